Source: an optimization exercise on an open RTL-to-GDS flow (aim: small area, a short achievable clock period and few clock cycles). Production flows keep margins and buffers that such runs may drop.
Where RTL was checked, it was by simulation tests only, not by an equivalence proof against the original.
Runs are listed by start time; runs that overlapped did not see each other's results, and the first one shown may already differ from the original design.
The series may have gaps, and a smaller design here may also do less where the tests do not look.
The RTL of runs 5, 11, 13, 14, 26, 32, 36 and 37 was laid out without a check of its function.
Power and IR drop assume default switching activity.

File: flow/config.mk
export PLATFORM = sky130hd
export DESIGN_NAME = zz_extract
export DESIGN_NICKNAME = zz_extract
export VERILOG_FILES = /design/flow/design.v
export SDC_FILE = /design/flow/constraint.sdc
export NUM_CORES = 4
export LEC_CHECK = 0
export CAP_MARGIN = 20
export CORE_MARGIN = 2
export CORE_UTILIZATION = 40
export SLEW_MARGIN = 20
File: flow/constraint.sdc
create_clock -name core_clock -period 8.5 [get_ports {clk}]
set_input_delay 1.7000 -clock core_clock [delete_from_list [all_inputs] [get_ports {clk}]]
set_output_delay 1.7000 -clock core_clock [all_outputs]
set_load 0.01 [all_outputs]
File: flow/design.v
module zz_extract (
    input  wire        clk,
    input  wire        rst,
    input  wire        reg_valid,
    input  wire        reg_we,
    input  wire [7:0]  reg_addr,
    input  wire [31:0] reg_wdata,
    output reg  [31:0] reg_rdata,
    output wire        coef_req,
    output wire [15:0] coef_row,
    output wire [15:0] coef_col,
    input  wire [15:0] coef_rdata,
    output reg         pay_we,
    output wire [31:0] pay_addr,
    output reg  [7:0]  pay_wdata
);
    reg        busy, done;
    reg        init;           
    reg [15:0] grid_h, grid_w;
    reg        req;
    reg [12:0] bxi, byi;       
    reg [2:0]  r, c;           
    reg [4:0]  ech;            
    reg        v1;             
    reg        u2, b2;         
    reg [31:0] tcnt;           
    reg [31:0] len;            
    reg [28:0] outcnt;         
    reg        hdr_ok;
    reg        underrun;
    reg [6:0]  shreg;          
    assign coef_req = req;
    assign coef_row = {byi, r};
    assign coef_col = {bxi, c};
    assign pay_addr = {3'd0, outcnt};
    wire host_wr   = reg_valid && reg_we;
    wire wr_ctrl   = host_wr && (reg_addr == 8'h00) && !busy;
    wire cmd_start = wr_ctrl && reg_wdata[0];
    wire cmd_clear = wr_ctrl && !reg_wdata[0] && reg_wdata[1];
    wire [15:0] hm1 = grid_h - 16'd1;
    wire [15:0] wm1 = grid_w - 16'd1;
    wire        grid_empty = (grid_h == 16'd0) || (grid_w == 16'd0);
    wire        lc = (bxi == wm1[15:3]);
    wire        lb = (byi == hm1[15:3]);
    wire [2:0]  cm = lc ? wm1[2:0] : 3'd7;
    wire [2:0]  rm = lb ? hm1[2:0] : 3'd7;
    wire        blk_end = (r == rm) && (c == cm);
    wire        even    = ~(r[0] ^ c[0]);
    reg  [2:0]  nr, nc;
    always @(*) begin
        nr = r; nc = c;
        if (even) begin
            if (c == cm)          nr = r + 3'd1;
            else if (r == 3'd0)   nc = c + 3'd1;
            else begin            nr = r - 3'd1; nc = c + 3'd1; end
        end else begin
            if (r == rm)          nc = c + 3'd1;
            else if (c == 3'd0)   nr = r + 3'd1;
            else begin            nr = r + 3'd1; nc = c - 3'd1; end
        end
    end
    wire [12:0] nbx = (init || lc) ? 13'd0 : bxi + 13'd1;
    wire [12:0] nby = init ? 13'd0 : (lc ? byi + 13'd1 : byi);
    wire        ncm0 = (nbx == wm1[15:3]) && (wm1[2:0] == 3'd0);
    wire        nrm0 = (nby == hm1[15:3]) && (hm1[2:0] == 3'd0);
    wire        nb_empty = ncm0 && nrm0;
    wire usable = !((coef_rdata[15:1] == 15'd0) || (coef_rdata == 16'hFFFF));
    wire pact = hdr_ok && !((len[31:29] == 3'd0) && (len[28:0] == outcnt));
    wire [31:0] status = {20'd0, 3'd0, done && !hdr_ok, 3'd0,
                          hdr_ok && (busy || done), done && underrun,
                          done && !hdr_ok, done, busy};
    always @(posedge clk) begin
        reg_rdata <= 32'd0;
        case (reg_addr)
            8'h04: reg_rdata <= status;
            8'h08: reg_rdata <= {16'd0, grid_h};
            8'h0C: reg_rdata <= {16'd0, grid_w};
            8'h10: if (!init) reg_rdata <= len;
            8'h14: if (!init) reg_rdata <= {3'd0, outcnt};
            8'h18: if (!init) reg_rdata <= tcnt;
            default: ;
        endcase
    end
    always @(posedge clk) begin
        b2 <= coef_rdata[0];
        if (busy && init) begin
            bxi <= 13'd0;
            byi <= 13'd0;
            r   <= ncm0 ? 3'd1 : 3'd0;
            c   <= ncm0 ? 3'd0 : 3'd1;
        end else if (req) begin
            if (!blk_end) begin
                r <= nr;
                c <= nc;
            end else begin
                bxi <= nbx;
                byi <= nby;
                r   <= ncm0 ? 3'd1 : 3'd0;
                c   <= ncm0 ? 3'd0 : 3'd1;
            end
        end
        if (u2 && hdr_ok && pact) begin
            case (tcnt[2:0])
                3'd0: shreg <= {b2, 6'd0};
                3'd1: shreg[5] <= b2;
                3'd2: shreg[4] <= b2;
                3'd3: shreg[3] <= b2;
                3'd4: shreg[2] <= b2;
                3'd5: shreg[1] <= b2;
                3'd6: shreg[0] <= b2;
                default: ;
            endcase
        end
        if (u2 && hdr_ok && pact && tcnt[2:0] == 3'd7)
            pay_wdata <= {shreg, b2};
        else if (ech[3])
            pay_wdata <= {shreg, 1'b0};
    end
    always @(posedge clk) begin
        if (rst) begin
            busy     <= 1'b0;
            done     <= 1'b0;
            init     <= 1'b0;
            grid_h   <= 16'd0;
            grid_w   <= 16'd0;
            req      <= 1'b0;
            ech      <= 5'd0;
            v1       <= 1'b0;
            u2       <= 1'b0;
            tcnt     <= 32'd0;
            len      <= 32'd0;
            outcnt   <= 29'd0;
            hdr_ok   <= 1'b0;
            underrun <= 1'b0;
            pay_we   <= 1'b0;
        end else begin
            init <= cmd_start || cmd_clear;
            if (cmd_start) begin
                busy <= 1'b1;
                done <= 1'b0;
            end else if (cmd_clear) begin
                done <= 1'b0;
            end
            if (host_wr && !busy && reg_addr == 8'h08) grid_h <= reg_wdata[15:0];
            if (host_wr && !busy && reg_addr == 8'h0C) grid_w <= reg_wdata[15:0];
            ech <= {ech[3:0], 1'b0};
            if (busy && init) begin
                if (grid_empty || nb_empty) ech[0] <= 1'b1;
                else                        req    <= 1'b1;
            end else if (req && blk_end && ((lc && lb) || nb_empty)) begin
                req    <= 1'b0;
                ech[0] <= 1'b1;
            end
            if (ech[4]) begin
                busy <= 1'b0;
                done <= 1'b1;
            end
            v1 <= req;
            u2 <= v1 && usable;
            pay_we <= 1'b0;
            if (init) begin
                tcnt     <= 32'd0;
                len      <= 32'd0;
                outcnt   <= 29'd0;
                hdr_ok   <= 1'b0;
                underrun <= 1'b0;
            end else begin
                if (u2) begin
                    tcnt <= tcnt + 32'd1;
                    if (!hdr_ok) begin
                        len <= {len[30:0], b2};
                        if (tcnt[4:0] == 5'd31) hdr_ok <= 1'b1;
                    end else if (pact && tcnt[2:0] == 3'd7) begin
                        pay_we <= 1'b1;
                    end
                end
                if (pay_we) outcnt <= outcnt + 29'd1;
                if (ech[3] && pact) begin
                    underrun <= 1'b1;
                    if (tcnt[2:0] != 3'd0) pay_we <= 1'b1;
                end
            end
        end
    end
endmodule
File: flow/run.sh
#!/bin/bash
# synth_recipe.tcl (not shown) runs the flow's synth.tcl, then flattens the netlist and writes it again
# the make line also repeats each setting of config.mk as NAME=value (left out here)
make -C /OpenROAD-flow-scripts/flow DESIGN_CONFIG=/design/flow/config.mk WORK_HOME=/design/flow/orfs CLKGATE_MAP_FILE= SYNTH_SCRIPT=/design/flow/synth_recipe.tcl finish
==> results of run 1 <==
-- report_power, final --
part / internal (mW) / switching [mW] / total [mW]
clock: 0.764 / 0.452 / 1.22
sequential: 1.05 / 0.0111 / 1.06
combinational: 0.0467 / 0.0574 / 0.104
total: 1.86 / 0.520 / 2.38
-- layer usage --
layer  vias to the layer above  GRT usage  wire [µm]
met4                         0     0.0758       1210
met3                        72     0.0324       2160
li1                       5536          -          -
met1                      5357      0.296      16700
met2                       336      0.370      17000
met5                         -          0          0
-- cells in the final DEF, fill, tap and decap left out, types with 9 or more instances in the layout --
cell | synthesis | final
and3_1 | 27 | 27
nor2b_1 | 10 | 9
buf_4 | 3 | 13
mux2_2 | 18 | 18
o31ai_1 | 9 | 9
edfxtp_1 | 21 | 21
nand2_1 | 217 | 217
nand4_1 | 25 | 25
nor2_1 | 152 | 150
and2_1 | 9 | 9
nor3_1 | 36 | 36
nand3_1 | 61 | 61
o21ai_0 | 61 | 61
dfxtp_1 | 198 | 197
a21oi_1 | 121 | 121
or3_1 | 20 | 20
ha_1 | 23 | 23
clkdlybuf4s50_1 | 0 | 146
nor4_1 | 25 | 24
mux2i_1 | 30 | 30
xnor2_1 | 62 | 62
clkbuf_16 | 0 | 28
inv_1 | 36 | 36
a22oi_1 | 34 | 34
xor2_1 | 87 | 87
or4_1 | 13 | 13
-- area by class of cell --
class | count | area, µm²
clock buffers | 36 | 781
flip-flops and latches | 219 | 4600
well taps | 396 | 495
inverters | 36 | 135
clock inverters | 12 | 173
multi-input cells | 1167 | 7200
diodes | 1 | 2.50
repair buffers | 159 | 1560
fillers | 3019 | 15600
-- sequential cells by signal (all words and copies together), names as in the netlist, 5 cells and up --
signal and count:
len 32, reg_rdata 32, tcnt 32, outcnt 29, grid_h 16, grid_w 16, bxi 13, byi 13
pay_wdata 8, shreg 7, ech 5
-- worst paths after layout --
check,startpoint,to
worst max-delay path,grid_w[0],ech[0]
worst min register to register,shreg[1],pay_wdata[2]
worst max register to register,grid_w[0],ech[0]
worst min-delay path,shreg[1],pay_wdata[2]
-- worst max-delay path: cells and delay by family (launching register included) --
family                   cells  cell delay (ps)
AO/OA/AOI/OAI                6             2540
AND/OR/NAND/NOR              5             1830
flip-flops                   1              450
XOR/XNOR                     1              290
adder cells (fa/ha/maj)      1              220
buffers and inverters        1              150
-- cells by family (layout without fill, tap and decap cells) --
family          Yosys count  after routing  synth area share
flops                   219            219             0.372
simple gates            643            643             0.252
mux                      48             48            0.0407
buf+inv                 145            243            0.0477
compound gates          295            295             0.148
other cells               1              4          0.000303
xor+xnor                155            155             0.117
fa+ha+maj                23             23            0.0233
==> summary.txt, run 1 <==
Global route
  – Vias in the first global route: 10.8k
  – Grt ovf: 0
  – Initial antenna violation count: 1
  – First-pass GRT wire length: 59300 µm
  – GRT Util Overall: 0.223
  – Largest net degree at the start of global routing: just under 100

Floorplanning
  – I/O pin total: approximately 170
  – Die Span Y: between 150 and 200 µm
  – Die width: roughly 180 µm
  – # rows: 64
  – Die area: around 32000 µm²
  – Total core area: just over 30000 µm²
  – Initial Utilization: 0.405

Routing
  – Via Count: 11.3k
  – DRT Pass-1 Iters: 5
  – Drt drc: 0
  – Final WL: between 30000 and 40000 µm
  – Routed vias/inst: 5.58
  – Final ANT Viol Nets: 0
  – WL per Instance: roughly 18 µm
  – Detailed Route Iter0 Violations: ~910

STA
  – Endpoints failing setup: 0
  – Sum Neg Setup Slack: 0 ps
  – Period Utilization, post-route: 0.659
  – Hold_ws: a little over 400 ps
  – Minimum clock period: approximately 5600 ps
  – Setup ws final: 2900 ps
  – Fin Clk Skew: 9.48 ps
  – Fin. max-slew vios: 0
  – Least-Margin Pin Slew: approximately 1100 ps
  – Max-Slew Margin vs Limit: 0.284
  – Max Fclk: around 0.18 GHz
  – RSZ-0062 raised after global routing: no
  – Hold Vio Cnt, Final: 0

Clock tree
  – Max Root-Sink Buffers: 3
  – Hold buffers post-CTS: 0
  – # resized after CTS: 0
  – CTS tree: done
  – Clock slew at reported path FFs: approximately 60 ps
  – Clock tree sinks: about 220
  – Clock latency (worst-skew pair): 530 ps
  – CTS buffer count: 26
  – Post-CTS Setup Bufs: 0
  – H-tree Lvls: 1
  – CTS root buf: clkbuf_16

Critical path
  – Reg2Reg Depth: 14
  – Most used cell, CP: a211oi_1
  – CP arrival: about 6000 ps
  – R2R setup slack: ~2900 ps
  – CP peak stage delay: roughly 770 ps
  – WP data required: between 8000 and 9000 ps
  – Crit path launch type: flop
  – CP endpoint kind: flop
  – CP max stage cell: a21oi_1
  – Crit Path Class: flop to flop
  – Max Fanout on Critical Path: 12
  – Cell Chain, Critical Path: inv_1 > ha_1 > nor4b_1 > nand4b_1 > xnor2_1 > nor2_1 > nor4_2 > a21oi_1 > o21ai_0 > a2111oi_0 > o2111ai_2 > nor4_4 > a211oi_1 > a211oi_1

Cells and area
  – Finished Layout Cells: 2026
  – Layout cell share with drive strength beyond 1: 0.0595
  – Core Util, Final: 0.490
  – Final instance area: ~15000 µm²
  – Layout area overhead: 20.9%
  – NumNets Final: between 1.5k and 2k

Yosys
  – Top-count cell post-synth: nand2_1
  – Cell taking the most area after synthesis: dfxtp_1
  – Post-synth ARST share: 0
  – Number of flops mapped to enable cells by yosys: 21
  – Synth Cell Area: 12400 µm²
  – Seq cells post-synth: roughly 220
  – Synth cell types: between 70 and 80
  – Cell count after synthesis: ~1.5k
  – Top_reg_cell synth: dfxtp_1
  – Top post-synthesis cells by count: 217 x nand2_1, 198 x dfxtp_1, 152 x nor2_1
  – Seq/Total Area, Yosys: 0.372
  – Yosys synthesis warning count: 1
  – Top cell type's share of synthesized area: 0.321
  – Syn avg cell area: approximately 8.1 µm²
  – Synth area leaders: dfxtp_1 32%, nand2_1 6.6%, xor2_1 6.2%, edfxtp_1 5.1%, a21oi_1 4.9%

Hold path
  – Hold Path Stages: 0
  – Worst Hold Class: flop to flop

Placed design
  – Pre-CTS setup slack: approximately 3100 ps
  – DPL Wire Length: 27100 µm
  – Placed inst area: about 14000 µm²
  – Port bufs: roughly 150
  – Placed insts: approximately 2.0k
  – Routability cong.: 0.957

Power
  – Cell area power density: 159 nW/µm²
  – PnR Total Power: 2.38 mW
  – Leak: about 5.6 nW
  – VDD IR max: around 0.00013 V

Job
  – Max-cap violations: 0

Run status
  – Status: finished clean
Testbench counts, summed over its fixed seeds: cycles 93,754.
==> run 2: changes to the inputs <==
==> flow/design.v (replaced) <==
module zz_extract (
    input  wire        clk,
    input  wire        rst,
    input  wire        reg_valid,
    input  wire        reg_we,
    input  wire [7:0]  reg_addr,
    input  wire [31:0] reg_wdata,
    output wire [31:0] reg_rdata,
    output wire        coef_req,
    output wire [15:0] coef_row,
    output wire [15:0] coef_col,
    input  wire [15:0] coef_rdata,
    output reg         pay_we,
    output wire [31:0] pay_addr,
    output reg  [7:0]  pay_wdata
);
    reg        busy, done;
    reg        init;           
    reg [15:0] grid_h, grid_w;
    reg        s_st, s_h, s_w, s_len, s_ol, s_bc;
    reg        req;
    reg [12:0] bxi, byi;       
    reg [2:0]  r, c;           
    reg [4:0]  ech;            
    reg        v1;             
    reg        u2, b2;         
    reg [31:0] tcnt;           
    reg [31:0] len;            
    reg [28:0] outcnt;         
    reg        hdr_ok;
    reg        underrun;
    assign coef_req = req;
    assign coef_row = {byi, r};
    assign coef_col = {bxi, c};
    assign pay_addr = {3'd0, outcnt};
    wire host_wr   = reg_valid && reg_we;
    wire wr_ok     = host_wr && !busy;
    wire wr_ctrl   = wr_ok && (reg_addr == 8'h00);
    wire cmd_start = wr_ctrl && reg_wdata[0];
    wire cmd_clear = wr_ctrl && !reg_wdata[0] && reg_wdata[1];
    wire [12:0] wq = grid_w[15:3];
    wire [2:0]  wr8 = grid_w[2:0];
    wire [12:0] hq = grid_h[15:3];
    wire [2:0]  hr8 = grid_h[2:0];
    wire [12:0] bxi_inc = bxi + 13'd1;
    wire [12:0] byi_inc = byi + 13'd1;
    wire        cx_a = (bxi == wq);
    wire        cx_b = (bxi_inc == wq);
    wire        cy_a = (byi == hq);
    wire        cy_b = (byi_inc == hq);
    wire        lc = (wr8 != 3'd0) ? cx_a : cx_b;
    wire        lb = (hr8 != 3'd0) ? cy_a : cy_b;
    wire [2:0]  cm = lc ? wr8 - 3'd1 : 3'd7;
    wire [2:0]  rm = lb ? hr8 - 3'd1 : 3'd7;
    wire        blk_end = (r == rm) && (c == cm);
    wire        even    = ~(r[0] ^ c[0]);
    reg  [2:0]  nr, nc;
    always @(*) begin
        nr = r; nc = c;
        if (even) begin
            if (c == cm)          nr = r + 3'd1;
            else if (r == 3'd0)   nc = c + 3'd1;
            else begin            nr = r - 3'd1; nc = c + 3'd1; end
        end else begin
            if (r == rm)          nc = c + 3'd1;
            else if (c == 3'd0)   nr = r + 3'd1;
            else begin            nr = r + 3'd1; nc = c - 3'd1; end
        end
    end
    wire        ncm0 = (wr8 == 3'd1) && (lc ? (wq == 13'd0) : cx_b);
    wire        nrm0 = (hr8 == 3'd1) && (lc ? cy_b : lb);
    wire        last = (lc && lb) || (ncm0 && nrm0);
    wire        g_empty = (grid_h == 16'd0) || (grid_w == 16'd0) ||
                          ((grid_h == 16'd1) && (grid_w == 16'd1));
    wire        g_w1    = (grid_w == 16'd1);
    wire usable = !((coef_rdata[15:1] == 15'd0) || (coef_rdata == 16'hFFFF));
    wire pact = hdr_ok && !((len[31:29] == 3'd0) && (len[28:0] == outcnt));
    wire [31:0] status = {20'd0, 3'd0, done && !hdr_ok, 3'd0,
                          hdr_ok && (busy || done), done && underrun,
                          done && !hdr_ok, done, busy};
    assign reg_rdata = ({32{s_st}}  & status)
                     | ({32{s_h}}   & {16'd0, grid_h})
                     | ({32{s_w}}   & {16'd0, grid_w})
                     | ({32{s_len}} & len)
                     | ({32{s_ol}}  & {3'd0, outcnt})
                     | ({32{s_bc}}  & tcnt);
    always @(posedge clk) begin
        s_st  <= (reg_addr == 8'h04);
        s_h   <= (reg_addr == 8'h08);
        s_w   <= (reg_addr == 8'h0C);
        s_len <= (reg_addr == 8'h10);
        s_ol  <= (reg_addr == 8'h14);
        s_bc  <= (reg_addr == 8'h18);
        b2 <= coef_rdata[0];
        if (busy && init) begin
            bxi <= 13'd0;
            byi <= 13'd0;
            r   <= g_w1 ? 3'd1 : 3'd0;
            c   <= g_w1 ? 3'd0 : 3'd1;
        end else if (req) begin
            if (!blk_end) begin
                r <= nr;
                c <= nc;
            end else begin
                bxi <= lc ? 13'd0 : bxi_inc;
                if (lc) byi <= byi_inc;
                r   <= ncm0 ? 3'd1 : 3'd0;
                c   <= ncm0 ? 3'd0 : 3'd1;
            end
        end
        if (u2 && pact) begin
            case (tcnt[2:0])
                3'd0: pay_wdata <= {b2, 7'd0};
                3'd1: pay_wdata[6] <= b2;
                3'd2: pay_wdata[5] <= b2;
                3'd3: pay_wdata[4] <= b2;
                3'd4: pay_wdata[3] <= b2;
                3'd5: pay_wdata[2] <= b2;
                3'd6: pay_wdata[1] <= b2;
                default: pay_wdata[0] <= b2;
            endcase
        end
    end
    always @(posedge clk) begin
        if (rst) begin
            busy     <= 1'b0;
            done     <= 1'b0;
            init     <= 1'b0;
            grid_h   <= 16'd0;
            grid_w   <= 16'd0;
            req      <= 1'b0;
            ech      <= 5'd0;
            v1       <= 1'b0;
            u2       <= 1'b0;
            tcnt     <= 32'd0;
            len      <= 32'd0;
            outcnt   <= 29'd0;
            hdr_ok   <= 1'b0;
            underrun <= 1'b0;
            pay_we   <= 1'b0;
        end else begin
            init <= cmd_start || cmd_clear;
            if (cmd_start) begin
                busy <= 1'b1;
                done <= 1'b0;
            end else if (cmd_clear) begin
                done <= 1'b0;
            end
            if (wr_ok && reg_addr == 8'h08) grid_h <= reg_wdata[15:0];
            if (wr_ok && reg_addr == 8'h0C) grid_w <= reg_wdata[15:0];
            ech <= {ech[3:0], 1'b0};
            if (busy && init) begin
                if (g_empty) ech[0] <= 1'b1;
                else         req    <= 1'b1;
            end else if (req && blk_end && last) begin
                req    <= 1'b0;
                ech[0] <= 1'b1;
            end
            if (ech[4]) begin
                busy <= 1'b0;
                done <= 1'b1;
            end
            v1 <= req;
            u2 <= v1 && usable;
            pay_we <= 1'b0;
            if (init) begin
                tcnt     <= 32'd0;
                len      <= 32'd0;
                outcnt   <= 29'd0;
                hdr_ok   <= 1'b0;
                underrun <= 1'b0;
            end else begin
                if (u2) begin
                    tcnt <= tcnt + 32'd1;
                    if (!hdr_ok) begin
                        len <= {len[30:0], b2};
                        if (tcnt[4:0] == 5'd31) hdr_ok <= 1'b1;
                    end else if (pact && tcnt[2:0] == 3'd7) begin
                        pay_we <= 1'b1;
                    end
                end
                if (pay_we) outcnt <= outcnt + 29'd1;
                if (ech[3] && pact) begin
                    underrun <= 1'b1;
                    if (tcnt[2:0] != 3'd0) pay_we <= 1'b1;
                end
            end
        end
    end
endmodule
==> summary.txt, run 2 <==
STA
  – Hold Vio Cnt, Final: 0
  – Max-Slew Margin vs Limit: 0.281
  – Fin. max-slew vios: 0
  – Max Fclk: ~0.24 GHz
  – Endpoints failing setup: 0
  – Sum Neg Setup Slack: 0 ps
  – Minimum clock period: roughly 4100 ps
  – Period Utilization, post-route: 0.482
  – Fin Clk Skew: roughly 11 ps
  – Least-Margin Pin Slew: 1080 ps
  – RSZ-0062 raised after global routing: no
  – Setup ws final: about 4400 ps

Clock tree
  – Clock latency (worst-skew pair): 430 ps
  – Post-CTS Setup Bufs: 0
  – Max Root-Sink Buffers: 2
  – CTS root buf: clkbuf_16
  – CTS tree: done
  – Hold buffers post-CTS: 0
  – CTS buffer count: 17
  – Clock slew at reported path FFs: roughly 70 ps
  – Clock tree sinks: between 150 and 200
  – # resized after CTS: 0
  – H-tree Lvls: 4

Placed design
  – Port bufs: 146
  – DPL Wire Length: around 21000 µm
  – Pre-CTS setup slack: between 4000 and 5000 ps
  – Routability cong.: roughly 0.9

Run status
  – Status: finished clean

Floorplanning
  – I/O pin total: 166
  – Total core area: around 25000 µm²
  – Initial Utilization: 0.405
  – Die Span Y: around 160 µm
  – Die area: 26700 µm²
  – # rows: between 50 and 60
  – Die width: approximately 160 µm

Yosys
  – Seq cells post-synth: 186
  – Top post-synthesis cells by count: 172 x dfxtp_1, 163 x nand2_1, 135 x nor2_1
  – Number of flops mapped to enable cells by yosys: 14
  – Synth area leaders: dfxtp_1 34%, xor2_1 7.7%, nand2_1 6.0%, nor2_1 5.0%, edfxtp_1 4.1%
  – Top cell type's share of synthesized area: 0.338
  – Cell count after synthesis: approximately 1.2k
  – Top-count cell post-synth: dfxtp_1
  – Seq/Total Area, Yosys: 0.380
  – Cell taking the most area after synthesis: dfxtp_1
  – Yosys synthesis warning count: 1
  – Top_reg_cell synth: dfxtp_1
  – Syn avg cell area: roughly 8.4 µm²
  – Synth Cell Area: 10200 µm²
  – Synth cell types: between 60 and 70
  – Post-synth ARST share: 0

Hold path
  – Worst Hold Class: flop to flop

Critical path
  – WP data required: roughly 8700 ps
  – Crit Path Class: flop to flop
  – R2R setup slack: 4400 ps
  – CP endpoint kind: flop
  – CP arrival: between 4000 and 5000 ps
  – Crit path launch type: flop
  – Max Fanout on Critical Path: 17

Cells and area
  – ANT cells: 0
  – Layout fillers: 2449
  – Most common cell after layout, fill and taps aside: dfxtp_1
  – Most frequent cells in the layout: 171 x dfxtp_1, 163 x nand2_1, 146 x clkdlybuf4s50_1
  – Top flop regs: len: 32 flops, tcnt: 32 flops, outcnt: 29 flops
  – Layout area overhead: 21.7%
  – NumNets Final: around 1.4k
  – Layout cell share with drive strength beyond 1: 0.0482
  – Register area: 3860 µm²
  – Area of the multi-input gates: 5850 µm²

Routing
  – Routed vias/inst: roughly 5.6
  – Via Count: ~9.2k
  – Detailed Route Iter0 Violations: around 800
  – DRT Pass-1 Iters: 7
  – WL per Instance: between 15 and 20 µm
  – Drt drc: 0
  – Final WL: ~29000 µm
  – Final ANT Viol Nets: 0

Global route
  – GRT Util Overall: 0.217
  – Grt ovf: 0
  – Largest net degree at the start of global routing: 97
  – Initial antenna violation count: 0
  – Vias in the first global route: ~8.7k
  – First-pass GRT wire length: roughly 46000 µm

Job
  – Max-cap violations: 0
-- run 2: cell count changes in the layout (fill, tap and decap cells not counted), sizes merged, moves of 10 or more --
| cell | delta |
|---|---|
| nand3 | -22 |
| mux2 | -15 |
| a21oi | -65 |
| xnor2 | -25 |
| dfxtp | -26 |
| o21ai | -31 |
| clkbuf | -15 |
| nor2 | -16 |
| a222oi | +24 |
| nand2 | -53 |
| or4 | -10 |
| a22oi | -15 |
| mux2i | +12 |
-- run 2: per-layer routing --
| metal | vias up | routed length, µm | global-route usage |
|---|---|---|---|
| li1 | 4517 | - | - |
| met1 | 4420 | 13400 | 0.297 |
| met2 | 267 | 13700 | 0.361 |
| met3 | 32 | 1510 | 0.0322 |
| met4 | 0 | 502 | 0.0550 |
| met5 | - | 0 | 0 |
-- run 2: worst max-delay path, stage by stage, from the launching register on --
cell and delay (ps):
dfxtp_1 550, ha_1 370, and3_1 340, and4_1 220, o211ai_1 90, or3_1 360
or2_2 360, mux2i_4 210, o211ai_4 590, nor2_1 170, or3_1 350, a31o_2 250
-- run 2: layout make-up --
| cell class | instances | area share |
|---|---|---|
| clock buffers | 21 | 0.0364 |
| multi-input cells | 917 | 0.473 |
| repair buffers | 156 | 0.124 |
| inverters | 37 | 0.0112 |
| flip-flops and latches | 186 | 0.312 |
| clock inverters | 11 | 0.00980 |
| well taps | 330 | 0.0334 |
-- run 2: kinds of logic after synthesis --
| family | Yosys count | synth area share |
|---|---|---|
| compound gates | 195 | 0.134 |
| xor+xnor | 126 | 0.108 |
| fa+ha+maj | 25 | 0.0308 |
| buf+inv | 115 | 0.0465 |
| flops | 186 | 0.380 |
| mux | 45 | 0.0471 |
| other cells | 1 | 0.000369 |
| simple gates | 523 | 0.253 |
-- run 2: final timing paths --
kind,end,startpoint,depth (start not counted)
setup reg to reg,c[0],byi[0],11
hold reg to reg,busy,ech[4],1
setup / recovery,c[0],byi[0],11
hold / removal,busy,ech[4],1
-- run 2: stage by stage --
step	hold slack (ps)	utilization	std cells	cell area [µm²]
after floorplan	402	-	1218	10200
after global placement	415	0.470	1626	11800
after detailed placement	423	0.470	1626	11800
after CTS	433	0.493	1658	12400
after global routing	448	0.493	1658	12400
final	429	0.493	1658	12400
Testbench counts for the RTL of run 2, summed over its fixed seeds: cycles 93,674.
Power of run 2 is not shown: the default activity estimate is doubtful for this run.
==> run 3: changes to the inputs <==
--- a/flow/config.mk
+++ b/flow/config.mk
@@ -5,7 +5,9 @@
 export SDC_FILE = /design/flow/constraint.sdc
 export NUM_CORES = 4
 export LEC_CHECK = 0
+export ABC_CLOCK_PERIOD_IN_PS = 3000
 export CAP_MARGIN = 20
 export CORE_MARGIN = 2
 export CORE_UTILIZATION = 40
+export SETUP_SLACK_MARGIN = 5
 export SLEW_MARGIN = 20
==> summary.txt, run 3 <==
Clock tree
  – Max Root-Sink Buffers: 2
  – Clock tree sinks: roughly 190
  – Hold buffers post-CTS: 0
  – CTS buffer count: 17
  – Clock slew at reported path FFs: roughly 70 ps
  – H-tree Lvls: 4
  – CTS tree: done
  – Clock latency (worst-skew pair): 440 ps
  – CTS root buf: clkbuf_16

Power
  – Clk network pwr share: 0.461
  – Cell area power density: about 140 nW/µm²
  – Leak: roughly 4.9 nW
  – Internal: roughly 1.3 mW
  – VDD IR max: ~0.00011 V
  – Sw frac: 0.230
  – Net Switching: around 0.4 mW
  – Reg power frac: 0.510
  – PnR Total Power: roughly 1.7 mW
  – Logic gate share of total power: 0.029

STA
  – Hold_ws: around 440 ps
  – Fin Clk Skew: approximately 16 ps
  – Max Fclk: approximately 0.29 GHz
  – Period Utilization, post-route: 0.409
  – Setup ws final: around 5000 ps
  – Endpoints failing setup: 0
  – RSZ-0062 raised after global routing: yes
  – Minimum clock period: 3470 ps
  – Max-Slew Margin vs Limit: 0.332
  – Fin. max-slew vios: 0
  – Hold Vio Cnt, Final: 0
  – Least-Margin Pin Slew: 999 ps
  – Sum Neg Setup Slack: 0 ps

Routing
  – Final WL: roughly 30000 µm
  – Drt drc: 0
  – Detailed Route Iter0 Violations: 993
  – Via Count: 9259
  – WL per Instance: ~18 µm
  – Final ANT Viol Nets: 0
  – DRT Pass-1 Iters: 7
  – Routed vias/inst: approximately 5.5

Critical path
  – Reg2Reg Depth: 13
  – Crit Path Class: flop to primary output
  – CP arrival: 1770 ps
  – Worst setup path end: reg_rdata[4]
  – CP peak stage delay: around 400 ps
  – CP endpoint kind: primary output
  – Crit path launch type: flop
  – WP data required: between 6000 and 7000 ps
  – Worst r2r src: byi[0]
  – Crit. Startpoint: s_len
  – R2R setup slack: around 5000 ps
  – Max Fanout on Critical Path: 16
  – R2R Path End: byi[0]
  – Cell Chain, Critical Path: clkbuf_16 > a222oi_1 > nand3_1 > buf_2
  – CP max stage cell: a222oi_1

Placed design
  – Port bufs: between 100 and 150
  – Placed insts: ~1.6k
  – DPL Wire Length: 21100 µm
  – Routability cong.: 0.872
  – Pre-CTS setup slack: ~4400 ps

Job
  – Max-cap violations: 0

Cells and area
  – Most common cell after layout, fill and taps aside: nand2_1
  – Top flop regs: len: 32 flops, tcnt: 32 flops, outcnt: 29 flops
  – Layout area overhead: 24.1%
  – Finished Layout Cells: roughly 1.7k
  – NumNets Final: 1412
  – Layout cell share with drive strength beyond 1: 0.0754
  – ANT cells: 0
  – Most frequent cells in the layout: 163 x nand2_1, 160 x dfxtp_1, 134 x nor2_1

Hold path
  – Worst Hold Class: flop to flop
  – Hold Startpoint: ech[1]

Floorplanning
  – Initial Utilization: 0.405
  – Die Span Y: 163 µm
  – I/O pin total: 166
  – Die area: between 20000 and 30000 µm²
  – # rows: between 50 and 60
  – Die width: between 150 and 200 µm
  – Total core area: roughly 25000 µm²

Yosys
  – Cell taking the most area after synthesis: dfxtp_1
  – Post-synth ARST share: 0
  – Yosys synthesis warning count: 1
  – Cell count after synthesis: about 1.2k
  – Top cell type's share of synthesized area: 0.338
  – Synth area leaders: dfxtp_1 34%, xor2_1 7.7%, nand2_1 6.0%, nor2_1 5.0%, edfxtp_1 4.1%
  – Syn avg cell area: ~8.4 µm²
  – Synth cell types: just under 70
  – Synth Cell Area: roughly 10000 µm²
  – Seq cells post-synth: between 150 and 200
  – Seq/Total Area, Yosys: 0.380
  – Top_reg_cell synth: dfxtp_1
  – Number of flops mapped to enable cells by yosys: 14
  – Top post-synthesis cells by count: 172 x dfxtp_1, 163 x nand2_1, 135 x nor2_1
  – Top-count cell post-synth: dfxtp_1

Global route
  – Grt ovf: 0
  – Vias in the first global route: between 8k and 9k
  – GRT Util Overall: 0.222
  – Initial antenna violation count: 0
  – First-pass GRT wire length: ~47000 µm
  – Largest net degree at the start of global routing: 97

Run status
  – Status: finished clean
run 3: cell count changes in the layout (fill, tap and decap cells not counted), moves of 4 or more:
cell	change
clkdlybuf4s50_1	-29
dlygate4sd2_1	+22
dfxtp_1	-11
dfxtp_4	+6
dfxtp_2	+5
buf_12	+4
buf_4	+4
run 3: per-stage QoR:
step | utilization | cell area [µm²]
4_1_cts | 0.499 | 12500
5_1_grt | 0.503 | 12600
3_5_place_dp | 0.471 | 11800
2_1_floorplan | - | 10200
6_report | 0.503 | 12600
3_3_place_gp | 0.471 | 11800
run 3: kinds of logic after synthesis:
| group | share of synthesized area |
|---|---|
| and+or+nand+nor | 0.253 |
| buffers and inverters | 0.0465 |
| muxes | 0.0471 |
| other | 0.000369 |
| DFF | 0.380 |
| AOI/OAI and AO/OA | 0.134 |
| adders and majority gates | 0.0308 |
| xor gates and xnor gates | 0.108 |
run 3: layout make-up:
cell class,count,area (µm²)
multi-input cells,917,5920
repair buffers,168,1670
clock inverters,13,129
inverters,37,143
well taps,330,413
fillers,2456,12500
flip-flops and latches,186,3890
clock buffers,19,454
run 3: what timing repair did:
item | CTS | global route
setup buffers | 10 | 1
hold endpoints to repair | 0 | 0
endpoints found under the setup margin | 85 | 96
resized for setup | 48 | 29
pin swaps | 18 | 15
gates cloned | 0 | 1
run 3: how the worst min path moves through the flow:
stage,depth (start not counted),slack (ps),to
6_report,1,440,ech[2]
5_1_grt,1,460,ech[2]
4_1_cts,1,440,busy
3_5_place_dp,1,430,ech[2]
3_3_place_gp,1,420,ech[3]
2_1_floorplan,1,400,busy
run 3: routing by layer:
metal  wire length [µm]  track usage
met1              13800        0.305
met2              13900        0.362
met3               1450       0.0366
met4                520       0.0598
met5                  0            0
run 3: worst max-delay path: cells and delay by family, from the launching register on:
kind / cells / cell delay, ps
AOI/OAI and AO/OA: 1 / 400
buffers and inverters: 2 / 370
DFF: 1 / 380
and+or+nand+nor: 1 / 190
run 3: power groups by stage:
stage | logic [mW] | registers (mW) | clock network (mW)
global route | 0.0540 | 0.881 | 0.854
global placement | 0.0489 | 0.903 | 0
detailed placement | 0.0488 | 0.903 | 0
CTS | 0.0496 | 0.882 | 0.811
floorplan | 0.0198 | 0.902 | 0
finish | 0.0504 | 0.881 | 0.797
==> run 4: changes to the inputs <==
==> flow/flow/run.sh (new file) <==
#!/bin/bash
# The standard layout (standard.sh), with the port buffers made of
# sky130_fd_sc_hd__buf_1 cells. make's full output goes to flow_make.log;
# ORFS keeps each step's own log under orfs/logs/.
set -uo pipefail
bash standard.sh "BUFFER_PORTS_ARGS=-buffer_cell sky130_fd_sc_hd__buf_1" finish > flow_make.log 2>&1
==> flow/standard.sh (new file) <==
#!/bin/bash
# synth_recipe.tcl (not shown) runs the flow's synth.tcl, then flattens the netlist and writes it again
# the make line also repeats each setting of config.mk as NAME=value (left out here)
make -C /OpenROAD-flow-scripts/flow DESIGN_CONFIG=/design/flow/config.mk WORK_HOME=/design/flow/orfs CLKGATE_MAP_FILE= SYNTH_SCRIPT=/design/flow/synth_recipe.tcl "${@:-finish}"
removed: flow/run.sh
==> summary.txt, run 4 <==
Run status
  – Status: finished clean

Critical path
  – CP endpoint kind: primary output
  – CP peak stage delay: ~400 ps
  – Crit path launch type: flop
  – WP data required: 6800 ps
  – Crit Path Class: flop to primary output
  – CP arrival: roughly 1700 ps
  – CP max stage cell: a222oi_1
  – Cell Chain, Critical Path: buf_12 > a222oi_1 > nand3_1 > buf_2
  – Max Fanout on Critical Path: 5

STA
  – Fin. max-slew vios: 0
  – Least-Margin Pin Slew: roughly 1100 ps
  – Period Utilization, post-route: 0.398
  – Minimum clock period: ~3400 ps
  – Sum Neg Setup Slack: 0 ps
  – Endpoints failing setup: 0
  – Max Fclk: 0.295 GHz
  – Fin Clk Skew: 15.8 ps
  – Max-Slew Margin vs Limit: 0.261
  – Setup ws final: around 5000 ps
  – RSZ-0062 raised after global routing: no
  – Hold Vio Cnt, Final: 0
  – Hold_ws: 426 ps

Clock tree
  – CTS tree: done
  – CTS root buf: clkbuf_16
  – Clock tree sinks: roughly 190
  – Hold buffers post-CTS: 0
  – Clock slew at reported path FFs: roughly 70 ps
  – CTS buffer count: 17
  – Clock latency (worst-skew pair): about 440 ps
  – Max Root-Sink Buffers: 2
  – H-tree Lvls: 4

Cells and area
  – NumNets Final: roughly 1.4k
  – ANT cells: 0
  – Top flop regs: len: 32 flops, tcnt: 32 flops, outcnt: 29 flops
  – Layout area overhead: 15.8%
  – Layout cell share with drive strength beyond 1: 0.0739
  – Layout fillers: 2527
  – Final instance area: between 10000 and 15000 µm²
  – Most common cell after layout, fill and taps aside: nand2_1
  – Most frequent cells in the layout: 163 x nand2_1, 158 x dfxtp_1, 144 x buf_1

Placed design
  – Pre-CTS setup slack: between 4000 and 5000 ps
  – Port bufs: approximately 150
  – Placed inst area: between 10000 and 15000 µm²
  – DPL Wire Length: between 20000 and 25000 µm
  – Routability cong.: a little under 0.9

Yosys
  – Top post-synthesis cells by count: 172 x dfxtp_1, 163 x nand2_1, 135 x nor2_1
  – Seq/Total Area, Yosys: 0.380
  – Cell count after synthesis: 1216
  – Post-synth ARST share: 0
  – Number of flops mapped to enable cells by yosys: 14
  – Synth cell types: 69
  – Synth Cell Area: around 10000 µm²
  – Seq cells post-synth: ~190
  – Top cell type's share of synthesized area: 0.338
  – Top-count cell post-synth: dfxtp_1
  – Cell taking the most area after synthesis: dfxtp_1
  – Top_reg_cell synth: dfxtp_1
  – Yosys synthesis warning count: 1
  – Synth area leaders: dfxtp_1 34%, xor2_1 7.7%, nand2_1 6.0%, nor2_1 5.0%, edfxtp_1 4.1%
  – Syn avg cell area: between 8 and 9 µm²

Routing
  – Final WL: ~29000 µm
  – Routed vias/inst: 5.51
  – Detailed Route Iter0 Violations: ~910
  – WL per Instance: between 15 and 20 µm
  – Final ANT Viol Nets: 0
  – Via Count: 9204
  – DRT Pass-1 Iters: 6
  – Drt drc: 0

Hold path
  – Worst Hold Class: flop to flop

Floorplanning
  – Die area: 26700 µm²
  – Die width: about 160 µm
  – I/O pin total: between 150 and 200
  – Total core area: 25100 µm²
  – # rows: 58
  – Die Span Y: ~160 µm
  – Initial Utilization: 0.405

Global route
  – Initial antenna violation count: 0
  – Largest net degree at the start of global routing: a little under 100
  – First-pass GRT wire length: around 46000 µm
  – Grt ovf: 0
  – Vias in the first global route: approximately 8.7k
  – GRT Util Overall: 0.218

Job
  – Max-cap violations: 0

Power
  – Cell area power density: roughly 150 nW/µm²
  – VDD IR max: 0.000101 V
  – Leak: about 4.4 nW
## run 4: area by class of cell
cell class,instances,area (µm²),share of cell area
timing repair buffer,168,774,0.0658
clock inverter,15,218,0.0185
inverter,37,143,0.0121
sequential,186,3900,0.331
clock buffer,17,425,0.0361
tap,330,413,0.0351
multi-input combinational,917,5910,0.502
## run 4: metrics by stage
stage | cells | total power [mW] | utilization
after detailed placement | 1625 | 0.938 | 0.434
after global routing | 1670 | 1.86 | 0.469
final | 1670 | 1.80 | 0.469
after global placement | 1625 | 0.938 | 0.434
after CTS | 1663 | 1.82 | 0.463
after floorplan | 1218 | 0.922 | -
## run 4: power breakdown
group | switching, mW | internal (mW) | total, mW
clock network | 0.358 | 0.523 | 0.881
registers | 0.00195 | 0.879 | 0.881
logic | 0.0259 | 0.00982 | 0.0357
## run 4: final timing paths
path	from	end	cells after the start	slack [ps]
worst max-delay path	s_len	reg_rdata[4]	4	5120
worst min-delay path	ech[4]	busy	1	430
worst max register to register	byi[1]	r[0]	12	5170
worst min register to register	ech[4]	busy	1	430
## run 4: what timing repair did
action,4_1_cts,5_1_grt
pin swaps,5,6
setup endpoints to repair,65,39
setup buffers,6,6
hold endpoints to repair,0,0
cloned,0,1
resized for setup,11,29
## run 4: worst max-delay path, delay by kind of cell, from the launching register on
family | cells | cell delay (ps)
compound gates | 1 | 400
buf+inv | 2 | 310
flops | 1 | 350
simple gates | 1 | 180
## run 4: layer usage
layer | vias to the layer above | part of all wire | global-route usage
met2 | 278 | 0.48 | 0.363
met1 | 4369 | 0.45 | 0.289
li1 | 4541 | - | -
met5 | - | 0 | 0
met4 | 0 | 0.012 | 0.0498
met3 | 16 | 0.060 | 0.0447
## run 4: cell families (layout without fill, tap and decap cells)
group | count (synthesis) | after routing | synth area share
xor+xnor | 126 | 126 | 0.108
other cells | 1 | 3 | 0.000369
flops | 186 | 186 | 0.380
buf+inv | 115 | 237 | 0.0465
fa+ha+maj | 25 | 25 | 0.0308
compound gates | 195 | 195 | 0.134
simple gates | 523 | 523 | 0.253
mux | 45 | 45 | 0.0471
==> run 5: changes to the inputs <==
--- a/flow/design.v
+++ b/flow/design.v
@@ -5,7 +5,7 @@
     input  wire        reg_we,
     input  wire [7:0]  reg_addr,
     input  wire [31:0] reg_wdata,
-    output wire [31:0] reg_rdata,
+    output reg  [31:0] reg_rdata,
     output wire        coef_req,
     output wire [15:0] coef_row,
     output wire [15:0] coef_col,
@@ -17,7 +17,6 @@
     reg        busy, done;
     reg        init;           
     reg [15:0] grid_h, grid_w;
-    reg        s_st, s_h, s_w, s_len, s_ol, s_bc;
     reg        req;
     reg [12:0] bxi, byi;       
     reg [2:0]  r, c;           
@@ -38,20 +37,13 @@
     wire wr_ctrl   = wr_ok && (reg_addr == 8'h00);
     wire cmd_start = wr_ctrl && reg_wdata[0];
     wire cmd_clear = wr_ctrl && !reg_wdata[0] && reg_wdata[1];
-    wire [12:0] wq = grid_w[15:3];
-    wire [2:0]  wr8 = grid_w[2:0];
-    wire [12:0] hq = grid_h[15:3];
-    wire [2:0]  hr8 = grid_h[2:0];
-    wire [12:0] bxi_inc = bxi + 13'd1;
-    wire [12:0] byi_inc = byi + 13'd1;
-    wire        cx_a = (bxi == wq);
-    wire        cx_b = (bxi_inc == wq);
-    wire        cy_a = (byi == hq);
-    wire        cy_b = (byi_inc == hq);
-    wire        lc = (wr8 != 3'd0) ? cx_a : cx_b;
-    wire        lb = (hr8 != 3'd0) ? cy_a : cy_b;
-    wire [2:0]  cm = lc ? wr8 - 3'd1 : 3'd7;
-    wire [2:0]  rm = lb ? hr8 - 3'd1 : 3'd7;
+    wire [15:0] wm1 = grid_w - 16'd1;
+    wire [15:0] hm1 = grid_h - 16'd1;
+    wire [12:0] wl  = wm1[15:3];       
+    wire [12:0] hl  = hm1[15:3];       
+    reg         lc, lb;                
+    wire [2:0]  cm = lc ? wm1[2:0] : 3'd7;
+    wire [2:0]  rm = lb ? hm1[2:0] : 3'd7;
     wire        blk_end = (r == rm) && (c == cm);
     wire        even    = ~(r[0] ^ c[0]);
     reg  [2:0]  nr, nc;
@@ -67,36 +59,42 @@
             else begin            nr = r + 3'd1; nc = c - 3'd1; end
         end
     end
-    wire        ncm0 = (wr8 == 3'd1) && (lc ? (wq == 13'd0) : cx_b);
-    wire        nrm0 = (hr8 == 3'd1) && (lc ? cy_b : lb);
+    wire        first   = busy && init;
+    wire [12:0] bxi_inc = bxi + 13'd1;
+    wire [12:0] byi_inc = byi + 13'd1;
+    wire        nlc  = (first || lc) ? (wl == 13'd0) : (bxi_inc == wl);
+    wire        nlb  = first ? (hl == 13'd0) : (lc ? (byi_inc == hl) : lb);
+    wire        ncm0 = nlc && (wm1[2:0] == 3'd0);
+    wire        nrm0 = nlb && (hm1[2:0] == 3'd0);
     wire        last = (lc && lb) || (ncm0 && nrm0);
     wire        g_empty = (grid_h == 16'd0) || (grid_w == 16'd0) ||
-                          ((grid_h == 16'd1) && (grid_w == 16'd1));
-    wire        g_w1    = (grid_w == 16'd1);
+                          (ncm0 && nrm0);
     wire usable = !((coef_rdata[15:1] == 15'd0) || (coef_rdata == 16'hFFFF));
     wire pact = hdr_ok && !((len[31:29] == 3'd0) && (len[28:0] == outcnt));
     wire [31:0] status = {20'd0, 3'd0, done && !hdr_ok, 3'd0,
                           hdr_ok && (busy || done), done && underrun,
                           done && !hdr_ok, done, busy};
-    assign reg_rdata = ({32{s_st}}  & status)
-                     | ({32{s_h}}   & {16'd0, grid_h})
-                     | ({32{s_w}}   & {16'd0, grid_w})
-                     | ({32{s_len}} & len)
-                     | ({32{s_ol}}  & {3'd0, outcnt})
-                     | ({32{s_bc}}  & tcnt);
     always @(posedge clk) begin
-        s_st  <= (reg_addr == 8'h04);
-        s_h   <= (reg_addr == 8'h08);
-        s_w   <= (reg_addr == 8'h0C);
-        s_len <= (reg_addr == 8'h10);
-        s_ol  <= (reg_addr == 8'h14);
-        s_bc  <= (reg_addr == 8'h18);
+        reg_rdata <= 32'd0;
+        case (reg_addr)
+            8'h04: reg_rdata <= status;
+            8'h08: reg_rdata <= {16'd0, grid_h};
+            8'h0C: reg_rdata <= {16'd0, grid_w};
+            8'h10: if (!init) reg_rdata <= len;
+            8'h14: if (!init) reg_rdata <= {3'd0, outcnt};
+            8'h18: if (!init) reg_rdata <= tcnt;
+            default: ;
+        endcase
+    end
+    always @(posedge clk) begin
         b2 <= coef_rdata[0];
-        if (busy && init) begin
+        if (first) begin
             bxi <= 13'd0;
             byi <= 13'd0;
-            r   <= g_w1 ? 3'd1 : 3'd0;
-            c   <= g_w1 ? 3'd0 : 3'd1;
+            lc  <= nlc;
+            lb  <= nlb;
+            r   <= ncm0 ? 3'd1 : 3'd0;
+            c   <= ncm0 ? 3'd0 : 3'd1;
         end else if (req) begin
             if (!blk_end) begin
                 r <= nr;
@@ -104,6 +102,8 @@
             end else begin
                 bxi <= lc ? 13'd0 : bxi_inc;
                 if (lc) byi <= byi_inc;
+                lc  <= nlc;
+                lb  <= nlb;
                 r   <= ncm0 ? 3'd1 : 3'd0;
                 c   <= ncm0 ? 3'd0 : 3'd1;
             end
@@ -149,7 +149,7 @@
             if (wr_ok && reg_addr == 8'h08) grid_h <= reg_wdata[15:0];
             if (wr_ok && reg_addr == 8'h0C) grid_w <= reg_wdata[15:0];
             ech <= {ech[3:0], 1'b0};
-            if (busy && init) begin
+            if (first) begin
                 if (g_empty) ech[0] <= 1'b1;
                 else         req    <= 1'b1;
             end else if (req && blk_end && last) begin
==> flow/flow/run.sh (replaced) <==
#!/bin/bash
# The standard layout (standard.sh), with the port buffers made of
# sky130_fd_sc_hd__buf_1 cells and a larger setup repair margin.
# make's full output goes to flow_make.log; ORFS keeps each step's own log
# under orfs/logs/.
set -uo pipefail
bash standard.sh "BUFFER_PORTS_ARGS=-buffer_cell sky130_fd_sc_hd__buf_1" SETUP_SLACK_MARGIN=5.8 finish > flow_make.log 2>&1
--- a/flow/config.mk
+++ b/flow/config.mk
@@ -5,7 +5,6 @@
 export SDC_FILE = /design/flow/constraint.sdc
 export NUM_CORES = 4
 export LEC_CHECK = 0
-export ABC_CLOCK_PERIOD_IN_PS = 3000
 export CAP_MARGIN = 20
 export CORE_MARGIN = 2
 export CORE_UTILIZATION = 40
==> summary.txt, run 5 <==
Cells and area
  – Core Util, Final: 0.566
  – Most frequent cells in the layout: 143 x nand2_1, 131 x nor2_1, 119 x dfxtp_1
  – Top flop regs: len: 32 flops, reg_rdata: 32 flops, tcnt: 32 flops
  – Layout cell share with drive strength beyond 1: 0.344
  – NumNets Final: around 1.7k
  – Layout area overhead: 39.9%
  – Most common cell after layout, fill and taps aside: nand2_1
  – Final instance area: approximately 16000 µm²
  – Layout fillers: between 2k and 2.5k

Clock tree
  – H-tree Lvls: 1
  – CTS root buf: clkbuf_16
  – Max Root-Sink Buffers: 3
  – CTS tree: done
  – Clock slew at reported path FFs: roughly 60 ps
  – Clock tree sinks: around 210
  – CTS buffer count: 24
  – Clock latency (worst-skew pair): ~530 ps

Placed design
  – Routability cong.: between 0.9 and 1
  – Placed inst area: about 12000 µm²
  – DPL Wire Length: roughly 22000 µm
  – Port bufs: about 150

Floorplanning
  – Die Span Y: about 170 µm
  – Total core area: 27700 µm²
  – Initial Utilization: 0.405
  – # rows: 61
  – I/O pin total: 166
  – Die area: a little under 30000 µm²
  – Die width: approximately 170 µm

Power
  – Internal: between 1.5 and 2 mW
  – Net Switching: ~0.47 mW
  – Sw frac: 0.222
  – Reg power frac: 0.472
  – Leak: 6.02 nW
  – Logic gate share of total power: 0.025
  – Cell area power density: about 130 nW/µm²
  – Clk network pwr share: 0.504
  – PnR Total Power: around 2.1 mW
  – VDD IR max: 0.000136 V

Yosys
  – Post-synth ARST share: 0
  – Cell count after synthesis: 1346
  – Top post-synthesis cells by count: 198 x dfxtp_1, 186 x nand2_1, 144 x nor2_1
  – Synth area leaders: dfxtp_1 35%, xnor2_1 7.3%, nand2_1 6.2%, xor2_1 5.4%, nor2_1 4.8%
  – Syn avg cell area: approximately 8.3 µm²
  – Synth cell types: 63
  – Seq cells post-synth: 214
  – Top-count cell post-synth: dfxtp_1
  – Synth Cell Area: around 11000 µm²
  – Cell taking the most area after synthesis: dfxtp_1
  – Seq/Total Area, Yosys: 0.396
  – Top cell type's share of synthesized area: 0.354
  – Number of flops mapped to enable cells by yosys: 16
  – Top_reg_cell synth: dfxtp_1
  – Yosys synthesis warning count: 1

STA
  – Hold Vio Cnt, Final: 0
  – Fin Clk Skew: 16.6 ps
  – RSZ-0062 raised after global routing: yes
  – Period Utilization, post-route: 0.385
  – Sum Neg Setup Slack: 0 ps
  – Fin. max-slew vios: 0
  – Minimum clock period: about 3300 ps
  – Endpoints failing setup: 0
  – Least-Margin Pin Slew: 751 ps
  – Max Fclk: ~0.31 GHz
  – Max-Slew Margin vs Limit: 0.498

Run status
  – Status: finished clean

Job
  – Max-cap violations: 0

Critical path
  – CP endpoint kind: flop
  – Crit Path Class: flop to flop
  – Crit path launch type: flop
  – CP arrival: 3680 ps
  – WP data required: 8910 ps
  – Max Fanout on Critical Path: 7

Hold path
  – Worst Hold Class: flop to flop

Global route
  – Largest net degree at the start of global routing: 64
  – Vias in the first global route: between 9k and 10k
  – Grt ovf: 0
  – GRT Util Overall: 0.231
  – Initial antenna violation count: 2
  – First-pass GRT wire length: around 54000 µm

Routing
  – Final ANT Viol Nets: 0
  – WL per Instance: 18.3 µm
  – Drt drc: 0
  – Via Count: 10.8k
  – Final WL: between 30000 and 40000 µm
  – DRT Pass-1 Iters: 6
  – Routed vias/inst: approximately 5.5
  – Detailed Route Iter0 Violations: between 700 and 800
## run 5: critical path, stage by stage, from the launching register on
cell       delay (ps)
dfxtp_4           390
inv_4              70
ha_4              150
or4b_4            520
or3_4             350
a211oi_2          210
a2bb2oi_2          70
or4_4             430
o41ai_4           340
buf_6             180
o211ai_4           90
buf_4             150
a22o_1            200
## run 5: final cells by class
cell class                 count  area, µm²  share of cell area
antenna                        2       5.00            0.000319
multi-input combinational   1038       7270               0.464
inverter                      19       76.3             0.00487
tap                          378        473              0.0302
clock buffer                  34        739              0.0472
timing repair buffer         269       2350               0.150
sequential                   214       4680               0.299
clock inverter                 8       80.1             0.00511
## run 5: what timing repair did
item | CTS | global route
setup endpoints to repair | 278 | 237
gates resized for setup | 367 | 165
pin swaps | 41 | 84
gates cloned | 8 | 3
setup buffers | 95 | 17
hold buffers | 0 | 0
## run 5: final timing paths
path	start	end	slack (ps)	depth (start not counted)
worst max-delay path	grid_w[0]	req	5230	12
worst min-delay path	ech[4]	busy	420	1
worst max register to register	grid_w[0]	req	5230	12
worst min register to register	ech[4]	busy	420	1
## run 5: power by group through the flow
stage	Clock, mW	Sequential [mW]	Combinational, mW
2_1_floorplan	0	1.04	0.0239
3_3_place_gp	0	1.04	0.0365
3_5_place_dp	0	1.04	0.0369
4_1_cts	1.08	0.997	0.0443
5_1_grt	1.13	0.996	0.0556
6_report	1.06	0.997	0.0524
## run 5: metal layers
layer,routed length (µm),vias to the layer above,share of wire,GRT usage
li1,-,5152,-,-
met1,15500,5182,0.43,0.303
met3,2240,84,0.062,0.0366
met2,16900,371,0.47,0.380
met5,0,-,0,0
met4,1320,0,0.037,0.0914
## run 5: stage by stage
stage,std cells,hold WS [ps],setup WS (ps)
after floorplan,1348,402,5140
after global placement,1795,414,4430
after detailed placement,1795,416,4400
after CTS,1940,424,5240
after global routing,1960,448,5150
final,1962,421,5230
## run 5: kinds of logic (layout without fill, tap and decap cells)
family,after synthesis,count (layout),synth area share
compound gates,232,232,0.129
xor+xnor,163,163,0.129
fa+ha+maj,24,24,0.0268
buf+inv,101,330,0.0363
flops,214,214,0.396
mux,38,38,0.0374
other cells,1,5,0.000335
simple gates,573,578,0.245
==> run 6: changes to the inputs <==
==> flow/design.v: back to that of run 2 <==
==> flow/flow/run.sh (replaced) <==
#!/bin/bash
# The standard layout (standard.sh), with the port buffers made of
# sky130_fd_sc_hd__buf_1 cells and a larger setup repair margin.
# make's full output goes to flow_make.log; ORFS keeps each step's own log
# under orfs/logs/.
set -uo pipefail
bash standard.sh "BUFFER_PORTS_ARGS=-buffer_cell sky130_fd_sc_hd__buf_1" SETUP_SLACK_MARGIN=6 finish > flow_make.log 2>&1
==> summary.txt, run 6 <==
Run status
  – Status: finished clean

Routing
  – Detailed Route Iter0 Violations: between 1k and 1.5k
  – Drt drc: 0
  – Via Count: just under 10k
  – DRT Pass-1 Iters: 7
  – Routed vias/inst: ~5.6
  – Final ANT Viol Nets: 0
  – Final WL: 32600 µm
  – WL per Instance: 18.4 µm

Critical path
  – Crit Path Class: flop to primary output
  – Crit path launch type: flop
  – Crit. Startpoint: s_bc
  – WP data required: roughly 7000 ps
  – Reg2Reg Depth: 12
  – CP arrival: between 1500 and 2000 ps
  – Max Fanout on Critical Path: 8
  – Worst r2r src: byi[1]
  – CP endpoint kind: primary output

Yosys
  – Syn avg cell area: about 8.4 µm²
  – Synth Cell Area: 10200 µm²
  – Post-synth ARST share: 0
  – Seq cells post-synth: between 150 and 200
  – Synth cell types: just under 70
  – Yosys synthesis warning count: 1
  – Top cell type's share of synthesized area: 0.338
  – Seq/Total Area, Yosys: 0.380
  – Top post-synthesis cells by count: 172 x dfxtp_1, 163 x nand2_1, 135 x nor2_1
  – Cell taking the most area after synthesis: dfxtp_1
  – Top-count cell post-synth: dfxtp_1
  – Number of flops mapped to enable cells by yosys: 14
  – Top_reg_cell synth: dfxtp_1
  – Synth area leaders: dfxtp_1 34%, xor2_1 7.7%, nand2_1 6.0%, nor2_1 5.0%, edfxtp_1 4.1%
  – Cell count after synthesis: about 1.2k

Global route
  – Grt ovf: 0
  – Initial antenna violation count: 0
  – GRT Util Overall: 0.238
  – Vias in the first global route: around 9.3k
  – Largest net degree at the start of global routing: 97
  – First-pass GRT wire length: about 50000 µm

Power
  – Cell area power density: 126 nW/µm²
  – VDD IR max: about 0.00012 V
  – Leak: between 5 and 6 nW
  – Clk network pwr share: 0.484
  – Reg power frac: 0.490
  – Sw frac: 0.238
  – Internal: approximately 1.3 mW
  – Net Switching: between 0.4 and 0.5 mW
  – Logic gate share of total power: 0.026

Cells and area
  – Core Util, Final: 0.557
  – Area of the multi-input gates: 6440 µm²
  – Top flop regs: len: 32 flops, tcnt: 32 flops, outcnt: 29 flops
  – Finished Layout Cells: between 1.5k and 2k
  – Most common cell after layout, fill and taps aside: nand2_1
  – ANT cells: 0
  – Layout cell share with drive strength beyond 1: 0.300
  – Register area: around 4100 µm²
  – Layout fillers: between 2k and 2.5k
  – Most frequent cells in the layout: 155 x nand2_1, 127 x nor2_1, 101 x dfxtp_1
  – Layout area overhead: 37.6%
  – NumNets Final: around 1.5k

Floorplanning
  – Die width: roughly 160 µm
  – Initial Utilization: 0.405
  – # rows: 58
  – I/O pin total: between 150 and 200
  – Total core area: 25100 µm²
  – Die Span Y: roughly 160 µm
  – Die area: 26700 µm²

Placed design
  – Pre-CTS setup slack: 4710 ps
  – Port bufs: between 100 and 150
  – DPL Wire Length: roughly 21000 µm
  – Placed insts: approximately 1.6k
  – Routability cong.: 0.877

Clock tree
  – CTS root buf: clkbuf_16
  – Clock latency (worst-skew pair): 440 ps
  – CTS tree: done
  – Clock tree sinks: 186
  – Max Root-Sink Buffers: 2
  – CTS buffer count: 17
  – H-tree Lvls: 4
  – Clock slew at reported path FFs: 70 ps
  – Hold buffers post-CTS: 0

STA
  – Hold_ws: 433 ps
  – Setup ws final: just over 5000 ps
  – Max-Slew Margin vs Limit: 0.543
  – Least-Margin Pin Slew: between 600 and 700 ps
  – Max Fclk: around 0.30 GHz
  – Minimum clock period: about 3300 ps
  – Fin. max-slew vios: 0
  – Period Utilization, post-route: 0.394
  – RSZ-0062 raised after global routing: yes
  – Fin Clk Skew: around 15 ps
  – Sum Neg Setup Slack: 0 ps
  – Endpoints failing setup: 0
  – Hold Vio Cnt, Final: 0

Job
  – Max-cap violations: 0

Hold path
  – Hold Path Stages: 1
  – Worst Hold Class: flop to flop
  – Hold Startpoint: ech[4]
## run 6: path summary, 6_finish.rpt
kind                            slack (ps)            to
worst max-delay path                  5150  reg_rdata[2]
worst min-delay path                   430          busy
worst min register to register         430          busy
worst max register to register        5270          c[0]
## run 6: metal layers
layer / track usage / vias up / wire length, µm
li1: - / 4762 / -
met1: 0.311 / 4746 / 13900
met2: 0.404 / 328 / 16400
met3: 0.0381 / 36 / 1740
met4: 0.0718 / 0 / 578
met5: 0 / - / 0
## run 6: timing repair
action,4_1_cts,5_1_grt
cloned,4,1
setup buffers,65,52
endpoints found under the setup margin,271,191
pin swaps,42,43
gates resized for setup,271,116
## run 6: kinds of logic (layout without fill, tap and decap cells)
| family | after synthesis | count (layout) | synth area share |
|---|---|---|---|
| and+or+nand+nor | 523 | 523 | 0.253 |
| DFF | 186 | 186 | 0.380 |
| muxes | 45 | 45 | 0.0471 |
| buffers and inverters | 115 | 345 | 0.0465 |
| xor gates and xnor gates | 126 | 126 | 0.108 |
| other | 1 | 3 | 0.000369 |
| adders and majority gates | 25 | 25 | 0.0308 |
| AOI/OAI and AO/OA | 195 | 195 | 0.134 |
## run 6: per-stage QoR
step | cell area [µm²] | total power [mW]
4_1_cts | 13200 | 1.77
6_report | 14000 | 1.76
3_5_place_dp | 11100 | 0.938
2_1_floorplan | 10700 | 0.925
5_1_grt | 14000 | 1.82
3_3_place_gp | 11100 | 0.938
## run 6: power by group through the flow
stage	Clock (mW)	Combinational, mW	Sequential (mW)
5_1_grt	0.906	0.0494	0.863
4_1_cts	0.866	0.0443	0.863
3_5_place_dp	0	0.0367	0.902
2_1_floorplan	0	0.0243	0.901
6_report	0.853	0.0457	0.863
3_3_place_gp	0	0.0367	0.902
## run 6: area by class of cell
type | count | share of cell area
Clock inverter | 14 | 0.0124
Sequential cell | 186 | 0.293
Clock buffer | 18 | 0.0322
Multi-Input combinational cell | 917 | 0.460
Inverter | 37 | 0.00993
Timing Repair Buffer | 276 | 0.162
Tap cell | 330 | 0.0295
## run 6: worst max-delay path: stages, from the launching register on
cell and delay [ps]:
dfxtp_4 390, buf_12 160, buf_12 140, a221oi_2 250
nand2_1 120, buf_2 160
Testbench counts for the RTL of run 6, summed over its fixed seeds: cycles 93,674.
==> run 7: changes to the inputs <==
--- a/flow/design.v
+++ b/flow/design.v
@@ -5,7 +5,7 @@
     input  wire        reg_we,
     input  wire [7:0]  reg_addr,
     input  wire [31:0] reg_wdata,
-    output wire [31:0] reg_rdata,
+    output reg  [31:0] reg_rdata,
     output wire        coef_req,
     output wire [15:0] coef_row,
     output wire [15:0] coef_col,
@@ -17,7 +17,6 @@
     reg        busy, done;
     reg        init;           
     reg [15:0] grid_h, grid_w;
-    reg        s_st, s_h, s_w, s_len, s_ol, s_bc;
     reg        req;
     reg [12:0] bxi, byi;       
     reg [2:0]  r, c;           
@@ -38,18 +37,11 @@
     wire wr_ctrl   = wr_ok && (reg_addr == 8'h00);
     wire cmd_start = wr_ctrl && reg_wdata[0];
     wire cmd_clear = wr_ctrl && !reg_wdata[0] && reg_wdata[1];
-    wire [12:0] wq = grid_w[15:3];
+    wire [12:0] wq  = grid_w[15:3];
     wire [2:0]  wr8 = grid_w[2:0];
-    wire [12:0] hq = grid_h[15:3];
+    wire [12:0] hq  = grid_h[15:3];
     wire [2:0]  hr8 = grid_h[2:0];
-    wire [12:0] bxi_inc = bxi + 13'd1;
-    wire [12:0] byi_inc = byi + 13'd1;
-    wire        cx_a = (bxi == wq);
-    wire        cx_b = (bxi_inc == wq);
-    wire        cy_a = (byi == hq);
-    wire        cy_b = (byi_inc == hq);
-    wire        lc = (wr8 != 3'd0) ? cx_a : cx_b;
-    wire        lb = (hr8 != 3'd0) ? cy_a : cy_b;
+    reg         lc, lb;                
     wire [2:0]  cm = lc ? wr8 - 3'd1 : 3'd7;
     wire [2:0]  rm = lb ? hr8 - 3'd1 : 3'd7;
     wire        blk_end = (r == rm) && (c == cm);
@@ -67,36 +59,48 @@
             else begin            nr = r + 3'd1; nc = c - 3'd1; end
         end
     end
-    wire        ncm0 = (wr8 == 3'd1) && (lc ? (wq == 13'd0) : cx_b);
-    wire        nrm0 = (hr8 == 3'd1) && (lc ? cy_b : lb);
+    wire        first   = busy && init;
+    wire [12:0] bxi_inc = bxi + 13'd1;
+    wire [12:0] byi_inc = byi + 13'd1;
+    wire [12:0] bxi_p2  = {bxi[12:1] + 12'd1, bxi[0]};
+    wire [12:0] byi_p2  = {byi[12:1] + 12'd1, byi[0]};
+    wire        w_le8 = (wq == 13'd0) || ((wq == 13'd1) && (wr8 == 3'd0));
+    wire        h_le8 = (hq == 13'd0) || ((hq == 13'd1) && (hr8 == 3'd0));
+    wire        x1_last = (wr8 != 3'd0) ? (bxi_inc == wq) : (bxi_p2 == wq);
+    wire        y1_last = (hr8 != 3'd0) ? (byi_inc == hq) : (byi_p2 == hq);
+    wire        nlc  = (first || lc) ? w_le8 : x1_last;
+    wire        nlb  = first ? h_le8 : (lc ? y1_last : lb);
+    wire        ncm0 = nlc && (wr8 == 3'd1);
+    wire        nrm0 = nlb && (hr8 == 3'd1);
     wire        last = (lc && lb) || (ncm0 && nrm0);
     wire        g_empty = (grid_h == 16'd0) || (grid_w == 16'd0) ||
-                          ((grid_h == 16'd1) && (grid_w == 16'd1));
-    wire        g_w1    = (grid_w == 16'd1);
+                          (ncm0 && nrm0);
     wire usable = !((coef_rdata[15:1] == 15'd0) || (coef_rdata == 16'hFFFF));
     wire pact = hdr_ok && !((len[31:29] == 3'd0) && (len[28:0] == outcnt));
     wire [31:0] status = {20'd0, 3'd0, done && !hdr_ok, 3'd0,
                           hdr_ok && (busy || done), done && underrun,
                           done && !hdr_ok, done, busy};
-    assign reg_rdata = ({32{s_st}}  & status)
-                     | ({32{s_h}}   & {16'd0, grid_h})
-                     | ({32{s_w}}   & {16'd0, grid_w})
-                     | ({32{s_len}} & len)
-                     | ({32{s_ol}}  & {3'd0, outcnt})
-                     | ({32{s_bc}}  & tcnt);
     always @(posedge clk) begin
-        s_st  <= (reg_addr == 8'h04);
-        s_h   <= (reg_addr == 8'h08);
-        s_w   <= (reg_addr == 8'h0C);
-        s_len <= (reg_addr == 8'h10);
-        s_ol  <= (reg_addr == 8'h14);
-        s_bc  <= (reg_addr == 8'h18);
+        reg_rdata <= 32'd0;
+        case (reg_addr)
+            8'h04: reg_rdata <= status;
+            8'h08: reg_rdata <= {16'd0, grid_h};
+            8'h0C: reg_rdata <= {16'd0, grid_w};
+            8'h10: if (!init) reg_rdata <= len;
+            8'h14: if (!init) reg_rdata <= {3'd0, outcnt};
+            8'h18: if (!init) reg_rdata <= tcnt;
+            default: ;
+        endcase
+    end
+    always @(posedge clk) begin
         b2 <= coef_rdata[0];
-        if (busy && init) begin
+        if (first) begin
             bxi <= 13'd0;
             byi <= 13'd0;
-            r   <= g_w1 ? 3'd1 : 3'd0;
-            c   <= g_w1 ? 3'd0 : 3'd1;
+            lc  <= nlc;
+            lb  <= nlb;
+            r   <= ncm0 ? 3'd1 : 3'd0;
+            c   <= ncm0 ? 3'd0 : 3'd1;
         end else if (req) begin
             if (!blk_end) begin
                 r <= nr;
@@ -104,6 +108,8 @@
             end else begin
                 bxi <= lc ? 13'd0 : bxi_inc;
                 if (lc) byi <= byi_inc;
+                lc  <= nlc;
+                lb  <= nlb;
                 r   <= ncm0 ? 3'd1 : 3'd0;
                 c   <= ncm0 ? 3'd0 : 3'd1;
             end
@@ -149,7 +155,7 @@
             if (wr_ok && reg_addr == 8'h08) grid_h <= reg_wdata[15:0];
             if (wr_ok && reg_addr == 8'h0C) grid_w <= reg_wdata[15:0];
             ech <= {ech[3:0], 1'b0};
-            if (busy && init) begin
+            if (first) begin
                 if (g_empty) ech[0] <= 1'b1;
                 else         req    <= 1'b1;
             end else if (req && blk_end && last) begin
==> flow/flow/run.sh (replaced) <==
#!/bin/bash
# The standard layout (standard.sh), with the port buffers made of
# sky130_fd_sc_hd__buf_1 cells and a larger setup repair margin.
# make's full output goes to flow_make.log; ORFS keeps each step's own log
# under orfs/logs/.
set -uo pipefail
bash standard.sh "BUFFER_PORTS_ARGS=-buffer_cell sky130_fd_sc_hd__buf_1" SETUP_SLACK_MARGIN=5.5 finish > flow_make.log 2>&1
==> summary.txt, run 7 <==
Critical path
  – Worst r2r src: grid_w[0]
  – R2R setup slack: 5620 ps
  – Largest delay contributor family on the critical path: flip-flops
  – Reg2Reg Depth: 10
  – CP peak stage delay: about 540 ps
  – Max Fanout on Critical Path: 8
  – Crit Path Class: flop to primary output
  – CP max stage cell: dfxtp_1
  – R2R Path End: ech[0]
  – WP data required: 6800 ps
  – Crit path launch type: flop
  – Buffers and inverters on the worst path: 1
  – CP endpoint kind: primary output
  – CP arrival: 1250 ps
  – Cell Chain, Critical Path: buf_1

STA
  – Setup ws final: between 5000 and 6000 ps
  – Least-Margin Pin Slew: between 700 and 800 ps
  – Fin Clk Skew: ~11 ps
  – Max-Slew Margin vs Limit: 0.512
  – Endpoints failing setup: 0
  – Fin. max-slew vios: 0
  – Period Utilization, post-route: 0.347
  – Hold_ws: approximately 430 ps
  – Hold Vio Cnt, Final: 0
  – Max Fclk: between 0.3 and 0.4 GHz
  – Sum Neg Setup Slack: 0 ps
  – RSZ-0062 raised after global routing: no
  – Minimum clock period: roughly 3000 ps

Power
  – PnR Total Power: 2.14 mW
  – Logic gate share of total power: 0.017
  – Reg power frac: 0.475
  – Leak: around 4.4 nW
  – Sw frac: 0.210
  – Net Switching: around 0.45 mW
  – Clk network pwr share: 0.508
  – Cell area power density: about 170 nW/µm²
  – Internal: ~1.7 mW
  – VDD IR max: 0.000118 V

Cells and area
  – Most common cell after layout, fill and taps aside: nand2_1
  – Layout area overhead: 16.9%
  – Layout cell share with drive strength beyond 1: 0.0781
  – Finished Layout Cells: roughly 1.7k
  – Top flop regs: len: 32 flops, reg_rdata: 32 flops, tcnt: 32 flops
  – Most frequent cells in the layout: 200 x nand2_1, 192 x dfxtp_1, 144 x buf_1
  – NumNets Final: roughly 1.5k

Hold path
  – Worst Hold Class: flop to flop
  – Hold Startpoint: ech[4]
  – Worst hold endpoint: busy
  – Hold Path Stages: 1

Routing
  – Final WL: around 30000 µm
  – Final ANT Viol Nets: 0
  – Detailed Route Iter0 Violations: a little under 800
  – Drt drc: 0
  – Routed vias/inst: ~5.5
  – Via Count: 9510
  – DRT Pass-1 Iters: 8
  – WL per Instance: roughly 17 µm

Floorplanning
  – Total core area: approximately 26000 µm²
  – # rows: 59
  – Die Span Y: ~170 µm
  – Initial Utilization: 0.410
  – I/O pin total: ~170
  – Die width: 168 µm
  – Die area: ~28000 µm²

Yosys
  – Seq cells post-synth: around 210
  – Top post-synthesis cells by count: 200 x nand2_1, 198 x dfxtp_1, 127 x nor2_1
  – Cell taking the most area after synthesis: dfxtp_1
  – Top cell type's share of synthesized area: 0.369
  – Seq/Total Area, Yosys: 0.414
  – Synth Cell Area: about 11000 µm²
  – Syn avg cell area: 8.53 µm²
  – Top-count cell post-synth: nand2_1
  – Number of flops mapped to enable cells by yosys: 16
  – Synth cell types: 76
  – Yosys synthesis warning count: 1
  – Post-synth ARST share: 0
  – Synth area leaders: dfxtp_1 37%, nand2_1 7.0%, xor2_1 6.5%, edfxtp_1 4.5%, nor2_1 4.4%
  – Cell count after synthesis: 1259
  – Top_reg_cell synth: dfxtp_1

Global route
  – Largest net degree at the start of global routing: 97
  – Vias in the first global route: 8699
  – Grt ovf: 0
  – Initial antenna violation count: 4
  – GRT Util Overall: 0.207
  – First-pass GRT wire length: ~47000 µm

Clock tree
  – Max Root-Sink Buffers: 3
  – Clock slew at reported path FFs: ~60 ps
  – H-tree Lvls: 1
  – CTS tree: done
  – CTS buffer count: 25
  – Clock tree sinks: roughly 210
  – Clock latency (worst-skew pair): between 500 and 600 ps
  – CTS root buf: clkbuf_16

Placed design
  – DPL Wire Length: 21300 µm
  – Placed insts: between 1.5k and 2k
  – Pre-CTS setup slack: 4360 ps
  – Port bufs: between 100 and 150
  – Routability cong.: just over 0.8

Run status
  – Status: finished clean

Job
  – Max-cap violations: 0
[run 7: cell types whose count changed in the layout (fill, tap and decap cells not counted), moves of 15 or more]
cell	before	now
buf_1	54	144
buf_4	89	11
dfxtp_4	60	2
buf_2	31	0
clkbuf_2	20	0
xnor2_1	35	53
nand2_1	155	200
buf_6	58	2
a21oi_1	55	93
dfxtp_1	101	192
o21ai_0	23	38
[run 7: final cells by class]
class | instances | area [µm²]
diodes | 1 | 2.50
clock buffers | 37 | 744
clock inverters | 8 | 92.6
fillers | 2551 | 13700
inverters | 23 | 86.3
multi-input cells | 953 | 6050
flip-flops and latches | 214 | 4460
well taps | 335 | 419
repair buffers | 161 | 701
[run 7: per-layer routing]
layer	track usage	routed length (µm)
met5	0	40
met4	0.0658	806
met3	0.0376	1780
met2	0.317	13100
met1	0.296	14200
[run 7: timing repair]
item	CTS	global route
endpoints found under the setup margin	167	133
pin swaps	2	10
gates cloned	0	0
hold buffers	0	0
setup buffers	3	5
resized for setup	15	23
[run 7: through the flow]
stage / util / cell area, µm²
2_1_floorplan: - / 10800
3_3_place_gp: 0.438 / 11500
3_5_place_dp: 0.438 / 11500
4_1_cts: 0.473 / 12400
5_1_grt: 0.479 / 12500
6_report: 0.479 / 12500
[run 7: cells by family after synthesis]
group / after synthesis / synth area share
other: 1 / 0.000349
flip-flops: 214 / 0.414
XOR/XNOR: 133 / 0.109
AO/OA/AOI/OAI: 220 / 0.134
AND/OR/NAND/NOR: 538 / 0.242
multiplexers: 32 / 0.0304
buffers and inverters: 94 / 0.0394
adder cells (fa/ha/maj): 27 / 0.0315
[run 7: power groups by stage]
stage	clock [mW]	sequential, mW	combinational [mW]
2_1_floorplan	0	1.04	0.0207
3_3_place_gp	0	1.04	0.0353
3_5_place_dp	0	1.04	0.0352
4_1_cts	1.11	1.01	0.0366
5_1_grt	1.15	1.01	0.0412
6_report	1.09	1.01	0.0373
[run 7: worst max-delay path by stage]
stage / endpoint / from / slack [ps] / cells past startpoint
after detailed placement: grid_h[12] / reg_addr[4] / 4360 / 6
after CTS: reg_rdata[0] / reg_addr[2] / 5500 / 5
after global placement: grid_h[8] / reg_addr[4] / 4360 / 6
final: pay_addr[13] / outcnt[13] / 5550 / 1
after global routing: pay_addr[0] / outcnt[0] / 5500 / 1
after floorplan: reg_rdata[16] / reg_addr[2] / 5460 / 6
Testbench counts for the RTL of run 7, summed over its fixed seeds: cycles 93,754.
==> run 8: changes to the inputs <==
==> flow/flow/run.sh (replaced) <==
#!/bin/bash
# The standard layout (standard.sh), with the port buffers made of
# sky130_fd_sc_hd__buf_1 cells, a larger setup repair margin, and a clock
# tree of small clock buffers without dummy loads.
# make's full output goes to flow_make.log; ORFS keeps each step's own log
# under orfs/logs/.
set -uo pipefail
bash standard.sh "BUFFER_PORTS_ARGS=-buffer_cell sky130_fd_sc_hd__buf_1" SETUP_SLACK_MARGIN=5.5 \
  "CTS_ARGS=-sink_clustering_enable -repair_clock_nets -root_buf sky130_fd_sc_hd__clkbuf_8 -buf_list sky130_fd_sc_hd__clkbuf_4 -dont_use_dummy_load" \
  finish > flow_make.log 2>&1
==> summary.txt, run 8 <==
Routing
  – Via Count: 9666
  – Drt drc: 0
  – WL per Instance: ~17 µm
  – Routed vias/inst: 5.53
  – Detailed Route Iter0 Violations: a little under 800
  – DRT Pass-1 Iters: 8
  – Final WL: roughly 30000 µm
  – Final ANT Viol Nets: 0

Critical path
  – CP max stage cell: dfxtp_2
  – Crit path launch type: flop
  – Largest delay contributor family on the critical path: flip-flops
  – CP arrival: 1260 ps
  – CP endpoint kind: primary output
  – CP peak stage delay: roughly 530 ps
  – Crit Path Class: flop to primary output
  – WP data required: ~6800 ps
  – Buffers and inverters on the worst path: 1
  – Cell Chain, Critical Path: buf_1
  – Max Fanout on Critical Path: 11

Yosys
  – Synth Cell Area: 10700 µm²
  – Syn avg cell area: 8.53 µm²
  – Top-count cell post-synth: nand2_1
  – Mux cell area share after synthesis: 0.0304
  – Top cell type's share of synthesized area: 0.369
  – Post-synth ARST share: 0
  – Synth area leaders: dfxtp_1 37%, nand2_1 7.0%, xor2_1 6.5%, edfxtp_1 4.5%, nor2_1 4.4%
  – Simple-gate portion of the synthesized area: 0.242
  – Synth cell types: between 70 and 80
  – Compound-gate portion of the synthesized area: 0.134
  – Yosys synthesis warning count: 1
  – Top_reg_cell synth: dfxtp_1
  – Top post-synthesis cells by count: 200 x nand2_1, 198 x dfxtp_1, 127 x nor2_1
  – Seq cells post-synth: 214
  – Adder-Cell Fraction of Synth Area: 0.0315
  – Seq/Total Area, Yosys: 0.414
  – XOR/XNOR Fraction of Synth Area: 0.109
  – Main combinational cell family by area after synthesis: simple AND/OR/NAND/NOR gates
  – Number of flops mapped to enable cells by yosys: 16
  – Cell count after synthesis: around 1.3k
  – Cell taking the most area after synthesis: dfxtp_1

Cells and area
  – Final instance area: between 10000 and 15000 µm²
  – Layout fillers: 2613
  – Most common cell after layout, fill and taps aside: nand2_1
  – Most frequent cells in the layout: 200 x nand2_1, 183 x dfxtp_1, 144 x buf_1
  – Area of the multi-input gates: 6080 µm²
  – Register area: between 4000 and 5000 µm²
  – Top flop regs: len: 32 flops, reg_rdata: 32 flops, tcnt: 32 flops
  – NumNets Final: 1500
  – Layout area overhead: 14.0%
  – Core Util, Final: 0.467
  – Layout cell share with drive strength beyond 1: 0.0999

Clock tree
  – CTS root buf: clkbuf_8
  – Clock latency (worst-skew pair): between 500 and 600 ps
  – Clock tree sinks: 214
  – Hold buffers post-CTS: 0
  – Max Root-Sink Buffers: 3
  – CTS tree: done
  – CTS buffer count: roughly 60
  – H-tree Lvls: 2
  – Clock slew at reported path FFs: about 60 ps

Global route
  – GR Util met2: 0.313
  – First-pass GRT wire length: ~47000 µm
  – Met3 global-route usage: 0.0515
  – GRT busiest layer: met2
  – Grt ovf: 0
  – Initial antenna violation count: 5
  – Largest net degree at the start of global routing: 97
  – Met1 GRT Util: 0.288
  – Vias in the first global route: slightly below 9k
  – GRT Util Overall: 0.208

Placed design
  – Port bufs: around 150
  – Pre-CTS setup slack: between 4000 and 5000 ps
  – Routability cong.: 0.814
  – Placed inst area: 11500 µm²
  – DPL Wire Length: approximately 21000 µm

Floorplanning
  – Total core area: roughly 26000 µm²
  – # rows: roughly 60
  – Die Span Y: 168 µm
  – Initial Utilization: 0.410
  – I/O pin total: 166
  – Die area: approximately 28000 µm²
  – Die width: between 150 and 200 µm

STA
  – Max Fclk: about 0.34 GHz
  – Period Utilization, post-route: 0.348
  – Endpoints failing setup: 0
  – Hold Vio Cnt, Final: 0
  – Minimum clock period: 2960 ps
  – RSZ-0062 raised after global routing: yes
  – Fin. max-slew vios: 0
  – Fin Clk Skew: 58.1 ps
  – Setup ws final: 5540 ps
  – Max-Slew Margin vs Limit: 0.415
  – Least-Margin Pin Slew: 877 ps
  – Sum Neg Setup Slack: 0 ps
  – Hold_ws: around 430 ps

Power
  – Internal: 1.36 mW
  – Net Switching: slightly above 0.4 mW
  – Reg power frac: 0.574
  – Cell area power density: about 140 nW/µm²
  – Logic gate share of total power: 0.021
  – Sw frac: 0.228
  – VDD IR max: about 0.000077 V
  – Leak: about 4.4 nW
  – Clk network pwr share: 0.405

Hold path
  – Worst Hold Class: flop to flop

Run status
  – Status: finished clean

Job
  – Max-cap violations: 0
[run 8: changes by cell type in the layout (fill, tap and decap cells not counted), sizes merged]
| cell | delta |
|---|---|
| clkbuf | +22 |
| clkinv | -5 |
| bufinv | -2 |
| buf | +1 |
| clkinvlp | -1 |
| diode | +1 |
[run 8: final cells by class]
cell class                 instances  area share
sequential                       214       0.365
inverter                          23     0.00706
timing repair buffer             162      0.0575
antenna                            2    0.000409
clock buffer                      59      0.0388
tap                              335      0.0343
multi-input combinational        953       0.497
[run 8: path summary, 6_finish.rpt]
| path | from | endpoint | slack, ps | cells past startpoint |
|---|---|---|---|---|
| max reg2reg | bxi[0] | ech[0] | 5600 | 9 |
| min reg2reg | ech[2] | ech[3] | 430 | 1 |
| min | ech[2] | ech[3] | 430 | 1 |
| max | req | coef_req | 5540 | 1 |
[run 8: per-layer routing]
metal  up-vias  part of all wire
met5         -            0.0011
met4         6             0.031
met3        69             0.071
met1      4501              0.47
li1       4762                 -
met2       328              0.43
[run 8: what timing repair did]
| item | CTS | global route |
|---|---|---|
| pin swaps | 2 | 10 |
| setup buffers | 4 | 5 |
| setup endpoints to repair | 163 | 131 |
| cloned | 0 | 0 |
| gates resized for setup | 17 | 34 |
[run 8: cell families after synthesis]
group | count (synthesis)
xor gates and xnor gates | 133
muxes | 32
DFF | 214
adders and majority gates | 27
and+or+nand+nor | 538
AOI/OAI and AO/OA | 220
buffers and inverters | 94
other | 1
[run 8: stage by stage]
| step | instances | power (mW) |
|---|---|---|
| after floorplan | 1261 | 1.06 |
| after global placement | 1678 | 1.07 |
| after detailed placement | 1678 | 1.07 |
| after CTS | 1741 | 1.80 |
| after global routing | 1747 | 1.84 |
| final | 1748 | 1.77 |
[run 8: power by group through the flow]
stage | Clock (mW) | Combinational, mW | Sequential [mW]
floorplan | 0 | 0.0207 | 1.04
global placement | 0 | 0.0353 | 1.04
detailed placement | 0 | 0.0352 | 1.04
finish | 0.715 | 0.0373 | 1.02
global route | 0.788 | 0.0409 | 1.01
CTS | 0.743 | 0.0365 | 1.02
==> run 9: changes to the inputs <==
--- a/flow/design.v
+++ b/flow/design.v
@@ -20,7 +20,7 @@
     reg        req;
     reg [12:0] bxi, byi;       
     reg [2:0]  r, c;           
-    reg [4:0]  ech;            
+    reg [3:0]  ech;            
     reg        v1;             
     reg        u2, b2;         
     reg [31:0] tcnt;           
@@ -135,7 +135,7 @@
             grid_h   <= 16'd0;
             grid_w   <= 16'd0;
             req      <= 1'b0;
-            ech      <= 5'd0;
+            ech      <= 4'd0;
             v1       <= 1'b0;
             u2       <= 1'b0;
             tcnt     <= 32'd0;
@@ -154,7 +154,7 @@
             end
             if (wr_ok && reg_addr == 8'h08) grid_h <= reg_wdata[15:0];
             if (wr_ok && reg_addr == 8'h0C) grid_w <= reg_wdata[15:0];
-            ech <= {ech[3:0], 1'b0};
+            ech <= {ech[2:0], 1'b0};
             if (first) begin
                 if (g_empty) ech[0] <= 1'b1;
                 else         req    <= 1'b1;
@@ -162,7 +162,7 @@
                 req    <= 1'b0;
                 ech[0] <= 1'b1;
             end
-            if (ech[4]) begin
+            if (ech[3]) begin
                 busy <= 1'b0;
                 done <= 1'b1;
             end
==> flow/flow/run.sh (replaced) <==
#!/bin/bash
# The standard layout (standard.sh), with the port buffers made of
# sky130_fd_sc_hd__buf_1 cells, a larger setup repair margin, and a clock
# tree of small clock buffers without dummy loads.
# make's full output goes to flow_make.log; ORFS keeps each step's own log
# under orfs/logs/.
set -uo pipefail
bash standard.sh "BUFFER_PORTS_ARGS=-buffer_cell sky130_fd_sc_hd__buf_1" SETUP_SLACK_MARGIN=5.7 \
  "CTS_ARGS=-sink_clustering_enable -repair_clock_nets -root_buf sky130_fd_sc_hd__clkbuf_8 -buf_list sky130_fd_sc_hd__clkbuf_8 -dont_use_dummy_load" \
  finish > flow_make.log 2>&1
==> summary.txt, run 9 <==
Power
  – Leak: slightly above 5 nW
  – Cell area power density: 134 nW/µm²
  – VDD IR max: between 0.00008 and 0.00009 V
  – PnR Total Power: 1.82 mW

Critical path
  – CP endpoint kind: flop
  – Crit path launch type: input port
  – Max Fanout on Critical Path: 8
  – Crit Path Class: input port to flop
  – WP data required: between 8000 and 9000 ps
  – CP arrival: approximately 3400 ps

Floorplanning
  – Die area: approximately 29000 µm²
  – Initial Utilization: 0.405
  – Die Span Y: 169 µm
  – Die width: 169 µm
  – Total core area: 26900 µm²
  – # rows: 60
  – I/O pin total: between 150 and 200

STA
  – RSZ-0062 raised after global routing: yes
  – Fin. max-slew vios: 0
  – Sum Neg Setup Slack: 0 ps
  – Fin Clk Skew: roughly 53 ps
  – Hold Vio Cnt, Final: 0
  – Hold_ws: approximately 440 ps
  – Least-Margin Pin Slew: 654 ps
  – Setup ws final: 5540 ps
  – Endpoints failing setup: 0
  – Max-Slew Margin vs Limit: 0.564
  – Period Utilization, post-route: 0.349
  – Max Fclk: approximately 0.34 GHz
  – Minimum clock period: around 3000 ps

Run status
  – Status: finished clean

Global route
  – GRT Util Overall: 0.224
  – Vias in the first global route: 9492
  – Grt ovf: 0
  – First-pass GRT wire length: approximately 50000 µm
  – Largest net degree at the start of global routing: 97
  – Initial antenna violation count: 1

Cells and area
  – Most frequent cells in the layout: 164 x nand2_1, 139 x nor2_1, 134 x dfxtp_1
  – Area of the multi-input gates: 6650 µm²
  – NumNets Final: roughly 1.6k
  – Layout cell share with drive strength beyond 1: 0.220
  – Core Util, Final: 0.505
  – Register area: about 4600 µm²
  – Top flop regs: len: 32 flops, reg_rdata: 32 flops, tcnt: 32 flops
  – Most common cell after layout, fill and taps aside: nand2_1
  – ANT cells: 0
  – Layout fillers: around 2.6k
  – Finished Layout Cells: approximately 1.8k
  – Final instance area: around 14000 µm²
  – Layout area overhead: 24.6%

Clock tree
  – Clock latency (worst-skew pair): 530 ps
  – Clock slew at reported path FFs: roughly 50 ps
  – Hold buffers post-CTS: 0
  – CTS tree: done
  – CTS buffer count: 38
  – Max Root-Sink Buffers: 3
  – Clock tree sinks: about 210
  – H-tree Lvls: 2
  – CTS root buf: clkbuf_8

Routing
  – Final WL: 32900 µm
  – Detailed Route Iter0 Violations: roughly 640
  – Via Count: about 10k
  – Drt drc: 0
  – Routed vias/inst: 5.50
  – DRT Pass-1 Iters: 5
  – WL per Instance: ~18 µm
  – Final ANT Viol Nets: 0

Yosys
  – Cell taking the most area after synthesis: dfxtp_1
  – Synth area leaders: dfxtp_1 36%, xor2_1 6.5%, nand2_1 6.2%, a21oi_1 6.1%, nor2_1 5.5%
  – Post-synth ARST share: 0
  – Top cell type's share of synthesized area: 0.362
  – Top-count cell post-synth: dfxtp_1
  – Top post-synthesis cells by count: 197 x dfxtp_1, 180 x nand2_1, 159 x nor2_1
  – Syn avg cell area: approximately 8.3 µm²
  – Seq cells post-synth: 213
  – Synth Cell Area: between 10000 and 15000 µm²
  – Synth cell types: 69
  – Top_reg_cell synth: dfxtp_1
  – Number of flops mapped to enable cells by yosys: 16
  – Yosys synthesis warning count: 1
  – Cell count after synthesis: 1319
  – Seq/Total Area, Yosys: 0.406

Job
  – Max-cap violations: 0

Hold path
  – Worst Hold Class: flop to flop

Placed design
  – Placed insts: roughly 1.7k
  – DPL Wire Length: 21800 µm
  – Routability cong.: ~0.86
  – Placed inst area: around 12000 µm²
  – Pre-CTS setup slack: between 3000 and 4000 ps
  – Port bufs: around 150
==> run 9: path summary, 6_finish.rpt <==
kind | slack (ps) | from | to | cells past startpoint
worst max-delay path | 5540 | reg_addr[0] | reg_rdata[8] | 6
worst min-delay path | 440 | ech[2] | ech[3] | 1
worst max register to register | 5660 | grid_h[0] | ech[0] | 10
worst min register to register | 440 | ech[2] | ech[3] | 1
==> run 9: worst max-delay path: stages <==
cell and delay (ps):
buf_1 70, or4_4 580, or4b_4 630, buf_6 170
o21bai_4 130, a221o_1 120
==> run 9: timing repair <==
action,4_1_cts,5_1_grt
hold endpoints to repair,0,0
pin swaps,31,55
resized for setup,208,81
setup endpoints to repair,243,121
setup buffers,26,35
gates cloned,7,1
==> run 9: kinds of logic after synthesis <==
kind of cell / after synthesis / share of synthesized area
and+or+nand+nor: 571 / 0.251
AOI/OAI and AO/OA: 235 / 0.130
DFF: 213 / 0.406
xor gates and xnor gates: 123 / 0.0989
buffers and inverters: 101 / 0.0366
muxes: 48 / 0.0463
adders and majority gates: 27 / 0.0310
other: 1 / 0.000344
==> run 9: final cells by class <==
| type | instances | area share |
|---|---|---|
| Tap cell | 341 | 0.0314 |
| Inverter | 20 | 0.00590 |
| Timing Repair Buffer | 218 | 0.0947 |
| Multi-Input combinational cell | 1014 | 0.490 |
| Sequential cell | 213 | 0.340 |
| Clock buffer | 38 | 0.0385 |
==> run 9: per-layer routing <==
metal / routed length, µm / vias up / track usage
li1: - / 4955 / -
met5: 8 / - / 0
met4: 878 / 2 / 0.0788
met3: 1810 / 48 / 0.0409
met2: 16100 / 285 / 0.383
met1: 14100 / 4846 / 0.284
==> run 9: power by group <==
group	switching (mW)	leakage [nW]	total (mW)	internal (mW)
combinational	0.0392	3.00	0.0549	0.0157
clock	0.372	0.273	0.766	0.394
sequential	0.00106	1.77	0.998	0.996
Testbench counts for the RTL of run 9, summed over its fixed seeds: cycles 93,674.
==> run 10: changes to the inputs <==
--- a/flow/config.mk
+++ b/flow/config.mk
@@ -7,6 +7,6 @@
 export LEC_CHECK = 0
 export CAP_MARGIN = 20
 export CORE_MARGIN = 2
-export CORE_UTILIZATION = 40
+export CORE_UTILIZATION = 65
 export SETUP_SLACK_MARGIN = 5
 export SLEW_MARGIN = 20
==> summary.txt, run 10 <==
Critical path
  – Crit Path Class: input port to flop
  – WP data required: slightly below 9000 ps
  – CP max stage cell: or4_4
  – Buffers and inverters on the worst path: 3
  – CP endpoint kind: flop
  – Largest delay contributor family on the critical path: simple AND/OR/NAND/NOR gates
  – Crit path launch type: input port
  – Cell Chain, Critical Path: buf_1 > or4_4 > nor3_4 > buf_6 > and3_4 > buf_12 > nand2_8 > nand2_1 > a21oi_1
  – CP arrival: between 3000 and 4000 ps
  – CP peak stage delay: between 500 and 600 ps
  – Max Fanout on Critical Path: 8

STA
  – Least-Margin Pin Slew: about 660 ps
  – Max Fclk: 0.330 GHz
  – Period Utilization, post-route: 0.357
  – Fin Clk Skew: 51.0 ps
  – Minimum clock period: slightly above 3000 ps
  – Hold Vio Cnt, Final: 0
  – Sum Neg Setup Slack: 0 ps
  – Fin. max-slew vios: 0
  – Max-Slew Margin vs Limit: 0.563
  – Setup ws final: about 5500 ps
  – Hold_ws: ~460 ps
  – Endpoints failing setup: 0
  – RSZ-0062 raised after global routing: yes

Yosys
  – Main combinational cell family by area after synthesis: simple AND/OR/NAND/NOR gates
  – Top_reg_cell synth: dfxtp_1
  – Synth area leaders: dfxtp_1 36%, xor2_1 6.5%, nand2_1 6.2%, a21oi_1 6.1%, nor2_1 5.5%
  – XOR/XNOR Fraction of Synth Area: 0.0989
  – Top cell type's share of synthesized area: 0.362
  – Seq cells post-synth: roughly 210
  – Simple-gate portion of the synthesized area: 0.251
  – Cell taking the most area after synthesis: dfxtp_1
  – Top post-synthesis cells by count: 197 x dfxtp_1, 180 x nand2_1, 159 x nor2_1
  – Yosys synthesis warning count: 1
  – Synth Cell Area: roughly 11000 µm²
  – Adder-Cell Fraction of Synth Area: 0.0310
  – Number of flops mapped to enable cells by yosys: 16
  – Post-synth ARST share: 0
  – Top-count cell post-synth: dfxtp_1
  – Synth cell types: 69
  – Cell count after synthesis: approximately 1.3k
  – Seq/Total Area, Yosys: 0.406
  – Syn avg cell area: about 8.3 µm²
  – Compound-gate portion of the synthesized area: 0.130
  – Mux cell area share after synthesis: 0.0463

Global route
  – Grt ovf: 0
  – Met3 global-route usage: 0.0449
  – GR Util met2: 0.552
  – Largest net degree at the start of global routing: 97
  – GRT Util Overall: 0.340
  – Vias in the first global route: about 9.5k
  – First-pass GRT wire length: roughly 49000 µm
  – Initial antenna violation count: 0
  – Met1 GRT Util: 0.442
  – GRT busiest layer: met2

Floorplanning
  – I/O pin total: approximately 170
  – # rows: 47
  – Total core area: roughly 16000 µm²
  – Die Span Y: approximately 130 µm
  – Die area: between 15000 and 20000 µm²
  – Initial Utilization: 0.661
  – Die width: around 130 µm

Placed design
  – Routability cong.: between 0.8 and 0.9
  – Port bufs: 146
  – Placed inst area: 11500 µm²
  – Pre-CTS setup slack: 3930 ps
  – DPL Wire Length: between 20000 and 25000 µm

Cells and area
  – ANT cells: 0
  – Most common cell after layout, fill and taps aside: nor2_1
  – Core Util, Final: 0.795
  – Final instance area: between 10000 and 15000 µm²
  – Layout area overhead: 20.2%
  – Top flop regs: len: 32 flops, reg_rdata: 32 flops, tcnt: 32 flops
  – NumNets Final: about 1.6k
  – Most frequent cells in the layout: 159 x nor2_1, 151 x nand2_1, 135 x dfxtp_1
  – Layout cell share with drive strength beyond 1: 0.197

Routing
  – WL per Instance: approximately 19 µm
  – Final ANT Viol Nets: 0
  – DRT Pass-1 Iters: 5
  – Via Count: 10.4k
  – Final WL: between 30000 and 40000 µm
  – Drt drc: 0
  – Detailed Route Iter0 Violations: ~980
  – Routed vias/inst: a little over 6

Clock tree
  – CTS root buf: clkbuf_8
  – Clock latency (worst-skew pair): 530 ps
  – Max Root-Sink Buffers: 3
  – CTS buffer count: 36
  – Clock slew at reported path FFs: 60 ps
  – Clock tree sinks: about 210
  – Hold buffers post-CTS: 0
  – CTS tree: done
  – H-tree Lvls: 2

Run status
  – Status: finished clean

Power
  – Cell area power density: 137 nW/µm²
  – Leak: about 5 nW
  – VDD IR max: 0.000152 V

Job
  – Max-cap violations: 0

Hold path
  – Worst Hold Class: flop to flop
## run 10: cell counts after synthesis
Identical to the previous run, type by type.
## run 10: path summary, 6_finish.rpt
| check | slack (ps) | startpoint | to | cells past startpoint |
|---|---|---|---|---|
| max reg2reg | 5700 | byi[1] | req | 9 |
| max | 5470 | reg_addr[0] | grid_w[0] | 9 |
| min | 460 | ech[1] | ech[2] | 1 |
| min reg2reg | 460 | ech[1] | ech[2] | 1 |
## run 10: cell type report
| class | instances | area [µm²] |
|---|---|---|
| Tap cell | 220 | 275 |
| Clock buffer | 36 | 495 |
| Sequential cell | 213 | 4600 |
| Multi-Input combinational cell | 1013 | 6560 |
| Inverter | 20 | 80.1 |
| Timing Repair Buffer | 192 | 1080 |
| Fill cell | 1171 | 3370 |
## run 10: power by group
group          switching, mW  total (mW)  internal, mW
sequential           0.00106       0.998         0.997
combinational         0.0382      0.0527        0.0144
clock                  0.369       0.743         0.374
total                  0.408        1.79          1.39
## run 10: cell families after synthesis
logic type | count (synthesis)
AO/OA/AOI/OAI | 235
XOR/XNOR | 123
adder cells (fa/ha/maj) | 27
buffers and inverters | 101
flip-flops | 213
multiplexers | 48
other | 1
AND/OR/NAND/NOR | 571
## run 10: per-stage QoR
stage               power, mW  instances
floorplan                1.06       1321
CTS                      1.80       1684
finish                   1.79       1694
global placement         1.08       1616
global route             1.84       1694
detailed placement       1.08       1616
## run 10: worst register-to-register path, delay by kind of cell (launching register included)
family | cells | cell delay (ps)
compound gates | 4 | 940
simple gates | 3 | 930
flops | 1 | 410
fa+ha+maj | 1 | 220
xor+xnor | 1 | 140
## run 10: layer usage
layer	wire length, µm	vias to the layer above
met5	0	-
met4	1600	0
met3	2080	98
met2	15100	483
met1	12900	4919
li1	-	4911
## run 10: what timing repair did
item                                    4_1_cts  5_1_grt
resized for setup                           179       83
gates cloned                                  8        0
setup buffers                                24       10
endpoints found under the setup margin      221      112
pin swaps                                    47       27
==> run 11: changes to the inputs <==
--- a/flow/design.v
+++ b/flow/design.v
@@ -20,7 +20,7 @@
     reg        req;
     reg [12:0] bxi, byi;       
     reg [2:0]  r, c;           
-    reg [3:0]  ech;            
+    reg        sdone;          
     reg        v1;             
     reg        u2, b2;         
     reg [31:0] tcnt;           
@@ -76,22 +76,24 @@
     wire        g_empty = (grid_h == 16'd0) || (grid_w == 16'd0) ||
                           (ncm0 && nrm0);
     wire usable = !((coef_rdata[15:1] == 15'd0) || (coef_rdata == 16'hFFFF));
+    wire fin  = sdone && !v1 && !u2 && !pay_we;
     wire pact = hdr_ok && !((len[31:29] == 3'd0) && (len[28:0] == outcnt));
     wire [31:0] status = {20'd0, 3'd0, done && !hdr_ok, 3'd0,
                           hdr_ok && (busy || done), done && underrun,
                           done && !hdr_ok, done, busy};
-    always @(posedge clk) begin
-        reg_rdata <= 32'd0;
-        case (reg_addr)
-            8'h04: reg_rdata <= status;
-            8'h08: reg_rdata <= {16'd0, grid_h};
-            8'h0C: reg_rdata <= {16'd0, grid_w};
-            8'h10: if (!init) reg_rdata <= len;
-            8'h14: if (!init) reg_rdata <= {3'd0, outcnt};
-            8'h18: if (!init) reg_rdata <= tcnt;
-            default: ;
-        endcase
-    end
+    wire [31:0] rd_len = init ? 32'd0 : len;
+    wire [31:0] rd_ol  = init ? 32'd0 : {3'd0, outcnt};
+    wire [31:0] rd_bc  = init ? 32'd0 : tcnt;
+    wire        a_ok   = (reg_addr[7:5] == 3'd0) && (reg_addr[1:0] == 2'd0);
+    wire [31:0] m_lo0  = reg_addr[2] ? status           : 32'd0;
+    wire [31:0] m_lo1  = reg_addr[2] ? {16'd0, grid_w}  : {16'd0, grid_h};
+    wire [31:0] m_hi0  = reg_addr[2] ? rd_ol            : rd_len;
+    wire [31:0] m_hi1  = reg_addr[2] ? 32'd0            : rd_bc;
+    wire [31:0] m_lo   = reg_addr[3] ? m_lo1 : m_lo0;
+    wire [31:0] m_hi   = reg_addr[3] ? m_hi1 : m_hi0;
+    wire [31:0] m_all  = reg_addr[4] ? m_hi  : m_lo;
+    always @(posedge clk)
+        reg_rdata <= a_ok ? m_all : 32'd0;
     always @(posedge clk) begin
         b2 <= coef_rdata[0];
         if (first) begin
@@ -135,7 +137,7 @@
             grid_h   <= 16'd0;
             grid_w   <= 16'd0;
             req      <= 1'b0;
-            ech      <= 4'd0;
+            sdone    <= 1'b0;
             v1       <= 1'b0;
             u2       <= 1'b0;
             tcnt     <= 32'd0;
@@ -154,17 +156,17 @@
             end
             if (wr_ok && reg_addr == 8'h08) grid_h <= reg_wdata[15:0];
             if (wr_ok && reg_addr == 8'h0C) grid_w <= reg_wdata[15:0];
-            ech <= {ech[2:0], 1'b0};
             if (first) begin
-                if (g_empty) ech[0] <= 1'b1;
-                else         req    <= 1'b1;
+                if (g_empty) sdone <= 1'b1;
+                else         req   <= 1'b1;
             end else if (req && blk_end && last) begin
-                req    <= 1'b0;
-                ech[0] <= 1'b1;
+                req   <= 1'b0;
+                sdone <= 1'b1;
             end
-            if (ech[3]) begin
-                busy <= 1'b0;
-                done <= 1'b1;
+            if (fin) begin
+                sdone <= 1'b0;
+                busy  <= 1'b0;
+                done  <= 1'b1;
             end
             v1 <= req;
             u2 <= v1 && usable;
@@ -186,7 +188,7 @@
                     end
                 end
                 if (pay_we) outcnt <= outcnt + 29'd1;
-                if (ech[3] && pact) begin
+                if (fin && pact) begin
                     underrun <= 1'b1;
                     if (tcnt[2:0] != 3'd0) pay_we <= 1'b1;
                 end
--- a/flow/config.mk
+++ b/flow/config.mk
@@ -7,6 +7,6 @@
 export LEC_CHECK = 0
 export CAP_MARGIN = 20
 export CORE_MARGIN = 2
-export CORE_UTILIZATION = 65
+export CORE_UTILIZATION = 40
 export SETUP_SLACK_MARGIN = 5
 export SLEW_MARGIN = 20
==> summary.txt, run 11 <==
STA
  – Least-Margin Pin Slew: between 900 and 1000 ps
  – Hold Vio Cnt, Final: 0
  – Max-Slew Margin vs Limit: 0.337
  – Sum Neg Setup Slack: 0 ps
  – Fin Clk Skew: approximately 56 ps
  – Max Fclk: roughly 0.36 GHz
  – Period Utilization, post-route: 0.328
  – Endpoints failing setup: 0
  – Minimum clock period: between 2000 and 3000 ps
  – RSZ-0062 raised after global routing: yes
  – Fin. max-slew vios: 0

Critical path
  – Reg2Reg Depth: 10
  – Cell Chain, Critical Path: buf_1
  – R2R setup slack: 5800 ps
  – Crit path launch type: flop
  – CP endpoint kind: primary output
  – Buffers and inverters on the worst path: 1
  – WP data required: just under 7000 ps
  – Max Fanout on Critical Path: 9
  – CP arrival: about 1100 ps
  – Crit. Startpoint: bxi[0]
  – CP max stage cell: dfxtp_4
  – CP peak stage delay: approximately 420 ps
  – Worst r2r src: grid_w[0]
  – Largest delay contributor family on the critical path: flip-flops
  – R2R Path End: c[0]
  – Crit Path Class: flop to primary output

Yosys
  – Top-count cell post-synth: nand2_1
  – Number of flops mapped to enable cells by yosys: 16
  – Synth cell types: 67
  – Top post-synthesis cells by count: 209 x nand2_1, 194 x dfxtp_1, 146 x nor2_1
  – Seq/Total Area, Yosys: 0.400
  – Post-synth ARST share: 0
  – Cell taking the most area after synthesis: dfxtp_1
  – Seq cells post-synth: between 200 and 250
  – Synth Cell Area: about 11000 µm²
  – Yosys synthesis warning count: 1
  – Cell count after synthesis: ~1.3k
  – Top cell type's share of synthesized area: 0.356
  – Syn avg cell area: roughly 8.1 µm²
  – Top_reg_cell synth: dfxtp_1
  – Synth area leaders: dfxtp_1 36%, nand2_1 7.2%, xor2_1 6.3%, a21oi_1 5.9%, nor2_1 5.0%

Power
  – Internal: ~1.4 mW
  – Net Switching: approximately 0.43 mW
  – Reg power frac: 0.537
  – Leak: approximately 4.9 nW
  – Logic gate share of total power: 0.030
  – Cell area power density: around 140 nW/µm²
  – Sw frac: 0.234
  – VDD IR max: between 0.00008 and 0.00009 V
  – Clk network pwr share: 0.433

Floorplanning
  – Initial Utilization: 0.406
  – Die Span Y: 169 µm
  – I/O pin total: between 150 and 200
  – Die width: between 150 and 200 µm
  – Total core area: roughly 27000 µm²
  – # rows: 60
  – Die area: 28600 µm²

Global route
  – Largest net degree at the start of global routing: 97
  – Initial antenna violation count: 1
  – First-pass GRT wire length: around 50000 µm
  – Grt ovf: 0
  – GRT Util Overall: 0.217
  – Vias in the first global route: about 9.4k

Clock tree
  – CTS buffer count: 39
  – H-tree Lvls: 2
  – CTS root buf: clkbuf_8
  – Clock tree sinks: 210
  – Clock latency (worst-skew pair): around 540 ps
  – Clock slew at reported path FFs: roughly 60 ps
  – Max Root-Sink Buffers: 3
  – CTS tree: done

Cells and area
  – Most frequent cells in the layout: 206 x nand2_1, 144 x nor2_1, 134 x dfxtp_1
  – Most common cell after layout, fill and taps aside: nand2_1
  – Top flop regs: len: 32 flops, reg_rdata: 32 flops, tcnt: 32 flops
  – Layout area overhead: 20.9%
  – NumNets Final: ~1.6k
  – ANT cells: 0
  – Layout cell share with drive strength beyond 1: 0.182
  – Finished Layout Cells: about 1.9k

Placed design
  – DPL Wire Length: 22400 µm
  – Port bufs: 146
  – Routability cong.: around 0.90
  – Placed insts: 1758

Job
  – Max-cap violations: 0

Routing
  – Routed vias/inst: approximately 5.5
  – Via Count: between 10k and 15k
  – DRT Pass-1 Iters: 8
  – Drt drc: 0
  – Final ANT Viol Nets: 0
  – WL per Instance: roughly 17 µm
  – Final WL: ~32000 µm
  – Detailed Route Iter0 Violations: 854

Hold path
  – Worst Hold Class: flop to flop
  – Hold Startpoint: len[10]
  – Hold Path Stages: 2
  – Worst hold endpoint: len[11]

Run status
  – Status: finished clean
==> run 11: worst reg2reg max path, cell delays in order (launching register included) <==
cell,delay [ps]
dfxtp_2,350
inv_2,100
ha_4,150
nor2b_4,230
o2111ai_4,140
or4b_1,560
o311ai_2,120
o2111ai_2,210
o31ai_4,330
nand3_2,130
o31a_1,120
==> run 11: power groups by stage <==
stage / Sequential (mW) / Combinational [mW] / Clock (mW)
floorplan: 1.02 / 0.0315 / 0
global placement: 1.02 / 0.0480 / 0
detailed placement: 1.02 / 0.0483 / 0
CTS: 0.985 / 0.0519 / 0.813
global route: 0.981 / 0.0588 / 0.852
finish: 0.982 / 0.0555 / 0.791
==> run 11: through the flow <==
step | hold slack [ps] | util | instance area (µm²) | power [mW] | setup WS [ps]
final | 465 | 0.491 | 13200 | 1.83 | 5710
after CTS | 454 | 0.472 | 12700 | 1.85 | 5690
after floorplan | 436 | - | 11000 | 1.05 | 5680
after detailed placement | 454 | 0.434 | 11700 | 1.07 | 4000
after global routing | 475 | 0.491 | 13200 | 1.89 | 5690
after global placement | 447 | 0.434 | 11700 | 1.07 | 4130
==> run 11: how the worst max path moves through the flow <==
stage,endpoint,slack (ps),cells after the start
2_1_floorplan,grid_h[0],5680,8
3_3_place_gp,grid_h[0],4130,6
3_5_place_dp,grid_h[0],4000,6
4_1_cts,grid_h[0],5690,7
5_1_grt,coef_col[3],5690,1
6_report,coef_col[3],5710,1
==> run 11: cell type report <==
type | count | area [µm²]
fill | 2608 | 13700
timing repair buffer | 211 | 1160
tap | 341 | 427
multi-input combinational | 1025 | 6390
sequential | 210 | 4570
inverter | 28 | 105
clock buffer | 39 | 537
==> run 11: repair_timing <==
action / in CTS / in global routing
pin swaps: 4 / 8
setup buffers: 18 / 38
setup endpoints to repair: 250 / 90
hold buffers: 0 / 0
cloned: 0 / 1
gates resized for setup: 169 / 51
==> run 11: logic make-up after synthesis <==
group	after synthesis	share of synthesized area
AO/OA/AOI/OAI	248	0.133
XOR/XNOR	126	0.101
adder cells (fa/ha/maj)	27	0.0310
buffers and inverters	106	0.0404
flip-flops	210	0.400
multiplexers	50	0.0468
other	1	0.000344
AND/OR/NAND/NOR	571	0.247
==> run 11: routing by layer <==
layer	wire length, µm	vias up	track usage
met4	801	2	0.0699
met3	1970	62	0.0381
met5	13	-	0
met1	15100	4848	0.304
met2	14500	340	0.340
li1	-	4991	-
==> run 12: changes to the inputs <==
==> flow/design.v: back to that of run 7 <==
==> summary.txt, run 12 <==
Run status
  – Status: finished clean

Cells and area
  – Most frequent cells in the layout: 198 x nand2_1, 137 x dfxtp_1, 126 x nor2_1
  – Most common cell after layout, fill and taps aside: nand2_1
  – Top flop regs: len: 32 flops, reg_rdata: 32 flops, tcnt: 32 flops
  – ANT cells: 0
  – Finished Layout Cells: 1767
  – NumNets Final: ~1.5k
  – Final instance area: between 10000 and 15000 µm²
  – Layout fillers: approximately 2.6k
  – Core Util, Final: 0.491
  – Layout cell share with drive strength beyond 1: 0.188
  – Layout area overhead: 19.8%

Power
  – Cell area power density: about 140 nW/µm²
  – VDD IR max: roughly 0.00010 V
  – Leak: approximately 4.8 nW
  – PnR Total Power: between 1.5 and 2 mW

Yosys
  – Synth cell types: 76
  – Top cell type's share of synthesized area: 0.369
  – Post-synth ARST share: 0
  – Top-count cell post-synth: nand2_1
  – Number of flops mapped to enable cells by yosys: 16
  – Synth area leaders: dfxtp_1 37%, nand2_1 7.0%, xor2_1 6.5%, edfxtp_1 4.5%, nor2_1 4.4%
  – Cell taking the most area after synthesis: dfxtp_1
  – Top post-synthesis cells by count: 200 x nand2_1, 198 x dfxtp_1, 127 x nor2_1
  – Top_reg_cell synth: dfxtp_1
  – Seq cells post-synth: 214
  – Cell count after synthesis: ~1.3k
  – Synth Cell Area: 10700 µm²
  – Syn avg cell area: roughly 8.5 µm²
  – Seq/Total Area, Yosys: 0.414
  – Yosys synthesis warning count: 1

Global route
  – First-pass GRT wire length: just under 50000 µm
  – GRT Util Overall: 0.214
  – Largest net degree at the start of global routing: 97
  – Initial antenna violation count: 0
  – Vias in the first global route: roughly 9.0k
  – Grt ovf: 0

Placed design
  – Pre-CTS setup slack: ~4700 ps
  – Routability cong.: between 0.8 and 0.9
  – DPL Wire Length: 21700 µm
  – Port bufs: 146
  – Placed insts: 1679
  – Placed inst area: 11500 µm²

Hold path
  – Worst hold endpoint: busy
  – Worst Hold Class: flop to flop
  – Hold Path Stages: 1
  – Hold Startpoint: ech[4]

Floorplanning
  – Die width: around 170 µm
  – Total core area: roughly 26000 µm²
  – Die area: ~28000 µm²
  – Die Span Y: 168 µm
  – # rows: slightly below 60
  – I/O pin total: ~170
  – Initial Utilization: 0.410

STA
  – Sum Neg Setup Slack: 0 ps
  – Least-Margin Pin Slew: approximately 670 ps
  – Hold_ws: approximately 440 ps
  – Fin. max-slew vios: 0
  – Max Fclk: ~0.36 GHz
  – Minimum clock period: 2780 ps
  – Setup ws final: around 5700 ps
  – Period Utilization, post-route: 0.328
  – Endpoints failing setup: 0
  – Fin Clk Skew: between 40 and 50 ps
  – RSZ-0062 raised after global routing: yes
  – Hold Vio Cnt, Final: 0
  – Max-Slew Margin vs Limit: 0.551

Routing
  – WL per Instance: around 18 µm
  – Detailed Route Iter0 Violations: roughly 650
  – Final ANT Viol Nets: 0
  – Drt drc: 0
  – Final WL: approximately 31000 µm
  – DRT Pass-1 Iters: 9
  – Via Count: about 10k
  – Routed vias/inst: ~5.5

Critical path
  – CP peak stage delay: 410 ps
  – WP data required: 6800 ps
  – Worst r2r src: grid_w[0]
  – R2R setup slack: roughly 5800 ps
  – Crit. Startpoint: c[0]
  – CP max stage cell: edfxtp_1
  – CP endpoint kind: primary output
  – Buffers and inverters on the worst path: 1
  – Crit Path Class: flop to primary output
  – R2R Path End: c[0]
  – Max Fanout on Critical Path: 2
  – CP arrival: 1080 ps
  – Reg2Reg Depth: 10
  – Crit path launch type: flop
  – Largest delay contributor family on the critical path: flip-flops
  – Cell Chain, Critical Path: buf_1

Clock tree
  – H-tree Lvls: 2
  – CTS tree: done
  – Max Root-Sink Buffers: 3
  – Clock tree sinks: roughly 210
  – Clock latency (worst-skew pair): about 530 ps
  – Hold buffers post-CTS: 0
  – Clock slew at reported path FFs: roughly 60 ps
  – CTS root buf: clkbuf_8
  – CTS buffer count: 39

Job
  – Max-cap violations: 0
==> run 12: changes by cell type after synthesis, sizes merged, moves of 7 or more <==
cell / previous run / this run
a21oi: 129 / 94
a222oi: 10 / 29
mux2i: 45 / 27
nand2: 210 / 201
nor2: 146 / 127
nor3: 26 / 18
nor4: 23 / 30
o21ai: 63 / 38
o221ai: 0 / 7
o22ai: 0 / 10
or3: 24 / 16
==> run 12: cells by family (layout without fill, tap and decap cells) <==
group / after synthesis / after routing / share of synthesized area
simple gates: 538 / 539 / 0.242
compound gates: 220 / 220 / 0.134
flops: 214 / 214 / 0.414
xor+xnor: 133 / 133 / 0.109
buf+inv: 94 / 264 / 0.0394
mux: 32 / 32 / 0.0304
fa+ha+maj: 27 / 27 / 0.0315
other cells: 1 / 3 / 0.000349
==> run 12: area by class of cell <==
type | instances | area [µm²] | area share
inverter | 23 | 86.3 | 0.00671
sequential | 214 | 4640 | 0.360
clock buffer | 39 | 537 | 0.0417
tap | 335 | 419 | 0.0326
timing repair buffer | 202 | 1070 | 0.0835
multi-input combinational | 954 | 6110 | 0.475
==> run 12: worst max-delay path by stage <==
stage | to | slack, ps | depth (start not counted)
2_1_floorplan | grid_h[10] | 5590 | 6
3_3_place_gp | reg_rdata[0] | 4330 | 5
3_5_place_dp | reg_rdata[0] | 4690 | 5
4_1_cts | reg_rdata[0] | 5610 | 6
5_1_grt | reg_rdata[0] | 5630 | 7
6_report | coef_col[0] | 5720 | 1
==> run 12: timing repair <==
item,4_1_cts,5_1_grt
setup buffers,22,26
pin swaps,9,10
endpoints found under the hold margin,0,0
gates resized for setup,151,50
gates cloned,1,0
endpoints found under the setup margin,241,149
==> run 12: worst reg2reg max path: cells and delay by family, from the launching register on <==
| kind | cells | cell delay [ps] |
|---|---|---|
| compound gates | 4 | 1060 |
| flops | 1 | 390 |
| fa+ha+maj | 1 | 170 |
| buf+inv | 1 | 70 |
| simple gates | 4 | 760 |
==> run 12: report_power, final <==
group	switching, mW	leakage [nW]	internal (mW)
Combinational	0.0288	2.73	0.0114
Sequential	0.000816	1.78	1.00
Clock	0.380	0.280	0.404
Total	0.410	4.78	1.42
==> run 12: layer usage <==
layer  up-vias  part of all wire  track usage  wire [µm]
met5         -                 0            0          0
met4         0             0.021       0.0669        658
met3        50             0.069       0.0383       2130
met2       343              0.47        0.350      14400
met1      4587              0.44        0.287      13800
li1       4797                 -            -          -
Testbench counts for the RTL of run 12, summed over its fixed seeds: cycles 93,754.
==> run 13: changes to the inputs <==
--- a/flow/design.v
+++ b/flow/design.v
@@ -20,7 +20,7 @@
     reg        req;
     reg [12:0] bxi, byi;       
     reg [2:0]  r, c;           
-    reg [4:0]  ech;            
+    reg        sdone;          
     reg        v1;             
     reg        u2, b2;         
     reg [31:0] tcnt;           
@@ -62,12 +62,15 @@
     wire        first   = busy && init;
     wire [12:0] bxi_inc = bxi + 13'd1;
     wire [12:0] byi_inc = byi + 13'd1;
-    wire [12:0] bxi_p2  = {bxi[12:1] + 12'd1, bxi[0]};
-    wire [12:0] byi_p2  = {byi[12:1] + 12'd1, byi[0]};
-    wire        w_le8 = (wq == 13'd0) || ((wq == 13'd1) && (wr8 == 3'd0));
-    wire        h_le8 = (hq == 13'd0) || ((hq == 13'd1) && (hr8 == 3'd0));
-    wire        x1_last = (wr8 != 3'd0) ? (bxi_inc == wq) : (bxi_p2 == wq);
-    wire        y1_last = (hr8 != 3'd0) ? (byi_inc == hq) : (byi_p2 == hq);
+    wire [12:0] wl = (wr8 != 3'd0) ? wq : wq - 13'd1;
+    wire [12:0] hl = (hr8 != 3'd0) ? hq : hq - 13'd1;
+    wire        w_le8 = (wl == 13'd0);
+    wire        h_le8 = (hl == 13'd0);
+    reg         x1_last, y1_last;
+    always @(posedge clk) begin
+        x1_last <= (bxi_inc == wl);
+        y1_last <= (byi_inc == hl);
+    end
     wire        nlc  = (first || lc) ? w_le8 : x1_last;
     wire        nlb  = first ? h_le8 : (lc ? y1_last : lb);
     wire        ncm0 = nlc && (wr8 == 3'd1);
@@ -76,22 +79,24 @@
     wire        g_empty = (grid_h == 16'd0) || (grid_w == 16'd0) ||
                           (ncm0 && nrm0);
     wire usable = !((coef_rdata[15:1] == 15'd0) || (coef_rdata == 16'hFFFF));
+    wire fin  = sdone && !v1 && !u2 && !pay_we;
     wire pact = hdr_ok && !((len[31:29] == 3'd0) && (len[28:0] == outcnt));
     wire [31:0] status = {20'd0, 3'd0, done && !hdr_ok, 3'd0,
                           hdr_ok && (busy || done), done && underrun,
                           done && !hdr_ok, done, busy};
-    always @(posedge clk) begin
-        reg_rdata <= 32'd0;
-        case (reg_addr)
-            8'h04: reg_rdata <= status;
-            8'h08: reg_rdata <= {16'd0, grid_h};
-            8'h0C: reg_rdata <= {16'd0, grid_w};
-            8'h10: if (!init) reg_rdata <= len;
-            8'h14: if (!init) reg_rdata <= {3'd0, outcnt};
-            8'h18: if (!init) reg_rdata <= tcnt;
-            default: ;
-        endcase
-    end
+    wire [31:0] rd_len = init ? 32'd0 : len;
+    wire [31:0] rd_ol  = init ? 32'd0 : {3'd0, outcnt};
+    wire [31:0] rd_bc  = init ? 32'd0 : tcnt;
+    wire        a_ok   = (reg_addr[7:5] == 3'd0) && (reg_addr[1:0] == 2'd0);
+    wire [31:0] m_lo0  = reg_addr[2] ? status           : 32'd0;
+    wire [31:0] m_lo1  = reg_addr[2] ? {16'd0, grid_w}  : {16'd0, grid_h};
+    wire [31:0] m_hi0  = reg_addr[2] ? rd_ol            : rd_len;
+    wire [31:0] m_hi1  = reg_addr[2] ? 32'd0            : rd_bc;
+    wire [31:0] m_lo   = reg_addr[3] ? m_lo1 : m_lo0;
+    wire [31:0] m_hi   = reg_addr[3] ? m_hi1 : m_hi0;
+    wire [31:0] m_all  = reg_addr[4] ? m_hi  : m_lo;
+    always @(posedge clk)
+        reg_rdata <= a_ok ? m_all : 32'd0;
     always @(posedge clk) begin
         b2 <= coef_rdata[0];
         if (first) begin
@@ -135,7 +140,7 @@
             grid_h   <= 16'd0;
             grid_w   <= 16'd0;
             req      <= 1'b0;
-            ech      <= 5'd0;
+            sdone    <= 1'b0;
             v1       <= 1'b0;
             u2       <= 1'b0;
             tcnt     <= 32'd0;
@@ -154,17 +159,17 @@
             end
             if (wr_ok && reg_addr == 8'h08) grid_h <= reg_wdata[15:0];
             if (wr_ok && reg_addr == 8'h0C) grid_w <= reg_wdata[15:0];
-            ech <= {ech[3:0], 1'b0};
             if (first) begin
-                if (g_empty) ech[0] <= 1'b1;
-                else         req    <= 1'b1;
+                if (g_empty) sdone <= 1'b1;
+                else         req   <= 1'b1;
             end else if (req && blk_end && last) begin
-                req    <= 1'b0;
-                ech[0] <= 1'b1;
-            end
-            if (ech[4]) begin
-                busy <= 1'b0;
-                done <= 1'b1;
+                req   <= 1'b0;
+                sdone <= 1'b1;
+            end
+            if (fin) begin
+                sdone <= 1'b0;
+                busy  <= 1'b0;
+                done  <= 1'b1;
             end
             v1 <= req;
             u2 <= v1 && usable;
@@ -186,7 +191,7 @@
                     end
                 end
                 if (pay_we) outcnt <= outcnt + 29'd1;
-                if (ech[3] && pact) begin
+                if (fin && pact) begin
                     underrun <= 1'b1;
                     if (tcnt[2:0] != 3'd0) pay_we <= 1'b1;
                 end
==> summary.txt, run 13 <==
Run status
  – Status: finished clean

Cells and area
  – Layout fillers: 2741
  – Register area: roughly 4600 µm²
  – Most common cell after layout, fill and taps aside: nor2_1
  – NumNets Final: 1610
  – Core Util, Final: 0.480
  – Most frequent cells in the layout: 175 x nor2_1, 169 x nand2_1, 139 x dfxtp_1
  – Layout area overhead: 18.1%
  – Top flop regs: len: 32 flops, reg_rdata: 32 flops, tcnt: 32 flops
  – Layout cell share with drive strength beyond 1: 0.151
  – Area of the multi-input gates: 6580 µm²

Critical path
  – CP arrival: between 3000 and 4000 ps
  – Cell Chain, Critical Path: buf_6 > nor3_4 > nand2_4 > nor4_4 > and3_4 > clkbuf_16 > mux2i_1 > nor2_1
  – R2R setup slack: approximately 5800 ps
  – Buffers and inverters on the worst path: 2
  – Crit. Startpoint: reg_addr[5]
  – R2R Path End: r[0]
  – Largest delay contributor family on the critical path: simple AND/OR/NAND/NOR gates
  – CP peak stage delay: 370 ps
  – Worst r2r src: grid_w[0]
  – Worst setup path end: grid_w[5]
  – Critical Path Stages: 8
  – CP max stage cell: nor4_4
  – WP data required: between 8000 and 9000 ps
  – CP endpoint kind: flop
  – Crit Path Class: input port to flop
  – Crit path launch type: input port
  – Max Fanout on Critical Path: 6
  – Reg2Reg Depth: 10

Routing
  – Detailed Route Iter0 Violations: around 900
  – Final WL: 32200 µm
  – Via Count: 10.1k
  – Drt drc: 0
  – Routed vias/inst: around 5.3
  – Final ANT Viol Nets: 0
  – DRT Pass-1 Iters: 5
  – WL per Instance: ~17 µm

STA
  – Endpoints failing setup: 0
  – Fin Clk Skew: approximately 46 ps
  – Hold Vio Cnt, Final: 0
  – Max Fclk: 0.343 GHz
  – Minimum clock period: around 2900 ps
  – Hold_ws: 461 ps
  – Max-Slew Margin vs Limit: 0.299
  – RSZ-0062 raised after global routing: yes
  – Period Utilization, post-route: 0.343
  – Fin. max-slew vios: 0
  – Least-Margin Pin Slew: between 1000 and 1500 ps
  – Sum Neg Setup Slack: 0 ps

Floorplanning
  – Die width: around 170 µm
  – I/O pin total: between 150 and 200
  – Initial Utilization: 0.406
  – Total core area: about 28000 µm²
  – Die area: around 30000 µm²
  – # rows: 61
  – Die Span Y: 172 µm

Clock tree
  – H-tree Lvls: 2
  – Clock slew at reported path FFs: 50 ps
  – Max Root-Sink Buffers: 3
  – CTS tree: done
  – Clock tree sinks: between 200 and 250
  – Hold buffers post-CTS: 0
  – CTS buffer count: 39
  – CTS root buf: clkbuf_8
  – Clock latency (worst-skew pair): between 500 and 600 ps

Global route
  – Grt ovf: 0
  – First-pass GRT wire length: around 50000 µm
  – Vias in the first global route: about 9.3k
  – GRT Util Overall: 0.214
  – Largest net degree at the start of global routing: between 90 and 100
  – Initial antenna violation count: 1

Yosys
  – Number of flops mapped to enable cells by yosys: 16
  – Top_reg_cell synth: dfxtp_1
  – Cell taking the most area after synthesis: dfxtp_1
  – Top cell type's share of synthesized area: 0.348
  – Top post-synthesis cells by count: 196 x dfxtp_1, 176 x nor2_1, 171 x nand2_1
  – Synth cell types: 58
  – Top-count cell post-synth: dfxtp_1
  – Syn avg cell area: approximately 8 µm²
  – Synth Cell Area: between 10000 and 15000 µm²
  – Cell count after synthesis: around 1.4k
  – Synth area leaders: dfxtp_1 35%, xnor2_1 7.0%, mux2i_1 5.9%, nor2_1 5.9%, nand2_1 5.7%
  – Post-synth ARST share: 0
  – Yosys synthesis warning count: 1
  – Seq/Total Area, Yosys: 0.390
  – Seq cells post-synth: between 200 and 250

Power
  – VDD IR max: between 0.00006 and 0.00007 V
  – Leak: between 5 and 6 nW
  – Cell area power density: between 100 and 150 nW/µm²
  – PnR Total Power: 1.83 mW

Hold path
  – Worst Hold Class: flop to flop

Placed design
  – DPL Wire Length: 22400 µm
  – Port bufs: 146
  – Routability cong.: 0.837

Job
  – Max-cap violations: 0
run 13: through the flow:
stage,std cells,cell area (µm²),setup slack [ps]
2_1_floorplan,1373,11400,5540
3_3_place_gp,1816,12100,4470
3_5_place_dp,1816,12100,4440
4_1_cts,1868,13000,5660
5_1_grt,1899,13300,5530
6_report,1899,13300,5580
run 13: tightest hold or removal path: stages (launching register included):
cell,delay [ps]
dfxtp_1,300
nand2_1,50
a21oi_1,60
run 13: area by class of cell:
type	instances	area share
diodes	1	0.000188
clock buffers	39	0.0403
inverters	22	0.00619
multi-input cells	1048	0.494
flip-flops and latches	212	0.341
well taps	378	0.0355
repair buffers	199	0.0829
run 13: layer usage:
metal  up-vias  global-route usage  wire, µm
met5         -                   0         0
met4         0              0.0665       842
met3        58              0.0334      1690
met2       283               0.323     13900
met1      4782               0.312     15800
li1       4988                   -         -
run 13: power breakdown:
part	internal [mW]	total [mW]	leakage, nW	switching (mW)
logic	0.0164	0.0532	2.99	0.0368
clock network	0.404	0.781	0.280	0.377
registers	0.996	0.997	1.76	0.000889
total	1.42	1.83	5.03	0.415
run 13: repair_timing:
| action | 4_1_cts | 5_1_grt |
|---|---|---|
| setup buffers | 13 | 28 |
| cloned | 0 | 2 |
| pin swaps | 0 | 10 |
| endpoints found under the setup margin | 223 | 120 |
| gates resized for setup | 127 | 47 |
run 13: worst min-delay path by stage:
stage / start / endpoint / slack, ps / cells after the start
floorplan: grid_h[1] / grid_h[1] / 440 / 2
detailed placement: grid_h[1] / grid_h[1] / 450 / 2
global placement: grid_h[1] / grid_h[1] / 440 / 2
finish: grid_h[1] / grid_h[1] / 460 / 2
CTS: grid_h[1] / grid_h[1] / 460 / 2
global route: v1 / u2 / 500 / 1
run 13: cells by family after synthesis:
kind of cell | count (synthesis) | synth area share
and+or+nand+nor | 578 | 0.248
DFF | 212 | 0.390
AOI/OAI and AO/OA | 208 | 0.103
xor gates and xnor gates | 162 | 0.127
buffers and inverters | 114 | 0.0398
muxes | 68 | 0.0605
adders and majority gates | 28 | 0.0310
other | 1 | 0.000332
==> run 14: changes to the inputs <==
--- a/flow/flow/run.sh
+++ b/flow/flow/run.sh
@@ -6,5 +6,5 @@
 # under orfs/logs/.
 set -uo pipefail
 bash standard.sh "BUFFER_PORTS_ARGS=-buffer_cell sky130_fd_sc_hd__buf_1" SETUP_SLACK_MARGIN=5.7 \
-  "CTS_ARGS=-sink_clustering_enable -repair_clock_nets -root_buf sky130_fd_sc_hd__clkbuf_8 -buf_list sky130_fd_sc_hd__clkbuf_8 -dont_use_dummy_load" \
+  "CTS_ARGS=-sink_clustering_enable -repair_clock_nets -root_buf sky130_fd_sc_hd__clkbuf_8 -buf_list sky130_fd_sc_hd__clkbuf_8 -dont_use_dummy_load -sink_clustering_size 12 -sink_clustering_max_diameter 60" \
   finish > flow_make.log 2>&1
==> summary.txt, run 14 <==
Run status
  – Status: finished clean

Critical path
  – CP peak stage delay: ~350 ps
  – Largest delay contributor family on the critical path: simple AND/OR/NAND/NOR gates
  – Crit path launch type: input port
  – Cell Chain, Critical Path: buf_6 > nor3_4 > nand2_4 > nor4_4 > and3_4 > buf_12 > mux2i_1 > nor2_1
  – CP max stage cell: nor4_4
  – Reg2Reg Depth: 10
  – Max Fanout on Critical Path: 9
  – Crit Path Class: input port to flop
  – Critical Path Stages: 8
  – CP arrival: 3220 ps
  – CP endpoint kind: flop
  – WP data required: roughly 8900 ps
  – Buffers and inverters on the worst path: 2

STA
  – RSZ-0062 raised after global routing: yes
  – Max Fclk: approximately 0.36 GHz
  – Period Utilization, post-route: 0.331
  – Fin Clk Skew: approximately 62 ps
  – Sum Neg Setup Slack: 0 ps
  – Hold Vio Cnt, Final: 0
  – Fin. max-slew vios: 0
  – Minimum clock period: between 2000 and 3000 ps
  – Max-Slew Margin vs Limit: 0.281
  – Least-Margin Pin Slew: about 1100 ps
  – Endpoints failing setup: 0

Routing
  – Detailed Route Iter0 Violations: 845
  – Drt drc: 0
  – Final ANT Viol Nets: 0
  – Final WL: approximately 33000 µm
  – WL per Instance: about 17 µm
  – DRT Pass-1 Iters: 5
  – Via Count: around 10k
  – Routed vias/inst: around 5.3

Placed design
  – Placed insts: roughly 1.8k
  – Routability cong.: roughly 0.84
  – DPL Wire Length: approximately 22000 µm
  – Placed inst area: 12100 µm²
  – Port bufs: 146

Clock tree
  – CTS buffer count: 23
  – CTS tree: done
  – Max Root-Sink Buffers: 3
  – Clock slew at reported path FFs: ~80 ps
  – H-tree Lvls: 1
  – Hold buffers post-CTS: 0
  – CTS root buf: clkbuf_8
  – Clock latency (worst-skew pair): 570 ps
  – Clock tree sinks: between 200 and 250

Power
  – PnR Total Power: between 1.5 and 2 mW
  – Cell area power density: roughly 120 nW/µm²
  – VDD IR max: 0.0000842 V
  – Leak: around 5 nW

Floorplanning
  – Die width: around 170 µm
  – I/O pin total: about 170
  – Die Span Y: between 150 and 200 µm
  – Initial Utilization: 0.406
  – Total core area: ~28000 µm²
  – Die area: just under 30000 µm²
  – # rows: 61

Yosys
  – Cell taking the most area after synthesis: dfxtp_1
  – Top cell type's share of synthesized area: 0.348
  – Cell count after synthesis: 1371
  – Seq cells post-synth: ~210
  – Synth Cell Area: ~11000 µm²
  – Synth area leaders: dfxtp_1 35%, xnor2_1 7.0%, mux2i_1 5.9%, nor2_1 5.9%, nand2_1 5.7%
  – Top-count cell post-synth: dfxtp_1
  – Synth cell types: 58
  – Yosys synthesis warning count: 1
  – Post-synth ARST share: 0
  – Number of flops mapped to enable cells by yosys: 16
  – Top post-synthesis cells by count: 196 x dfxtp_1, 176 x nor2_1, 171 x nand2_1
  – Top_reg_cell synth: dfxtp_1
  – Syn avg cell area: a little over 8 µm²
  – Seq/Total Area, Yosys: 0.390

Cells and area
  – ANT cells: 0
  – Layout area overhead: 18.0%
  – Most common cell after layout, fill and taps aside: nor2_1
  – Finished Layout Cells: ~1.9k
  – Layout cell share with drive strength beyond 1: 0.171
  – NumNets Final: 1610
  – Top flop regs: len: 32 flops, reg_rdata: 32 flops, tcnt: 32 flops
  – Most frequent cells in the layout: 175 x nor2_1, 169 x nand2_1, 130 x dfxtp_1
  – Final instance area: roughly 13000 µm²

Hold path
  – Worst Hold Class: flop to flop
  – Hold Path Stages: 2

Global route
  – Initial antenna violation count: 0
  – Vias in the first global route: 9272
  – First-pass GRT wire length: ~50000 µm
  – GRT Util Overall: 0.213
  – Grt ovf: 0
  – Largest net degree at the start of global routing: 97

Job
  – Max-cap violations: 0
run 14: kinds of logic (layout without fill, tap and decap cells):
kind of cell | count (synthesis) | count (layout) | synth area share
AND/OR/NAND/NOR | 578 | 579 | 0.248
flip-flops | 212 | 212 | 0.390
AO/OA/AOI/OAI | 208 | 208 | 0.103
XOR/XNOR | 162 | 162 | 0.127
buffers and inverters | 114 | 260 | 0.0398
multiplexers | 68 | 68 | 0.0605
adder cells (fa/ha/maj) | 28 | 28 | 0.0310
other | 1 | 3 | 0.000332
run 14: area by class of cell:
class                      instances  area [µm²]
tap                              378         473
multi-input combinational       1048        6580
sequential                       212        4580
inverter                          22        82.6
timing repair buffer             215        1280
fill                            2759       14500
clock buffer                      23         317
run 14: power by group:
group	total (mW)	internal (mW)	leakage, nW	switching (mW)
clock	0.585	0.241	0.165	0.344
sequential	0.991	0.991	1.77	0.000896
combinational	0.0531	0.0164	3.16	0.0367
total	1.63	1.25	5.10	0.382
run 14: repair_timing:
item | CTS | global route
endpoints found under the hold margin | 0 | 0
setup buffers | 37 | 21
endpoints found under the setup margin | 164 | 104
gates cloned | 0 | 1
resized for setup | 171 | 53
pin swaps | 0 | 10
run 14: metrics by stage:
step,utilization,hold WS [ps],setup slack (ps)
floorplan,-,436,5540
global placement,0.435,443,4470
detailed placement,0.435,449,4440
CTS,0.468,461,5650
global route,0.479,500,5600
finish,0.479,468,5690
run 14: path summary, 6_finish.rpt:
path	start	end	slack, ps
worst max-delay path	reg_addr[5]	grid_w[0]	5690
worst min-delay path	grid_h[1]	grid_h[1]	470
worst max register to register	grid_h[0]	bxi[2]	5830
worst min register to register	grid_h[1]	grid_h[1]	470
run 14: layer usage:
| layer | routed length [µm] | global-route usage | vias to the layer above |
|---|---|---|---|
| li1 | - | - | 4996 |
| met1 | 16000 | 0.314 | 4776 |
| met2 | 14100 | 0.329 | 249 |
| met3 | 1750 | 0.0240 | 41 |
| met4 | 735 | 0.0614 | 0 |
| met5 | 0 | 0 | - |
run 14: worst register-to-register path, cell delays in order, from the launching register on:
cell	delay, ps
dfxtp_2	370
inv_1	90
ha_1	350
xnor2_1	140
o31ai_1	280
a32oi_2	130
nor4_4	260
buf_4	190
nand2_8	120
or4b_1	540
a21oi_1	140
==> run 15: changes to the inputs <==
==> flow/design.v: back to that of run 7 <==
--- a/flow/flow/run.sh
+++ b/flow/flow/run.sh
@@ -6,5 +6,5 @@
 # under orfs/logs/.
 set -uo pipefail
 bash standard.sh "BUFFER_PORTS_ARGS=-buffer_cell sky130_fd_sc_hd__buf_1" SETUP_SLACK_MARGIN=5.7 \
-  "CTS_ARGS=-sink_clustering_enable -repair_clock_nets -root_buf sky130_fd_sc_hd__clkbuf_8 -buf_list sky130_fd_sc_hd__clkbuf_8 -dont_use_dummy_load -sink_clustering_size 12 -sink_clustering_max_diameter 60" \
+  "CTS_ARGS=-sink_clustering_enable -repair_clock_nets -root_buf sky130_fd_sc_hd__clkbuf_8 -buf_list sky130_fd_sc_hd__clkbuf_8 -dont_use_dummy_load" \
   finish > flow_make.log 2>&1
--- a/flow/config.mk
+++ b/flow/config.mk
@@ -10,3 +10,4 @@
 export CORE_UTILIZATION = 40
 export SETUP_SLACK_MARGIN = 5
 export SLEW_MARGIN = 20
+export TNS_END_PERCENT = 0
==> summary.txt, run 15 <==
Placed design
  – Port bufs: 146
  – DPL Wire Length: about 21000 µm
  – Routability cong.: around 0.8
  – Pre-CTS setup slack: 4600 ps
  – Placed insts: ~1.7k
  – Placed inst area: 11500 µm²

Cells and area
  – Layout area overhead: 14.6%
  – Most frequent cells in the layout: 199 x nand2_1, 167 x dfxtp_1, 144 x buf_1
  – NumNets Final: between 1k and 1.5k
  – Final instance area: between 10000 and 15000 µm²
  – Most common cell after layout, fill and taps aside: nand2_1
  – Layout cell share with drive strength beyond 1: 0.103
  – ANT cells: 0
  – Layout fillers: roughly 2.6k
  – Finished Layout Cells: around 1.7k
  – Top flop regs: len: 32 flops, reg_rdata: 32 flops, tcnt: 32 flops

Power
  – Leak: 4.34 nW
  – VDD IR max: ~0.000066 V
  – Logic gate share of total power: 0.021
  – Clk network pwr share: 0.427
  – Cell area power density: ~150 nW/µm²
  – Sw frac: 0.223
  – Internal: 1.43 mW
  – Net Switching: around 0.41 mW
  – Reg power frac: 0.553

Clock tree
  – Clock slew at reported path FFs: around 60 ps
  – CTS root buf: clkbuf_8
  – CTS buffer count: 39
  – Hold buffers post-CTS: 0
  – Clock tree sinks: approximately 210
  – H-tree Lvls: 2
  – CTS tree: done
  – Max Root-Sink Buffers: 3
  – Clock latency (worst-skew pair): around 550 ps

Critical path
  – WP data required: between 6000 and 7000 ps
  – Cell Chain, Critical Path: buf_1
  – Reg2Reg Depth: 10
  – R2R Path End: c[0]
  – CP endpoint kind: primary output
  – CP arrival: 1200 ps
  – Max Fanout on Critical Path: 5
  – CP max stage cell: dfxtp_1
  – R2R setup slack: 5680 ps
  – Buffers and inverters on the worst path: 1
  – Worst r2r src: grid_w[0]
  – Crit path launch type: flop
  – Largest delay contributor family on the critical path: flip-flops
  – Crit Path Class: flop to primary output
  – CP peak stage delay: 450 ps

Floorplanning
  – Die width: 168 µm
  – Total core area: between 20000 and 30000 µm²
  – Die area: approximately 28000 µm²
  – Die Span Y: about 170 µm
  – Initial Utilization: 0.410
  – I/O pin total: around 170
  – # rows: slightly below 60

STA
  – Endpoints failing setup: 0
  – Sum Neg Setup Slack: 0 ps
  – Max Fclk: approximately 0.35 GHz
  – Hold Vio Cnt, Final: 0
  – Fin Clk Skew: between 50 and 60 ps
  – Max-Slew Margin vs Limit: 0.479
  – Period Utilization, post-route: 0.341
  – Minimum clock period: around 2900 ps
  – Setup ws final: between 5000 and 6000 ps
  – Fin. max-slew vios: 0
  – Least-Margin Pin Slew: 781 ps
  – RSZ-0062 raised after global routing: yes

Global route
  – GRT Util Overall: 0.210
  – Initial antenna violation count: 0
  – First-pass GRT wire length: 48000 µm
  – Grt ovf: 0
  – Vias in the first global route: between 8k and 9k
  – Largest net degree at the start of global routing: 97

Routing
  – Drt drc: 0
  – DRT Pass-1 Iters: 5
  – Final WL: 30200 µm
  – Detailed Route Iter0 Violations: around 930
  – Routed vias/inst: around 5.5
  – WL per Instance: 17.5 µm
  – Via Count: between 9k and 10k
  – Final ANT Viol Nets: 0

Hold path
  – Hold Startpoint: ech[4]
  – Worst hold endpoint: busy
  – Hold Path Stages: 1
  – Worst Hold Class: flop to flop

Yosys
  – Cell count after synthesis: roughly 1.3k
  – Number of flops mapped to enable cells by yosys: 16
  – Top_reg_cell synth: dfxtp_1
  – Top cell type's share of synthesized area: 0.369
  – Syn avg cell area: 8.53 µm²
  – Synth area leaders: dfxtp_1 37%, nand2_1 7.0%, xor2_1 6.5%, edfxtp_1 4.5%, nor2_1 4.4%
  – Top-count cell post-synth: nand2_1
  – Synth cell types: 76
  – Cell taking the most area after synthesis: dfxtp_1
  – Top post-synthesis cells by count: 200 x nand2_1, 198 x dfxtp_1, 127 x nor2_1
  – Post-synth ARST share: 0
  – Yosys synthesis warning count: 1
  – Seq/Total Area, Yosys: 0.414
  – Synth Cell Area: about 11000 µm²
  – Seq cells post-synth: roughly 210

Run status
  – Status: finished clean

Job
  – Max-cap violations: 0
## run 15: cell types whose count changed in the layout (fill, tap and decap cells not counted), moves of 38 or more
cell	before	now
buf_1	76	144
buf_4	66	15
nor2_1	175	126
buf_2	40	0
mux2i_1	65	27
## run 15: area by class of cell
| type | instances | area (µm²) | area share |
|---|---|---|---|
| clock buffers | 39 | 537 | 0.0436 |
| inverters | 23 | 86.3 | 0.00702 |
| multi-input cells | 953 | 6050 | 0.492 |
| flip-flops and latches | 214 | 4490 | 0.365 |
| well taps | 335 | 419 | 0.0341 |
| repair buffers | 165 | 723 | 0.0588 |
## run 15: worst max path at each step
stage,from,to,slack (ps),depth (start not counted)
2_1_floorplan,reg_addr[5],grid_h[10],5590,6
3_3_place_gp,reg_addr[2],reg_rdata[0],4630,4
3_5_place_dp,reg_addr[2],reg_rdata[0],4600,4
4_1_cts,reg_addr[5],reg_rdata[3],5540,7
5_1_grt,outcnt[18],pay_addr[18],5560,1
6_report,outcnt[26],pay_addr[26],5600,1
## run 15: power by group through the flow
stage | sequential [mW] | clock [mW] | combinational (mW)
after floorplan | 1.04 | 0 | 0.0212
after global placement | 1.04 | 0 | 0.0363
after detailed placement | 1.04 | 0 | 0.0365
after CTS | 1.02 | 0.804 | 0.0367
after global routing | 1.01 | 0.850 | 0.0410
final | 1.02 | 0.784 | 0.0380
## run 15: per-layer routing
| layer | vias up | wire length [µm] | GRT usage |
|---|---|---|---|
| met3 | 60 | 1870 | 0.0367 |
| li1 | 4698 | - | - |
| met1 | 4492 | 14200 | 0.304 |
| met4 | 0 | 762 | 0.0639 |
| met2 | 319 | 13300 | 0.321 |
| met5 | - | 0 | 0 |
## run 15: through the flow
step | hold slack [ps] | util | total power, mW
2_1_floorplan | 401 | - | 1.06
3_3_place_gp | 409 | 0.439 | 1.07
3_5_place_dp | 425 | 0.439 | 1.07
4_1_cts | 432 | 0.463 | 1.86
5_1_grt | 444 | 0.470 | 1.91
6_report | 428 | 0.470 | 1.84
## run 15: cell families (layout without fill, tap and decap cells)
group,after synthesis,in the layout,synth area share
DFF,214,214,0.414
and+or+nand+nor,538,538,0.242
AOI/OAI and AO/OA,220,220,0.134
xor gates and xnor gates,133,133,0.109
adders and majority gates,27,27,0.0315
other,1,3,0.000349
muxes,32,32,0.0304
buffers and inverters,94,227,0.0394
## run 15: what timing repair did
action,4_1_cts,5_1_grt
setup endpoints to repair,245,251
resized for setup,20,41
pin swaps,4,7
setup buffers,3,8
cloned,0,0
Testbench counts for the RTL of run 15, summed over its fixed seeds: cycles 93,754.
==> run 16: changes to the inputs <==
--- a/flow/flow/run.sh
+++ b/flow/flow/run.sh
@@ -5,6 +5,6 @@
 # make's full output goes to flow_make.log; ORFS keeps each step's own log
 # under orfs/logs/.
 set -uo pipefail
-bash standard.sh "BUFFER_PORTS_ARGS=-buffer_cell sky130_fd_sc_hd__buf_1" SETUP_SLACK_MARGIN=5.7 \
+bash standard.sh "BUFFER_PORTS_ARGS=-buffer_cell sky130_fd_sc_hd__buf_1" SETUP_SLACK_MARGIN=5.85 \
   "CTS_ARGS=-sink_clustering_enable -repair_clock_nets -root_buf sky130_fd_sc_hd__clkbuf_8 -buf_list sky130_fd_sc_hd__clkbuf_8 -dont_use_dummy_load" \
   finish > flow_make.log 2>&1
--- a/flow/config.mk
+++ b/flow/config.mk
@@ -10,4 +10,3 @@
 export CORE_UTILIZATION = 40
 export SETUP_SLACK_MARGIN = 5
 export SLEW_MARGIN = 20
-export TNS_END_PERCENT = 0
==> summary.txt, run 16 <==
Run status
  – Status: finished clean

Cells and area
  – Layout area overhead: 29.8%
  – Most frequent cells in the layout: 197 x nand2_1, 125 x nor2_1, 116 x dfxtp_1
  – Most common cell after layout, fill and taps aside: nand2_1
  – Top flop regs: len: 32 flops, reg_rdata: 32 flops, tcnt: 32 flops
  – Finished Layout Cells: 1810
  – ANT cells: 0
  – Final instance area: between 10000 and 15000 µm²
  – NumNets Final: ~1.6k
  – Core Util, Final: 0.532
  – Layout cell share with drive strength beyond 1: 0.275

Clock tree
  – CTS buffer count: 39
  – Clock slew at reported path FFs: around 60 ps
  – Max Root-Sink Buffers: 3
  – H-tree Lvls: 2
  – Clock latency (worst-skew pair): 540 ps
  – CTS root buf: clkbuf_8
  – CTS tree: done
  – Hold buffers post-CTS: 0
  – Clock tree sinks: roughly 210

Critical path
  – Cell Chain, Critical Path: clkbuf_2
  – R2R Path End: c[0]
  – CP peak stage delay: approximately 400 ps
  – Largest delay contributor family on the critical path: flip-flops
  – CP max stage cell: edfxtp_1
  – Reg2Reg Depth: 10
  – Max Fanout on Critical Path: 2
  – Worst r2r src: grid_w[0]
  – WP data required: 6800 ps
  – Crit Path Class: flop to primary output
  – CP arrival: 1060 ps
  – R2R setup slack: roughly 5800 ps
  – CP endpoint kind: primary output
  – Buffers and inverters on the worst path: 1
  – Crit path launch type: flop

Global route
  – GRT Util Overall: 0.222
  – Grt ovf: 0
  – Vias in the first global route: around 9.5k
  – Largest net degree at the start of global routing: between 40 and 50
  – First-pass GRT wire length: around 51000 µm
  – Initial antenna violation count: 0

Yosys
  – Synth area leaders: dfxtp_1 37%, nand2_1 7.0%, xor2_1 6.5%, edfxtp_1 4.5%, nor2_1 4.4%
  – Top cell type's share of synthesized area: 0.369
  – Synth cell types: 76
  – Number of flops mapped to enable cells by yosys: 16
  – Synth Cell Area: between 10000 and 15000 µm²
  – Syn avg cell area: between 8 and 9 µm²
  – Top post-synthesis cells by count: 200 x nand2_1, 198 x dfxtp_1, 127 x nor2_1
  – Seq/Total Area, Yosys: 0.414
  – Cell count after synthesis: around 1.3k
  – Top_reg_cell synth: dfxtp_1
  – Yosys synthesis warning count: 1
  – Cell taking the most area after synthesis: dfxtp_1
  – Seq cells post-synth: 214
  – Post-synth ARST share: 0
  – Top-count cell post-synth: nand2_1

Routing
  – Drt drc: 0
  – WL per Instance: around 18 µm
  – Final WL: approximately 32000 µm
  – Detailed Route Iter0 Violations: between 600 and 700
  – Routed vias/inst: 5.49
  – DRT Pass-1 Iters: 8
  – Via Count: slightly below 10k
  – Final ANT Viol Nets: 0

Placed design
  – Placed inst area: between 10000 and 15000 µm²
  – Placed insts: ~1.7k
  – Routability cong.: roughly 0.85
  – DPL Wire Length: between 20000 and 25000 µm
  – Port bufs: roughly 150

Floorplanning
  – Initial Utilization: 0.410
  – Die area: 28200 µm²
  – Die width: 168 µm
  – Total core area: 26200 µm²
  – Die Span Y: between 150 and 200 µm
  – # rows: 59
  – I/O pin total: around 170

STA
  – Period Utilization, post-route: 0.325
  – Fin Clk Skew: 55.1 ps
  – Hold Vio Cnt, Final: 0
  – Endpoints failing setup: 0
  – Least-Margin Pin Slew: 684 ps
  – Minimum clock period: between 2000 and 3000 ps
  – Fin. max-slew vios: 0
  – Max Fclk: about 0.36 GHz
  – Max-Slew Margin vs Limit: 0.544
  – Hold_ws: between 400 and 500 ps
  – Sum Neg Setup Slack: 0 ps
  – RSZ-0062 raised after global routing: yes

Power
  – Leak: between 5 and 6 nW
  – VDD IR max: 0.0000866 V
  – Cell area power density: about 130 nW/µm²

Hold path
  – Worst Hold Class: flop to flop
  – Hold Path Stages: 1
  – Worst hold endpoint: busy
  – Hold Startpoint: ech[4]

Job
  – Max-cap violations: 0
## run 16: layer usage
layer / track usage / up-vias / routed length [µm]
met5: 0 / - / 0
met4: 0.0715 / 0 / 856
met3: 0.0355 / 60 / 1830
met2: 0.380 / 275 / 15600
met1: 0.286 / 4731 / 14000
li1: - / 4862 / -
## run 16: kinds of logic (layout without fill, tap and decap cells)
family | count (synthesis) | after routing | synth area share
buffers and inverters | 94 | 306 | 0.0394
other | 1 | 3 | 0.000349
muxes | 32 | 32 | 0.0304
xor gates and xnor gates | 133 | 133 | 0.109
AOI/OAI and AO/OA | 220 | 220 | 0.134
and+or+nand+nor | 538 | 540 | 0.242
DFF | 214 | 214 | 0.414
adders and majority gates | 27 | 27 | 0.0315
## run 16: stage by stage
stage	setup WS (ps)	total power [mW]
global placement	4760	1.07
finish	5740	1.83
floorplan	5600	1.06
CTS	5710	1.85
detailed placement	4710	1.07
global route	5690	1.89
## run 16: how the worst max path moves through the flow
stage           startpoint           end  cells past startpoint
2_1_floorplan  reg_addr[5]    grid_h[10]                      6
3_3_place_gp   reg_addr[2]  reg_rdata[0]                      4
3_5_place_dp   reg_addr[5]     grid_h[6]                      6
4_1_cts               r[2]   coef_row[2]                      1
5_1_grt          grid_w[0]        ech[0]                     10
6_report              r[2]   coef_row[2]                      1
## run 16: report_power, final
group	leakage (nW)	switching, mW	internal [mW]	total, mW
registers	1.79	0.000783	0.996	0.997
clock network	0.280	0.384	0.404	0.788
logic	3.30	0.0300	0.0117	0.0417
## run 16: final cells by class
cell class,instances,area [µm²]
fillers,2433,12300
inverters,23,88.8
clock buffers,39,537
multi-input cells,955,6250
flip-flops and latches,214,4690
well taps,335,419
repair buffers,244,1950
## run 16: repair_timing
| action | in CTS | in global routing |
|---|---|---|
| gates cloned | 1 | 2 |
| gates resized for setup | 342 | 56 |
| endpoints found under the setup margin | 296 | 191 |
| pin swaps | 12 | 14 |
| setup buffers | 74 | 16 |
==> run 17: changes to the inputs <==
--- a/flow/flow/run.sh
+++ b/flow/flow/run.sh
@@ -5,6 +5,6 @@
 # make's full output goes to flow_make.log; ORFS keeps each step's own log
 # under orfs/logs/.
 set -uo pipefail
-bash standard.sh "BUFFER_PORTS_ARGS=-buffer_cell sky130_fd_sc_hd__buf_1" SETUP_SLACK_MARGIN=5.85 \
+bash standard.sh "BUFFER_PORTS_ARGS=-buffer_cell sky130_fd_sc_hd__buf_1" SETUP_SLACK_MARGIN=5.6 \
   "CTS_ARGS=-sink_clustering_enable -repair_clock_nets -root_buf sky130_fd_sc_hd__clkbuf_8 -buf_list sky130_fd_sc_hd__clkbuf_8 -dont_use_dummy_load" \
   finish > flow_make.log 2>&1
--- a/flow/config.mk
+++ b/flow/config.mk
@@ -10,3 +10,4 @@
 export CORE_UTILIZATION = 40
 export SETUP_SLACK_MARGIN = 5
 export SLEW_MARGIN = 20
+export TNS_END_PERCENT = 0
==> summary.txt, run 17 <==
Run status
  – Status: finished clean

Clock tree
  – Clock tree sinks: around 210
  – Hold buffers post-CTS: 0
  – Clock slew at reported path FFs: approximately 60 ps
  – CTS tree: done
  – Max Root-Sink Buffers: 3
  – CTS root buf: clkbuf_8
  – CTS buffer count: 39
  – Clock latency (worst-skew pair): 530 ps
  – H-tree Lvls: 2

Floorplanning
  – Die width: between 150 and 200 µm
  – Initial Utilization: 0.410
  – Die area: 28200 µm²
  – Total core area: ~26000 µm²
  – I/O pin total: 166
  – Die Span Y: between 150 and 200 µm
  – # rows: between 50 and 60

Yosys
  – Top_reg_cell synth: dfxtp_1
  – Synth area leaders: dfxtp_1 37%, nand2_1 7.0%, xor2_1 6.5%, edfxtp_1 4.5%, nor2_1 4.4%
  – Post-synth ARST share: 0
  – Cell count after synthesis: around 1.3k
  – Seq cells post-synth: 214
  – Seq/Total Area, Yosys: 0.414
  – Number of flops mapped to enable cells by yosys: 16
  – Top-count cell post-synth: nand2_1
  – Synth Cell Area: between 10000 and 15000 µm²
  – Yosys synthesis warning count: 1
  – Cell taking the most area after synthesis: dfxtp_1
  – Synth cell types: 76
  – Top post-synthesis cells by count: 200 x nand2_1, 198 x dfxtp_1, 127 x nor2_1
  – Top cell type's share of synthesized area: 0.369
  – Syn avg cell area: roughly 8.5 µm²

Routing
  – Routed vias/inst: between 5 and 6
  – Detailed Route Iter0 Violations: approximately 760
  – Drt drc: 0
  – Final WL: 29900 µm
  – DRT Pass-1 Iters: 5
  – Via Count: 9508
  – WL per Instance: 17.4 µm
  – Final ANT Viol Nets: 0

Critical path
  – CP max stage cell: dfxtp_1
  – Buffers and inverters on the worst path: 1
  – Worst setup path end: coef_row[3]
  – CP endpoint kind: primary output
  – Crit Path Class: flop to primary output
  – Crit path launch type: flop
  – WP data required: 6800 ps
  – Worst r2r src: grid_w[0]
  – Largest delay contributor family on the critical path: flip-flops
  – Crit. Startpoint: byi[0]
  – Reg2Reg Depth: 10
  – Critical Path Stages: 1
  – Max Fanout on Critical Path: 10
  – CP arrival: roughly 1300 ps
  – CP peak stage delay: ~540 ps
  – Cell Chain, Critical Path: buf_1
  – R2R Path End: c[0]
  – R2R setup slack: approximately 5600 ps

STA
  – Fin Clk Skew: between 30 and 40 ps
  – Endpoints failing setup: 0
  – Fin. max-slew vios: 0
  – Sum Neg Setup Slack: 0 ps
  – Period Utilization, post-route: 0.347
  – Max-Slew Margin vs Limit: 0.468
  – Hold Vio Cnt, Final: 0
  – Minimum clock period: 2950 ps
  – Least-Margin Pin Slew: 797 ps
  – RSZ-0062 raised after global routing: yes
  – Max Fclk: between 0.3 and 0.4 GHz

Global route
  – Vias in the first global route: ~8.8k
  – GRT Util Overall: 0.209
  – Largest net degree at the start of global routing: 97
  – Initial antenna violation count: 0
  – Grt ovf: 0
  – First-pass GRT wire length: 47600 µm

Cells and area
  – ANT cells: 0
  – Most frequent cells in the layout: 199 x nand2_1, 193 x dfxtp_1, 144 x buf_1
  – Register area: 4450 µm²
  – Area of the multi-input gates: 5970 µm²
  – Top flop regs: len: 32 flops, reg_rdata: 32 flops, tcnt: 32 flops
  – Final instance area: about 12000 µm²
  – Layout area overhead: 13.1%
  – NumNets Final: ~1.5k
  – Finished Layout Cells: around 1.7k
  – Core Util, Final: 0.463
  – Layout fillers: approximately 2.7k
  – Most common cell after layout, fill and taps aside: nand2_1
  – Layout cell share with drive strength beyond 1: 0.0728

Placed design
  – Routability cong.: between 0.8 and 0.9
  – DPL Wire Length: ~21000 µm
  – Placed inst area: about 11000 µm²
  – Port bufs: ~150
  – Placed insts: between 1.5k and 2k

Power
  – PnR Total Power: approximately 1.8 mW
  – Leak: 4.27 nW
  – Cell area power density: roughly 150 nW/µm²
  – VDD IR max: between 0.00008 and 0.00009 V

Hold path
  – Worst Hold Class: flop to flop
  – Hold Startpoint: ech[4]
  – Hold Path Stages: 1

Job
  – Max-cap violations: 0
[run 17: layout make-up]
| type | instances | area share |
|---|---|---|
| inverter | 23 | 0.00711 |
| sequential | 214 | 0.367 |
| timing repair buffer | 159 | 0.0555 |
| tap | 335 | 0.0345 |
| clock buffer | 39 | 0.0442 |
| multi-input combinational | 953 | 0.492 |
[run 17: how the worst min path moves through the flow]
stage                     endpoint  slack [ps]
after floorplan               busy         400
after global placement        busy         410
after detailed placement    ech[2]         430
after CTS                     busy         440
after global routing          busy         450
final                         busy         430
[run 17: where the power goes]
part           total, mW  internal, mW  leakage [nW]  switching [mW]
logic             0.0375        0.0101          2.26          0.0274
registers           1.02          1.02          1.73        0.000982
clock network      0.779         0.404         0.280           0.376
total               1.83          1.43          4.27           0.404
[run 17: per-layer routing]
layer  vias to the layer above  track usage  share of wire
met3                        58       0.0353          0.054
met1                      4465        0.296           0.47
li1                       4707            -              -
met2                       278        0.324           0.45
met4                         0       0.0665          0.026
met5                         -            0              0
[run 17: repair_timing]
action	CTS	global route
setup buffers	3	3
gates resized for setup	13	5
endpoints found under the setup margin	155	215
pin swaps	2	2
[run 17: worst reg2reg max path, delay by kind of cell, from the launching register on]
family                   cells  cell delay [ps]
AO/OA/AOI/OAI                4             1130
AND/OR/NAND/NOR              4              810
flip-flops                   1              390
adder cells (fa/ha/maj)      1              250
buffers and inverters        1               90
[run 17: kinds of logic (layout without fill, tap and decap cells)]
group	Yosys count	count (layout)	synth area share
buf+inv	94	221	0.0394
xor+xnor	133	133	0.109
flops	214	214	0.414
other cells	1	3	0.000349
simple gates	538	538	0.242
mux	32	32	0.0304
compound gates	220	220	0.134
fa+ha+maj	27	27	0.0315
[run 17: metrics by stage]
stage	hold WS, ps	setup WS (ps)
floorplan	401	5580
global placement	412	4680
global route	455	5390
CTS	436	5520
detailed placement	433	4590
finish	431	5550
==> run 18: changes to the inputs <==
--- a/flow/flow/run.sh
+++ b/flow/flow/run.sh
@@ -5,6 +5,6 @@
 # make's full output goes to flow_make.log; ORFS keeps each step's own log
 # under orfs/logs/.
 set -uo pipefail
-bash standard.sh "BUFFER_PORTS_ARGS=-buffer_cell sky130_fd_sc_hd__buf_1" SETUP_SLACK_MARGIN=5.6 \
+bash standard.sh "BUFFER_PORTS_ARGS=-buffer_cell sky130_fd_sc_hd__buf_1" SETUP_SLACK_MARGIN=5.8 \
   "CTS_ARGS=-sink_clustering_enable -repair_clock_nets -root_buf sky130_fd_sc_hd__clkbuf_8 -buf_list sky130_fd_sc_hd__clkbuf_8 -dont_use_dummy_load" \
   finish > flow_make.log 2>&1
==> summary.txt, run 18 <==
Routing
  – Final WL: 30600 µm
  – WL per Instance: 17.6 µm
  – Via Count: roughly 9.6k
  – Final ANT Viol Nets: 0
  – DRT Pass-1 Iters: 7
  – Drt drc: 0
  – Routed vias/inst: approximately 5.5
  – Detailed Route Iter0 Violations: around 830

Cells and area
  – ANT cells: 0
  – Layout cell share with drive strength beyond 1: 0.150
  – Most common cell after layout, fill and taps aside: nand2_1
  – Top flop regs: len: 32 flops, reg_rdata: 32 flops, tcnt: 32 flops
  – Most frequent cells in the layout: 199 x nand2_1, 138 x dfxtp_1, 126 x nor2_1
  – Layout area overhead: 17.2%
  – NumNets Final: between 1k and 1.5k
  – Finished Layout Cells: between 1.5k and 2k
  – Core Util, Final: 0.480

Placed design
  – Placed insts: 1679
  – Routability cong.: 0.823
  – Port bufs: 146
  – DPL Wire Length: 21300 µm

Clock tree
  – Clock latency (worst-skew pair): roughly 550 ps
  – CTS root buf: clkbuf_8
  – Hold buffers post-CTS: 0
  – CTS buffer count: 39
  – Clock slew at reported path FFs: ~50 ps
  – Clock tree sinks: around 210
  – H-tree Lvls: 2
  – CTS tree: done
  – Max Root-Sink Buffers: 3

Floorplanning
  – I/O pin total: around 170
  – # rows: between 50 and 60
  – Die Span Y: ~170 µm
  – Die width: approximately 170 µm
  – Total core area: 26200 µm²
  – Die area: roughly 28000 µm²
  – Initial Utilization: 0.410

STA
  – Fin. max-slew vios: 0
  – RSZ-0062 raised after global routing: yes
  – Max Fclk: about 0.35 GHz
  – Endpoints failing setup: 0
  – Sum Neg Setup Slack: 0 ps
  – Hold Vio Cnt, Final: 0
  – Period Utilization, post-route: 0.333
  – Fin Clk Skew: roughly 48 ps
  – Max-Slew Margin vs Limit: 0.501
  – Minimum clock period: 2830 ps
  – Least-Margin Pin Slew: between 700 and 800 ps

Yosys
  – Cell taking the most area after synthesis: dfxtp_1
  – Cell count after synthesis: between 1k and 1.5k
  – Synth area leaders: dfxtp_1 37%, nand2_1 7.0%, xor2_1 6.5%, edfxtp_1 4.5%, nor2_1 4.4%
  – Seq/Total Area, Yosys: 0.414
  – Synth Cell Area: around 11000 µm²
  – Top cell type's share of synthesized area: 0.369
  – Number of flops mapped to enable cells by yosys: 16
  – Top_reg_cell synth: dfxtp_1
  – Post-synth ARST share: 0
  – Synth cell types: 76
  – Seq cells post-synth: 214
  – Yosys synthesis warning count: 1
  – Top post-synthesis cells by count: 200 x nand2_1, 198 x dfxtp_1, 127 x nor2_1
  – Syn avg cell area: between 8 and 9 µm²
  – Top-count cell post-synth: nand2_1

Critical path
  – Max Fanout on Critical Path: 32
  – Cell Chain, Critical Path: clkbuf_4 > nor3b_4 > buf_12 > a222oi_1 > o221ai_1
  – CP max stage cell: a222oi_1
  – Crit. Startpoint: reg_addr[2]
  – Reg2Reg Depth: 10
  – CP endpoint kind: flop
  – R2R setup slack: between 5000 and 6000 ps
  – CP arrival: around 3200 ps
  – Worst r2r src: grid_w[0]
  – CP peak stage delay: ~490 ps
  – Crit Path Class: input port to flop
  – Crit path launch type: input port
  – WP data required: roughly 9000 ps
  – R2R Path End: c[0]

Hold path
  – Worst Hold Class: flop to flop
  – Worst hold endpoint: busy
  – Hold Startpoint: ech[4]
  – Hold Path Stages: 1

Global route
  – Grt ovf: 0
  – Initial antenna violation count: 0
  – Vias in the first global route: 8903
  – GRT Util Overall: 0.214
  – Largest net degree at the start of global routing: between 90 and 100
  – First-pass GRT wire length: 48800 µm

Power
  – Cell area power density: 145 nW/µm²
  – Leak: between 4 and 5 nW
  – VDD IR max: about 0.000066 V

Run status
  – Status: finished clean

Job
  – Max-cap violations: 0
[run 18: cell types whose count changed in the layout (fill, tap and decap cells not counted), moves of 4 or more]
cell and delta:
nor3_1 -4, dfxtp_1 -55, nor3_2 +4, dfxtp_4 +34
buf_4 +17, buf_2 +25, buf_1 -25, dfxtp_2 +21
[run 18: cells by family after synthesis]
group | Yosys count | share of synthesized area
and+or+nand+nor | 538 | 0.242
AOI/OAI and AO/OA | 220 | 0.134
DFF | 214 | 0.414
xor gates and xnor gates | 133 | 0.109
buffers and inverters | 94 | 0.0394
muxes | 32 | 0.0304
adders and majority gates | 27 | 0.0315
other | 1 | 0.000349
[run 18: routing by layer]
metal / vias to the layer above / GRT usage / wire [µm]
met5: - / 0 / 0
met4: 0 / 0.0726 / 897
met3: 63 / 0.0371 / 1880
met2: 293 / 0.324 / 13500
met1: 4556 / 0.308 / 14300
li1: 4724 / - / -
[run 18: how the worst max path moves through the flow]
stage,endpoint,cells past startpoint
6_report,reg_rdata[0],5
5_1_grt,c[0],10
2_1_floorplan,grid_h[10],6
3_3_place_gp,reg_rdata[0],4
3_5_place_dp,reg_rdata[0],4
4_1_cts,pay_addr[24],1
[run 18: layout make-up]
type                       instances  area (µm²)
sequential                       214        4600
clock buffer                      39         537
fill                            2589       13600
tap                              335         419
multi-input combinational        953        6080
inverter                          23        88.8
timing repair buffer             177         857
[run 18: what timing repair did]
item	4_1_cts	5_1_grt
resized for setup	139	17
setup buffers	19	4
pin swaps	13	6
endpoints found under the setup margin	293	284
[run 18: report_power, final]
group | leakage (nW) | internal, mW | switching (mW)
clock | 0.280 | 0.403 | 0.382
sequential | 1.77 | 1.00 | 0.00104
combinational | 2.49 | 0.0105 | 0.0284
[run 18: per-stage QoR]
stage / power, mW / setup slack, ps / instance area (µm²) / hold WS [ps]
6_report: 1.83 / 5670 / 12600 / 428
5_1_grt: 1.90 / 5620 / 12600 / 444
4_1_cts: 1.85 / 5690 / 12500 / 432
3_5_place_dp: 1.07 / 4600 / 11500 / 425
3_3_place_gp: 1.07 / 4630 / 11500 / 409
2_1_floorplan: 1.06 / 5590 / 10800 / 401
[run 18: critical path, delay by kind of cell]
family                 cells  cell delay, ps
AO/OA/AOI/OAI              2             740
buffers and inverters      2             620
AND/OR/NAND/NOR            1              90
==> run 19: changes to the inputs <==
==> flow/flow/run.sh (replaced) <==
#!/bin/bash
# The standard layout (standard.sh), with the port buffers made of
# sky130_fd_sc_hd__buf_1 cells, a larger setup repair margin, and a clock
# tree of small clock buffers without dummy loads.
# make's full output goes to flow_make.log; ORFS keeps each step's own log
# under orfs/logs/.
set -uo pipefail
bash standard.sh "BUFFER_PORTS_ARGS=-buffer_cell sky130_fd_sc_hd__buf_1" SETUP_SLACK_MARGIN=5.7 \
  "CTS_ARGS=-sink_clustering_enable -repair_clock_nets -root_buf sky130_fd_sc_hd__clkbuf_8 -buf_list sky130_fd_sc_hd__clkbuf_8 -dont_use_dummy_load -sink_clustering_size 12 -sink_clustering_max_diameter 60" \
  finish > flow_make.log 2>&1
==> summary.txt, run 19 <==
Run status
  – Status: finished clean

Routing
  – Final ANT Viol Nets: 0
  – Final WL: 29800 µm
  – Drt drc: 0
  – Routed vias/inst: approximately 5.5
  – WL per Instance: between 15 and 20 µm
  – Via Count: 9426
  – Detailed Route Iter0 Violations: around 1.0k
  – DRT Pass-1 Iters: 7

Floorplanning
  – Die Span Y: 168 µm
  – Die area: roughly 28000 µm²
  – Total core area: 26200 µm²
  – Die width: ~170 µm
  – Initial Utilization: 0.410
  – # rows: slightly below 60
  – I/O pin total: between 150 and 200

Yosys
  – Cell count after synthesis: between 1k and 1.5k
  – Top post-synthesis cells by count: 200 x nand2_1, 198 x dfxtp_1, 127 x nor2_1
  – Post-synth ARST share: 0
  – Synth Cell Area: ~11000 µm²
  – Synth area leaders: dfxtp_1 37%, nand2_1 7.0%, xor2_1 6.5%, edfxtp_1 4.5%, nor2_1 4.4%
  – Top_reg_cell synth: dfxtp_1
  – Seq/Total Area, Yosys: 0.414
  – Top cell type's share of synthesized area: 0.369
  – Seq cells post-synth: ~210
  – Top-count cell post-synth: nand2_1
  – Yosys synthesis warning count: 1
  – Synth cell types: 76
  – Number of flops mapped to enable cells by yosys: 16
  – Syn avg cell area: 8.53 µm²
  – Cell taking the most area after synthesis: dfxtp_1

Critical path
  – Largest delay contributor family on the critical path: flip-flops
  – R2R Path End: c[0]
  – CP peak stage delay: just under 500 ps
  – Buffers and inverters on the worst path: 1
  – Crit. Startpoint: byi[6]
  – WP data required: 6800 ps
  – Worst r2r src: grid_w[0]
  – Reg2Reg Depth: 10
  – CP max stage cell: dfxtp_1
  – CP arrival: about 1200 ps
  – CP endpoint kind: primary output
  – Crit Path Class: flop to primary output
  – Cell Chain, Critical Path: buf_1
  – Crit path launch type: flop
  – Max Fanout on Critical Path: 7
  – R2R setup slack: between 5000 and 6000 ps

Global route
  – Vias in the first global route: 8628
  – First-pass GRT wire length: about 48000 µm
  – Grt ovf: 0
  – Largest net degree at the start of global routing: 97
  – Initial antenna violation count: 0
  – GRT Util Overall: 0.207

Clock tree
  – Clock slew at reported path FFs: about 70 ps
  – Clock tree sinks: about 210
  – Clock latency (worst-skew pair): 570 ps
  – CTS buffer count: 25
  – CTS root buf: clkbuf_8
  – Max Root-Sink Buffers: 3
  – Hold buffers post-CTS: 0
  – CTS tree: done
  – H-tree Lvls: 1

Hold path
  – Worst Hold Class: flop to flop
  – Worst hold endpoint: busy
  – Hold Startpoint: ech[4]
  – Hold Path Stages: 1

Cells and area
  – Most common cell after layout, fill and taps aside: nand2_1
  – ANT cells: 0
  – Layout cell share with drive strength beyond 1: 0.106
  – Finished Layout Cells: roughly 1.7k
  – Top flop regs: len: 32 flops, reg_rdata: 32 flops, tcnt: 32 flops
  – Core Util, Final: 0.462
  – Layout area overhead: 12.9%
  – NumNets Final: 1468
  – Final instance area: ~12000 µm²
  – Most frequent cells in the layout: 200 x nand2_1, 145 x dfxtp_1, 144 x buf_1

STA
  – RSZ-0062 raised after global routing: yes
  – Period Utilization, post-route: 0.339
  – Least-Margin Pin Slew: 753 ps
  – Max-Slew Margin vs Limit: 0.495
  – Fin Clk Skew: between 70 and 80 ps
  – Hold Vio Cnt, Final: 0
  – Minimum clock period: 2880 ps
  – Fin. max-slew vios: 0
  – Endpoints failing setup: 0
  – Sum Neg Setup Slack: 0 ps
  – Max Fclk: ~0.35 GHz

Power
  – VDD IR max: 0.0000941 V
  – Cell area power density: 137 nW/µm²
  – Leak: roughly 4.2 nW

Placed design
  – Placed insts: ~1.7k
  – Port bufs: about 150
  – DPL Wire Length: roughly 21000 µm
  – Placed inst area: ~11000 µm²
  – Routability cong.: between 0.8 and 0.9

Job
  – Max-cap violations: 0
-- run 19: cell counts after synthesis --
Identical to the previous run, type by type.
-- run 19: through the flow --
stage	total power [mW]	hold WS [ps]	setup slack, ps
floorplan	1.06	401	5590
global placement	1.07	409	4630
detailed placement	1.07	425	4600
CTS	1.68	436	5560
global route	1.71	447	5570
finish	1.66	438	5620
-- run 19: cell families after synthesis --
| family | synth area share |
|---|---|
| adder cells (fa/ha/maj) | 0.0315 |
| XOR/XNOR | 0.109 |
| multiplexers | 0.0304 |
| AO/OA/AOI/OAI | 0.134 |
| other | 0.000349 |
| flip-flops | 0.414 |
| buffers and inverters | 0.0394 |
| AND/OR/NAND/NOR | 0.242 |
-- run 19: repair_timing --
item	CTS	global route
gates cloned	0	0
setup buffers	4	6
pin swaps	7	7
gates resized for setup	46	36
endpoints found under the hold margin	0	0
endpoints found under the setup margin	264	264
-- run 19: how the worst max path moves through the flow --
stage | end | cells after the start | slack, ps
6_report | coef_row[9] | 1 | 5620
2_1_floorplan | grid_h[10] | 6 | 5590
3_3_place_gp | reg_rdata[0] | 4 | 4630
3_5_place_dp | reg_rdata[0] | 4 | 4600
4_1_cts | grid_h[14] | 7 | 5560
5_1_grt | coef_row[0] | 1 | 5570
-- run 19: layout make-up --
type	count	area, µm²
Fill cell	2609	14100
Multi-Input combinational cell	953	6030
Sequential cell	214	4520
Timing Repair Buffer	164	719
Tap cell	335	419
Clock buffer	25	344
Inverter	23	88.8
-- run 19: power breakdown --
group / internal (mW) / switching, mW / total [mW] / leakage (nW)
sequential: 1.01 / 0.00106 / 1.01 / 1.76
clock: 0.260 / 0.346 / 0.606 / 0.180
combinational: 0.0101 / 0.0275 / 0.0377 / 2.30
-- run 19: layer usage --
layer | track usage | routed length (µm)
met2 | 0.318 | 13100
met4 | 0.0552 | 643
met1 | 0.306 | 14300
met3 | 0.0263 | 1710
met5 | 0 | 0
==> run 20: changes to the inputs <==
--- a/flow/flow/run.sh
+++ b/flow/flow/run.sh
@@ -5,6 +5,6 @@
 # make's full output goes to flow_make.log; ORFS keeps each step's own log
 # under orfs/logs/.
 set -uo pipefail
-bash standard.sh "BUFFER_PORTS_ARGS=-buffer_cell sky130_fd_sc_hd__buf_1" SETUP_SLACK_MARGIN=5.7 \
+bash standard.sh "BUFFER_PORTS_ARGS=-buffer_cell sky130_fd_sc_hd__buf_1" SETUP_SLACK_MARGIN=5.8 \
   "CTS_ARGS=-sink_clustering_enable -repair_clock_nets -root_buf sky130_fd_sc_hd__clkbuf_8 -buf_list sky130_fd_sc_hd__clkbuf_8 -dont_use_dummy_load -sink_clustering_size 12 -sink_clustering_max_diameter 60" \
   finish > flow_make.log 2>&1
==> summary.txt, run 20 <==
Cells and area
  – NumNets Final: approximately 1.5k
  – Finished Layout Cells: ~1.7k
  – Layout cell share with drive strength beyond 1: 0.133
  – Final instance area: between 10000 and 15000 µm²
  – Layout area overhead: 14.3%
  – Core Util, Final: 0.468
  – Most frequent cells in the layout: 199 x nand2_1, 142 x dfxtp_1, 126 x nor2_1
  – ANT cells: 0
  – Most common cell after layout, fill and taps aside: nand2_1
  – Top flop regs: len: 32 flops, reg_rdata: 32 flops, tcnt: 32 flops

Yosys
  – Post-synth ARST share: 0
  – Yosys synthesis warning count: 1
  – Top cell type's share of synthesized area: 0.369
  – Main combinational cell family by area after synthesis: simple AND/OR/NAND/NOR gates
  – Syn avg cell area: between 8 and 9 µm²
  – Cell taking the most area after synthesis: dfxtp_1
  – Adder-Cell Fraction of Synth Area: 0.0315
  – Top_reg_cell synth: dfxtp_1
  – Compound-gate portion of the synthesized area: 0.134
  – Top post-synthesis cells by count: 200 x nand2_1, 198 x dfxtp_1, 127 x nor2_1
  – Mux cell area share after synthesis: 0.0304
  – Synth area leaders: dfxtp_1 37%, nand2_1 7.0%, xor2_1 6.5%, edfxtp_1 4.5%, nor2_1 4.4%
  – Cell count after synthesis: 1259
  – XOR/XNOR Fraction of Synth Area: 0.109
  – Seq cells post-synth: approximately 210
  – Synth cell types: 76
  – Simple-gate portion of the synthesized area: 0.242
  – Number of flops mapped to enable cells by yosys: 16
  – Seq/Total Area, Yosys: 0.414
  – Synth Cell Area: between 10000 and 15000 µm²
  – Top-count cell post-synth: nand2_1

STA
  – Hold Vio Cnt, Final: 0
  – Endpoints failing setup: 0
  – Max-Slew Margin vs Limit: 0.495
  – Fin Clk Skew: 76.7 ps
  – Minimum clock period: roughly 2900 ps
  – Least-Margin Pin Slew: about 760 ps
  – Period Utilization, post-route: 0.337
  – RSZ-0062 raised after global routing: yes
  – Sum Neg Setup Slack: 0 ps
  – Fin. max-slew vios: 0
  – Max Fclk: 0.349 GHz

Global route
  – First-pass GRT wire length: between 40000 and 50000 µm
  – GRT Util Overall: 0.209
  – Vias in the first global route: 8671
  – Grt ovf: 0
  – Largest net degree at the start of global routing: a little under 100
  – Initial antenna violation count: 0

Routing
  – Final ANT Viol Nets: 0
  – Final WL: 30000 µm
  – Drt drc: 0
  – Detailed Route Iter0 Violations: roughly 960
  – DRT Pass-1 Iters: 9
  – Routed vias/inst: between 5 and 6
  – Via Count: between 9k and 10k
  – WL per Instance: ~17 µm

Clock tree
  – H-tree Lvls: 1
  – CTS tree: done
  – CTS root buf: clkbuf_8
  – Clock slew at reported path FFs: approximately 70 ps
  – Max Root-Sink Buffers: 3
  – Clock latency (worst-skew pair): between 500 and 600 ps
  – CTS buffer count: 25
  – Clock tree sinks: approximately 210

Power
  – Clk network pwr share: 0.368
  – Logic gate share of total power: 0.023
  – Cell area power density: roughly 130 nW/µm²
  – Leak: between 4 and 5 nW
  – VDD IR max: slightly above 0.00009 V
  – Net Switching: 0.375 mW
  – Internal: between 1 and 1.5 mW
  – Reg power frac: 0.609
  – Sw frac: 0.227

Critical path
  – Crit Path Class: input port to flop
  – Crit path launch type: input port
  – Max Fanout on Critical Path: 32
  – CP arrival: approximately 3300 ps
  – CP endpoint kind: flop
  – WP data required: 8900 ps

Placed design
  – Routability cong.: about 0.82
  – Port bufs: 146
  – Placed inst area: 11500 µm²
  – DPL Wire Length: between 20000 and 25000 µm
  – Placed insts: about 1.7k

Floorplanning
  – # rows: approximately 60
  – I/O pin total: roughly 170
  – Total core area: 26200 µm²
  – Die width: 168 µm
  – Initial Utilization: 0.410
  – Die area: 28200 µm²
  – Die Span Y: about 170 µm

Job
  – Max-cap violations: 0

Run status
  – Status: finished clean

Hold path
  – Worst Hold Class: flop to flop
run 20: cell counts after synthesis:
Identical to the previous run, type by type.
run 20: per-layer routing:
layer / part of all wire / GRT usage / vias up
met5: 0 / 0 / -
met4: 0.021 / 0.0567 / 0
met3: 0.055 / 0.0268 / 43
met2: 0.45 / 0.319 / 288
met1: 0.48 / 0.309 / 4477
li1: - / - / 4687
run 20: critical path: stages:
cell and delay [ps]:
buf_1 260, nor3_2 120, nor3b_4 170, buf_6 210, a222oi_1 540, o221ai_1 260
run 20: cells by family (layout without fill, tap and decap cells):
logic type                 after synthesis  after routing
and+or+nand+nor                        538            538
AOI/OAI and AO/OA                      220            220
DFF                                    214            214
xor gates and xnor gates               133            133
buffers and inverters                   94            219
muxes                                   32             32
adders and majority gates               27             27
other                                    1              3
run 20: worst paths after layout:
path                             startpoint           end  slack, ps  depth (start not counted)
worst max-delay path            reg_addr[3]  reg_rdata[0]       5640                          6
worst min-delay path                 ech[4]          busy        440                          1
worst max register to register    grid_w[0]          c[0]       5680                         10
worst min register to register       ech[4]          busy        440                          1
run 20: cell type report:
cell class	instances	area [µm²]
Fill cell	2609	13900
Multi-Input combinational cell	953	6040
Sequential cell	214	4580
Timing Repair Buffer	171	797
Tap cell	335	419
Clock buffer	25	344
Inverter	23	86.3
run 20: timing repair:
action / in CTS / in global routing
setup buffers: 14 / 3
setup endpoints to repair: 295 / 285
hold buffers: 0 / 0
gates resized for setup: 128 / 6
pin swaps: 7 / 6
run 20: stage by stage:
| step | hold slack (ps) | total power, mW | setup WS (ps) |
|---|---|---|---|
| after CTS | 436 | 1.67 | 5650 |
| after global routing | 447 | 1.71 | 5590 |
| final | 437 | 1.65 | 5640 |
| after floorplan | 401 | 1.06 | 5590 |
| after global placement | 409 | 1.07 | 4630 |
| after detailed placement | 425 | 1.07 | 4600 |
run 20: power groups by stage:
stage	sequential (mW)	combinational (mW)	clock [mW]
after floorplan	1.04	0.0212	0
after global placement	1.04	0.0363	0
after detailed placement	1.04	0.0365	0
after CTS	1.00	0.0376	0.625
after global routing	1.00	0.0411	0.663
final	1.00	0.0379	0.607
==> run 21: changes to the inputs <==
--- a/flow/design.v
+++ b/flow/design.v
@@ -16,11 +16,12 @@
 );
     reg        busy, done;
     reg        init;           
-    reg [15:0] grid_h, grid_w;
+    reg [15:0] grid_h, grid_w;   
+    reg        gh_ok, gw_ok;
     reg        req;
     reg [12:0] bxi, byi;       
     reg [2:0]  r, c;           
-    reg [4:0]  ech;            
+    reg        sdone;          
     reg        v1;             
     reg        u2, b2;         
     reg [31:0] tcnt;           
@@ -73,9 +74,11 @@
     wire        ncm0 = nlc && (wr8 == 3'd1);
     wire        nrm0 = nlb && (hr8 == 3'd1);
     wire        last = (lc && lb) || (ncm0 && nrm0);
-    wire        g_empty = (grid_h == 16'd0) || (grid_w == 16'd0) ||
+    wire        g_empty = !gh_ok || !gw_ok ||
+                          (grid_h == 16'd0) || (grid_w == 16'd0) ||
                           (ncm0 && nrm0);
     wire usable = !((coef_rdata[15:1] == 15'd0) || (coef_rdata == 16'hFFFF));
+    wire fin  = sdone && !v1 && !u2 && !pay_we;
     wire pact = hdr_ok && !((len[31:29] == 3'd0) && (len[28:0] == outcnt));
     wire [31:0] status = {20'd0, 3'd0, done && !hdr_ok, 3'd0,
                           hdr_ok && (busy || done), done && underrun,
@@ -84,8 +87,8 @@
         reg_rdata <= 32'd0;
         case (reg_addr)
             8'h04: reg_rdata <= status;
-            8'h08: reg_rdata <= {16'd0, grid_h};
-            8'h0C: reg_rdata <= {16'd0, grid_w};
+            8'h08: if (gh_ok) reg_rdata <= {16'd0, grid_h};
+            8'h0C: if (gw_ok) reg_rdata <= {16'd0, grid_w};
             8'h10: if (!init) reg_rdata <= len;
             8'h14: if (!init) reg_rdata <= {3'd0, outcnt};
             8'h18: if (!init) reg_rdata <= tcnt;
@@ -93,6 +96,8 @@
         endcase
     end
     always @(posedge clk) begin
+        if (wr_ok && reg_addr == 8'h08) grid_h <= reg_wdata[15:0];
+        if (wr_ok && reg_addr == 8'h0C) grid_w <= reg_wdata[15:0];
         b2 <= coef_rdata[0];
         if (first) begin
             bxi <= 13'd0;
@@ -132,10 +137,10 @@
             busy     <= 1'b0;
             done     <= 1'b0;
             init     <= 1'b0;
-            grid_h   <= 16'd0;
-            grid_w   <= 16'd0;
+            gh_ok    <= 1'b0;
+            gw_ok    <= 1'b0;
             req      <= 1'b0;
-            ech      <= 5'd0;
+            sdone    <= 1'b0;
             v1       <= 1'b0;
             u2       <= 1'b0;
             tcnt     <= 32'd0;
@@ -152,19 +157,19 @@
             end else if (cmd_clear) begin
                 done <= 1'b0;
             end
-            if (wr_ok && reg_addr == 8'h08) grid_h <= reg_wdata[15:0];
-            if (wr_ok && reg_addr == 8'h0C) grid_w <= reg_wdata[15:0];
-            ech <= {ech[3:0], 1'b0};
+            if (wr_ok && reg_addr == 8'h08) gh_ok <= 1'b1;
+            if (wr_ok && reg_addr == 8'h0C) gw_ok <= 1'b1;
             if (first) begin
-                if (g_empty) ech[0] <= 1'b1;
-                else         req    <= 1'b1;
+                if (g_empty) sdone <= 1'b1;
+                else         req   <= 1'b1;
             end else if (req && blk_end && last) begin
-                req    <= 1'b0;
-                ech[0] <= 1'b1;
-            end
-            if (ech[4]) begin
-                busy <= 1'b0;
-                done <= 1'b1;
+                req   <= 1'b0;
+                sdone <= 1'b1;
+            end
+            if (fin) begin
+                sdone <= 1'b0;
+                busy  <= 1'b0;
+                done  <= 1'b1;
             end
             v1 <= req;
             u2 <= v1 && usable;
@@ -186,7 +191,7 @@
                     end
                 end
                 if (pay_we) outcnt <= outcnt + 29'd1;
-                if (ech[3] && pact) begin
+                if (fin && pact) begin
                     underrun <= 1'b1;
                     if (tcnt[2:0] != 3'd0) pay_we <= 1'b1;
                 end
--- a/flow/flow/run.sh
+++ b/flow/flow/run.sh
@@ -5,6 +5,6 @@
 # make's full output goes to flow_make.log; ORFS keeps each step's own log
 # under orfs/logs/.
 set -uo pipefail
-bash standard.sh "BUFFER_PORTS_ARGS=-buffer_cell sky130_fd_sc_hd__buf_1" SETUP_SLACK_MARGIN=5.8 \
+bash standard.sh "BUFFER_PORTS_ARGS=-buffer_cell sky130_fd_sc_hd__buf_1" SETUP_SLACK_MARGIN=5.7 \
   "CTS_ARGS=-sink_clustering_enable -repair_clock_nets -root_buf sky130_fd_sc_hd__clkbuf_8 -buf_list sky130_fd_sc_hd__clkbuf_8 -dont_use_dummy_load -sink_clustering_size 12 -sink_clustering_max_diameter 60" \
   finish > flow_make.log 2>&1
==> summary.txt, run 21 <==
Run status
  – Status: finished clean

Placed design
  – Routability cong.: slightly below 0.9
  – DPL Wire Length: 20900 µm
  – Port bufs: between 100 and 150

Clock tree
  – Clock tree sinks: 212
  – H-tree Lvls: 1
  – Clock latency (worst-skew pair): between 500 and 600 ps
  – CTS buffer count: 23
  – CTS root buf: clkbuf_8
  – Max Root-Sink Buffers: 3
  – Clock slew at reported path FFs: 80 ps
  – CTS tree: done

Critical path
  – R2R setup slack: approximately 5700 ps
  – Crit. Startpoint: bxi[5]
  – CP peak stage delay: between 500 and 600 ps
  – CP arrival: roughly 1200 ps
  – Cell Chain, Critical Path: buf_1
  – R2R Path End: c[0]
  – Crit Path Class: flop to primary output
  – Critical Path Stages: 1
  – CP endpoint kind: primary output
  – WP data required: about 6800 ps
  – Worst r2r src: grid_w[1]
  – Largest delay contributor family on the critical path: flip-flops
  – Buffers and inverters on the worst path: 1
  – Max Fanout on Critical Path: 9
  – Worst setup path end: coef_col[8]
  – CP max stage cell: dfxtp_1
  – Crit path launch type: flop
  – Reg2Reg Depth: 10

Yosys
  – Yosys synthesis warning count: 1
  – XOR/XNOR Fraction of Synth Area: 0.107
  – Number of flops mapped to enable cells by yosys: 48
  – Top-count cell post-synth: dfxtp_1
  – Top_reg_cell synth: dfxtp_1
  – Seq/Total Area, Yosys: 0.452
  – Main combinational cell family by area after synthesis: simple AND/OR/NAND/NOR gates
  – Post-synth ARST share: 0
  – Cell count after synthesis: between 1k and 1.5k
  – Adder-Cell Fraction of Synth Area: 0.0335
  – Mux cell area share after synthesis: 0.0119
  – Syn avg cell area: 8.94 µm²
  – Top post-synthesis cells by count: 164 x dfxtp_1, 138 x nor2_1, 126 x nand2_1
  – Synth area leaders: dfxtp_1 31%, edfxtp_1 14%, xor2_1 7.1%, nor2_1 5.0%, nand2_1 4.5%
  – Synth Cell Area: about 10000 µm²
  – Cell taking the most area after synthesis: dfxtp_1
  – Simple-gate portion of the synthesized area: 0.223
  – Synth cell types: 67
  – Top cell type's share of synthesized area: 0.314
  – Compound-gate portion of the synthesized area: 0.137
  – Seq cells post-synth: around 210

Cells and area
  – Most frequent cells in the layout: 144 x buf_1, 136 x nor2_1, 135 x dfxtp_1
  – Layout area overhead: 13.2%
  – Layout cell share with drive strength beyond 1: 0.0866
  – ANT cells: 0
  – Layout fillers: roughly 2.6k
  – Top flop regs: len: 32 flops, reg_rdata: 32 flops, tcnt: 32 flops
  – NumNets Final: about 1.4k
  – Most common cell after layout, fill and taps aside: buf_1

Floorplanning
  – I/O pin total: 166
  – Total core area: 25800 µm²
  – Die area: around 27000 µm²
  – # rows: a little under 60
  – Initial Utilization: 0.404
  – Die Span Y: about 170 µm
  – Die width: 166 µm

STA
  – Fin. max-slew vios: 0
  – Max-Slew Margin vs Limit: 0.451
  – Minimum clock period: approximately 2900 ps
  – Fin Clk Skew: ~58 ps
  – RSZ-0062 raised after global routing: yes
  – Period Utilization, post-route: 0.345
  – Hold Vio Cnt, Final: 0
  – Least-Margin Pin Slew: 811 ps
  – Max Fclk: roughly 0.34 GHz
  – Sum Neg Setup Slack: 0 ps
  – Endpoints failing setup: 0

Routing
  – Final WL: between 20000 and 30000 µm
  – DRT Pass-1 Iters: 8
  – WL per Instance: approximately 18 µm
  – Drt drc: 0
  – Final ANT Viol Nets: 0
  – Detailed Route Iter0 Violations: between 700 and 800
  – Via Count: 9074
  – Routed vias/inst: around 5.6

Global route
  – Initial antenna violation count: 0
  – Vias in the first global route: around 8.5k
  – Grt ovf: 0
  – First-pass GRT wire length: ~46000 µm
  – Largest net degree at the start of global routing: 97
  – GRT Util Overall: 0.204

Job
  – Max-cap violations: 0

Hold path
  – Worst Hold Class: flop to flop
  – Hold Path Stages: 2
run 21: cell count changes in the layout (fill, tap and decap cells not counted), moves of 8 or more:
cell,change
a21oi_1,-20
a22oi_1,+10
and3_1,+10
buf_1,+26
buf_2,-26
dfxtp_4,-28
edfxtp_1,+32
mux2i_1,-18
nand2_1,-74
nand3_1,+8
nor2_1,+10
o21ai_0,+19
o22ai_1,-9
xnor2_1,-10
run 21: how the worst min path moves through the flow:
stage,startpoint,end,slack (ps)
floorplan,underrun,underrun,440
global placement,underrun,underrun,470
detailed placement,gh_ok,gh_ok,480
CTS,len[31],len[31],490
global route,len[3],len[4],510
finish,underrun,underrun,490
run 21: metrics by stage:
step | hold slack (ps) | utilization | area [µm²] | worst slack (ps) | instances
3_3_place_gp | 469 | 0.436 | 11300 | 4750 | 1594
3_5_place_dp | 477 | 0.436 | 11300 | 4750 | 1594
6_report | 492 | 0.458 | 11800 | 5570 | 1628
2_1_floorplan | 440 | - | 10500 | 5460 | 1171
5_1_grt | 513 | 0.458 | 11800 | 5510 | 1628
4_1_cts | 488 | 0.453 | 11700 | 5530 | 1622
run 21: repair_timing:
item / CTS / global route
setup buffers: 5 / 6
setup endpoints to repair: 168 / 223
gates cloned: 0 / 0
pin swaps: 2 / 4
hold buffers: 0 / 0
resized for setup: 20 / 28
run 21: cells by family (layout without fill, tap and decap cells):
kind of cell               count (synthesis)  in the layout
and+or+nand+nor                          477            477
AOI/OAI and AO/OA                        221            221
DFF                                      212            212
xor gates and xnor gates                 128            128
buffers and inverters                     90            212
adders and majority gates                 28             28
muxes                                     12             12
other                                      1              3
run 21: final cells by class:
class                      instances  area [µm²]  share of cell area
clock buffer                      23         317              0.0268
inverter                          24        90.1             0.00762
multi-input combinational        869        5510               0.466
sequential                       212        4760               0.403
tap                              335         419              0.0354
timing repair buffer             165         734              0.0621
run 21: routing by layer:
layer,part of all wire,wire length [µm],vias to the layer above,GRT usage
li1,-,-,4411,-
met1,0.44,12800,4340,0.271
met2,0.47,13600,269,0.339
met3,0.059,1710,54,0.0337
met4,0.034,1000,0,0.0707
met5,0,0,-,0
Testbench counts for the RTL of run 21, summed over its fixed seeds: cycles 93,551.
Power of run 21 is not shown: the default activity estimate is doubtful for this run.
==> run 22: changes to the inputs <==
--- a/flow/flow/run.sh
+++ b/flow/flow/run.sh
@@ -5,6 +5,6 @@
 # make's full output goes to flow_make.log; ORFS keeps each step's own log
 # under orfs/logs/.
 set -uo pipefail
-bash standard.sh "BUFFER_PORTS_ARGS=-buffer_cell sky130_fd_sc_hd__buf_1" SETUP_SLACK_MARGIN=5.7 \
+bash standard.sh "BUFFER_PORTS_ARGS=-buffer_cell sky130_fd_sc_hd__buf_1" SETUP_SLACK_MARGIN=5.8 \
   "CTS_ARGS=-sink_clustering_enable -repair_clock_nets -root_buf sky130_fd_sc_hd__clkbuf_8 -buf_list sky130_fd_sc_hd__clkbuf_8 -dont_use_dummy_load -sink_clustering_size 12 -sink_clustering_max_diameter 60" \
   finish > flow_make.log 2>&1
==> summary.txt, run 22 <==
Critical path
  – Worst setup path end: coef_row[1]
  – CP peak stage delay: 450 ps
  – WP data required: 6800 ps
  – Cell Chain, Critical Path: buf_1
  – Reg2Reg Depth: 12
  – CP max stage cell: edfxtp_1
  – Max Fanout on Critical Path: 3
  – Crit path launch type: flop
  – Largest delay contributor family on the critical path: flip-flops
  – CP arrival: ~1100 ps
  – Crit Path Class: flop to primary output
  – Buffers and inverters on the worst path: 1
  – R2R Path End: bxi[11]
  – Critical Path Stages: 1
  – R2R setup slack: 5730 ps
  – Worst r2r src: grid_w[1]
  – CP endpoint kind: primary output
  – Crit. Startpoint: r[1]

Placed design
  – DPL Wire Length: between 20000 and 25000 µm
  – Routability cong.: 0.884
  – Port bufs: 146

Cells and area
  – Layout fillers: ~2.5k
  – Most frequent cells in the layout: 136 x nor2_1, 125 x nand2_1, 119 x buf_1
  – ANT cells: 0
  – Top flop regs: len: 32 flops, reg_rdata: 32 flops, tcnt: 32 flops
  – NumNets Final: 1403
  – Layout area overhead: 16.9%
  – Most common cell after layout, fill and taps aside: nor2_1
  – Layout cell share with drive strength beyond 1: 0.149
  – Core Util, Final: 0.473

STA
  – Sum Neg Setup Slack: 0 ps
  – RSZ-0062 raised after global routing: yes
  – Fin. max-slew vios: 0
  – Period Utilization, post-route: 0.333
  – Hold Vio Cnt, Final: 0
  – Max-Slew Margin vs Limit: 0.425
  – Fin Clk Skew: between 50 and 60 ps
  – Least-Margin Pin Slew: around 850 ps
  – Endpoints failing setup: 0
  – Max Fclk: 0.353 GHz
  – Minimum clock period: about 2800 ps

Floorplanning
  – Die area: around 27000 µm²
  – Die Span Y: around 170 µm
  – Total core area: ~26000 µm²
  – I/O pin total: around 170
  – Die width: about 170 µm
  – Initial Utilization: 0.404
  – # rows: just under 60

Global route
  – Largest net degree at the start of global routing: 97
  – Initial antenna violation count: 0
  – Vias in the first global route: between 8k and 9k
  – GRT Util Overall: 0.204
  – First-pass GRT wire length: 46300 µm
  – Grt ovf: 0

Run status
  – Status: finished clean

Clock tree
  – Clock latency (worst-skew pair): 560 ps
  – CTS tree: done
  – CTS buffer count: 23
  – Max Root-Sink Buffers: 3
  – H-tree Lvls: 1
  – CTS root buf: clkbuf_8
  – Hold buffers post-CTS: 0
  – Clock tree sinks: ~210
  – Clock slew at reported path FFs: approximately 80 ps

Routing
  – Drt drc: 0
  – DRT Pass-1 Iters: 7
  – Detailed Route Iter0 Violations: between 700 and 800
  – Routed vias/inst: about 5.6
  – Via Count: 9154
  – WL per Instance: between 15 and 20 µm
  – Final WL: between 20000 and 30000 µm
  – Final ANT Viol Nets: 0

Yosys
  – Cell taking the most area after synthesis: dfxtp_1
  – Number of flops mapped to enable cells by yosys: between 40 and 50
  – Top cell type's share of synthesized area: 0.314
  – Syn avg cell area: 8.94 µm²
  – Synth cell types: 67
  – Top-count cell post-synth: dfxtp_1
  – Synth area leaders: dfxtp_1 31%, edfxtp_1 14%, xor2_1 7.1%, nor2_1 5.0%, nand2_1 4.5%
  – Seq/Total Area, Yosys: 0.452
  – Synth Cell Area: approximately 10000 µm²
  – Seq cells post-synth: between 200 and 250
  – Top_reg_cell synth: dfxtp_1
  – Cell count after synthesis: approximately 1.2k
  – Post-synth ARST share: 0
  – Top post-synthesis cells by count: 164 x dfxtp_1, 138 x nor2_1, 126 x nand2_1
  – Yosys synthesis warning count: 1

Hold path
  – Worst Hold Class: flop to flop
  – Hold Startpoint: len[3]

Job
  – Max-cap violations: 0
==> run 22: metal layers <==
metal	GRT usage	share of wire
met5	0	0
met4	0.0707	0.031
met3	0.0337	0.054
met2	0.339	0.48
met1	0.271	0.44
==> run 22: through the flow <==
step,setup slack (ps),instance area [µm²],hold WS (ps),cells
after global routing,5600,12200,513,1648
after detailed placement,4750,11300,477,1594
after floorplan,5460,10500,440,1171
final,5670,12200,494,1648
after CTS,5530,11700,488,1622
after global placement,4750,11300,469,1594
==> run 22: kinds of logic after synthesis <==
kind of cell / count (synthesis) / synth area share
flip-flops: 212 / 0.452
multiplexers: 12 / 0.0119
AND/OR/NAND/NOR: 477 / 0.223
XOR/XNOR: 128 / 0.107
adder cells (fa/ha/maj): 28 / 0.0335
AO/OA/AOI/OAI: 221 / 0.137
buffers and inverters: 90 / 0.0346
other: 1 / 0.000359
==> run 22: cell type report <==
type	instances	area [µm²]	area share
clock buffer	23	317	0.0259
inverter	24	90.1	0.00737
multi-input combinational	869	5560	0.455
sequential	212	4890	0.400
tap	335	419	0.0343
timing repair buffer	185	942	0.0771
==> run 22: timing repair <==
item,4_1_cts,5_1_grt
resized for setup,20,140
endpoints found under the setup margin,293,283
setup buffers,5,26
gates cloned,0,0
pin swaps,2,10
==> run 22: worst min path at each step <==
stage / endpoint / slack (ps) / cells past startpoint
5_1_grt: len[4] / 510 / 2
3_5_place_dp: gh_ok / 480 / 2
3_3_place_gp: underrun / 470 / 2
4_1_cts: len[31] / 490 / 2
2_1_floorplan: underrun / 440 / 2
6_report: len[4] / 490 / 2
Power of run 22 is not shown: the default activity estimate is doubtful for this run.
==> run 23: changes to the inputs <==
--- a/flow/config.mk
+++ b/flow/config.mk
@@ -7,7 +7,7 @@
 export LEC_CHECK = 0
 export CAP_MARGIN = 20
 export CORE_MARGIN = 2
-export CORE_UTILIZATION = 40
+export CORE_UTILIZATION = 50
 export SETUP_SLACK_MARGIN = 5
 export SLEW_MARGIN = 20
 export TNS_END_PERCENT = 0
==> summary.txt, run 23 <==
Critical path
  – Worst r2r src: grid_h[0]
  – CP endpoint kind: primary output
  – CP arrival: between 1000 and 1500 ps
  – CP max stage cell: edfxtp_1
  – WP data required: just under 7000 ps
  – Reg2Reg Depth: 10
  – Buffers and inverters on the worst path: 1
  – Max Fanout on Critical Path: 7
  – Crit. Startpoint: r[0]
  – Crit path launch type: flop
  – R2R Path End: req
  – Crit Path Class: flop to primary output
  – Largest delay contributor family on the critical path: flip-flops
  – R2R setup slack: approximately 5600 ps
  – Cell Chain, Critical Path: buf_1
  – CP peak stage delay: around 520 ps

STA
  – Fin. max-slew vios: 0
  – Endpoints failing setup: 0
  – Least-Margin Pin Slew: around 1000 ps
  – Period Utilization, post-route: 0.346
  – Hold Vio Cnt, Final: 0
  – Fin Clk Skew: about 24 ps
  – Minimum clock period: around 3000 ps
  – Max-Slew Margin vs Limit: 0.294
  – Sum Neg Setup Slack: 0 ps
  – Max Fclk: about 0.34 GHz
  – RSZ-0062 raised after global routing: yes

Yosys
  – Top_reg_cell synth: dfxtp_1
  – Cell taking the most area after synthesis: dfxtp_1
  – Top cell type's share of synthesized area: 0.314
  – Top post-synthesis cells by count: 164 x dfxtp_1, 138 x nor2_1, 126 x nand2_1
  – Seq cells post-synth: approximately 210
  – Top-count cell post-synth: dfxtp_1
  – Seq/Total Area, Yosys: 0.452
  – Synth area leaders: dfxtp_1 31%, edfxtp_1 14%, xor2_1 7.1%, nor2_1 5.0%, nand2_1 4.5%
  – Cell count after synthesis: 1169
  – Syn avg cell area: just under 9 µm²
  – Post-synth ARST share: 0
  – Compound-gate portion of the synthesized area: 0.137
  – Synth Cell Area: 10400 µm²
  – Number of flops mapped to enable cells by yosys: between 40 and 50
  – XOR/XNOR Fraction of Synth Area: 0.107
  – Mux cell area share after synthesis: 0.0119
  – Adder-Cell Fraction of Synth Area: 0.0335
  – Main combinational cell family by area after synthesis: simple AND/OR/NAND/NOR gates
  – Yosys synthesis warning count: 1
  – Simple-gate portion of the synthesized area: 0.223
  – Synth cell types: 67

Floorplanning
  – I/O pin total: 166
  – Total core area: between 20000 and 25000 µm²
  – Die width: 149 µm
  – Initial Utilization: 0.513
  – Die area: around 22000 µm²
  – # rows: 52
  – Die Span Y: between 100 and 150 µm

Routing
  – Routed vias/inst: roughly 5.7
  – Via Count: 8865
  – DRT Pass-1 Iters: 5
  – Drt drc: 0
  – Detailed Route Iter0 Violations: between 600 and 700
  – Final WL: 28300 µm
  – Final ANT Viol Nets: 0
  – WL per Instance: between 15 and 20 µm

Clock tree
  – CTS tree: done
  – Clock tree sinks: roughly 210
  – Clock slew at reported path FFs: about 80 ps
  – CTS root buf: clkbuf_8
  – Hold buffers post-CTS: 0
  – Clock latency (worst-skew pair): ~540 ps
  – Max Root-Sink Buffers: 3
  – CTS buffer count: 23
  – H-tree Lvls: 1

Run status
  – Status: finished clean

Placed design
  – Routability cong.: ~0.9
  – DPL Wire Length: 20100 µm
  – Port bufs: around 150

Global route
  – Largest net degree at the start of global routing: 79
  – GRT Util Overall: 0.252
  – Grt ovf: 0
  – Vias in the first global route: about 8.3k
  – First-pass GRT wire length: between 40000 and 50000 µm
  – Initial antenna violation count: 0

Cells and area
  – Layout area overhead: 11.8%
  – Layout cell share with drive strength beyond 1: 0.0712
  – Most common cell after layout, fill and taps aside: dfxtp_1
  – Most frequent cells in the layout: 150 x dfxtp_1, 146 x buf_1, 136 x nor2_1
  – ANT cells: 0
  – Top flop regs: len: 32 flops, reg_rdata: 32 flops, tcnt: 32 flops
  – NumNets Final: 1382

Job
  – Max-cap violations: 0

Hold path
  – Hold Path Stages: 2
  – Hold Startpoint: len[2]
  – Worst Hold Class: flop to flop
  – Worst hold endpoint: len[3]
## run 23: how the worst max path moves through the flow
stage                        end  slack (ps)  depth (start not counted)
floorplan              grid_h[0]        5460                          3
global placement    reg_rdata[1]        4740                          6
detailed placement  reg_rdata[1]        4790                          6
CTS                  coef_col[7]        5540                          1
global route                c[0]        5440                         10
finish               coef_row[0]        5560                          1
## run 23: layer usage
layer | wire length, µm | vias to the layer above | global-route usage
met1 | 12600 | 4178 | 0.339
met5 | 0 | - | 0
met4 | 715 | 0 | 0.0719
li1 | - | 4389 | -
met2 | 13500 | 252 | 0.424
met3 | 1510 | 46 | 0.0371
## run 23: cells by family after synthesis
group / count (synthesis)
DFF: 212
buffers and inverters: 90
adders and majority gates: 28
muxes: 12
other: 1
AOI/OAI and AO/OA: 221
and+or+nand+nor: 477
xor gates and xnor gates: 128
## run 23: stage by stage
| stage | utilization | setup WS [ps] | instances | hold slack [ps] | area [µm²] |
|---|---|---|---|---|---|
| after floorplan | - | 5460 | 1171 | 440 | 10500 |
| after global placement | 0.549 | 4740 | 1529 | 471 | 11200 |
| after detailed placement | 0.549 | 4790 | 1529 | 478 | 11200 |
| after CTS | 0.570 | 5540 | 1558 | 486 | 11600 |
| after global routing | 0.573 | 5440 | 1562 | 511 | 11700 |
| final | 0.573 | 5560 | 1562 | 481 | 11700 |
## run 23: area by class of cell
cell class	instances	area (µm²)
fillers	1923	8690
inverters	24	90.1
multi-input cells	869	5480
clock buffers	23	317
well taps	270	338
repair buffers	164	712
flip-flops and latches	212	4740
## run 23: timing repair
item / 4_1_cts / 5_1_grt
pin swaps: 2 / 5
resized for setup: 22 / 5
setup endpoints to repair: 278 / 273
setup buffers: 6 / 4
cloned: 0 / 0
endpoints found under the hold margin: 0 / 0
Power of run 23 is not shown: the default activity estimate is doubtful for this run.
==> run 24: changes to the inputs <==
--- a/flow/flow/run.sh
+++ b/flow/flow/run.sh
@@ -5,6 +5,6 @@
 # make's full output goes to flow_make.log; ORFS keeps each step's own log
 # under orfs/logs/.
 set -uo pipefail
-bash standard.sh "BUFFER_PORTS_ARGS=-buffer_cell sky130_fd_sc_hd__buf_1" SETUP_SLACK_MARGIN=5.8 \
+bash standard.sh "BUFFER_PORTS_ARGS=-buffer_cell sky130_fd_sc_hd__buf_1" SETUP_SLACK_MARGIN=5.95 \
   "CTS_ARGS=-sink_clustering_enable -repair_clock_nets -root_buf sky130_fd_sc_hd__clkbuf_8 -buf_list sky130_fd_sc_hd__clkbuf_8 -dont_use_dummy_load -sink_clustering_size 12 -sink_clustering_max_diameter 60" \
   finish > flow_make.log 2>&1
--- a/flow/config.mk
+++ b/flow/config.mk
@@ -7,7 +7,7 @@
 export LEC_CHECK = 0
 export CAP_MARGIN = 20
 export CORE_MARGIN = 2
-export CORE_UTILIZATION = 50
+export CORE_UTILIZATION = 40
 export SETUP_SLACK_MARGIN = 5
 export SLEW_MARGIN = 20
 export TNS_END_PERCENT = 0
==> summary.txt, run 24 <==
Clock tree
  – Max Root-Sink Buffers: 3
  – CTS root buf: clkbuf_8
  – Hold buffers post-CTS: 0
  – Clock latency (worst-skew pair): ~560 ps
  – CTS tree: done
  – CTS buffer count: 23
  – Clock slew at reported path FFs: around 80 ps
  – H-tree Lvls: 1
  – Clock tree sinks: around 210

Critical path
  – Crit path launch type: flop
  – Largest delay contributor family on the critical path: flip-flops
  – Worst r2r src: grid_w[1]
  – CP peak stage delay: roughly 450 ps
  – R2R Path End: bxi[11]
  – CP max stage cell: edfxtp_1
  – R2R setup slack: ~5700 ps
  – Max Fanout on Critical Path: 3
  – Buffers and inverters on the worst path: 1
  – Crit Path Class: flop to primary output
  – CP endpoint kind: primary output
  – WP data required: between 6000 and 7000 ps
  – Reg2Reg Depth: 12
  – Cell Chain, Critical Path: buf_1
  – CP arrival: between 1000 and 1500 ps

Global route
  – First-pass GRT wire length: 46300 µm
  – Vias in the first global route: roughly 8.5k
  – GRT Util Overall: 0.204
  – Grt ovf: 0
  – Initial antenna violation count: 0
  – Largest net degree at the start of global routing: between 90 and 100

Floorplanning
  – Die width: ~170 µm
  – Initial Utilization: 0.404
  – Die Span Y: about 170 µm
  – Die area: about 27000 µm²
  – Total core area: about 26000 µm²
  – # rows: 59
  – I/O pin total: approximately 170

STA
  – Hold Vio Cnt, Final: 0
  – Period Utilization, post-route: 0.333
  – RSZ-0062 raised after global routing: yes
  – Hold_ws: ~500 ps
  – Least-Margin Pin Slew: about 850 ps
  – Max Fclk: ~0.35 GHz
  – Max-Slew Margin vs Limit: 0.425
  – Sum Neg Setup Slack: 0 ps
  – Minimum clock period: about 2800 ps
  – Fin. max-slew vios: 0
  – Fin Clk Skew: about 58 ps
  – Endpoints failing setup: 0

Yosys
  – Cell taking the most area after synthesis: dfxtp_1
  – Top post-synthesis cells by count: 164 x dfxtp_1, 138 x nor2_1, 126 x nand2_1
  – Cell count after synthesis: roughly 1.2k
  – Synth Cell Area: between 10000 and 15000 µm²
  – Post-synth ARST share: 0
  – Synth cell types: 67
  – Seq/Total Area, Yosys: 0.452
  – Top cell type's share of synthesized area: 0.314
  – Syn avg cell area: approximately 8.9 µm²
  – Yosys synthesis warning count: 1
  – Top-count cell post-synth: dfxtp_1
  – Number of flops mapped to enable cells by yosys: 48
  – Top_reg_cell synth: dfxtp_1
  – Seq cells post-synth: 212
  – Synth area leaders: dfxtp_1 31%, edfxtp_1 14%, xor2_1 7.1%, nor2_1 5.0%, nand2_1 4.5%

Placed design
  – Routability cong.: ~0.88
  – Placed insts: around 1.6k
  – Placed inst area: approximately 11000 µm²
  – DPL Wire Length: 20900 µm
  – Port bufs: between 100 and 150

Cells and area
  – NumNets Final: 1403
  – Layout area overhead: 16.9%
  – Most frequent cells in the layout: 136 x nor2_1, 125 x nand2_1, 119 x buf_1
  – Finished Layout Cells: 1648
  – Final instance area: around 12000 µm²
  – ANT cells: 0
  – Layout cell share with drive strength beyond 1: 0.149
  – Top flop regs: len: 32 flops, reg_rdata: 32 flops, tcnt: 32 flops
  – Most common cell after layout, fill and taps aside: nor2_1

Routing
  – Via Count: a little over 9k
  – Final ANT Viol Nets: 0
  – Routed vias/inst: about 5.6
  – Drt drc: 0
  – WL per Instance: roughly 18 µm
  – DRT Pass-1 Iters: 7
  – Final WL: 29500 µm
  – Detailed Route Iter0 Violations: ~750

Hold path
  – Worst hold endpoint: len[4]
  – Hold Startpoint: len[3]
  – Hold Path Stages: 2
  – Worst Hold Class: flop to flop

Job
  – Max-cap violations: 0

Run status
  – Status: finished clean
run 24: changes by cell type in the layout (fill, tap and decap cells not counted), sizes merged:
cell    previous run  this run
buf              164       161
clkbuf            23        47
run 24: cell families after synthesis:
family / count (synthesis) / share of synthesized area
and+or+nand+nor: 477 / 0.223
AOI/OAI and AO/OA: 221 / 0.137
DFF: 212 / 0.452
xor gates and xnor gates: 128 / 0.107
buffers and inverters: 90 / 0.0346
adders and majority gates: 28 / 0.0335
muxes: 12 / 0.0119
other: 1 / 0.000359
run 24: worst max path at each step:
stage / startpoint / to / cells after the start
3_3_place_gp: reg_addr[4] / reg_rdata[0] / 6
5_1_grt: grid_w[0] / bxi[11] / 11
2_1_floorplan: reg_addr[5] / grid_h[0] / 3
4_1_cts: outcnt[2] / pay_addr[2] / 1
3_5_place_dp: reg_addr[4] / reg_rdata[0] / 6
6_report: r[1] / coef_row[1] / 1
run 24: routing by layer:
metal | global-route usage | vias up | part of all wire
li1 | - | 4466 | -
met1 | 0.271 | 4379 | 0.44
met2 | 0.339 | 262 | 0.48
met3 | 0.0337 | 47 | 0.054
met4 | 0.0707 | 0 | 0.031
met5 | 0 | - | 0
run 24: final cells by class:
class	instances	area, µm²
sequential	212	4890
clock buffer	23	317
inverter	24	90.1
fill	2536	13600
timing repair buffer	185	942
multi-input combinational	869	5560
tap	335	419
run 24: per-stage QoR:
stage,worst slack [ps],utilization
final,5670,0.473
after global routing,5600,0.473
after CTS,5530,0.453
after detailed placement,4750,0.436
after global placement,4750,0.436
after floorplan,5460,-
run 24: timing repair:
action	CTS	global route
endpoints found under the setup margin	302	311
resized for setup	20	140
setup buffers	5	26
hold endpoints to repair	0	0
pin swaps	2	10
Power of run 24 is not shown: the default activity estimate is doubtful for this run.
==> run 25: changes to the inputs <==
--- a/flow/flow/run.sh
+++ b/flow/flow/run.sh
@@ -5,6 +5,6 @@
 # make's full output goes to flow_make.log; ORFS keeps each step's own log
 # under orfs/logs/.
 set -uo pipefail
-bash standard.sh "BUFFER_PORTS_ARGS=-buffer_cell sky130_fd_sc_hd__buf_1" SETUP_SLACK_MARGIN=5.95 \
+bash standard.sh "BUFFER_PORTS_ARGS=-buffer_cell sky130_fd_sc_hd__buf_1" SETUP_SLACK_MARGIN=5.8 \
   "CTS_ARGS=-sink_clustering_enable -repair_clock_nets -root_buf sky130_fd_sc_hd__clkbuf_8 -buf_list sky130_fd_sc_hd__clkbuf_8 -dont_use_dummy_load -sink_clustering_size 12 -sink_clustering_max_diameter 60" \
   finish > flow_make.log 2>&1
--- a/flow/config.mk
+++ b/flow/config.mk
@@ -8,6 +8,7 @@
 export CAP_MARGIN = 20
 export CORE_MARGIN = 2
 export CORE_UTILIZATION = 40
+export PLACE_DENSITY = 0.75
 export SETUP_SLACK_MARGIN = 5
 export SLEW_MARGIN = 20
 export TNS_END_PERCENT = 0
==> summary.txt, run 25 <==
Floorplanning
  – Initial Utilization: 0.404
  – # rows: between 50 and 60
  – Die width: about 170 µm
  – Die area: between 20000 and 30000 µm²
  – I/O pin total: between 150 and 200
  – Die Span Y: ~170 µm
  – Total core area: roughly 26000 µm²

Yosys
  – Mux cell area share after synthesis: 0.0119
  – Top-count cell post-synth: dfxtp_1
  – Syn avg cell area: a little under 9 µm²
  – Seq cells post-synth: ~210
  – XOR/XNOR Fraction of Synth Area: 0.107
  – Number of flops mapped to enable cells by yosys: between 40 and 50
  – Top cell type's share of synthesized area: 0.314
  – Simple-gate portion of the synthesized area: 0.223
  – Synth Cell Area: 10400 µm²
  – Cell taking the most area after synthesis: dfxtp_1
  – Top_reg_cell synth: dfxtp_1
  – Synth area leaders: dfxtp_1 31%, edfxtp_1 14%, xor2_1 7.1%, nor2_1 5.0%, nand2_1 4.5%
  – Synth cell types: 67
  – Main combinational cell family by area after synthesis: simple AND/OR/NAND/NOR gates
  – Top post-synthesis cells by count: 164 x dfxtp_1, 138 x nor2_1, 126 x nand2_1
  – Post-synth ARST share: 0
  – Yosys synthesis warning count: 1
  – Adder-Cell Fraction of Synth Area: 0.0335
  – Compound-gate portion of the synthesized area: 0.137
  – Seq/Total Area, Yosys: 0.452
  – Cell count after synthesis: approximately 1.2k

Job
  – Max-cap violations: 0

STA
  – Fin Clk Skew: between 40 and 50 ps
  – Fin. max-slew vios: 0
  – Max Fclk: 0.355 GHz
  – Least-Margin Pin Slew: 753 ps
  – Minimum clock period: ~2800 ps
  – Hold Vio Cnt, Final: 0
  – Max-Slew Margin vs Limit: 0.491
  – RSZ-0062 raised after global routing: yes
  – Endpoints failing setup: 0
  – Period Utilization, post-route: 0.331
  – Sum Neg Setup Slack: 0 ps

Global route
  – Largest net degree at the start of global routing: just under 100
  – GRT Util Overall: 0.203
  – First-pass GRT wire length: between 40000 and 50000 µm
  – Initial antenna violation count: 0
  – Vias in the first global route: around 8.8k
  – Grt ovf: 0

Critical path
  – R2R setup slack: between 5000 and 6000 ps
  – Reg2Reg Depth: 12
  – Worst r2r src: grid_w[0]
  – Worst setup path end: coef_col[5]
  – CP peak stage delay: around 420 ps
  – Largest delay contributor family on the critical path: flip-flops
  – Crit Path Class: flop to primary output
  – Cell Chain, Critical Path: buf_1
  – CP endpoint kind: primary output
  – CP max stage cell: dfxtp_4
  – Critical Path Stages: 1
  – R2R Path End: bxi[7]
  – Max Fanout on Critical Path: 8
  – Crit path launch type: flop
  – WP data required: approximately 7000 ps
  – Buffers and inverters on the worst path: 1
  – Crit. Startpoint: bxi[2]
  – CP arrival: between 1000 and 1500 ps

Cells and area
  – Top flop regs: len: 32 flops, reg_rdata: 32 flops, tcnt: 32 flops
  – Layout cell share with drive strength beyond 1: 0.165
  – NumNets Final: between 1k and 1.5k
  – Most frequent cells in the layout: 135 x nor2_1, 125 x nand2_1, 108 x dfxtp_1, 108 x buf_1, 84 x xor2_1
  – Most common cell after layout, fill and taps aside: nor2_1
  – Layout area overhead: 18.2%

Clock tree
  – CTS buffer count: 23
  – Max Root-Sink Buffers: 3
  – Hold buffers post-CTS: 0
  – Clock latency (worst-skew pair): about 550 ps
  – H-tree Lvls: 1
  – CTS tree: done
  – CTS root buf: clkbuf_8
  – Clock slew at reported path FFs: roughly 90 ps
  – Clock tree sinks: about 210

Routing
  – Final ANT Viol Nets: 0
  – Routed vias/inst: 5.68
  – Detailed Route Iter0 Violations: 880
  – Drt drc: 0
  – WL per Instance: 17.8 µm
  – DRT Pass-1 Iters: 8
  – Final WL: about 29000 µm
  – Via Count: 9402

Hold path
  – Hold Path Stages: 2
  – Worst Hold Class: flop to flop

Placed design
  – Routability cong.: ~0.92
  – Port bufs: around 150
  – DPL Wire Length: a little over 20000 µm

Run status
  – Status: finished clean
## run 25: kinds of logic (layout without fill, tap and decap cells)
kind of cell | after synthesis | count (layout)
AND/OR/NAND/NOR | 477 | 477
AO/OA/AOI/OAI | 221 | 221
flip-flops | 212 | 212
XOR/XNOR | 128 | 128
buffers and inverters | 90 | 237
adder cells (fa/ha/maj) | 28 | 28
multiplexers | 12 | 12
other | 1 | 4
## run 25: layout make-up
type                       count  area (µm²)
inverter                      24        90.1
antenna                        1        2.50
timing repair buffer         190         988
fill                        2423       13500
tap                          335         419
multi-input combinational    869        5620
sequential                   212        4910
clock buffer                  23         317
## run 25: worst min path at each step
stage	from	to	slack, ps
after CTS	len[31]	len[31]	500
final	len[31]	len[31]	490
after global routing	v1	u2	510
after detailed placement	gh_ok	gh_ok	480
after global placement	underrun	underrun	470
after floorplan	underrun	underrun	440
## run 25: routing by layer
metal,part of all wire,routed length (µm),vias up,GRT usage
met3,0.083,2440,67,0.0416
met4,0.031,898,0,0.0628
met5,0,0,-,0
met1,0.40,11800,4472,0.259
met2,0.48,14200,397,0.344
li1,-,-,4466,-
## run 25: metrics by stage
stage / hold WS (ps) / utilization / std cells / area [µm²] / setup WS (ps)
floorplan: 440 / - / 1171 / 10500 / 5460
global placement: 471 / 0.436 / 1592 / 11300 / 4810
detailed placement: 477 / 0.436 / 1592 / 11300 / 4730
CTS: 496 / 0.454 / 1624 / 11700 / 5560
global route: 506 / 0.478 / 1653 / 12300 / 5650
finish: 490 / 0.478 / 1654 / 12300 / 5690
## run 25: what timing repair did
action / 4_1_cts / 5_1_grt
resized for setup: 37 / 155
pin swaps: 3 / 12
setup buffers: 9 / 29
endpoints found under the setup margin: 294 / 277
Power of run 25 is not shown: the default activity estimate is doubtful for this run.
==> run 26: changes to the inputs <==
--- a/flow/design.v
+++ b/flow/design.v
@@ -63,14 +63,10 @@
     wire        first   = busy && init;
     wire [12:0] bxi_inc = bxi + 13'd1;
     wire [12:0] byi_inc = byi + 13'd1;
-    wire [12:0] bxi_p2  = {bxi[12:1] + 12'd1, bxi[0]};
-    wire [12:0] byi_p2  = {byi[12:1] + 12'd1, byi[0]};
-    wire        w_le8 = (wq == 13'd0) || ((wq == 13'd1) && (wr8 == 3'd0));
-    wire        h_le8 = (hq == 13'd0) || ((hq == 13'd1) && (hr8 == 3'd0));
-    wire        x1_last = (wr8 != 3'd0) ? (bxi_inc == wq) : (bxi_p2 == wq);
-    wire        y1_last = (hr8 != 3'd0) ? (byi_inc == hq) : (byi_p2 == hq);
-    wire        nlc  = (first || lc) ? w_le8 : x1_last;
-    wire        nlb  = first ? h_le8 : (lc ? y1_last : lb);
+    wire        eqx = (bxi_inc == wq);
+    wire        eqy = (byi_inc == hq);
+    wire        nlc  = (first || lc) ? (wq == 13'd0) : eqx;
+    wire        nlb  = first ? (hq == 13'd0) : (lc ? eqy : lb);
     wire        ncm0 = nlc && (wr8 == 3'd1);
     wire        nrm0 = nlb && (hr8 == 3'd1);
     wire        last = (lc && lb) || (ncm0 && nrm0);
@@ -96,14 +92,16 @@
         endcase
     end
     always @(posedge clk) begin
+        if (wr8 == 3'd0)                 lc <= eqx;
+        else if (first || (req && blk_end)) lc <= nlc;
+        if (hr8 == 3'd0)                 lb <= eqy;
+        else if (first || (req && blk_end)) lb <= nlb;
         if (wr_ok && reg_addr == 8'h08) grid_h <= reg_wdata[15:0];
         if (wr_ok && reg_addr == 8'h0C) grid_w <= reg_wdata[15:0];
         b2 <= coef_rdata[0];
         if (first) begin
             bxi <= 13'd0;
             byi <= 13'd0;
-            lc  <= nlc;
-            lb  <= nlb;
             r   <= ncm0 ? 3'd1 : 3'd0;
             c   <= ncm0 ? 3'd0 : 3'd1;
         end else if (req) begin
@@ -113,8 +111,6 @@
             end else begin
                 bxi <= lc ? 13'd0 : bxi_inc;
                 if (lc) byi <= byi_inc;
-                lc  <= nlc;
-                lb  <= nlb;
                 r   <= ncm0 ? 3'd1 : 3'd0;
                 c   <= ncm0 ? 3'd0 : 3'd1;
             end
--- a/flow/flow/run.sh
+++ b/flow/flow/run.sh
@@ -6,5 +6,5 @@
 # under orfs/logs/.
 set -uo pipefail
 bash standard.sh "BUFFER_PORTS_ARGS=-buffer_cell sky130_fd_sc_hd__buf_1" SETUP_SLACK_MARGIN=5.8 \
-  "CTS_ARGS=-sink_clustering_enable -repair_clock_nets -root_buf sky130_fd_sc_hd__clkbuf_8 -buf_list sky130_fd_sc_hd__clkbuf_8 -dont_use_dummy_load -sink_clustering_size 12 -sink_clustering_max_diameter 60" \
+  "CTS_ARGS=-sink_clustering_enable -repair_clock_nets -root_buf sky130_fd_sc_hd__clkbuf_8 -buf_list sky130_fd_sc_hd__clkbuf_8 -dont_use_dummy_load -sink_clustering_size 16 -sink_clustering_max_diameter 70" \
   finish > flow_make.log 2>&1
--- a/flow/config.mk
+++ b/flow/config.mk
@@ -8,7 +8,6 @@
 export CAP_MARGIN = 20
 export CORE_MARGIN = 2
 export CORE_UTILIZATION = 40
-export PLACE_DENSITY = 0.75
 export SETUP_SLACK_MARGIN = 5
 export SLEW_MARGIN = 20
 export TNS_END_PERCENT = 0
==> summary.txt, run 26 <==
Critical path
  – Crit Path Class: flop to flop
  – Cell Chain, Critical Path: inv_1 > ha_2 > ha_4 > nor4bb_4 > a31o_2 > a32oi_2 > nor4_4 > buf_4 > nand4_1 > or4_1 > a21oi_2
  – Worst r2r src: grid_w[0]
  – Max Fanout on Critical Path: 4
  – CP endpoint kind: flop
  – Reg2Reg Depth: 11
  – CP max stage cell: or4_1
  – Crit path launch type: flop
  – R2R Path End: byi[11]
  – R2R setup slack: 5610 ps
  – CP arrival: 3330 ps
  – WP data required: 8950 ps
  – CP peak stage delay: 540 ps

STA
  – Endpoints failing setup: 0
  – RSZ-0062 raised after global routing: yes
  – Minimum clock period: ~2900 ps
  – Max Fclk: around 0.35 GHz
  – Least-Margin Pin Slew: 979 ps
  – Fin. max-slew vios: 0
  – Hold Vio Cnt, Final: 0
  – Period Utilization, post-route: 0.340
  – Fin Clk Skew: between 50 and 60 ps
  – Sum Neg Setup Slack: 0 ps
  – Max-Slew Margin vs Limit: 0.338

Clock tree
  – CTS buffer count: 18
  – H-tree Lvls: 1
  – Clock latency (worst-skew pair): around 530 ps
  – CTS root buf: clkbuf_8
  – Clock tree sinks: approximately 210
  – CTS tree: done
  – Max Root-Sink Buffers: 3
  – Hold buffers post-CTS: 0
  – Clock slew at reported path FFs: around 110 ps

Hold path
  – Worst Hold Class: flop to flop
  – Hold Path Stages: 2
  – Hold Startpoint: len[0]
  – Worst hold endpoint: len[1]

Routing
  – Detailed Route Iter0 Violations: between 800 and 900
  – Via Count: between 9k and 10k
  – Final WL: between 20000 and 30000 µm
  – WL per Instance: between 15 and 20 µm
  – DRT Pass-1 Iters: 6
  – Final ANT Viol Nets: 0
  – Routed vias/inst: around 5.6
  – Drt drc: 0

Global route
  – First-pass GRT wire length: about 46000 µm
  – GRT Util Overall: 0.203
  – Initial antenna violation count: 0
  – Vias in the first global route: around 8.4k
  – Grt ovf: 0
  – Largest net degree at the start of global routing: between 90 and 100

Yosys
  – Seq cells post-synth: around 210
  – Synth area leaders: dfxtp_1 31%, edfxtp_1 14%, xor2_1 6.8%, nor2_1 4.8%, nand2_1 4.4%
  – Yosys synthesis warning count: 1
  – Top cell type's share of synthesized area: 0.314
  – Post-synth ARST share: 0
  – Cell taking the most area after synthesis: dfxtp_1
  – Cell count after synthesis: approximately 1.2k
  – Top_reg_cell synth: dfxtp_1
  – Top-count cell post-synth: dfxtp_1
  – Number of flops mapped to enable cells by yosys: 48
  – Syn avg cell area: around 8.9 µm²
  – Synth Cell Area: 10500 µm²
  – Top post-synthesis cells by count: 164 x dfxtp_1, 133 x nor2_1, 122 x nand2_1
  – Seq/Total Area, Yosys: 0.451
  – Synth cell types: slightly below 70

Cells and area
  – Most common cell after layout, fill and taps aside: buf_1
  – Layout area overhead: 14.5%
  – Most frequent cells in the layout: 145 x buf_1, 128 x nor2_1, 122 x nand2_1
  – NumNets Final: roughly 1.4k
  – Layout cell share with drive strength beyond 1: 0.101
  – Top flop regs: len: 32 flops, reg_rdata: 32 flops, tcnt: 32 flops
  – ANT cells: 0

Floorplanning
  – Die Span Y: ~170 µm
  – Initial Utilization: 0.405
  – # rows: just under 60
  – I/O pin total: between 150 and 200
  – Die area: 27500 µm²
  – Die width: about 170 µm
  – Total core area: around 26000 µm²

Job
  – Max-cap violations: 0

Placed design
  – DPL Wire Length: just over 20000 µm
  – Port bufs: approximately 150
  – Routability cong.: 0.856

Run status
  – Status: finished clean
[run 26: what timing repair did]
item / CTS / global route
setup endpoints to repair: 299 / 310
resized for setup: 4 / 77
setup buffers: 5 / 15
pin swaps: 3 / 8
cloned: 0 / 1
[run 26: cells by family after synthesis]
group / after synthesis / share of synthesized area
compound gates: 232 / 0.143
xor+xnor: 114 / 0.0967
fa+ha+maj: 25 / 0.0299
buf+inv: 98 / 0.0380
flops: 212 / 0.451
mux: 8 / 0.00777
other cells: 1 / 0.000358
simple gates: 484 / 0.233
[run 26: per-stage QoR]
step | hold slack [ps] | std cells | area (µm²) | setup slack [ps] | util
global placement | 466 | 1598 | 11300 | 4770 | 0.436
floorplan | 441 | 1176 | 10500 | 5330 | -
detailed placement | 477 | 1599 | 11300 | 4770 | 0.437
global route | 492 | 1638 | 12000 | 5530 | 0.464
CTS | 486 | 1622 | 11600 | 5440 | 0.449
finish | 480 | 1638 | 12000 | 5610 | 0.464
[run 26: area by class of cell]
type | instances | area (µm²)
repair buffers | 176 | 870
well taps | 335 | 419
clock buffers | 18 | 248
flip-flops and latches | 212 | 4790
inverters | 31 | 116
fillers | 2558 | 13900
multi-input cells | 866 | 5540
[run 26: layer usage]
layer | global-route usage | routed length [µm] | vias to the layer above
li1 | - | - | 4465
met4 | 0.0582 | 707 | 0
met2 | 0.337 | 13800 | 269
met3 | 0.0355 | 1790 | 48
met5 | 0 | 0 | -
met1 | 0.272 | 12900 | 4345
[run 26: critical path: cells and delay by family, from the launching register on]
kind | cells | cell delay, ps
AOI/OAI and AO/OA | 3 | 340
and+or+nand+nor | 4 | 1270
adders and majority gates | 2 | 500
DFF | 1 | 430
buffers and inverters | 2 | 280
[run 26: how the worst max path moves through the flow]
| stage | start | slack [ps] | depth (start not counted) | to |
|---|---|---|---|---|
| after floorplan | reg_addr[1] | 5330 | 5 | grid_h[0] |
| after global placement | reg_addr[1] | 4770 | 7 | reg_rdata[14] |
| after detailed placement | reg_addr[1] | 4770 | 7 | reg_rdata[14] |
| after CTS | grid_h[0] | 5440 | 11 | byi[11] |
| after global routing | grid_w[0] | 5530 | 11 | byi[11] |
| final | grid_w[0] | 5610 | 11 | byi[11] |
Power of run 26 is not shown: the default activity estimate is doubtful for this run.
==> run 27: changes to the inputs <==
--- a/flow/design.v
+++ b/flow/design.v
@@ -63,10 +63,14 @@
     wire        first   = busy && init;
     wire [12:0] bxi_inc = bxi + 13'd1;
     wire [12:0] byi_inc = byi + 13'd1;
-    wire        eqx = (bxi_inc == wq);
-    wire        eqy = (byi_inc == hq);
-    wire        nlc  = (first || lc) ? (wq == 13'd0) : eqx;
-    wire        nlb  = first ? (hq == 13'd0) : (lc ? eqy : lb);
+    wire [12:0] bxi_p2  = {bxi[12:1] + 12'd1, bxi[0]};
+    wire [12:0] byi_p2  = {byi[12:1] + 12'd1, byi[0]};
+    wire        w_le8 = (wq == 13'd0) || ((wq == 13'd1) && (wr8 == 3'd0));
+    wire        h_le8 = (hq == 13'd0) || ((hq == 13'd1) && (hr8 == 3'd0));
+    wire        x1_last = (wr8 != 3'd0) ? (bxi_inc == wq) : (bxi_p2 == wq);
+    wire        y1_last = (hr8 != 3'd0) ? (byi_inc == hq) : (byi_p2 == hq);
+    wire        nlc  = (first || lc) ? w_le8 : x1_last;
+    wire        nlb  = first ? h_le8 : (lc ? y1_last : lb);
     wire        ncm0 = nlc && (wr8 == 3'd1);
     wire        nrm0 = nlb && (hr8 == 3'd1);
     wire        last = (lc && lb) || (ncm0 && nrm0);
@@ -92,16 +96,14 @@
         endcase
     end
     always @(posedge clk) begin
-        if (wr8 == 3'd0)                 lc <= eqx;
-        else if (first || (req && blk_end)) lc <= nlc;
-        if (hr8 == 3'd0)                 lb <= eqy;
-        else if (first || (req && blk_end)) lb <= nlb;
         if (wr_ok && reg_addr == 8'h08) grid_h <= reg_wdata[15:0];
         if (wr_ok && reg_addr == 8'h0C) grid_w <= reg_wdata[15:0];
         b2 <= coef_rdata[0];
         if (first) begin
             bxi <= 13'd0;
             byi <= 13'd0;
+            lc  <= nlc;
+            lb  <= nlb;
             r   <= ncm0 ? 3'd1 : 3'd0;
             c   <= ncm0 ? 3'd0 : 3'd1;
         end else if (req) begin
@@ -111,6 +113,8 @@
             end else begin
                 bxi <= lc ? 13'd0 : bxi_inc;
                 if (lc) byi <= byi_inc;
+                lc  <= nlc;
+                lb  <= nlb;
                 r   <= ncm0 ? 3'd1 : 3'd0;
                 c   <= ncm0 ? 3'd0 : 3'd1;
             end
==> summary.txt, run 27 <==
Run status
  – Status: finished clean

Placed design
  – DPL Wire Length: roughly 21000 µm
  – Routability cong.: around 0.88
  – Placed insts: between 1.5k and 2k
  – Placed inst area: approximately 11000 µm²
  – Port bufs: 146

Clock tree
  – Clock tree sinks: approximately 210
  – Clock latency (worst-skew pair): 530 ps
  – H-tree Lvls: 1
  – Max Root-Sink Buffers: 3
  – CTS buffer count: 18
  – Hold buffers post-CTS: 0
  – Clock slew at reported path FFs: 100 ps
  – CTS tree: done
  – CTS root buf: clkbuf_8

STA
  – Fin Clk Skew: about 32 ps
  – Minimum clock period: a little under 3000 ps
  – Least-Margin Pin Slew: around 850 ps
  – Endpoints failing setup: 0
  – Hold_ws: around 500 ps
  – Sum Neg Setup Slack: 0 ps
  – Period Utilization, post-route: 0.341
  – Max Fclk: ~0.35 GHz
  – Fin. max-slew vios: 0
  – Hold Vio Cnt, Final: 0
  – Max-Slew Margin vs Limit: 0.426
  – RSZ-0062 raised after global routing: yes

Critical path
  – Cell Chain, Critical Path: buf_1
  – WP data required: about 7000 ps
  – CP endpoint kind: primary output
  – CP max stage cell: dfxtp_1
  – Buffers and inverters on the worst path: 1
  – CP peak stage delay: roughly 500 ps
  – Max Fanout on Critical Path: 7
  – Largest delay contributor family on the critical path: flip-flops
  – Crit path launch type: flop
  – CP arrival: between 1000 and 1500 ps
  – Crit Path Class: flop to primary output

Cells and area
  – Layout fillers: approximately 2.6k
  – Final instance area: ~12000 µm²
  – Register area: around 4800 µm²
  – Area of the multi-input gates: 5530 µm²
  – Layout area overhead: 13.3%
  – Top flop regs: len: 32 flops, reg_rdata: 32 flops, tcnt: 32 flops
  – Most frequent cells in the layout: 144 x buf_1, 136 x nor2_1, 125 x nand2_1
  – Finished Layout Cells: between 1.5k and 2k
  – Most common cell after layout, fill and taps aside: buf_1
  – ANT cells: 0
  – Layout cell share with drive strength beyond 1: 0.102
  – NumNets Final: approximately 1.4k

Yosys
  – Top cell type's share of synthesized area: 0.314
  – Synth Cell Area: ~10000 µm²
  – Cell taking the most area after synthesis: dfxtp_1
  – Cell count after synthesis: approximately 1.2k
  – Top_reg_cell synth: dfxtp_1
  – Seq cells post-synth: between 200 and 250
  – Seq/Total Area, Yosys: 0.452
  – Synth area leaders: dfxtp_1 31%, edfxtp_1 14%, xor2_1 7.1%, nor2_1 5.0%, nand2_1 4.5%
  – Yosys synthesis warning count: 1
  – Syn avg cell area: around 8.9 µm²
  – Number of flops mapped to enable cells by yosys: 48
  – Post-synth ARST share: 0
  – Top post-synthesis cells by count: 164 x dfxtp_1, 138 x nor2_1, 126 x nand2_1
  – Top-count cell post-synth: dfxtp_1
  – Synth cell types: 67

Routing
  – Final ANT Viol Nets: 0
  – Drt drc: 0
  – Routed vias/inst: between 5 and 6
  – WL per Instance: between 15 and 20 µm
  – Final WL: 29200 µm
  – Via Count: roughly 9k
  – DRT Pass-1 Iters: 6
  – Detailed Route Iter0 Violations: 857

Global route
  – Largest net degree at the start of global routing: 97
  – GRT Util Overall: 0.204
  – Initial antenna violation count: 0
  – Grt ovf: 0
  – First-pass GRT wire length: 46300 µm
  – Vias in the first global route: 8487

Job
  – Max-cap violations: 0

Floorplanning
  – Die Span Y: between 150 and 200 µm
  – Initial Utilization: 0.404
  – I/O pin total: about 170
  – # rows: just under 60
  – Die width: 166 µm
  – Total core area: 25800 µm²
  – Die area: ~27000 µm²

Hold path
  – Worst Hold Class: flop to flop
[run 27: cell count changes in the layout (fill, tap and decap cells not counted), moves of 6 or more]
cell and delta:
a21oi_1 -13, a31oi_1 +6, and4_1 -6, buf_4 -6
inv_1 -10, nand3_1 +6, nand4_1 -6, nor2_1 +8
nor2b_1 -6, o21ai_0 +6, or4_1 -7, xnor2_1 +11
[run 27: logic make-up (layout without fill, tap and decap cells)]
family                     count (synthesis)  after routing  synth area share
DFF                                      212            212             0.452
other                                      1              3          0.000359
and+or+nand+nor                          477            477             0.223
xor gates and xnor gates                 128            128             0.107
AOI/OAI and AO/OA                        221            221             0.137
muxes                                     12             12            0.0119
adders and majority gates                 28             28            0.0335
buffers and inverters                     90            209            0.0346
[run 27: final cells by class]
class	count	area share
Clock buffer	18	0.0209
Inverter	24	0.00761
Multi-Input combinational cell	869	0.467
Sequential cell	212	0.404
Tap cell	335	0.0354
Timing Repair Buffer	167	0.0647
[run 27: routing by layer]
metal | wire [µm] | share of wire | track usage | vias to the layer above
li1 | - | - | - | 4417
met2 | 13800 | 0.47 | 0.341 | 265
met3 | 1790 | 0.061 | 0.0342 | 44
met5 | 0 | 0 | 0 | -
met1 | 12800 | 0.44 | 0.271 | 4317
met4 | 846 | 0.029 | 0.0597 | 0
[run 27: stage by stage]
step,setup slack [ps],utilization
global placement,4750,0.436
global route,5540,0.458
finish,5610,0.458
CTS,5540,0.450
floorplan,5460,-
detailed placement,4750,0.436
[run 27: worst paths after layout]
check / cells past startpoint / end / startpoint / slack [ps]
setup / recovery: 1 / coef_col[12] / bxi[9] / 5610
hold reg to reg: 2 / len[21] / len[20] / 490
hold / removal: 2 / len[21] / len[20] / 490
setup reg to reg: 10 / c[0] / grid_w[1] / 5680
[run 27: repair_timing]
item	4_1_cts	5_1_grt
resized for setup	20	54
setup buffers	5	8
pin swaps	2	6
setup endpoints to repair	293	281
Testbench counts for the RTL of run 27, summed over its fixed seeds: cycles 93,551.
Power of run 27 is not shown: the default activity estimate is doubtful for this run.
==> run 28: changes to the inputs <==
--- a/flow/config.mk
+++ b/flow/config.mk
@@ -7,7 +7,7 @@
 export LEC_CHECK = 0
 export CAP_MARGIN = 20
 export CORE_MARGIN = 2
-export CORE_UTILIZATION = 40
+export CORE_UTILIZATION = 50
 export SETUP_SLACK_MARGIN = 5
 export SLEW_MARGIN = 20
 export TNS_END_PERCENT = 0
==> summary.txt, run 28 <==
Placed design
  – Routability cong.: between 0.8 and 0.9
  – Port bufs: approximately 150
  – Placed inst area: 11200 µm²
  – DPL Wire Length: a little over 20000 µm

Clock tree
  – Clock tree sinks: roughly 210
  – CTS root buf: clkbuf_8
  – CTS tree: done
  – CTS buffer count: 17
  – Clock latency (worst-skew pair): roughly 530 ps
  – H-tree Lvls: 1
  – Max Root-Sink Buffers: 3
  – Clock slew at reported path FFs: 100 ps

Global route
  – Vias in the first global route: 8291
  – First-pass GRT wire length: 44500 µm
  – Initial antenna violation count: 0
  – Grt ovf: 0
  – Largest net degree at the start of global routing: a little under 80
  – GRT Util Overall: 0.251

Routing
  – Final WL: roughly 28000 µm
  – Final ANT Viol Nets: 0
  – Detailed Route Iter0 Violations: about 600
  – WL per Instance: around 18 µm
  – Via Count: between 8k and 9k
  – Drt drc: 0
  – DRT Pass-1 Iters: 5
  – Routed vias/inst: 5.73

Yosys
  – Cell taking the most area after synthesis: dfxtp_1
  – Synth cell types: 67
  – Number of flops mapped to enable cells by yosys: 48
  – Yosys synthesis warning count: 1
  – Post-synth ARST share: 0
  – Top post-synthesis cells by count: 164 x dfxtp_1, 138 x nor2_1, 126 x nand2_1
  – Synth Cell Area: 10400 µm²
  – Seq cells post-synth: between 200 and 250
  – Top cell type's share of synthesized area: 0.314
  – Seq/Total Area, Yosys: 0.452
  – Cell count after synthesis: between 1k and 1.5k
  – Top-count cell post-synth: dfxtp_1
  – Syn avg cell area: a little under 9 µm²
  – Top_reg_cell synth: dfxtp_1
  – Synth area leaders: dfxtp_1 31%, edfxtp_1 14%, xor2_1 7.1%, nor2_1 5.0%, nand2_1 4.5%

Cells and area
  – Top flop regs: len: 32 flops, reg_rdata: 32 flops, tcnt: 32 flops
  – NumNets Final: roughly 1.4k
  – Layout area overhead: 10.9%
  – Most frequent cells in the layout: 159 x dfxtp_1, 146 x buf_1, 136 x nor2_1
  – Most common cell after layout, fill and taps aside: dfxtp_1
  – ANT cells: 0
  – Final instance area: roughly 12000 µm²
  – Layout fillers: around 1.9k
  – Layout cell share with drive strength beyond 1: 0.0599

Critical path
  – Critical Path Stages: 1
  – CP peak stage delay: approximately 560 ps
  – Crit Path Class: flop to primary output
  – Reg2Reg Depth: 10
  – Largest delay contributor family on the critical path: flip-flops
  – WP data required: around 7000 ps
  – CP max stage cell: dfxtp_1
  – Max Fanout on Critical Path: 11
  – Buffers and inverters on the worst path: 1
  – Crit path launch type: flop
  – CP arrival: around 1300 ps
  – CP endpoint kind: primary output
  – Cell Chain, Critical Path: buf_1

STA
  – Minimum clock period: approximately 3000 ps
  – Least-Margin Pin Slew: about 1000 ps
  – Period Utilization, post-route: 0.349
  – RSZ-0062 raised after global routing: yes
  – Max-Slew Margin vs Limit: 0.313
  – Hold Vio Cnt, Final: 0
  – Sum Neg Setup Slack: 0 ps
  – Endpoints failing setup: 0
  – Fin Clk Skew: just under 20 ps
  – Hold_ws: 493 ps
  – Max Fclk: roughly 0.34 GHz
  – Fin. max-slew vios: 0

Floorplanning
  – Die width: 149 µm
  – I/O pin total: between 150 and 200
  – Total core area: 20400 µm²
  – Initial Utilization: 0.513
  – Die Span Y: ~150 µm
  – # rows: 52
  – Die area: ~22000 µm²

Run status
  – Status: finished clean

Hold path
  – Worst Hold Class: flop to flop
  – Hold Path Stages: 2

Job
  – Max-cap violations: 0
[run 28: path summary, 6_finish.rpt]
kind / startpoint / slack (ps) / to
hold / removal: len[31] / 490 / len[31]
setup / recovery: bxi[3] / 5530 / coef_col[6]
hold reg to reg: len[31] / 490 / len[31]
setup reg to reg: grid_h[0] / 5570 / req
[run 28: cell families (layout without fill, tap and decap cells)]
group | count (synthesis) | count (layout) | share of synthesized area
AO/OA/AOI/OAI | 221 | 221 | 0.137
XOR/XNOR | 128 | 128 | 0.107
adder cells (fa/ha/maj) | 28 | 28 | 0.0335
buffers and inverters | 90 | 205 | 0.0346
flip-flops | 212 | 212 | 0.452
multiplexers | 12 | 12 | 0.0119
other | 1 | 3 | 0.000359
AND/OR/NAND/NOR | 477 | 477 | 0.223
[run 28: cell type report]
cell class	count	area, µm²	share of cell area
Multi-Input combinational cell	869	5480	0.473
Sequential cell	212	4730	0.409
Timing Repair Buffer	164	712	0.0615
Tap cell	270	338	0.0292
Clock buffer	17	234	0.0202
Inverter	24	90.1	0.00778
[run 28: repair_timing]
| action | 4_1_cts | 5_1_grt |
|---|---|---|
| setup buffers | 6 | 4 |
| hold buffers | 0 | 0 |
| endpoints found under the hold margin | 0 | 0 |
| setup endpoints to repair | 277 | 278 |
| pin swaps | 2 | 4 |
| gates resized for setup | 13 | 4 |
[run 28: through the flow]
step	std cells	util	setup WS, ps
global route	1556	0.569	5450
global placement	1529	0.549	4740
CTS	1552	0.565	5530
detailed placement	1529	0.549	4790
floorplan	1171	-	5460
finish	1556	0.569	5530
[run 28: routing by layer]
metal / wire [µm] / track usage
met1: 12400 / 0.340
met4: 955 / 0.0814
met3: 1520 / 0.0325
met2: 13200 / 0.418
met5: 0 / 0
Power of run 28 is not shown: the default activity estimate is doubtful for this run.
==> run 29: changes to the inputs <==
--- a/flow/flow/run.sh
+++ b/flow/flow/run.sh
@@ -5,6 +5,6 @@
 # make's full output goes to flow_make.log; ORFS keeps each step's own log
 # under orfs/logs/.
 set -uo pipefail
-bash standard.sh "BUFFER_PORTS_ARGS=-buffer_cell sky130_fd_sc_hd__buf_1" SETUP_SLACK_MARGIN=5.8 \
+bash standard.sh "BUFFER_PORTS_ARGS=-buffer_cell sky130_fd_sc_hd__buf_1" SETUP_SLACK_MARGIN=5.7 \
   "CTS_ARGS=-sink_clustering_enable -repair_clock_nets -root_buf sky130_fd_sc_hd__clkbuf_8 -buf_list sky130_fd_sc_hd__clkbuf_8 -dont_use_dummy_load -sink_clustering_size 16 -sink_clustering_max_diameter 70" \
   finish > flow_make.log 2>&1
--- a/flow/config.mk
+++ b/flow/config.mk
@@ -7,7 +7,7 @@
 export LEC_CHECK = 0
 export CAP_MARGIN = 20
 export CORE_MARGIN = 2
-export CORE_UTILIZATION = 50
+export CORE_UTILIZATION = 40
 export SETUP_SLACK_MARGIN = 5
 export SLEW_MARGIN = 20
 export TNS_END_PERCENT = 0
==> summary.txt, run 29 <==
STA
  – Fin Clk Skew: between 30 and 40 ps
  – RSZ-0062 raised after global routing: yes
  – Endpoints failing setup: 0
  – Fin. max-slew vios: 0
  – Sum Neg Setup Slack: 0 ps
  – Hold Vio Cnt, Final: 0
  – Max Fclk: 0.339 GHz
  – Least-Margin Pin Slew: approximately 840 ps
  – Period Utilization, post-route: 0.347
  – Max-Slew Margin vs Limit: 0.432
  – Minimum clock period: between 2000 and 3000 ps

Critical path
  – Crit Path Class: input port to flop
  – WP data required: between 8000 and 9000 ps
  – CP max stage cell: and3_1
  – Worst r2r src: grid_w[1]
  – CP peak stage delay: around 590 ps
  – Crit path launch type: input port
  – Crit. Startpoint: reg_addr[4]
  – Max Fanout on Critical Path: 16
  – CP arrival: ~3400 ps
  – Cell Chain, Critical Path: buf_1 > nor4_4 > and3_1 > and3_1 > a222oi_1 > o21ai_0
  – Most used cell, CP: and3_1
  – CP endpoint kind: flop

Cells and area
  – Layout cell share with drive strength beyond 1: 0.0661
  – ANT cells: 0
  – Layout area overhead: 12.0%
  – NumNets Final: 1375
  – Top flop regs: len: 32 flops, reg_rdata: 32 flops, tcnt: 32 flops
  – Layout fillers: around 2.6k
  – Most frequent cells in the layout: 150 x dfxtp_1, 146 x buf_1, 136 x nor2_1
  – Most common cell after layout, fill and taps aside: dfxtp_1

Floorplanning
  – Die width: roughly 170 µm
  – # rows: 59
  – Die area: ~27000 µm²
  – Initial Utilization: 0.404
  – Die Span Y: approximately 170 µm
  – Total core area: about 26000 µm²
  – I/O pin total: 166

Yosys
  – Top-count cell post-synth: dfxtp_1
  – Top cell type's share of synthesized area: 0.314
  – Cell taking the most area after synthesis: dfxtp_1
  – Synth area leaders: dfxtp_1 31%, edfxtp_1 14%, xor2_1 7.1%, nor2_1 5.0%, nand2_1 4.5%
  – Number of flops mapped to enable cells by yosys: 48
  – Seq/Total Area, Yosys: 0.452
  – Synth Cell Area: ~10000 µm²
  – Cell count after synthesis: about 1.2k
  – Synth cell types: 67
  – Post-synth ARST share: 0
  – Yosys synthesis warning count: 1
  – Top post-synthesis cells by count: 164 x dfxtp_1, 138 x nor2_1, 126 x nand2_1
  – Seq cells post-synth: about 210
  – Top_reg_cell synth: dfxtp_1
  – Syn avg cell area: about 8.9 µm²

Routing
  – Routed vias/inst: about 5.6
  – Via Count: roughly 9.0k
  – Drt drc: 0
  – Final WL: 29000 µm
  – WL per Instance: 17.9 µm
  – DRT Pass-1 Iters: 7
  – Final ANT Viol Nets: 0
  – Detailed Route Iter0 Violations: 830

Run status
  – Status: finished clean

Clock tree
  – CTS tree: done
  – Max Root-Sink Buffers: 3
  – CTS root buf: clkbuf_8
  – Clock tree sinks: 212
  – Clock latency (worst-skew pair): roughly 530 ps
  – CTS buffer count: 18
  – Clock slew at reported path FFs: roughly 100 ps
  – H-tree Lvls: 1

Placed design
  – Routability cong.: between 0.8 and 0.9
  – Port bufs: around 150
  – DPL Wire Length: between 20000 and 25000 µm

Global route
  – Initial antenna violation count: 0
  – GRT Util Overall: 0.204
  – Grt ovf: 0
  – Vias in the first global route: approximately 8.5k
  – First-pass GRT wire length: roughly 46000 µm
  – Largest net degree at the start of global routing: 97

Job
  – Max-cap violations: 0

Hold path
  – Worst Hold Class: flop to flop
  – Hold Startpoint: len[20]
-- run 29: per-layer routing --
metal  up-vias  wire length, µm  track usage
li1       4399                -            -
met1      4305            12600        0.271
met2       278            13800        0.341
met3        44             1820       0.0342
met4         0              851       0.0597
met5         -                0            0
-- run 29: final timing paths --
check / cells past startpoint / slack, ps / to
worst min-delay path: 2 / 490 / len[21]
worst min register to register: 2 / 490 / len[21]
worst max-delay path: 6 / 5550 / reg_rdata[0]
worst max register to register: 10 / 5590 / c[0]
-- run 29: worst max-delay path: cells and delay by family --
kind,cells,cell delay [ps]
AO/OA/AOI/OAI,2,350
buffers and inverters,1,130
AND/OR/NAND/NOR,3,1170
-- run 29: cell families after synthesis --
family,Yosys count,share of synthesized area
AOI/OAI and AO/OA,221,0.137
xor gates and xnor gates,128,0.107
adders and majority gates,28,0.0335
buffers and inverters,90,0.0346
DFF,212,0.452
muxes,12,0.0119
other,1,0.000359
and+or+nand+nor,477,0.223
-- run 29: layout make-up --
class                      instances  area, µm²  area share
multi-input combinational        869       5490       0.469
timing repair buffer             162        709      0.0606
tap                              335        419      0.0358
sequential                       212       4740       0.405
clock buffer                      18        248      0.0212
inverter                          24       90.1     0.00770
-- run 29: timing repair --
action / 4_1_cts / 5_1_grt
resized for setup: 20 / 8
setup endpoints to repair: 200 / 222
pin swaps: 2 / 4
setup buffers: 5 / 3
hold buffers: 0 / 0
-- run 29: stage by stage --
step	hold slack (ps)	worst slack, ps	instances	utilization	area, µm²
after floorplan	440	5460	1171	-	10500
after global placement	469	4750	1594	0.436	11300
after detailed placement	477	4750	1594	0.436	11300
after CTS	477	5540	1617	0.450	11600
after global routing	498	5440	1620	0.453	11700
final	486	5550	1620	0.453	11700
Power of run 29 is not shown: the default activity estimate is doubtful for this run.
==> run 30: changes to the inputs <==
--- a/flow/flow/run.sh
+++ b/flow/flow/run.sh
@@ -5,6 +5,6 @@
 # make's full output goes to flow_make.log; ORFS keeps each step's own log
 # under orfs/logs/.
 set -uo pipefail
-bash standard.sh "BUFFER_PORTS_ARGS=-buffer_cell sky130_fd_sc_hd__buf_1" SETUP_SLACK_MARGIN=5.7 \
+bash standard.sh "BUFFER_PORTS_ARGS=-buffer_cell sky130_fd_sc_hd__buf_1" SETUP_SLACK_MARGIN=5.8 \
   "CTS_ARGS=-sink_clustering_enable -repair_clock_nets -root_buf sky130_fd_sc_hd__clkbuf_8 -buf_list sky130_fd_sc_hd__clkbuf_8 -dont_use_dummy_load -sink_clustering_size 16 -sink_clustering_max_diameter 70" \
   finish > flow_make.log 2>&1
--- a/flow/config.mk
+++ b/flow/config.mk
@@ -10,4 +10,4 @@
 export CORE_UTILIZATION = 40
 export SETUP_SLACK_MARGIN = 5
 export SLEW_MARGIN = 20
-export TNS_END_PERCENT = 0
+export TNS_END_PERCENT = 10
==> summary.txt, run 30 <==
Yosys
  – Cell taking the most area after synthesis: dfxtp_1
  – Top post-synthesis cells by count: 164 x dfxtp_1, 138 x nor2_1, 126 x nand2_1
  – Seq cells post-synth: approximately 210
  – Top cell type's share of synthesized area: 0.314
  – XOR/XNOR Fraction of Synth Area: 0.107
  – Synth Cell Area: 10400 µm²
  – Yosys synthesis warning count: 1
  – Post-synth ARST share: 0
  – Compound-gate portion of the synthesized area: 0.137
  – Simple-gate portion of the synthesized area: 0.223
  – Cell count after synthesis: about 1.2k
  – Top-count cell post-synth: dfxtp_1
  – Adder-Cell Fraction of Synth Area: 0.0335
  – Synth cell types: between 60 and 70
  – Synth area leaders: dfxtp_1 31%, edfxtp_1 14%, xor2_1 7.1%, nor2_1 5.0%, nand2_1 4.5%
  – Syn avg cell area: a little under 9 µm²
  – Main combinational cell family by area after synthesis: simple AND/OR/NAND/NOR gates
  – Number of flops mapped to enable cells by yosys: between 40 and 50
  – Mux cell area share after synthesis: 0.0119
  – Seq/Total Area, Yosys: 0.452
  – Top_reg_cell synth: dfxtp_1

Clock tree
  – CTS buffer count: 18
  – Max Root-Sink Buffers: 3
  – Hold buffers post-CTS: 0
  – Clock tree sinks: roughly 210
  – CTS root buf: clkbuf_8
  – CTS tree: done
  – Clock latency (worst-skew pair): between 500 and 600 ps
  – H-tree Lvls: 1
  – Clock slew at reported path FFs: around 100 ps

Run status
  – Status: finished clean

Cells and area
  – NumNets Final: 1419
  – Top flop regs: len: 32 flops, reg_rdata: 32 flops, tcnt: 32 flops
  – Most frequent cells in the layout: 136 x nor2_1, 125 x nand2_1, 125 x buf_1
  – Layout area overhead: 18.6%
  – Layout cell share with drive strength beyond 1: 0.153
  – ANT cells: 0
  – Most common cell after layout, fill and taps aside: nor2_1

Floorplanning
  – Die width: roughly 170 µm
  – Die Span Y: roughly 170 µm
  – Total core area: around 26000 µm²
  – I/O pin total: between 150 and 200
  – Die area: 27400 µm²
  – # rows: 59
  – Initial Utilization: 0.404

Critical path
  – Crit Path Class: flop to primary output
  – Crit path launch type: flop
  – CP max stage cell: dfxtp_1
  – Worst r2r src: grid_w[0]
  – Reg2Reg Depth: 12
  – R2R Path End: bxi[3]
  – Buffers and inverters on the worst path: 1
  – Critical Path Stages: 1
  – CP arrival: ~1200 ps
  – Crit. Startpoint: bxi[8]
  – Largest delay contributor family on the critical path: flip-flops
  – CP peak stage delay: roughly 470 ps
  – Worst setup path end: coef_col[11]
  – R2R setup slack: about 5700 ps
  – Cell Chain, Critical Path: buf_1
  – CP endpoint kind: primary output
  – Max Fanout on Critical Path: 7
  – WP data required: just under 7000 ps

Job
  – Max-cap violations: 0

Placed design
  – Port bufs: about 150
  – DPL Wire Length: between 20000 and 25000 µm
  – Routability cong.: between 0.8 and 0.9

STA
  – Fin. max-slew vios: 0
  – Fin Clk Skew: 33.8 ps
  – Max Fclk: between 0.3 and 0.4 GHz
  – Endpoints failing setup: 0
  – Max-Slew Margin vs Limit: 0.438
  – Least-Margin Pin Slew: just over 800 ps
  – Period Utilization, post-route: 0.336
  – Hold Vio Cnt, Final: 0
  – Minimum clock period: about 2900 ps
  – Sum Neg Setup Slack: 0 ps
  – RSZ-0062 raised after global routing: yes

Global route
  – First-pass GRT wire length: between 40000 and 50000 µm
  – GRT Util Overall: 0.206
  – Largest net degree at the start of global routing: 97
  – Initial antenna violation count: 0
  – Grt ovf: 0
  – Vias in the first global route: 8615

Routing
  – Drt drc: 0
  – Via Count: a little over 9k
  – Detailed Route Iter0 Violations: 846
  – Final WL: slightly below 30000 µm
  – Final ANT Viol Nets: 0
  – DRT Pass-1 Iters: 9
  – WL per Instance: 17.9 µm
  – Routed vias/inst: roughly 5.6

Hold path
  – Worst Hold Class: flop to flop
run 30: layout make-up:
class,count,area [µm²]
flip-flops and latches,212,4830
inverters,24,90.1
fillers,2512,13400
repair buffers,205,1190
clock buffers,18,248
multi-input cells,870,5610
well taps,335,419
run 30: what timing repair did:
| action | CTS | global route |
|---|---|---|
| endpoints found under the setup margin | 293 | 232 |
| gates cloned | 2 | 1 |
| resized for setup | 56 | 118 |
| pin swaps | 10 | 8 |
| setup buffers | 17 | 32 |
run 30: how the worst min path moves through the flow:
| stage | cells past startpoint | start | endpoint | slack, ps |
|---|---|---|---|---|
| 6_report | 2 | len[20] | len[21] | 480 |
| 5_1_grt | 2 | len[20] | len[21] | 500 |
| 4_1_cts | 2 | len[20] | len[21] | 480 |
| 3_5_place_dp | 2 | gh_ok | gh_ok | 480 |
| 3_3_place_gp | 2 | underrun | underrun | 470 |
| 2_1_floorplan | 2 | underrun | underrun | 440 |
run 30: worst register-to-register path, delay by kind of cell (launching register included):
family / cells / cell delay, ps
buf+inv: 3 / 460
flops: 1 / 440
compound gates: 3 / 350
fa+ha+maj: 1 / 210
simple gates: 5 / 1220
run 30: logic make-up after synthesis:
logic type,Yosys count
xor+xnor,128
flops,212
compound gates,221
buf+inv,90
other cells,1
simple gates,477
mux,12
fa+ha+maj,28
run 30: per-layer routing:
layer / wire length [µm] / up-vias / track usage
met2: 14400 / 268 / 0.346
met3: 1640 / 44 / 0.0327
li1: - / 4488 / -
met4: 857 / 0 / 0.0654
met5: 0 / - / 0
met1: 13000 / 4440 / 0.273
run 30: metrics by stage:
step / instance area, µm² / std cells / hold slack, ps / setup WS, ps / utilization
global placement: 11300 / 1594 / 469 / 4750 / 0.436
detailed placement: 11300 / 1594 / 477 / 4750 / 0.436
CTS: 11900 / 1631 / 477 / 5540 / 0.459
global route: 12400 / 1664 / 498 / 5590 / 0.480
finish: 12400 / 1664 / 484 / 5640 / 0.480
floorplan: 10500 / 1171 / 440 / 5460 / -
Power of run 30 is not shown: the default activity estimate is doubtful for this run.
==> run 31: changes to the inputs <==
--- a/flow/flow/run.sh
+++ b/flow/flow/run.sh
@@ -6,5 +6,5 @@
 # under orfs/logs/.
 set -uo pipefail
 bash standard.sh "BUFFER_PORTS_ARGS=-buffer_cell sky130_fd_sc_hd__buf_1" SETUP_SLACK_MARGIN=5.8 \
-  "CTS_ARGS=-sink_clustering_enable -repair_clock_nets -root_buf sky130_fd_sc_hd__clkbuf_8 -buf_list sky130_fd_sc_hd__clkbuf_8 -dont_use_dummy_load -sink_clustering_size 16 -sink_clustering_max_diameter 70" \
+  "CTS_ARGS=-sink_clustering_enable -repair_clock_nets -root_buf sky130_fd_sc_hd__clkbuf_16 -buf_list sky130_fd_sc_hd__clkbuf_8 -dont_use_dummy_load -sink_clustering_size 16 -sink_clustering_max_diameter 70" \
   finish > flow_make.log 2>&1
--- a/flow/config.mk
+++ b/flow/config.mk
@@ -10,4 +10,4 @@
 export CORE_UTILIZATION = 40
 export SETUP_SLACK_MARGIN = 5
 export SLEW_MARGIN = 20
-export TNS_END_PERCENT = 10
+export TNS_END_PERCENT = 0
==> summary.txt, run 31 <==
Critical path
  – Cell Chain, Critical Path: buf_1
  – R2R Path End: req
  – Crit Path Class: flop to primary output
  – WP data required: approximately 7000 ps
  – CP peak stage delay: 470 ps
  – Crit path launch type: flop
  – R2R setup slack: between 5000 and 6000 ps
  – CP max stage cell: dfxtp_1
  – Worst r2r src: grid_h[1]
  – Max Fanout on Critical Path: 5
  – CP arrival: roughly 1100 ps
  – Buffers and inverters on the worst path: 1
  – CP endpoint kind: primary output
  – Largest delay contributor family on the critical path: flip-flops
  – Reg2Reg Depth: 10

Clock tree
  – H-tree Lvls: 1
  – CTS root buf: clkbuf_16
  – Max Root-Sink Buffers: 3
  – Clock slew at reported path FFs: 100 ps
  – CTS buffer count: 18
  – CTS tree: done
  – Clock tree sinks: roughly 210
  – Hold buffers post-CTS: 0
  – Clock latency (worst-skew pair): 480 ps

Floorplanning
  – # rows: 59
  – Die width: approximately 170 µm
  – Total core area: about 26000 µm²
  – Die area: between 20000 and 30000 µm²
  – Die Span Y: 166 µm
  – I/O pin total: around 170
  – Initial Utilization: 0.404

Yosys
  – Synth area leaders: dfxtp_1 31%, edfxtp_1 14%, xor2_1 7.1%, nor2_1 5.0%, nand2_1 4.5%
  – Top cell type's share of synthesized area: 0.314
  – Synth Cell Area: approximately 10000 µm²
  – Yosys synthesis warning count: 1
  – Top_reg_cell synth: dfxtp_1
  – Syn avg cell area: roughly 8.9 µm²
  – Seq cells post-synth: 212
  – Top-count cell post-synth: dfxtp_1
  – Number of flops mapped to enable cells by yosys: between 40 and 50
  – Cell count after synthesis: between 1k and 1.5k
  – Cell taking the most area after synthesis: dfxtp_1
  – Synth cell types: 67
  – Top post-synthesis cells by count: 164 x dfxtp_1, 138 x nor2_1, 126 x nand2_1
  – Post-synth ARST share: 0
  – Seq/Total Area, Yosys: 0.452

Hold path
  – Hold Startpoint: len[20]
  – Worst hold endpoint: len[21]
  – Worst Hold Class: flop to flop
  – Hold Path Stages: 2

STA
  – Fin Clk Skew: 31.9 ps
  – Max Fclk: 0.355 GHz
  – Endpoints failing setup: 0
  – Hold Vio Cnt, Final: 0
  – Max-Slew Margin vs Limit: 0.430
  – Sum Neg Setup Slack: 0 ps
  – Period Utilization, post-route: 0.331
  – RSZ-0062 raised after global routing: yes
  – Fin. max-slew vios: 0
  – Minimum clock period: 2820 ps
  – Least-Margin Pin Slew: roughly 840 ps

Cells and area
  – Most frequent cells in the layout: 139 x buf_1, 136 x nor2_1, 125 x nand2_1
  – Layout area overhead: 14.9%
  – NumNets Final: ~1.4k
  – Top flop regs: len: 32 flops, reg_rdata: 32 flops, tcnt: 32 flops
  – Most common cell after layout, fill and taps aside: buf_1
  – ANT cells: 0
  – Layout cell share with drive strength beyond 1: 0.121

Routing
  – Final WL: 29300 µm
  – Detailed Route Iter0 Violations: between 900 and 1k
  – DRT Pass-1 Iters: 9
  – Routed vias/inst: around 5.6
  – Drt drc: 0
  – WL per Instance: 18.0 µm
  – Via Count: slightly above 9k
  – Final ANT Viol Nets: 0

Global route
  – Vias in the first global route: around 8.5k
  – Largest net degree at the start of global routing: 97
  – GRT Util Overall: 0.204
  – First-pass GRT wire length: approximately 46000 µm
  – Grt ovf: 0
  – Initial antenna violation count: 0

Placed design
  – Routability cong.: 0.884
  – DPL Wire Length: 20900 µm
  – Port bufs: between 100 and 150

Run status
  – Status: finished clean

Job
  – Max-cap violations: 0
## run 31: cell count changes in the layout (fill, tap and decap cells not counted), sizes merged
cell | before | now
buf | 202 | 164
clkbuf | 21 | 25
## run 31: repair_timing
action,CTS,global route
setup buffers,5,12
setup endpoints to repair,270,268
gates cloned,0,1
resized for setup,6,101
pin swaps,2,13
## run 31: worst register-to-register path: stages (launching register included)
cell and delay [ps]:
edfxtp_1 410, inv_1 120, ha_1 210, nor2b_2 300
nor2_1 90, or4_1 530, a21oi_1 160, nand4_1 130
o31ai_2 400, and3_1 230, o22ai_1 70
## run 31: cell families (layout without fill, tap and decap cells)
logic type	Yosys count	count (layout)	synth area share
other	1	3	0.000359
flip-flops	212	212	0.452
XOR/XNOR	128	128	0.107
AO/OA/AOI/OAI	221	221	0.137
adder cells (fa/ha/maj)	28	28	0.0335
AND/OR/NAND/NOR	477	478	0.223
multiplexers	12	12	0.0119
buffers and inverters	90	213	0.0346
## run 31: per-stage QoR
| step | instance area, µm² | cells | util | setup slack [ps] | hold slack (ps) |
|---|---|---|---|---|---|
| after floorplan | 10500 | 1171 | - | 5460 | 440 |
| after global placement | 11300 | 1594 | 0.436 | 4750 | 469 |
| after detailed placement | 11300 | 1594 | 0.436 | 4750 | 477 |
| after CTS | 11600 | 1617 | 0.451 | 5490 | 477 |
| after global routing | 12000 | 1630 | 0.465 | 5620 | 498 |
| final | 12000 | 1630 | 0.465 | 5680 | 488 |
## run 31: worst max path at each step
stage / startpoint / slack, ps / to / depth (start not counted)
after floorplan: reg_addr[5] / 5460 / grid_h[0] / 3
after global placement: reg_addr[4] / 4750 / reg_rdata[0] / 6
after detailed placement: reg_addr[4] / 4750 / reg_rdata[0] / 6
after CTS: outcnt[11] / 5490 / pay_addr[11] / 1
after global routing: grid_w[0] / 5620 / c[0] / 10
final: bxi[11] / 5680 / coef_col[14] / 1
## run 31: final cells by class
cell class / instances / area, µm²
clock buffer: 18 / 282
fill: 2556 / 13800
inverter: 24 / 90.1
multi-input combinational: 870 / 5600
sequential: 212 / 4800
tap: 335 / 419
timing repair buffer: 171 / 818
## run 31: layer usage
metal / track usage / share of wire / vias up
met3: 0.0332 / 0.059 / 52
met5: 0 / 0 / -
li1: - / - / 4426
met1: 0.271 / 0.44 / 4313
met4: 0.0628 / 0.031 / 0
met2: 0.340 / 0.47 / 285
Power of run 31 is not shown: the default activity estimate is doubtful for this run.
==> run 32: changes to the inputs <==
--- a/flow/design.v
+++ b/flow/design.v
@@ -136,18 +136,13 @@
         if (rst) begin
             busy     <= 1'b0;
             done     <= 1'b0;
-            init     <= 1'b0;
+            init     <= 1'b1;           
             gh_ok    <= 1'b0;
             gw_ok    <= 1'b0;
             req      <= 1'b0;
             sdone    <= 1'b0;
             v1       <= 1'b0;
             u2       <= 1'b0;
-            tcnt     <= 32'd0;
-            len      <= 32'd0;
-            outcnt   <= 29'd0;
-            hdr_ok   <= 1'b0;
-            underrun <= 1'b0;
             pay_we   <= 1'b0;
         end else begin
             init <= cmd_start || cmd_clear;
@@ -174,28 +169,29 @@
             v1 <= req;
             u2 <= v1 && usable;
             pay_we <= 1'b0;
-            if (init) begin
-                tcnt     <= 32'd0;
-                len      <= 32'd0;
-                outcnt   <= 29'd0;
-                hdr_ok   <= 1'b0;
-                underrun <= 1'b0;
-            end else begin
-                if (u2) begin
-                    tcnt <= tcnt + 32'd1;
-                    if (!hdr_ok) begin
-                        len <= {len[30:0], b2};
-                        if (tcnt[4:0] == 5'd31) hdr_ok <= 1'b1;
-                    end else if (pact && tcnt[2:0] == 3'd7) begin
-                        pay_we <= 1'b1;
-                    end
-                end
-                if (pay_we) outcnt <= outcnt + 29'd1;
-                if (fin && pact) begin
-                    underrun <= 1'b1;
-                    if (tcnt[2:0] != 3'd0) pay_we <= 1'b1;
-                end
+            if (!init) begin
+                if (u2 && hdr_ok && pact && tcnt[2:0] == 3'd7) pay_we <= 1'b1;
+                if (fin && pact && tcnt[2:0] != 3'd0)          pay_we <= 1'b1;
             end
         end
     end
+    always @(posedge clk) begin
+        if (init) begin
+            tcnt     <= 32'd0;
+            len      <= 32'd0;
+            outcnt   <= 29'd0;
+            hdr_ok   <= 1'b0;
+            underrun <= 1'b0;
+        end else begin
+            if (u2) begin
+                tcnt <= tcnt + 32'd1;
+                if (!hdr_ok) begin
+                    len <= {len[30:0], b2};
+                    if (tcnt[4:0] == 5'd31) hdr_ok <= 1'b1;
+                end
+            end
+            if (pay_we) outcnt <= outcnt + 29'd1;
+            if (fin && pact) underrun <= 1'b1;
+        end
+    end
 endmodule
==> summary.txt, run 32 <==
Critical path
  – CP peak stage delay: 510 ps
  – Cell Chain, Critical Path: buf_1
  – Max Fanout on Critical Path: 6
  – Crit path launch type: flop
  – R2R Path End: byi[11]
  – Largest delay contributor family on the critical path: flip-flops
  – Worst r2r src: grid_w[0]
  – CP max stage cell: dfxtp_1
  – CP endpoint kind: primary output
  – CP arrival: between 1000 and 1500 ps
  – R2R setup slack: around 5700 ps
  – Crit Path Class: flop to primary output
  – WP data required: 6800 ps
  – Buffers and inverters on the worst path: 1
  – Reg2Reg Depth: 10

Placed design
  – Pre-CTS setup slack: just under 5000 ps
  – DPL Wire Length: 20800 µm
  – Routability cong.: between 0.8 and 0.9
  – Port bufs: roughly 150

Clock tree
  – Clock latency (worst-skew pair): between 400 and 500 ps
  – CTS root buf: clkbuf_16
  – CTS tree: done
  – Hold buffers post-CTS: 0
  – Clock slew at reported path FFs: 110 ps
  – Max Root-Sink Buffers: 3
  – CTS buffer count: 19
  – H-tree Lvls: 1
  – Clock tree sinks: approximately 210

Routing
  – Via Count: slightly above 9k
  – WL per Instance: 17.8 µm
  – DRT Pass-1 Iters: 7
  – Drt drc: 0
  – Final ANT Viol Nets: 0
  – Final WL: 29000 µm
  – Detailed Route Iter0 Violations: ~850
  – Routed vias/inst: between 5 and 6

STA
  – Period Utilization, post-route: 0.339
  – RSZ-0062 raised after global routing: yes
  – Max-Slew Margin vs Limit: 0.275
  – Least-Margin Pin Slew: between 1000 and 1500 ps
  – Endpoints failing setup: 0
  – Max Fclk: approximately 0.35 GHz
  – Fin Clk Skew: roughly 50 ps
  – Sum Neg Setup Slack: 0 ps
  – Minimum clock period: 2880 ps
  – Setup ws final: 5620 ps
  – Hold Vio Cnt, Final: 0
  – Fin. max-slew vios: 0
  – Hold_ws: 448 ps

Floorplanning
  – Total core area: 26000 µm²
  – Initial Utilization: 0.405
  – I/O pin total: 166
  – # rows: 59
  – Die width: ~170 µm
  – Die area: around 28000 µm²
  – Die Span Y: roughly 170 µm

Yosys
  – Syn avg cell area: between 9 and 10 µm²
  – Seq/Total Area, Yosys: 0.449
  – Cell taking the most area after synthesis: dfxtp_1
  – Cell count after synthesis: 1169
  – Yosys synthesis warning count: 1
  – Number of flops mapped to enable cells by yosys: 48
  – Top_reg_cell synth: dfxtp_1
  – Synth Cell Area: between 10000 and 15000 µm²
  – Top-count cell post-synth: dfxtp_1
  – Top post-synthesis cells by count: 164 x dfxtp_1, 129 x nand2_1, 117 x nor2_1
  – Synth area leaders: dfxtp_1 31%, edfxtp_1 14%, xor2_1 7.6%, nand2_1 4.6%, nor2_1 4.2%
  – Top cell type's share of synthesized area: 0.312
  – Synth cell types: 73
  – Seq cells post-synth: around 210
  – Post-synth ARST share: 0

Cells and area
  – Layout cell share with drive strength beyond 1: 0.0969
  – NumNets Final: approximately 1.4k
  – Layout fillers: roughly 2.6k
  – ANT cells: 0
  – Most common cell after layout, fill and taps aside: buf_1
  – Top flop regs: len: 32 flops, reg_rdata: 32 flops, tcnt: 32 flops
  – Core Util, Final: 0.461
  – Layout area overhead: 13.7%
  – Most frequent cells in the layout: 146 x buf_1, 133 x dfxtp_1, 128 x nand2_1

Hold path
  – Hold Path Stages: 2
  – Hold Startpoint: len[0]
  – Worst Hold Class: flop to flop
  – Worst hold endpoint: len[1]

Run status
  – Status: finished clean

Global route
  – GRT Util Overall: 0.203
  – Initial antenna violation count: 0
  – Vias in the first global route: just under 9k
  – Largest net degree at the start of global routing: roughly 110
  – First-pass GRT wire length: 46200 µm
  – Grt ovf: 0

Job
  – Max-cap violations: 0
==> run 32: changes by cell type in the layout (fill, tap and decap cells not counted), sizes merged, moves of 8 or more <==
| cell | previous run | this run |
|---|---|---|
| and3 | 30 | 22 |
| nor2 | 138 | 119 |
| buf | 164 | 172 |
| xnor2 | 43 | 32 |
==> run 32: layout make-up <==
| type | instances | area (µm²) | share of cell area |
|---|---|---|---|
| clock buffer | 19 | 295 | 0.0247 |
| timing repair buffer | 172 | 779 | 0.0651 |
| tap | 335 | 419 | 0.0350 |
| inverter | 25 | 93.8 | 0.00784 |
| multi-input combinational | 862 | 5620 | 0.469 |
| sequential | 212 | 4770 | 0.398 |
==> run 32: repair_timing <==
item / in CTS / in global routing
cloned: 0 / 0
endpoints found under the setup margin: 186 / 194
gates resized for setup: 4 / 69
setup buffers: 4 / 12
pin swaps: 4 / 13
==> run 32: worst max-delay path by stage <==
stage / start / endpoint / cells past startpoint
floorplan: reg_addr[5] / grid_w[0] / 4
global placement: reg_addr[4] / grid_w[11] / 5
detailed placement: reg_addr[4] / grid_w[11] / 5
CTS: reg_addr[2] / reg_rdata[23] / 4
global route: grid_w[0] / byi[11] / 10
finish: outcnt[10] / pay_addr[10] / 1
==> run 32: cell families (layout without fill, tap and decap cells) <==
kind of cell	after synthesis	in the layout	synth area share
compound gates	227	227	0.143
xor+xnor	123	123	0.102
fa+ha+maj	27	27	0.0321
buf+inv	97	216	0.0367
flops	212	212	0.449
mux	12	12	0.0120
other cells	1	3	0.000356
simple gates	470	470	0.225
==> run 32: per-layer routing <==
metal	wire length, µm	part of all wire	global-route usage
met5	0	0	0
met4	1030	0.036	0.0791
met2	13500	0.47	0.330
met1	12900	0.45	0.275
met3	1540	0.053	0.0284
==> run 32: tightest hold or removal path: stages (launching register included) <==
cell and delay [ps]:
dfxtp_1 340, nand2_1 60, a21oi_1 50
==> run 32: metrics by stage <==
stage / area, µm² / std cells
2_1_floorplan: 10600 / 1171
3_3_place_gp: 11300 / 1590
3_5_place_dp: 11300 / 1590
4_1_cts: 11700 / 1613
5_1_grt: 12000 / 1625
6_report: 12000 / 1625
Power of run 32 is not shown: the default activity estimate is doubtful for this run.
==> run 33: changes to the inputs <==
--- a/flow/design.v
+++ b/flow/design.v
@@ -136,13 +136,18 @@
         if (rst) begin
             busy     <= 1'b0;
             done     <= 1'b0;
-            init     <= 1'b1;           
+            init     <= 1'b0;
             gh_ok    <= 1'b0;
             gw_ok    <= 1'b0;
             req      <= 1'b0;
             sdone    <= 1'b0;
             v1       <= 1'b0;
             u2       <= 1'b0;
+            tcnt     <= 32'd0;
+            len      <= 32'd0;
+            outcnt   <= 29'd0;
+            hdr_ok   <= 1'b0;
+            underrun <= 1'b0;
             pay_we   <= 1'b0;
         end else begin
             init <= cmd_start || cmd_clear;
@@ -169,29 +174,28 @@
             v1 <= req;
             u2 <= v1 && usable;
             pay_we <= 1'b0;
-            if (!init) begin
-                if (u2 && hdr_ok && pact && tcnt[2:0] == 3'd7) pay_we <= 1'b1;
-                if (fin && pact && tcnt[2:0] != 3'd0)          pay_we <= 1'b1;
-            end
-        end
-    end
-    always @(posedge clk) begin
-        if (init) begin
-            tcnt     <= 32'd0;
-            len      <= 32'd0;
-            outcnt   <= 29'd0;
-            hdr_ok   <= 1'b0;
-            underrun <= 1'b0;
-        end else begin
-            if (u2) begin
-                tcnt <= tcnt + 32'd1;
-                if (!hdr_ok) begin
-                    len <= {len[30:0], b2};
-                    if (tcnt[4:0] == 5'd31) hdr_ok <= 1'b1;
+            if (init) begin
+                tcnt     <= 32'd0;
+                len      <= 32'd0;
+                outcnt   <= 29'd0;
+                hdr_ok   <= 1'b0;
+                underrun <= 1'b0;
+            end else begin
+                if (u2) begin
+                    tcnt <= tcnt + 32'd1;
+                    if (!hdr_ok) begin
+                        len <= {len[30:0], b2};
+                        if (tcnt[4:0] == 5'd31) hdr_ok <= 1'b1;
+                    end else if (pact && tcnt[2:0] == 3'd7) begin
+                        pay_we <= 1'b1;
+                    end
                 end
-            end
-            if (pay_we) outcnt <= outcnt + 29'd1;
-            if (fin && pact) underrun <= 1'b1;
+                if (pay_we) outcnt <= outcnt + 29'd1;
+                if (fin && pact) begin
+                    underrun <= 1'b1;
+                    if (tcnt[2:0] != 3'd0) pay_we <= 1'b1;
+                end
+            end
         end
     end
 endmodule
--- a/flow/flow/run.sh
+++ b/flow/flow/run.sh
@@ -6,5 +6,5 @@
 # under orfs/logs/.
 set -uo pipefail
 bash standard.sh "BUFFER_PORTS_ARGS=-buffer_cell sky130_fd_sc_hd__buf_1" SETUP_SLACK_MARGIN=5.8 \
-  "CTS_ARGS=-sink_clustering_enable -repair_clock_nets -root_buf sky130_fd_sc_hd__clkbuf_16 -buf_list sky130_fd_sc_hd__clkbuf_8 -dont_use_dummy_load -sink_clustering_size 16 -sink_clustering_max_diameter 70" \
+  "CTS_ARGS=-sink_clustering_enable -repair_clock_nets -root_buf sky130_fd_sc_hd__clkbuf_16 -buf_list sky130_fd_sc_hd__clkbuf_8 -dont_use_dummy_load -sink_clustering_size 20 -sink_clustering_max_diameter 80" \
   finish > flow_make.log 2>&1
==> summary.txt, run 33 <==
Run status
  – Status: finished clean

Critical path
  – Largest delay contributor family on the critical path: flip-flops
  – Crit. Startpoint: bxi[11]
  – CP peak stage delay: between 400 and 500 ps
  – Worst setup path end: coef_col[14]
  – CP endpoint kind: primary output
  – WP data required: around 7000 ps
  – Reg2Reg Depth: 12
  – Crit Path Class: flop to primary output
  – Buffers and inverters on the worst path: 1
  – Crit path launch type: flop
  – Worst r2r src: grid_w[1]
  – CP arrival: about 1100 ps
  – Critical Path Stages: 1
  – R2R Path End: byi[5]
  – Max Fanout on Critical Path: 5
  – R2R setup slack: approximately 5700 ps
  – CP max stage cell: dfxtp_1
  – Cell Chain, Critical Path: buf_1

Clock tree
  – CTS tree: done
  – CTS root buf: clkbuf_16
  – Hold buffers post-CTS: 0
  – Clock latency (worst-skew pair): 480 ps
  – H-tree Lvls: 1
  – Clock tree sinks: roughly 210
  – CTS buffer count: 15
  – Max Root-Sink Buffers: 3
  – Clock slew at reported path FFs: approximately 120 ps

Yosys
  – Top cell type's share of synthesized area: 0.314
  – Top_reg_cell synth: dfxtp_1
  – Main combinational cell family by area after synthesis: simple AND/OR/NAND/NOR gates
  – Seq/Total Area, Yosys: 0.452
  – Top post-synthesis cells by count: 164 x dfxtp_1, 138 x nor2_1, 126 x nand2_1
  – Cell count after synthesis: ~1.2k
  – Mux cell area share after synthesis: 0.0119
  – Seq cells post-synth: approximately 210
  – Compound-gate portion of the synthesized area: 0.137
  – Yosys synthesis warning count: 1
  – Post-synth ARST share: 0
  – Synth cell types: 67
  – Synth area leaders: dfxtp_1 31%, edfxtp_1 14%, xor2_1 7.1%, nor2_1 5.0%, nand2_1 4.5%
  – XOR/XNOR Fraction of Synth Area: 0.107
  – Top-count cell post-synth: dfxtp_1
  – Number of flops mapped to enable cells by yosys: 48
  – Cell taking the most area after synthesis: dfxtp_1
  – Synth Cell Area: 10400 µm²
  – Simple-gate portion of the synthesized area: 0.223
  – Syn avg cell area: 8.94 µm²
  – Adder-Cell Fraction of Synth Area: 0.0335

STA
  – Hold Vio Cnt, Final: 0
  – RSZ-0062 raised after global routing: yes
  – Fin Clk Skew: roughly 48 ps
  – Sum Neg Setup Slack: 0 ps
  – Fin. max-slew vios: 0
  – Max-Slew Margin vs Limit: 0.418
  – Endpoints failing setup: 0
  – Least-Margin Pin Slew: 861 ps
  – Setup ws final: 5680 ps
  – Period Utilization, post-route: 0.332
  – Max Fclk: 0.354 GHz
  – Minimum clock period: ~2800 ps

Global route
  – Vias in the first global route: about 8.5k
  – First-pass GRT wire length: around 46000 µm
  – GRT Util Overall: 0.204
  – Initial antenna violation count: 0
  – Grt ovf: 0
  – Largest net degree at the start of global routing: 97

Cells and area
  – ANT cells: 0
  – Final instance area: 12000 µm²
  – Layout cell share with drive strength beyond 1: 0.119
  – Top flop regs: len: 32 flops, reg_rdata: 32 flops, tcnt: 32 flops
  – Most common cell after layout, fill and taps aside: buf_1
  – NumNets Final: roughly 1.4k
  – Finished Layout Cells: about 1.6k
  – Layout area overhead: 14.8%
  – Most frequent cells in the layout: 142 x buf_1, 135 x nor2_1, 125 x nand2_1

Routing
  – Final ANT Viol Nets: 0
  – DRT Pass-1 Iters: 5
  – Final WL: roughly 29000 µm
  – Via Count: ~9.1k
  – WL per Instance: between 15 and 20 µm
  – Drt drc: 0
  – Routed vias/inst: approximately 5.6
  – Detailed Route Iter0 Violations: approximately 810

Job
  – Max-cap violations: 0

Floorplanning
  – Initial Utilization: 0.404
  – I/O pin total: 166
  – Die area: 27400 µm²
  – Die width: between 150 and 200 µm
  – Total core area: roughly 26000 µm²
  – Die Span Y: between 150 and 200 µm
  – # rows: 59

Placed design
  – Placed inst area: 11300 µm²
  – Port bufs: 146
  – Pre-CTS setup slack: 4750 ps
  – Placed insts: between 1.5k and 2k
  – DPL Wire Length: about 21000 µm
  – Routability cong.: roughly 0.88

Hold path
  – Worst Hold Class: flop to flop
-- run 33: cell types whose count changed in the layout (fill, tap and decap cells not counted), moves of 5 or more --
| cell | previous run | this run |
|---|---|---|
| a21oi_1 | 77 | 70 |
| and3_1 | 20 | 29 |
| and4_1 | 8 | 3 |
| dfxtp_1 | 133 | 113 |
| dfxtp_2 | 30 | 46 |
| nor2_1 | 115 | 135 |
| o21ai_0 | 50 | 56 |
| xnor2_1 | 32 | 42 |
| xor2_1 | 91 | 85 |
-- run 33: cell type report --
| class | count | area (µm²) |
|---|---|---|
| tap | 335 | 419 |
| sequential | 212 | 4800 |
| timing repair buffer | 172 | 822 |
| clock buffer | 15 | 240 |
| multi-input combinational | 870 | 5620 |
| fill | 2560 | 13800 |
| inverter | 24 | 90.1 |
-- run 33: kinds of logic after synthesis --
logic type      Yosys count
xor+xnor                128
mux                      12
simple gates            477
compound gates          221
flops                   212
buf+inv                  90
fa+ha+maj                28
other cells               1
-- run 33: what timing repair did --
item / in CTS / in global routing
pin swaps: 2 / 18
setup buffers: 5 / 13
setup endpoints to repair: 276 / 276
resized for setup: 6 / 100
gates cloned: 0 / 1
-- run 33: worst min path at each step --
stage,from,end,slack [ps],depth (start not counted)
2_1_floorplan,underrun,underrun,440,2
3_3_place_gp,underrun,underrun,470,2
3_5_place_dp,gh_ok,gh_ok,480,2
4_1_cts,len[31],len[31],500,2
5_1_grt,v1,u2,520,1
6_report,len[29],len[30],500,2
-- run 33: metrics by stage --
step	hold slack, ps	util
global route	524	0.464
floorplan	440	-
global placement	469	0.436
detailed placement	477	0.436
finish	499	0.464
CTS	497	0.449
-- run 33: layer usage --
metal  vias up  global-route usage  share of wire
met5         -             0.00522              0
met4         0              0.0620          0.030
met3        46              0.0318          0.057
met2       256               0.341           0.48
met1      4348               0.271           0.44
li1       4415                   -              -
Testbench counts for the RTL of run 33, summed over its fixed seeds: cycles 93,551.
Power of run 33 is not shown: the default activity estimate is doubtful for this run.
==> run 34: changes to the inputs <==
--- a/flow/flow/run.sh
+++ b/flow/flow/run.sh
@@ -6,5 +6,5 @@
 # under orfs/logs/.
 set -uo pipefail
 bash standard.sh "BUFFER_PORTS_ARGS=-buffer_cell sky130_fd_sc_hd__buf_1" SETUP_SLACK_MARGIN=5.8 \
-  "CTS_ARGS=-sink_clustering_enable -repair_clock_nets -root_buf sky130_fd_sc_hd__clkbuf_16 -buf_list sky130_fd_sc_hd__clkbuf_8 -dont_use_dummy_load -sink_clustering_size 20 -sink_clustering_max_diameter 80" \
+  "CTS_ARGS=-sink_clustering_enable -repair_clock_nets -root_buf sky130_fd_sc_hd__clkbuf_16 -buf_list sky130_fd_sc_hd__clkbuf_8 -dont_use_dummy_load -sink_clustering_size 12 -sink_clustering_max_diameter 60" \
   finish > flow_make.log 2>&1
==> summary.txt, run 34 <==
Run status
  – Status: finished clean

Placed design
  – Placed inst area: 11300 µm²
  – DPL Wire Length: ~21000 µm
  – Port bufs: roughly 150
  – Routability cong.: 0.884

STA
  – Fin. max-slew vios: 0
  – Least-Margin Pin Slew: roughly 850 ps
  – Fin Clk Skew: about 44 ps
  – Minimum clock period: between 2000 and 3000 ps
  – Sum Neg Setup Slack: 0 ps
  – Hold_ws: slightly below 500 ps
  – RSZ-0062 raised after global routing: yes
  – Endpoints failing setup: 0
  – Max Fclk: around 0.36 GHz
  – Period Utilization, post-route: 0.327
  – Hold Vio Cnt, Final: 0
  – Max-Slew Margin vs Limit: 0.425

Cells and area
  – ANT cells: 0
  – Final instance area: 12300 µm²
  – Layout cell share with drive strength beyond 1: 0.151
  – Layout area overhead: 18.2%
  – Layout fillers: approximately 2.5k
  – Most common cell after layout, fill and taps aside: nor2_1
  – Most frequent cells in the layout: 135 x nor2_1, 126 x buf_1, 125 x nand2_1
  – Top flop regs: len: 32 flops, reg_rdata: 32 flops, tcnt: 32 flops
  – NumNets Final: 1404
  – Core Util, Final: 0.478

Yosys
  – Synth area leaders: dfxtp_1 31%, edfxtp_1 14%, xor2_1 7.1%, nor2_1 5.0%, nand2_1 4.5%
  – Top cell type's share of synthesized area: 0.314
  – Cell count after synthesis: around 1.2k
  – Post-synth ARST share: 0
  – Top_reg_cell synth: dfxtp_1
  – Seq cells post-synth: roughly 210
  – Yosys synthesis warning count: 1
  – Number of flops mapped to enable cells by yosys: 48
  – Top post-synthesis cells by count: 164 x dfxtp_1, 138 x nor2_1, 126 x nand2_1
  – Synth Cell Area: about 10000 µm²
  – Top-count cell post-synth: dfxtp_1
  – Cell taking the most area after synthesis: dfxtp_1
  – Seq/Total Area, Yosys: 0.452
  – Syn avg cell area: a little under 9 µm²
  – Synth cell types: 67

Routing
  – Routed vias/inst: between 5 and 6
  – Final WL: about 30000 µm
  – Detailed Route Iter0 Violations: 810
  – WL per Instance: roughly 18 µm
  – Drt drc: 0
  – Via Count: 9175
  – DRT Pass-1 Iters: 7
  – Final ANT Viol Nets: 0

Floorplanning
  – Die width: between 150 and 200 µm
  – Die Span Y: between 150 and 200 µm
  – Total core area: about 26000 µm²
  – Initial Utilization: 0.404
  – I/O pin total: 166
  – # rows: between 50 and 60
  – Die area: ~27000 µm²

Critical path
  – Max Fanout on Critical Path: 3
  – Largest delay contributor family on the critical path: flip-flops
  – CP arrival: 1080 ps
  – Cell Chain, Critical Path: buf_1
  – CP endpoint kind: primary output
  – Crit Path Class: flop to primary output
  – WP data required: around 6800 ps
  – CP peak stage delay: 450 ps
  – Buffers and inverters on the worst path: 1
  – CP max stage cell: edfxtp_1
  – Crit path launch type: flop

Clock tree
  – CTS buffer count: 23
  – Clock slew at reported path FFs: 80 ps
  – H-tree Lvls: 1
  – Max Root-Sink Buffers: 3
  – Clock tree sinks: around 210
  – CTS tree: done
  – CTS root buf: clkbuf_16
  – Clock latency (worst-skew pair): ~500 ps
  – Hold buffers post-CTS: 0

Global route
  – Largest net degree at the start of global routing: 97
  – GRT Util Overall: 0.204
  – Initial antenna violation count: 0
  – Vias in the first global route: approximately 8.5k
  – First-pass GRT wire length: 46200 µm
  – Grt ovf: 0

Hold path
  – Worst Hold Class: flop to flop

Job
  – Max-cap violations: 0
==> run 34: changes by cell type in the layout (fill, tap and decap cells not counted), moves of 7 or more <==
cell,previous run,this run
clkbuf_8,12,21
dfxtp_4,5,32
buf_1,142,126
dfxtp_1,113,106
dfxtp_2,46,26
buf_4,19,31
clkbuf_2,4,19
==> run 34: worst paths after layout <==
| kind | from | cells after the start | slack, ps | to |
|---|---|---|---|---|
| min | underrun | 2 | 490 | underrun |
| max | r[1] | 1 | 5720 | coef_row[1] |
| min reg2reg | underrun | 2 | 490 | underrun |
| max reg2reg | grid_w[0] | 10 | 5790 | req |
==> run 34: layout make-up <==
class                      instances  area [µm²]  area share
multi-input combinational        870        5650       0.457
inverter                          24        90.1     0.00730
timing repair buffer             185         962      0.0779
tap                              335         419      0.0340
sequential                       212        4880       0.395
clock buffer                      23         350      0.0284
==> run 34: worst register-to-register path, stage by stage, from the launching register on <==
cell and delay (ps):
edfxtp_1 460, inv_2 120, ha_4 140, nand3b_1 110
a21boi_4 160, or4_4 550, a2111oi_4 320, nand4_1 190
o21ai_0 270, and3_1 200, o22ai_1 70
==> run 34: routing by layer <==
metal,up-vias,share of wire,wire length [µm],GRT usage
met1,4390,0.43,12800,0.270
li1,4470,-,-,-
met2,271,0.48,14200,0.339
met3,44,0.059,1740,0.0346
met5,-,0,0,0
met4,0,0.028,834,0.0669
==> run 34: through the flow <==
stage          cells  worst slack, ps
4_1_cts         1621             5480
6_report        1649             5720
5_1_grt         1649             5670
2_1_floorplan   1171             5460
3_5_place_dp    1594             4750
3_3_place_gp    1594             4750
==> run 34: cells by family after synthesis <==
logic type | share of synthesized area
other | 0.000359
multiplexers | 0.0119
AO/OA/AOI/OAI | 0.137
XOR/XNOR | 0.107
AND/OR/NAND/NOR | 0.223
adder cells (fa/ha/maj) | 0.0335
buffers and inverters | 0.0346
flip-flops | 0.452
==> run 34: repair_timing <==
item	in CTS	in global routing
endpoints found under the hold margin	0	0
cloned	0	2
setup endpoints to repair	270	274
pin swaps	2	17
setup buffers	4	26
gates resized for setup	6	161
Power of run 34 is not shown: the default activity estimate is doubtful for this run.
==> run 35: changes to the inputs <==
==> flow/flow/run.sh (replaced) <==
#!/bin/bash
# The standard layout (standard.sh), with the port buffers made of
# sky130_fd_sc_hd__buf_1 cells, a larger setup repair margin, and a clock
# tree of small clock buffers without dummy loads.
# make's full output goes to flow_make.log; ORFS keeps each step's own log
# under orfs/logs/.
set -uo pipefail
bash standard.sh "BUFFER_PORTS_ARGS=-buffer_cell sky130_fd_sc_hd__buf_1" SETUP_SLACK_MARGIN=5.8 RECOVER_POWER=100 \
  "CTS_ARGS=-sink_clustering_enable -repair_clock_nets -root_buf sky130_fd_sc_hd__clkbuf_16 -buf_list sky130_fd_sc_hd__clkbuf_8 -dont_use_dummy_load -sink_clustering_size 16 -sink_clustering_max_diameter 70" \
  finish > flow_make.log 2>&1
==> summary.txt, run 35 <==
Run status
  – Status: finished with violations
  – SO Viols: max-capacitance violations, max-slew violations

Clock tree
  – CTS buffer count: 18
  – H-tree Lvls: 1
  – Clock tree sinks: about 210
  – CTS root buf: clkbuf_16
  – CTS tree: done
  – Clock latency (worst-skew pair): 480 ps
  – Clock slew at reported path FFs: about 100 ps
  – Max Root-Sink Buffers: 3

Yosys
  – Top cell type's share of synthesized area: 0.314
  – Synth cell types: between 60 and 70
  – Synth area leaders: dfxtp_1 31%, edfxtp_1 14%, xor2_1 7.1%, nor2_1 5.0%, nand2_1 4.5%
  – Cell count after synthesis: 1169
  – Top_reg_cell synth: dfxtp_1
  – Number of flops mapped to enable cells by yosys: 48
  – Cell taking the most area after synthesis: dfxtp_1
  – Post-synth ARST share: 0
  – Yosys synthesis warning count: 1
  – Seq/Total Area, Yosys: 0.452
  – Top post-synthesis cells by count: 164 x dfxtp_1, 138 x nor2_1, 126 x nand2_1
  – Syn avg cell area: just under 9 µm²
  – Synth Cell Area: 10400 µm²
  – Top-count cell post-synth: dfxtp_1
  – Seq cells post-synth: between 200 and 250

Routing
  – Final ANT Viol Nets: 0
  – Final WL: ~29000 µm
  – WL per Instance: approximately 18 µm
  – Met3 wire len: approximately 1800 µm
  – Wl on met1: approximately 13000 µm
  – Routed length on met2: 13900 µm
  – Via Count: between 9k and 10k
  – Detailed Route Iter0 Violations: 876
  – DRT Pass-1 Iters: 6
  – DR top layer: met4
  – Routed vias/inst: approximately 5.6
  – Drt drc: 0

STA
  – Max Fclk: approximately 0.26 GHz
  – Sum Neg Setup Slack: 0 ps
  – Period Utilization, post-route: 0.457
  – Minimum clock period: a little under 4000 ps
  – Max-Slew Margin vs Limit: -0.0414
  – Least-Margin Pin Slew: around 1600 ps
  – Hold Vio Cnt, Final: 0
  – RSZ-0062 raised after global routing: yes
  – Fin. max-slew vios: 33
  – Endpoints failing setup: 0
  – Fin Clk Skew: between 30 and 40 ps

Floorplanning
  – Total core area: ~26000 µm²
  – Die area: about 27000 µm²
  – Initial Utilization: 0.404
  – I/O pin total: 166
  – Die Span Y: around 170 µm
  – # rows: 59
  – Die width: ~170 µm

Global route
  – Initial antenna violation count: 0
  – Grt ovf: 0
  – GRT Util Overall: 0.204
  – Vias in the first global route: 8463
  – Largest net degree at the start of global routing: between 90 and 100
  – First-pass GRT wire length: between 40000 and 50000 µm

Cells and area
  – Layout area overhead: 12.2%
  – Top flop regs: len: 32 flops, reg_rdata: 32 flops, tcnt: 32 flops
  – NumNets Final: 1385
  – Layout fillers: about 2.6k
  – Most common cell after layout, fill and taps aside: dfxtp_1
  – Layout cell share with drive strength beyond 1: 0.0602
  – Most frequent cells in the layout: 162 x dfxtp_1, 137 x buf_1, 136 x nor2_1
  – ANT cells: 0

Critical path
  – Crit Path Class: input port to flop
  – CP arrival: between 4000 and 5000 ps
  – Crit path launch type: input port
  – Worst r2r src: grid_w[0]
  – Max Fanout on Critical Path: 32
  – R2R Path End: byi[12]
  – Reg2Reg Depth: 10
  – CP endpoint kind: flop
  – WP data required: between 8000 and 9000 ps
  – R2R setup slack: slightly above 5000 ps

Placed design
  – Port bufs: between 100 and 150
  – Routability cong.: approximately 0.88
  – DPL Wire Length: 20900 µm

Hold path
  – Worst hold endpoint: len[21]
  – Hold Path Stages: 2
  – Worst Hold Class: flop to flop
  – Hold Startpoint: len[20]

Job
  – Max-cap violations: 1
run 35: cell types whose count changed in the layout (fill, tap and decap cells not counted), moves of 4 or more:
cell / previous run / this run
buf_1: 126 / 137
buf_4: 31 / 15
clkbuf_1: 0 / 9
clkbuf_2: 19 / 6
clkbuf_8: 21 / 15
dfxtp_1: 106 / 162
dfxtp_2: 26 / 2
dfxtp_4: 32 / 0
nor4_1: 21 / 26
nor4_4: 4 / 0
run 35: per-layer routing:
metal / up-vias / GRT usage
met3: 50 / 0.0332
met1: 4304 / 0.271
met5: - / 0
met2: 292 / 0.340
li1: 4425 / -
met4: 0 / 0.0628
run 35: worst max-delay path by stage:
stage	to	cells after the start	slack [ps]	from
global route	reg_rdata[0]	6	4410	reg_addr[3]
global placement	reg_rdata[0]	6	4750	reg_addr[4]
finish	reg_rdata[0]	6	4620	reg_addr[3]
CTS	pay_addr[11]	1	5490	outcnt[11]
detailed placement	reg_rdata[0]	6	4750	reg_addr[4]
floorplan	grid_h[0]	3	5460	reg_addr[5]
run 35: critical path, stage by stage:
cell      delay, ps
clkbuf_1        140
nor3_1          320
nor3b_1         240
clkbuf_1       1150
a222oi_1        400
o21ai_0         290
run 35: cell type report:
| type | count | area [µm²] | area share |
|---|---|---|---|
| multi-input combinational | 870 | 5440 | 0.464 |
| sequential | 212 | 4730 | 0.403 |
| timing repair buffer | 171 | 757 | 0.0646 |
| tap | 335 | 419 | 0.0358 |
| clock buffer | 18 | 282 | 0.0240 |
| inverter | 24 | 90.1 | 0.00769 |
run 35: per-stage QoR:
| step | setup slack [ps] | instance area (µm²) | std cells | util | hold WS [ps] |
|---|---|---|---|---|---|
| finish | 4620 | 11700 | 1630 | 0.454 | 488 |
| CTS | 5490 | 11600 | 1617 | 0.451 | 477 |
| floorplan | 5460 | 10500 | 1171 | - | 440 |
| detailed placement | 4750 | 11300 | 1594 | 0.436 | 477 |
| global placement | 4750 | 11300 | 1594 | 0.436 | 469 |
| global route | 4410 | 11700 | 1630 | 0.454 | 498 |
run 35: cell families after synthesis:
group                    count (synthesis)  share of synthesized area
adder cells (fa/ha/maj)                 28                     0.0335
multiplexers                            12                     0.0119
flip-flops                             212                      0.452
AO/OA/AOI/OAI                          221                      0.137
other                                    1                   0.000359
AND/OR/NAND/NOR                        477                      0.223
XOR/XNOR                               128                      0.107
buffers and inverters                   90                     0.0346
run 35: repair_timing:
| action | 4_1_cts | 5_1_grt |
|---|---|---|
| endpoints found under the setup margin | 270 | 268 |
| gates cloned | 0 | 1 |
| resized for setup | 6 | 101 |
| hold endpoints to repair | 0 | 0 |
| hold buffers | 0 | 0 |
| pin swaps | 2 | 13 |
| setup buffers | 5 | 12 |
Power of run 35 is not shown: the default activity estimate is doubtful for this run.
==> run 36: changes to the inputs <==
--- a/flow/design.v
+++ b/flow/design.v
@@ -23,7 +23,6 @@
     reg [2:0]  r, c;           
     reg        sdone;          
     reg        v1;             
-    reg        u2, b2;         
     reg [31:0] tcnt;           
     reg [31:0] len;            
     reg [28:0] outcnt;         
@@ -60,7 +59,7 @@
             else begin            nr = r + 3'd1; nc = c - 3'd1; end
         end
     end
-    wire        first   = busy && init;
+    wire        first   = cmd_start;
     wire [12:0] bxi_inc = bxi + 13'd1;
     wire [12:0] byi_inc = byi + 13'd1;
     wire [12:0] bxi_p2  = {bxi[12:1] + 12'd1, bxi[0]};
@@ -78,7 +77,9 @@
                           (grid_h == 16'd0) || (grid_w == 16'd0) ||
                           (ncm0 && nrm0);
     wire usable = !((coef_rdata[15:1] == 15'd0) || (coef_rdata == 16'hFFFF));
-    wire fin  = sdone && !v1 && !u2 && !pay_we;
+    wire u2 = v1 && usable;         
+    wire b2 = coef_rdata[0];
+    wire fin  = sdone && !v1 && !pay_we;
     wire pact = hdr_ok && !((len[31:29] == 3'd0) && (len[28:0] == outcnt));
     wire [31:0] status = {20'd0, 3'd0, done && !hdr_ok, 3'd0,
                           hdr_ok && (busy || done), done && underrun,
@@ -98,7 +99,6 @@
     always @(posedge clk) begin
         if (wr_ok && reg_addr == 8'h08) grid_h <= reg_wdata[15:0];
         if (wr_ok && reg_addr == 8'h0C) grid_w <= reg_wdata[15:0];
-        b2 <= coef_rdata[0];
         if (first) begin
             bxi <= 13'd0;
             byi <= 13'd0;
@@ -142,7 +142,6 @@
             req      <= 1'b0;
             sdone    <= 1'b0;
             v1       <= 1'b0;
-            u2       <= 1'b0;
             tcnt     <= 32'd0;
             len      <= 32'd0;
             outcnt   <= 29'd0;
@@ -172,7 +171,6 @@
                 done  <= 1'b1;
             end
             v1 <= req;
-            u2 <= v1 && usable;
             pay_we <= 1'b0;
             if (init) begin
                 tcnt     <= 32'd0;
--- a/flow/flow/run.sh
+++ b/flow/flow/run.sh
@@ -5,6 +5,6 @@
 # make's full output goes to flow_make.log; ORFS keeps each step's own log
 # under orfs/logs/.
 set -uo pipefail
-bash standard.sh "BUFFER_PORTS_ARGS=-buffer_cell sky130_fd_sc_hd__buf_1" SETUP_SLACK_MARGIN=5.8 RECOVER_POWER=100 \
+bash standard.sh "BUFFER_PORTS_ARGS=-buffer_cell sky130_fd_sc_hd__buf_1" SETUP_SLACK_MARGIN=5.8 \
   "CTS_ARGS=-sink_clustering_enable -repair_clock_nets -root_buf sky130_fd_sc_hd__clkbuf_16 -buf_list sky130_fd_sc_hd__clkbuf_8 -dont_use_dummy_load -sink_clustering_size 16 -sink_clustering_max_diameter 70" \
   finish > flow_make.log 2>&1
==> summary.txt, run 36 <==
Routing
  – Drt drc: 0
  – WL per Instance: 18.3 µm
  – Final ANT Viol Nets: 0
  – Routed length on met2: between 10000 and 15000 µm
  – Final WL: around 30000 µm
  – Via Count: ~9k
  – DRT Pass-1 Iters: 16
  – Wl on met1: ~13000 µm
  – Detailed Route Iter0 Violations: 696
  – Met3 wire len: around 1500 µm
  – Routed vias/inst: approximately 5.5
  – DR top layer: met4

Placed design
  – Placed insts: between 1.5k and 2k
  – Routability cong.: approximately 0.86
  – Port bufs: about 150
  – DPL Wire Length: 21400 µm
  – Pre-CTS setup slack: about 4200 ps

Yosys
  – Cell taking the most area after synthesis: dfxtp_1
  – Syn avg cell area: 9.00 µm²
  – Top-count cell post-synth: nor2_1
  – Post-synth ARST share: 0
  – Number of flops mapped to enable cells by yosys: 48
  – Synth Cell Area: ~11000 µm²
  – Synth cell types: 60
  – Synth area leaders: dfxtp_1 30%, edfxtp_1 13%, xor2_1 7.5%, nor2_1 7.2%, mux2i_1 6.9%
  – Top post-synthesis cells by count: 206 x nor2_1, 162 x dfxtp_1, 92 x xor2_1
  – Yosys synthesis warning count: 1
  – Seq cells post-synth: between 200 and 250
  – Top_reg_cell synth: dfxtp_1
  – Seq/Total Area, Yosys: 0.438
  – Cell count after synthesis: roughly 1.2k
  – Top cell type's share of synthesized area: 0.303

Global route
  – Largest net degree at the start of global routing: 97
  – Vias in the first global route: around 8.6k
  – First-pass GRT wire length: 48100 µm
  – Grt ovf: 0
  – Initial antenna violation count: 1
  – GRT Util Overall: 0.212

Clock tree
  – Clock latency (worst-skew pair): 490 ps
  – Clock slew at reported path FFs: 100 ps
  – CTS root buf: clkbuf_16
  – Hold buffers post-CTS: 0
  – H-tree Lvls: 1
  – Clock tree sinks: 210
  – CTS tree: done
  – Max Root-Sink Buffers: 3
  – CTS buffer count: 19

Cells and area
  – Most common cell after layout, fill and taps aside: nor2_1
  – Layout cell share with drive strength beyond 1: 0.0865
  – NumNets Final: between 1k and 1.5k
  – Finished Layout Cells: about 1.7k
  – Layout area overhead: 15.5%
  – Top flop regs: len: 32 flops, reg_rdata: 32 flops, tcnt: 32 flops
  – Most frequent cells in the layout: 202 x nor2_1, 154 x dfxtp_1, 142 x buf_1

STA
  – Endpoints failing setup: 0
  – Fin Clk Skew: approximately 40 ps
  – Hold Vio Cnt, Final: 0
  – Max-Slew Margin vs Limit: 0.310
  – Sum Neg Setup Slack: 0 ps
  – Period Utilization, post-route: 0.347
  – RSZ-0062 raised after global routing: yes
  – Fin. max-slew vios: 0
  – Minimum clock period: 2950 ps
  – Setup ws final: about 5600 ps
  – Max Fclk: approximately 0.34 GHz
  – Least-Margin Pin Slew: a little over 1000 ps

Critical path
  – Largest delay contributor family on the critical path: simple AND/OR/NAND/NOR gates
  – Reg2Reg Depth: 10
  – CP max stage cell: or3b_2
  – Cell Chain, Critical Path: buf_1 > nor3_2 > and3b_2 > buf_4 > nand3_2 > nor2_1 > or3b_2 > a211o_1 > o2bb2ai_1
  – Crit Path Class: input port to flop
  – Max Fanout on Critical Path: 6
  – Worst r2r src: grid_h[0]
  – Crit path launch type: input port
  – WP data required: 8860 ps
  – CP arrival: around 3300 ps
  – CP peak stage delay: between 400 and 500 ps
  – CP endpoint kind: flop
  – Buffers and inverters on the worst path: 2
  – R2R setup slack: approximately 5600 ps
  – R2R Path End: req

Power
  – PnR Total Power: around 1.7 mW
  – Leak: ~4.7 nW
  – VDD IR max: about 0.00011 V
  – Cell area power density: around 140 nW/µm²

Hold path
  – Hold Startpoint: underrun
  – Worst hold endpoint: underrun
  – Hold Path Stages: 2
  – Worst Hold Class: flop to flop

Floorplanning
  – Die width: roughly 170 µm
  – I/O pin total: 166
  – Die Span Y: roughly 170 µm
  – Die area: 28100 µm²
  – Total core area: 26100 µm²
  – # rows: between 50 and 60
  – Initial Utilization: 0.409

Job
  – Max-cap violations: 0

Run status
  – Status: finished clean
-- run 36: cell count changes after synthesis, moves of 12 or more --
cell,change
a22oi_1,-12
a222oi_1,-32
mux2i_1,+65
o21ai_0,-22
nand2_1,-61
nor2_1,+68
-- run 36: worst min-delay path: stages, from the launching register on --
cell	delay, ps
dfxtp_1	350
nor2_1	50
nor2_1	70
-- run 36: cell type report --
cell class | instances | area [µm²]
Tap cell | 335 | 419
Sequential cell | 210 | 4690
Multi-Input combinational cell | 897 | 5940
Clock buffer | 19 | 295
Timing Repair Buffer | 181 | 922
Fill cell | 2595 | 13800
Antenna cell | 1 | 2.50
Inverter | 22 | 82.6
-- run 36: how the worst max path moves through the flow --
stage                 to  slack, ps  cells past startpoint   startpoint
finish               req       5550                      9  reg_addr[0]
global route        c[0]       5480                      9  reg_addr[0]
CTS                  req       5550                      9  reg_addr[0]
detailed placement  r[0]       4210                      7  reg_addr[2]
global placement    r[0]       4310                      7  reg_addr[2]
floorplan            req       5340                      8       reg_we
-- run 36: routing by layer --
layer  vias up  GRT usage
li1       4442          -
met1      4418      0.279
met2       239      0.367
met3        39     0.0272
met4         0     0.0616
met5         -          0
-- run 36: logic make-up (layout without fill, tap and decap cells) --
| group | after synthesis | in the layout | synth area share |
|---|---|---|---|
| and+or+nand+nor | 494 | 495 | 0.224 |
| DFF | 210 | 210 | 0.438 |
| AOI/OAI and AO/OA | 156 | 156 | 0.0889 |
| xor gates and xnor gates | 139 | 139 | 0.114 |
| buffers and inverters | 84 | 222 | 0.0308 |
| muxes | 77 | 77 | 0.0724 |
| adders and majority gates | 27 | 27 | 0.0316 |
| other | 1 | 4 | 0.000351 |
-- run 36: power breakdown --
part	leakage (nW)	switching [mW]	internal, mW
Clock	0.152	0.338	0.234
Sequential	1.75	0.00780	1.02
Combinational	2.78	0.0562	0.0344
-- run 36: stage by stage --
| stage | instance area [µm²] | hold slack (ps) | util |
|---|---|---|---|
| 4_1_cts | 12200 | 482 | 0.466 |
| 3_5_place_dp | 11600 | 463 | 0.443 |
| 6_report | 12400 | 503 | 0.473 |
| 2_1_floorplan | 10800 | 441 | - |
| 3_3_place_gp | 11600 | 460 | 0.442 |
| 5_1_grt | 12400 | 549 | 0.473 |
-- run 36: timing repair --
item	in CTS	in global routing
endpoints found under the setup margin	288	268
pin swaps	10	6
setup buffers	18	10
gates cloned	2	0
resized for setup	39	20
==> run 37: changes to the inputs <==
--- a/flow/flow/run.sh
+++ b/flow/flow/run.sh
@@ -6,5 +6,5 @@
 # under orfs/logs/.
 set -uo pipefail
 bash standard.sh "BUFFER_PORTS_ARGS=-buffer_cell sky130_fd_sc_hd__buf_1" SETUP_SLACK_MARGIN=5.8 \
-  "CTS_ARGS=-sink_clustering_enable -repair_clock_nets -root_buf sky130_fd_sc_hd__clkbuf_16 -buf_list sky130_fd_sc_hd__clkbuf_8 -dont_use_dummy_load -sink_clustering_size 16 -sink_clustering_max_diameter 70" \
+  "CTS_ARGS=-sink_clustering_enable -repair_clock_nets -root_buf sky130_fd_sc_hd__clkbuf_8 -buf_list sky130_fd_sc_hd__clkbuf_8 -dont_use_dummy_load -sink_clustering_size 16 -sink_clustering_max_diameter 70" \
   finish > flow_make.log 2>&1
==> summary.txt, run 37 <==
Critical path
  – Buffers and inverters on the worst path: 2
  – Crit Path Class: input port to flop
  – CP max stage cell: or3b_2
  – Crit path launch type: input port
  – WP data required: ~8900 ps
  – Largest delay contributor family on the critical path: simple AND/OR/NAND/NOR gates
  – CP arrival: 3310 ps
  – CP peak stage delay: 430 ps
  – Max Fanout on Critical Path: 6
  – CP endpoint kind: flop
  – Cell Chain, Critical Path: buf_1 > nor3_2 > and3b_2 > buf_4 > nand3_2 > nor2_1 > or3b_2 > a211o_1 > o2bb2ai_1

Floorplanning
  – Die area: 28100 µm²
  – I/O pin total: 166
  – Die Span Y: about 170 µm
  – Total core area: approximately 26000 µm²
  – Initial Utilization: 0.409
  – # rows: 59
  – Die width: approximately 170 µm

Routing
  – DRT Pass-1 Iters: 16
  – Drt drc: 0
  – Routed vias/inst: 5.49
  – WL per Instance: between 15 and 20 µm
  – Final ANT Viol Nets: 0
  – Final WL: a little over 30000 µm
  – Via Count: 9148
  – Detailed Route Iter0 Violations: 630

Power
  – PnR Total Power: 1.65 mW
  – Cell area power density: 133 nW/µm²
  – Leak: ~4.7 nW
  – VDD IR max: between 0.0001 and 0.00015 V

Yosys
  – Synth area leaders: dfxtp_1 30%, edfxtp_1 13%, xor2_1 7.5%, nor2_1 7.2%, mux2i_1 6.9%
  – Syn avg cell area: ~9.0 µm²
  – Cell taking the most area after synthesis: dfxtp_1
  – Top post-synthesis cells by count: 206 x nor2_1, 162 x dfxtp_1, 92 x xor2_1
  – Seq cells post-synth: 210
  – Yosys synthesis warning count: 1
  – Synth Cell Area: between 10000 and 15000 µm²
  – Top-count cell post-synth: nor2_1
  – Cell count after synthesis: about 1.2k
  – Number of flops mapped to enable cells by yosys: 48
  – Top cell type's share of synthesized area: 0.303
  – Seq/Total Area, Yosys: 0.438
  – Synth cell types: 60
  – Post-synth ARST share: 0
  – Top_reg_cell synth: dfxtp_1

Clock tree
  – CTS root buf: clkbuf_8
  – CTS tree: done
  – CTS buffer count: 19
  – Clock latency (worst-skew pair): 540 ps
  – Max Root-Sink Buffers: 3
  – Clock tree sinks: between 200 and 250
  – Clock slew at reported path FFs: roughly 100 ps
  – Hold buffers post-CTS: 0
  – H-tree Lvls: 1

Global route
  – First-pass GRT wire length: a little under 50000 µm
  – GRT Util Overall: 0.213
  – Initial antenna violation count: 1
  – Vias in the first global route: 8681
  – Grt ovf: 0
  – Largest net degree at the start of global routing: 97

STA
  – Hold Vio Cnt, Final: 0
  – Minimum clock period: roughly 2900 ps
  – Period Utilization, post-route: 0.343
  – Hold_ws: approximately 510 ps
  – Max-Slew Margin vs Limit: 0.328
  – Sum Neg Setup Slack: 0 ps
  – RSZ-0062 raised after global routing: yes
  – Endpoints failing setup: 0
  – Setup ws final: ~5600 ps
  – Max Fclk: 0.343 GHz
  – Least-Margin Pin Slew: 1010 ps
  – Fin. max-slew vios: 0
  – Fin Clk Skew: between 40 and 50 ps

Placed design
  – Routability cong.: about 0.86
  – Pre-CTS setup slack: ~4200 ps
  – Port bufs: 146
  – DPL Wire Length: around 21000 µm
  – Placed insts: around 1.6k

Hold path
  – Worst Hold Class: flop to flop

Job
  – Max-cap violations: 0

Cells and area
  – NumNets Final: approximately 1.4k
  – Top flop regs: len: 32 flops, reg_rdata: 32 flops, tcnt: 32 flops
  – Most common cell after layout, fill and taps aside: nor2_1
  – Layout area overhead: 16.0%
  – Most frequent cells in the layout: 201 x nor2_1, 137 x buf_1, 117 x dfxtp_1
  – Finished Layout Cells: roughly 1.7k
  – Layout cell share with drive strength beyond 1: 0.120

Run status
  – Status: finished clean
==> run 37: cell counts after synthesis <==
Identical to the previous run, type by type.
==> run 37: worst register-to-register path, cell delays in order (launching register included) <==
cell,delay [ps]
edfxtp_1,410
inv_2,120
ha_4,190
nand2b_4,100
mux2i_2,210
nor2_1,80
xnor2_1,120
or4_1,530
or4_4,540
a211o_1,300
o2bb2ai_1,120
==> run 37: what timing repair did <==
item	CTS	global route
pin swaps	19	7
setup endpoints to repair	315	285
cloned	2	0
resized for setup	93	14
setup buffers	26	4
hold endpoints to repair	0	0
==> run 37: routing by layer <==
| metal | track usage | part of all wire | vias to the layer above |
|---|---|---|---|
| li1 | - | - | 4445 |
| met5 | 0 | 0 | - |
| met1 | 0.280 | 0.43 | 4419 |
| met3 | 0.0265 | 0.053 | 34 |
| met2 | 0.372 | 0.49 | 250 |
| met4 | 0.0567 | 0.024 | 0 |
==> run 37: logic make-up after synthesis <==
logic type               synth area share
AND/OR/NAND/NOR                     0.224
flip-flops                          0.438
AO/OA/AOI/OAI                      0.0889
XOR/XNOR                            0.114
buffers and inverters              0.0308
multiplexers                       0.0724
adder cells (fa/ha/maj)            0.0316
other                            0.000351
==> run 37: where the power goes <==
part / leakage (nW) / total [mW] / internal, mW / switching, mW
clock: 0.137 / 0.530 / 0.201 / 0.329
combinational: 2.82 / 0.0923 / 0.0357 / 0.0566
sequential: 1.75 / 1.03 / 1.02 / 0.00787
==> run 37: final timing paths <==
check	depth (start not counted)	from	slack, ps	end
setup / recovery	9	reg_addr[0]	5590	req
hold / removal	2	underrun	510	underrun
setup reg to reg	10	grid_h[1]	5660	req
hold reg to reg	2	underrun	510	underrun
==> run 37: through the flow <==
step | utilization | cell area (µm²)
4_1_cts | 0.471 | 12300
3_5_place_dp | 0.443 | 11600
3_3_place_gp | 0.442 | 11600
2_1_floorplan | - | 10800
6_report | 0.475 | 12400
5_1_grt | 0.475 | 12400
==> run 37: final cells by class <==
| type | count | area, µm² |
|---|---|---|
| Inverter | 22 | 82.6 |
| Multi-Input combinational cell | 897 | 5940 |
| Sequential cell | 210 | 4750 |
| Clock buffer | 19 | 262 |
| Timing Repair Buffer | 183 | 943 |
| Fill cell | 2592 | 13700 |
| Tap cell | 335 | 419 |
| Antenna cell | 1 | 2.50 |
==> run 38: changes to the inputs <==
--- a/flow/design.v
+++ b/flow/design.v
@@ -23,6 +23,7 @@
     reg [2:0]  r, c;           
     reg        sdone;          
     reg        v1;             
+    reg        u2, b2;         
     reg [31:0] tcnt;           
     reg [31:0] len;            
     reg [28:0] outcnt;         
@@ -59,7 +60,7 @@
             else begin            nr = r + 3'd1; nc = c - 3'd1; end
         end
     end
-    wire        first   = cmd_start;
+    wire        first   = busy && init;
     wire [12:0] bxi_inc = bxi + 13'd1;
     wire [12:0] byi_inc = byi + 13'd1;
     wire [12:0] bxi_p2  = {bxi[12:1] + 12'd1, bxi[0]};
@@ -77,9 +78,7 @@
                           (grid_h == 16'd0) || (grid_w == 16'd0) ||
                           (ncm0 && nrm0);
     wire usable = !((coef_rdata[15:1] == 15'd0) || (coef_rdata == 16'hFFFF));
-    wire u2 = v1 && usable;         
-    wire b2 = coef_rdata[0];
-    wire fin  = sdone && !v1 && !pay_we;
+    wire fin  = sdone && !v1 && !u2 && !pay_we;
     wire pact = hdr_ok && !((len[31:29] == 3'd0) && (len[28:0] == outcnt));
     wire [31:0] status = {20'd0, 3'd0, done && !hdr_ok, 3'd0,
                           hdr_ok && (busy || done), done && underrun,
@@ -99,6 +98,7 @@
     always @(posedge clk) begin
         if (wr_ok && reg_addr == 8'h08) grid_h <= reg_wdata[15:0];
         if (wr_ok && reg_addr == 8'h0C) grid_w <= reg_wdata[15:0];
+        b2 <= coef_rdata[0];
         if (first) begin
             bxi <= 13'd0;
             byi <= 13'd0;
@@ -142,6 +142,7 @@
             req      <= 1'b0;
             sdone    <= 1'b0;
             v1       <= 1'b0;
+            u2       <= 1'b0;
             tcnt     <= 32'd0;
             len      <= 32'd0;
             outcnt   <= 29'd0;
@@ -171,6 +172,7 @@
                 done  <= 1'b1;
             end
             v1 <= req;
+            u2 <= v1 && usable;
             pay_we <= 1'b0;
             if (init) begin
                 tcnt     <= 32'd0;
--- a/flow/flow/run.sh
+++ b/flow/flow/run.sh
@@ -6,5 +6,5 @@
 # under orfs/logs/.
 set -uo pipefail
 bash standard.sh "BUFFER_PORTS_ARGS=-buffer_cell sky130_fd_sc_hd__buf_1" SETUP_SLACK_MARGIN=5.8 \
-  "CTS_ARGS=-sink_clustering_enable -repair_clock_nets -root_buf sky130_fd_sc_hd__clkbuf_8 -buf_list sky130_fd_sc_hd__clkbuf_8 -dont_use_dummy_load -sink_clustering_size 16 -sink_clustering_max_diameter 70" \
+  "CTS_ARGS=-sink_clustering_enable -repair_clock_nets -root_buf sky130_fd_sc_hd__clkbuf_16 -buf_list sky130_fd_sc_hd__clkbuf_8 -dont_use_dummy_load -sink_clustering_size 16 -sink_clustering_max_diameter 70" \
   finish > flow_make.log 2>&1
--- a/flow/config.mk
+++ b/flow/config.mk
@@ -7,7 +7,7 @@
 export LEC_CHECK = 0
 export CAP_MARGIN = 20
 export CORE_MARGIN = 2
-export CORE_UTILIZATION = 40
+export CORE_UTILIZATION = 35
 export SETUP_SLACK_MARGIN = 5
 export SLEW_MARGIN = 20
 export TNS_END_PERCENT = 0
==> summary.txt, run 38 <==
Yosys
  – Synth cell types: 67
  – Number of flops mapped to enable cells by yosys: 48
  – Seq/Total Area, Yosys: 0.452
  – Yosys synthesis warning count: 1
  – Synth area leaders: dfxtp_1 31%, edfxtp_1 14%, xor2_1 7.1%, nor2_1 5.0%, nand2_1 4.5%
  – Top-count cell post-synth: dfxtp_1
  – Cell taking the most area after synthesis: dfxtp_1
  – Top_reg_cell synth: dfxtp_1
  – Seq cells post-synth: about 210
  – Post-synth ARST share: 0
  – Top cell type's share of synthesized area: 0.314
  – Syn avg cell area: ~8.9 µm²
  – Cell count after synthesis: approximately 1.2k
  – Top post-synthesis cells by count: 164 x dfxtp_1, 138 x nor2_1, 126 x nand2_1
  – Synth Cell Area: approximately 10000 µm²

STA
  – RSZ-0062 raised after global routing: yes
  – Fin Clk Skew: 20.3 ps
  – Fin. max-slew vios: 0
  – Endpoints failing setup: 0
  – Least-Margin Pin Slew: approximately 910 ps
  – Minimum clock period: about 2800 ps
  – Max Fclk: between 0.3 and 0.4 GHz
  – Hold Vio Cnt, Final: 0
  – Sum Neg Setup Slack: 0 ps
  – Max-Slew Margin vs Limit: 0.382
  – Period Utilization, post-route: 0.331

Global route
  – Initial antenna violation count: 0
  – Largest net degree at the start of global routing: 97
  – GRT Util Overall: 0.185
  – First-pass GRT wire length: between 40000 and 50000 µm
  – Grt ovf: 0
  – Vias in the first global route: approximately 8.5k

Floorplanning
  – I/O pin total: 166
  – Initial Utilization: 0.354
  – # rows: 63
  – Total core area: between 20000 and 30000 µm²
  – Die area: around 31000 µm²
  – Die Span Y: ~180 µm
  – Die width: about 180 µm

Critical path
  – Reg2Reg Depth: 10
  – Buffers and inverters on the worst path: 1
  – Cell Chain, Critical Path: clkbuf_2
  – Max Fanout on Critical Path: 5
  – Critical Path Stages: 1
  – Crit. Startpoint: r[0]
  – Largest delay contributor family on the critical path: flip-flops
  – CP arrival: between 1000 and 1500 ps
  – CP endpoint kind: primary output
  – R2R Path End: c[0]
  – CP peak stage delay: 470 ps
  – CP max stage cell: edfxtp_1
  – Crit Path Class: flop to primary output
  – Worst setup path end: coef_row[0]
  – WP data required: 6800 ps
  – Crit path launch type: flop
  – R2R setup slack: between 5000 and 6000 ps
  – Worst r2r src: grid_w[0]

Placed design
  – Placed insts: 1649
  – DPL Wire Length: 21600 µm
  – Port bufs: about 150
  – Routability cong.: approximately 0.9
  – Placed inst area: about 11000 µm²

Routing
  – Via Count: between 9k and 10k
  – Drt drc: 0
  – Detailed Route Iter0 Violations: 734
  – Routed vias/inst: 5.42
  – DRT Pass-1 Iters: 9
  – Final WL: 30100 µm
  – WL per Instance: between 15 and 20 µm
  – Final ANT Viol Nets: 0

Cells and area
  – Area of the multi-input gates: approximately 5600 µm²
  – Final instance area: 12000 µm²
  – Layout cell share with drive strength beyond 1: 0.119
  – Layout fillers: around 3.0k
  – Finished Layout Cells: approximately 1.7k
  – NumNets Final: 1384
  – Layout area overhead: 15.2%
  – Most frequent cells in the layout: 136 x nor2_1, 136 x buf_1, 125 x nand2_1
  – Top flop regs: len: 32 flops, reg_rdata: 32 flops, tcnt: 32 flops
  – Register area: 4810 µm²

Job
  – Max-cap violations: 0

Clock tree
  – CTS root buf: clkbuf_16
  – H-tree Lvls: 1
  – Clock tree sinks: 212
  – Max Root-Sink Buffers: 3
  – Clock slew at reported path FFs: between 100 and 150 ps
  – Clock latency (worst-skew pair): approximately 490 ps
  – CTS tree: done
  – CTS buffer count: 18

Run status
  – Status: finished clean

Hold path
  – Worst Hold Class: flop to flop
run 38: worst min-delay path by stage:
stage / cells after the start / endpoint / slack, ps / from
2_1_floorplan: 2 / underrun / 440 / underrun
3_3_place_gp: 2 / underrun / 460 / underrun
3_5_place_dp: 2 / underrun / 470 / underrun
4_1_cts: 2 / len[31] / 490 / len[31]
5_1_grt: 2 / len[31] / 520 / len[31]
6_report: 2 / len[26] / 480 / len[25]
run 38: routing by layer:
layer	vias to the layer above	share of wire	wire, µm	GRT usage
met1	4405	0.43	13000	0.241
met5	-	0	0	0
li1	4405	-	-	-
met2	275	0.49	14600	0.313
met4	0	0.025	765	0.0565
met3	43	0.058	1740	0.0307
run 38: area by class of cell:
type                       instances  share of cell area
inverter                          24             0.00748
multi-input combinational        869               0.463
clock buffer                      18              0.0234
tap                              390              0.0405
timing repair buffer             171              0.0664
antenna                            1            0.000208
sequential                       212               0.399
run 38: timing repair:
action / CTS / global route
setup endpoints to repair: 276 / 271
gates resized for setup: 7 / 97
setup buffers: 1 / 16
hold buffers: 0 / 0
pin swaps: 2 / 8
run 38: stage by stage:
stage / util / hold WS (ps) / worst slack [ps]
6_report: 0.408 / 483 / 5680
5_1_grt: 0.408 / 520 / 5630
4_1_cts: 0.396 / 490 / 5470
3_5_place_dp: 0.385 / 471 / 4680
3_3_place_gp: 0.385 / 460 / 4760
2_1_floorplan: - / 440 / 5460
run 38: logic make-up after synthesis:
family                     count (synthesis)  share of synthesized area
AOI/OAI and AO/OA                        221                      0.137
xor gates and xnor gates                 128                      0.107
adders and majority gates                 28                     0.0335
buffers and inverters                     90                     0.0346
DFF                                      212                      0.452
muxes                                     12                     0.0119
other                                      1                   0.000359
and+or+nand+nor                          477                      0.223
run 38: worst min-delay path, cell delays in order, from the launching register on:
cell     delay (ps)
dfxtp_1         350
nand2_1          70
a21oi_1          50
Testbench counts for the RTL of run 38, summed over its fixed seeds: cycles 93,551.
Power of run 38 is not shown: the default activity estimate is doubtful for this run.
==> run 39: changes to the inputs <==
--- a/flow/config.mk
+++ b/flow/config.mk
@@ -7,7 +7,7 @@
 export LEC_CHECK = 0
 export CAP_MARGIN = 20
 export CORE_MARGIN = 2
-export CORE_UTILIZATION = 35
+export CORE_UTILIZATION = 45
 export SETUP_SLACK_MARGIN = 5
 export SLEW_MARGIN = 20
 export TNS_END_PERCENT = 0
==> summary.txt, run 39 <==
STA
  – Minimum clock period: roughly 2800 ps
  – Period Utilization, post-route: 0.330
  – RSZ-0062 raised after global routing: yes
  – Max Fclk: 0.356 GHz
  – Hold Vio Cnt, Final: 0
  – Least-Margin Pin Slew: 985 ps
  – Sum Neg Setup Slack: 0 ps
  – Endpoints failing setup: 0
  – Fin. max-slew vios: 0
  – Hold_ws: between 400 and 500 ps
  – Fin Clk Skew: between 50 and 60 ps
  – Max-Slew Margin vs Limit: 0.334

Yosys
  – Synth cell types: 67
  – Top-count cell post-synth: dfxtp_1
  – Seq cells post-synth: 212
  – Cell taking the most area after synthesis: dfxtp_1
  – Yosys synthesis warning count: 1
  – Number of flops mapped to enable cells by yosys: 48
  – Synth area leaders: dfxtp_1 31%, edfxtp_1 14%, xor2_1 7.1%, nor2_1 5.0%, nand2_1 4.5%
  – Top post-synthesis cells by count: 164 x dfxtp_1, 138 x nor2_1, 126 x nand2_1
  – Cell count after synthesis: between 1k and 1.5k
  – Top_reg_cell synth: dfxtp_1
  – Seq/Total Area, Yosys: 0.452
  – Top cell type's share of synthesized area: 0.314
  – Synth Cell Area: ~10000 µm²
  – Syn avg cell area: about 8.9 µm²
  – Post-synth ARST share: 0

Placed design
  – DPL Wire Length: about 20000 µm
  – Placed inst area: 11200 µm²
  – Routability cong.: around 0.87
  – Placed insts: about 1.5k
  – Port bufs: between 100 and 150

Global route
  – GR Util met2: 0.395
  – Grt ovf: 0
  – Initial antenna violation count: 0
  – Vias in the first global route: around 8.2k
  – GRT Util Overall: 0.229
  – Largest net degree at the start of global routing: between 90 and 100
  – GRT busiest layer: met2
  – Met1 GRT Util: 0.305
  – First-pass GRT wire length: ~45000 µm
  – Met3 global-route usage: 0.0313

Cells and area
  – Most common cell after layout, fill and taps aside: buf_1
  – NumNets Final: approximately 1.4k
  – Register area: between 4000 and 5000 µm²
  – ANT cells: 0
  – Final instance area: 11900 µm²
  – Area of the multi-input gates: 5550 µm²
  – Layout fillers: 2192
  – Layout cell share with drive strength beyond 1: 0.116
  – Finished Layout Cells: ~1.6k
  – Top flop regs: len: 32 flops, reg_rdata: 32 flops, tcnt: 32 flops
  – Most frequent cells in the layout: 138 x buf_1, 135 x nor2_1, 125 x nand2_1
  – Layout area overhead: 14.3%

Clock tree
  – CTS root buf: clkbuf_16
  – Clock slew at reported path FFs: ~100 ps
  – CTS buffer count: 18
  – CTS tree: done
  – Clock tree sinks: between 200 and 250
  – Hold buffers post-CTS: 0
  – Max Root-Sink Buffers: 3
  – H-tree Lvls: 1
  – Clock latency (worst-skew pair): ~500 ps

Job
  – Max-cap violations: 0

Floorplanning
  – # rows: between 50 and 60
  – Total core area: roughly 23000 µm²
  – Die Span Y: roughly 160 µm
  – Die area: approximately 24000 µm²
  – I/O pin total: between 150 and 200
  – Initial Utilization: 0.460
  – Die width: 156 µm

Critical path
  – Crit. Startpoint: r[0]
  – Critical Path Stages: 1
  – WP data required: a little under 7000 ps
  – Cell Chain, Critical Path: buf_1
  – Crit path launch type: flop
  – Buffers and inverters on the worst path: 1
  – Worst setup path end: coef_row[0]
  – CP max stage cell: edfxtp_1
  – R2R Path End: req
  – Max Fanout on Critical Path: 5
  – CP endpoint kind: primary output
  – Crit Path Class: flop to primary output
  – Worst r2r src: grid_h[1]
  – R2R setup slack: ~5700 ps
  – CP peak stage delay: approximately 480 ps
  – Reg2Reg Depth: 10
  – Largest delay contributor family on the critical path: flip-flops
  – CP arrival: between 1000 and 1500 ps

Routing
  – Final ANT Viol Nets: 0
  – Via Count: 9031
  – Detailed Route Iter0 Violations: roughly 760
  – Routed vias/inst: between 5 and 6
  – DRT Pass-1 Iters: 7
  – Drt drc: 0
  – Final WL: 28600 µm
  – WL per Instance: roughly 18 µm

Hold path
  – Hold Startpoint: v1
  – Worst Hold Class: flop to flop
  – Hold Path Stages: 1

Run status
  – Status: finished clean
-- run 39: how the worst min path moves through the flow --
| stage | end | slack, ps |
|---|---|---|
| finish | u2 | 470 |
| global route | u2 | 490 |
| CTS | u2 | 480 |
| detailed placement | len[31] | 470 |
| global placement | len[31] | 470 |
| floorplan | underrun | 440 |
-- run 39: through the flow --
step | util | setup slack (ps)
final | 0.526 | 5690
after global routing | 0.526 | 5630
after CTS | 0.512 | 5560
after detailed placement | 0.494 | 4760
after global placement | 0.494 | 4780
after floorplan | - | 5460
-- run 39: routing by layer --
layer / vias up / part of all wire
li1: 4426 / -
met1: 4313 / 0.44
met2: 250 / 0.48
met3: 42 / 0.051
met4: 0 / 0.024
met5: - / 0
-- run 39: kinds of logic (layout without fill, tap and decap cells) --
logic type / Yosys count / after routing / synth area share
AO/OA/AOI/OAI: 221 / 221 / 0.137
XOR/XNOR: 128 / 128 / 0.107
adder cells (fa/ha/maj): 28 / 28 / 0.0335
buffers and inverters: 90 / 217 / 0.0346
flip-flops: 212 / 212 / 0.452
multiplexers: 12 / 12 / 0.0119
other: 1 / 3 / 0.000359
AND/OR/NAND/NOR: 477 / 477 / 0.223
-- run 39: timing repair --
action	4_1_cts	5_1_grt
gates resized for setup	11	91
pin swaps	3	5
endpoints found under the setup margin	278	272
setup buffers	7	13
-- run 39: cell type report --
type / instances / share of cell area
multi-input cells: 869 / 0.465
flip-flops and latches: 212 / 0.403
repair buffers: 175 / 0.0712
well taps: 285 / 0.0299
clock buffers: 18 / 0.0236
inverters: 24 / 0.00754
Power of run 39 is not shown: the default activity estimate is doubtful for this run.

[what the ideal ports hide]
No port has a modelled driver above. Below, the same layouts with a new extraction and two added sets of constraints.
Step 1: set_driving_cell puts a clkbuf_16 on clk and a buf_2 on each other input, an assumption about the parent block.
Step 2 moves the port delays by t, midway between the first and last clock arrival at a register: inputs arrive t later, outputs are due t later. That takes back most of the time a late clock gives input paths.
Three values: no drivers, after step 1, after step 2; two values: the first two.
run | shift t [ns] | slack for setup (ns) | worst hold slack (ns) | worst slew at a driven data input, ns
run 1 | 0.577 | 2.897 / 2.897 / 2.897 | 0.415 / 0.415 / 0.415 | 0.09
run 2 | 0.476 | 4.402 / 4.402 / 4.402 | 0.429 / 0.429 / 0.429 | 0.05
run 3 | 0.480 | 5.026 / 4.975 / 4.728 | 0.441 / 0.441 / 0.441 | 0.04
run 4 | 0.483 | 5.115 / 5.067 / 4.731 | 0.426 / 0.426 / 0.426 | 0.04
run 5 | 0.571 | 5.231 / 5.231 / 4.766 | 0.421 / 0.421 / 0.421 | 0.07
run 6 | 0.478 | 5.152 / 5.102 / 5.274 | 0.433 / 0.433 / 0.433 | 0.06
run 7 | 0.559 | 5.548 / 5.499 / 5.064 | 0.429 / 0.429 / 0.429 | 0.07
run 8 | 0.581 | 5.543 / 5.496 / 5.016 | 0.435 / 0.435 / 0.435 | 0.08
run 9 | 0.551 | 5.536 / 5.563 / 5.012 | 0.443 / 0.443 / 0.443 | 0.05
run 10 | 0.545 | 5.466 / 5.485 / 4.940 | 0.458 / 0.458 / 0.458 | 0.04
run 11 | 0.565 | 5.713 / 5.665 / 5.228 | 0.465 / 0.465 / 0.465 | 0.07
run 12 | 0.564 | 5.716 / 5.670 / 5.183 | 0.439 / 0.439 / 0.439 | 0.06
run 13 | 0.554 | 5.584 / 5.594 / 5.040 | 0.461 / 0.461 / 0.461 | 0.08
run 14 | 0.579 | 5.687 / 5.660 / 5.121 | 0.468 / 0.468 / 0.468 | 0.07
run 15 | 0.567 | 5.603 / 5.556 / 5.042 | 0.428 / 0.428 / 0.428 | 0.05
run 16 | 0.561 | 5.736 / 5.692 / 5.272 | 0.432 / 0.432 / 0.432 | 0.04
run 17 | 0.557 | 5.547 / 5.503 / 5.015 | 0.431 / 0.431 / 0.431 | 0.06
run 18 | 0.565 | 5.667 / 5.665 / 5.104 | 0.428 / 0.428 / 0.428 | 0.05
run 19 | 0.572 | 5.620 / 5.575 / 5.064 | 0.438 / 0.438 / 0.438 | 0.05
run 20 | 0.575 | 5.637 / 5.630 / 5.063 | 0.437 / 0.437 / 0.437 | 0.05
run 21 | 0.572 | 5.569 / 5.526 / 5.087 | 0.492 / 0.492 / 0.492 | 0.05
run 22 | 0.575 | 5.670 / 5.627 / 5.199 | 0.494 / 0.494 / 0.494 | 0.06
run 23 | 0.575 | 5.560 / 5.519 / 5.023 | 0.481 / 0.481 / 0.481 | 0.07
run 24 | 0.575 | 5.670 / 5.627 / 5.199 | 0.494 / 0.494 / 0.494 | 0.06
run 25 | 0.566 | 5.685 / 5.642 / 5.239 | 0.490 / 0.490 / 0.490 | 0.07
run 26 | 0.550 | 5.612 / 5.572 / 5.101 | 0.480 / 0.480 / 0.480 | 0.05
run 27 | 0.557 | 5.605 / 5.563 / 5.164 | 0.487 / 0.487 / 0.487 | 0.05
run 28 | 0.557 | 5.532 / 5.490 / 5.033 | 0.493 / 0.493 / 0.493 | 0.08
run 29 | 0.556 | 5.552 / 5.512 / 5.018 | 0.486 / 0.486 / 0.486 | 0.05
run 30 | 0.555 | 5.640 / 5.599 / 5.152 | 0.484 / 0.484 / 0.484 | 0.06
run 31 | 0.512 | 5.685 / 5.639 / 5.256 | 0.488 / 0.488 / 0.488 | 0.06
run 32 | 0.511 | 5.621 / 5.572 / 5.281 | 0.448 / 0.448 / 0.448 | 0.07
run 33 | 0.508 | 5.678 / 5.630 / 5.248 | 0.499 / 0.499 / 0.499 | 0.05
run 34 | 0.522 | 5.721 / 5.672 / 5.265 | 0.492 / 0.492 / 0.492 | 0.06
run 35 | 0.512 | 4.616 / 4.632 / 4.121 | 0.488 / 0.488 / 0.488 | 0.06
run 36 | 0.517 | 5.550 / 5.506 / 5.039 | 0.503 / 0.503 / 0.503 | 0.09
run 37 | 0.553 | 5.587 / 5.598 / 5.052 | 0.506 / 0.506 / 0.506 | 0.09
run 38 | 0.525 | 5.685 / 5.636 / 5.207 | 0.483 / 0.483 / 0.483 | 0.07
run 39 | 0.514 | 5.694 / 5.649 / 5.285 | 0.473 / 0.473 / 0.473 | 0.04
The setup slack of run 20, which loses most, moves by -0.007 ns with the drivers and by -0.574 ns with both steps.
